This design comes from an exercise in tuning for small area, a short achievable clock period and few clock cycles on the open sky130 flow, not from production work.
RTL that was checked went through simulation tests only; none was proved equivalent to the original.
The runs stand in the order in which they began. Some may have run side by side, so a run need not build on the results above it, and the first need not be the original design.
Some runs may be left out. An edit can pass the tests and still lose a function that they never use.
For runs 5, 9 to 13, 19 to 21, 26, 29 and 33 to 35, only the layout was checked, not whether the RTL still works.
Power and IR drop assume default switching activity.

$ cat flow/constraint.sdc
create_clock -name core_clock -period 8.0 [get_ports {clk}]
set_input_delay 1.6000 -clock core_clock [delete_from_list [all_inputs] [get_ports {clk}]]
set_output_delay 1.6000 -clock core_clock [all_outputs]
set_load 0.01 [all_outputs]
$ cat flow/run.sh
#!/bin/bash
# synth_recipe.tcl (not shown) runs the flow's synth.tcl, then flattens the netlist and writes it again
# the make line also repeats each setting of config.mk as NAME=value (left out here)
make -C /OpenROAD-flow-scripts/flow DESIGN_CONFIG=/design/flow/config.mk WORK_HOME=/design/flow/orfs CLKGATE_MAP_FILE= SYNTH_SCRIPT=/design/flow/synth_recipe.tcl finish
$ cat flow/design.v
module nrf_host_link (
    input  wire        clk,
    input  wire        rst,
    input  wire        in_valid,
    input  wire [7:0]  in_data,
    input  wire        in_last,
    output wire        in_ready,
    output wire        pay_valid,
    output wire [7:0]  pay_data,
    output wire        pay_last,
    input  wire        pay_ready,
    output wire        cmd_done,
    output reg  [6:0]  cfg_channel,
    output reg  [1:0]  cfg_speed,
    output reg  [39:0] cfg_tx,
    output reg  [39:0] cfg_rx,
    output reg  [3:0]  cfg_opt,       
    input  wire        rx_valid,
    input  wire [7:0]  rx_data,
    input  wire        rx_last,
    output wire        rx_ready,
    output reg         out_valid,
    output reg  [7:0]  out_data,
    output reg         out_last,
    input  wire        out_ready
);
    localparam CAPACITY  = 32;
    localparam CMD_IDENT = 8'h21;
    localparam CR        = 8'h0D;
    localparam LF        = 8'h0A;
    localparam [6:0]  DEFAULT_CHANNEL = 7'h4C;
    localparam [1:0]  DEFAULT_SPEED   = 2'd1;
    localparam [39:0] DEFAULT_TX      = 40'hE7E7E7E7E7;
    localparam [39:0] DEFAULT_RX      = 40'hC2C2C2C2C2;
    localparam [3:0]  DEFAULT_OPTIONS = 4'b1101;    
    function [3:0] hexval;
        input [7:0] c;
        begin
            if (c >= 8'h30 && c <= 8'h39)      hexval = c[3:0];
            else if (c >= 8'h41 && c <= 8'h46) hexval = c[3:0] + 4'd9;
            else if (c >= 8'h61 && c <= 8'h66) hexval = c[3:0] + 4'd9;
            else                               hexval = 4'd0;
        end
    endfunction
    function is_le;
        input [7:0] c;
        is_le = (c == CR) || (c == LF);
    endfunction
    function [7:0] hexch;
        input [3:0] n;
        hexch = (n < 4'd10) ? (8'h30 + {4'd0, n}) : (8'h37 + {4'd0, n});
    endfunction
    localparam F_RECV = 3'd0;    
    localparam F_EOI  = 3'd1;    
    localparam F_SEND = 3'd2;    
    localparam F_EXEC = 3'd3;    
    localparam F_OPT  = 3'd4;    
    localparam F_DONE = 3'd5;    
    reg [2:0] fstate;
    reg       first;             
    reg       cls_cmd;           
    reg [5:0] len;               
    reg       phase_lo;          
    reg [3:0] nib;               
    reg [7:0] buf_mem [0:CAPACITY-1];
    reg [5:0] idx;               
    wire strip = cfg_opt[0];
    wire hex   = cfg_opt[1];
    wire in_fire = in_valid && in_ready;
    assign in_ready = (fstate == F_RECV);
    reg        new_cls_cmd;
    reg        new_phase_lo;
    reg [3:0]  new_nib;
    reg [1:0]  n_app;
    reg [7:0]  app0, app1;
    reg [5:0]  base_len;
    always @(*) begin
        new_cls_cmd  = cls_cmd;
        new_phase_lo = phase_lo;
        new_nib      = nib;
        n_app        = 2'd0;
        app0         = in_data;
        app1         = in_data;
        base_len     = len;
        if (first) begin
            base_len     = 6'd0;
            new_cls_cmd  = (in_data == CMD_IDENT);
            new_phase_lo = 1'b0;
            new_nib      = 4'd0;
        end
        if (new_cls_cmd) begin
            n_app = 2'd1;
        end else if (!hex) begin
            if (!(strip && is_le(in_data)))
                n_app = 2'd1;
        end else if (!new_phase_lo) begin
            if (is_le(in_data)) begin
                if (!strip)
                    n_app = 2'd1;
            end else begin
                new_nib      = hexval(in_data);
                new_phase_lo = 1'b1;
            end
        end else begin
            new_phase_lo = 1'b0;
            if (is_le(in_data)) begin
                app0  = {new_nib, 4'd0};
                n_app = strip ? 2'd1 : 2'd2;
            end else begin
                app0  = {new_nib, hexval(in_data)};
                n_app = 2'd1;
            end
        end
    end
    wire [7:0] chr [2:11];
    genvar g;
    generate
        for (g = 2; g <= 11; g = g + 1) begin : g_chr
            assign chr[g] = (g < len) ? buf_mem[g] : 8'h00;
        end
    endgenerate
    wire [7:0] verb   = (len >= 6'd2) ? buf_mem[1] : 8'h00;
    wire [7:0] arg0   = {hexval(chr[2]), hexval(chr[3])};
    wire [39:0] addr5 = {hexval(chr[10]), hexval(chr[11]),
                         hexval(chr[8]),  hexval(chr[9]),
                         hexval(chr[6]),  hexval(chr[7]),
                         hexval(chr[4]),  hexval(chr[5]),
                         hexval(chr[2]),  hexval(chr[3])};
    wire [7:0] letter = buf_mem[idx[4:0]];
    integer i;
    always @(posedge clk) begin
        if (rst) begin
            fstate      <= F_RECV;
            first       <= 1'b1;
            cls_cmd     <= 1'b0;
            len         <= 6'd0;
            phase_lo    <= 1'b0;
            nib         <= 4'd0;
            idx         <= 6'd0;
            cfg_channel <= DEFAULT_CHANNEL;
            cfg_speed   <= DEFAULT_SPEED;
            cfg_tx      <= DEFAULT_TX;
            cfg_rx      <= DEFAULT_RX;
            cfg_opt     <= DEFAULT_OPTIONS;
        end else begin
            case (fstate)
            F_RECV: begin
                if (in_fire) begin
                    first    <= 1'b0;
                    cls_cmd  <= new_cls_cmd;
                    phase_lo <= new_phase_lo;
                    nib      <= new_nib;
                    if (n_app == 2'd1) begin
                        if (base_len < CAPACITY) begin
                            buf_mem[base_len[4:0]] <= app0;
                            len <= base_len + 6'd1;
                        end else begin
                            len <= base_len;
                        end
                    end else if (n_app == 2'd2) begin
                        if (base_len < CAPACITY - 1) begin
                            buf_mem[base_len[4:0]]        <= app0;
                            buf_mem[base_len[4:0] + 5'd1] <= app1;
                            len <= base_len + 6'd2;
                        end else if (base_len < CAPACITY) begin
                            buf_mem[base_len[4:0]] <= app0;
                            len <= base_len + 6'd1;
                        end else begin
                            len <= base_len;
                        end
                    end else begin
                        len <= base_len;
                    end
                    if (in_last)
                        fstate <= F_EOI;
                end
            end
            F_EOI: begin
                first <= 1'b1;
                idx   <= 6'd0;
                if (cls_cmd) begin
                    fstate <= F_EXEC;
                end else begin
                    if (hex && phase_lo) begin
                        phase_lo <= 1'b0;
                        if (len < CAPACITY) begin
                            buf_mem[len[4:0]] <= {nib, 4'd0};
                            len <= len + 6'd1;
                        end
                    end
                    fstate <= F_SEND;
                end
            end
            F_SEND: begin
                if (len == 6'd0) begin
                    fstate <= F_RECV;
                end else if (pay_ready) begin
                    idx <= idx + 6'd1;
                    if (idx == len - 6'd1)
                        fstate <= F_RECV;
                end
            end
            F_EXEC: begin
                fstate <= F_DONE;
                case (verb)
                    8'h63: cfg_channel <= arg0[6:0];
                    8'h74: cfg_tx      <= addr5;
                    8'h72: cfg_rx      <= addr5;
                    8'h73: cfg_speed   <= (arg0 >= 8'd2) ? 2'd2 : arg0[1:0];
                    8'h6F: begin
                        idx    <= 6'd2;
                        fstate <= F_OPT;
                    end
                    default: ;
                endcase
            end
            F_OPT: begin
                idx <= idx + 6'd1;
                if (idx >= len) begin
                    fstate <= F_DONE;
                end else begin
                    case (letter)
                        8'h6C: cfg_opt[0] <= 1'b0;
                        8'h4C: cfg_opt[0] <= 1'b1;
                        8'h78: cfg_opt[1] <= 1'b0;
                        8'h58: cfg_opt[1] <= 1'b1;
                        8'h61: cfg_opt[2] <= 1'b0;
                        8'h41: cfg_opt[2] <= 1'b1;
                        8'h64: cfg_opt[3] <= 1'b0;
                        8'h44: cfg_opt[3] <= 1'b1;
                        default: fstate <= F_DONE;
                    endcase
                end
            end
            F_DONE: begin
                fstate <= F_RECV;
            end
            default: fstate <= F_RECV;
            endcase
        end
    end
    assign pay_valid = (fstate == F_SEND) && (len != 6'd0);
    assign pay_data  = buf_mem[idx[4:0]];
    assign pay_last  = (idx == len - 6'd1);
    assign cmd_done  = (fstate == F_DONE);
    localparam E_IDLE = 3'd0;
    localparam E_B0   = 3'd1;    
    localparam E_B1   = 3'd2;    
    localparam E_B2   = 3'd3;    
    localparam E_LF   = 3'd4;    
    reg [2:0] estate;
    reg [7:0] ebyte;
    reg       elast;
    wire e_pass = (ebyte >= 8'h20 && ebyte <= 8'h7E) || is_le(ebyte);
    assign rx_ready = (estate == E_IDLE);
    always @(*) begin
        out_valid = 1'b0;
        out_data  = 8'h00;
        out_last  = 1'b0;
        case (estate)
            E_B0: begin
                out_valid = 1'b1;
                out_data  = e_pass ? ebyte : 8'h5C;
                out_last  = e_pass && elast && (ebyte == LF);
            end
            E_B1: begin
                out_valid = 1'b1;
                out_data  = hexch(ebyte[7:4]);
            end
            E_B2: begin
                out_valid = 1'b1;
                out_data  = hexch(ebyte[3:0]);
            end
            E_LF: begin
                out_valid = 1'b1;
                out_data  = LF;
                out_last  = 1'b1;
            end
            default: ;
        endcase
    end
    always @(posedge clk) begin
        if (rst) begin
            estate <= E_IDLE;
            ebyte  <= 8'h00;
            elast  <= 1'b0;
        end else begin
            case (estate)
                E_IDLE: begin
                    if (rx_valid) begin
                        ebyte  <= rx_data;
                        elast  <= rx_last;
                        estate <= E_B0;
                    end
                end
                E_B0: begin
                    if (out_ready) begin
                        if (!e_pass)
                            estate <= E_B1;
                        else if (elast && ebyte != LF)
                            estate <= E_LF;
                        else
                            estate <= E_IDLE;
                    end
                end
                E_B1: if (out_ready) estate <= E_B2;
                E_B2: if (out_ready) estate <= elast ? E_LF : E_IDLE;
                E_LF: if (out_ready) estate <= E_IDLE;
                default: estate <= E_IDLE;
            endcase
        end
    end
endmodule
$ cat flow/config.mk
export PLATFORM = sky130hd
export DESIGN_NAME = nrf_host_link
export DESIGN_NICKNAME = nrf_host_link
export VERILOG_FILES = /design/flow/design.v
export SDC_FILE = /design/flow/constraint.sdc
export NUM_CORES = 4
export LEC_CHECK = 0
export CAP_MARGIN = 20
export CORE_MARGIN = 2
export CORE_UTILIZATION = 40
export SLEW_MARGIN = 20
==> impl_metrics.yaml, run 1 <==
cts:
  cts_buffers: 42
  ctsResizeCount: 0
  cts.clk_slew.worst_paths_ns: 0.06
  holdBufCountCts: 0
  cts_sinks: 388
  insertion_delay_ns: 0.57
  cts-root-buf: "clkbuf_16"
  ctsHtreeMaxLevel: 2
  clock_path_buffers: 3
  cts_tree: "done"
  cts_setup_buffers: 0
routing:
  wire_per_inst_um: 24.24
  routed_wl_um: 67860
  firstDrtPassIters: 8
  viasPerCell: 5.950
  num_vias: 16659
  drtIter0Drc: 1723
  drtAntennaViolNets: 0
  drc_errors: 0
setup_path:
  crit_chain: "buf_4 > and2_1 > a22o_1 > nor3_1 > a211oi_1 > inv_1 > clkdlybuf4s50_1"
  slowest_delay_ns: 0.90
  rr_endpoint: "buf_mem[28][4]"
  cp-end-kind: "output port"
  cp_max_fo: 27
  crit_type: "flop to output port"
  crit_end: "pay_data[6]"
  r2r_slack_ns: 3.13
  r2r_start: "len[2]"
  r2r_cells: 10
  startpoint_type: "flop"
  crit_required_ns: 6.40
  cp.arrival_ns: 4.42
  slowest_stage: "dfxtp_2"
power:
  powerDensity_nw_per_um2: 209.9
  power.leakage_nw: 8.533
  ir_worst_vdd_v: 0.0001318
global_routing:
  grt_pass1_wl_um: 99590
  overflow: 0
  grt_max_degree: 59
  grt_pass1_vias: 15741
  antenna_found_initial: 0
  grt_usage_pct: 24.98
status:
  outcome: "no timing/DRC/antenna violations"
synthesis:
  synthArstFlopShare_pct: 0
  syn_area_per_cell_um2: 10.18
  synth_warnings: 1
  synth_top_flop_cell: "edfxtp_1"
  synth_area_um2: 20520
  synthCells: 2015
  syn_nets: 2096
  ys_seq_area_share_pct: 50.35
  synth-seq-cells: 388
  ys_types: 87
  synth_edf_count: 256
sta:
  rsz0062_at_grt: "no"
  setup_violations: 0
  report.final.slew_viol_count: 0
  finalHoldViolCount: 0
  tightest_slew_ns: 1.105
  finClkSkew_ns: 0.01715
  setup_ws_ns: 1.980
  slew_headroom_pct: 26.06
  finalCriticalPeriod_ns: 6.020
  finalSetupTns_ns: 0
  min_period_over_period_pct: 75.25
  timing.fmax_ghz: 0.1661
final_layout:
  fin_nets: 2176
  diodes: 0
  areaGrowthSynthToFinish_pct: 16.73
  final_common_cell: "nor2_1"
  drive_above_1_share_pct: 9.492
  most-common-layout-cells: "nor2_1 (314), edfxtp_1 (256), nand2_1 (253)"
floorplan:
  rows: 82
  die_area_um2: 53120
  initial_core_util_pct: 40.73
  die_y_um: 230.5
  core_area_um2: 50380
  ios: 140
  die_x_um: 230.5
hold_path:
  hold_depth: 2
  min_path_type: "flop to flop"
run:
  maxCapViolCount: 0
place:
  dpl.hpwl_um: 46800
  dp_worst_setup_slack_ns: 1.738
  io_buffers: 138
  gp_congestion: 0.9219
## critical path, delay by kind of cell (launching register included)
kind	cells	cell delay (ns)
AND/OR/NAND/NOR	2	0.74
flip-flops	1	0.90
buffers and inverters	3	1.04
AO/OA/AOI/OAI	2	1.14
## logic make-up after synthesis
group | count (synthesis) | synth area share (%)
AND/OR/NAND/NOR | 795 | 17.55
AO/OA/AOI/OAI | 456 | 15.53
flip-flops | 388 | 50.35
buffers and inverters | 186 | 4.159
multiplexers | 113 | 8.105
adder cells (fa/ha/maj) | 57 | 3.476
XOR/XNOR | 19 | 0.8111
other | 1 | 0.01828
## through the flow
step | hold slack, ns | power [mW] | cells | utilization, % | area, µm²
final | 0.4653 | 5.028 | 2800 | 47.54 | 23950
after global placement | 0.4600 | 3.008 | 2722 | 44.43 | 22380
after detailed placement | 0.4545 | 3.017 | 2722 | 44.44 | 22390
after floorplan | 0.4448 | 2.732 | 2015 | - | 20520
after global routing | 0.4838 | 5.176 | 2800 | 47.54 | 23950
after CTS | 0.4711 | 5.027 | 2799 | 47.24 | 23800
## state kept, by name, indices dropped and copies added (netlist names), 2 cells and up, named ones only
name         cells
buf_mem        256
cfg_rx          40
cfg_tx          40
ebyte            8
cfg_channel      7
idx              6
len              6
cfg_opt          4
nib              4
estate           3
fstate           3
cfg_speed        2
## where the power goes
group | leakage [nW] | switching (mW) | internal [mW]
clock | 0.690 | 0.817 | 1.20
sequential | 3.37 | 0.0666 | 2.16
combinational | 4.47 | 0.501 | 0.282
total | 8.53 | 1.38 | 3.64
## worst min path at each step
stage,startpoint,endpoint,slack [ns]
final,cfg_tx[38],cfg_tx[38],0.47
after global routing,cfg_tx[38],cfg_tx[38],0.48
after floorplan,elast,elast,0.44
after detailed placement,cfg_tx[38],cfg_tx[38],0.45
after global placement,cfg_tx[21],cfg_tx[21],0.46
after CTS,cfg_tx[38],cfg_tx[38],0.47
## cell type report
class / instances / area (µm²)
Timing Repair Buffer: 163 / 1562
Tap cell: 672 / 840.8
Multi-Input combinational cell: 1441 / 9580
Sequential cell: 388 / 10340
Clock inverter: 22 / 264.0
Clock buffer: 55 / 1145
Inverter: 59 / 221.5
Fill cell: 4677 / 26430
## synthesized netlist by cell type, types with 4 or more instances
master	instances	area, µm²
nor2_1	315	1182
edfxtp_1	256	7687
nand2_1	253	949.7
dfxtp_1	132	2643
o21bai_1	70	525.5
a21oi_1	66	330.3
mux2i_1	66	660.6
clkbuf_1	65	244.0
ha_1	57	713.2
inv_1	57	214.0
nand3_1	48	240.2
a211oi_1	47	352.8
o211ai_1	45	337.8
o21ai_0	45	225.2
mux4_2	42	945.9
buf_2	40	200.2
a21o_1	35	262.8
o31ai_1	29	217.7
nor3_1	28	140.1
a22oi_1	25	187.7
a31oi_1	24	150.1
nor2b_1	22	137.6
nand2b_1	15	93.84
o22ai_1	15	93.84
and2_1	14	87.58
buf_4	14	105.1
nand4_1	13	81.33
and3_1	12	75.07
xnor2_1	12	105.1
nor3b_1	9	67.56
nand3b_1	8	60.06
or3_1	8	50.05
a22o_1	7	61.31
buf_6	7	78.83
xor2_1	7	61.31
nor4_1	6	37.54
a2111oi_0	5	43.79
mux2_2	5	56.30
and3b_1	4	35.03
nand4b_1	4	35.03
or2_2	4	25.02
## layer usage
metal,vias up,part of all wire (%),track usage [%]
li1,7529,-,-
met1,8014,42,33.90
met2,947,44,38.99
met3,169,9.7,5.398
met4,0,4.3,9.940
met5,-,0,0
Testbench counts, summed over its fixed seeds: cycles 51,702.
==> run 2, diff against run 1 <==
==> flow/design.v (replaced) <==
module nrf_host_link (
    input  wire        clk,
    input  wire        rst,
    input  wire        in_valid,
    input  wire [7:0]  in_data,
    input  wire        in_last,
    output reg         in_ready,
    output reg         pay_valid,
    output wire [7:0]  pay_data,
    output wire        pay_last,
    input  wire        pay_ready,
    output reg         cmd_done,
    output reg  [6:0]  cfg_channel,
    output reg  [1:0]  cfg_speed,
    output reg  [39:0] cfg_tx,
    output reg  [39:0] cfg_rx,
    output reg  [3:0]  cfg_opt,       
    input  wire        rx_valid,
    input  wire [7:0]  rx_data,
    input  wire        rx_last,
    output reg         rx_ready,
    output reg         out_valid,
    output reg  [7:0]  out_data,
    output reg         out_last,
    input  wire        out_ready
);
    localparam CAPACITY  = 32;
    localparam CMD_IDENT = 8'h21;
    localparam CR        = 8'h0D;
    localparam LF        = 8'h0A;
    localparam [6:0]  DEFAULT_CHANNEL = 7'h4C;
    localparam [1:0]  DEFAULT_SPEED   = 2'd1;
    localparam [39:0] DEFAULT_TX      = 40'hE7E7E7E7E7;
    localparam [39:0] DEFAULT_RX      = 40'hC2C2C2C2C2;
    localparam [3:0]  DEFAULT_OPTIONS = 4'b1101;    
    function [3:0] hexval;
        input [7:0] c;
        begin
            if (c >= 8'h30 && c <= 8'h39)      hexval = c[3:0];
            else if (c >= 8'h41 && c <= 8'h46) hexval = c[3:0] + 4'd9;
            else if (c >= 8'h61 && c <= 8'h66) hexval = c[3:0] + 4'd9;
            else                               hexval = 4'd0;
        end
    endfunction
    function is_le;
        input [7:0] c;
        is_le = (c == CR) || (c == LF);
    endfunction
    function [7:0] hexch;
        input [3:0] n;
        hexch = (n < 4'd10) ? (8'h30 + {4'd0, n}) : (8'h37 + {4'd0, n});
    endfunction
    reg       first;             
    reg       cmd;               
    reg       lo;                
    reg [5:0] cnt;               
    reg       topen;             
    reg       v_c, v_s, v_t, v_r, optact;
    reg [7:0] qd0, qd1, qd2;
    reg       ql0, ql1, ql2;
    reg [1:0] qn;
    assign pay_data = qd0;
    assign pay_last = ql0;
    wire strip = cfg_opt[0];
    wire hex   = cfg_opt[1];
    wire       in_fire = in_valid && in_ready;
    wire       cmdx    = first ? (in_data == CMD_IDENT) : cmd;
    wire       le      = is_le(in_data);
    wire [3:0] hv      = hexval(in_data);
    wire       room    = (cnt < CAPACITY);
    reg       push, patch, lo_n;
    reg [7:0] pdata;
    always @(*) begin
        push  = 1'b0;
        patch = 1'b0;
        lo_n  = lo;
        pdata = in_data;
        if (!hex) begin
            push = !(strip && le);
        end else if (!lo) begin
            if (le) begin
                push = !strip;
            end else begin
                push  = 1'b1;
                pdata = {hv, 4'd0};
                lo_n  = room;
            end
        end else begin
            lo_n = 1'b0;
            if (le) push  = !strip;
            else    patch = 1'b1;
        end
        push = push && room;
    end
    wire d_fire  = in_fire && !cmdx;
    wire d_push  = d_fire && push;
    wire d_patch = d_fire && patch;
    wire d_close = d_fire && in_last;
    wire      pop = pay_valid && pay_ready;
    reg [7:0] nd0, nd1, nd2;
    reg       nl0, nl1, nl2;
    reg [1:0] np, nn;
    reg       ntopen;
    always @(*) begin
        nd0 = pop ? qd1 : qd0;
        nd1 = pop ? qd2 : qd1;
        nd2 = qd2;
        nl0 = pop ? ql1 : ql0;
        nl1 = pop ? ql2 : ql1;
        nl2 = ql2;
        np  = qn - {1'b0, pop};
        nn  = np;
        ntopen = topen;
        if (d_patch) begin
            case (np)
                2'd1: nd0[3:0] = hv;
                2'd2: nd1[3:0] = hv;
                default: nd2[3:0] = hv;
            endcase
        end
        if (d_push) begin
            case (np)
                2'd0: begin nd0 = pdata; nl0 = in_last; end
                2'd1: begin nd1 = pdata; nl1 = in_last; end
                default: begin nd2 = pdata; nl2 = in_last; end
            endcase
            nn     = np + 2'd1;
            ntopen = !in_last;
        end else if (d_close && topen) begin
            case (np)
                2'd1: nl0 = 1'b1;
                2'd2: nl1 = 1'b1;
                default: nl2 = 1'b1;
            endcase
            ntopen = 1'b0;
        end
    end
    always @(posedge clk) begin
        qd0 <= nd0; qd1 <= nd1; qd2 <= nd2;
        ql0 <= nl0; ql1 <= nl1; ql2 <= nl2;
        if (rst) begin
            qn        <= 2'd0;
            topen     <= 1'b0;
            pay_valid <= 1'b0;
            in_ready  <= 1'b1;
        end else begin
            qn        <= nn;
            topen     <= ntopen;
            pay_valid <= (nn != 2'd0) && !(nn == 2'd1 && ntopen);
            in_ready  <= (nn != 2'd3);
        end
    end
    integer k;
    always @(posedge clk) begin
        if (rst) begin
            first       <= 1'b1;
            cmd         <= 1'b0;
            lo          <= 1'b0;
            cnt         <= 6'd0;
            cmd_done    <= 1'b0;
            v_c <= 1'b0; v_s <= 1'b0; v_t <= 1'b0; v_r <= 1'b0;
            optact      <= 1'b0;
            cfg_channel <= DEFAULT_CHANNEL;
            cfg_speed   <= DEFAULT_SPEED;
            cfg_tx      <= DEFAULT_TX;
            cfg_rx      <= DEFAULT_RX;
            cfg_opt     <= DEFAULT_OPTIONS;
        end else begin
            cmd_done <= in_fire && in_last && cmdx;
            if (in_fire) begin
                first <= in_last;
                cmd   <= cmdx;
                if (in_last) begin
                    cnt <= 6'd0;
                    lo  <= 1'b0;
                end else begin
                    if (cmdx ? room : (d_push || (push && room)))
                        cnt <= cnt + 6'd1;
                    if (!cmdx)
                        lo <= lo_n;
                end
                if (cmdx && cnt == 6'd1) begin
                    v_c    <= (in_data == 8'h63);
                    v_s    <= (in_data == 8'h73);
                    v_t    <= (in_data == 8'h74);
                    v_r    <= (in_data == 8'h72);
                    optact <= (in_data == 8'h6F);
                    if (in_data == 8'h63) cfg_channel <= 7'd0;
                    if (in_data == 8'h73) cfg_speed   <= 2'd0;
                    if (in_data == 8'h74) cfg_tx      <= 40'd0;
                    if (in_data == 8'h72) cfg_rx      <= 40'd0;
                end
                if (cmdx && cnt >= 6'd2 && room) begin
                    if (v_c && cnt == 6'd2) cfg_channel[6:4] <= hv[2:0];
                    if (v_c && cnt == 6'd3) cfg_channel[3:0] <= hv;
                    if (v_s && cnt == 6'd2 && hv != 4'd0) cfg_speed <= 2'd2;
                    if (v_s && cnt == 6'd3 && !cfg_speed[1])
                        cfg_speed <= (hv >= 4'd2) ? 2'd2 : hv[1:0];
                    for (k = 0; k < 5; k = k + 1) begin
                        if (cnt == 2 + 2 * k) begin
                            if (v_t) cfg_tx[8*k+4 +: 4] <= hv;
                            if (v_r) cfg_rx[8*k+4 +: 4] <= hv;
                        end
                        if (cnt == 3 + 2 * k) begin
                            if (v_t) cfg_tx[8*k +: 4] <= hv;
                            if (v_r) cfg_rx[8*k +: 4] <= hv;
                        end
                    end
                    if (optact) begin
                        case (in_data)
                            8'h6C: cfg_opt[0] <= 1'b0;
                            8'h4C: cfg_opt[0] <= 1'b1;
                            8'h78: cfg_opt[1] <= 1'b0;
                            8'h58: cfg_opt[1] <= 1'b1;
                            8'h61: cfg_opt[2] <= 1'b0;
                            8'h41: cfg_opt[2] <= 1'b1;
                            8'h64: cfg_opt[3] <= 1'b0;
                            8'h44: cfg_opt[3] <= 1'b1;
                            default: optact <= 1'b0;
                        endcase
                    end
                end
            end
        end
    end
    localparam W_EMPTY = 3'd0;
    localparam W_START = 3'd1;    
    localparam W_HI    = 3'd2;    
    localparam W_LO    = 3'd3;    
    localparam W_LF    = 3'd4;    
    reg [2:0] ws;
    reg [7:0] wb;
    reg       wl;
    wire       rx_fire = rx_valid && rx_ready;
    wire       w_src   = (ws != W_EMPTY);
    wire [7:0] sb      = w_src ? wb : rx_data;
    wire       sl      = w_src ? wl : rx_last;
    wire [2:0] ss      = w_src ? ws : (rx_fire ? W_START : W_EMPTY);
    wire       spass   = (sb >= 8'h20 && sb <= 8'h7E) || is_le(sb);
    wire       ofree   = !out_valid || out_ready;
    reg        g_v, g_l;
    reg  [7:0] g_d;
    reg  [2:0] g_rem;
    always @(*) begin
        g_v   = 1'b1;
        g_l   = 1'b0;
        g_d   = LF;
        g_rem = W_EMPTY;
        case (ss)
            W_START: begin
                g_d   = spass ? sb : 8'h5C;
                g_l   = spass && sl && (sb == LF);
                g_rem = !spass ? W_HI : (sl && sb != LF) ? W_LF : W_EMPTY;
            end
            W_HI: begin
                g_d   = hexch(sb[7:4]);
                g_rem = W_LO;
            end
            W_LO: begin
                g_d   = hexch(sb[3:0]);
                g_rem = sl ? W_LF : W_EMPTY;
            end
            W_LF: begin
                g_l   = 1'b1;
            end
            default: g_v = 1'b0;
        endcase
    end
    always @(posedge clk) begin
        wb <= sb;
        wl <= sl;
        if (ofree) begin
            out_data <= g_d;
            out_last <= g_l;
        end
        if (rst) begin
            ws        <= W_EMPTY;
            out_valid <= 1'b0;
            rx_ready  <= 1'b1;
        end else if (ofree) begin
            ws        <= g_rem;
            out_valid <= g_v;
            rx_ready  <= (g_rem == W_EMPTY);
        end else begin
            ws        <= ss;
            rx_ready  <= (ss == W_EMPTY);
        end
    end
endmodule
==> run 2 against run 1 <==
  * Design area fell by 58%
  * Area after synthesis fell by 61%
  * Non-clock buffer count fell by 20
  * Critical endpoint is now cfg_channel[4]
  * Setup slack improved by 1.7 ns
  * Fmax increased by 38%
  * Clock power decreased by 58%
  * Total power decreased by 45%
  * Sequential share of layout area decreased by 9.3 points
  * Synthesized cell count decreased by 58%
==> impl_metrics.yaml, run 2 <==
global_routing:
  grt_pass1_vias: 6395
  grt_pass1_wl_um: 35150
  grt_max_degree: 68
  antenna_found_initial: 0
  grt_usage_pct: 20.47
  overflow: 0
floorplan:
  core_area_um2: 19530
  die_x_um: 145.1
  rows: 51
  die_area_um2: 21060
  die_y_um: 145.1
  ios: 140
  initial_core_util_pct: 40.79
sta:
  slew_headroom_pct: 31.22
  finClkSkew_ns: 0.01364
  tightest_slew_ns: 1.032
  min_period_over_period_pct: 54.35
  finalSetupTns_ns: 0
  timing.fmax_ghz: 0.2300
  finalCriticalPeriod_ns: 4.348
  report.final.slew_viol_count: 0
  finalHoldViolCount: 0
  setup_violations: 0
  rsz0062_at_grt: "no"
place:
  dp_cells: 1202
  gp_congestion: 0.8495
  dpl.hpwl_um: 15330
  io_buffers: 139
cts:
  holdBufCountCts: 0
  insertion_delay_ns: 0.43
  ctsResizeCount: 0
  cts_buffers: 17
  cts_sinks: 163
  ctsHtreeMaxLevel: 4
  cts.clk_slew.worst_paths_ns: 0.07
  cts_setup_buffers: 0
  cts_tree: "done"
  clock_path_buffers: 2
  cts-root-buf: "clkbuf_16"
synthesis:
  synth_most_common_cell: "dfxtp_1"
  syn_nets: 887
  synth_warnings: 1
  ys_seq_area_share_pct: 42.73
  ys_types: 82
  synthArstFlopShare_pct: 0
  synth_top_area_share_pct: 37.45
  synth_top_flop_cell: "dfxtp_1"
  synthCells: 843
  synth_edf_count: 14
  synth-seq-cells: 163
  synth.largest_area_cell: "dfxtp_1"
  syn_area_per_cell_um2: 9.449
  synth_area_um2: 7965
  synthTopCellsByArea: "dfxtp_1 (37%), nand2_1 (5.3%), edfxtp_1 (5.3%)"
  synth_common_cells: "dfxtp_1 (149), nand2_1 (113), nor2_1 (62)"
final_layout:
  drive_above_1_share_pct: 10.12
  areaGrowthSynthToFinish_pct: 26.31
  most-common-layout-cells: "dfxtp_1 (149), clkdlybuf4s50_1 (138), nand2_1 (113)"
  fillerInstances: 1865
  final_common_cell: "dfxtp_1"
  fin_nets: 1000
  diodes: 0
  fin_cells: 1233
power:
  powerDensity_nw_per_um2: 273.9
  power.leakage_nw: 3.979
  ir_worst_vdd_v: 0.0001736
  power_mw: 2.756
setup_path:
  crit_type: "input port to flop"
  cp_max_fo: 20
  cp-end-kind: "flop"
  cp.arrival_ns: 4.71
  startpoint_type: "input port"
  r2r_slack_ns: 4.33
  crit_required_ns: 8.37
status:
  outcome: "no timing/DRC/antenna violations"
routing:
  viasPerCell: 5.516
  routed_wl_um: 21670
  firstDrtPassIters: 5
  drc_errors: 0
  drtAntennaViolNets: 0
  drtIter0Drc: 443
  num_vias: 6801
  wire_per_inst_um: 17.57
hold_path:
  min_path_type: "flop to flop"
run:
  maxCapViolCount: 0
run 2: path summary, 6_finish.rpt:
kind / from / to / cells past startpoint
min reg2reg: cfg_rx[1] / cfg_rx[1] / 2
max: in_data[0] / cfg_channel[4] / 9
max reg2reg: ws[1] / out_data[4] / 10
min: cfg_rx[1] / cfg_rx[1] / 2
run 2: logic make-up after synthesis:
kind of cell,Yosys count,share of synthesized area [%]
compound gates,205,18.91
xor+xnor,5,0.5498
fa+ha+maj,20,3.142
buf+inv,77,4.650
flops,163,42.73
mux,52,6.833
other cells,1,0.04708
simple gates,320,23.14
run 2: final cells by class:
type	instances	area (µm²)	share of cell area, %
Inverter	28	105.1	1.045
Clock inverter	13	160.2	1.592
Clock buffer	18	450.4	4.477
Sequential cell	163	3403	33.83
Tap cell	265	331.6	3.296
Multi-Input combinational cell	603	4192	41.66
Timing Repair Buffer	143	1419	14.10
run 2: per-layer routing:
metal | up-vias | wire, µm | global-route usage [%]
li1 | 3345 | - | -
met1 | 3276 | 10600 | 28.88
met2 | 165 | 9857 | 32.31
met3 | 15 | 999 | 3.742
met4 | 0 | 209 | 5.343
met5 | - | 0 | 0
run 2: worst max-delay path, stage by stage:
cell	delay (ns)
clkdlybuf4s50_1	0.58
inv_1	0.11
ha_1	0.27
nor3b_2	0.19
nor4bb_4	0.39
a22o_1	0.46
and2_1	0.77
a22oi_1	0.19
nor2_1	0.13
run 2: where the power goes:
| part | leakage [nW] | internal (mW) | switching [mW] | total, mW |
|---|---|---|---|---|
| clock | 0.299 | 0.488 | 0.366 | 0.855 |
| combinational | 2.32 | 0.370 | 0.475 | 0.846 |
| sequential | 1.36 | 0.976 | 0.0785 | 1.05 |
run 2: metrics by stage:
| step | hold WS, ns | worst slack [ns] | util, % | area (µm²) |
|---|---|---|---|---|
| after floorplan | 0.4418 | 4.094 | - | 7965 |
| after detailed placement | 0.4406 | 3.158 | 48.40 | 9450 |
| after global placement | 0.4412 | 3.236 | 48.40 | 9450 |
| final | 0.4560 | 3.652 | 51.53 | 10060 |
| after CTS | 0.4565 | 3.639 | 51.53 | 10060 |
| after global routing | 0.4759 | 3.362 | 51.53 | 10060 |
Testbench counts for the RTL of run 2, summed over its fixed seeds: cycles 31,100.
==> run 3, diff against run 2 <==
--- a/flow/config.mk
+++ b/flow/config.mk
@@ -5,7 +5,9 @@
 export SDC_FILE = /design/flow/constraint.sdc
 export NUM_CORES = 4
 export LEC_CHECK = 0
+export ABC_CLOCK_PERIOD_IN_PS = 2500
 export CAP_MARGIN = 20
 export CORE_MARGIN = 2
 export CORE_UTILIZATION = 40
+export SETUP_SLACK_MARGIN = 5
 export SLEW_MARGIN = 20
==> run 3 against run 2 <==
  * Still clean
  * Clock skew is 0.0035 ns lower
  * Critical path type unchanged
  * Clock power decreased by 9.5%
  * Cell count increased by 10%
==> impl_metrics.yaml, run 3 <==
hold_path:
  min-delay-start: "cfg_rx[6]"
  min_path_type: "flop to flop"
  holdPathEnd: "cfg_rx[6]"
  hold_depth: 2
global_routing:
  grt_pass1_wl_um: 39500
  grt_max_degree: 62
  grt_usage_pct: 23.20
  antenna_found_initial: 0
  overflow: 0
  grt_pass1_vias: 7304
synthesis:
  synth_top_area_share_pct: 37.45
  ys_seq_area_share_pct: 42.73
  synthCells: 843
  ys_types: 82
  synth-seq-cells: 163
  synth_top_flop_cell: "dfxtp_1"
  syn_area_per_cell_um2: 9.449
  synth_area_um2: 7965
  synth_warnings: 1
  synth_common_cells: "dfxtp_1 (149), nand2_1 (113), nor2_1 (62)"
  synth_edf_count: 14
  synthTopCellsByArea: "dfxtp_1 (37%), nand2_1 (5.3%), edfxtp_1 (5.3%)"
  syn_nets: 887
  synth_most_common_cell: "dfxtp_1"
  synthArstFlopShare_pct: 0
  synth.largest_area_cell: "dfxtp_1"
routing:
  drtAntennaViolNets: 0
  num_vias: 7561
  wire_per_inst_um: 19.23
  drc_errors: 0
  routed_wl_um: 26120
  firstDrtPassIters: 5
  viasPerCell: 5.568
  drtIter0Drc: 399
setup_path:
  cp.arrival_ns: 3.48
  cp-end-kind: "flop"
  cp_max_fo: 2
  slowest_stage: "or4bb_1"
  crit_type: "input port to flop"
  rr_endpoint: "out_data[4]"
  crit_chain: "buf_6 > mux2i_4 > ha_2 > or4bb_1 > a211oi_2 > a32oi_2 > o21ai_2 > or2_4 > or3b_4"
  r2r_slack_ns: 4.80
  startpoint_type: "input port"
  crit_required_ns: 8.18
  slowest_delay_ns: 0.42
  r2r_start: "ws[1]"
  r2r_cells: 11
cts:
  insertion_delay_ns: 0.43
  cts-root-buf: "clkbuf_16"
  cts_tree: "done"
  ctsHtreeMaxLevel: 4
  cts_sinks: 163
  clock_path_buffers: 2
  cts.clk_slew.worst_paths_ns: 0.07
  cts_buffers: 17
sta:
  setup_violations: 0
  timing.fmax_ghz: 0.3027
  finalSetupTns_ns: 0
  min_period_over_period_pct: 41.30
  finalCriticalPeriod_ns: 3.304
  tightest_slew_ns: 0.7144
  finalHoldViolCount: 0
  setup_ws_ns: 4.696
  rsz0062_at_grt: "yes"
  report.final.slew_viol_count: 0
  finClkSkew_ns: 0.01011
  slew_headroom_pct: 52.37
floorplan:
  die_area_um2: 21060
  die_x_um: 145.1
  die_y_um: 145.1
  ios: 140
  initial_core_util_pct: 40.79
  rows: 51
  core_area_um2: 19530
power:
  switching_power_mw: 1.150
  power.leakage_nw: 5.040
  power_frac_seq_pct: 33.3
  powerDensity_nw_per_um2: 259.7
  p_int_mw: 2.063
  combPwrFrac_pct: 42.6
  p_clk_share_pct: 24.1
  swShare_pct: 35.80
  ir_worst_vdd_v: 0.0001560
final_layout:
  fillerInstances: 1623
  most-common-layout-cells: "dfxtp_1 (145), clkdlybuf4s50_1 (115), nand2_1 (91)"
  drive_above_1_share_pct: 35.96
  fin_nets: 1124
  final_common_cell: "dfxtp_1"
  diodes: 0
  areaGrowthSynthToFinish_pct: 55.37
place:
  dp_worst_setup_slack_ns: 3.119
  gp_congestion: 0.8457
  io_buffers: 139
  dpl.hpwl_um: 15260
run:
  maxCapViolCount: 0
status:
  outcome: "no timing/DRC/antenna violations"
run 3: worst max-delay path, delay by kind of cell:
| kind | cells | cell delay (ns) |
|---|---|---|
| simple gates | 3 | 0.95 |
| compound gates | 3 | 0.45 |
| mux | 1 | 0.17 |
| buf+inv | 1 | 0.10 |
| fa+ha+maj | 1 | 0.21 |
run 3: how the worst max path moves through the flow:
| stage | startpoint | slack (ns) | end | cells after the start |
|---|---|---|---|---|
| after floorplan | rx_data[1] | 4.33 | out_data[4] | 9 |
| after global routing | rx_data[0] | 4.68 | out_data[4] | 9 |
| final | rx_data[0] | 4.70 | out_data[4] | 9 |
| after global placement | in_valid | 3.14 | ql0 | 7 |
| after detailed placement | in_valid | 3.12 | ql0 | 7 |
| after CTS | rx_data[0] | 4.69 | out_data[4] | 9 |
run 3: cells by family after synthesis:
| group | after synthesis | share of synthesized area (%) |
|---|---|---|
| flip-flops | 163 | 42.73 |
| XOR/XNOR | 5 | 0.5498 |
| AO/OA/AOI/OAI | 205 | 18.91 |
| multiplexers | 52 | 6.833 |
| AND/OR/NAND/NOR | 320 | 23.14 |
| buffers and inverters | 77 | 4.650 |
| adder cells (fa/ha/maj) | 20 | 3.142 |
| other | 1 | 0.04708 |
run 3: repair_timing:
action,4_1_cts,5_1_grt
pin swaps,54,64
resized for setup,145,117
setup buffers,70,36
hold buffers,0,0
cloned,12,6
endpoints found under the setup margin,158,145
run 3: through the flow:
step	utilization [%]	cell area (µm²)	total power [mW]	instances	hold slack (ns)
after floorplan	-	8546	1.770	843	0.4418
after global placement	50.91	9941	2.012	1202	0.4288
after detailed placement	50.91	9941	2.020	1202	0.4320
after CTS	59.12	11540	3.041	1316	0.4431
after global routing	63.38	12380	3.379	1358	0.4681
final	63.38	12380	3.213	1358	0.4421
run 3: power groups by stage:
stage | clock, mW | sequential (mW) | combinational [mW]
3_5_place_dp | 0 | 1.08 | 0.943
3_3_place_gp | 0 | 1.08 | 0.936
6_report | 0.774 | 1.07 | 1.37
5_1_grt | 0.825 | 1.09 | 1.47
2_1_floorplan | 0 | 1.07 | 0.696
4_1_cts | 0.786 | 1.06 | 1.19
run 3: final cells by class:
type / count / area [µm²] / area share [%]
inverter: 28 / 133.9 / 1.082
timing repair buffer: 253 / 2562 / 20.71
multi-input combinational: 617 / 5389 / 43.54
clock buffer: 20 / 456.7 / 3.690
clock inverter: 12 / 93.84 / 0.7583
sequential: 163 / 3408 / 27.54
tap: 265 / 331.6 / 2.679
run 3: per-layer routing:
layer | up-vias | part of all wire (%) | GRT usage [%]
met5 | - | 0 | 0
met4 | 0 | 1.4 | 8.088
met3 | 27 | 5.0 | 5.409
met2 | 206 | 49 | 38.00
met1 | 3718 | 45 | 30.08
li1 | 3610 | - | -
==> run 4, diff against run 3 <==
==> flow/flow/run.sh (new file) <==
#!/bin/bash
set -euo pipefail
export BUFFER_PORTS_ARGS="-buffer_cell sky130_fd_sc_hd__buf_1"
bash standard.sh > standard.log 2>&1
==> flow/standard.sh (new file) <==
#!/bin/bash
# synth_recipe.tcl (not shown) runs the flow's synth.tcl, then flattens the netlist and writes it again
# the make line also repeats each setting of config.mk as NAME=value (left out here)
make -C /OpenROAD-flow-scripts/flow DESIGN_CONFIG=/design/flow/config.mk WORK_HOME=/design/flow/orfs CLKGATE_MAP_FILE= SYNTH_SCRIPT=/design/flow/synth_recipe.tcl "${@:-finish}"
removed: flow/run.sh
==> run 4 against run 3 <==
  * Hold slack improved by 0.0075 ns
  * First-iteration DRC count shrank 8.0%
  * Synthesized cell count is the same
  * Wire length down 2.9%
  * Setup slack got worse by 0.019 ns
  * Global-route usage shrank 0.80 points
  * Register-to-register slack worse by 0.04 ns
  * Highest routed layer unchanged
==> impl_metrics.yaml, run 4 <==
sta:
  tightest_slew_ns: 0.9299
  setup_ws_ns: 4.677
  hold_slack_ns: 0.4496
  finalCriticalPeriod_ns: 3.323
  finalHoldViolCount: 0
  report.final.slew_viol_count: 0
  setup_violations: 0
  min_period_over_period_pct: 41.54
  finalSetupTns_ns: 0
  finClkSkew_ns: 0.01471
  rsz0062_at_grt: "yes"
  timing.fmax_ghz: 0.3009
  slew_headroom_pct: 38.01
setup_path:
  crit_required_ns: 8.17
  slowest_delay_ns: 0.49
  cp-end-kind: "flop"
  crit_family: "simple AND/OR/NAND/NOR gates"
  startpoint_type: "input port"
  cp.arrival_ns: 3.50
  r2r_slack_ns: 4.76
  r2r_start: "ws[1]"
  crit_buf_inv: 2
  crit_chain: "buf_6 > nand2_4 > nand2_4 > inv_4 > ha_4 > or4bb_1 > a211oi_2 > a32oi_2 > o21ai_2 > or2_4 > or3b_1"
  rr_endpoint: "out_data[4]"
  slowest_stage: "or4bb_1"
  cp_max_fo: 4
  crit_top_cell: "nand2_4"
  crit_type: "input port to flop"
  r2r_cells: 11
synthesis:
  synth.largest_area_cell: "dfxtp_1"
  syn_area_per_cell_um2: 9.449
  synthCells: 843
  synth_warnings: 1
  synth_top_flop_cell: "dfxtp_1"
  synthTopCellsByArea: "dfxtp_1 (37%), nand2_1 (5.3%), edfxtp_1 (5.3%)"
  synth-seq-cells: 163
  ys_types: 82
  synth_area_um2: 7965
  syn_nets: 887
  synthArstFlopShare_pct: 0
  synth_top_area_share_pct: 37.45
  synth_most_common_cell: "dfxtp_1"
  synth_common_cells: "dfxtp_1 (149), nand2_1 (113), nor2_1 (62)"
  ys_seq_area_share_pct: 42.73
  synth_edf_count: 14
routing:
  viasPerCell: 5.542
  num_vias: 7415
  drtAntennaViolNets: 0
  routed_wl_um: 25350
  wire_per_inst_um: 18.95
  firstDrtPassIters: 5
  drtIter0Drc: 367
  drc_errors: 0
status:
  outcome: "no timing/DRC/antenna violations"
place:
  place_area_um2: 9077
  dp_worst_setup_slack_ns: 3.457
  io_buffers: 139
  gp_congestion: 0.8507
  dp_cells: 1202
  dpl.hpwl_um: 14890
cts:
  cts-root-buf: "clkbuf_16"
  clock_path_buffers: 2
  cts_tree: "done"
  insertion_delay_ns: 0.43
  cts_buffers: 17
  cts_sinks: 163
  holdBufCountCts: 0
  cts.clk_slew.worst_paths_ns: 0.07
  ctsHtreeMaxLevel: 4
hold_path:
  holdPathEnd: "cfg_rx[6]"
  hold_depth: 2
  min_path_type: "flop to flop"
  min-delay-start: "cfg_rx[6]"
global_routing:
  use_met1_pct: 28.96
  grtUsageMet3_pct: 4.434
  grt_pass1_vias: 6936
  antenna_found_initial: 0
  grt_usage_pct: 22.40
  overflow: 0
  use_met2_pct: 37.24
  grt_max_degree: 86
  grt_pass1_wl_um: 37920
  busiest_layer: "met2"
power:
  power_frac_seq_pct: 34.4
  power.leakage_nw: 4.531
  ir_worst_vdd_v: 0.0001533
  power_mw: 3.092
  powerDensity_nw_per_um2: 274.0
  p_int_mw: 1.964
  combPwrFrac_pct: 39.4
  p_clk_share_pct: 26.2
  swShare_pct: 36.48
  switching_power_mw: 1.128
floorplan:
  initial_core_util_pct: 40.79
  die_y_um: 145.1
  rows: 51
  die_area_um2: 21060
  ios: 140
  die_x_um: 145.1
  core_area_um2: 19530
final_layout:
  most-common-layout-cells: "dfxtp_1 (149), buf_1 (127), nand2_1 (94)"
  final_cell_area_um2: 11280
  fin_cells: 1338
  areaGrowthSynthToFinish_pct: 41.66
  post-route-util_pct: 57.79
  fin_nets: 1104
  diodes: 0
  drive_above_1_share_pct: 33.08
  final_common_cell: "dfxtp_1"
run:
  maxCapViolCount: 0
run 4: cell count changes in the layout (fill, tap and decap cells not counted), sizes merged:
| cell | delta |
|---|---|
| bufinv | +1 |
| inv | +2 |
| clkdlybuf4s50 | -115 |
| clkinv | -1 |
| and2 | +1 |
| buf | +103 |
| dlygate4sd2 | -7 |
| dlymetal6s2s | -4 |
run 4: worst max path at each step:
stage	from	cells past startpoint	slack (ns)	to
2_1_floorplan	rx_data[1]	9	4.33	out_data[4]
5_1_grt	rx_data[5]	10	4.64	out_data[4]
4_1_cts	rx_data[0]	9	4.73	out_data[4]
6_report	rx_data[4]	11	4.68	out_data[4]
3_3_place_gp	in_data[1]	9	3.55	ql0
3_5_place_dp	in_valid	7	3.46	ql0
run 4: power groups by stage:
| stage | sequential (mW) | combinational, mW | clock (mW) |
|---|---|---|---|
| final | 1.06 | 1.22 | 0.810 |
| after global routing | 1.08 | 1.32 | 0.855 |
| after CTS | 1.06 | 1.03 | 0.823 |
| after detailed placement | 1.08 | 0.875 | 0 |
| after global placement | 1.08 | 0.866 | 0 |
| after floorplan | 1.07 | 0.696 | 0 |
run 4: area by class of cell:
type,count,area [µm²]
well taps,265,331.6
fillers,1763,8243
repair buffers,232,1511
multi-input cells,618,5323
clock inverters,14,141.4
inverters,28,133.9
flip-flops and latches,163,3403
clock buffers,18,439.2
run 4: worst min-delay path: stages (launching register included):
cell and delay (ns):
dfxtp_1 0.31, nand2_1 0.05, nand2_1 0.04
run 4: per-layer routing:
metal  part of all wire [%]  wire (µm)  vias to the layer above
li1                       -          -                     3566
met1                     44      11210                     3582
met2                     48      12160                      230
met3                    5.3       1351                       37
met4                    2.5        629                        0
met5                      0          0                        -
run 4: logic make-up after synthesis:
group           after synthesis  synth area share (%)
mux                          52                 6.833
flops                       163                 42.73
fa+ha+maj                    20                 3.142
compound gates              205                 18.91
xor+xnor                      5                0.5498
other cells                   1               0.04708
simple gates                320                 23.14
buf+inv                      77                 4.650
run 4: timing repair:
| action | in CTS | in global routing |
|---|---|---|
| endpoints found under the setup margin | 154 | 139 |
| pin swaps | 43 | 70 |
| cloned | 10 | 7 |
| setup buffers | 52 | 35 |
| gates resized for setup | 78 | 101 |
==> run 5, diff against run 4 <==
--- a/flow/design.v
+++ b/flow/design.v
@@ -36,10 +36,20 @@
     function [3:0] hexval;
         input [7:0] c;
         begin
-            if (c >= 8'h30 && c <= 8'h39)      hexval = c[3:0];
-            else if (c >= 8'h41 && c <= 8'h46) hexval = c[3:0] + 4'd9;
-            else if (c >= 8'h61 && c <= 8'h66) hexval = c[3:0] + 4'd9;
-            else                               hexval = 4'd0;
+            hexval = 4'd0;
+            if (c[7:4] == 4'h3) begin
+                if (!c[3] || c[2:1] == 2'b00) hexval = c[3:0];
+            end else if (c[7:4] == 4'h4 || c[7:4] == 4'h6) begin
+                case (c[3:0])
+                    4'h1: hexval = 4'hA;
+                    4'h2: hexval = 4'hB;
+                    4'h3: hexval = 4'hC;
+                    4'h4: hexval = 4'hD;
+                    4'h5: hexval = 4'hE;
+                    4'h6: hexval = 4'hF;
+                    default: hexval = 4'd0;
+                endcase
+            end
         end
     endfunction
     function is_le;
@@ -48,7 +58,15 @@
     endfunction
     function [7:0] hexch;
         input [3:0] n;
-        hexch = (n < 4'd10) ? (8'h30 + {4'd0, n}) : (8'h37 + {4'd0, n});
+        case (n)
+            4'hA: hexch = 8'h41;
+            4'hB: hexch = 8'h42;
+            4'hC: hexch = 8'h43;
+            4'hD: hexch = 8'h44;
+            4'hE: hexch = 8'h45;
+            4'hF: hexch = 8'h46;
+            default: hexch = {4'h3, n};
+        endcase
     endfunction
     reg       first;             
     reg       cmd;               
@@ -63,10 +81,20 @@
     assign pay_last = ql0;
     wire strip = cfg_opt[0];
     wire hex   = cfg_opt[1];
-    wire       in_fire = in_valid && in_ready;
-    wire       cmdx    = first ? (in_data == CMD_IDENT) : cmd;
-    wire       le      = is_le(in_data);
-    wire [3:0] hv      = hexval(in_data);
+    reg        iv, il;
+    reg  [7:0] id;
+    wire       proc    = iv && (qn != 2'd3);
+    always @(posedge clk) begin
+        if (in_valid && in_ready) begin
+            id <= in_data;
+            il <= in_last;
+        end
+        if (rst) iv <= 1'b0;
+        else     iv <= (in_valid && in_ready) || (iv && !proc);
+    end
+    wire       cmdx    = first ? (id == CMD_IDENT) : cmd;
+    wire       le      = is_le(id);
+    wire [3:0] hv      = hexval(id);
     wire       room    = (cnt < CAPACITY);
     reg       push, patch, lo_n;
     reg [7:0] pdata;
@@ -74,7 +102,7 @@
         push  = 1'b0;
         patch = 1'b0;
         lo_n  = lo;
-        pdata = in_data;
+        pdata = id;
         if (!hex) begin
             push = !(strip && le);
         end else if (!lo) begin
@@ -92,10 +120,10 @@
         end
         push = push && room;
     end
-    wire d_fire  = in_fire && !cmdx;
+    wire d_fire  = proc && !cmdx;
     wire d_push  = d_fire && push;
     wire d_patch = d_fire && patch;
-    wire d_close = d_fire && in_last;
+    wire d_close = d_fire && il;
     wire      pop = pay_valid && pay_ready;
     reg [7:0] nd0, nd1, nd2;
     reg       nl0, nl1, nl2;
@@ -120,12 +148,12 @@
         end
         if (d_push) begin
             case (np)
-                2'd0: begin nd0 = pdata; nl0 = in_last; end
-                2'd1: begin nd1 = pdata; nl1 = in_last; end
-                default: begin nd2 = pdata; nl2 = in_last; end
+                2'd0: begin nd0 = pdata; nl0 = il; end
+                2'd1: begin nd1 = pdata; nl1 = il; end
+                default: begin nd2 = pdata; nl2 = il; end
             endcase
             nn     = np + 2'd1;
-            ntopen = !in_last;
+            ntopen = !il;
         end else if (d_close && topen) begin
             case (np)
                 2'd1: nl0 = 1'b1;
@@ -147,7 +175,7 @@
             qn        <= nn;
             topen     <= ntopen;
             pay_valid <= (nn != 2'd0) && !(nn == 2'd1 && ntopen);
-            in_ready  <= (nn != 2'd3);
+            in_ready  <= (nn != 2'd3) || !((in_valid && in_ready) || (iv && !proc));
         end
     end
     integer k;
@@ -166,11 +194,11 @@
             cfg_rx      <= DEFAULT_RX;
             cfg_opt     <= DEFAULT_OPTIONS;
         end else begin
-            cmd_done <= in_fire && in_last && cmdx;
-            if (in_fire) begin
-                first <= in_last;
+            cmd_done <= proc && il && cmdx;
+            if (proc) begin
+                first <= il;
                 cmd   <= cmdx;
-                if (in_last) begin
+                if (il) begin
                     cnt <= 6'd0;
                     lo  <= 1'b0;
                 end else begin
@@ -180,15 +208,15 @@
                         lo <= lo_n;
                 end
                 if (cmdx && cnt == 6'd1) begin
-                    v_c    <= (in_data == 8'h63);
-                    v_s    <= (in_data == 8'h73);
-                    v_t    <= (in_data == 8'h74);
-                    v_r    <= (in_data == 8'h72);
-                    optact <= (in_data == 8'h6F);
-                    if (in_data == 8'h63) cfg_channel <= 7'd0;
-                    if (in_data == 8'h73) cfg_speed   <= 2'd0;
-                    if (in_data == 8'h74) cfg_tx      <= 40'd0;
-                    if (in_data == 8'h72) cfg_rx      <= 40'd0;
+                    v_c    <= (id == 8'h63);
+                    v_s    <= (id == 8'h73);
+                    v_t    <= (id == 8'h74);
+                    v_r    <= (id == 8'h72);
+                    optact <= (id == 8'h6F);
+                    if (id == 8'h63) cfg_channel <= 7'd0;
+                    if (id == 8'h73) cfg_speed   <= 2'd0;
+                    if (id == 8'h74) cfg_tx      <= 40'd0;
+                    if (id == 8'h72) cfg_rx      <= 40'd0;
                 end
                 if (cmdx && cnt >= 6'd2 && room) begin
                     if (v_c && cnt == 6'd2) cfg_channel[6:4] <= hv[2:0];
@@ -207,7 +235,7 @@
                         end
                     end
                     if (optact) begin
-                        case (in_data)
+                        case (id)
                             8'h6C: cfg_opt[0] <= 1'b0;
                             8'h4C: cfg_opt[0] <= 1'b1;
                             8'h78: cfg_opt[1] <= 1'b0;
@@ -231,11 +259,12 @@
     reg [2:0] ws;
     reg [7:0] wb;
     reg       wl;
-    wire       rx_fire = rx_valid && rx_ready;
+    reg       rv, rl;
+    reg [7:0] rb;
     wire       w_src   = (ws != W_EMPTY);
-    wire [7:0] sb      = w_src ? wb : rx_data;
-    wire       sl      = w_src ? wl : rx_last;
-    wire [2:0] ss      = w_src ? ws : (rx_fire ? W_START : W_EMPTY);
+    wire [7:0] sb      = w_src ? wb : rb;
+    wire       sl      = w_src ? wl : rl;
+    wire [2:0] ss      = w_src ? ws : (rv ? W_START : W_EMPTY);
     wire       spass   = (sb >= 8'h20 && sb <= 8'h7E) || is_le(sb);
     wire       ofree   = !out_valid || out_ready;
     reg        g_v, g_l;
@@ -266,24 +295,31 @@
             default: g_v = 1'b0;
         endcase
     end
+    wire       rx_fire = rx_valid && rx_ready;
+    wire [2:0] ws_n    = ofree ? g_rem : ss;
+    wire       rv_n    = rx_fire || (rv && w_src);
     always @(posedge clk) begin
         wb <= sb;
         wl <= sl;
+        if (rx_fire) begin
+            rb <= rx_data;
+            rl <= rx_last;
+        end
         if (ofree) begin
             out_data <= g_d;
             out_last <= g_l;
         end
         if (rst) begin
             ws        <= W_EMPTY;
+            rv        <= 1'b0;
             out_valid <= 1'b0;
             rx_ready  <= 1'b1;
-        end else if (ofree) begin
-            ws        <= g_rem;
-            out_valid <= g_v;
-            rx_ready  <= (g_rem == W_EMPTY);
         end else begin
-            ws        <= ss;
-            rx_ready  <= (ss == W_EMPTY);
+            ws        <= ws_n;
+            rv        <= rv_n;
+            if (ofree)
+                out_valid <= g_v;
+            rx_ready  <= !rv_n || (ws_n == W_EMPTY);
         end
     end
 endmodule
==> run 5 against run 4 <==
  * Clock power grew 4.0%
  * Synthesized cell count is 7.6% higher
  * Utilization fell by 10 points
  * Largest power group is now registers
  * Cell count decreased by 1.1%
  * First-iteration DRC count rose by 68%
  * Clock-buffer cell count grew 4
  * Highest routed layer unchanged
==> impl_metrics.yaml, run 5 <==
status:
  outcome: "no timing/DRC/antenna violations"
floorplan:
  core_area_um2: 21020
  ios: 140
  rows: 53
  die_area_um2: 22580
  die_y_um: 150.3
  die_x_um: 150.3
  initial_core_util_pct: 40.71
final_layout:
  drive_above_1_share_pct: 11.64
  multi_input_area_um2: 4259
  fillerInstances: 2025
  fin_cells: 1323
  most-common-layout-cells: "dfxtp_1 (151), buf_1 (137), nand2_1 (98)"
  seq_area_um2: 3984
  areaGrowthSynthToFinish_pct: 17.30
  diodes: 0
  fin_nets: 1067
  final_common_cell: "dfxtp_1"
  final_cell_area_um2: 10040
global_routing:
  grt_max_degree: 72
  grt_pass1_wl_um: 36890
  grt_pass1_vias: 6757
  antenna_found_initial: 0
  overflow: 0
  grt_usage_pct: 20.95
routing:
  drtIter0Drc: 617
  firstDrtPassIters: 5
  drtAntennaViolNets: 0
  drc_errors: 0
  routed_wl_um: 23770
  viasPerCell: 5.609
  wire_per_inst_um: 17.97
  num_vias: 7421
sta:
  hold_slack_ns: 0.4372
  slew_headroom_pct: 37.58
  finClkSkew_ns: 0.009353
  timing.fmax_ghz: 0.3415
  report.final.slew_viol_count: 0
  tightest_slew_ns: 0.9351
  min_period_over_period_pct: 36.61
  rsz0062_at_grt: "no"
  finalCriticalPeriod_ns: 2.928
  setup_violations: 0
  finalSetupTns_ns: 0
  finalHoldViolCount: 0
  setup_ws_ns: 5.072
synthesis:
  synthTopCellsByArea: "dfxtp_1 (35%), edfxtp_1 (11%), mux2i_1 (5.0%)"
  synth.largest_area_cell: "dfxtp_1"
  synth_edf_count: 32
  ys_types: 86
  ys_seq_area_share_pct: 46.56
  synth_common_cells: "dfxtp_1 (151), nand2_1 (99), nor2_1 (76)"
  synthArstFlopShare_pct: 0
  synth_warnings: 1
  synthCells: 907
  synth_most_common_cell: "dfxtp_1"
  synth_area_um2: 8557
  syn_area_per_cell_um2: 9.434
  synth_top_area_share_pct: 35.33
  synth_top_flop_cell: "dfxtp_1"
  synth-seq-cells: 183
  syn_nets: 939
setup_path:
  crit_type: "input port to flop"
  cp-end-kind: "flop"
  cp.arrival_ns: 3.08
  startpoint_type: "input port"
  crit_required_ns: 8.15
  cp_max_fo: 6
power:
  powerDensity_nw_per_um2: 266.7
  ir_worst_vdd_v: 0.0001430
  power.leakage_nw: 3.708
cts:
  cts_sinks: 183
  ctsHtreeMaxLevel: 4
  cts_tree: "done"
  cts-root-buf: "clkbuf_16"
  insertion_delay_ns: 0.44
  cts_buffers: 17
  cts.clk_slew.worst_paths_ns: 0.06
  clock_path_buffers: 2
place:
  gp_congestion: 0.8640
  dp_worst_setup_slack_ns: 4.335
  place_area_um2: 9274
  io_buffers: 139
  dpl.hpwl_um: 16700
  dp_cells: 1271
hold_path:
  min_path_type: "flop to flop"
run:
  maxCapViolCount: 0
[run 5: layer usage]
| layer | vias up | routed length (µm) | GRT usage, % |
|---|---|---|---|
| met3 | 19 | 1491 | 4.364 |
| met4 | 0 | 265 | 5.660 |
| met2 | 243 | 10890 | 32.84 |
| met5 | - | 0 | 0 |
| li1 | 3628 | - | - |
| met1 | 3531 | 11120 | 29.32 |
[run 5: area by class of cell]
class                   instances  share of cell area, %
clock buffers                  22                  4.625
clock inverters                10                  1.159
inverters                      28                  1.097
multi-input cells             635                  42.43
flip-flops and latches        183                  39.69
well taps                     275                  3.428
repair buffers                170                  7.567
[run 5: path summary, 6_finish.rpt]
path,start,endpoint,slack [ns],depth (start not counted)
worst min-delay path,cfg_rx[7],cfg_rx[7],0.44,2
worst min register to register,cfg_rx[7],cfg_rx[7],0.44,2
worst max register to register,id[4],cfg_tx[28],5.14,6
worst max-delay path,pay_ready,qd2[7],5.07,9
[run 5: what timing repair did]
item,in CTS,in global routing
cloned,0,0
setup buffers,0,20
resized for setup,4,2
endpoints found under the setup margin,18,36
hold buffers,0,0
pin swaps,2,1
[run 5: through the flow]
| stage | utilization [%] | total power [mW] |
|---|---|---|
| after CTS | 46.96 | 2.677 |
| after floorplan | - | 1.666 |
| final | 47.75 | 2.677 |
| after global routing | 47.75 | 2.826 |
| after global placement | 44.12 | 1.816 |
| after detailed placement | 44.12 | 1.827 |
[run 5: cell families after synthesis]
logic type / share of synthesized area (%)
muxes: 6.785
and+or+nand+nor: 22.36
other: 0.04382
adders and majority gates: 1.170
DFF: 46.56
xor gates and xnor gates: 0.4095
buffers and inverters: 4.577
AOI/OAI and AO/OA: 18.10
[run 5: where the power goes]
part / switching [mW] / leakage (nW) / internal (mW) / total (mW)
sequential: 0.109 / 1.55 / 1.09 / 1.19
clock: 0.363 / 0.282 / 0.479 / 0.842
combinational: 0.364 / 1.87 / 0.276 / 0.640
[run 5: worst max-delay path, cell delays in order]
cell and delay [ns]:
buf_2 0.13, nand2_8 0.07, inv_4 0.08, ha_4 0.15, xor2_4 0.18, inv_1 0.09, ha_1 0.21, or3_4 0.47
inv_4 0.10
==> run 6, diff against run 5 <==
==> flow/design.v (replaced) <==
module nrf_host_link (
    input  wire        clk,
    input  wire        rst,
    input  wire        in_valid,
    input  wire [7:0]  in_data,
    input  wire        in_last,
    output reg         in_ready,
    output reg         pay_valid,
    output wire [7:0]  pay_data,
    output wire        pay_last,
    input  wire        pay_ready,
    output reg         cmd_done,
    output reg  [6:0]  cfg_channel,
    output reg  [1:0]  cfg_speed,
    output reg  [39:0] cfg_tx,
    output reg  [39:0] cfg_rx,
    output reg  [3:0]  cfg_opt,       
    input  wire        rx_valid,
    input  wire [7:0]  rx_data,
    input  wire        rx_last,
    output reg         rx_ready,
    output reg         out_valid,
    output reg  [7:0]  out_data,
    output reg         out_last,
    input  wire        out_ready
);
    localparam CAPACITY  = 32;
    localparam CMD_IDENT = 8'h21;
    localparam CR        = 8'h0D;
    localparam LF        = 8'h0A;
    localparam [6:0]  DEFAULT_CHANNEL = 7'h4C;
    localparam [1:0]  DEFAULT_SPEED   = 2'd1;
    localparam [39:0] DEFAULT_TX      = 40'hE7E7E7E7E7;
    localparam [39:0] DEFAULT_RX      = 40'hC2C2C2C2C2;
    localparam [3:0]  DEFAULT_OPTIONS = 4'b1101;    
    function [3:0] hexval;
        input [7:0] c;
        begin
            hexval = 4'd0;
            if (c[7:4] == 4'h3) begin
                if (!c[3] || c[2:1] == 2'b00) hexval = c[3:0];
            end else if (c[7:4] == 4'h4 || c[7:4] == 4'h6) begin
                case (c[3:0])
                    4'h1: hexval = 4'hA;
                    4'h2: hexval = 4'hB;
                    4'h3: hexval = 4'hC;
                    4'h4: hexval = 4'hD;
                    4'h5: hexval = 4'hE;
                    4'h6: hexval = 4'hF;
                    default: hexval = 4'd0;
                endcase
            end
        end
    endfunction
    function is_le;
        input [7:0] c;
        is_le = (c == CR) || (c == LF);
    endfunction
    function is_pass;
        input [7:0] c;
        is_pass = (c >= 8'h20 && c <= 8'h7E) || is_le(c);
    endfunction
    function [7:0] hexch;
        input [3:0] n;
        case (n)
            4'hA: hexch = 8'h41;
            4'hB: hexch = 8'h42;
            4'hC: hexch = 8'h43;
            4'hD: hexch = 8'h44;
            4'hE: hexch = 8'h45;
            4'hF: hexch = 8'h46;
            default: hexch = {4'h3, n};
        endcase
    endfunction
    reg        iv;               
    reg  [7:0] id;
    reg        il, ile, i21;
    reg  [3:0] ihv;
    reg [7:0] qd0, qd1, qd2;
    reg       ql0, ql1, ql2;
    reg       v0, v1, v2;
    reg       topen;             
    assign pay_data = qd0;
    assign pay_last = ql0;
    wire in_fire = in_valid && in_ready;
    wire proc    = iv && !v2;    
    wire iv_n    = in_fire || (iv && v2);
    always @(posedge clk) begin
        if (in_fire) begin
            id  <= in_data;
            il  <= in_last;
            ile <= is_le(in_data);
            i21 <= (in_data == CMD_IDENT);
            ihv <= hexval(in_data);
        end
        if (rst) iv <= 1'b0;
        else     iv <= iv_n;
    end
    reg       first;             
    reg       cmd;               
    reg       lo;                
    reg [5:0] cnt;               
    reg       v_c, v_s, v_t, v_r, optact;
    wire strip = cfg_opt[0];
    wire hex   = cfg_opt[1];
    wire cmdx  = first ? i21 : cmd;
    wire room  = !cnt[5];
    reg       push, patch, lo_n;
    reg [7:0] pdata;
    always @(*) begin
        push  = 1'b0;
        patch = 1'b0;
        lo_n  = lo;
        pdata = id;
        if (!hex) begin
            push = !(strip && ile);
        end else if (!lo) begin
            if (ile) begin
                push = !strip;
            end else begin
                push  = 1'b1;
                pdata = {ihv, 4'd0};
                lo_n  = room;
            end
        end else begin
            lo_n = 1'b0;
            if (ile) push  = !strip;
            else     patch = 1'b1;
        end
        push = push && room;
    end
    wire d_fire  = proc && !cmdx;
    wire d_push  = d_fire && push;
    wire d_patch = d_fire && patch;
    wire d_close = d_fire && il;
    wire pop = pay_valid && pay_ready;
    wire a_w0 = d_push && !v0;
    wire a_w1 = d_push && v0 && !v1;
    wire a_w2 = d_push && v1;
    wire a_t0 = v0 && !v1;       
    wire a_t1 = v1 && !v2;
    wire a_t2 = v2;
    wire b_w0 = d_push && !v1;
    wire b_w1 = d_push && v1;
    wire b_t0 = v1 && !v2;
    wire b_t1 = v2;
    wire close_tail = d_close && !d_push && topen;
    reg [7:0] a_d0, a_d1, a_d2, b_d0, b_d1;
    reg       a_l0, a_l1, a_l2, b_l0, b_l1;
    always @(*) begin
        a_d0 = a_w0 ? pdata : qd0;
        a_d1 = a_w1 ? pdata : qd1;
        a_d2 = a_w2 ? pdata : qd2;
        a_l0 = a_w0 ? il : (ql0 || (close_tail && a_t0));
        a_l1 = a_w1 ? il : (ql1 || (close_tail && a_t1));
        a_l2 = a_w2 ? il : (ql2 || (close_tail && a_t2));
        if (d_patch && a_t0) a_d0[3:0] = ihv;
        if (d_patch && a_t1) a_d1[3:0] = ihv;
        if (d_patch && a_t2) a_d2[3:0] = ihv;
        b_d0 = b_w0 ? pdata : qd1;
        b_d1 = b_w1 ? pdata : qd2;
        b_l0 = b_w0 ? il : (ql1 || (close_tail && b_t0));
        b_l1 = b_w1 ? il : (ql2 || (close_tail && b_t1));
        if (d_patch && b_t0) b_d0[3:0] = ihv;
        if (d_patch && b_t1) b_d1[3:0] = ihv;
    end
    wire topen_n = d_push ? !il : (topen && !d_close);
    wire a_v0 = v0 || d_push;
    wire a_v1 = v1 || (d_push && v0);
    wire a_v2 = v2 || (d_push && v1);
    wire b_v0 = v1 || d_push;
    wire b_v1 = v2 || (d_push && v1);
    wire a_pv = a_v0 && (a_v1 || !topen_n);
    wire b_pv = b_v0 && (b_v1 || !topen_n);
    wire a_ir = !iv_n || !a_v2;
    always @(posedge clk) begin
        qd0 <= pop ? b_d0 : a_d0;
        qd1 <= pop ? b_d1 : a_d1;
        qd2 <= a_d2;
        ql0 <= pop ? b_l0 : a_l0;
        ql1 <= pop ? b_l1 : a_l1;
        ql2 <= a_l2;
        if (rst) begin
            v0        <= 1'b0;
            v1        <= 1'b0;
            v2        <= 1'b0;
            topen     <= 1'b0;
            pay_valid <= 1'b0;
            in_ready  <= 1'b1;
        end else begin
            v0        <= pop ? b_v0 : a_v0;
            v1        <= pop ? b_v1 : a_v1;
            v2        <= pop ? 1'b0 : a_v2;
            topen     <= topen_n;
            pay_valid <= pop ? b_pv : a_pv;
            in_ready  <= pop ? 1'b1 : a_ir;
        end
    end
    wire c_fire = proc && cmd;           
    wire c_verb = c_fire && (cnt == 6'd1);
    wire c_arg  = c_fire && room;
    integer k;
    always @(posedge clk) begin
        if (rst) begin
            first       <= 1'b1;
            cmd         <= 1'b0;
            lo          <= 1'b0;
            cnt         <= 6'd0;
            cmd_done    <= 1'b0;
            v_c <= 1'b0; v_s <= 1'b0; v_t <= 1'b0; v_r <= 1'b0;
            optact      <= 1'b0;
            cfg_channel <= DEFAULT_CHANNEL;
            cfg_speed   <= DEFAULT_SPEED;
            cfg_tx      <= DEFAULT_TX;
            cfg_rx      <= DEFAULT_RX;
            cfg_opt     <= DEFAULT_OPTIONS;
        end else begin
            cmd_done <= proc && il && cmdx;
            if (proc) begin
                first <= il;
                cmd   <= cmdx && !il;
                if (il) begin
                    cnt <= 6'd0;
                    lo  <= 1'b0;
                end else begin
                    if (cmdx ? room : push)
                        cnt <= cnt + 6'd1;
                    if (!cmdx)
                        lo <= lo_n;
                end
            end
            if (c_verb) begin
                v_c    <= (id == 8'h63);
                v_s    <= (id == 8'h73);
                v_t    <= (id == 8'h74);
                v_r    <= (id == 8'h72);
                optact <= (id == 8'h6F);
                if (id == 8'h63) cfg_channel <= 7'd0;
                if (id == 8'h73) cfg_speed   <= 2'd0;
                if (id == 8'h74) cfg_tx      <= 40'd0;
                if (id == 8'h72) cfg_rx      <= 40'd0;
            end
            if (c_arg) begin
                if (v_c && cnt == 6'd2) cfg_channel[6:4] <= ihv[2:0];
                if (v_c && cnt == 6'd3) cfg_channel[3:0] <= ihv;
                if (v_s && cnt == 6'd2 && ihv != 4'd0) cfg_speed <= 2'd2;
                if (v_s && cnt == 6'd3 && !cfg_speed[1])
                    cfg_speed <= (ihv[3:1] != 3'd0) ? 2'd2 : ihv[1:0];
                for (k = 0; k < 5; k = k + 1) begin
                    if (cnt == 2 + 2 * k) begin
                        if (v_t) cfg_tx[8*k+4 +: 4] <= ihv;
                        if (v_r) cfg_rx[8*k+4 +: 4] <= ihv;
                    end
                    if (cnt == 3 + 2 * k) begin
                        if (v_t) cfg_tx[8*k +: 4] <= ihv;
                        if (v_r) cfg_rx[8*k +: 4] <= ihv;
                    end
                end
                if (optact && cnt >= 6'd2) begin
                    case (id)
                        8'h6C: cfg_opt[0] <= 1'b0;
                        8'h4C: cfg_opt[0] <= 1'b1;
                        8'h78: cfg_opt[1] <= 1'b0;
                        8'h58: cfg_opt[1] <= 1'b1;
                        8'h61: cfg_opt[2] <= 1'b0;
                        8'h41: cfg_opt[2] <= 1'b1;
                        8'h64: cfg_opt[3] <= 1'b0;
                        8'h44: cfg_opt[3] <= 1'b1;
                        default: optact <= 1'b0;
                    endcase
                end
            end
        end
    end
    localparam W_EMPTY = 3'd0;
    localparam W_START = 3'd1;    
    localparam W_HI    = 3'd2;    
    localparam W_LO    = 3'd3;    
    localparam W_LF    = 3'd4;    
    reg       rv, rl, rpass;
    reg [7:0] rb;
    reg [2:0] ws;
    reg [7:0] wb;
    reg       wl, wpass;
    wire       w_src   = (ws != W_EMPTY);
    wire [7:0] sb      = w_src ? wb : rb;
    wire       sl      = w_src ? wl : rl;
    wire       spass   = w_src ? wpass : rpass;
    wire [2:0] ss      = w_src ? ws : (rv ? W_START : W_EMPTY);
    reg        g_v, g_l;
    reg  [7:0] g_d;
    reg  [2:0] g_rem;
    always @(*) begin
        g_v   = 1'b1;
        g_l   = 1'b0;
        g_d   = LF;
        g_rem = W_EMPTY;
        case (ss)
            W_START: begin
                g_d   = spass ? sb : 8'h5C;
                g_l   = spass && sl && (sb == LF);
                g_rem = !spass ? W_HI : (sl && sb != LF) ? W_LF : W_EMPTY;
            end
            W_HI: begin
                g_d   = hexch(sb[7:4]);
                g_rem = W_LO;
            end
            W_LO: begin
                g_d   = hexch(sb[3:0]);
                g_rem = sl ? W_LF : W_EMPTY;
            end
            W_LF: begin
                g_l   = 1'b1;
            end
            default: g_v = 1'b0;
        endcase
    end
    wire       rx_fire = rx_valid && rx_ready;
    wire       ofree   = !out_valid || out_ready;
    wire       rv_n    = rx_fire || (rv && w_src);
    always @(posedge clk) begin
        wb    <= sb;
        wl    <= sl;
        wpass <= spass;
        if (rx_fire) begin
            rb    <= rx_data;
            rl    <= rx_last;
            rpass <= is_pass(rx_data);
        end
        if (ofree) begin
            out_data <= g_d;
            out_last <= g_l;
        end
        if (rst) begin
            ws        <= W_EMPTY;
            rv        <= 1'b0;
            out_valid <= 1'b0;
            rx_ready  <= 1'b1;
        end else begin
            ws        <= ofree ? g_rem : ss;
            rv        <= rv_n;
            if (ofree)
                out_valid <= g_v;
            rx_ready  <= !rv_n || (ofree ? (g_rem == W_EMPTY) : (ss == W_EMPTY));
        end
    end
endmodule
==> run 6 against run 5 <==
  * Non-clock buffer count shrank 28
  * Clock power grew 3.6%
  * Register-to-register slack gained 0.20 ns
  * First-iteration DRC count shrank 36%
  * Clock skew grew 0.00078 ns
  * Setup slack gained 0.17 ns
  * Total power shrank 16%
  * Critical path depth shrank 5
  * Die area shrank 3.8%
  * Combinational power shrank 62%
==> impl_metrics.yaml, run 6 <==
cts:
  insertion_delay_ns: 0.44
  clock_path_buffers: 2
  cts_setup_buffers: 0
  cts-root-buf: "clkbuf_16"
  ctsHtreeMaxLevel: 4
  cts.clk_slew.worst_paths_ns: 0.07
  cts_tree: "done"
  cts_buffers: 17
  cts_sinks: 192
power:
  combPwrFrac_pct: 10.8
  p_int_mw: 1.646
  p_clk_share_pct: 39.0
  power_frac_seq_pct: 50.2
  switching_power_mw: 0.5916
  swShare_pct: 26.44
  ir_worst_vdd_v: 0.0001462
  powerDensity_nw_per_um2: 235.4
  power.leakage_nw: 3.325
hold_path:
  hold_depth: 2
  holdPathEnd: "cfg_channel[6]"
  min_path_type: "flop to flop"
  min-delay-start: "cfg_channel[6]"
synthesis:
  synth_area_um2: 8223
  ys_seq_area_share_pct: 52.83
  synthArstFlopShare_pct: 0
  syn_nets: 860
  synthTopCellsByArea: "dfxtp_1 (35%), edfxtp_1 (18%), a221o_1 (4.9%)"
  synth_top_area_share_pct: 34.57
  synth-seq-cells: 192
  synthCells: 832
  synth_common_cells: "dfxtp_1 (142), nand2_1 (88), nor2_1 (70)"
  synth.largest_area_cell: "dfxtp_1"
  ys_types: 74
  synth_edf_count: 50
  synth_warnings: 1
  synth_most_common_cell: "dfxtp_1"
  synth_top_flop_cell: "dfxtp_1"
  syn_area_per_cell_um2: 9.883
setup_path:
  crit_required_ns: 8.38
  r2r_start: "ws[0]"
  cp_max_fo: 64
  startpoint_type: "input port"
  rr_endpoint: "out_data[3]"
  cp-end-kind: "flop"
  crit_type: "input port to flop"
  r2r_cells: 5
  r2r_slack_ns: 5.34
  cp.arrival_ns: 3.13
routing:
  drtIter0Drc: 394
  firstDrtPassIters: 5
  drc_errors: 0
  drtAntennaViolNets: 0
  wire_per_inst_um: 16.99
  routed_wl_um: 20880
  viasPerCell: 5.525
  num_vias: 6790
final_layout:
  multi_input_area_um2: 3533
  fin_nets: 974
  most-common-layout-cells: "dfxtp_1 (142), buf_1 (138), nand2_1 (88)"
  diodes: 0
  fillerInstances: 1945
  areaGrowthSynthToFinish_pct: 15.58
  drive_above_1_share_pct: 6.778
  final_common_cell: "dfxtp_1"
  seq_area_um2: 4344
floorplan:
  initial_core_util_pct: 40.64
  rows: 52
  die_y_um: 147.4
  die_area_um2: 21720
  die_x_um: 147.4
  core_area_um2: 20230
  ios: 140
sta:
  min_period_over_period_pct: 34.43
  finalCriticalPeriod_ns: 2.754
  slew_headroom_pct: 33.15
  tightest_slew_ns: 1.003
  hold_slack_ns: 0.4498
  setup_violations: 0
  report.final.slew_viol_count: 0
  timing.fmax_ghz: 0.3631
  finalSetupTns_ns: 0
  finalHoldViolCount: 0
  rsz0062_at_grt: "no"
  finClkSkew_ns: 0.01014
place:
  dpl.hpwl_um: 14620
  io_buffers: 139
  gp_congestion: 0.8352
global_routing:
  antenna_found_initial: 0
  grt_pass1_wl_um: 33380
  grt_max_degree: 65
  overflow: 0
  grt_pass1_vias: 6257
  grt_usage_pct: 19.20
run:
  maxCapViolCount: 0
status:
  outcome: "no timing/DRC/antenna violations"
run 6: how the worst max path moves through the flow:
stage / from / end / slack (ns) / cells after the start
final: rst / cfg_tx[4] / 5.25 / 4
after global routing: i21 / qd0[3] / 5.07 / 4
after CTS: rst / cfg_rx[4] / 5.13 / 4
after detailed placement: rst / cfg_rx[4] / 4.44 / 4
after global placement: rst / cfg_rx[12] / 4.50 / 4
after floorplan: in_data[4] / ihv[1] / 5.22 / 3
run 6: final cells by class:
| type | instances | area share [%] |
|---|---|---|
| well taps | 270 | 3.555 |
| clock inverters | 10 | 1.185 |
| multi-input cells | 559 | 37.18 |
| flip-flops and latches | 192 | 45.71 |
| inverters | 34 | 1.343 |
| clock buffers | 22 | 5.226 |
| repair buffers | 142 | 5.806 |
run 6: metal layers:
| layer | global-route usage [%] | routed length (µm) | share of wire (%) | vias to the layer above |
|---|---|---|---|---|
| met5 | 0 | 0 | 0 | - |
| met4 | 6.587 | 333 | 1.6 | 0 |
| met3 | 3.302 | 965 | 4.6 | 19 |
| met2 | 30.72 | 9960 | 48 | 160 |
| met1 | 26.46 | 9622 | 46 | 3249 |
| li1 | - | - | - | 3362 |
run 6: stage by stage:
stage	std cells	area [µm²]	setup slack [ns]	power, mW	utilization (%)
2_1_floorplan	832	8223	5.224	1.311	-
3_3_place_gp	1197	8885	4.502	1.383	43.91
3_5_place_dp	1197	8885	4.445	1.385	43.91
4_1_cts	1229	9498	5.132	2.250	46.94
5_1_grt	1229	9504	5.067	2.328	46.97
6_report	1229	9504	5.246	2.237	46.97
run 6: timing repair:
action | in CTS | in global routing
setup endpoints to repair | 10 | 14
hold buffers | 0 | 0
resized for setup | 1 | 3
run 6: logic make-up after synthesis:
| family | Yosys count | synth area share [%] |
|---|---|---|
| adders and majority gates | 4 | 0.6087 |
| and+or+nand+nor | 314 | 19.87 |
| muxes | 18 | 2.343 |
| xor gates and xnor gates | 2 | 0.2131 |
| AOI/OAI and AO/OA | 221 | 19.89 |
| DFF | 192 | 52.83 |
| buffers and inverters | 81 | 4.245 |
run 6: power groups by stage:
stage               sequential [mW]  clock [mW]  combinational, mW
floorplan                      1.13           0              0.178
global placement               1.14           0              0.239
detailed placement             1.14           0              0.241
CTS                            1.12       0.885              0.242
global route                   1.13       0.925              0.272
finish                         1.12       0.872              0.241
run 6: worst max-delay path, cell delays in order:
cell and delay [ns]:
clkbuf_4 0.27, buf_6 0.33, nor2b_1 0.66, a32o_1 0.22
Testbench counts for the RTL of run 6, summed over its fixed seeds: cycles 31,116.
==> run 7, diff against run 6 <==
==> flow/flow/run.sh (replaced) <==
#!/bin/bash
set -euo pipefail
export BUFFER_PORTS_ARGS="-buffer_cell sky130_fd_sc_hd__buf_1"
export SETUP_SLACK_MARGIN=5.6
bash standard.sh > standard.log 2>&1
--- a/flow/config.mk
+++ b/flow/config.mk
@@ -9,5 +9,4 @@
 export CAP_MARGIN = 20
 export CORE_MARGIN = 2
 export CORE_UTILIZATION = 40
-export SETUP_SLACK_MARGIN = 5
 export SLEW_MARGIN = 20
==> run 7 against run 6 <==
  * Fmax up 9.1%
  * Clock-buffer cell count down 4
  * Setup slack better by 0.23 ns
  * Critical path depth down 3
  * Wire length up 4.0%
  * Largest power group unchanged
  * Design area up 14%
  * Hold slack better by 0.0080 ns
  * Critical endpoint is now pay_data[5]
  * Flip-flop and latch count unchanged
  * Total power down 0.21%
  * Sequential share of layout area down 4.4 points
  * Cell count up 3.6%
  * Combinational power up 12%
==> impl_metrics.yaml, run 7 <==
sta:
  tightest_slew_ns: 0.9820
  report.final.slew_viol_count: 0
  slew_headroom_pct: 34.53
  finClkSkew_ns: 0.01295
  rsz0062_at_grt: "yes"
  min_period_over_period_pct: 31.57
  finalCriticalPeriod_ns: 2.526
  setup_violations: 0
  timing.fmax_ghz: 0.3959
  hold_slack_ns: 0.4577
  finalHoldViolCount: 0
  finalSetupTns_ns: 0
synthesis:
  synth_most_common_cell: "dfxtp_1"
  synthArstFlopShare_pct: 0
  synth-seq-cells: 192
  synth.largest_area_cell: "dfxtp_1"
  syn_nets: 860
  synthCells: 832
  synthTopCellsByArea: "dfxtp_1 (35%), edfxtp_1 (18%), a221o_1 (4.9%)"
  syn_area_per_cell_um2: 9.883
  synth_area_um2: 8223
  synth_edf_count: 50
  synth_common_cells: "dfxtp_1 (142), nand2_1 (88), nor2_1 (70)"
  ys_seq_area_share_pct: 52.83
  synth_warnings: 1
  ys_types: 74
  synth_top_flop_cell: "dfxtp_1"
  synth_top_area_share_pct: 34.57
power:
  powerDensity_nw_per_um2: 206.5
  ir_worst_vdd_v: 0.0001205
  power.leakage_nw: 4.068
setup_path:
  cp-end-kind: "output port"
  slowest_delay_ns: 0.36
  crit_buf_inv: 1
  crit_type: "flop to output port"
  crit_start: "qd0[5]"
  cp.arrival_ns: 0.93
  crit_chain: "buf_1"
  r2r_slack_ns: 5.72
  r2r_start: "i21"
  slowest_stage: "edfxtp_1"
  crit_family: "flip-flops"
  cp_max_fo: 1
  crit_required_ns: 6.40
  startpoint_type: "flop"
routing:
  num_vias: 7067
  drtIter0Drc: 509
  viasPerCell: 5.551
  firstDrtPassIters: 4
  wire_per_inst_um: 17.06
  drc_errors: 0
  drtAntennaViolNets: 0
  routed_wl_um: 21720
hold_path:
  min_path_type: "flop to flop"
  min-delay-start: "cfg_channel[3]"
floorplan:
  die_area_um2: 21720
  die_y_um: 147.4
  initial_core_util_pct: 40.64
  die_x_um: 147.4
  ios: 140
  rows: 52
  core_area_um2: 20230
global_routing:
  grt_pass1_vias: 6435
  overflow: 0
  grt_max_degree: 56
  grtUsageMet3_pct: 3.735
  busiest_layer: "met2"
  antenna_found_initial: 0
  use_met2_pct: 31.52
  grt_usage_pct: 19.74
  use_met1_pct: 26.75
  grt_pass1_wl_um: 34440
place:
  place_area_um2: 8927
  gp_congestion: 0.8038
  io_buffers: 139
  dpl.hpwl_um: 14620
  dp_cells: 1197
cts:
  cts_sinks: 192
  insertion_delay_ns: 0.44
  clock_path_buffers: 2
  cts.clk_slew.worst_paths_ns: 0.07
  ctsHtreeMaxLevel: 4
  cts-root-buf: "clkbuf_16"
  cts_tree: "done"
  holdBufCountCts: 0
  cts_buffers: 17
status:
  outcome: "no timing/DRC/antenna violations"
final_layout:
  areaGrowthSynthToFinish_pct: 31.50
  seq_area_um2: 4469
  fin_cells: 1273
  final_common_cell: "buf_6"
  final_cell_area_um2: 10810
  fillerInstances: 1763
  drive_above_1_share_pct: 33.70
  post-route-util_pct: 53.44
  diodes: 0
  fin_nets: 1018
  multi_input_area_um2: 3596
  most-common-layout-cells: "buf_6 (98), dfxtp_2 (97), nand2_1 (85)"
run:
  maxCapViolCount: 0
run 7: cell counts after synthesis:
No cell type changed its count.
run 7: cell families after synthesis:
kind of cell | after synthesis | synth area share [%]
mux | 18 | 2.343
flops | 192 | 52.83
buf+inv | 81 | 4.245
compound gates | 221 | 19.89
simple gates | 314 | 19.87
xor+xnor | 2 | 0.2131
fa+ha+maj | 4 | 0.6087
run 7: power by group:
| group | total, mW | switching (mW) | internal (mW) |
|---|---|---|---|
| Sequential | 1.12 | 0.0563 | 1.07 |
| Clock | 0.840 | 0.387 | 0.454 |
| Combinational | 0.269 | 0.153 | 0.116 |
run 7: area by class of cell:
class	instances	share of cell area, %
Clock inverter	14	1.157
Tap cell	270	3.124
Timing Repair inverter	1	0.1041
Sequential cell	192	41.33
Inverter	34	1.458
Clock buffer	18	4.166
Multi-Input combinational cell	559	33.26
Timing Repair Buffer	185	15.40
run 7: metal layers:
layer	share of wire (%)	vias up	wire, µm
li1	-	3447	-
met1	46	3399	9949
met2	48	184	10350
met3	4.0	37	866
met4	2.5	0	552
met5	0	-	0
run 7: metrics by stage:
step	total power, mW	setup slack [ns]
5_1_grt	2.328	5.424
3_3_place_gp	1.386	4.624
6_report	2.233	5.474
2_1_floorplan	1.314	5.379
3_5_place_dp	1.386	4.581
4_1_cts	2.243	5.445
run 7: repair_timing:
action                     CTS  global route
setup buffers               28            15
setup endpoints to repair  225           158
gates cloned                 0             1
resized for setup          317            21
pin swaps                    3             2
run 7: worst paths after layout:
check | end | cells past startpoint
worst min-delay path | cfg_channel[3] | 2
worst min register to register | cfg_channel[3] | 2
worst max-delay path | pay_data[5] | 1
worst max register to register | qd0[1] | 4
==> run 8, diff against run 7 <==
==> flow/flow/run.sh (replaced) <==
#!/bin/bash
set -euo pipefail
export BUFFER_PORTS_ARGS="-buffer_cell sky130_fd_sc_hd__buf_1"
bash standard.sh > standard.log 2>&1
--- a/flow/config.mk
+++ b/flow/config.mk
@@ -9,4 +9,7 @@
 export CAP_MARGIN = 20
 export CORE_MARGIN = 2
 export CORE_UTILIZATION = 40
+export CTS_CLUSTER_DIAMETER = 150
+export CTS_CLUSTER_SIZE = 40
+export SETUP_SLACK_MARGIN = 5
 export SLEW_MARGIN = 20
==> run 8 against run 7 <==
  * Still clean
  * Design area down 12%
  * Combinational power down about 10%
  * Synthesized cell count unchanged
  * Setup slack worse by 0.23 ns
  * Critical endpoint is now cfg_tx[4]
  * Largest cell class unchanged
  * Highest routed layer unchanged
==> impl_metrics.yaml, run 8 <==
place:
  io_buffers: 139
  gp_congestion: 0.8352
  place_area_um2: 8885
  dpl.hpwl_um: 14620
setup_path:
  rr_endpoint: "out_data[3]"
  slowest_delay_ns: 0.66
  r2r_slack_ns: 5.34
  r2r_start: "ws[0]"
  startpoint_type: "input port"
  r2r_cells: 5
  slowest_stage: "nor2b_1"
  cp_max_fo: 64
  cp-end-kind: "flop"
  crit_required_ns: 8.38
  cp.arrival_ns: 3.13
  crit_chain: "clkbuf_4 > buf_6 > nor2b_1 > a32o_1"
  crit_type: "input port to flop"
sta:
  min_period_over_period_pct: 34.43
  finalSetupTns_ns: 0
  timing.fmax_ghz: 0.3631
  setup_violations: 0
  finalHoldViolCount: 0
  finalCriticalPeriod_ns: 2.754
  tightest_slew_ns: 1.003
  slew_headroom_pct: 33.15
  report.final.slew_viol_count: 0
  rsz0062_at_grt: "no"
  finClkSkew_ns: 0.01014
final_layout:
  diodes: 0
  final_common_cell: "dfxtp_1"
  drive_above_1_share_pct: 6.778
  final_cell_area_um2: 9504
  areaGrowthSynthToFinish_pct: 15.58
  most-common-layout-cells: "dfxtp_1 (142), buf_1 (138), nand2_1 (88)"
  fin_nets: 974
global_routing:
  use_met1_pct: 26.46
  antenna_found_initial: 0
  overflow: 0
  grt_usage_pct: 19.20
  use_met2_pct: 30.72
  busiest_layer: "met2"
  grtUsageMet3_pct: 3.302
  grt_max_degree: 65
  grt_pass1_vias: 6257
  grt_pass1_wl_um: 33380
cts:
  cts_setup_buffers: 0
  ctsHtreeMaxLevel: 4
  cts_buffers: 17
  cts.clk_slew.worst_paths_ns: 0.07
  insertion_delay_ns: 0.44
  cts-root-buf: "clkbuf_16"
  clock_path_buffers: 2
  cts_sinks: 192
  cts_tree: "done"
synthesis:
  synth_top_area_share_pct: 34.57
  synth_most_common_cell: "dfxtp_1"
  synth.largest_area_cell: "dfxtp_1"
  synth_edf_count: 50
  syn_nets: 860
  synthTopCellsByArea: "dfxtp_1 (35%), edfxtp_1 (18%), a221o_1 (4.9%)"
  synth-seq-cells: 192
  syn_area_per_cell_um2: 9.883
  synthArstFlopShare_pct: 0
  ys_types: 74
  synthCells: 832
  synth_top_flop_cell: "dfxtp_1"
  synth_area_um2: 8223
  synth_warnings: 1
  synth_common_cells: "dfxtp_1 (142), nand2_1 (88), nor2_1 (70)"
  ys_seq_area_share_pct: 52.83
routing:
  wire_per_inst_um: 16.99
  drc_errors: 0
  drtIter0Drc: 394
  viasPerCell: 5.525
  drtAntennaViolNets: 0
  num_vias: 6790
  firstDrtPassIters: 5
  routed_wl_um: 20880
hold_path:
  holdPathEnd: "cfg_channel[6]"
  hold_depth: 2
  min_path_type: "flop to flop"
  min-delay-start: "cfg_channel[6]"
floorplan:
  die_area_um2: 21720
  die_x_um: 147.4
  core_area_um2: 20230
  rows: 52
  die_y_um: 147.4
  initial_core_util_pct: 40.64
  ios: 140
run:
  maxCapViolCount: 0
power:
  powerDensity_nw_per_um2: 235.4
  ir_worst_vdd_v: 0.0001462
  power.leakage_nw: 3.325
status:
  outcome: "no timing/DRC/antenna violations"
run 8: cell counts after synthesis:
Identical to the previous run, type by type.
run 8: area by class of cell:
type,instances,area [µm²]
clock inverters,10,112.6
multi-input cells,559,3533
well taps,270,337.8
flip-flops and latches,192,4344
fillers,1945,10730
inverters,34,127.6
repair buffers,142,551.8
clock buffers,22,496.7
run 8: critical path: cells and delay by family:
family / cells / cell delay [ns]
buffers and inverters: 2 / 0.60
AND/OR/NAND/NOR: 1 / 0.66
AO/OA/AOI/OAI: 1 / 0.22
run 8: through the flow:
stage | worst slack, ns | utilization, % | std cells | hold WS (ns) | power [mW]
after floorplan | 5.224 | - | 832 | 0.4180 | 1.311
after global placement | 4.502 | 43.91 | 1197 | 0.4304 | 1.383
after detailed placement | 4.445 | 43.91 | 1197 | 0.4366 | 1.385
after CTS | 5.132 | 46.94 | 1229 | 0.4505 | 2.250
after global routing | 5.067 | 46.97 | 1229 | 0.4744 | 2.328
final | 5.246 | 46.97 | 1229 | 0.4498 | 2.237
run 8: power by group:
group / internal, mW / switching [mW]
Sequential: 1.07 / 0.0572
Clock: 0.484 / 0.388
Combinational: 0.0949 / 0.146
Total: 1.65 / 0.592
run 8: worst max-delay path by stage:
stage / start / end / depth (start not counted) / slack [ns]
4_1_cts: rst / cfg_rx[4] / 4 / 5.13
6_report: rst / cfg_tx[4] / 4 / 5.25
5_1_grt: i21 / qd0[3] / 4 / 5.07
3_5_place_dp: rst / cfg_rx[4] / 4 / 4.44
3_3_place_gp: rst / cfg_rx[12] / 4 / 4.50
2_1_floorplan: in_data[4] / ihv[1] / 3 / 5.22
run 8: what timing repair did:
item,in CTS,in global routing
endpoints found under the setup margin,10,14
gates resized for setup,1,3
hold buffers,0,0
run 8: cell families (layout without fill, tap and decap cells):
kind of cell | Yosys count | count (layout) | synth area share [%]
AO/OA/AOI/OAI | 221 | 221 | 19.89
XOR/XNOR | 2 | 2 | 0.2131
adder cells (fa/ha/maj) | 4 | 4 | 0.6087
buffers and inverters | 81 | 208 | 4.245
flip-flops | 192 | 192 | 52.83
multiplexers | 18 | 18 | 2.343
AND/OR/NAND/NOR | 314 | 314 | 19.87
run 8: metal layers:
metal	vias to the layer above	wire length (µm)
met3	19	965
met5	-	0
met2	160	9960
met4	0	333
met1	3249	9622
li1	3362	-
==> run 9, diff against run 8 <==
--- a/flow/design.v
+++ b/flow/design.v
@@ -196,6 +196,8 @@
             in_ready  <= pop ? 1'b1 : a_ir;
         end
     end
+    reg rst_q;
+    always @(posedge clk) rst_q <= rst;
     wire c_fire = proc && cmd;           
     wire c_verb = c_fire && (cnt == 6'd1);
     wire c_arg  = c_fire && room;
@@ -207,13 +209,6 @@
             lo          <= 1'b0;
             cnt         <= 6'd0;
             cmd_done    <= 1'b0;
-            v_c <= 1'b0; v_s <= 1'b0; v_t <= 1'b0; v_r <= 1'b0;
-            optact      <= 1'b0;
-            cfg_channel <= DEFAULT_CHANNEL;
-            cfg_speed   <= DEFAULT_SPEED;
-            cfg_tx      <= DEFAULT_TX;
-            cfg_rx      <= DEFAULT_RX;
-            cfg_opt     <= DEFAULT_OPTIONS;
         end else begin
             cmd_done <= proc && il && cmdx;
             if (proc) begin
@@ -229,12 +224,31 @@
                         lo <= lo_n;
                 end
             end
+        end
+    end
+    always @(posedge clk) begin
+        if (c_verb) begin
+            v_c    <= (id == 8'h63);
+            v_s    <= (id == 8'h73);
+            v_t    <= (id == 8'h74);
+            v_r    <= (id == 8'h72);
+            optact <= (id == 8'h6F);
+        end else if (c_arg && optact && cnt >= 6'd2) begin
+            case (id)
+                8'h6C, 8'h4C, 8'h78, 8'h58, 8'h61, 8'h41, 8'h64, 8'h44: ;
+                default: optact <= 1'b0;
+            endcase
+        end
+    end
+    always @(posedge clk) begin
+        if (rst_q) begin
+            cfg_channel <= DEFAULT_CHANNEL;
+            cfg_speed   <= DEFAULT_SPEED;
+            cfg_tx      <= DEFAULT_TX;
+            cfg_rx      <= DEFAULT_RX;
+            cfg_opt     <= DEFAULT_OPTIONS;
+        end else begin
             if (c_verb) begin
-                v_c    <= (id == 8'h63);
-                v_s    <= (id == 8'h73);
-                v_t    <= (id == 8'h74);
-                v_r    <= (id == 8'h72);
-                optact <= (id == 8'h6F);
                 if (id == 8'h63) cfg_channel <= 7'd0;
                 if (id == 8'h73) cfg_speed   <= 2'd0;
                 if (id == 8'h74) cfg_tx      <= 40'd0;
@@ -266,7 +280,7 @@
                         8'h41: cfg_opt[2] <= 1'b1;
                         8'h64: cfg_opt[3] <= 1'b0;
                         8'h44: cfg_opt[3] <= 1'b1;
-                        default: optact <= 1'b0;
+                        default: ;
                     endcase
                 end
             end
--- a/flow/config.mk
+++ b/flow/config.mk
@@ -9,7 +9,5 @@
 export CAP_MARGIN = 20
 export CORE_MARGIN = 2
 export CORE_UTILIZATION = 40
-export CTS_CLUSTER_DIAMETER = 150
-export CTS_CLUSTER_SIZE = 40
 export SETUP_SLACK_MARGIN = 5
 export SLEW_MARGIN = 20
==> run 9 against run 8 <==
  * Combinational power decreased by 22%
  * Largest cell class unchanged
  * Utilization increased by 0.42 points
  * Clock-buffer cell count decreased by 5
  * Largest power group unchanged
  * Die area increased by 0.92%
  * Setup slack got worse by 0.044 ns
  * Critical path depth increased by 1
  * Sequential share of layout area increased by 0.19 points
  * Fmax decreased by 1.6%
==> impl_metrics.yaml, run 9 <==
cts:
  ctsHtreeMaxLevel: 4
  insertion_delay_ns: 0.44
  cts_tree: "done"
  cts_buffers: 17
  cts_sinks: 193
  cts.clk_slew.worst_paths_ns: 0.08
  clock_path_buffers: 2
  cts-root-buf: "clkbuf_16"
routing:
  drtIter0Drc: 485
  wire_per_inst_um: 17.42
  routed_wl_um: 21750
  drtAntennaViolNets: 0
  firstDrtPassIters: 5
  viasPerCell: 5.552
  drc_errors: 0
  num_vias: 6929
synthesis:
  syn_area_per_cell_um2: 9.708
  synth.largest_area_cell: "dfxtp_1"
  synth_warnings: 1
  synthCells: 855
  synthArstFlopShare_pct: 0
  synth_edf_count: 55
  synthTopCellsByArea: "dfxtp_1 (33%), edfxtp_1 (20%), a221o_1 (5.1%)"
  synth_common_cells: "dfxtp_1 (138), nand2_1 (93), nor2_1 (82)"
  ys_seq_area_share_pct: 53.18
  synth_top_flop_cell: "dfxtp_1"
  synth_top_area_share_pct: 33.28
  synth_area_um2: 8300
  syn_nets: 883
  synth_most_common_cell: "dfxtp_1"
  synth-seq-cells: 193
  ys_types: 73
final_layout:
  diodes: 0
  areaGrowthSynthToFinish_pct: 15.89
  drive_above_1_share_pct: 7.464
  final_common_cell: "buf_1"
  fin_cells: 1248
  most-common-layout-cells: "buf_1 (139), dfxtp_1 (137), nand2_1 (93)"
  fin_nets: 993
global_routing:
  grt_pass1_vias: 6380
  overflow: 0
  grt_usage_pct: 19.74
  grt_max_degree: 78
  grt_pass1_wl_um: 34670
  antenna_found_initial: 0
floorplan:
  core_area_um2: 20300
  die_area_um2: 21920
  ios: 140
  initial_core_util_pct: 40.89
  rows: 52
  die_y_um: 148.1
  die_x_um: 148.1
sta:
  report.final.slew_viol_count: 0
  rsz0062_at_grt: "no"
  finalSetupTns_ns: 0
  setup_violations: 0
  min_period_over_period_pct: 34.98
  slew_headroom_pct: 39.10
  finClkSkew_ns: 0.01500
  timing.fmax_ghz: 0.3573
  finalCriticalPeriod_ns: 2.799
  tightest_slew_ns: 0.9115
  finalHoldViolCount: 0
place:
  dpl.hpwl_um: 15150
  io_buffers: 139
  dp_cells: 1215
  gp_congestion: 0.8334
setup_path:
  crit_type: "input port to flop"
  crit_end: "qd0[1]"
  cp_max_fo: 19
  crit_required_ns: 8.31
  crit_start: "pay_ready"
  rr_endpoint: "qd1[0]"
  cp.arrival_ns: 3.10
  r2r_start: "first"
  r2r_cells: 5
  startpoint_type: "input port"
  r2r_slack_ns: 5.26
  cp-end-kind: "flop"
power:
  ir_worst_vdd_v: 0.0001348
  powerDensity_nw_per_um2: 227.0
  power.leakage_nw: 3.322
  power_mw: 2.183
run:
  maxCapViolCount: 0
hold_path:
  min_path_type: "flop to flop"
status:
  outcome: "no timing/DRC/antenna violations"
-- run 9: worst min-delay path by stage --
stage                    from             end  cells past startpoint  slack (ns)
2_1_floorplan          qd2[0]          qd2[0]                      2        0.42
3_3_place_gp           qd2[3]          qd2[3]                      2        0.43
3_5_place_dp           qd2[3]          qd2[3]                      2        0.44
4_1_cts                qd2[3]          qd2[3]                      2        0.46
5_1_grt        cfg_channel[2]  cfg_channel[2]                      2        0.49
6_report               qd2[3]          qd2[3]                      2        0.46
-- run 9: critical path, cell delays in order --
cell,delay (ns)
buf_1,0.08
and2_1,0.51
a21oi_1,0.14
nor4_1,0.52
a221o_1,0.26
-- run 9: what timing repair did --
action | 4_1_cts | 5_1_grt
resized for setup | 0 | 3
hold buffers | 0 | 0
endpoints found under the setup margin | 0 | 21
setup buffers | 0 | 1
-- run 9: layout make-up --
cell class / count / area, µm²
Clock buffer: 17 / 425.4
Clock inverter: 15 / 209.0
Fill cell: 1969 / 10680
Inverter: 22 / 82.58
Multi-Input combinational cell: 586 / 3582
Sequential cell: 193 / 4415
Tap cell: 270 / 337.8
Timing Repair Buffer: 145 / 566.8
-- run 9: logic make-up after synthesis --
logic type | share of synthesized area (%)
compound gates | 19.13
xor+xnor | 0.1055
fa+ha+maj | 0.6030
buf+inv | 3.723
flops | 53.18
mux | 2.638
simple gates | 20.62
-- run 9: through the flow --
stage          hold WS [ns]  instance area [µm²]  utilization [%]  worst slack [ns]
3_3_place_gp         0.4335                 8972            44.20             4.799
4_1_cts              0.4629                 9607            47.33             5.075
5_1_grt              0.4866                 9619            47.39             5.053
2_1_floorplan        0.4168                 8300                -             5.123
6_report             0.4579                 9619            47.39             5.201
3_5_place_dp         0.4437                 8972            44.20             4.778
-- run 9: routing by layer --
metal  GRT usage (%)  wire, µm
met1           28.93     10570
met4           4.524       198
met3           4.080      1254
met5               0         0
met2           30.07      9724
-- run 9: report_power, final --
group	internal, mW	total [mW]	switching [mW]
Clock	0.435	0.887	0.451
Sequential	1.06	1.11	0.0488
Combinational	0.0727	0.189	0.116
Total	1.57	2.18	0.616
==> run 10, diff against run 9 <==
--- a/flow/config.mk
+++ b/flow/config.mk
@@ -8,6 +8,6 @@
 export ABC_CLOCK_PERIOD_IN_PS = 2500
 export CAP_MARGIN = 20
 export CORE_MARGIN = 2
-export CORE_UTILIZATION = 40
+export CORE_UTILIZATION = 65
 export SETUP_SLACK_MARGIN = 5
 export SLEW_MARGIN = 20
==> run 10 against run 9 <==
  * Cell count down 8.0%
  * Largest power group unchanged
  * Clock-buffer cell count up 5
  * Sequential share of layout area up 0.62 points
  * Wire length down 5.2%
  * Clock skew down 0.0092 ns
  * Highest routed layer unchanged
  * Non-clock buffer count down 2
  * First-iteration DRC count up 70%
  * Die area down 38%
  * Flip-flop and latch count unchanged
  * Via count up 4.3%
==> impl_metrics.yaml, run 10 <==
status:
  outcome: "no timing/DRC/antenna violations"
global_routing:
  grt_pass1_vias: 6551
  antenna_found_initial: 0
  overflow: 0
  grt_max_degree: 78
  grt_pass1_wl_um: 32220
  grt_usage_pct: 30.27
routing:
  num_vias: 7226
  drtAntennaViolNets: 0
  routed_wl_um: 20630
  drtIter0Drc: 824
  firstDrtPassIters: 5
  drc_errors: 0
  wire_per_inst_um: 17.97
  viasPerCell: 6.294
place:
  dpl.hpwl_um: 13950
  io_buffers: 139
  dp_cells: 1114
  dp_worst_setup_slack_ns: 4.745
  gp_congestion: 0.9002
sta:
  finalCriticalPeriod_ns: 2.833
  finalSetupTns_ns: 0
  report.final.slew_viol_count: 0
  hold_slack_ns: 0.4575
  setup_violations: 0
  min_period_over_period_pct: 35.41
  slew_headroom_pct: 30.57
  tightest_slew_ns: 1.042
  timing.fmax_ghz: 0.3530
  finClkSkew_ns: 0.005798
  rsz0062_at_grt: "no"
  setup_ws_ns: 5.167
  finalHoldViolCount: 0
setup_path:
  crit_type: "input port to flop"
  r2r_start: "iv"
  rr_endpoint: "qd1[1]"
  slowest_stage: "and2_1"
  cp-end-kind: "flop"
  crit_family: "simple AND/OR/NAND/NOR gates"
  crit_buf_inv: 1
  slowest_delay_ns: 0.55
  r2r_slack_ns: 5.26
  cp.arrival_ns: 3.02
  crit_required_ns: 8.19
  cp_max_fo: 19
  r2r_cells: 5
  startpoint_type: "input port"
  crit_chain: "buf_1 > and2_1 > nor2_1 > a21oi_1 > nor4_1 > a221o_1"
cts:
  cts.clk_slew.worst_paths_ns: 0.07
  cts_tree: "done"
  insertion_delay_ns: 0.43
  cts_sinks: 193
  holdBufCountCts: 0
  cts_buffers: 17
  clock_path_buffers: 2
  ctsHtreeMaxLevel: 4
  cts-root-buf: "clkbuf_16"
final_layout:
  drive_above_1_share_pct: 7.070
  fin_cells: 1148
  seq_area_um2: 4415
  multi_input_area_um2: 3580
  fillerInstances: 926
  areaGrowthSynthToFinish_pct: 14.35
  fin_nets: 991
  diodes: 0
  final_common_cell: "buf_1"
  most-common-layout-cells: "buf_1 (139), dfxtp_1 (137), nand2_1 (93)"
synthesis:
  synthTopCellsByArea: "dfxtp_1 (33%), edfxtp_1 (20%), a221o_1 (5.1%)"
  synth_warnings: 1
  synth_common_cells: "dfxtp_1 (138), nand2_1 (93), nor2_1 (82)"
  synth_most_common_cell: "dfxtp_1"
  syn_nets: 883
  synth_edf_count: 55
  synthCells: 855
  synth-seq-cells: 193
  synth_top_area_share_pct: 33.28
  ys_types: 73
  syn_area_per_cell_um2: 9.708
  synth_area_um2: 8300
  synth_top_flop_cell: "dfxtp_1"
  synth.largest_area_cell: "dfxtp_1"
  synthArstFlopShare_pct: 0
  ys_seq_area_share_pct: 53.18
power:
  switching_power_mw: 0.5297
  p_clk_share_pct: 40.6
  p_int_mw: 1.649
  power_frac_seq_pct: 50.8
  powerDensity_nw_per_um2: 229.5
  combPwrFrac_pct: 8.5
  power.leakage_nw: 3.323
  swShare_pct: 24.31
  ir_worst_vdd_v: 0.0001805
floorplan:
  initial_core_util_pct: 66.04
  ios: 140
  core_area_um2: 12570
  die_area_um2: 13690
  rows: 41
  die_y_um: 117.0
  die_x_um: 117.0
hold_path:
  hold_depth: 2
  min_path_type: "flop to flop"
  holdPathEnd: "cfg_channel[6]"
  min-delay-start: "cfg_channel[6]"
run:
  maxCapViolCount: 0
run 10: cell types whose count changed in the layout (fill, tap and decap cells not counted), sizes merged:
cell and delta:
buf -2, bufinv +2, clkbuf +5, clkinv -3, clkinvlp +1, inv -5
run 10: layer usage:
layer / track usage [%] / part of all wire, % / up-vias
met2: 48.63 / 49 / 349
met3: 5.716 / 7.2 / 45
met4: 13.10 / 2.3 / 0
met1: 40.35 / 42 / 3452
li1: - / - / 3380
met5: 0 / 0 / -
run 10: what timing repair did:
action | 4_1_cts | 5_1_grt
resized for setup | 0 | 1
setup endpoints to repair | 0 | 26
setup buffers | 0 | 1
run 10: worst max path at each step:
stage,startpoint,to,slack [ns],cells after the start
after detailed placement,pay_ready,qd0[1],4.75,6
final,pay_ready,qd0[1],5.17,6
after global routing,pay_ready,qd0[0],5.00,5
after global placement,pay_ready,qd0[2],4.83,6
after floorplan,pay_ready,qd1[4],5.12,6
after CTS,cnt[1],cfg_tx[29],5.10,7
run 10: logic make-up (layout without fill, tap and decap cells):
kind of cell	Yosys count	count (layout)	share of synthesized area, %
multiplexers	20	20	2.638
AND/OR/NAND/NOR	337	337	20.62
flip-flops	193	193	53.18
buffers and inverters	76	197	3.723
XOR/XNOR	1	1	0.1055
adder cells (fa/ha/maj)	4	4	0.6030
AO/OA/AOI/OAI	224	224	19.13
run 10: final cells by class:
cell class	count	area share (%)
Timing Repair Buffer	143	6.024
Multi-Input combinational cell	586	37.71
Sequential cell	193	46.52
Clock buffer	22	5.339
Clock inverter	10	1.265
Tap cell	172	2.267
Inverter	22	0.8700
run 10: power groups by stage:
stage / clock network (mW) / registers [mW] / logic [mW]
4_1_cts: 0.887 / 1.11 / 0.181
6_report: 0.885 / 1.11 / 0.186
3_5_place_dp: 0 / 1.13 / 0.179
3_3_place_gp: 0 / 1.13 / 0.175
2_1_floorplan: 0 / 1.11 / 0.137
5_1_grt: 0.927 / 1.11 / 0.206
run 10: worst register-to-register path: stages, from the launching register on:
cell and delay [ns]:
dfxtp_1 0.40, nor2b_1 0.49, and4_1 0.50, nand2_1 0.46, and3_1 0.38, a221o_1 0.26
run 10: stage by stage:
step | cell area, µm² | power [mW] | util, %
2_1_floorplan | 8300 | 1.250 | -
3_3_place_gp | 8827 | 1.303 | 70.23
3_5_place_dp | 8827 | 1.308 | 70.23
4_1_cts | 9454 | 2.176 | 75.22
5_1_grt | 9492 | 2.248 | 75.52
6_report | 9492 | 2.179 | 75.52
==> run 11, diff against run 10 <==
==> flow/flow/run.sh (replaced) <==
#!/bin/bash
set -euo pipefail
export BUFFER_PORTS_ARGS="-buffer_cell sky130_fd_sc_hd__buf_1"
export SETUP_SLACK_MARGIN=5.3
bash standard.sh > standard.log 2>&1
--- a/flow/config.mk
+++ b/flow/config.mk
@@ -8,6 +8,5 @@
 export ABC_CLOCK_PERIOD_IN_PS = 2500
 export CAP_MARGIN = 20
 export CORE_MARGIN = 2
-export CORE_UTILIZATION = 65
-export SETUP_SLACK_MARGIN = 5
+export CORE_UTILIZATION = 40
 export SLEW_MARGIN = 20
==> run 11 against run 10 <==
  * First-iteration DRC count decreased by 29%
  * Clock skew up 0.012 ns
  * Global-route usage down 11 points
  * Total power up 0.60%
  * Wire length is 3.5% higher
  * Synthesized cell count is the same
  * Area after synthesis did not move
  * Combinational power grew 3%
  * Die area rose by 60%
  * Sequential share of layout area decreased by 0.78 points
  * Setup slack improved by 0.21 ns
  * Largest power group unchanged
  * Critical path depth did not move
  * Critical path type unchanged
==> impl_metrics.yaml, run 11 <==
place:
  gp_congestion: 0.8181
  io_buffers: 139
  dpl.hpwl_um: 14970
cts:
  cts_tree: "done"
  cts_buffers: 17
  cts.clk_slew.worst_paths_ns: 0.07
  holdBufCountCts: 0
  cts-root-buf: "clkbuf_16"
  insertion_delay_ns: 0.44
  ctsHtreeMaxLevel: 4
  cts_sinks: 193
  clock_path_buffers: 2
final_layout:
  areaGrowthSynthToFinish_pct: 16.37
  fin_nets: 994
  most-common-layout-cells: "buf_1 (138), dfxtp_1 (135), nand2_1 (92)"
  multi_input_area_um2: 3611
  seq_area_um2: 4418
  final_common_cell: "buf_1"
  diodes: 0
  post-route-util_pct: 47.58
  fillerInstances: 1994
  drive_above_1_share_pct: 8.580
setup_path:
  rr_endpoint: "cfg_rx[17]"
  crit_buf_inv: 1
  crit_required_ns: 8.18
  r2r_start: "cnt[1]"
  crit_start: "pay_ready"
  slowest_delay_ns: 0.39
  cp_num_cells: 6
  slowest_stage: "a221o_1"
  crit_type: "input port to flop"
  cp_max_fo: 19
  r2r_cells: 7
  cp-end-kind: "flop"
  crit_chain: "buf_1 > and2_2 > nor2_1 > a21oi_1 > nor4_2 > a221o_1"
  cp.arrival_ns: 2.80
  r2r_slack_ns: 5.50
  startpoint_type: "input port"
  crit_end: "qd0[2]"
  crit_family: "compound AO/OA/AOI/OAI gates"
routing:
  drc_errors: 0
  num_vias: 6969
  drtAntennaViolNets: 0
  drtIter0Drc: 582
  wire_per_inst_um: 17.09
  firstDrtPassIters: 5
  routed_wl_um: 21340
  viasPerCell: 5.580
floorplan:
  die_y_um: 148.1
  die_area_um2: 21920
  initial_core_util_pct: 40.89
  rows: 52
  ios: 140
  core_area_um2: 20300
  die_x_um: 148.1
run:
  maxCapViolCount: 0
synthesis:
  synth-seq-cells: 193
  synth_edf_count: 55
  synth_top_flop_cell: "dfxtp_1"
  syn_nets: 883
  synth.largest_area_cell: "dfxtp_1"
  syn_area_per_cell_um2: 9.708
  synth_warnings: 1
  ys_types: 73
  synthArstFlopShare_pct: 0
  synthTopCellsByArea: "dfxtp_1 (33%), edfxtp_1 (20%), a221o_1 (5.1%)"
  synth_most_common_cell: "dfxtp_1"
  synthCells: 855
  synth_top_area_share_pct: 33.28
  ys_seq_area_share_pct: 53.18
  synth_common_cells: "dfxtp_1 (138), nand2_1 (93), nor2_1 (82)"
  synth_area_um2: 8300
global_routing:
  grt_usage_pct: 19.66
  grt_pass1_wl_um: 34470
  overflow: 0
  antenna_found_initial: 0
  grt_max_degree: 77
  grt_pass1_vias: 6378
sta:
  tightest_slew_ns: 0.9462
  setup_violations: 0
  min_period_over_period_pct: 32.75
  report.final.slew_viol_count: 0
  finalSetupTns_ns: 0
  timing.fmax_ghz: 0.3817
  finClkSkew_ns: 0.01814
  finalHoldViolCount: 0
  rsz0062_at_grt: "yes"
  finalCriticalPeriod_ns: 2.620
  slew_headroom_pct: 36.78
power:
  power.leakage_nw: 3.343
  ir_worst_vdd_v: 0.0001380
  powerDensity_nw_per_um2: 226.9
hold_path:
  min_path_type: "flop to flop"
status:
  outcome: "no timing/DRC/antenna violations"
==> run 11: repair_timing <==
item                                    4_1_cts  5_1_grt
setup buffers                                 1        0
endpoints found under the hold margin         0        0
gates resized for setup                       6        6
endpoints found under the setup margin       56       56
cloned                                        0        0
pin swaps                                     1        0
==> run 11: per-stage QoR <==
step / worst slack [ns] / hold slack [ns] / instance area (µm²) / power [mW] / cells
floorplan: 5.298 / 0.4168 / 8325 / 1.250 / 855
detailed placement: 4.754 / 0.4342 / 8994 / 1.316 / 1216
CTS: 5.305 / 0.4534 / 9646 / 2.206 / 1249
global placement: 4.765 / 0.4318 / 8994 / 1.315 / 1216
finish: 5.380 / 0.4495 / 9659 / 2.192 / 1249
global route: 5.295 / 0.4750 / 9659 / 2.274 / 1249
==> run 11: power breakdown <==
group	internal (mW)	switching (mW)	total, mW
logic	0.0734	0.118	0.192
registers	1.06	0.0450	1.10
clock network	0.471	0.425	0.896
total	1.60	0.588	2.19
==> run 11: cell families (layout without fill, tap and decap cells) <==
| group | count (synthesis) | after routing | share of synthesized area (%) |
|---|---|---|---|
| AO/OA/AOI/OAI | 224 | 224 | 19.13 |
| buffers and inverters | 76 | 200 | 3.723 |
| multiplexers | 20 | 20 | 2.638 |
| XOR/XNOR | 1 | 1 | 0.1055 |
| adder cells (fa/ha/maj) | 4 | 4 | 0.6030 |
| flip-flops | 193 | 193 | 53.18 |
| AND/OR/NAND/NOR | 337 | 337 | 20.62 |
==> run 11: worst min path at each step <==
stage | start | end | cells after the start
after floorplan | qd2[0] | qd2[0] | 2
after CTS | cfg_channel[2] | cfg_channel[2] | 2
after global routing | cfg_channel[2] | cfg_channel[2] | 2
after global placement | qd2[3] | qd2[3] | 2
after detailed placement | qd2[3] | qd2[3] | 2
final | cfg_channel[6] | cfg_channel[6] | 2
==> run 11: cell type report <==
cell class	instances	share of cell area, %
Multi-Input combinational cell	586	37.38
Clock buffer	18	4.663
Inverter	22	0.8549
Tap cell	270	3.497
Clock inverter	14	1.904
Sequential cell	193	45.74
Timing Repair Buffer	146	5.959
==> run 11: routing by layer <==
layer / routed length [µm] / vias to the layer above / global-route usage [%]
met5: 0 / - / 0
met4: 277 / 0 / 6.429
met3: 1182 / 23 / 3.528
met2: 9683 / 194 / 30.21
met1: 10200 / 3341 / 28.15
li1: - / 3411 / -
==> run 11: worst min-delay path, stage by stage, from the launching register on <==
cell and delay [ns]:
dfxtp_1 0.31, nand3_1 0.06, nand2_1 0.04
==> run 12, diff against run 11 <==
==> flow/flow/run.sh (replaced) <==
#!/bin/bash
set -euo pipefail
export BUFFER_PORTS_ARGS="-buffer_cell sky130_fd_sc_hd__buf_1"
export SETUP_SLACK_MARGIN=5.45
bash standard.sh > standard.log 2>&1
==> run 12 against run 11 <==
  * Still clean
  * Hold slack improved by 0.0073 ns
  * Non-clock buffer count grew 2
  * Sequential power about the same
  * Combinational power about the same
  * Wire length rose by 1.4%
  * Via count fell by 1.4%
  * Clock power down 3.3%
  * Total power shrank 1.1%
==> impl_metrics.yaml, run 12 <==
power:
  power_mw: 2.167
  powerDensity_nw_per_um2: 217.2
  ir_worst_vdd_v: 0.0001510
  power.leakage_nw: 3.660
final_layout:
  post-route-util_pct: 49.16
  fin_nets: 996
  most-common-layout-cells: "nand2_1 (92), nor2_1 (80), dfxtp_1 (72)"
  fin_cells: 1251
  diodes: 0
  final_cell_area_um2: 9980
  final_common_cell: "nand2_1"
  fillerInstances: 1963
  areaGrowthSynthToFinish_pct: 20.23
  drive_above_1_share_pct: 26.91
setup_path:
  cp-end-kind: "output port"
  startpoint_type: "flop"
  crit_chain: "clkbuf_2"
  r2r_cells: 7
  slowest_stage: "edfxtp_1"
  crit_family: "flip-flops"
  crit_buf_inv: 1
  cp_num_cells: 1
  cp_max_fo: 1
  cp.arrival_ns: 1.03
  crit_type: "flop to output port"
  crit_required_ns: 6.40
  r2r_slack_ns: 5.62
  slowest_delay_ns: 0.43
run:
  maxCapViolCount: 0
floorplan:
  core_area_um2: 20300
  die_x_um: 148.1
  die_area_um2: 21920
  ios: 140
  initial_core_util_pct: 40.89
  die_y_um: 148.1
  rows: 52
sta:
  finalCriticalPeriod_ns: 2.625
  hold_slack_ns: 0.4568
  min_period_over_period_pct: 32.81
  setup_ws_ns: 5.375
  timing.fmax_ghz: 0.3809
  finClkSkew_ns: 0.01432
  slew_headroom_pct: 34.69
  tightest_slew_ns: 0.9797
  report.final.slew_viol_count: 0
  finalHoldViolCount: 0
  finalSetupTns_ns: 0
  rsz0062_at_grt: "yes"
  setup_violations: 0
synthesis:
  ys_types: 73
  synthCells: 855
  syn_area_per_cell_um2: 9.708
  ys_seq_area_share_pct: 53.18
  synth.largest_area_cell: "dfxtp_1"
  synth-seq-cells: 193
  synth_area_um2: 8300
  synth_most_common_cell: "dfxtp_1"
  synth_top_area_share_pct: 33.28
  synthTopCellsByArea: "dfxtp_1 (33%), edfxtp_1 (20%), a221o_1 (5.1%)"
  synth_common_cells: "dfxtp_1 (138), nand2_1 (93), nor2_1 (82)"
  synth_warnings: 1
  synthArstFlopShare_pct: 0
  syn_nets: 883
  synth_edf_count: 55
  synth_top_flop_cell: "dfxtp_1"
global_routing:
  grt_max_degree: 78
  grt_pass1_vias: 6263
  grt_pass1_wl_um: 34380
  antenna_found_initial: 0
  overflow: 0
  grt_usage_pct: 19.57
hold_path:
  min_path_type: "flop to flop"
  hold_depth: 2
cts:
  cts_sinks: 193
  cts.clk_slew.worst_paths_ns: 0.08
  cts_tree: "done"
  ctsHtreeMaxLevel: 4
  cts-root-buf: "clkbuf_16"
  insertion_delay_ns: 0.45
  cts_buffers: 17
  clock_path_buffers: 2
place:
  gp_congestion: 0.8760
  dpl.hpwl_um: 15030
  io_buffers: 139
  dp_cells: 1214
  dp_worst_setup_slack_ns: 5.072
  place_area_um2: 9001
routing:
  num_vias: 6871
  wire_per_inst_um: 17.30
  viasPerCell: 5.492
  routed_wl_um: 21650
  drc_errors: 0
  firstDrtPassIters: 5
  drtIter0Drc: 552
  drtAntennaViolNets: 0
status:
  outcome: "no timing/DRC/antenna violations"
-- run 12: cell types whose count changed in the layout (fill, tap and decap cells not counted), sizes merged --
| cell | before | now |
|---|---|---|
| clkbuf | 18 | 52 |
| clkinvlp | 0 | 1 |
| bufinv | 1 | 0 |
| inv | 29 | 33 |
| buf | 146 | 113 |
| clkinv | 6 | 3 |
-- run 12: logic make-up after synthesis --
family | Yosys count | share of synthesized area, %
and+or+nand+nor | 337 | 20.62
AOI/OAI and AO/OA | 224 | 19.13
DFF | 193 | 53.18
buffers and inverters | 76 | 3.723
muxes | 20 | 2.638
adders and majority gates | 4 | 0.6030
xor gates and xnor gates | 1 | 0.1055
-- run 12: cell type report --
type,count,area [µm²],share of cell area [%]
Multi-Input combinational cell,586,3650,36.57
Clock buffer,17,425.4,4.263
Inverter,22,82.58,0.8275
Timing Repair Buffer,148,807.0,8.087
Clock inverter,15,175.2,1.755
Sequential cell,193,4502,45.11
Tap cell,270,337.8,3.385
-- run 12: repair_timing --
action	in CTS	in global routing
resized for setup	96	109
pin swaps	1	2
hold endpoints to repair	0	0
cloned	0	0
setup buffers	3	2
hold buffers	0	0
endpoints found under the setup margin	164	169
-- run 12: power breakdown --
group	switching [mW]	internal [mW]	total (mW)
sequential	0.0479	1.06	1.11
combinational	0.117	0.0780	0.195
clock	0.439	0.428	0.866
total	0.603	1.56	2.17
-- run 12: per-layer routing --
metal | vias up | GRT usage [%] | wire [µm]
met3 | 21 | 3.865 | 1112
met4 | 0 | 5.429 | 266
li1 | 3403 | - | -
met5 | - | 0 | 0
met2 | 171 | 29.54 | 9766
met1 | 3276 | 28.65 | 10500
-- run 12: path summary, 6_finish.rpt --
kind | start | endpoint
worst max-delay path | qd0[3] | pay_data[3]
worst max register to register | cnt[1] | cfg_rx[33]
worst min register to register | cfg_channel[2] | cfg_channel[2]
worst min-delay path | cfg_channel[2] | cfg_channel[2]
==> run 13, diff against run 12 <==
--- a/flow/design.v
+++ b/flow/design.v
@@ -74,8 +74,7 @@
     endfunction
     reg        iv;               
     reg  [7:0] id;
-    reg        il, ile, i21;
-    reg  [3:0] ihv;
+    reg        il;
     reg [7:0] qd0, qd1, qd2;
     reg       ql0, ql1, ql2;
     reg       v0, v1, v2;
@@ -89,9 +88,6 @@
         if (in_fire) begin
             id  <= in_data;
             il  <= in_last;
-            ile <= is_le(in_data);
-            i21 <= (in_data == CMD_IDENT);
-            ihv <= hexval(in_data);
         end
         if (rst) iv <= 1'b0;
         else     iv <= iv_n;
@@ -103,6 +99,9 @@
     reg       v_c, v_s, v_t, v_r, optact;
     wire strip = cfg_opt[0];
     wire hex   = cfg_opt[1];
+    wire       i21   = (id == CMD_IDENT);
+    wire       ile   = is_le(id);
+    wire [3:0] ihv   = hexval(id);
     wire cmdx  = first ? i21 : cmd;
     wire room  = !cnt[5];
     reg       push, patch, lo_n;
@@ -291,16 +290,15 @@
     localparam W_HI    = 3'd2;    
     localparam W_LO    = 3'd3;    
     localparam W_LF    = 3'd4;    
-    reg       rv, rl, rpass;
-    reg [7:0] rb;
     reg [2:0] ws;
     reg [7:0] wb;
     reg       wl, wpass;
+    wire       rx_fire = rx_valid && rx_ready;
     wire       w_src   = (ws != W_EMPTY);
-    wire [7:0] sb      = w_src ? wb : rb;
-    wire       sl      = w_src ? wl : rl;
-    wire       spass   = w_src ? wpass : rpass;
-    wire [2:0] ss      = w_src ? ws : (rv ? W_START : W_EMPTY);
+    wire [7:0] sb      = w_src ? wb : rx_data;
+    wire       sl      = w_src ? wl : rx_last;
+    wire       spass   = w_src ? wpass : is_pass(rx_data);
+    wire [2:0] ss      = w_src ? ws : (rx_fire ? W_START : W_EMPTY);
     reg        g_v, g_l;
     reg  [7:0] g_d;
     reg  [2:0] g_rem;
@@ -329,33 +327,25 @@
             default: g_v = 1'b0;
         endcase
     end
-    wire       rx_fire = rx_valid && rx_ready;
-    wire       ofree   = !out_valid || out_ready;
-    wire       rv_n    = rx_fire || (rv && w_src);
+    wire       ofree = !out_valid || out_ready;
+    wire [2:0] ws_n  = ofree ? g_rem : ss;
     always @(posedge clk) begin
         wb    <= sb;
         wl    <= sl;
         wpass <= spass;
-        if (rx_fire) begin
-            rb    <= rx_data;
-            rl    <= rx_last;
-            rpass <= is_pass(rx_data);
-        end
         if (ofree) begin
             out_data <= g_d;
             out_last <= g_l;
         end
         if (rst) begin
             ws        <= W_EMPTY;
-            rv        <= 1'b0;
             out_valid <= 1'b0;
             rx_ready  <= 1'b1;
         end else begin
-            ws        <= ofree ? g_rem : ss;
-            rv        <= rv_n;
+            ws        <= ws_n;
             if (ofree)
                 out_valid <= g_v;
-            rx_ready  <= !rv_n || (ofree ? (g_rem == W_EMPTY) : (ss == W_EMPTY));
+            rx_ready  <= (ws_n == W_EMPTY);
         end
     end
 endmodule
==> flow/flow/run.sh (replaced) <==
#!/bin/bash
set -euo pipefail
export BUFFER_PORTS_ARGS="-buffer_cell sky130_fd_sc_hd__buf_1"
export SETUP_SLACK_MARGIN=5.3
bash standard.sh > standard.log 2>&1
==> run 13 against run 12 <==
  * Area after synthesis shrank 5.8%
  * Design area decreased by 3.9%
  * Cell count is 1.6% higher
  * Die area shrank 5.7%
  * First-iteration DRC count up 0.72%
  * Combinational power rose by 120%
  * Setup slack got worse by 0.093 ns
  * Flip-flop and latch count fell by 17
  * Non-clock buffer count rose by 32
  * Global-route usage increased by 2.0 points
  * Largest power group unchanged
==> impl_metrics.yaml, run 13 <==
status:
  outcome: "no timing/DRC/antenna violations"
setup_path:
  crit_buf_inv: 1
  startpoint_type: "input port"
  cp.arrival_ns: 3.00
  crit_required_ns: 8.28
  slowest_delay_ns: 0.39
  cp-end-kind: "flop"
  crit_chain: "buf_8 > or3b_4 > a21oi_4 > o31ai_4 > o21a_2 > o221a_2 > o22ai_2"
  crit_type: "input port to flop"
  slowest_stage: "or3b_4"
  crit_family: "compound AO/OA/AOI/OAI gates"
  cp_max_fo: 5
sta:
  tightest_slew_ns: 0.9270
  finClkSkew_ns: 0.01473
  finalSetupTns_ns: 0
  min_period_over_period_pct: 33.97
  setup_violations: 0
  timing.fmax_ghz: 0.3680
  report.final.slew_viol_count: 0
  setup_ws_ns: 5.282
  finalHoldViolCount: 0
  rsz0062_at_grt: "yes"
  slew_headroom_pct: 38.20
  finalCriticalPeriod_ns: 2.718
power:
  combPwrFrac_pct: 18.8
  p_clk_share_pct: 35.9
  powerDensity_nw_per_um2: 240.2
  ir_worst_vdd_v: 0.0001956
  p_int_mw: 1.588
  swShare_pct: 31.04
  switching_power_mw: 0.7150
  power.leakage_nw: 3.463
  power_frac_seq_pct: 45.3
place:
  gp_congestion: 0.8273
  io_buffers: 139
  place_area_um2: 8541
  dpl.hpwl_um: 14750
  dp_worst_setup_slack_ns: 4.459
synthesis:
  synth_most_common_cell: "dfxtp_1"
  synth_edf_count: 39
  ys_seq_area_share_pct: 50.08
  synth_common_cells: "dfxtp_1 (137), nor2_1 (98), nand2_1 (78)"
  syn_area_per_cell_um2: 9.238
  synth_top_area_share_pct: 35.09
  synthArstFlopShare_pct: 0
  syn_nets: 874
  synth_area_um2: 7815
  synthTopCellsByArea: "dfxtp_1 (35%), edfxtp_1 (15%), nor2_1 (4.7%)"
  synth_warnings: 1
  synth_top_flop_cell: "dfxtp_1"
  synth.largest_area_cell: "dfxtp_1"
  synthCells: 846
  ys_types: 71
  synth-seq-cells: 176
final_layout:
  fillerInstances: 1861
  seq_area_um2: 3916
  most-common-layout-cells: "dfxtp_1 (135), buf_1 (135), nor2_1 (96)"
  final_cell_area_um2: 9589
  multi_input_area_um2: 3807
  diodes: 0
  drive_above_1_share_pct: 14.41
  fin_nets: 1021
  areaGrowthSynthToFinish_pct: 22.70
routing:
  firstDrtPassIters: 5
  viasPerCell: 5.577
  drtAntennaViolNets: 0
  drtIter0Drc: 556
  routed_wl_um: 22210
  wire_per_inst_um: 17.47
  num_vias: 7088
  drc_errors: 0
global_routing:
  grt_pass1_wl_um: 34720
  overflow: 0
  grt_usage_pct: 21.60
  grt_max_degree: 68
  grt_pass1_vias: 6471
  antenna_found_initial: 1
cts:
  clock_path_buffers: 2
  cts-root-buf: "clkbuf_16"
  cts_sinks: 176
  cts.clk_slew.worst_paths_ns: 0.07
  cts_buffers: 17
  insertion_delay_ns: 0.44
  ctsHtreeMaxLevel: 4
  cts_tree: "done"
floorplan:
  ios: 140
  die_y_um: 143.8
  initial_core_util_pct: 40.42
  die_area_um2: 20670
  die_x_um: 143.8
  rows: 51
  core_area_um2: 19330
run:
  maxCapViolCount: 0
hold_path:
  min_path_type: "flop to flop"
[run 13: per-stage QoR]
step | total power [mW] | std cells | utilization (%) | hold slack [ns]
finish | 2.303 | 1271 | 49.60 | 0.4579
global route | 2.408 | 1271 | 49.60 | 0.4819
CTS | 2.296 | 1262 | 48.83 | 0.4603
detailed placement | 1.443 | 1204 | 44.17 | 0.4427
global placement | 1.440 | 1204 | 44.17 | 0.4374
floorplan | 1.338 | 846 | - | 0.4257
[run 13: power by group through the flow]
stage                     logic [mW]  clock network [mW]  registers [mW]
after detailed placement       0.373                   0            1.07
after floorplan                0.276                   0            1.06
final                          0.432               0.827            1.04
after CTS                      0.405               0.846            1.04
after global placement         0.371                   0            1.07
after global routing           0.476               0.880            1.05
[run 13: metal layers]
| metal | vias to the layer above | part of all wire [%] | GRT usage, % |
|---|---|---|---|
| met2 | 221 | 47 | 34.46 |
| li1 | 3434 | - | - |
| met5 | - | 0.059 | 0 |
| met1 | 3396 | 44 | 28.99 |
| met3 | 35 | 5.8 | 5.065 |
| met4 | 2 | 2.2 | 6.966 |
[run 13: cell families (layout without fill, tap and decap cells)]
logic type | after synthesis | after routing | share of synthesized area (%)
and+or+nand+nor | 325 | 325 | 20.41
AOI/OAI and AO/OA | 234 | 236 | 20.78
DFF | 176 | 176 | 50.08
buffers and inverters | 76 | 234 | 3.826
muxes | 27 | 27 | 3.810
adders and majority gates | 4 | 4 | 0.6404
xor gates and xnor gates | 4 | 4 | 0.4484
[run 13: cell type report]
class	count	area share, %
tap	265	3.458
multi-input combinational	596	39.71
clock inverter	15	1.735
clock buffer	17	4.436
inverter	22	0.8612
timing repair buffer	180	8.964
sequential	176	40.84
[run 13: path summary, 6_finish.rpt]
kind                                  from          end  slack [ns]  depth (start not counted)
worst max-delay path            rx_data[2]  out_data[0]        5.28                          7
worst min-delay path                qd2[2]       qd2[2]        0.46                          2
worst max register to register       id[0]       qd1[3]        5.32                          6
worst min register to register      qd2[2]       qd2[2]        0.46                          2
[run 13: tightest hold or removal path, delay by kind of cell, from the launching register on]
family / cells / cell delay (ns)
flops: 1 / 0.33
simple gates: 1 / 0.05
compound gates: 1 / 0.05
[run 13: repair_timing]
item                       in CTS  in global routing
setup endpoints to repair     119                 75
gates resized for setup        29                 21
hold buffers                    0                  0
setup buffers                  24                  9
pin swaps                       9                  8
cloned                          2                  0
==> run 14, diff against run 13 <==
==> flow/design.v: back to that of run 6 <==
--- a/flow/config.mk
+++ b/flow/config.mk
@@ -5,7 +5,6 @@
 export SDC_FILE = /design/flow/constraint.sdc
 export NUM_CORES = 4
 export LEC_CHECK = 0
-export ABC_CLOCK_PERIOD_IN_PS = 2500
 export CAP_MARGIN = 20
 export CORE_MARGIN = 2
 export CORE_UTILIZATION = 40
==> run 14 against run 13 <==
  * Die area up 5.1%
  * Wire length down 5.3%
  * Sequential power up 8%
  * Flip-flop and latch count up 16
  * Sequential share of layout area up 4.6 points
  * Non-clock buffer count down 26
  * Still clean
  * Critical path depth down 6
  * Fmax up 3.3%
  * Area after synthesis up 5.2%
  * Clock skew down 0.0055 ns
  * Setup slack better by 0.086 ns
  * Global-route usage down 2.4 points
==> impl_metrics.yaml, run 14 <==
setup_path:
  cp.arrival_ns: 1.03
  crit_type: "flop to output port"
  slowest_stage: "dfxtp_2"
  cp-end-kind: "output port"
  cp_max_fo: 9
  r2r_start: "cnt[1]"
  crit_chain: "buf_1"
  slowest_delay_ns: 0.43
  crit_start: "cfg_opt[1]"
  crit_family: "flip-flops"
  crit_buf_inv: 1
  startpoint_type: "flop"
  crit_required_ns: 6.40
floorplan:
  core_area_um2: 20230
  rows: 52
  die_area_um2: 21720
  die_y_um: 147.4
  ios: 140
  die_x_um: 147.4
  initial_core_util_pct: 40.64
place:
  place_area_um2: 8897
  dp_worst_setup_slack_ns: 4.665
  gp_congestion: 0.8263
  io_buffers: 139
  dpl.hpwl_um: 14560
cts:
  cts-root-buf: "clkbuf_16"
  cts_buffers: 17
  insertion_delay_ns: 0.44
  cts_sinks: 192
  holdBufCountCts: 0
  cts.clk_slew.worst_paths_ns: 0.07
  cts_tree: "done"
  clock_path_buffers: 2
  ctsHtreeMaxLevel: 4
global_routing:
  grt_usage_pct: 19.17
  grt_pass1_vias: 6147
  antenna_found_initial: 0
  grt_pass1_wl_um: 33240
  grt_max_degree: 51
  overflow: 0
routing:
  firstDrtPassIters: 5
  wire_per_inst_um: 16.94
  drc_errors: 0
  routed_wl_um: 21020
  viasPerCell: 5.467
  drtIter0Drc: 466
  drtAntennaViolNets: 0
  num_vias: 6784
power:
  power_mw: 2.199
  ir_worst_vdd_v: 0.0001312
  powerDensity_nw_per_um2: 229.7
  power.leakage_nw: 3.367
hold_path:
  min-delay-start: "qd2[3]"
  min_path_type: "flop to flop"
synthesis:
  synth_warnings: 1
  synth_top_flop_cell: "dfxtp_1"
  synth.largest_area_cell: "dfxtp_1"
  synth-seq-cells: 192
  synth_common_cells: "dfxtp_1 (142), nand2_1 (88), nor2_1 (70)"
  synthArstFlopShare_pct: 0
  synth_most_common_cell: "dfxtp_1"
  ys_types: 74
  syn_nets: 860
  synth_top_area_share_pct: 34.57
  syn_area_per_cell_um2: 9.883
  synth_edf_count: 50
  synthTopCellsByArea: "dfxtp_1 (35%), edfxtp_1 (18%), a221o_1 (4.9%)"
  synthCells: 832
  ys_seq_area_share_pct: 52.83
  synth_area_um2: 8223
sta:
  tightest_slew_ns: 0.9589
  min_period_over_period_pct: 32.89
  finalHoldViolCount: 0
  hold_slack_ns: 0.4543
  setup_ws_ns: 5.369
  timing.fmax_ghz: 0.3800
  setup_violations: 0
  finClkSkew_ns: 0.009253
  finalSetupTns_ns: 0
  finalCriticalPeriod_ns: 2.631
  slew_headroom_pct: 36.07
  report.final.slew_viol_count: 0
  rsz0062_at_grt: "no"
final_layout:
  most-common-layout-cells: "dfxtp_1 (141), buf_1 (138), nand2_1 (88)"
  fin_nets: 986
  seq_area_um2: 4345
  final_common_cell: "dfxtp_1"
  multi_input_area_um2: 3553
  diodes: 0
  drive_above_1_share_pct: 8.651
  final_cell_area_um2: 9572
  areaGrowthSynthToFinish_pct: 16.40
  fillerInstances: 1958
run:
  maxCapViolCount: 0
status:
  outcome: "no timing/DRC/antenna violations"
[run 14: cell count changes after synthesis, sizes merged, moves of 10 or more]
cell    delta
a221o     +29
mux2      -12
clkbuf    -15
a31oi     -25
nor2b     +14
edfxtp    +11
a32o      +13
o32ai     +16
nand2b    -11
nand2     +10
o211ai    -27
inv       +14
nor2      -27
[run 14: metal layers]
layer / GRT usage, % / share of wire (%) / vias up
met4: 5.769 / 1.4 / 0
met3: 3.580 / 4.6 / 25
met2: 30.14 / 46 / 177
met1: 27.06 / 48 / 3199
met5: 0 / 0 / -
li1: - / - / 3383
[run 14: through the flow]
step / cells / utilization, %
after floorplan: 832 / -
after detailed placement: 1198 / 43.97
final: 1241 / 47.30
after global routing: 1241 / 47.30
after CTS: 1230 / 46.82
after global placement: 1198 / 43.97
[run 14: kinds of logic (layout without fill, tap and decap cells)]
family | after synthesis | after routing | synth area share, %
compound gates | 221 | 221 | 19.89
xor+xnor | 2 | 2 | 0.2131
fa+ha+maj | 4 | 4 | 0.6087
buf+inv | 81 | 220 | 4.245
flops | 192 | 192 | 52.83
mux | 18 | 18 | 2.343
simple gates | 314 | 314 | 19.87
[run 14: final timing paths]
kind                     end  slack, ns  cells past startpoint
setup reg to reg  cfg_tx[23]       5.53                      7
hold / removal        qd2[3]       0.45                      2
setup / recovery  cfg_opt[1]       5.37                      1
hold reg to reg       qd2[3]       0.45                      2
[run 14: area by class of cell]
class,count,area share [%]
Sequential cell,192,45.40
Multi-Input combinational cell,559,37.12
Timing Repair Buffer,154,6.719
Clock buffer,18,4.588
Tap cell,270,3.529
Inverter,34,1.333
Clock inverter,14,1.307
[run 14: repair_timing]
action | 4_1_cts | 5_1_grt
endpoints found under the setup margin | 27 | 27
gates resized for setup | 5 | 4
pin swaps | 0 | 2
setup buffers | 0 | 11
[run 14: report_power, final]
part           total, mW  switching [mW]  internal (mW)
Sequential          1.12          0.0574           1.07
Combinational      0.263           0.151          0.112
Clock              0.812           0.394          0.418
Testbench counts for the RTL of run 14, summed over its fixed seeds: cycles 31,116.
==> run 15, diff against run 14 <==
--- a/flow/config.mk
+++ b/flow/config.mk
@@ -5,6 +5,7 @@
 export SDC_FILE = /design/flow/constraint.sdc
 export NUM_CORES = 4
 export LEC_CHECK = 0
+export ABC_AREA = 1
 export CAP_MARGIN = 20
 export CORE_MARGIN = 2
 export CORE_UTILIZATION = 40
==> run 15 against run 14 <==
  * Still clean on timing, DRC and antenna
  * Critical path depth unchanged
  * Synthesized cell count grew 26%
  * Non-clock buffer count shrank 12
  * Design area increased by 3.2%
  * Setup slack better by 0.014 ns
  * Via count up 7.8%
  * Clock-buffer cell count decreased by 1
  * Combinational power is about 60% higher
  * First-iteration DRC count down 8.8%
  * Die area is 3.6% higher
  * Largest cell class unchanged
  * Largest power group unchanged
  * Highest routed layer unchanged
==> impl_metrics.yaml, run 15 <==
cts:
  cts-root-buf: "clkbuf_16"
  cts.clk_slew.worst_paths_ns: 0.08
  clock_path_buffers: 2
  ctsHtreeMaxLevel: 4
  insertion_delay_ns: 0.44
  holdBufCountCts: 0
  cts_tree: "done"
  cts_sinks: 192
  cts_buffers: 17
sta:
  finClkSkew_ns: 0.01034
  finalCriticalPeriod_ns: 2.618
  finalSetupTns_ns: 0
  hold_slack_ns: 0.4461
  report.final.slew_viol_count: 0
  timing.fmax_ghz: 0.3820
  finalHoldViolCount: 0
  rsz0062_at_grt: "no"
  setup_violations: 0
  min_period_over_period_pct: 32.72
  slew_headroom_pct: 37.85
  tightest_slew_ns: 0.9312
routing:
  routed_wl_um: 22050
  wire_per_inst_um: 14.99
  firstDrtPassIters: 5
  drtIter0Drc: 425
  drc_errors: 0
  num_vias: 7313
  viasPerCell: 4.971
  drtAntennaViolNets: 0
floorplan:
  core_area_um2: 20960
  initial_core_util_pct: 40.67
  ios: 140
  die_x_um: 150.0
  die_y_um: 150.0
  rows: 53
  die_area_um2: 22490
synthesis:
  synthArstFlopShare_pct: 0
  synth_top_area_share_pct: 33.35
  ys_seq_area_share_pct: 50.97
  synthCells: 1050
  synth_edf_count: 50
  synth_common_cells: "nand2_1 (289), dfxtp_1 (142), inv_1 (119)"
  synth.largest_area_cell: "dfxtp_1"
  synth_top_flop_cell: "dfxtp_1"
  synth_area_um2: 8523
  ys_types: 47
  syn_area_per_cell_um2: 8.117
  synth_most_common_cell: "nand2_1"
  synth-seq-cells: 192
  syn_nets: 1078
  synth_warnings: 1
  synthTopCellsByArea: "dfxtp_1 (33%), edfxtp_1 (18%), nand2_1 (13%)"
setup_path:
  crit_required_ns: 6.40
  crit_chain: "buf_1"
  cp_max_fo: 2
  slowest_stage: "dfxtp_1"
  slowest_delay_ns: 0.41
  crit_type: "flop to output port"
  crit_start: "cfg_channel[6]"
  crit_buf_inv: 1
  cp.arrival_ns: 1.02
  r2r_start: "v2"
  crit_family: "flip-flops"
  startpoint_type: "flop"
  r2r_slack_ns: 5.65
  cp-end-kind: "output port"
global_routing:
  grt_pass1_vias: 6746
  grt_usage_pct: 19.99
  grt_pass1_wl_um: 35200
  grt_max_degree: 73
  overflow: 0
  antenna_found_initial: 0
final_layout:
  fillerInstances: 2123
  diodes: 0
  fin_nets: 1211
  most-common-layout-cells: "nand2_1 (288), dfxtp_1 (141), buf_1 (138)"
  post-route-util_pct: 47.13
  final_common_cell: "nand2_1"
  areaGrowthSynthToFinish_pct: 15.88
  fin_cells: 1471
  drive_above_1_share_pct: 9.114
  final_cell_area_um2: 9877
place:
  gp_congestion: 0.8958
  dp_cells: 1438
  io_buffers: 139
  dpl.hpwl_um: 16120
  place_area_um2: 9238
power:
  powerDensity_nw_per_um2: 243.4
  ir_worst_vdd_v: 0.0001515
  power.leakage_nw: 4.222
hold_path:
  min-delay-start: "cfg_rx[30]"
  min_path_type: "flop to flop"
run:
  maxCapViolCount: 0
status:
  outcome: "no timing/DRC/antenna violations"
-- run 15: path summary, 6_finish.rpt --
check	to	cells past startpoint
worst max-delay path	cfg_channel[6]	1
worst max register to register	cfg_tx[28]	7
worst min register to register	cfg_rx[30]	2
worst min-delay path	cfg_rx[30]	2
-- run 15: final cells by class --
type	count	area, µm²	share of cell area [%]
clock buffer	17	425.4	4.307
tap	275	344.1	3.484
multi-input combinational	690	3488	35.32
sequential	192	4345	44.00
timing repair buffer	142	555.5	5.625
inverter	140	529.3	5.359
clock inverter	15	188.9	1.913
-- run 15: metal layers --
layer | global-route usage [%] | vias to the layer above | part of all wire, %
li1 | - | 3738 | -
met1 | 26.53 | 3329 | 45
met2 | 33.04 | 220 | 47
met3 | 3.872 | 26 | 6.4
met4 | 6.038 | 0 | 1.5
met5 | 0 | - | 0
-- run 15: through the flow --
stage | setup WS (ns) | power (mW)
final | 5.382 | 2.404
after detailed placement | 4.722 | 1.565
after global placement | 4.745 | 1.561
after floorplan | 5.395 | 1.465
after CTS | 5.366 | 2.424
after global routing | 5.330 | 2.536
-- run 15: report_power, final --
group	switching, mW	internal [mW]	total [mW]
clock	0.432	0.427	0.859
combinational	0.300	0.121	0.421
sequential	0.0309	1.09	1.12
total	0.764	1.64	2.40
-- run 15: logic make-up after synthesis --
kind of cell / share of synthesized area (%)
compound gates: 13.64
xor+xnor: 0.1028
fa+ha+maj: 0.5872
buf+inv: 8.133
flops: 50.97
mux: 0.4698
simple gates: 26.10
-- run 15: what timing repair did --
item	4_1_cts	5_1_grt
setup buffers	0	1
endpoints found under the setup margin	18	5
gates resized for setup	4	2
==> run 16, diff against run 15 <==
--- a/flow/config.mk
+++ b/flow/config.mk
@@ -5,7 +5,7 @@
 export SDC_FILE = /design/flow/constraint.sdc
 export NUM_CORES = 4
 export LEC_CHECK = 0
-export ABC_AREA = 1
+export ABC_CLOCK_PERIOD_IN_PS = 2500
 export CAP_MARGIN = 20
 export CORE_MARGIN = 2
 export CORE_UTILIZATION = 40
==> run 16 against run 15 <==
  * Fmax down 0.52%
  * Total power down 8.5%
  * Cell count down 16%
  * Clock power down 5.5%
  * Synthesized cell count down 21%
  * Sequential share of layout area up 1.4 points
  * Wire length down 4.6%
  * Setup slack worse by 0.014 ns
  * Critical path type unchanged
  * Highest routed layer unchanged
==> impl_metrics.yaml, run 16 <==
synthesis:
  ys_types: 74
  synth.largest_area_cell: "dfxtp_1"
  synth_edf_count: 50
  synth_top_flop_cell: "dfxtp_1"
  synth_top_area_share_pct: 34.57
  ys_seq_area_share_pct: 52.83
  synth_area_um2: 8223
  synth-seq-cells: 192
  synth_most_common_cell: "dfxtp_1"
  synth_warnings: 1
  synthTopCellsByArea: "dfxtp_1 (35%), edfxtp_1 (18%), a221o_1 (4.9%)"
  syn_nets: 860
  synth_common_cells: "dfxtp_1 (142), nand2_1 (88), nor2_1 (70)"
  syn_area_per_cell_um2: 9.883
  synthCells: 832
  synthArstFlopShare_pct: 0
cts:
  cts-root-buf: "clkbuf_16"
  holdBufCountCts: 0
  cts.clk_slew.worst_paths_ns: 0.07
  cts_buffers: 17
  cts_sinks: 192
  cts_tree: "done"
  ctsHtreeMaxLevel: 4
  insertion_delay_ns: 0.44
  clock_path_buffers: 2
global_routing:
  grt_pass1_vias: 6147
  grt_pass1_wl_um: 33240
  antenna_found_initial: 0
  grt_max_degree: 51
  grt_usage_pct: 19.17
  overflow: 0
power:
  powerDensity_nw_per_um2: 229.7
  ir_worst_vdd_v: 0.0001312
  combPwrFrac_pct: 12.0
  power.leakage_nw: 3.367
  power_frac_seq_pct: 51.1
  swShare_pct: 27.41
  p_clk_share_pct: 36.9
  switching_power_mw: 0.6028
  p_int_mw: 1.596
sta:
  slew_headroom_pct: 36.07
  finalHoldViolCount: 0
  report.final.slew_viol_count: 0
  finalSetupTns_ns: 0
  setup_violations: 0
  timing.fmax_ghz: 0.3800
  hold_slack_ns: 0.4543
  finClkSkew_ns: 0.009253
  min_period_over_period_pct: 32.89
  tightest_slew_ns: 0.9589
  finalCriticalPeriod_ns: 2.631
  rsz0062_at_grt: "no"
final_layout:
  fillerInstances: 1958
  final_common_cell: "dfxtp_1"
  final_cell_area_um2: 9572
  seq_area_um2: 4345
  multi_input_area_um2: 3553
  areaGrowthSynthToFinish_pct: 16.40
  fin_nets: 986
  diodes: 0
  drive_above_1_share_pct: 8.651
  most-common-layout-cells: "dfxtp_1 (141), buf_1 (138), nand2_1 (88)"
setup_path:
  r2r_start: "cnt[1]"
  cp-end-kind: "output port"
  crit_buf_inv: 1
  r2r_cells: 7
  cp_max_fo: 9
  r2r_slack_ns: 5.53
  crit_required_ns: 6.40
  crit_chain: "buf_1"
  startpoint_type: "flop"
  cp.arrival_ns: 1.03
  crit_type: "flop to output port"
  slowest_stage: "dfxtp_2"
  rr_endpoint: "cfg_tx[23]"
  slowest_delay_ns: 0.43
  crit_family: "flip-flops"
floorplan:
  die_y_um: 147.4
  rows: 52
  core_area_um2: 20230
  ios: 140
  die_x_um: 147.4
  initial_core_util_pct: 40.64
  die_area_um2: 21720
routing:
  firstDrtPassIters: 5
  num_vias: 6784
  drc_errors: 0
  wire_per_inst_um: 16.94
  viasPerCell: 5.467
  drtIter0Drc: 466
  routed_wl_um: 21020
  drtAntennaViolNets: 0
place:
  io_buffers: 139
  gp_congestion: 0.8263
  dpl.hpwl_um: 14560
  place_area_um2: 8897
hold_path:
  hold_depth: 2
  min-delay-start: "qd2[3]"
  min_path_type: "flop to flop"
  holdPathEnd: "qd2[3]"
status:
  outcome: "no timing/DRC/antenna violations"
run:
  maxCapViolCount: 0
[run 16: changes by cell type after synthesis, sizes merged, moves of 16 or more]
cell	change
a21oi	-41
a221o	+40
a32o	+16
clkbuf	+20
inv	-104
nand2	-212
nand3	-22
nor2b	+21
o211ai	-31
o21ai	-24
o32ai	+17
[run 16: worst min-delay path, cell delays in order (launching register included)]
cell and delay, ns:
dfxtp_1 0.31, nand2_1 0.05, nand2_1 0.06
[run 16: through the flow]
step	instances	setup slack [ns]	total power [mW]	util, %
after detailed placement	1198	4.665	1.383	43.97
after global routing	1241	5.315	2.295	47.30
after global placement	1198	4.679	1.384	43.97
final	1241	5.369	2.199	47.30
after floorplan	832	5.356	1.311	-
after CTS	1230	5.310	2.194	46.82
[run 16: layer usage]
metal | GRT usage (%) | vias up | part of all wire, %
met4 | 5.769 | 0 | 1.4
li1 | - | 3383 | -
met3 | 3.580 | 25 | 4.6
met2 | 30.14 | 177 | 46
met5 | 0 | - | 0
met1 | 27.06 | 3199 | 48
[run 16: layout make-up]
| cell class | instances | area share [%] |
|---|---|---|
| clock buffer | 18 | 4.588 |
| inverter | 34 | 1.333 |
| clock inverter | 14 | 1.307 |
| timing repair buffer | 154 | 6.719 |
| sequential | 192 | 45.40 |
| tap | 270 | 3.529 |
| multi-input combinational | 559 | 37.12 |
[run 16: worst max path at each step]
stage               slack [ns]        from         end  cells past startpoint
floorplan                 5.36  in_data[4]      ihv[1]                      3
global placement          4.68         rst  cfg_rx[12]                      5
detailed placement        4.66         rst   cfg_tx[4]                      5
CTS                       5.31         i21      qd0[1]                      4
global route              5.32  cfg_opt[1]  cfg_opt[1]                      1
finish                    5.37  cfg_opt[1]  cfg_opt[1]                      1
[run 16: kinds of logic (layout without fill, tap and decap cells)]
group / count (synthesis) / in the layout / synth area share, %
flip-flops: 192 / 192 / 52.83
buffers and inverters: 81 / 220 / 4.245
XOR/XNOR: 2 / 2 / 0.2131
AND/OR/NAND/NOR: 314 / 314 / 19.87
multiplexers: 18 / 18 / 2.343
AO/OA/AOI/OAI: 221 / 221 / 19.89
adder cells (fa/ha/maj): 4 / 4 / 0.6087
[run 16: repair_timing]
action	4_1_cts	5_1_grt
setup endpoints to repair	27	27
setup buffers	0	11
gates resized for setup	5	4
pin swaps	0	2
[run 16: power groups by stage]
stage	combinational [mW]	clock, mW	sequential [mW]
6_report	0.263	0.812	1.12
5_1_grt	0.292	0.871	1.13
4_1_cts	0.242	0.830	1.12
3_5_place_dp	0.239	0	1.14
3_3_place_gp	0.240	0	1.14
2_1_floorplan	0.179	0	1.13
==> run 17, diff against run 16 <==
--- a/flow/config.mk
+++ b/flow/config.mk
@@ -5,8 +5,7 @@
 export SDC_FILE = /design/flow/constraint.sdc
 export NUM_CORES = 4
 export LEC_CHECK = 0
-export ABC_CLOCK_PERIOD_IN_PS = 2500
 export CAP_MARGIN = 20
 export CORE_MARGIN = 2
-export CORE_UTILIZATION = 40
+export CORE_UTILIZATION = 60
 export SLEW_MARGIN = 20
==> run 17 against run 16 <==
  * Clock power is 13% higher
  * Setup slack better by 0.0097 ns
  * Still clean
  * Cell count down 7.8%
  * Fmax increased by 0.37%
  * Largest cell class unchanged
  * Non-clock buffer count down 3
==> impl_metrics.yaml, run 17 <==
status:
  outcome: "no timing/DRC/antenna violations"
synthesis:
  synth_top_flop_cell: "dfxtp_1"
  synth_top_area_share_pct: 34.57
  synth_edf_count: 50
  synthArstFlopShare_pct: 0
  ys_types: 74
  synth_warnings: 1
  synth_common_cells: "dfxtp_1 (142), nand2_1 (88), nor2_1 (70)"
  synthTopCellsByArea: "dfxtp_1 (35%), edfxtp_1 (18%), a221o_1 (4.9%)"
  synth_most_common_cell: "dfxtp_1"
  ys_seq_area_share_pct: 52.83
  synthCells: 832
  syn_nets: 860
  syn_area_per_cell_um2: 9.883
  synth-seq-cells: 192
  synth.largest_area_cell: "dfxtp_1"
  synth_area_um2: 8223
sta:
  finClkSkew_ns: 0.008536
  hold_slack_ns: 0.4577
  min_period_over_period_pct: 32.77
  tightest_slew_ns: 0.9690
  timing.fmax_ghz: 0.3814
  setup_violations: 0
  report.final.slew_viol_count: 0
  slew_headroom_pct: 35.40
  rsz0062_at_grt: "yes"
  finalSetupTns_ns: 0
  finalHoldViolCount: 0
  finalCriticalPeriod_ns: 2.622
cts:
  cts.clk_slew.worst_paths_ns: 0.07
  holdBufCountCts: 0
  ctsHtreeMaxLevel: 4
  cts_sinks: 192
  insertion_delay_ns: 0.44
  cts_buffers: 17
  clock_path_buffers: 2
  cts_tree: "done"
  cts-root-buf: "clkbuf_16"
place:
  dp_cells: 1103
  io_buffers: 139
  gp_congestion: 0.8886
  dpl.hpwl_um: 14200
floorplan:
  die_x_um: 121.1
  ios: 140
  core_area_um2: 13300
  rows: 42
  die_y_um: 121.1
  die_area_um2: 14660
  initial_core_util_pct: 61.85
run:
  maxCapViolCount: 0
routing:
  drtAntennaViolNets: 0
  num_vias: 7062
  firstDrtPassIters: 6
  drtIter0Drc: 559
  wire_per_inst_um: 17.82
  drc_errors: 0
  viasPerCell: 6.173
  routed_wl_um: 20390
setup_path:
  crit_type: "flop to output port"
  cp.arrival_ns: 1.02
  crit_required_ns: 6.40
  startpoint_type: "flop"
  crit_buf_inv: 1
  slowest_delay_ns: 0.42
  slowest_stage: "dfxtp_2"
  cp-end-kind: "output port"
  cp_max_fo: 9
  crit_chain: "buf_1"
  crit_family: "flip-flops"
final_layout:
  most-common-layout-cells: "dfxtp_1 (141), buf_1 (138), nand2_1 (87)"
  drive_above_1_share_pct: 8.264
  areaGrowthSynthToFinish_pct: 15.79
  fin_cells: 1144
  final_common_cell: "dfxtp_1"
  fin_nets: 983
  diodes: 0
  fillerInstances: 1056
  post-route-util_pct: 71.62
global_routing:
  overflow: 0
  grt_pass1_wl_um: 32350
  grt_pass1_vias: 6551
  grt_max_degree: 66
  antenna_found_initial: 0
  grt_usage_pct: 27.80
power:
  power.leakage_nw: 3.392
  powerDensity_nw_per_um2: 241.9
  power_mw: 2.303
  ir_worst_vdd_v: 0.0001413
hold_path:
  min_path_type: "flop to flop"
-- run 17: final cells by class --
type                            count  area (µm²)  area share [%]
Clock buffer                       24       545.5           5.729
Clock inverter                      8       105.1           1.104
Inverter                           34       127.6           1.340
Multi-Input combinational cell    559        3555           37.33
Sequential cell                   192        4345           45.64
Tap cell                          176       220.2           2.313
Timing Repair Buffer              151       623.1           6.544
-- run 17: timing repair --
action / CTS / global route
pin swaps: 0 / 2
endpoints found under the setup margin: 29 / 14
setup buffers: 0 / 9
gates resized for setup: 7 / 4
-- run 17: cell families (layout without fill, tap and decap cells) --
group	count (synthesis)	after routing	share of synthesized area (%)
simple gates	314	314	19.87
flops	192	192	52.83
fa+ha+maj	4	4	0.6087
compound gates	221	221	19.89
mux	18	18	2.343
buf+inv	81	217	4.245
xor+xnor	2	2	0.2131
-- run 17: path summary, 6_finish.rpt --
kind                       start             end  slack [ns]  cells past startpoint
setup / recovery      cfg_opt[1]      cfg_opt[1]        5.38                      1
hold / removal    cfg_channel[3]  cfg_channel[3]        0.46                      2
setup reg to reg          cnt[1]       cfg_tx[1]        5.53                      6
hold reg to reg   cfg_channel[3]  cfg_channel[3]        0.46                      2
-- run 17: power breakdown --
part           switching [mW]  total, mW  internal, mW
logic                   0.153      0.264         0.111
clock network           0.368      0.914         0.545
registers              0.0584       1.13          1.07
-- run 17: worst reg2reg max path, cell delays in order, from the launching register on --
cell     delay [ns]
dfxtp_1        0.42
ha_1           0.26
nor3b_1        0.58
nand2_1        0.16
nor2_1         0.41
nor2_1         0.18
a221o_1        0.35
-- run 17: per-layer routing --
layer	wire length [µm]	vias up	track usage [%]
met1	8748	3426	35.38
met2	10180	245	47.47
met5	0	-	0
li1	-	3362	-
met4	339	0	9.520
met3	1119	29	5.216
-- run 17: stage by stage --
stage / worst slack, ns / area, µm²
floorplan: 5.356 / 8228
global placement: 4.668 / 8772
detailed placement: 4.532 / 8772
CTS: 5.329 / 9440
global route: 5.276 / 9522
finish: 5.378 / 9522
==> run 18, diff against run 17 <==
--- a/flow/config.mk
+++ b/flow/config.mk
@@ -7,5 +7,6 @@
 export LEC_CHECK = 0
 export CAP_MARGIN = 20
 export CORE_MARGIN = 2
-export CORE_UTILIZATION = 60
+export CORE_UTILIZATION = 40
+export CTS_BUF_LIST = sky130_fd_sc_hd__clkbuf_8
 export SLEW_MARGIN = 20
==> run 18 against run 17 <==
  * Global-route usage shrank 8.7 points
  * Flip-flop and latch count stayed put
  * Critical path type unchanged
  * Non-clock buffer count is 3 higher
  * Utilization down 25 points
  * Cell count up 8.5%
  * Die area is 48% higher
  * Critical endpoint is now cfg_speed[1]
  * Synthesized cell count unchanged
  * Largest cell class unchanged
  * Clock power decreased by 34%
  * Wire length grew 3.3%
  * Clock skew increased by 0.0027 ns
  * Still clean on timing, DRC and antenna
  * Fmax down 0.85%
==> impl_metrics.yaml, run 18 <==
run:
  maxCapViolCount: 0
setup_path:
  cp_max_fo: 3
  startpoint_type: "flop"
  slowest_delay_ns: 0.37
  cp.arrival_ns: 1.04
  crit_buf_inv: 1
  slowest_stage: "dfxtp_1"
  crit_type: "flop to output port"
  crit_chain: "buf_1"
  crit_required_ns: 6.40
  crit_family: "flip-flops"
  cp-end-kind: "output port"
synthesis:
  synth_warnings: 1
  synth_most_common_cell: "dfxtp_1"
  syn_area_per_cell_um2: 9.883
  synthTopCellsByArea: "dfxtp_1 (35%), edfxtp_1 (18%), a221o_1 (4.9%)"
  synthCells: 832
  synthArstFlopShare_pct: 0
  ys_seq_area_share_pct: 52.83
  synth_top_area_share_pct: 34.57
  synth-seq-cells: 192
  synth.largest_area_cell: "dfxtp_1"
  synth_top_flop_cell: "dfxtp_1"
  synth_area_um2: 8223
  syn_nets: 860
  synth_common_cells: "dfxtp_1 (142), nand2_1 (88), nor2_1 (70)"
  ys_types: 74
  synth_edf_count: 50
final_layout:
  drive_above_1_share_pct: 8.754
  fin_nets: 986
  diodes: 0
  areaGrowthSynthToFinish_pct: 14.12
  fillerInstances: 1968
  most-common-layout-cells: "dfxtp_1 (140), buf_1 (137), nand2_1 (88)"
  final_common_cell: "dfxtp_1"
  post-route-util_pct: 46.38
routing:
  viasPerCell: 5.446
  wire_per_inst_um: 16.97
  drc_errors: 0
  num_vias: 6759
  drtAntennaViolNets: 0
  routed_wl_um: 21060
  firstDrtPassIters: 5
  drtIter0Drc: 480
floorplan:
  core_area_um2: 20230
  ios: 140
  rows: 52
  die_y_um: 147.4
  die_x_um: 147.4
  initial_core_util_pct: 40.64
  die_area_um2: 21720
cts:
  cts_buffers: 17
  ctsHtreeMaxLevel: 4
  clock_path_buffers: 2
  cts_sinks: 192
  insertion_delay_ns: 0.47
  cts.clk_slew.worst_paths_ns: 0.10
  cts-root-buf: "clkbuf_8"
  cts_tree: "done"
sta:
  finalSetupTns_ns: 0
  finalCriticalPeriod_ns: 2.644
  setup_ws_ns: 5.356
  finClkSkew_ns: 0.01120
  min_period_over_period_pct: 33.05
  slew_headroom_pct: 35.70
  finalHoldViolCount: 0
  tightest_slew_ns: 0.9645
  rsz0062_at_grt: "yes"
  report.final.slew_viol_count: 0
  setup_violations: 0
  timing.fmax_ghz: 0.3782
power:
  powerDensity_nw_per_um2: 212.4
  ir_worst_vdd_v: 0.00008277
  power.leakage_nw: 3.282
global_routing:
  grt_pass1_vias: 6136
  antenna_found_initial: 0
  overflow: 0
  grt_max_degree: 51
  grt_usage_pct: 19.10
  grt_pass1_wl_um: 33100
status:
  outcome: "no timing/DRC/antenna violations"
place:
  io_buffers: 139
  gp_congestion: 0.8263
  dp_worst_setup_slack_ns: 4.665
  dpl.hpwl_um: 14560
hold_path:
  min_path_type: "flop to flop"
[run 18: cell counts after synthesis]
No cell type changed its count.
[run 18: kinds of logic after synthesis]
group | Yosys count | share of synthesized area [%]
xor gates and xnor gates | 2 | 0.2131
DFF | 192 | 52.83
AOI/OAI and AO/OA | 221 | 19.89
muxes | 18 | 2.343
adders and majority gates | 4 | 0.6087
and+or+nand+nor | 314 | 19.87
buffers and inverters | 81 | 4.245
[run 18: cell type report]
class	count	area, µm²	area share [%]
clock buffer	18	247.7	2.640
clock inverter	14	125.1	1.333
inverter	34	127.6	1.360
multi-input combinational	559	3552	37.85
sequential	192	4349	46.35
tap	270	337.8	3.600
timing repair buffer	154	644.4	6.867
[run 18: metal layers]
metal  part of all wire [%]  GRT usage (%)  up-vias
met5                      0              0        -
met4                    1.2          5.481        0
met3                    4.8          3.673       22
met2                     47          30.21      176
met1                     47          26.84     3186
li1                       -              -     3375
[run 18: path summary, 6_finish.rpt]
check | start | end | slack (ns) | depth (start not counted)
setup reg to reg | i21 | qd1[3] | 5.53 | 5
hold reg to reg | cfg_channel[6] | cfg_channel[6] | 0.46 | 2
setup / recovery | cfg_speed[1] | cfg_speed[1] | 5.36 | 1
hold / removal | cfg_channel[6] | cfg_channel[6] | 0.46 | 2
[run 18: what timing repair did]
item                                    CTS  global route
endpoints found under the hold margin     0             0
setup buffers                             0            11
hold buffers                              0             0
resized for setup                         6             5
endpoints found under the setup margin   23            25
pin swaps                                 0             2
[run 18: worst reg2reg max path, delay by kind of cell, from the launching register on]
family	cells	cell delay [ns]
AO/OA/AOI/OAI	1	0.11
AND/OR/NAND/NOR	3	1.17
flip-flops	1	0.45
multiplexers	1	0.45
[run 18: power breakdown]
| group | switching [mW] | internal (mW) | leakage [nW] | total (mW) |
|---|---|---|---|---|
| clock network | 0.371 | 0.235 | 0.195 | 0.606 |
| registers | 0.0575 | 1.07 | 1.64 | 1.12 |
| logic | 0.151 | 0.112 | 1.44 | 0.263 |
[run 18: stage by stage]
step	std cells	power, mW	cell area [µm²]	hold slack [ns]
finish	1241	1.993	9384	0.4576
global route	1241	2.084	9384	0.4768
CTS	1230	1.984	9283	0.4584
detailed placement	1198	1.383	8897	0.4372
global placement	1198	1.384	8897	0.4327
floorplan	832	1.311	8228	0.4180
==> run 19, diff against run 18 <==
--- a/flow/design.v
+++ b/flow/design.v
@@ -74,8 +74,7 @@
     endfunction
     reg        iv;               
     reg  [7:0] id;
-    reg        il, ile, i21;
-    reg  [3:0] ihv;
+    reg        il;
     reg [7:0] qd0, qd1, qd2;
     reg       ql0, ql1, ql2;
     reg       v0, v1, v2;
@@ -89,9 +88,6 @@
         if (in_fire) begin
             id  <= in_data;
             il  <= in_last;
-            ile <= is_le(in_data);
-            i21 <= (in_data == CMD_IDENT);
-            ihv <= hexval(in_data);
         end
         if (rst) iv <= 1'b0;
         else     iv <= iv_n;
@@ -103,6 +99,9 @@
     reg       v_c, v_s, v_t, v_r, optact;
     wire strip = cfg_opt[0];
     wire hex   = cfg_opt[1];
+    wire       i21   = (id == CMD_IDENT);
+    wire       ile   = is_le(id);
+    wire [3:0] ihv   = hexval(id);
     wire cmdx  = first ? i21 : cmd;
     wire room  = !cnt[5];
     reg       push, patch, lo_n;
@@ -196,6 +195,8 @@
             in_ready  <= pop ? 1'b1 : a_ir;
         end
     end
+    reg rst_q;
+    always @(posedge clk) rst_q <= rst;
     wire c_fire = proc && cmd;           
     wire c_verb = c_fire && (cnt == 6'd1);
     wire c_arg  = c_fire && room;
@@ -207,13 +208,6 @@
             lo          <= 1'b0;
             cnt         <= 6'd0;
             cmd_done    <= 1'b0;
-            v_c <= 1'b0; v_s <= 1'b0; v_t <= 1'b0; v_r <= 1'b0;
-            optact      <= 1'b0;
-            cfg_channel <= DEFAULT_CHANNEL;
-            cfg_speed   <= DEFAULT_SPEED;
-            cfg_tx      <= DEFAULT_TX;
-            cfg_rx      <= DEFAULT_RX;
-            cfg_opt     <= DEFAULT_OPTIONS;
         end else begin
             cmd_done <= proc && il && cmdx;
             if (proc) begin
@@ -229,12 +223,31 @@
                         lo <= lo_n;
                 end
             end
+        end
+    end
+    always @(posedge clk) begin
+        if (c_verb) begin
+            v_c    <= (id == 8'h63);
+            v_s    <= (id == 8'h73);
+            v_t    <= (id == 8'h74);
+            v_r    <= (id == 8'h72);
+            optact <= (id == 8'h6F);
+        end else if (c_arg && optact && cnt >= 6'd2) begin
+            case (id)
+                8'h6C, 8'h4C, 8'h78, 8'h58, 8'h61, 8'h41, 8'h64, 8'h44: ;
+                default: optact <= 1'b0;
+            endcase
+        end
+    end
+    always @(posedge clk) begin
+        if (rst_q) begin
+            cfg_channel <= DEFAULT_CHANNEL;
+            cfg_speed   <= DEFAULT_SPEED;
+            cfg_tx      <= DEFAULT_TX;
+            cfg_rx      <= DEFAULT_RX;
+            cfg_opt     <= DEFAULT_OPTIONS;
+        end else begin
             if (c_verb) begin
-                v_c    <= (id == 8'h63);
-                v_s    <= (id == 8'h73);
-                v_t    <= (id == 8'h74);
-                v_r    <= (id == 8'h72);
-                optact <= (id == 8'h6F);
                 if (id == 8'h63) cfg_channel <= 7'd0;
                 if (id == 8'h73) cfg_speed   <= 2'd0;
                 if (id == 8'h74) cfg_tx      <= 40'd0;
@@ -266,7 +279,7 @@
                         8'h41: cfg_opt[2] <= 1'b1;
                         8'h64: cfg_opt[3] <= 1'b0;
                         8'h44: cfg_opt[3] <= 1'b1;
-                        default: optact <= 1'b0;
+                        default: ;
                     endcase
                 end
             end
--- a/flow/config.mk
+++ b/flow/config.mk
@@ -8,5 +8,4 @@
 export CAP_MARGIN = 20
 export CORE_MARGIN = 2
 export CORE_UTILIZATION = 40
-export CTS_BUF_LIST = sky130_fd_sc_hd__clkbuf_8
 export SLEW_MARGIN = 20
==> run 19 against run 18 <==
  * Critical path type is now input port to flop
  * Global-route usage grew 0.80 points
  * Sequential power barely moved
  * Cell count is 0.16% higher
  * Utilization is 3.4 points higher
  * Hold slack gained 0.027 ns
  * First-iteration DRC count up 12%
  * Fmax shrank 4.1%
  * Via count rose by 2.2%
  * Critical path depth grew 3
  * Non-clock buffer count up 27
==> impl_metrics.yaml, run 19 <==
cts:
  cts_buffers: 17
  ctsHtreeMaxLevel: 4
  cts-root-buf: "clkbuf_16"
  cts_sinks: 187
  clock_path_buffers: 2
  cts_tree: "done"
  holdBufCountCts: 0
  insertion_delay_ns: 0.43
  cts.clk_slew.worst_paths_ns: 0.07
synthesis:
  synth.largest_area_cell: "dfxtp_1"
  synthTopCellsByArea: "dfxtp_1 (34%), edfxtp_1 (18%), nor2_1 (5.9%)"
  ys_types: 73
  syn_nets: 839
  synth_common_cells: "dfxtp_1 (138), nor2_1 (127), edfxtp_1 (49)"
  synth-seq-cells: 187
  synth_area_um2: 8080
  synth_most_common_cell: "dfxtp_1"
  synth_top_flop_cell: "dfxtp_1"
  syn_area_per_cell_um2: 9.963
  synth_top_area_share_pct: 34.19
  synthArstFlopShare_pct: 0
  synth_warnings: 1
  synth_edf_count: 49
  synthCells: 811
  ys_seq_area_share_pct: 52.40
setup_path:
  crit_type: "input port to flop"
  cp.arrival_ns: 2.93
  cp-end-kind: "flop"
  cp_max_fo: 15
  startpoint_type: "input port"
  crit_required_ns: 8.17
  r2r_slack_ns: 5.33
sta:
  report.final.slew_viol_count: 0
  timing.fmax_ghz: 0.3628
  setup_ws_ns: 5.244
  finClkSkew_ns: 0.01363
  tightest_slew_ns: 0.9434
  hold_slack_ns: 0.4844
  slew_headroom_pct: 37.10
  finalCriticalPeriod_ns: 2.756
  finalHoldViolCount: 0
  min_period_over_period_pct: 34.45
  finalSetupTns_ns: 0
  setup_violations: 0
  rsz0062_at_grt: "yes"
place:
  dp_worst_setup_slack_ns: 4.825
  dp_cells: 1175
  gp_congestion: 0.8168
  dpl.hpwl_um: 14440
  io_buffers: 139
routing:
  firstDrtPassIters: 6
  routed_wl_um: 21800
  wirelength_met1_um: 9868
  dr_wl_met2_um: 10270
  drtIter0Drc: 537
  drc_errors: 0
  num_vias: 6911
  drtAntennaViolNets: 0
  wire_per_inst_um: 17.53
  wl_met3_um: 1304
  viasPerCell: 5.560
  routed.top_layer: "met4"
floorplan:
  rows: 51
  initial_core_util_pct: 41.11
  core_area_um2: 19650
  ios: 140
  die_area_um2: 21350
  die_y_um: 146.1
  die_x_um: 146.1
power:
  ir_worst_vdd_v: 0.0001389
  powerDensity_nw_per_um2: 235.5
  power.leakage_nw: 3.476
final_layout:
  areaGrowthSynthToFinish_pct: 21.09
  fin_cells: 1243
  drive_above_1_share_pct: 13.51
  final_common_cell: "buf_1"
  fin_nets: 992
  post-route-util_pct: 49.78
  most-common-layout-cells: "buf_1 (139), dfxtp_1 (136), nor2_1 (125)"
  fillerInstances: 1885
global_routing:
  grt_usage_pct: 19.90
  grt_pass1_wl_um: 34400
  grt_max_degree: 94
  overflow: 0
  antenna_found_initial: 0
  grt_pass1_vias: 6468
run:
  maxCapViolCount: 0
status:
  outcome: "no timing/DRC/antenna violations"
hold_path:
  min_path_type: "flop to flop"
-- run 19: cell types whose count changed in the layout (fill, tap and decap cells not counted), moves of 18 or more --
cell       before  now
nand3_1        49   24
buf_4          13   40
a22oi_1         3   34
nand2_1        88   46
clkbuf_16       0   18
clkbuf_8       18    0
a21oi_1        46   18
nor2_1         70  125
-- run 19: kinds of logic after synthesis --
group           Yosys count  share of synthesized area (%)
flops                   187                          52.40
simple gates            310                          19.02
fa+ha+maj                 4                         0.6194
xor+xnor                  4                         0.4336
buf+inv                  65                          3.345
mux                      30                          4.367
compound gates          211                          19.82
-- run 19: worst paths after layout --
kind / to / depth (start not counted) / startpoint
hold reg to reg: qd2[0] / 2 / qd2[0]
hold / removal: qd2[0] / 2 / qd2[0]
setup reg to reg: qd1[4] / 6 / id[2]
setup / recovery: qd1[4] / 4 / pay_ready
-- run 19: final cells by class --
class / count / area (µm²) / share of cell area (%)
inverters: 18 / 67.56 / 0.6905
well taps: 265 / 331.6 / 3.389
flip-flops and latches: 187 / 4237 / 43.30
clock buffers: 19 / 454.2 / 4.642
diodes: 1 / 2.502 / 0.02558
clock inverters: 13 / 133.9 / 1.368
repair buffers: 181 / 838.3 / 8.568
multi-input cells: 559 / 3720 / 38.02
-- run 19: power by group --
| part | leakage (nW) | internal (mW) | switching [mW] |
|---|---|---|---|
| clock network | 0.294 | 0.457 | 0.385 |
| logic | 1.59 | 0.138 | 0.202 |
| registers | 1.59 | 1.07 | 0.0557 |
-- run 19: stage by stage --
stage | cell area (µm²) | power, mW
2_1_floorplan | 8082 | 1.371
5_1_grt | 9782 | 2.403
3_3_place_gp | 8796 | 1.462
6_report | 9784 | 2.305
4_1_cts | 9578 | 2.313
3_5_place_dp | 8796 | 1.461
-- run 19: metal layers --
| metal | GRT usage, % | up-vias |
|---|---|---|
| met5 | 0 | - |
| met4 | 6.214 | 0 |
| met3 | 4.375 | 22 |
| met2 | 31.98 | 246 |
| met1 | 26.91 | 3298 |
| li1 | - | 3345 |
-- run 19: repair_timing --
action / 4_1_cts / 5_1_grt
pin swaps: 2 / 4
endpoints found under the setup margin: 45 / 118
gates cloned: 0 / 1
resized for setup: 9 / 23
setup buffers: 18 / 16
-- run 19: worst max-delay path, cell delays in order --
cell	delay, ns
buf_1	0.10
nand2_1	0.39
a31oi_4	0.46
mux2_2	0.38
==> run 20, diff against run 19 <==
--- a/flow/design.v
+++ b/flow/design.v
@@ -74,20 +74,28 @@
     endfunction
     reg        iv;               
     reg  [7:0] id;
-    reg        il;
-    reg [7:0] qd0, qd1, qd2;
-    reg       ql0, ql1, ql2;
-    reg       v0, v1, v2;
+    reg        il, ile, i21;
+    reg  [3:0] ihv;
+    reg [7:0] qd0;
+    reg       ql0, e0v;
+    reg [7:0] sd0, sd1;
+    reg       sl0, sl1;
+    reg [1:0] sc;                
+    reg       rp, wp;            
     reg       topen;             
     assign pay_data = qd0;
     assign pay_last = ql0;
     wire in_fire = in_valid && in_ready;
-    wire proc    = iv && !v2;    
-    wire iv_n    = in_fire || (iv && v2);
+    wire full    = e0v && sc[1];
+    wire proc    = iv && !full;  
+    wire iv_n    = in_fire || (iv && full);
     always @(posedge clk) begin
         if (in_fire) begin
             id  <= in_data;
             il  <= in_last;
+            ile <= is_le(in_data);
+            i21 <= (in_data == CMD_IDENT);
+            ihv <= hexval(in_data);
         end
         if (rst) iv <= 1'b0;
         else     iv <= iv_n;
@@ -99,9 +107,6 @@
     reg       v_c, v_s, v_t, v_r, optact;
     wire strip = cfg_opt[0];
     wire hex   = cfg_opt[1];
-    wire       i21   = (id == CMD_IDENT);
-    wire       ile   = is_le(id);
-    wire [3:0] ihv   = hexval(id);
     wire cmdx  = first ? i21 : cmd;
     wire room  = !cnt[5];
     reg       push, patch, lo_n;
@@ -133,70 +138,64 @@
     wire d_patch = d_fire && patch;
     wire d_close = d_fire && il;
     wire pop = pay_valid && pay_ready;
-    wire a_w0 = d_push && !v0;
-    wire a_w1 = d_push && v0 && !v1;
-    wire a_w2 = d_push && v1;
-    wire a_t0 = v0 && !v1;       
-    wire a_t1 = v1 && !v2;
-    wire a_t2 = v2;
-    wire b_w0 = d_push && !v1;
-    wire b_w1 = d_push && v1;
-    wire b_t0 = v1 && !v2;
-    wire b_t1 = v2;
     wire close_tail = d_close && !d_push && topen;
-    reg [7:0] a_d0, a_d1, a_d2, b_d0, b_d1;
-    reg       a_l0, a_l1, a_l2, b_l0, b_l1;
+    wire s_any  = (sc != 2'd0);
+    wire t_e0   = !s_any;                
+    wire t_s0   = s_any && wp;           
+    wire t_s1   = s_any && !wp;
+    wire s_push = d_push && e0v;
+    wire w_s0   = s_push && !wp;
+    wire w_s1   = s_push && wp;
+    reg [7:0] f_d0, f_s0, f_s1;
+    reg       f_l0, f_sl0, f_sl1;
     always @(*) begin
-        a_d0 = a_w0 ? pdata : qd0;
-        a_d1 = a_w1 ? pdata : qd1;
-        a_d2 = a_w2 ? pdata : qd2;
-        a_l0 = a_w0 ? il : (ql0 || (close_tail && a_t0));
-        a_l1 = a_w1 ? il : (ql1 || (close_tail && a_t1));
-        a_l2 = a_w2 ? il : (ql2 || (close_tail && a_t2));
-        if (d_patch && a_t0) a_d0[3:0] = ihv;
-        if (d_patch && a_t1) a_d1[3:0] = ihv;
-        if (d_patch && a_t2) a_d2[3:0] = ihv;
-        b_d0 = b_w0 ? pdata : qd1;
-        b_d1 = b_w1 ? pdata : qd2;
-        b_l0 = b_w0 ? il : (ql1 || (close_tail && b_t0));
-        b_l1 = b_w1 ? il : (ql2 || (close_tail && b_t1));
-        if (d_patch && b_t0) b_d0[3:0] = ihv;
-        if (d_patch && b_t1) b_d1[3:0] = ihv;
-    end
-    wire topen_n = d_push ? !il : (topen && !d_close);
-    wire a_v0 = v0 || d_push;
-    wire a_v1 = v1 || (d_push && v0);
-    wire a_v2 = v2 || (d_push && v1);
-    wire b_v0 = v1 || d_push;
-    wire b_v1 = v2 || (d_push && v1);
-    wire a_pv = a_v0 && (a_v1 || !topen_n);
-    wire b_pv = b_v0 && (b_v1 || !topen_n);
-    wire a_ir = !iv_n || !a_v2;
+        f_d0 = qd0;
+        f_s0 = sd0;
+        f_s1 = sd1;
+        if (d_patch && t_e0) f_d0[3:0] = ihv;
+        if (d_patch && t_s0) f_s0[3:0] = ihv;
+        if (d_patch && t_s1) f_s1[3:0] = ihv;
+        f_l0  = ql0 || (close_tail && t_e0);
+        f_sl0 = sl0 || (close_tail && t_s0);
+        f_sl1 = sl1 || (close_tail && t_s1);
+    end
+    wire [7:0] x_d  = (!e0v && d_push) ? pdata : f_d0;
+    wire       x_l  = (!e0v && d_push) ? il : f_l0;
+    wire [7:0] y_d  = !s_any ? pdata : rp ? f_s1 : f_s0;
+    wire       y_l  = !s_any ? il : rp ? f_sl1 : f_sl0;
+    wire       topen_n = d_push ? !il : (topen && !d_close);
+    wire       x_e0v   = e0v || d_push;
+    wire       y_e0v   = s_any || d_push;
+    wire [1:0] x_sc    = sc + {1'b0, s_push};
+    wire [1:0] y_sc    = s_any ? sc - {1'b0, !d_push} : 2'd0;
+    wire       x_pv    = x_e0v && (x_sc != 2'd0 || !topen_n);
+    wire       y_pv    = y_e0v && (y_sc != 2'd0 || !topen_n);
+    wire       x_ir    = !iv_n || !(x_e0v && x_sc[1]);
     always @(posedge clk) begin
-        qd0 <= pop ? b_d0 : a_d0;
-        qd1 <= pop ? b_d1 : a_d1;
-        qd2 <= a_d2;
-        ql0 <= pop ? b_l0 : a_l0;
-        ql1 <= pop ? b_l1 : a_l1;
-        ql2 <= a_l2;
+        qd0 <= pop ? y_d : x_d;
+        ql0 <= pop ? y_l : x_l;
+        sd0 <= w_s0 ? pdata : f_s0;
+        sd1 <= w_s1 ? pdata : f_s1;
+        sl0 <= w_s0 ? il : f_sl0;
+        sl1 <= w_s1 ? il : f_sl1;
         if (rst) begin
-            v0        <= 1'b0;
-            v1        <= 1'b0;
-            v2        <= 1'b0;
+            e0v       <= 1'b0;
+            sc        <= 2'd0;
+            rp        <= 1'b0;
+            wp        <= 1'b0;
             topen     <= 1'b0;
             pay_valid <= 1'b0;
             in_ready  <= 1'b1;
         end else begin
-            v0        <= pop ? b_v0 : a_v0;
-            v1        <= pop ? b_v1 : a_v1;
-            v2        <= pop ? 1'b0 : a_v2;
+            e0v       <= pop ? y_e0v : x_e0v;
+            sc        <= pop ? y_sc : x_sc;
+            rp        <= rp ^ (pop && s_any);
+            wp        <= wp ^ (s_push && (!pop || s_any));
             topen     <= topen_n;
-            pay_valid <= pop ? b_pv : a_pv;
-            in_ready  <= pop ? 1'b1 : a_ir;
+            pay_valid <= pop ? y_pv : x_pv;
+            in_ready  <= pop ? 1'b1 : x_ir;
         end
     end
-    reg rst_q;
-    always @(posedge clk) rst_q <= rst;
     wire c_fire = proc && cmd;           
     wire c_verb = c_fire && (cnt == 6'd1);
     wire c_arg  = c_fire && room;
@@ -208,6 +207,13 @@
             lo          <= 1'b0;
             cnt         <= 6'd0;
             cmd_done    <= 1'b0;
+            v_c <= 1'b0; v_s <= 1'b0; v_t <= 1'b0; v_r <= 1'b0;
+            optact      <= 1'b0;
+            cfg_channel <= DEFAULT_CHANNEL;
+            cfg_speed   <= DEFAULT_SPEED;
+            cfg_tx      <= DEFAULT_TX;
+            cfg_rx      <= DEFAULT_RX;
+            cfg_opt     <= DEFAULT_OPTIONS;
         end else begin
             cmd_done <= proc && il && cmdx;
             if (proc) begin
@@ -223,31 +229,12 @@
                         lo <= lo_n;
                 end
             end
-        end
-    end
-    always @(posedge clk) begin
-        if (c_verb) begin
-            v_c    <= (id == 8'h63);
-            v_s    <= (id == 8'h73);
-            v_t    <= (id == 8'h74);
-            v_r    <= (id == 8'h72);
-            optact <= (id == 8'h6F);
-        end else if (c_arg && optact && cnt >= 6'd2) begin
-            case (id)
-                8'h6C, 8'h4C, 8'h78, 8'h58, 8'h61, 8'h41, 8'h64, 8'h44: ;
-                default: optact <= 1'b0;
-            endcase
-        end
-    end
-    always @(posedge clk) begin
-        if (rst_q) begin
-            cfg_channel <= DEFAULT_CHANNEL;
-            cfg_speed   <= DEFAULT_SPEED;
-            cfg_tx      <= DEFAULT_TX;
-            cfg_rx      <= DEFAULT_RX;
-            cfg_opt     <= DEFAULT_OPTIONS;
-        end else begin
             if (c_verb) begin
+                v_c    <= (id == 8'h63);
+                v_s    <= (id == 8'h73);
+                v_t    <= (id == 8'h74);
+                v_r    <= (id == 8'h72);
+                optact <= (id == 8'h6F);
                 if (id == 8'h63) cfg_channel <= 7'd0;
                 if (id == 8'h73) cfg_speed   <= 2'd0;
                 if (id == 8'h74) cfg_tx      <= 40'd0;
@@ -279,7 +266,7 @@
                         8'h41: cfg_opt[2] <= 1'b1;
                         8'h64: cfg_opt[3] <= 1'b0;
                         8'h44: cfg_opt[3] <= 1'b1;
-                        default: ;
+                        default: optact <= 1'b0;
                     endcase
                 end
             end
==> run 20 against run 19 <==
  * Combinational power fell by 39%
  * Flip-flop and latch count is 7 higher
  * Sequential share of layout area grew 0.48 points
  * Cell count rose by 8.4%
  * Highest routed layer unchanged
  * Synthesized cell count is 18% higher
  * Largest cell class unchanged
  * Total power is 3.7% lower
  * Design area up 2.4%
  * Utilization down 3.6 points
  * Fmax grew 3.2%
==> impl_metrics.yaml, run 20 <==
status:
  outcome: "no timing/DRC/antenna violations"
setup_path:
  crit_family: "flip-flops"
  r2r_slack_ns: 5.49
  crit_type: "flop to output port"
  crit_chain: "buf_1"
  crit_buf_inv: 1
  rr_endpoint: "pay_valid"
  cp.arrival_ns: 1.07
  crit_required_ns: 6.40
  crit_end: "cfg_opt[1]"
  cp-end-kind: "output port"
  cp_num_cells: 1
  slowest_stage: "dfxtp_1"
  cp_max_fo: 5
  startpoint_type: "flop"
  r2r_start: "sc[1]"
  r2r_cells: 8
  crit_start: "cfg_opt[1]"
  slowest_delay_ns: 0.40
final_layout:
  diodes: 0
  areaGrowthSynthToFinish_pct: 13.76
  final_common_cell: "dfxtp_1"
  final_cell_area_um2: 10010
  multi_input_area_um2: 4024
  seq_area_um2: 4384
  most-common-layout-cells: "dfxtp_1 (144), buf_1 (138), nand2_1 (108)"
  post-route-util_pct: 46.18
  fillerInstances: 2132
  drive_above_1_share_pct: 7.216
  fin_nets: 1084
place:
  dp_worst_setup_slack_ns: 4.767
  io_buffers: 139
  place_area_um2: 9388
  dpl.hpwl_um: 15740
  gp_congestion: 0.8430
synthesis:
  synth.largest_area_cell: "dfxtp_1"
  ys_seq_area_share_pct: 49.80
  synth_top_area_share_pct: 32.75
  synth_common_cells: "dfxtp_1 (144), nand2_1 (108), a21oi_1 (103)"
  synthArstFlopShare_pct: 0
  synth_top_flop_cell: "dfxtp_1"
  syn_area_per_cell_um2: 9.180
  synthTopCellsByArea: "dfxtp_1 (33%), edfxtp_1 (17%), a21oi_1 (5.9%)"
  synthCells: 959
  synth_edf_count: 50
  synth_area_um2: 8803
  synth_most_common_cell: "dfxtp_1"
  syn_nets: 989
  synth-seq-cells: 194
  ys_types: 73
  synth_warnings: 1
global_routing:
  grt_max_degree: 77
  overflow: 0
  grt_pass1_vias: 6783
  antenna_found_initial: 0
  grt_pass1_wl_um: 36670
  grt_usage_pct: 19.32
sta:
  setup_violations: 0
  tightest_slew_ns: 1.057
  finalSetupTns_ns: 0
  finalHoldViolCount: 0
  rsz0062_at_grt: "no"
  slew_headroom_pct: 29.55
  report.final.slew_viol_count: 0
  min_period_over_period_pct: 33.40
  timing.fmax_ghz: 0.3743
  finClkSkew_ns: 0.01094
  finalCriticalPeriod_ns: 2.672
  setup_ws_ns: 5.328
cts:
  cts.clk_slew.worst_paths_ns: 0.07
  cts_buffers: 17
  ctsHtreeMaxLevel: 4
  cts-root-buf: "clkbuf_16"
  insertion_delay_ns: 0.43
  holdBufCountCts: 0
  clock_path_buffers: 2
  cts_tree: "done"
  cts_sinks: 194
  cts_setup_buffers: 0
floorplan:
  ios: 140
  rows: 54
  die_y_um: 152.4
  core_area_um2: 21690
  die_area_um2: 23210
  initial_core_util_pct: 40.59
  die_x_um: 152.4
routing:
  num_vias: 7458
  drc_errors: 0
  routed_wl_um: 22680
  drtAntennaViolNets: 0
  viasPerCell: 5.537
  firstDrtPassIters: 5
  wire_per_inst_um: 16.84
  drtIter0Drc: 536
power:
  power_mw: 2.220
  ir_worst_vdd_v: 0.0001440
  power.leakage_nw: 3.658
  powerDensity_nw_per_um2: 221.7
hold_path:
  min_path_type: "flop to flop"
run:
  maxCapViolCount: 0
[run 20: cell count changes in the layout (fill, tap and decap cells not counted), moves of 15 or more]
| cell | change |
|---|---|
| nand2_1 | +62 |
| a221o_1 | -40 |
| nand3_1 | +62 |
| a21oi_1 | +85 |
| mux2i_1 | +15 |
| buf_4 | -37 |
| nor2_1 | -62 |
| a22oi_1 | -31 |
[run 20: cells by family after synthesis]
kind of cell,synth area share [%]
AND/OR/NAND/NOR,24.57
AO/OA/AOI/OAI,14.61
flip-flops,49.80
buffers and inverters,4.861
multiplexers,4.605
XOR/XNOR,0.6964
adder cells (fa/ha/maj),0.8527
[run 20: worst min-delay path by stage]
| stage | slack (ns) | start | cells past startpoint | endpoint |
|---|---|---|---|---|
| after CTS | 0.45 | cfg_tx[26] | 2 | cfg_tx[26] |
| after floorplan | 0.45 | v_s | 2 | v_s |
| after global placement | 0.44 | cfg_tx[17] | 2 | cfg_tx[17] |
| after detailed placement | 0.44 | cfg_tx[26] | 2 | cfg_tx[26] |
| final | 0.45 | cfg_tx[26] | 2 | cfg_tx[26] |
| after global routing | 0.47 | cfg_tx[2] | 2 | cfg_tx[2] |
[run 20: through the flow]
stage | hold slack (ns) | instances
3_5_place_dp | 0.4408 | 1315
3_3_place_gp | 0.4401 | 1315
4_1_cts | 0.4509 | 1347
6_report | 0.4467 | 1347
5_1_grt | 0.4671 | 1347
2_1_floorplan | 0.4457 | 959
[run 20: timing repair]
item / in CTS / in global routing
setup endpoints to repair: 16 / 8
hold endpoints to repair: 0 / 0
gates resized for setup: 1 / 3
cloned: 0 / 0
[run 20: area by class of cell]
type                    instances  area share (%)
clock buffers                  19           4.523
clock inverters                13           1.612
inverters                      22          0.8246
multi-input cells             676           40.18
flip-flops and latches        194           43.78
well taps                     280           3.498
repair buffers                143           5.585
[run 20: report_power, final]
part           internal (mW)  leakage, nW  total, mW  switching [mW]
Combinational         0.0846         1.68      0.207           0.123
Clock                  0.490        0.299      0.890           0.400
Sequential              1.07         1.68       1.12          0.0519
Total                   1.65         3.66       2.22           0.575
[run 20: metal layers]
layer / vias to the layer above / part of all wire [%] / global-route usage [%]
met4: 0 / 1.6 / 6.008
met3: 27 / 5.8 / 3.612
li1: 3669 / - / -
met1: 3528 / 47 / 27.15
met5: - / 0 / 0
met2: 234 / 46 / 30.29
==> run 21, diff against run 20 <==
--- a/flow/design.v
+++ b/flow/design.v
@@ -74,8 +74,7 @@
     endfunction
     reg        iv;               
     reg  [7:0] id;
-    reg        il, ile, i21;
-    reg  [3:0] ihv;
+    reg        il;
     reg [7:0] qd0;
     reg       ql0, e0v;
     reg [7:0] sd0, sd1;
@@ -93,9 +92,6 @@
         if (in_fire) begin
             id  <= in_data;
             il  <= in_last;
-            ile <= is_le(in_data);
-            i21 <= (in_data == CMD_IDENT);
-            ihv <= hexval(in_data);
         end
         if (rst) iv <= 1'b0;
         else     iv <= iv_n;
@@ -107,6 +103,9 @@
     reg       v_c, v_s, v_t, v_r, optact;
     wire strip = cfg_opt[0];
     wire hex   = cfg_opt[1];
+    wire       i21   = (id == CMD_IDENT);
+    wire       ile   = is_le(id);
+    wire [3:0] ihv   = hexval(id);
     wire cmdx  = first ? i21 : cmd;
     wire room  = !cnt[5];
     reg       push, patch, lo_n;
@@ -196,6 +195,8 @@
             in_ready  <= pop ? 1'b1 : x_ir;
         end
     end
+    reg rst_q;
+    always @(posedge clk) rst_q <= rst;
     wire c_fire = proc && cmd;           
     wire c_verb = c_fire && (cnt == 6'd1);
     wire c_arg  = c_fire && room;
@@ -207,13 +208,6 @@
             lo          <= 1'b0;
             cnt         <= 6'd0;
             cmd_done    <= 1'b0;
-            v_c <= 1'b0; v_s <= 1'b0; v_t <= 1'b0; v_r <= 1'b0;
-            optact      <= 1'b0;
-            cfg_channel <= DEFAULT_CHANNEL;
-            cfg_speed   <= DEFAULT_SPEED;
-            cfg_tx      <= DEFAULT_TX;
-            cfg_rx      <= DEFAULT_RX;
-            cfg_opt     <= DEFAULT_OPTIONS;
         end else begin
             cmd_done <= proc && il && cmdx;
             if (proc) begin
@@ -229,12 +223,31 @@
                         lo <= lo_n;
                 end
             end
+        end
+    end
+    always @(posedge clk) begin
+        if (c_verb) begin
+            v_c    <= (id == 8'h63);
+            v_s    <= (id == 8'h73);
+            v_t    <= (id == 8'h74);
+            v_r    <= (id == 8'h72);
+            optact <= (id == 8'h6F);
+        end else if (c_arg && optact && cnt >= 6'd2) begin
+            case (id)
+                8'h6C, 8'h4C, 8'h78, 8'h58, 8'h61, 8'h41, 8'h64, 8'h44: ;
+                default: optact <= 1'b0;
+            endcase
+        end
+    end
+    always @(posedge clk) begin
+        if (rst_q) begin
+            cfg_channel <= DEFAULT_CHANNEL;
+            cfg_speed   <= DEFAULT_SPEED;
+            cfg_tx      <= DEFAULT_TX;
+            cfg_rx      <= DEFAULT_RX;
+            cfg_opt     <= DEFAULT_OPTIONS;
+        end else begin
             if (c_verb) begin
-                v_c    <= (id == 8'h63);
-                v_s    <= (id == 8'h73);
-                v_t    <= (id == 8'h74);
-                v_r    <= (id == 8'h72);
-                optact <= (id == 8'h6F);
                 if (id == 8'h63) cfg_channel <= 7'd0;
                 if (id == 8'h73) cfg_speed   <= 2'd0;
                 if (id == 8'h74) cfg_tx      <= 40'd0;
@@ -266,7 +279,7 @@
                         8'h41: cfg_opt[2] <= 1'b1;
                         8'h64: cfg_opt[3] <= 1'b0;
                         8'h44: cfg_opt[3] <= 1'b1;
-                        default: optact <= 1'b0;
+                        default: ;
                     endcase
                 end
             end
==> run 21 against run 20 <==
  * Non-clock buffer count rose by 36
  * Clock skew fell by 0.00058 ns
  * Fmax rose by 0.55%
  * Global-route usage rose by 0.35 points
  * Utilization rose by 2.3 points
  * Die area fell by 6.9%
  * Total power rose by 2.8%
  * Largest cell class unchanged
  * Via count fell by 7.9%
==> impl_metrics.yaml, run 21 <==
status:
  outcome: "no timing/DRC/antenna violations"
synthesis:
  synth_most_common_cell: "dfxtp_1"
  syn_area_per_cell_um2: 10.00
  syn_nets: 847
  synth-seq-cells: 189
  ys_seq_area_share_pct: 52.24
  synth_top_flop_cell: "dfxtp_1"
  synth_area_um2: 8182
  synthTopCellsByArea: "dfxtp_1 (34%), edfxtp_1 (18%), a221o_1 (5.6%)"
  synth_common_cells: "dfxtp_1 (140), nor2_1 (114), nand2_1 (52)"
  synthArstFlopShare_pct: 0
  synth_top_area_share_pct: 34.26
  synthCells: 818
  ys_types: 78
  synth_warnings: 1
  synth_edf_count: 49
  synth.largest_area_cell: "dfxtp_1"
final_layout:
  most-common-layout-cells: "dfxtp_1 (138), buf_1 (137), nor2_1 (114)"
  fin_nets: 991
  fillerInstances: 1954
  diodes: 0
  drive_above_1_share_pct: 11.29
  final_cell_area_um2: 9769
  fin_cells: 1244
  areaGrowthSynthToFinish_pct: 19.41
  final_common_cell: "dfxtp_1"
place:
  gp_congestion: 0.8094
  place_area_um2: 8808
  io_buffers: 139
  dp_cells: 1177
  dpl.hpwl_um: 14270
sta:
  report.final.slew_viol_count: 0
  finalSetupTns_ns: 0
  slew_headroom_pct: 35.81
  tightest_slew_ns: 0.9629
  finalCriticalPeriod_ns: 2.657
  timing.fmax_ghz: 0.3763
  min_period_over_period_pct: 33.21
  rsz0062_at_grt: "yes"
  finClkSkew_ns: 0.01036
  setup_violations: 0
  hold_slack_ns: 0.4619
  finalHoldViolCount: 0
global_routing:
  antenna_found_initial: 0
  overflow: 0
  grt_usage_pct: 19.67
  grt_max_degree: 94
  grt_pass1_vias: 6298
  grt_pass1_wl_um: 33900
floorplan:
  die_area_um2: 21610
  die_y_um: 147.0
  initial_core_util_pct: 40.56
  core_area_um2: 20170
  die_x_um: 147.0
  rows: 52
  ios: 140
routing:
  num_vias: 6871
  viasPerCell: 5.523
  wire_per_inst_um: 17.48
  routed_wl_um: 21740
  drtAntennaViolNets: 0
  drc_errors: 0
  firstDrtPassIters: 6
  drtIter0Drc: 455
run:
  maxCapViolCount: 0
hold_path:
  min_path_type: "flop to flop"
  hold_depth: 1
setup_path:
  startpoint_type: "flop"
  slowest_delay_ns: 0.43
  crit_required_ns: 6.40
  cp.arrival_ns: 1.06
  crit_family: "flip-flops"
  r2r_cells: 11
  cp_num_cells: 1
  crit_type: "flop to output port"
  crit_buf_inv: 1
  crit_chain: "clkbuf_2"
  cp_max_fo: 6
  slowest_stage: "dfxtp_1"
  cp-end-kind: "output port"
cts:
  cts.clk_slew.worst_paths_ns: 0.07
  cts_sinks: 189
  ctsHtreeMaxLevel: 4
  cts_tree: "done"
  clock_path_buffers: 2
  insertion_delay_ns: 0.43
  cts-root-buf: "clkbuf_16"
  cts_buffers: 17
power:
  ir_worst_vdd_v: 0.0001372
  power.leakage_nw: 3.466
  powerDensity_nw_per_um2: 233.5
  power_mw: 2.282
[run 21: metal layers]
| metal | vias to the layer above | GRT usage (%) | wire (µm) |
|---|---|---|---|
| met5 | - | 0 | 0 |
| met4 | 0 | 5.288 | 259 |
| met3 | 22 | 4.037 | 1002 |
| met2 | 181 | 32.30 | 10410 |
| met1 | 3343 | 26.59 | 10070 |
| li1 | 3325 | - | - |
[run 21: repair_timing]
item                                    4_1_cts  5_1_grt
gates cloned                                  0        0
setup buffers                                18       18
hold buffers                                  0        0
pin swaps                                     1        7
hold endpoints to repair                      0        0
resized for setup                             6       14
endpoints found under the setup margin       94       73
[run 21: worst paths after layout]
kind	startpoint	end	slack, ns
setup reg to reg	id[4]	pay_valid	5.39
hold / removal	cfg_opt[2]	cfg_opt[2]	0.46
hold reg to reg	cfg_opt[2]	cfg_opt[2]	0.46
setup / recovery	cfg_opt[1]	cfg_opt[1]	5.34
[run 21: layout make-up]
type,count,area [µm²],area share [%]
Sequential cell,189,4277,43.78
Tap cell,270,337.8,3.458
Clock inverter,12,147.6,1.511
Clock buffer,19,464.2,4.752
Timing Repair Buffer,179,830.8,8.504
Multi-Input combinational cell,556,3636,37.22
Inverter,19,76.32,0.7812
[run 21: through the flow]
step	util (%)	worst slack [ns]
final	48.44	5.343
after global routing	48.44	5.279
after CTS	47.48	5.310
after detailed placement	43.67	4.778
after global placement	43.67	4.839
after floorplan	-	5.392
[run 21: report_power, final]
group	internal, mW	switching, mW	total, mW	leakage, nW
clock network	0.496	0.389	0.885	0.302
logic	0.122	0.175	0.297	1.54
registers	1.06	0.0395	1.10	1.62
[run 21: cells by family after synthesis]
family | after synthesis | synth area share, %
adder cells (fa/ha/maj) | 5 | 0.7646
XOR/XNOR | 7 | 0.7494
AO/OA/AOI/OAI | 208 | 18.70
AND/OR/NAND/NOR | 306 | 19.48
multiplexers | 30 | 3.900
buffers and inverters | 73 | 4.160
flip-flops | 189 | 52.24
==> run 22, diff against run 21 <==
==> flow/design.v: back to that of run 6 <==
==> flow/flow/run.sh (replaced) <==
#!/bin/bash
set -euo pipefail
export BUFFER_PORTS_ARGS="-buffer_cell sky130_fd_sc_hd__buf_1"
export SETUP_SLACK_MARGIN=5.3
export CTS_ARGS="-sink_clustering_enable -repair_clock_nets -dont_use_dummy_load"
bash standard.sh > standard.log 2>&1
==> run 22 against run 21 <==
  * Critical path depth did not move
  * Cell count decreased by 1.4%
  * Synthesized cell count grew 1.7%
  * Flip-flop and latch count rose by 3
  * Wire length decreased by 3.9%
  * Sequential power is essentially flat
  * Die area up 0.49%
  * Fmax is 2.0% higher
  * Combinational power shrank 12%
  * Area after synthesis grew 0.50%
  * Clock power is 22% lower
  * Non-clock buffer count decreased by 25
  * Critical path type unchanged
  * Critical endpoint unchanged
==> impl_metrics.yaml, run 22 <==
cts:
  cts_sinks: 192
  cts.clk_slew.worst_paths_ns: 0.05
  cts_tree: "done"
  cts-root-buf: "clkbuf_16"
  cts_buffers: 17
  clock_path_buffers: 2
  insertion_delay_ns: 0.43
  ctsHtreeMaxLevel: 4
  holdBufCountCts: 0
floorplan:
  die_area_um2: 21720
  initial_core_util_pct: 40.64
  die_x_um: 147.4
  rows: 52
  ios: 140
  die_y_um: 147.4
  core_area_um2: 20230
sta:
  tightest_slew_ns: 0.9849
  finalSetupTns_ns: 0
  setup_violations: 0
  timing.fmax_ghz: 0.3840
  finalHoldViolCount: 0
  finalCriticalPeriod_ns: 2.604
  min_period_over_period_pct: 32.55
  setup_ws_ns: 5.396
  slew_headroom_pct: 34.34
  report.final.slew_viol_count: 0
  rsz0062_at_grt: "no"
  finClkSkew_ns: 0.02031
setup_path:
  slowest_stage: "dfxtp_2"
  cp.arrival_ns: 1.00
  startpoint_type: "flop"
  crit_family: "flip-flops"
  cp-end-kind: "output port"
  crit_chain: "buf_1"
  crit_required_ns: 6.40
  crit_buf_inv: 1
  cp_max_fo: 9
  crit_type: "flop to output port"
  slowest_delay_ns: 0.42
final_layout:
  final_common_cell: "dfxtp_1"
  most-common-layout-cells: "dfxtp_1 (141), buf_1 (138), nand2_1 (88)"
  diodes: 0
  drive_above_1_share_pct: 7.218
  fin_nets: 986
  areaGrowthSynthToFinish_pct: 14.71
synthesis:
  syn_nets: 860
  synth-seq-cells: 192
  ys_seq_area_share_pct: 52.83
  synth.largest_area_cell: "dfxtp_1"
  synth_edf_count: 50
  synth_most_common_cell: "dfxtp_1"
  synthTopCellsByArea: "dfxtp_1 (35%), edfxtp_1 (18%), a221o_1 (4.9%)"
  synth_area_um2: 8223
  synth_top_flop_cell: "dfxtp_1"
  synthArstFlopShare_pct: 0
  synth_common_cells: "dfxtp_1 (142), nand2_1 (88), nor2_1 (70)"
  synthCells: 832
  synth_top_area_share_pct: 34.57
  ys_types: 74
  syn_area_per_cell_um2: 9.883
  synth_warnings: 1
routing:
  num_vias: 6746
  viasPerCell: 5.502
  routed_wl_um: 20900
  drtIter0Drc: 449
  firstDrtPassIters: 5
  drtAntennaViolNets: 0
  drc_errors: 0
  wire_per_inst_um: 17.04
global_routing:
  grt_max_degree: 51
  grt_usage_pct: 19.01
  antenna_found_initial: 0
  overflow: 0
  grt_pass1_vias: 6090
  grt_pass1_wl_um: 32930
power:
  powerDensity_nw_per_um2: 219.9
  ir_worst_vdd_v: 0.0001292
  power.leakage_nw: 3.294
place:
  dp_worst_setup_slack_ns: 4.665
  gp_congestion: 0.8263
  io_buffers: 139
  dpl.hpwl_um: 14560
run:
  maxCapViolCount: 0
status:
  outcome: "no timing/DRC/antenna violations"
hold_path:
  min_path_type: "flop to flop"
-- run 22: changes by cell type after synthesis, moves of 16 or more --
cell,delta
nor2_1,-44
nand2_1,+36
a22oi_1,-31
nand3_1,+17
o32ai_1,+17
inv_1,+16
-- run 22: kinds of logic after synthesis --
group,after synthesis,share of synthesized area (%)
buffers and inverters,81,4.245
xor gates and xnor gates,2,0.2131
adders and majority gates,4,0.6087
and+or+nand+nor,314,19.87
muxes,18,2.343
AOI/OAI and AO/OA,221,19.89
DFF,192,52.83
-- run 22: timing repair --
action                                  CTS  global route
pin swaps                                 0             2
gates resized for setup                   5             4
setup buffers                             0            11
endpoints found under the setup margin   27            35
endpoints found under the hold margin     0             0
-- run 22: final cells by class --
type	instances	area (µm²)
Fill cell	1963	10800
Sequential cell	192	4345
Multi-Input combinational cell	559	3553
Timing Repair Buffer	154	643.1
Clock buffer	17	425.4
Tap cell	270	337.8
Inverter	34	127.6
-- run 22: final timing paths --
check / start / to / slack [ns] / cells after the start
setup / recovery: cfg_opt[1] / cfg_opt[1] / 5.40 / 1
hold / removal: qd2[3] / qd2[3] / 0.45 / 2
setup reg to reg: i21 / qd1[3] / 5.54 / 5
hold reg to reg: qd2[3] / qd2[3] / 0.45 / 2
-- run 22: metrics by stage --
step | hold WS [ns] | power, mW | util (%) | cell area, µm² | instances
global route | 0.4698 | 2.165 | 46.62 | 9433 | 1226
finish | 0.4489 | 2.074 | 46.62 | 9433 | 1226
CTS | 0.4501 | 2.068 | 46.13 | 9334 | 1215
floorplan | 0.4180 | 1.311 | - | 8228 | 832
detailed placement | 0.4372 | 1.383 | 43.97 | 8897 | 1198
global placement | 0.4327 | 1.384 | 43.97 | 8897 | 1198
-- run 22: per-layer routing --
metal / global-route usage (%) / routed length, µm / part of all wire (%)
met4: 5.962 / 321 / 1.5
met2: 29.67 / 9726 / 47
met1: 26.83 / 9893 / 47
met5: 0 / 0 / 0
met3: 3.673 / 955 / 4.6
-- run 22: power breakdown --
| part | internal (mW) | switching, mW | total, mW | leakage, nW |
|---|---|---|---|---|
| registers | 1.07 | 0.0570 | 1.12 | 1.64 |
| clock network | 0.370 | 0.318 | 0.687 | 0.209 |
| logic | 0.112 | 0.151 | 0.262 | 1.44 |
| total | 1.55 | 0.525 | 2.07 | 3.29 |
Testbench counts for the RTL of run 22, summed over its fixed seeds: cycles 31,116.
==> run 23, diff against run 22 <==
==> flow/flow/run.sh (replaced) <==
#!/bin/bash
set -euo pipefail
export BUFFER_PORTS_ARGS="-buffer_cell sky130_fd_sc_hd__buf_1"
export SETUP_SLACK_MARGIN=5.3
export CTS_ARGS="-sink_clustering_enable -repair_clock_nets -root_buf sky130_fd_sc_hd__clkbuf_16 -buf_list sky130_fd_sc_hd__clkbuf_8 -dont_use_dummy_load"
bash standard.sh > standard.log 2>&1
==> run 23 against run 22 <==
  * Critical path depth up 6
  * Flip-flop and latch count unchanged
  * Combinational power about the same
  * Fmax is 0.57% lower
  * Clock-buffer cell count did not move
  * Setup slack lost 0.015 ns
  * Cell count unchanged
  * Highest routed layer unchanged
  * Clock power fell by 28%
  * Non-clock buffer count unchanged
  * Total power down 9.3%
  * Largest power group unchanged
  * Critical path type is now input port to flop
==> impl_metrics.yaml, run 23 <==
floorplan:
  ios: 140
  die_x_um: 147.4
  initial_core_util_pct: 40.64
  core_area_um2: 20230
  die_area_um2: 21720
  die_y_um: 147.4
  rows: 52
synthesis:
  synthArstFlopShare_pct: 0
  ys_types: 74
  synth_top_area_share_pct: 34.57
  syn_nets: 860
  synthCells: 832
  synth-seq-cells: 192
  synth_edf_count: 50
  synth_area_um2: 8223
  synthTopCellsByArea: "dfxtp_1 (35%), edfxtp_1 (18%), a221o_1 (4.9%)"
  synth_top_flop_cell: "dfxtp_1"
  synth_most_common_cell: "dfxtp_1"
  syn_area_per_cell_um2: 9.883
  synth_common_cells: "dfxtp_1 (142), nand2_1 (88), nor2_1 (70)"
  ys_seq_area_share_pct: 52.83
  synth_warnings: 1
  synth.largest_area_cell: "dfxtp_1"
final_layout:
  seq_area_um2: 4345
  drive_above_1_share_pct: 7.218
  fin_nets: 986
  fin_cells: 1226
  final_common_cell: "dfxtp_1"
  most-common-layout-cells: "dfxtp_1 (141), buf_1 (138), nand2_1 (88)"
  multi_input_area_um2: 3553
  fillerInstances: 1984
  diodes: 0
  post-route-util_pct: 45.73
  areaGrowthSynthToFinish_pct: 12.52
global_routing:
  overflow: 0
  grt_usage_pct: 19.01
  grt_max_degree: 51
  grt_pass1_vias: 6101
  grt_pass1_wl_um: 32910
  antenna_found_initial: 0
cts:
  cts_tree: "done"
  insertion_delay_ns: 0.40
  holdBufCountCts: 0
  cts.clk_slew.worst_paths_ns: 0.07
  clock_path_buffers: 2
  cts_buffers: 17
  cts_sinks: 192
  cts-root-buf: "clkbuf_16"
  ctsHtreeMaxLevel: 4
sta:
  timing.fmax_ghz: 0.3818
  rsz0062_at_grt: "no"
  tightest_slew_ns: 0.9597
  setup_ws_ns: 5.381
  finClkSkew_ns: 0.03007
  slew_headroom_pct: 36.02
  report.final.slew_viol_count: 0
  finalHoldViolCount: 0
  setup_violations: 0
  min_period_over_period_pct: 32.74
  hold_slack_ns: 0.4535
  finalSetupTns_ns: 0
  finalCriticalPeriod_ns: 2.619
routing:
  dr_wl_met2_um: 9758
  viasPerCell: 5.531
  routed_wl_um: 20940
  routed.top_layer: "met4"
  drtAntennaViolNets: 0
  wirelength_met1_um: 9890
  wl_met3_um: 1032
  num_vias: 6781
  drc_errors: 0
  firstDrtPassIters: 5
  drtIter0Drc: 508
  wire_per_inst_um: 17.08
place:
  dp_worst_setup_slack_ns: 4.665
  dpl.hpwl_um: 14560
  gp_congestion: 0.8263
  io_buffers: 139
  dp_cells: 1198
power:
  power_frac_seq_pct: 59.7
  ir_worst_vdd_v: 0.00009732
  powerDensity_nw_per_um2: 203.5
  power.leakage_nw: 3.212
  p_int_mw: 1.380
  switching_power_mw: 0.5026
  p_clk_share_pct: 26.4
  swShare_pct: 26.70
  combPwrFrac_pct: 14.0
hold_path:
  min_path_type: "flop to flop"
setup_path:
  crit_required_ns: 8.27
  cp.arrival_ns: 2.89
  startpoint_type: "input port"
  crit_type: "input port to flop"
  cp-end-kind: "flop"
  cp_max_fo: 50
run:
  maxCapViolCount: 0
status:
  outcome: "no timing/DRC/antenna violations"
==> run 23: cell counts after synthesis <==
Identical to the previous run, type by type.
==> run 23: area by class of cell <==
type | count | area share, %
flip-flops and latches | 192 | 46.96
multi-input cells | 559 | 38.40
well taps | 270 | 3.651
repair buffers | 154 | 6.951
clock buffers | 17 | 2.650
inverters | 34 | 1.379
==> run 23: logic make-up (layout without fill, tap and decap cells) <==
| group | count (synthesis) | after routing | share of synthesized area, % |
|---|---|---|---|
| adder cells (fa/ha/maj) | 4 | 4 | 0.6087 |
| AO/OA/AOI/OAI | 221 | 221 | 19.89 |
| XOR/XNOR | 2 | 2 | 0.2131 |
| multiplexers | 18 | 18 | 2.343 |
| buffers and inverters | 81 | 205 | 4.245 |
| flip-flops | 192 | 192 | 52.83 |
| AND/OR/NAND/NOR | 314 | 314 | 19.87 |
==> run 23: metal layers <==
layer	up-vias	track usage [%]
li1	3367	-
met1	3207	26.86
met2	182	29.81
met3	25	4.043
met4	0	5.048
met5	-	0
==> run 23: timing repair <==
| action | in CTS | in global routing |
|---|---|---|
| pin swaps | 0 | 2 |
| resized for setup | 6 | 3 |
| endpoints found under the hold margin | 0 | 0 |
| setup buffers | 0 | 11 |
| setup endpoints to repair | 30 | 15 |
==> run 23: per-stage QoR <==
step	instance area (µm²)	power, mW
after floorplan	8228	1.311
after global placement	8897	1.384
after detailed placement	8897	1.383
after CTS	9160	1.874
after global routing	9253	1.970
final	9253	1.883
==> run 23: worst max-delay path: stages <==
cell     delay [ns]
buf_2          0.08
buf_6          0.33
inv_1          0.10
buf_4          0.25
nand2_1        0.20
nor2_1         0.06
a31o_2         0.21
==> run 23: path summary, 6_finish.rpt <==
path                      to  cells after the start   start  slack [ns]
setup / recovery  cfg_rx[37]                      7     rst        5.38
hold / removal        qd2[3]                      2  qd2[3]        0.45
setup reg to reg      qd1[3]                      5     i21        5.53
hold reg to reg       qd2[3]                      2  qd2[3]        0.45
==> run 23: power groups by stage <==
stage	Sequential [mW]	Combinational (mW)	Clock, mW
after global routing	1.13	0.292	0.547
final	1.12	0.263	0.496
after CTS	1.12	0.242	0.510
after global placement	1.14	0.240	0
after detailed placement	1.14	0.239	0
after floorplan	1.13	0.179	0
==> run 24, diff against run 23 <==
==> flow/flow/run.sh (replaced) <==
#!/bin/bash
set -euo pipefail
export BUFFER_PORTS_ARGS="-buffer_cell sky130_fd_sc_hd__buf_1"
export SETUP_SLACK_MARGIN=5.3
export CTS_ARGS="-sink_clustering_enable -repair_clock_nets -root_buf sky130_fd_sc_hd__clkbuf_8 -buf_list sky130_fd_sc_hd__clkbuf_8 -dont_use_dummy_load"
bash standard.sh > standard.log 2>&1
==> run 24 against run 23 <==
  * Critical path depth is 6 lower
  * Sequential share of layout area is 0.078 points higher
  * Hold slack better by 0.00053 ns
  * Synthesized cell count stayed put
  * Wire length is 0.35% lower
  * Design area is 0.11% lower
  * Critical path type is now flop to output port
==> impl_metrics.yaml, run 24 <==
run:
  maxCapViolCount: 0
sta:
  finalCriticalPeriod_ns: 2.637
  finalHoldViolCount: 0
  setup_ws_ns: 5.363
  slew_headroom_pct: 35.39
  min_period_over_period_pct: 32.96
  rsz0062_at_grt: "yes"
  finClkSkew_ns: 0.03082
  report.final.slew_viol_count: 0
  timing.fmax_ghz: 0.3793
  tightest_slew_ns: 0.9692
  setup_violations: 0
  finalSetupTns_ns: 0
final_layout:
  fin_nets: 986
  post-route-util_pct: 45.68
  fin_cells: 1226
  final_common_cell: "dfxtp_1"
  areaGrowthSynthToFinish_pct: 12.40
  final_cell_area_um2: 9243
  diodes: 0
  most-common-layout-cells: "dfxtp_1 (141), buf_1 (138), nand2_1 (88)"
  drive_above_1_share_pct: 7.113
setup_path:
  cp_max_fo: 3
  crit_chain: "buf_1"
  cp.arrival_ns: 1.04
  cp-end-kind: "output port"
  crit_buf_inv: 1
  slowest_delay_ns: 0.41
  slowest_stage: "dfxtp_1"
  crit_family: "flip-flops"
  crit_type: "flop to output port"
  startpoint_type: "flop"
  crit_required_ns: 6.40
place:
  dp_worst_setup_slack_ns: 4.665
  io_buffers: 139
  place_area_um2: 8897
  dpl.hpwl_um: 14560
  gp_congestion: 0.8263
  dp_cells: 1198
power:
  ir_worst_vdd_v: 0.00009394
  power.leakage_nw: 3.206
  powerDensity_nw_per_um2: 202.4
synthesis:
  synth_top_area_share_pct: 34.57
  synthArstFlopShare_pct: 0
  synth.largest_area_cell: "dfxtp_1"
  synthCells: 832
  synth-seq-cells: 192
  synthTopCellsByArea: "dfxtp_1 (35%), edfxtp_1 (18%), a221o_1 (4.9%)"
  synth_warnings: 1
  synth_compound_area_share_pct: 19.89
  synth_edf_count: 50
  syn_nets: 860
  synth_comb_area_leader: "compound AO/OA/AOI/OAI gates"
  ys_seq_area_share_pct: 52.83
  synth_adder_area_share_pct: 0.6086
  synth_common_cells: "dfxtp_1 (142), nand2_1 (88), nor2_1 (70)"
  syn_area_per_cell_um2: 9.883
  synth_most_common_cell: "dfxtp_1"
  synth_top_flop_cell: "dfxtp_1"
  synth_mux_area_share_pct: 2.343
  ys_types: 74
  synth-simple-area-share_pct: 19.87
  yosys.area_share.xor_xnor_pct: 0.2130
  synth_area_um2: 8223
routing:
  drtAntennaViolNets: 0
  drtIter0Drc: 515
  viasPerCell: 5.491
  wire_per_inst_um: 17.02
  drc_errors: 0
  num_vias: 6732
  firstDrtPassIters: 5
  routed_wl_um: 20870
hold_path:
  min_path_type: "flop to flop"
cts:
  cts_sinks: 192
  ctsHtreeMaxLevel: 4
  cts_buffers: 17
  clock_path_buffers: 2
  holdBufCountCts: 0
  cts_tree: "done"
  cts-root-buf: "clkbuf_8"
  insertion_delay_ns: 0.47
  cts.clk_slew.worst_paths_ns: 0.08
floorplan:
  die_area_um2: 21720
  die_y_um: 147.4
  rows: 52
  die_x_um: 147.4
  ios: 140
  core_area_um2: 20230
  initial_core_util_pct: 40.64
global_routing:
  grt_usage_pct: 18.98
  overflow: 0
  grt_max_degree: 51
  grt_pass1_vias: 6112
  antenna_found_initial: 0
  grt_pass1_wl_um: 32890
status:
  outcome: "no timing/DRC/antenna violations"
[run 24: cell counts after synthesis]
Identical to the previous run, type by type.
[run 24: worst paths after layout]
kind,start,endpoint,slack [ns],cells after the start
max,cfg_opt[0],cfg_opt[0],5.36,1
min,cfg_channel[6],cfg_channel[6],0.45,2
max reg2reg,i21,qd1[3],5.53,5
min reg2reg,cfg_channel[6],cfg_channel[6],0.45,2
[run 24: stage by stage]
stage | hold WS [ns] | power (mW)
floorplan | 0.4180 | 1.311
global placement | 0.4327 | 1.384
detailed placement | 0.4372 | 1.383
CTS | 0.4541 | 1.861
global route | 0.4732 | 1.955
finish | 0.4541 | 1.871
[run 24: logic make-up (layout without fill, tap and decap cells)]
logic type / after synthesis / in the layout
and+or+nand+nor: 314 / 314
AOI/OAI and AO/OA: 221 / 221
DFF: 192 / 192
buffers and inverters: 81 / 205
muxes: 18 / 18
adders and majority gates: 4 / 4
xor gates and xnor gates: 2 / 2
[run 24: report_power, final]
part / leakage (nW) / internal (mW) / switching (mW)
registers: 1.64 / 1.07 / 0.0570
logic: 1.44 / 0.112 / 0.151
clock network: 0.122 / 0.188 / 0.297
[run 24: layout make-up]
| cell class | count | area (µm²) |
|---|---|---|
| fill | 1983 | 10990 |
| sequential | 192 | 4348 |
| multi-input combinational | 559 | 3552 |
| timing repair buffer | 154 | 643.1 |
| tap | 270 | 337.8 |
| clock buffer | 17 | 234.0 |
| inverter | 34 | 127.6 |
[run 24: layer usage]
| metal | share of wire (%) | track usage, % | wire length (µm) |
|---|---|---|---|
| met5 | 0 | 0 | 0 |
| met2 | 47 | 29.81 | 9730 |
| met1 | 48 | 26.86 | 9926 |
| met3 | 4.5 | 3.580 | 936 |
| met4 | 1.3 | 5.481 | 272 |
[run 24: timing repair]
action	CTS	global route
pin swaps	0	2
setup buffers	0	11
endpoints found under the setup margin	22	15
resized for setup	6	3
==> run 25, diff against run 24 <==
==> flow/flow/run.sh (replaced) <==
#!/bin/bash
set -euo pipefail
export BUFFER_PORTS_ARGS="-buffer_cell sky130_fd_sc_hd__buf_1"
export SETUP_SLACK_MARGIN=5.4
export CTS_ARGS="-sink_clustering_enable -repair_clock_nets -root_buf sky130_fd_sc_hd__clkbuf_16 -buf_list sky130_fd_sc_hd__clkbuf_8 -dont_use_dummy_load"
bash standard.sh > standard.log 2>&1
==> run 25 against run 24 <==
  * Synthesized cell count unchanged
  * Hold slack got worse by 0.0011 ns
  * Cell count decreased by 0.16%
  * Global-route usage about the same
  * Setup slack improved by 0.082 ns
  * Sequential power about the same
  * Design area increased by 0.45%
  * First-iteration DRC count decreased by 27%
  * Clock-buffer cell count unchanged
  * Area after synthesis unchanged
  * Utilization increased by 0.20 points
  * Critical path depth unchanged
  * Critical path type unchanged
  * Largest cell class unchanged
==> impl_metrics.yaml, run 25 <==
power:
  combPwrFrac_pct: 14.1
  ir_worst_vdd_v: 0.00008618
  switching_power_mw: 0.5046
  p_int_mw: 1.383
  swShare_pct: 26.74
  powerDensity_nw_per_um2: 203.3
  power.leakage_nw: 3.236
  power_frac_seq_pct: 59.5
  p_clk_share_pct: 26.5
  power_mw: 1.887
synthesis:
  synth_common_cells: "dfxtp_1 (142), nand2_1 (88), nor2_1 (70)"
  synthCells: 832
  synth_warnings: 1
  synth_most_common_cell: "dfxtp_1"
  syn_area_per_cell_um2: 9.883
  synth.largest_area_cell: "dfxtp_1"
  ys_types: 74
  synth_top_flop_cell: "dfxtp_1"
  ys_seq_area_share_pct: 52.83
  synth_top_area_share_pct: 34.57
  synth_area_um2: 8223
  synth-seq-cells: 192
  syn_nets: 860
  synth_edf_count: 50
  synthArstFlopShare_pct: 0
  synthTopCellsByArea: "dfxtp_1 (35%), edfxtp_1 (18%), a221o_1 (4.9%)"
global_routing:
  grt_pass1_wl_um: 32980
  overflow: 0
  grt_max_degree: 52
  grt_usage_pct: 18.98
  antenna_found_initial: 0
  grt_pass1_vias: 6165
final_layout:
  areaGrowthSynthToFinish_pct: 12.90
  multi_input_area_um2: 3568
  diodes: 0
  most-common-layout-cells: "dfxtp_1 (140), buf_1 (132), nand2_1 (86)"
  fin_nets: 984
  fillerInstances: 1978
  drive_above_1_share_pct: 8.176
  post-route-util_pct: 45.88
  seq_area_um2: 4349
  final_common_cell: "dfxtp_1"
  final_cell_area_um2: 9284
sta:
  finalHoldViolCount: 0
  report.final.slew_viol_count: 0
  rsz0062_at_grt: "no"
  finalCriticalPeriod_ns: 2.555
  finClkSkew_ns: 0.03557
  min_period_over_period_pct: 31.94
  slew_headroom_pct: 34.11
  setup_violations: 0
  tightest_slew_ns: 0.9884
  timing.fmax_ghz: 0.3914
  finalSetupTns_ns: 0
  setup_ws_ns: 5.445
floorplan:
  initial_core_util_pct: 40.64
  core_area_um2: 20230
  die_area_um2: 21720
  die_x_um: 147.4
  ios: 140
  die_y_um: 147.4
  rows: 52
setup_path:
  crit_buf_inv: 1
  startpoint_type: "flop"
  crit_family: "flip-flops"
  crit_type: "flop to output port"
  crit_chain: "buf_1"
  cp.arrival_ns: 0.96
  cp_max_fo: 2
  slowest_delay_ns: 0.40
  crit_required_ns: 6.40
  cp-end-kind: "output port"
  slowest_stage: "dfxtp_1"
cts:
  cts_buffers: 17
  ctsHtreeMaxLevel: 4
  clock_path_buffers: 2
  cts_sinks: 192
  cts.clk_slew.worst_paths_ns: 0.08
  cts-root-buf: "clkbuf_16"
  cts_tree: "done"
  insertion_delay_ns: 0.40
hold_path:
  min_path_type: "flop to flop"
run:
  maxCapViolCount: 0
routing:
  drc_errors: 0
  viasPerCell: 5.516
  wire_per_inst_um: 16.87
  routed_wl_um: 20650
  drtIter0Drc: 378
  num_vias: 6751
  firstDrtPassIters: 5
  drtAntennaViolNets: 0
place:
  gp_congestion: 0.8153
  place_area_um2: 8901
  dp_worst_setup_slack_ns: 4.674
  io_buffers: 139
  dpl.hpwl_um: 14620
status:
  outcome: "no timing/DRC/antenna violations"
[run 25: per-stage QoR]
| stage | instances | hold WS [ns] |
|---|---|---|
| global placement | 1198 | 0.4371 |
| CTS | 1215 | 0.4516 |
| detailed placement | 1198 | 0.4378 |
| floorplan | 832 | 0.4180 |
| finish | 1224 | 0.4529 |
| global route | 1224 | 0.4705 |
[run 25: per-layer routing]
metal | global-route usage, % | vias to the layer above | part of all wire, %
li1 | - | 3338 | -
met1 | 26.36 | 3211 | 46
met2 | 30.58 | 179 | 47
met3 | 3.302 | 23 | 5.1
met4 | 5.625 | 0 | 1.5
met5 | 0 | - | 0
[run 25: final timing paths]
check / cells after the start / startpoint / slack, ns / end
setup / recovery: 1 / cfg_opt[3] / 5.44 / cfg_opt[3]
setup reg to reg: 5 / cnt[5] / 5.60 / cfg_tx[17]
hold / removal: 2 / qd2[3] / 0.45 / qd2[3]
hold reg to reg: 2 / qd2[3] / 0.45 / qd2[3]
[run 25: cell type report]
cell class,count,share of cell area (%)
Clock buffer,17,2.642
Inverter,34,1.375
Multi-Input combinational cell,559,38.44
Sequential cell,192,46.85
Tap cell,270,3.639
Timing Repair Buffer,152,7.062
[run 25: what timing repair did]
item / in CTS / in global routing
setup endpoints to repair: 49 / 40
pin swaps: 1 / 2
hold buffers: 0 / 0
resized for setup: 10 / 15
setup buffers: 0 / 9
gates cloned: 0 / 0
[run 25: cell families after synthesis]
group                    count (synthesis)  synth area share [%]
XOR/XNOR                                 2                0.2131
AO/OA/AOI/OAI                          221                 19.89
AND/OR/NAND/NOR                        314                 19.87
flip-flops                             192                 52.83
multiplexers                            18                 2.343
buffers and inverters                   81                 4.245
adder cells (fa/ha/maj)                  4                0.6087
[run 25: power groups by stage]
| stage | clock, mW | sequential [mW] | combinational, mW |
|---|---|---|---|
| floorplan | 0 | 1.13 | 0.179 |
| finish | 0.499 | 1.12 | 0.265 |
| CTS | 0.515 | 1.12 | 0.242 |
| global route | 0.554 | 1.13 | 0.296 |
| global placement | 0 | 1.14 | 0.240 |
| detailed placement | 0 | 1.14 | 0.240 |
==> run 26, diff against run 25 <==
--- a/flow/design.v
+++ b/flow/design.v
@@ -196,6 +196,8 @@
             in_ready  <= pop ? 1'b1 : a_ir;
         end
     end
+    reg rst_q;
+    always @(posedge clk) rst_q <= rst;
     wire c_fire = proc && cmd;           
     wire c_verb = c_fire && (cnt == 6'd1);
     wire c_arg  = c_fire && room;
@@ -207,13 +209,6 @@
             lo          <= 1'b0;
             cnt         <= 6'd0;
             cmd_done    <= 1'b0;
-            v_c <= 1'b0; v_s <= 1'b0; v_t <= 1'b0; v_r <= 1'b0;
-            optact      <= 1'b0;
-            cfg_channel <= DEFAULT_CHANNEL;
-            cfg_speed   <= DEFAULT_SPEED;
-            cfg_tx      <= DEFAULT_TX;
-            cfg_rx      <= DEFAULT_RX;
-            cfg_opt     <= DEFAULT_OPTIONS;
         end else begin
             cmd_done <= proc && il && cmdx;
             if (proc) begin
@@ -229,12 +224,31 @@
                         lo <= lo_n;
                 end
             end
+        end
+    end
+    always @(posedge clk) begin
+        if (c_verb) begin
+            v_c    <= (id == 8'h63);
+            v_s    <= (id == 8'h73);
+            v_t    <= (id == 8'h74);
+            v_r    <= (id == 8'h72);
+            optact <= (id == 8'h6F);
+        end else if (c_arg && optact && cnt >= 6'd2) begin
+            case (id)
+                8'h6C, 8'h4C, 8'h78, 8'h58, 8'h61, 8'h41, 8'h64, 8'h44: ;
+                default: optact <= 1'b0;
+            endcase
+        end
+    end
+    always @(posedge clk) begin
+        if (rst_q) begin
+            cfg_channel <= DEFAULT_CHANNEL;
+            cfg_speed   <= DEFAULT_SPEED;
+            cfg_tx      <= DEFAULT_TX;
+            cfg_rx      <= DEFAULT_RX;
+            cfg_opt     <= DEFAULT_OPTIONS;
+        end else begin
             if (c_verb) begin
-                v_c    <= (id == 8'h63);
-                v_s    <= (id == 8'h73);
-                v_t    <= (id == 8'h74);
-                v_r    <= (id == 8'h72);
-                optact <= (id == 8'h6F);
                 if (id == 8'h63) cfg_channel <= 7'd0;
                 if (id == 8'h73) cfg_speed   <= 2'd0;
                 if (id == 8'h74) cfg_tx      <= 40'd0;
@@ -266,7 +280,7 @@
                         8'h41: cfg_opt[2] <= 1'b1;
                         8'h64: cfg_opt[3] <= 1'b0;
                         8'h44: cfg_opt[3] <= 1'b1;
-                        default: optact <= 1'b0;
+                        default: ;
                     endcase
                 end
             end
==> flow/flow/run.sh (replaced) <==
#!/bin/bash
set -euo pipefail
export BUFFER_PORTS_ARGS="-buffer_cell sky130_fd_sc_hd__buf_1"
export SETUP_SLACK_MARGIN=5.3
export CTS_ARGS="-sink_clustering_enable -repair_clock_nets -root_buf sky130_fd_sc_hd__clkbuf_16 -buf_list sky130_fd_sc_hd__clkbuf_8 -dont_use_dummy_load"
bash standard.sh > standard.log 2>&1
==> run 26 against run 25 <==
  * Clock-buffer cell count is the same
  * Highest routed layer unchanged
  * Cell count increased by 0.82%
  * Non-clock buffer count shrank 6
  * Largest cell class unchanged
  * First-iteration DRC count grew 55%
  * Critical path type unchanged
  * Area after synthesis increased by 0.94%
==> impl_metrics.yaml, run 26 <==
synthesis:
  syn_area_per_cell_um2: 9.708
  ys_types: 73
  synth_top_flop_cell: "dfxtp_1"
  synth_common_cells: "dfxtp_1 (138), nand2_1 (93), nor2_1 (82)"
  synthArstFlopShare_pct: 0
  synthCells: 855
  synth-seq-cells: 193
  synth_edf_count: 55
  ys_seq_area_share_pct: 53.18
  synth.largest_area_cell: "dfxtp_1"
  synth_area_um2: 8300
  synth_most_common_cell: "dfxtp_1"
  syn_nets: 883
  synthTopCellsByArea: "dfxtp_1 (33%), edfxtp_1 (20%), a221o_1 (5.1%)"
  synth_warnings: 1
  synth_top_area_share_pct: 33.28
final_layout:
  fin_nets: 994
  diodes: 0
  fillerInstances: 2029
  final_common_cell: "buf_1"
  fin_cells: 1234
  drive_above_1_share_pct: 6.846
  most-common-layout-cells: "buf_1 (138), dfxtp_1 (137), nand2_1 (92)"
  areaGrowthSynthToFinish_pct: 11.73
  post-route-util_pct: 45.69
cts:
  cts-root-buf: "clkbuf_16"
  clock_path_buffers: 2
  cts_buffers: 17
  cts_tree: "done"
  cts_sinks: 193
  cts.clk_slew.worst_paths_ns: 0.06
  insertion_delay_ns: 0.40
  ctsHtreeMaxLevel: 4
sta:
  finClkSkew_ns: 0.04235
  hold_slack_ns: 0.4482
  rsz0062_at_grt: "no"
  finalSetupTns_ns: 0
  slew_headroom_pct: 36.85
  tightest_slew_ns: 0.9452
  setup_ws_ns: 5.360
  setup_violations: 0
  finalCriticalPeriod_ns: 2.640
  report.final.slew_viol_count: 0
  finalHoldViolCount: 0
  min_period_over_period_pct: 33.01
  timing.fmax_ghz: 0.3787
global_routing:
  use_met1_pct: 27.85
  grt_max_degree: 77
  grtUsageMet3_pct: 3.988
  overflow: 0
  use_met2_pct: 30.21
  busiest_layer: "met2"
  grt_pass1_vias: 6338
  antenna_found_initial: 0
  grt_pass1_wl_um: 34220
  grt_usage_pct: 19.54
status:
  outcome: "no timing/DRC/antenna violations"
floorplan:
  core_area_um2: 20300
  die_x_um: 148.1
  initial_core_util_pct: 40.89
  die_area_um2: 21920
  die_y_um: 148.1
  ios: 140
  rows: 52
setup_path:
  crit_buf_inv: 1
  slowest_stage: "dfxtp_1"
  startpoint_type: "flop"
  cp_max_fo: 7
  cp.arrival_ns: 1.04
  rr_endpoint: "cfg_rx[30]"
  crit_start: "cfg_opt[1]"
  r2r_start: "cnt[1]"
  cp-end-kind: "output port"
  cp_num_cells: 1
  crit_type: "flop to output port"
  crit_end: "cfg_opt[1]"
  r2r_slack_ns: 5.52
  crit_chain: "clkbuf_2"
  r2r_cells: 7
  slowest_delay_ns: 0.47
  crit_family: "flip-flops"
  crit_required_ns: 6.40
routing:
  num_vias: 6886
  drtIter0Drc: 586
  drc_errors: 0
  firstDrtPassIters: 5
  routed_wl_um: 21350
  drtAntennaViolNets: 0
  viasPerCell: 5.580
  wire_per_inst_um: 17.30
power:
  ir_worst_vdd_v: 0.0001034
  powerDensity_nw_per_um2: 193.7
  power.leakage_nw: 3.160
place:
  io_buffers: 139
  dp_worst_setup_slack_ns: 4.754
  dpl.hpwl_um: 14970
  dp_cells: 1216
  gp_congestion: 0.8181
run:
  maxCapViolCount: 0
hold_path:
  min_path_type: "flop to flop"
## run 26: cell count changes after synthesis, moves of 9 or more
cell	delta
nor2_1	+12
nand3_1	-9
clkbuf_1	+10
inv_1	-11
a21oi_1	+23
o32ai_1	-13
## run 26: power by group
part / internal (mW) / switching (mW) / leakage [nW]
Clock: 0.202 / 0.298 / 0.127
Combinational: 0.0737 / 0.118 / 1.38
Sequential: 1.06 / 0.0456 / 1.65
Total: 1.33 / 0.461 / 3.16
## run 26: worst min-delay path by stage
stage                              start        endpoint  slack, ns  depth (start not counted)
final                     cfg_channel[6]  cfg_channel[6]       0.45                          2
after detailed placement          qd2[3]          qd2[3]       0.43                          2
after floorplan                   qd2[0]          qd2[0]       0.42                          2
after CTS                 cfg_channel[2]  cfg_channel[2]       0.45                          2
after global routing      cfg_channel[2]  cfg_channel[2]       0.47                          2
after global placement            qd2[3]          qd2[3]       0.43                          2
## run 26: cell families (layout without fill, tap and decap cells)
group,Yosys count,count (layout),share of synthesized area (%)
AOI/OAI and AO/OA,224,224,19.13
xor gates and xnor gates,1,1,0.1055
adders and majority gates,4,4,0.6030
buffers and inverters,76,185,3.723
DFF,193,193,53.18
muxes,20,20,2.638
and+or+nand+nor,337,337,20.62
## run 26: cell type report
type / instances / area, µm² / share of cell area (%)
inverters: 22 / 82.58 / 0.8904
repair buffers: 146 / 575.6 / 6.206
clock buffers: 17 / 245.2 / 2.644
flip-flops and latches: 193 / 4415 / 47.61
well taps: 270 / 337.8 / 3.643
multi-input cells: 586 / 3617 / 39.00
## run 26: per-stage QoR
stage	area (µm²)	total power, mW
2_1_floorplan	8325	1.250
3_3_place_gp	8994	1.315
3_5_place_dp	8994	1.316
4_1_cts	9255	1.813
5_1_grt	9274	1.877
6_report	9274	1.796
## run 26: metal layers
metal / routed length, µm / vias to the layer above
met3: 1343 / 26
met1: 10030 / 3266
met4: 353 / 0
met5: 0 / -
li1: - / 3382
met2: 9622 / 212
## run 26: what timing repair did
| action | in CTS | in global routing |
|---|---|---|
| setup buffers | 1 | 0 |
| pin swaps | 1 | 0 |
| gates resized for setup | 5 | 6 |
| hold buffers | 0 | 0 |
| setup endpoints to repair | 55 | 51 |
| hold endpoints to repair | 0 | 0 |
==> run 27, diff against run 26 <==
--- a/flow/design.v
+++ b/flow/design.v
@@ -196,8 +196,6 @@
             in_ready  <= pop ? 1'b1 : a_ir;
         end
     end
-    reg rst_q;
-    always @(posedge clk) rst_q <= rst;
     wire c_fire = proc && cmd;           
     wire c_verb = c_fire && (cnt == 6'd1);
     wire c_arg  = c_fire && room;
@@ -209,6 +207,13 @@
             lo          <= 1'b0;
             cnt         <= 6'd0;
             cmd_done    <= 1'b0;
+            v_c <= 1'b0; v_s <= 1'b0; v_t <= 1'b0; v_r <= 1'b0;
+            optact      <= 1'b0;
+            cfg_channel <= DEFAULT_CHANNEL;
+            cfg_speed   <= DEFAULT_SPEED;
+            cfg_tx      <= DEFAULT_TX;
+            cfg_rx      <= DEFAULT_RX;
+            cfg_opt     <= DEFAULT_OPTIONS;
         end else begin
             cmd_done <= proc && il && cmdx;
             if (proc) begin
@@ -224,31 +229,12 @@
                         lo <= lo_n;
                 end
             end
-        end
-    end
-    always @(posedge clk) begin
-        if (c_verb) begin
-            v_c    <= (id == 8'h63);
-            v_s    <= (id == 8'h73);
-            v_t    <= (id == 8'h74);
-            v_r    <= (id == 8'h72);
-            optact <= (id == 8'h6F);
-        end else if (c_arg && optact && cnt >= 6'd2) begin
-            case (id)
-                8'h6C, 8'h4C, 8'h78, 8'h58, 8'h61, 8'h41, 8'h64, 8'h44: ;
-                default: optact <= 1'b0;
-            endcase
-        end
-    end
-    always @(posedge clk) begin
-        if (rst_q) begin
-            cfg_channel <= DEFAULT_CHANNEL;
-            cfg_speed   <= DEFAULT_SPEED;
-            cfg_tx      <= DEFAULT_TX;
-            cfg_rx      <= DEFAULT_RX;
-            cfg_opt     <= DEFAULT_OPTIONS;
-        end else begin
             if (c_verb) begin
+                v_c    <= (id == 8'h63);
+                v_s    <= (id == 8'h73);
+                v_t    <= (id == 8'h74);
+                v_r    <= (id == 8'h72);
+                optact <= (id == 8'h6F);
                 if (id == 8'h63) cfg_channel <= 7'd0;
                 if (id == 8'h73) cfg_speed   <= 2'd0;
                 if (id == 8'h74) cfg_tx      <= 40'd0;
@@ -280,7 +266,7 @@
                         8'h41: cfg_opt[2] <= 1'b1;
                         8'h64: cfg_opt[3] <= 1'b0;
                         8'h44: cfg_opt[3] <= 1'b1;
-                        default: ;
+                        default: optact <= 1'b0;
                     endcase
                 end
             end
==> flow/flow/run.sh (replaced) <==
#!/bin/bash
set -euo pipefail
export BUFFER_PORTS_ARGS="-buffer_cell sky130_fd_sc_hd__buf_1"
export SETUP_SLACK_MARGIN=5.5
export CTS_ARGS="-sink_clustering_enable -repair_clock_nets -root_buf sky130_fd_sc_hd__clkbuf_16 -buf_list sky130_fd_sc_hd__clkbuf_8 -dont_use_dummy_load"
bash standard.sh > standard.log 2>&1
==> run 27 against run 26 <==
  * Setup slack better by 0.15 ns
  * Wire length is essentially flat
  * First-iteration DRC count shrank 15%
  * Critical endpoint is now pay_data[1]
  * Sequential power barely moved
  * Clock-buffer cell count did not move
  * Register-to-register slack better by 0.11 ns
==> impl_metrics.yaml, run 27 <==
status:
  outcome: "no timing/DRC/antenna violations"
synthesis:
  ys_seq_area_share_pct: 52.83
  synthArstFlopShare_pct: 0
  synth_compound_area_share_pct: 19.89
  synth_most_common_cell: "dfxtp_1"
  ys_types: 74
  synth_top_area_share_pct: 34.57
  synth_edf_count: 50
  synth_top_flop_cell: "dfxtp_1"
  syn_nets: 860
  synthCells: 832
  synth.largest_area_cell: "dfxtp_1"
  synth_mux_area_share_pct: 2.343
  synthTopCellsByArea: "dfxtp_1 (35%), edfxtp_1 (18%), a221o_1 (4.9%)"
  synth-simple-area-share_pct: 19.87
  synth-seq-cells: 192
  synth_common_cells: "dfxtp_1 (142), nand2_1 (88), nor2_1 (70)"
  synth_warnings: 1
  syn_area_per_cell_um2: 9.883
  synth_comb_area_leader: "compound AO/OA/AOI/OAI gates"
  synth_adder_area_share_pct: 0.6086
  yosys.area_share.xor_xnor_pct: 0.2130
  synth_area_um2: 8223
routing:
  drc_errors: 0
  num_vias: 6862
  routed_wl_um: 21330
  firstDrtPassIters: 5
  viasPerCell: 5.588
  wire_per_inst_um: 17.37
  dr_wl_met2_um: 9970
  wl_met3_um: 987
  routed.top_layer: "met4"
  drtIter0Drc: 496
  drtAntennaViolNets: 0
  wirelength_met1_um: 9937
cts:
  cts-root-buf: "clkbuf_16"
  clock_path_buffers: 2
  cts.clk_slew.worst_paths_ns: 0.08
  cts_buffers: 17
  insertion_delay_ns: 0.40
  ctsHtreeMaxLevel: 4
  holdBufCountCts: 0
  cts_tree: "done"
  cts_sinks: 192
power:
  ir_worst_vdd_v: 0.0001060
  powerDensity_nw_per_um2: 193.5
  power.leakage_nw: 3.571
  power_mw: 1.879
final_layout:
  final_common_cell: "nand2_1"
  fin_nets: 988
  diodes: 0
  post-route-util_pct: 47.99
  fillerInstances: 1956
  drive_above_1_share_pct: 27.24
  most-common-layout-cells: "nand2_1 (86), dfxtp_2 (71), nor2_1 (70)"
  areaGrowthSynthToFinish_pct: 18.09
sta:
  timing.fmax_ghz: 0.4015
  finalCriticalPeriod_ns: 2.491
  setup_violations: 0
  finClkSkew_ns: 0.02826
  slew_headroom_pct: 26.01
  min_period_over_period_pct: 31.13
  tightest_slew_ns: 1.110
  rsz0062_at_grt: "yes"
  finalSetupTns_ns: 0
  report.final.slew_viol_count: 0
  finalHoldViolCount: 0
global_routing:
  grt_max_degree: 67
  grt_pass1_wl_um: 33150
  grt_pass1_vias: 6258
  antenna_found_initial: 0
  overflow: 0
  grt_usage_pct: 19.22
setup_path:
  crit_start: "qd0[1]"
  slowest_stage: "edfxtp_1"
  crit_buf_inv: 1
  crit_type: "flop to output port"
  cp_max_fo: 1
  r2r_slack_ns: 5.63
  slowest_delay_ns: 0.37
  cp_num_cells: 1
  r2r_start: "i21"
  rr_endpoint: "qd0[1]"
  crit_chain: "clkbuf_2"
  startpoint_type: "flop"
  crit_required_ns: 6.40
  r2r_cells: 4
  cp-end-kind: "output port"
  cp.arrival_ns: 0.89
  crit_family: "flip-flops"
floorplan:
  die_area_um2: 21720
  die_x_um: 147.4
  core_area_um2: 20230
  die_y_um: 147.4
  initial_core_util_pct: 40.64
  rows: 52
  ios: 140
hold_path:
  holdPathEnd: "cfg_channel[6]"
  min-delay-start: "cfg_channel[6]"
  hold_depth: 2
  min_path_type: "flop to flop"
place:
  gp_congestion: 0.8389
  io_buffers: 139
  dpl.hpwl_um: 14680
run:
  maxCapViolCount: 0
[run 27: changes by cell type after synthesis, moves of 5 or more]
cell / previous run / this run
clkbuf_1: 43 / 33
nand3_1: 40 / 49
nand2_1: 93 / 88
a21oi_1: 69 / 46
mux2_2: 12 / 7
inv_1: 22 / 33
nor2_1: 82 / 70
edfxtp_1: 55 / 50
o32ai_1: 4 / 17
nor2b_1: 13 / 20
[run 27: layout make-up]
| class | count | area (µm²) | area share (%) |
|---|---|---|---|
| multi-input cells | 559 | 3582 | 36.89 |
| flip-flops and latches | 192 | 4441 | 45.73 |
| well taps | 270 | 337.8 | 3.479 |
| inverters | 34 | 131.4 | 1.353 |
| repair buffers | 156 | 973.4 | 10.02 |
| clock buffers | 17 | 245.2 | 2.525 |
[run 27: worst max path at each step]
stage / end / slack, ns
after floorplan: ihv[1] / 5.38
after global placement: cfg_rx[20] / 4.50
after detailed placement: cfg_tx[28] / 4.47
after CTS: pay_data[7] / 5.48
after global routing: pay_data[1] / 5.44
final: pay_data[1] / 5.51
[run 27: metrics by stage]
stage          instances  setup WS, ns  hold WS [ns]  cell area, µm²
3_3_place_gp        1197         4.504        0.4378            8894
6_report            1228         5.509        0.4479            9711
4_1_cts             1223         5.483        0.4485            9408
5_1_grt             1228         5.439        0.4749            9711
2_1_floorplan        832         5.379        0.4180            8233
3_5_place_dp        1197         4.466        0.4402            8894
[run 27: worst reg2reg max path: stages, from the launching register on]
cell      delay, ns
edfxtp_1       0.45
mux2i_2        0.49
and4_1         0.55
a21oi_2        0.20
o311ai_0       0.45
[run 27: layer usage]
layer,vias up,GRT usage (%)
met5,-,0
met4,0,6.010
met3,36,3.981
met2,195,30.91
met1,3265,26.17
li1,3366,-
[run 27: logic make-up after synthesis]
group	after synthesis
xor+xnor	2
simple gates	314
compound gates	221
mux	18
fa+ha+maj	4
buf+inv	81
flops	192
[run 27: timing repair]
item | in CTS | in global routing
endpoints found under the setup margin | 200 | 161
setup buffers | 9 | 5
gates cloned | 0 | 0
pin swaps | 2 | 1
resized for setup | 126 | 109
[run 27: report_power, final]
group | switching [mW] | internal (mW)
Combinational | 0.151 | 0.108
Sequential | 0.0582 | 1.07
Clock | 0.294 | 0.202
Testbench counts for the RTL of run 27, summed over its fixed seeds: cycles 31,116.
==> run 28, diff against run 27 <==
--- a/flow/design.v
+++ b/flow/design.v
@@ -203,12 +203,9 @@
     always @(posedge clk) begin
         if (rst) begin
             first       <= 1'b1;
-            cmd         <= 1'b0;
             lo          <= 1'b0;
             cnt         <= 6'd0;
             cmd_done    <= 1'b0;
-            v_c <= 1'b0; v_s <= 1'b0; v_t <= 1'b0; v_r <= 1'b0;
-            optact      <= 1'b0;
             cfg_channel <= DEFAULT_CHANNEL;
             cfg_speed   <= DEFAULT_SPEED;
             cfg_tx      <= DEFAULT_TX;
@@ -218,7 +215,6 @@
             cmd_done <= proc && il && cmdx;
             if (proc) begin
                 first <= il;
-                cmd   <= cmdx && !il;
                 if (il) begin
                     cnt <= 6'd0;
                     lo  <= 1'b0;
@@ -230,11 +226,6 @@
                 end
             end
             if (c_verb) begin
-                v_c    <= (id == 8'h63);
-                v_s    <= (id == 8'h73);
-                v_t    <= (id == 8'h74);
-                v_r    <= (id == 8'h72);
-                optact <= (id == 8'h6F);
                 if (id == 8'h63) cfg_channel <= 7'd0;
                 if (id == 8'h73) cfg_speed   <= 2'd0;
                 if (id == 8'h74) cfg_tx      <= 40'd0;
@@ -266,12 +257,28 @@
                         8'h41: cfg_opt[2] <= 1'b1;
                         8'h64: cfg_opt[3] <= 1'b0;
                         8'h44: cfg_opt[3] <= 1'b1;
-                        default: optact <= 1'b0;
+                        default: ;
                     endcase
                 end
             end
         end
     end
+    always @(posedge clk) begin
+        if (proc)
+            cmd <= cmdx && !il;
+        if (c_verb) begin
+            v_c    <= (id == 8'h63);
+            v_s    <= (id == 8'h73);
+            v_t    <= (id == 8'h74);
+            v_r    <= (id == 8'h72);
+            optact <= (id == 8'h6F);
+        end else if (c_arg && optact && cnt >= 6'd2) begin
+            case (id)
+                8'h6C, 8'h4C, 8'h78, 8'h58, 8'h61, 8'h41, 8'h64, 8'h44: ;
+                default: optact <= 1'b0;
+            endcase
+        end
+    end
     localparam W_EMPTY = 3'd0;
     localparam W_START = 3'd1;    
     localparam W_HI    = 3'd2;    
==> flow/flow/run.sh (replaced) <==
#!/bin/bash
set -euo pipefail
export BUFFER_PORTS_ARGS="-buffer_cell sky130_fd_sc_hd__buf_1"
export SETUP_SLACK_MARGIN=5.4
export CTS_ARGS="-sink_clustering_enable -repair_clock_nets -root_buf sky130_fd_sc_hd__clkbuf_16 -buf_list sky130_fd_sc_hd__clkbuf_8 -dont_use_dummy_load"
bash standard.sh > standard.log 2>&1
==> run 28 against run 27 <==
  * Sequential share of layout area rose by 2.3 points
  * Flip-flop and latch count did not move
  * Global-route usage fell by 0.14 points
  * Total power fell by 7.1%
  * Hold slack improved by 0.015 ns
  * Clock power barely moved
  * Largest cell class unchanged
==> impl_metrics.yaml, run 28 <==
cts:
  cts_sinks: 192
  cts.clk_slew.worst_paths_ns: 0.08
  cts_buffers: 17
  cts-root-buf: "clkbuf_16"
  holdBufCountCts: 0
  ctsHtreeMaxLevel: 4
  clock_path_buffers: 2
  cts_tree: "done"
  insertion_delay_ns: 0.39
sta:
  report.final.slew_viol_count: 0
  slew_headroom_pct: 50.10
  min_period_over_period_pct: 31.88
  finalCriticalPeriod_ns: 2.550
  setup_violations: 0
  finalHoldViolCount: 0
  rsz0062_at_grt: "yes"
  finClkSkew_ns: 0.03725
  tightest_slew_ns: 0.7486
  timing.fmax_ghz: 0.3921
  finalSetupTns_ns: 0
hold_path:
  min_path_type: "flop to flop"
final_layout:
  fillerInstances: 1966
  final_common_cell: "buf_1"
  areaGrowthSynthToFinish_pct: 13.05
  post-route-util_pct: 45.76
  drive_above_1_share_pct: 7.127
  most-common-layout-cells: "buf_1 (136), dfxtp_1 (135), nor2_1 (84)"
  diodes: 0
  fin_nets: 956
power:
  ir_worst_vdd_v: 0.0001081
  power.leakage_nw: 3.119
  powerDensity_nw_per_um2: 190.2
place:
  io_buffers: 139
  gp_congestion: 0.8638
  dpl.hpwl_um: 14480
setup_path:
  slowest_delay_ns: 0.40
  crit_required_ns: 6.40
  startpoint_type: "flop"
  crit_chain: "buf_1"
  cp-end-kind: "output port"
  crit_buf_inv: 1
  slowest_stage: "dfxtp_1"
  cp.arrival_ns: 0.95
  crit_family: "flip-flops"
  crit_type: "flop to output port"
  cp_max_fo: 3
floorplan:
  die_y_um: 146.4
  die_x_um: 146.4
  ios: 140
  initial_core_util_pct: 40.48
  core_area_um2: 20040
  die_area_um2: 21430
  rows: 52
global_routing:
  antenna_found_initial: 0
  grt_pass1_wl_um: 32750
  grt_pass1_vias: 6062
  grt_usage_pct: 19.08
  grt_max_degree: 85
  overflow: 0
synthesis:
  syn_area_per_cell_um2: 10.05
  ys_types: 69
  synthCells: 807
  synth_edf_count: 56
  synth_top_flop_cell: "dfxtp_1"
  synth-seq-cells: 192
  ys_seq_area_share_pct: 54.30
  synth_area_um2: 8112
  syn_nets: 835
  synthArstFlopShare_pct: 0
  synth_common_cells: "dfxtp_1 (136), nor2_1 (84), nand2_1 (78)"
  synthTopCellsByArea: "dfxtp_1 (34%), edfxtp_1 (21%), a221o_1 (5.7%)"
  synth.largest_area_cell: "dfxtp_1"
  synth_warnings: 1
  synth_most_common_cell: "dfxtp_1"
  synth_top_area_share_pct: 33.56
routing:
  drtAntennaViolNets: 0
  wire_per_inst_um: 17.27
  routed_wl_um: 20650
  drtIter0Drc: 536
  viasPerCell: 5.583
  drc_errors: 0
  firstDrtPassIters: 5
  num_vias: 6677
status:
  outcome: "no timing/DRC/antenna violations"
run:
  maxCapViolCount: 0
-- run 28: changes by cell type after synthesis, sizes merged, moves of 7 or more --
cell / before / now
nand3: 49 / 26
buf: 14 / 6
o211ai: 4 / 11
nand2b: 5 / 15
nor2b: 21 / 8
nor2: 71 / 86
a21oi: 47 / 40
nand2: 88 / 78
-- run 28: area by class of cell --
class | count | area [µm²] | share of cell area (%)
flip-flops and latches | 192 | 4405 | 48.04
clock buffers | 17 | 245.2 | 2.674
well taps | 270 | 337.8 | 3.684
repair buffers | 146 | 619.3 | 6.754
inverters | 36 | 138.9 | 1.515
multi-input cells | 535 | 3423 | 37.33
-- run 28: power breakdown --
group | switching [mW] | internal [mW]
clock | 0.291 | 0.202
combinational | 0.104 | 0.0648
sequential | 0.0370 | 1.05
total | 0.432 | 1.31
-- run 28: routing by layer --
layer / GRT usage [%] / vias up / share of wire, %
met5: 0 / - / 0
met4: 6.602 / 0 / 2.2
met3: 3.406 / 26 / 5.2
met2: 29.32 / 203 / 45
met1: 27.19 / 3195 / 47
li1: - / 3253 / -
-- run 28: what timing repair did --
action / CTS / global route
gates resized for setup: 7 / 11
gates cloned: 0 / 1
setup buffers: 1 / 0
endpoints found under the setup margin: 63 / 44
-- run 28: final timing paths --
| path | cells past startpoint | start | slack (ns) | end |
|---|---|---|---|---|
| worst min-delay path | 2 | qd2[4] | 0.46 | qd2[4] |
| worst max-delay path | 1 | cfg_opt[0] | 5.45 | cfg_opt[0] |
| worst max register to register | 6 | first | 5.56 | qd1[2] |
| worst min register to register | 2 | qd2[4] | 0.46 | qd2[4] |
-- run 28: logic make-up after synthesis --
| logic type | after synthesis | synth area share (%) |
|---|---|---|
| flops | 192 | 54.30 |
| compound gates | 205 | 19.22 |
| buf+inv | 80 | 3.841 |
| mux | 21 | 2.838 |
| fa+ha+maj | 4 | 0.6170 |
| xor+xnor | 2 | 0.2160 |
| simple gates | 303 | 18.97 |
-- run 28: per-stage QoR --
step	worst slack, ns	hold slack [ns]	area, µm²	instances	power (mW)
after global routing	5.385	0.4894	9170	1196	1.820
after global placement	4.283	0.4364	8836	1177	1.268
final	5.450	0.4632	9170	1196	1.745
after detailed placement	4.264	0.4493	8836	1177	1.269
after floorplan	5.357	0.4247	8130	807	1.213
after CTS	5.407	0.4661	9110	1195	1.761
Testbench counts for the RTL of run 28, summed over its fixed seeds: cycles 31,116.
==> run 29, diff against run 28 <==
--- a/flow/design.v
+++ b/flow/design.v
@@ -196,6 +196,8 @@
             in_ready  <= pop ? 1'b1 : a_ir;
         end
     end
+    reg rst_q;
+    always @(posedge clk) rst_q <= rst;
     wire c_fire = proc && cmd;           
     wire c_verb = c_fire && (cnt == 6'd1);
     wire c_arg  = c_fire && room;
@@ -206,11 +208,6 @@
             lo          <= 1'b0;
             cnt         <= 6'd0;
             cmd_done    <= 1'b0;
-            cfg_channel <= DEFAULT_CHANNEL;
-            cfg_speed   <= DEFAULT_SPEED;
-            cfg_tx      <= DEFAULT_TX;
-            cfg_rx      <= DEFAULT_RX;
-            cfg_opt     <= DEFAULT_OPTIONS;
         end else begin
             cmd_done <= proc && il && cmdx;
             if (proc) begin
@@ -225,6 +222,16 @@
                         lo <= lo_n;
                 end
             end
+        end
+    end
+    always @(posedge clk) begin
+        if (rst_q) begin
+            cfg_channel <= DEFAULT_CHANNEL;
+            cfg_speed   <= DEFAULT_SPEED;
+            cfg_tx      <= DEFAULT_TX;
+            cfg_rx      <= DEFAULT_RX;
+            cfg_opt     <= DEFAULT_OPTIONS;
+        end else begin
             if (c_verb) begin
                 if (id == 8'h63) cfg_channel <= 7'd0;
                 if (id == 8'h73) cfg_speed   <= 2'd0;
==> run 29 against run 28 <==
  * Area after synthesis up 4.0%
  * Sequential share of layout area down 0.93 points
  * Cell count up 8.4%
  * Non-clock buffer count unchanged
  * Synthesized cell count up 14%
  * Setup slack worse by 0.0029 ns
  * First-iteration DRC count up 13%
  * Clock-buffer cell count unchanged
  * Via count up 8.2%
  * Critical path depth unchanged
  * Fmax down 0.11%
==> impl_metrics.yaml, run 29 <==
sta:
  finalSetupTns_ns: 0
  tightest_slew_ns: 0.9851
  rsz0062_at_grt: "yes"
  finClkSkew_ns: 0.04010
  min_period_over_period_pct: 31.91
  report.final.slew_viol_count: 0
  finalCriticalPeriod_ns: 2.553
  finalHoldViolCount: 0
  timing.fmax_ghz: 0.3917
  slew_headroom_pct: 34.33
  setup_violations: 0
  setup_ws_ns: 5.447
synthesis:
  synthArstFlopShare_pct: 0
  synth_top_flop_cell: "dfxtp_1"
  syn_area_per_cell_um2: 9.203
  synth-seq-cells: 193
  synth_adder_area_share_pct: 0.5930
  synth_warnings: 1
  ys_seq_area_share_pct: 52.42
  synth_area_um2: 8439
  synth_top_area_share_pct: 32.50
  synth_edf_count: 56
  syn_nets: 945
  synth_comb_area_leader: "simple AND/OR/NAND/NOR gates"
  ys_types: 69
  synth.largest_area_cell: "dfxtp_1"
  synth_compound_area_share_pct: 15.64
  synth_mux_area_share_pct: 2.654
  synthCells: 917
  yosys.area_share.xor_xnor_pct: 0.2076
  synth_common_cells: "dfxtp_1 (137), nand2_1 (137), a21oi_1 (100)"
  synthTopCellsByArea: "dfxtp_1 (32%), edfxtp_1 (20%), nand2_1 (6.1%)"
  synth-simple-area-share_pct: 24.20
cts:
  clock_path_buffers: 2
  cts.clk_slew.worst_paths_ns: 0.10
  holdBufCountCts: 0
  cts_sinks: 193
  insertion_delay_ns: 0.39
  cts_buffers: 17
  cts_setup_buffers: 0
  cts-root-buf: "clkbuf_16"
  ctsHtreeMaxLevel: 4
  cts_tree: "done"
routing:
  drtAntennaViolNets: 0
  drc_errors: 0
  firstDrtPassIters: 5
  viasPerCell: 5.568
  drtIter0Drc: 603
  wire_per_inst_um: 16.99
  routed_wl_um: 22030
  num_vias: 7222
hold_path:
  min-delay-start: "cfg_tx[25]"
  hold_depth: 2
  holdPathEnd: "cfg_tx[25]"
  min_path_type: "flop to flop"
place:
  dp_cells: 1280
  dpl.hpwl_um: 15230
  place_area_um2: 9105
  dp_worst_setup_slack_ns: 4.934
  gp_congestion: 0.8152
  io_buffers: 139
final_layout:
  final_common_cell: "dfxtp_1"
  most-common-layout-cells: "dfxtp_1 (135), nand2_1 (134), buf_1 (133)"
  multi_input_area_um2: 3724
  diodes: 0
  areaGrowthSynthToFinish_pct: 11.34
  fin_nets: 1052
  seq_area_um2: 4427
  fin_cells: 1297
  final_cell_area_um2: 9397
  drive_above_1_share_pct: 7.339
  fillerInstances: 2085
power:
  ir_worst_vdd_v: 0.0001073
  power.leakage_nw: 3.247
  powerDensity_nw_per_um2: 187.7
floorplan:
  ios: 140
  die_x_um: 149.3
  die_y_um: 149.3
  core_area_um2: 20890
  die_area_um2: 22280
  initial_core_util_pct: 40.40
  rows: 53
global_routing:
  grt_pass1_wl_um: 34440
  antenna_found_initial: 0
  grt_usage_pct: 19.57
  overflow: 0
  grt_pass1_vias: 6283
  grt_max_degree: 95
setup_path:
  cp-end-kind: "output port"
  crit_buf_inv: 1
  r2r_start: "cnt[1]"
  crit_chain: "clkbuf_2"
  slowest_delay_ns: 0.41
  slowest_stage: "edfxtp_1"
  startpoint_type: "flop"
  r2r_slack_ns: 5.52
  r2r_cells: 7
  crit_required_ns: 6.40
  crit_type: "flop to output port"
  cp.arrival_ns: 0.95
  rr_endpoint: "cfg_tx[20]"
  crit_family: "flip-flops"
  cp_max_fo: 1
run:
  maxCapViolCount: 0
status:
  outcome: "no timing/DRC/antenna violations"
==> run 29: changes by cell type after synthesis, moves of 8 or more <==
| cell | change |
|---|---|
| a221o_1 | -25 |
| inv_1 | -16 |
| a32o_1 | -22 |
| nor2_1 | -16 |
| o32ai_1 | -19 |
| a21oi_1 | +60 |
| nand3_1 | +41 |
| a22oi_1 | +9 |
| nand2_1 | +59 |
| buf_6 | +8 |
==> run 29: cell type report <==
| cell class | count | area share [%] |
|---|---|---|
| tap | 275 | 3.662 |
| timing repair buffer | 146 | 6.192 |
| multi-input combinational | 647 | 39.63 |
| clock buffer | 17 | 2.610 |
| sequential | 193 | 47.11 |
| inverter | 19 | 0.7989 |
==> run 29: stage by stage <==
stage	util (%)	hold slack [ns]	power (mW)
6_report	44.98	0.4501	1.764
5_1_grt	44.98	0.4697	1.842
4_1_cts	44.83	0.4510	1.779
3_5_place_dp	43.59	0.4397	1.279
3_3_place_gp	43.59	0.4342	1.278
2_1_floorplan	-	0.4180	1.219
==> run 29: how the worst max path moves through the flow <==
| stage | end | start | cells past startpoint | slack, ns |
|---|---|---|---|---|
| after global placement | ws[0] | out_ready | 7 | 4.93 |
| after global routing | out_data[1] | out_data[1] | 1 | 5.39 |
| final | out_data[1] | out_data[1] | 1 | 5.45 |
| after CTS | cfg_opt[0] | cfg_opt[0] | 1 | 5.42 |
| after detailed placement | ws[0] | out_ready | 7 | 4.93 |
| after floorplan | qd0[1] | pay_ready | 6 | 5.33 |
==> run 29: kinds of logic (layout without fill, tap and decap cells) <==
group | after synthesis | count (layout)
DFF | 193 | 193
buffers and inverters | 77 | 182
xor gates and xnor gates | 2 | 2
muxes | 21 | 21
adders and majority gates | 4 | 4
AOI/OAI and AO/OA | 214 | 214
and+or+nand+nor | 406 | 406
==> run 29: worst register-to-register path, stage by stage (launching register included) <==
cell	delay, ns
dfxtp_1	0.37
inv_1	0.12
ha_2	0.32
nand4b_1	0.26
or3_4	0.48
or2_2	0.53
nand3_1	0.19
a21oi_1	0.07
==> run 29: what timing repair did <==
| item | 4_1_cts | 5_1_grt |
|---|---|---|
| hold endpoints to repair | 0 | 0 |
| pin swaps | 0 | 2 |
| cloned | 0 | 0 |
| setup endpoints to repair | 66 | 34 |
| resized for setup | 8 | 13 |
==> run 29: metal layers <==
layer  vias up  routed length, µm  track usage, %
li1       3525                  -               -
met1      3441              10600           29.44
met2       239               9797           28.50
met3        17               1425           4.465
met4         0                210           4.429
met5         -                  0               0
==> run 29: where the power goes <==
part           internal (mW)  total [mW]  switching (mW)
registers               1.05        1.09          0.0348
clock network          0.202       0.505           0.303
logic                 0.0638       0.173           0.110
total                   1.32        1.76           0.447
==> run 30, diff against run 29 <==
--- a/flow/design.v
+++ b/flow/design.v
@@ -196,8 +196,6 @@
             in_ready  <= pop ? 1'b1 : a_ir;
         end
     end
-    reg rst_q;
-    always @(posedge clk) rst_q <= rst;
     wire c_fire = proc && cmd;           
     wire c_verb = c_fire && (cnt == 6'd1);
     wire c_arg  = c_fire && room;
@@ -208,6 +206,11 @@
             lo          <= 1'b0;
             cnt         <= 6'd0;
             cmd_done    <= 1'b0;
+            cfg_channel <= DEFAULT_CHANNEL;
+            cfg_speed   <= DEFAULT_SPEED;
+            cfg_tx      <= DEFAULT_TX;
+            cfg_rx      <= DEFAULT_RX;
+            cfg_opt     <= DEFAULT_OPTIONS;
         end else begin
             cmd_done <= proc && il && cmdx;
             if (proc) begin
@@ -222,16 +225,6 @@
                         lo <= lo_n;
                 end
             end
-        end
-    end
-    always @(posedge clk) begin
-        if (rst_q) begin
-            cfg_channel <= DEFAULT_CHANNEL;
-            cfg_speed   <= DEFAULT_SPEED;
-            cfg_tx      <= DEFAULT_TX;
-            cfg_rx      <= DEFAULT_RX;
-            cfg_opt     <= DEFAULT_OPTIONS;
-        end else begin
             if (c_verb) begin
                 if (id == 8'h63) cfg_channel <= 7'd0;
                 if (id == 8'h73) cfg_speed   <= 2'd0;
==> flow/flow/run.sh (replaced) <==
#!/bin/bash
set -euo pipefail
export BUFFER_PORTS_ARGS="-buffer_cell sky130_fd_sc_hd__buf_2"
export SETUP_SLACK_MARGIN=5.5
export CTS_ARGS="-sink_clustering_enable -repair_clock_nets -root_buf sky130_fd_sc_hd__clkbuf_16 -buf_list sky130_fd_sc_hd__clkbuf_8 -dont_use_dummy_load"
bash standard.sh > standard.log 2>&1
==> run 30 against run 29 <==
  * Still clean on timing, DRC and antenna
  * Via count shrank 5.9%
  * Clock skew up 0.0063 ns
  * Die area is 3.8% lower
  * Critical path type unchanged
  * Highest routed layer unchanged
==> impl_metrics.yaml, run 30 <==
synthesis:
  ys_seq_area_share_pct: 54.30
  ys_types: 69
  synth_most_common_cell: "dfxtp_1"
  synth_top_flop_cell: "dfxtp_1"
  syn_area_per_cell_um2: 10.05
  synthArstFlopShare_pct: 0
  synthTopCellsByArea: "dfxtp_1 (34%), edfxtp_1 (21%), a221o_1 (5.7%)"
  synth_edf_count: 56
  syn_nets: 835
  synth_warnings: 1
  synth.largest_area_cell: "dfxtp_1"
  synthCells: 807
  synth_top_area_share_pct: 33.56
  synth_common_cells: "dfxtp_1 (136), nor2_1 (84), nand2_1 (78)"
  synth_area_um2: 8112
  synth-seq-cells: 192
floorplan:
  die_x_um: 146.4
  ios: 140
  rows: 52
  die_area_um2: 21430
  core_area_um2: 20040
  initial_core_util_pct: 40.48
  die_y_um: 146.4
sta:
  setup_violations: 0
  finClkSkew_ns: 0.04641
  timing.fmax_ghz: 0.3982
  report.final.slew_viol_count: 0
  setup_ws_ns: 5.488
  slew_headroom_pct: 50.19
  min_period_over_period_pct: 31.39
  hold_slack_ns: 0.4584
  rsz0062_at_grt: "yes"
  tightest_slew_ns: 0.7471
  finalCriticalPeriod_ns: 2.512
  finalSetupTns_ns: 0
  finalHoldViolCount: 0
routing:
  routed_wl_um: 21550
  drtIter0Drc: 459
  wire_per_inst_um: 17.93
  viasPerCell: 5.651
  num_vias: 6793
  drc_errors: 0
  firstDrtPassIters: 5
  drtAntennaViolNets: 0
final_layout:
  fin_nets: 962
  multi_input_area_um2: 3456
  fillerInstances: 1969
  seq_area_um2: 4513
  most-common-layout-cells: "buf_2 (109), nor2_1 (84), dfxtp_2 (84)"
  final_common_cell: "buf_2"
  diodes: 0
  drive_above_1_share_pct: 31.76
  areaGrowthSynthToFinish_pct: 19.82
  post-route-util_pct: 48.50
status:
  outcome: "no timing/DRC/antenna violations"
setup_path:
  cp.arrival_ns: 0.91
  crit_family: "flip-flops"
  cp-end-kind: "output port"
  slowest_stage: "edfxtp_1"
  crit_required_ns: 6.40
  crit_type: "flop to output port"
  startpoint_type: "flop"
  slowest_delay_ns: 0.39
  crit_chain: "buf_2"
  crit_buf_inv: 1
  cp_max_fo: 1
cts:
  clock_path_buffers: 2
  ctsHtreeMaxLevel: 4
  cts.clk_slew.worst_paths_ns: 0.07
  cts_buffers: 17
  cts_tree: "done"
  insertion_delay_ns: 0.42
  cts-root-buf: "clkbuf_16"
  cts_sinks: 192
place:
  gp_congestion: 0.8425
  io_buffers: 139
  dpl.hpwl_um: 14470
  dp_worst_setup_slack_ns: 4.369
global_routing:
  grt_pass1_vias: 6289
  antenna_found_initial: 0
  overflow: 0
  grt_usage_pct: 19.70
  grt_max_degree: 38
  grt_pass1_wl_um: 33470
run:
  maxCapViolCount: 0
power:
  powerDensity_nw_per_um2: 181.3
  power.leakage_nw: 3.591
  ir_worst_vdd_v: 0.0001118
hold_path:
  min_path_type: "flop to flop"
==> run 30: cell type report <==
class / instances / share of cell area (%)
sequential: 192 / 46.43
timing repair buffer: 151 / 10.57
tap: 270 / 3.476
inverter: 36 / 1.442
clock buffer: 17 / 2.523
multi-input combinational: 536 / 35.56
==> run 30: metal layers <==
layer  vias to the layer above  global-route usage [%]  share of wire (%)
met3                        29                   3.531                5.1
met5                         -                       0                  0
met2                       218                   29.79                 45
met1                      3259                   27.95                 47
met4                         0                   8.155                2.4
li1                       3287                       -                  -
==> run 30: kinds of logic (layout without fill, tap and decap cells) <==
kind of cell | Yosys count | count (layout) | synth area share (%)
XOR/XNOR | 2 | 2 | 0.2160
AO/OA/AOI/OAI | 205 | 205 | 19.22
AND/OR/NAND/NOR | 303 | 304 | 18.97
buffers and inverters | 80 | 204 | 3.841
adder cells (fa/ha/maj) | 4 | 4 | 0.6170
multiplexers | 21 | 21 | 2.838
flip-flops | 192 | 192 | 54.30
==> run 30: final timing paths <==
path              startpoint           to  slack (ns)  depth (start not counted)
setup / recovery      qd0[3]  pay_data[3]        5.49                          1
hold reg to reg       qd2[4]       qd2[4]        0.46                          2
hold / removal        qd2[4]       qd2[4]        0.46                          2
setup reg to reg      cnt[1]   cfg_tx[31]        5.59                          7
==> run 30: repair_timing <==
action / 4_1_cts / 5_1_grt
setup buffers: 2 / 4
hold buffers: 0 / 0
endpoints found under the setup margin: 113 / 167
resized for setup: 57 / 79
gates cloned: 1 / 1
pin swaps: 0 / 2
==> run 30: where the power goes <==
group          internal (mW)  switching (mW)  leakage (nW)  total [mW]
Sequential              1.05          0.0371          1.64        1.08
Combinational         0.0731           0.106          1.83       0.180
Clock                  0.202           0.299         0.127       0.500
==> run 30: stage by stage <==
step | power (mW) | cells | cell area, µm²
final | 1.763 | 1202 | 9719
after global placement | 1.275 | 1177 | 9025
after CTS | 1.772 | 1197 | 9472
after global routing | 1.837 | 1202 | 9719
after floorplan | 1.215 | 807 | 8152
after detailed placement | 1.277 | 1177 | 9025
Testbench counts for the RTL of run 30, summed over its fixed seeds: cycles 31,116.
==> run 31, diff against run 30 <==
==> flow/flow/run.sh (replaced) <==
#!/bin/bash
set -euo pipefail
export BUFFER_PORTS_ARGS="-buffer_cell sky130_fd_sc_hd__buf_1"
export SETUP_SLACK_MARGIN=5.45
export CTS_ARGS="-sink_clustering_enable -repair_clock_nets -root_buf sky130_fd_sc_hd__clkbuf_16 -buf_list sky130_fd_sc_hd__clkbuf_8 -dont_use_dummy_load"
bash standard.sh > standard.log 2>&1
==> run 31 against run 30 <==
  * Setup slack is essentially flat
  * Critical endpoint is now cfg_tx[2]
  * Clock power shrank 1%
  * Sequential share of layout area grew 1.6 points
==> impl_metrics.yaml, run 31 <==
final_layout:
  post-route-util_pct: 45.85
  drive_above_1_share_pct: 11.03
  areaGrowthSynthToFinish_pct: 13.28
  final_common_cell: "dfxtp_1"
  seq_area_um2: 4413
  multi_input_area_um2: 3435
  diodes: 0
  fin_nets: 955
  most-common-layout-cells: "dfxtp_1 (129), buf_1 (107), nor2_1 (84)"
  fillerInstances: 1987
sta:
  setup_violations: 0
  finalCriticalPeriod_ns: 2.511
  timing.fmax_ghz: 0.3982
  slew_headroom_pct: 50.37
  finClkSkew_ns: 0.05036
  report.final.slew_viol_count: 0
  finalSetupTns_ns: 0
  min_period_over_period_pct: 31.39
  tightest_slew_ns: 0.7444
  setup_ws_ns: 5.489
  rsz0062_at_grt: "yes"
  finalHoldViolCount: 0
power:
  power_mw: 1.745
  powerDensity_nw_per_um2: 189.9
  power.leakage_nw: 3.187
  ir_worst_vdd_v: 0.00008842
synthesis:
  synth_most_common_cell: "dfxtp_1"
  synth_area_um2: 8112
  synthArstFlopShare_pct: 0
  ys_seq_area_share_pct: 54.30
  synth_top_flop_cell: "dfxtp_1"
  ys_types: 69
  synth_top_area_share_pct: 33.56
  synth_common_cells: "dfxtp_1 (136), nor2_1 (84), nand2_1 (78)"
  synth.largest_area_cell: "dfxtp_1"
  synthTopCellsByArea: "dfxtp_1 (34%), edfxtp_1 (21%), a221o_1 (5.7%)"
  synth_edf_count: 56
  syn_nets: 835
  synthCells: 807
  syn_area_per_cell_um2: 10.05
  synth_warnings: 1
  synth-seq-cells: 192
hold_path:
  min_path_type: "flop to flop"
global_routing:
  grt_pass1_vias: 6074
  grt_max_degree: 84
  use_met2_pct: 28.94
  grt_pass1_wl_um: 32450
  busiest_layer: "met2"
  grtUsageMet3_pct: 3.156
  antenna_found_initial: 0
  overflow: 0
  use_met1_pct: 27.40
  grt_usage_pct: 18.89
floorplan:
  initial_core_util_pct: 40.48
  rows: 52
  die_y_um: 146.4
  die_area_um2: 21430
  ios: 140
  core_area_um2: 20040
  die_x_um: 146.4
setup_path:
  crit_chain: "buf_2"
  cp.arrival_ns: 0.91
  startpoint_type: "flop"
  crit_buf_inv: 1
  slowest_stage: "dfxtp_1"
  cp-end-kind: "output port"
  crit_family: "flip-flops"
  crit_required_ns: 6.40
  slowest_delay_ns: 0.38
  crit_type: "flop to output port"
  cp_max_fo: 2
status:
  outcome: "no timing/DRC/antenna violations"
routing:
  viasPerCell: 5.553
  routed_wl_um: 20260
  firstDrtPassIters: 5
  drc_errors: 0
  wire_per_inst_um: 16.96
  drtAntennaViolNets: 0
  num_vias: 6636
  drtIter0Drc: 405
place:
  io_buffers: 139
  dpl.hpwl_um: 14300
  gp_congestion: 0.8365
  dp_worst_setup_slack_ns: 4.815
cts:
  cts_buffers: 17
  cts.clk_slew.worst_paths_ns: 0.09
  cts-root-buf: "clkbuf_16"
  holdBufCountCts: 0
  clock_path_buffers: 2
  cts_sinks: 192
  ctsHtreeMaxLevel: 4
  insertion_delay_ns: 0.40
  cts_tree: "done"
run:
  maxCapViolCount: 0
-- run 31: cell counts after synthesis --
Identical to the previous run, type by type.
-- run 31: cells by family after synthesis --
| group | after synthesis | synth area share (%) |
|---|---|---|
| mux | 21 | 2.838 |
| simple gates | 303 | 18.97 |
| compound gates | 205 | 19.22 |
| buf+inv | 80 | 3.841 |
| fa+ha+maj | 4 | 0.6170 |
| flops | 192 | 54.30 |
| xor+xnor | 2 | 0.2160 |
-- run 31: area by class of cell --
type / instances / share of cell area, %
sequential: 192 / 48.03
multi-input combinational: 535 / 37.38
timing repair buffer: 145 / 6.740
tap: 270 / 3.676
clock buffer: 17 / 2.669
inverter: 36 / 1.511
-- run 31: power by group --
part	leakage, nW	total, mW	switching, mW	internal [mW]
combinational	1.42	0.168	0.104	0.0633
sequential	1.64	1.08	0.0370	1.05
clock	0.127	0.494	0.293	0.202
total	3.19	1.75	0.434	1.31
-- run 31: through the flow --
stage,hold slack [ns],instances,cell area [µm²]
finish,0.4607,1195,9189
global route,0.4721,1195,9189
CTS,0.4664,1193,9105
detailed placement,0.4494,1176,8838
global placement,0.4367,1176,8838
floorplan,0.4247,807,8144
-- run 31: layer usage --
metal	part of all wire, %	vias to the layer above
li1	-	3265
met1	48	3147
met2	45	198
met3	4.9	26
met4	1.7	0
met5	0	-
-- run 31: path summary, 6_finish.rpt --
check,start,end,slack (ns),cells after the start
worst max register to register,cnt[1],cfg_tx[23],5.57,7
worst max-delay path,cfg_tx[2],cfg_tx[2],5.49,1
worst min-delay path,qd2[7],qd2[7],0.46,2
worst min register to register,qd2[7],qd2[7],0.46,2
-- run 31: timing repair --
| action | in CTS | in global routing |
|---|---|---|
| resized for setup | 11 | 40 |
| endpoints found under the setup margin | 36 | 65 |
| hold endpoints to repair | 0 | 0 |
| pin swaps | 0 | 1 |
| setup buffers | 0 | 2 |
==> run 32, diff against run 31 <==
--- a/flow/config.mk
+++ b/flow/config.mk
@@ -7,5 +7,5 @@
 export LEC_CHECK = 0
 export CAP_MARGIN = 20
 export CORE_MARGIN = 2
-export CORE_UTILIZATION = 40
+export CORE_UTILIZATION = 55
 export SLEW_MARGIN = 20
==> run 32 against run 31 <==
  * Hold slack improved by 0.011 ns
  * Sequential power is essentially flat
  * Cell count is 6.9% lower
  * Area after synthesis unchanged
  * Clock-buffer cell count is the same
  * Wire length rose by 0.23%
  * Synthesized cell count unchanged
  * Die area is 27% lower
  * Sequential share of layout area increased by 0.47 points
  * Clock power shrank 0.8%
  * Clock skew is 0.021 ns lower
  * Critical endpoint is now cfg_rx[20]
==> impl_metrics.yaml, run 32 <==
status:
  outcome: "no timing/DRC/antenna violations"
setup_path:
  r2r_cells: 7
  cp-end-kind: "output port"
  crit_type: "flop to output port"
  crit_buf_inv: 1
  rr_endpoint: "cfg_tx[5]"
  slowest_stage: "dfxtp_1"
  cp_max_fo: 2
  r2r_slack_ns: 5.57
  cp.arrival_ns: 0.92
  crit_required_ns: 6.40
  slowest_delay_ns: 0.37
  crit_chain: "buf_1"
  r2r_start: "cnt[1]"
  startpoint_type: "flop"
  crit_family: "flip-flops"
synthesis:
  synth-seq-cells: 192
  synth.largest_area_cell: "dfxtp_1"
  ys_types: 69
  synth_edf_count: 56
  synthCells: 807
  synthTopCellsByArea: "dfxtp_1 (34%), edfxtp_1 (21%), a221o_1 (5.7%)"
  synth_common_cells: "dfxtp_1 (136), nor2_1 (84), nand2_1 (78)"
  synth_area_um2: 8112
  syn_area_per_cell_um2: 10.05
  synth_top_area_share_pct: 33.56
  synth_top_flop_cell: "dfxtp_1"
  syn_nets: 835
  ys_seq_area_share_pct: 54.30
  synth_most_common_cell: "dfxtp_1"
  synthArstFlopShare_pct: 0
  synth_warnings: 1
place:
  gp_congestion: 0.8693
  dpl.hpwl_um: 14460
  io_buffers: 139
  dp_worst_setup_slack_ns: 4.530
  dp_cells: 1089
  place_area_um2: 8723
cts:
  insertion_delay_ns: 0.38
  cts_tree: "done"
  holdBufCountCts: 0
  cts_sinks: 192
  clock_path_buffers: 2
  cts_buffers: 17
  cts-root-buf: "clkbuf_16"
  ctsHtreeMaxLevel: 4
  cts.clk_slew.worst_paths_ns: 0.09
floorplan:
  die_y_um: 125.4
  die_x_um: 125.4
  core_area_um2: 14480
  rows: 44
  die_area_um2: 15740
  ios: 140
  initial_core_util_pct: 56.02
global_routing:
  grt_pass1_wl_um: 32020
  grt_usage_pct: 25.07
  antenna_found_initial: 0
  grt_max_degree: 53
  overflow: 0
  grt_pass1_vias: 6252
sta:
  finalCriticalPeriod_ns: 2.520
  slew_headroom_pct: 52.93
  rsz0062_at_grt: "yes"
  tightest_slew_ns: 0.7038
  finalHoldViolCount: 0
  setup_violations: 0
  min_period_over_period_pct: 31.50
  finClkSkew_ns: 0.02964
  timing.fmax_ghz: 0.3968
  setup_ws_ns: 5.480
  hold_slack_ns: 0.4719
  report.final.slew_viol_count: 0
  finalSetupTns_ns: 0
routing:
  drc_errors: 0
  drtIter0Drc: 663
  viasPerCell: 6.125
  firstDrtPassIters: 6
  routed_wl_um: 20310
  wire_per_inst_um: 18.25
  num_vias: 6817
  drtAntennaViolNets: 0
power:
  power_frac_seq_pct: 62.2
  p_int_mw: 1.312
  switching_power_mw: 0.4308
  swShare_pct: 24.72
  power_mw: 1.742
  combPwrFrac_pct: 9.7
  powerDensity_nw_per_um2: 191.7
  ir_worst_vdd_v: 0.0001062
  power.leakage_nw: 3.144
  p_clk_share_pct: 28.1
final_layout:
  final_common_cell: "dfxtp_1"
  drive_above_1_share_pct: 9.042
  diodes: 0
  areaGrowthSynthToFinish_pct: 12.06
  most-common-layout-cells: "dfxtp_1 (133), buf_1 (127), nor2_1 (84)"
  post-route-util_pct: 62.78
  fin_cells: 1113
  fin_nets: 959
  fillerInstances: 1239
  final_cell_area_um2: 9090
run:
  maxCapViolCount: 0
hold_path:
  min_path_type: "flop to flop"
  hold_depth: 2
  min-delay-start: "qd2[5]"
  holdPathEnd: "qd2[5]"
-- run 32: what timing repair did --
item / CTS / global route
gates cloned: 0 / 1
gates resized for setup: 7 / 22
setup endpoints to repair: 104 / 78
endpoints found under the hold margin: 0 / 0
pin swaps: 0 / 3
setup buffers: 0 / 6
-- run 32: worst max path at each step --
stage / startpoint / end / slack (ns) / cells past startpoint
after floorplan: pay_ready / qd0[0] / 5.40 / 5
after global placement: rst / cfg_rx[36] / 4.64 / 4
after detailed placement: rst / cfg_tx[4] / 4.53 / 4
after CTS: rst / cfg_tx[4] / 5.38 / 4
after global routing: first / qd1[3] / 5.42 / 5
final: cfg_rx[20] / cfg_rx[20] / 5.48 / 1
-- run 32: area by class of cell --
type / count / area [µm²] / share of cell area (%)
Sequential cell: 192 / 4408 / 48.49
Clock buffer: 17 / 245.2 / 2.698
Timing Repair Buffer: 148 / 614.3 / 6.758
Multi-Input combinational cell: 536 / 3450 / 37.95
Tap cell: 184 / 230.2 / 2.533
Inverter: 36 / 142.6 / 1.569
-- run 32: layer usage --
metal	up-vias	share of wire, %	GRT usage (%)
li1	3263	-	-
met1	3280	46	35.21
met2	252	47	39.87
met3	22	5.0	4.664
met4	0	1.4	7.255
met5	-	0	0
-- run 32: worst register-to-register path: cells and delay by family (launching register included) --
kind | cells | cell delay [ns]
buffers and inverters | 1 | 0.09
and+or+nand+nor | 4 | 1.36
adders and majority gates | 1 | 0.15
AOI/OAI and AO/OA | 1 | 0.33
DFF | 1 | 0.36
-- run 32: logic make-up (layout without fill, tap and decap cells) --
group | after synthesis | after routing | synth area share (%)
muxes | 21 | 21 | 2.838
adders and majority gates | 4 | 4 | 0.6170
DFF | 192 | 192 | 54.30
xor gates and xnor gates | 2 | 2 | 0.2160
AOI/OAI and AO/OA | 205 | 205 | 19.22
buffers and inverters | 80 | 201 | 3.841
and+or+nand+nor | 303 | 304 | 18.97
-- run 32: power by group through the flow --
stage	combinational (mW)	clock (mW)	sequential (mW)
after global routing	0.188	0.533	1.09
after global placement	0.159	0	1.10
after detailed placement	0.163	0	1.11
final	0.168	0.490	1.08
after floorplan	0.116	0	1.10
after CTS	0.165	0.498	1.08
==> run 33, diff against run 32 <==
--- a/flow/design.v
+++ b/flow/design.v
@@ -284,16 +284,15 @@
     localparam W_HI    = 3'd2;    
     localparam W_LO    = 3'd3;    
     localparam W_LF    = 3'd4;    
-    reg       rv, rl, rpass;
-    reg [7:0] rb;
     reg [2:0] ws;
     reg [7:0] wb;
     reg       wl, wpass;
+    wire       rx_fire = rx_valid && rx_ready;
     wire       w_src   = (ws != W_EMPTY);
-    wire [7:0] sb      = w_src ? wb : rb;
-    wire       sl      = w_src ? wl : rl;
-    wire       spass   = w_src ? wpass : rpass;
-    wire [2:0] ss      = w_src ? ws : (rv ? W_START : W_EMPTY);
+    wire [7:0] sb      = w_src ? wb : rx_data;
+    wire       sl      = w_src ? wl : rx_last;
+    wire       spass   = w_src ? wpass : is_pass(rx_data);
+    wire [2:0] ss      = w_src ? ws : (rx_fire ? W_START : W_EMPTY);
     reg        g_v, g_l;
     reg  [7:0] g_d;
     reg  [2:0] g_rem;
@@ -322,33 +321,25 @@
             default: g_v = 1'b0;
         endcase
     end
-    wire       rx_fire = rx_valid && rx_ready;
-    wire       ofree   = !out_valid || out_ready;
-    wire       rv_n    = rx_fire || (rv && w_src);
+    wire       ofree = !out_valid || out_ready;
+    wire [2:0] ws_n  = ofree ? g_rem : ss;
     always @(posedge clk) begin
         wb    <= sb;
         wl    <= sl;
         wpass <= spass;
-        if (rx_fire) begin
-            rb    <= rx_data;
-            rl    <= rx_last;
-            rpass <= is_pass(rx_data);
-        end
         if (ofree) begin
             out_data <= g_d;
             out_last <= g_l;
         end
         if (rst) begin
             ws        <= W_EMPTY;
-            rv        <= 1'b0;
             out_valid <= 1'b0;
             rx_ready  <= 1'b1;
         end else begin
-            ws        <= ofree ? g_rem : ss;
-            rv        <= rv_n;
+            ws        <= ws_n;
             if (ofree)
                 out_valid <= g_v;
-            rx_ready  <= !rv_n || (ofree ? (g_rem == W_EMPTY) : (ss == W_EMPTY));
+            rx_ready  <= (ws_n == W_EMPTY);
         end
     end
 endmodule
--- a/flow/config.mk
+++ b/flow/config.mk
@@ -7,5 +7,5 @@
 export LEC_CHECK = 0
 export CAP_MARGIN = 20
 export CORE_MARGIN = 2
-export CORE_UTILIZATION = 55
+export CORE_UTILIZATION = 40
 export SLEW_MARGIN = 20
==> run 33 against run 32 <==
  * Still clean on timing, DRC and antenna
  * Total power rose by 12%
  * Largest power group unchanged
  * Wire length rose by 11%
  * Critical path depth rose by 6
  * Hold slack got worse by 0.019 ns
  * Largest cell class unchanged
  * Non-clock buffer count rose by 15
  * Critical path type is now input port to flop
  * Sequential share of layout area fell by 4.9 points
  * Fmax fell by 9.0%
==> impl_metrics.yaml, run 33 <==
routing:
  firstDrtPassIters: 5
  drtAntennaViolNets: 0
  wire_per_inst_um: 17.26
  num_vias: 7169
  drtIter0Drc: 494
  viasPerCell: 5.489
  drc_errors: 0
  routed_wl_um: 22540
final_layout:
  fin_nets: 1066
  most-common-layout-cells: "nand2_1 (137), dfxtp_1 (131), buf_1 (102)"
  post-route-util_pct: 46.70
  seq_area_um2: 4089
  fillerInstances: 2011
  drive_above_1_share_pct: 11.68
  final_common_cell: "nand2_1"
  areaGrowthSynthToFinish_pct: 15.01
  diodes: 0
  multi_input_area_um2: 3846
power:
  power.leakage_nw: 3.250
  power_mw: 1.950
  ir_worst_vdd_v: 0.0001124
  powerDensity_nw_per_um2: 207.7
synthesis:
  synth_area_um2: 8163
  synth.largest_area_cell: "dfxtp_1"
  synth_warnings: 1
  synth-seq-cells: 181
  synth_top_area_share_pct: 33.11
  synth_top_flop_cell: "dfxtp_1"
  synth_most_common_cell: "nand2_1"
  ys_types: 64
  synth_common_cells: "nand2_1 (139), dfxtp_1 (135), a21oi_1 (87)"
  synthArstFlopShare_pct: 0
  synthTopCellsByArea: "dfxtp_1 (33%), edfxtp_1 (17%), nand2_1 (6.4%)"
  syn_area_per_cell_um2: 8.882
  syn_nets: 947
  synthCells: 919
  ys_seq_area_share_pct: 50.03
  synth_edf_count: 46
setup_path:
  crit_chain: "buf_6 > or3b_4 > o211a_1 > o31a_1 > buf_4 > o21ai_1 > nand2_1"
  cp_max_fo: 4
  slowest_delay_ns: 0.37
  startpoint_type: "input port"
  crit_required_ns: 8.15
  crit_type: "input port to flop"
  cp.arrival_ns: 2.92
  slowest_stage: "or3b_4"
  cp-end-kind: "flop"
sta:
  finalSetupTns_ns: 0
  finClkSkew_ns: 0.03699
  report.final.slew_viol_count: 0
  tightest_slew_ns: 0.8819
  timing.fmax_ghz: 0.3611
  slew_headroom_pct: 41.21
  finalHoldViolCount: 0
  min_period_over_period_pct: 34.62
  finalCriticalPeriod_ns: 2.769
  rsz0062_at_grt: "yes"
  setup_violations: 0
cts:
  cts-root-buf: "clkbuf_16"
  cts.clk_slew.worst_paths_ns: 0.09
  cts_tree: "done"
  clock_path_buffers: 2
  cts_sinks: 181
  cts_buffers: 17
  ctsHtreeMaxLevel: 4
  insertion_delay_ns: 0.40
hold_path:
  min_path_type: "flop to flop"
status:
  outcome: "no timing/DRC/antenna violations"
global_routing:
  grt_max_degree: 111
  overflow: 0
  grt_usage_pct: 20.66
  grt_pass1_vias: 6683
  grt_pass1_wl_um: 35680
  antenna_found_initial: 0
floorplan:
  ios: 140
  die_x_um: 146.9
  initial_core_util_pct: 40.60
  die_area_um2: 21570
  core_area_um2: 20100
  rows: 52
  die_y_um: 146.9
place:
  dpl.hpwl_um: 15090
  gp_congestion: 0.8835
  io_buffers: 139
run:
  maxCapViolCount: 0
run 33: cell count changes after synthesis, sizes merged, moves of 18 or more:
cell,change
nand3,+37
o32ai,-19
a211o,+39
a221o,-36
a32o,-21
and3,+35
a21oi,+47
nand2,+62
nor2,-18
run 33: repair_timing:
action / CTS / global route
setup endpoints to repair: 84 / 93
gates cloned: 0 / 0
hold buffers: 0 / 0
gates resized for setup: 33 / 41
setup buffers: 8 / 9
pin swaps: 8 / 4
run 33: report_power, final:
part           leakage (nW)  switching [mW]  total, mW  internal (mW)
registers              1.55          0.0624       1.08           1.02
clock network         0.127           0.286      0.488          0.202
logic                  1.57           0.236      0.380          0.144
total                  3.25           0.585       1.95           1.37
run 33: cell families (layout without fill, tap and decap cells):
group / count (synthesis) / in the layout / synth area share, %
AND/OR/NAND/NOR: 420 / 420 / 25.94
multiplexers: 16 / 16 / 2.008
buffers and inverters: 85 / 202 / 4.353
AO/OA/AOI/OAI: 211 / 211 / 16.85
XOR/XNOR: 2 / 2 / 0.2146
adder cells (fa/ha/maj): 4 / 4 / 0.6131
flip-flops: 181 / 181 / 50.03
run 33: worst max-delay path, delay by kind of cell:
| family | cells | cell delay (ns) |
|---|---|---|
| AO/OA/AOI/OAI | 3 | 0.62 |
| buffers and inverters | 2 | 0.26 |
| AND/OR/NAND/NOR | 2 | 0.44 |
run 33: path summary, 6_finish.rpt:
| path | cells after the start | from | to | slack, ns |
|---|---|---|---|---|
| setup reg to reg | 9 | cnt[1] | cfg_rx[38] | 5.54 |
| hold reg to reg | 2 | cfg_rx[1] | cfg_rx[1] | 0.45 |
| hold / removal | 2 | cfg_rx[1] | cfg_rx[1] | 0.45 |
| setup / recovery | 7 | rx_data[2] | out_data[4] | 5.23 |
run 33: area by class of cell:
class	instances	share of cell area [%]
clock buffers	17	2.612
inverters	22	0.9463
multi-input cells	653	40.97
flip-flops and latches	181	43.56
well taps	270	3.599
repair buffers	163	8.317
run 33: metrics by stage:
| step | hold slack, ns | worst slack [ns] | cells | cell area, µm² |
|---|---|---|---|---|
| after floorplan | 0.4254 | 4.986 | 919 | 8243 |
| after global placement | 0.4340 | 4.739 | 1271 | 8841 |
| after detailed placement | 0.4430 | 4.705 | 1271 | 8841 |
| after CTS | 0.4518 | 5.270 | 1296 | 9239 |
| after global routing | 0.4770 | 5.205 | 1306 | 9388 |
| final | 0.4526 | 5.231 | 1306 | 9388 |
run 33: per-layer routing:
layer	up-vias	routed length, µm	global-route usage [%]
met4	0	414	6.990
met1	3363	10510	28.91
met5	-	0	0
met3	28	1464	4.286
met2	243	10150	31.95
li1	3535	-	-
==> run 34, diff against run 33 <==
--- a/flow/design.v
+++ b/flow/design.v
@@ -284,15 +284,16 @@
     localparam W_HI    = 3'd2;    
     localparam W_LO    = 3'd3;    
     localparam W_LF    = 3'd4;    
+    reg       rv, rl;
+    reg [7:0] rb;
     reg [2:0] ws;
     reg [7:0] wb;
-    reg       wl, wpass;
-    wire       rx_fire = rx_valid && rx_ready;
+    reg       wl;
     wire       w_src   = (ws != W_EMPTY);
-    wire [7:0] sb      = w_src ? wb : rx_data;
-    wire       sl      = w_src ? wl : rx_last;
-    wire       spass   = w_src ? wpass : is_pass(rx_data);
-    wire [2:0] ss      = w_src ? ws : (rx_fire ? W_START : W_EMPTY);
+    wire [7:0] sb      = w_src ? wb : rb;
+    wire       sl      = w_src ? wl : rl;
+    wire       spass   = is_pass(sb);
+    wire [2:0] ss      = w_src ? ws : (rv ? W_START : W_EMPTY);
     reg        g_v, g_l;
     reg  [7:0] g_d;
     reg  [2:0] g_rem;
@@ -321,25 +322,31 @@
             default: g_v = 1'b0;
         endcase
     end
-    wire       ofree = !out_valid || out_ready;
-    wire [2:0] ws_n  = ofree ? g_rem : ss;
+    wire       rx_fire = rx_valid && rx_ready;
+    wire       ofree   = !out_valid || out_ready;
+    wire       rv_n    = rx_fire || (rv && w_src);
     always @(posedge clk) begin
         wb    <= sb;
         wl    <= sl;
-        wpass <= spass;
+        if (rx_fire) begin
+            rb    <= rx_data;
+            rl    <= rx_last;
+        end
         if (ofree) begin
             out_data <= g_d;
             out_last <= g_l;
         end
         if (rst) begin
             ws        <= W_EMPTY;
+            rv        <= 1'b0;
             out_valid <= 1'b0;
             rx_ready  <= 1'b1;
         end else begin
-            ws        <= ws_n;
+            ws        <= ofree ? g_rem : ss;
+            rv        <= rv_n;
             if (ofree)
                 out_valid <= g_v;
-            rx_ready  <= (ws_n == W_EMPTY);
+            rx_ready  <= !rv_n || (ofree ? (g_rem == W_EMPTY) : (ss == W_EMPTY));
         end
     end
 endmodule
==> run 34 against run 33 <==
  * First-iteration DRC count rose by 3.4%
  * Combinational power up 2%
  * Global-route usage fell by 0.89 points
  * Die area grew 1.4%
  * Setup slack improved by 0.21 ns
  * Clock-buffer cell count is the same
  * Sequential power is 6% higher
  * Non-clock buffer count decreased by 15
  * Register-to-register slack better by 0.06 ns
  * Wire length fell by 3.4%
  * Flip-flop and latch count is 9 higher
  * Sequential share of layout area grew 3.0 points
==> impl_metrics.yaml, run 34 <==
status:
  outcome: "no timing/DRC/antenna violations"
setup_path:
  crit_type: "flop to output port"
  cp-end-kind: "output port"
  cp.arrival_ns: 0.96
  slowest_stage: "edfxtp_1"
  crit_chain: "buf_1"
  crit_family: "flip-flops"
  startpoint_type: "flop"
  cp_max_fo: 1
  r2r_slack_ns: 5.60
  crit_buf_inv: 1
  crit_required_ns: 6.40
  slowest_delay_ns: 0.42
global_routing:
  grt_usage_pct: 19.77
  grt_pass1_wl_um: 34560
  antenna_found_initial: 0
  overflow: 0
  grt_pass1_vias: 6606
  grt_max_degree: 72
routing:
  firstDrtPassIters: 5
  drtIter0Drc: 511
  routed_wl_um: 21780
  drc_errors: 0
  viasPerCell: 5.439
  drtAntennaViolNets: 0
  wire_per_inst_um: 16.50
  num_vias: 7179
cts:
  cts_buffers: 17
  holdBufCountCts: 0
  cts_tree: "done"
  insertion_delay_ns: 0.39
  cts-root-buf: "clkbuf_16"
  clock_path_buffers: 2
  cts.clk_slew.worst_paths_ns: 0.10
  cts_sinks: 190
  ctsHtreeMaxLevel: 4
sta:
  tightest_slew_ns: 0.9205
  min_period_over_period_pct: 31.97
  setup_ws_ns: 5.443
  finalSetupTns_ns: 0
  timing.fmax_ghz: 0.3910
  hold_slack_ns: 0.4616
  finClkSkew_ns: 0.03766
  slew_headroom_pct: 38.63
  report.final.slew_viol_count: 0
  finalHoldViolCount: 0
  finalCriticalPeriod_ns: 2.557
  setup_violations: 0
  rsz0062_at_grt: "yes"
power:
  powerDensity_nw_per_um2: 216.4
  swShare_pct: 29.72
  p_int_mw: 1.425
  ir_worst_vdd_v: 0.0001063
  power.leakage_nw: 3.410
  power_frac_seq_pct: 56.7
  p_clk_share_pct: 24.3
  switching_power_mw: 0.6028
  power_mw: 2.028
  combPwrFrac_pct: 19.1
place:
  gp_congestion: 0.8524
  io_buffers: 139
  dp_worst_setup_slack_ns: 4.258
  place_area_um2: 8994
  dp_cells: 1303
  dpl.hpwl_um: 15110
final_layout:
  final_cell_area_um2: 9373
  drive_above_1_share_pct: 9.524
  fin_cells: 1320
  areaGrowthSynthToFinish_pct: 13.16
  most-common-layout-cells: "nand2_1 (148), dfxtp_1 (128), nand3_1 (121)"
  post-route-util_pct: 46.17
  diodes: 0
  fin_nets: 1080
  final_common_cell: "nand2_1"
floorplan:
  rows: 52
  core_area_um2: 20300
  initial_core_util_pct: 40.80
  die_area_um2: 21870
  die_y_um: 147.9
  ios: 140
  die_x_um: 147.9
synthesis:
  synth_edf_count: 55
  synth-seq-cells: 190
  synthArstFlopShare_pct: 0
  syn_area_per_cell_um2: 8.793
  ys_seq_area_share_pct: 52.57
  synth_area_um2: 8283
  synthTopCellsByArea: "dfxtp_1 (33%), edfxtp_1 (20%), nand3_1 (7.3%)"
  synth.largest_area_cell: "dfxtp_1"
  synth_top_area_share_pct: 32.63
  synth_warnings: 1
  syn_nets: 970
  synthCells: 942
  synth_top_flop_cell: "dfxtp_1"
  synth_most_common_cell: "nand2_1"
  ys_types: 65
  synth_common_cells: "nand2_1 (151), dfxtp_1 (135), nand3_1 (121)"
run:
  maxCapViolCount: 0
hold_path:
  min_path_type: "flop to flop"
==> run 34: cell types whose count changed after synthesis, moves of 6 or more <==
cell	delta
inv_1	-7
edfxtp_1	+9
a22oi_1	+14
nand3_1	+58
a211o_1	-38
nor2_1	+20
a21oi_1	-18
and3_1	-38
o211ai_1	+12
nand4_1	-6
nand2_1	+12
==> run 34: worst paths after layout <==
kind | from | to | cells after the start
setup reg to reg | ws[0] | out_data[3] | 6
hold reg to reg | cfg_rx[6] | cfg_rx[6] | 2
setup / recovery | qd0[7] | pay_data[7] | 1
hold / removal | cfg_rx[6] | cfg_rx[6] | 2
==> run 34: timing repair <==
item                                    CTS  global route
hold endpoints to repair                  0             0
endpoints found under the setup margin   65            54
pin swaps                                 0             1
gates resized for setup                  13            49
setup buffers                             0             0
==> run 34: area by class of cell <==
type	count	area, µm²
tap	270	337.8
clock buffer	17	245.2
fill	2051	10930
sequential	190	4365
inverter	17	90.09
multi-input combinational	678	3687
timing repair buffer	148	646.9
==> run 34: tightest hold or removal path: stages (launching register included) <==
cell and delay [ns]:
dfxtp_1 0.32, nand2_1 0.05, o21ai_0 0.06
==> run 34: power by group through the flow <==
stage                     clock network, mW  registers (mW)  logic (mW)
after floorplan                           0            1.15       0.285
after detailed placement                  0            1.17       0.374
after global placement                    0            1.17       0.371
after CTS                             0.510            1.15       0.379
after global routing                  0.547            1.16       0.431
final                                 0.492            1.15       0.387
==> run 34: logic make-up (layout without fill, tap and decap cells) <==
group | Yosys count | count (layout) | share of synthesized area [%]
adder cells (fa/ha/maj) | 4 | 4 | 0.6043
flip-flops | 190 | 190 | 52.57
AND/OR/NAND/NOR | 471 | 471 | 27.04
multiplexers | 17 | 17 | 2.100
AO/OA/AOI/OAI | 182 | 182 | 13.70
other | 1 | 1 | 0.04527
XOR/XNOR | 3 | 3 | 0.3173
buffers and inverters | 74 | 182 | 3.625
==> run 34: per-layer routing <==
| layer | vias up | part of all wire [%] | track usage (%) |
|---|---|---|---|
| met3 | 22 | 5.8 | 4.846 |
| met5 | - | 0 | 0 |
| li1 | 3565 | - | - |
| met4 | 0 | 1.3 | 5.048 |
| met2 | 204 | 46 | 31.02 |
| met1 | 3388 | 47 | 27.51 |
==> run 35, diff against run 34 <==
--- a/flow/design.v
+++ b/flow/design.v
@@ -133,7 +133,6 @@
     wire d_push  = d_fire && push;
     wire d_patch = d_fire && patch;
     wire d_close = d_fire && il;
-    wire pop = pay_valid && pay_ready;
     wire a_w0 = d_push && !v0;
     wire a_w1 = d_push && v0 && !v1;
     wire a_w2 = d_push && v1;
@@ -173,12 +172,21 @@
     wire a_pv = a_v0 && (a_v1 || !topen_n);
     wire b_pv = b_v0 && (b_v1 || !topen_n);
     wire a_ir = !iv_n || !a_v2;
+    wire [7:0] c_d0 = pay_valid ? b_d0 : a_d0;
+    wire [7:0] c_d1 = pay_valid ? b_d1 : a_d1;
+    wire       c_l0 = pay_valid ? b_l0 : a_l0;
+    wire       c_l1 = pay_valid ? b_l1 : a_l1;
+    wire       c_v0 = pay_valid ? b_v0 : a_v0;
+    wire       c_v1 = pay_valid ? b_v1 : a_v1;
+    wire       c_v2 = !pay_valid && a_v2;
+    wire       c_pv = pay_valid ? b_pv : a_pv;
+    wire       c_ir = pay_valid || a_ir;
     always @(posedge clk) begin
-        qd0 <= pop ? b_d0 : a_d0;
-        qd1 <= pop ? b_d1 : a_d1;
+        qd0 <= pay_ready ? c_d0 : a_d0;
+        qd1 <= pay_ready ? c_d1 : a_d1;
         qd2 <= a_d2;
-        ql0 <= pop ? b_l0 : a_l0;
-        ql1 <= pop ? b_l1 : a_l1;
+        ql0 <= pay_ready ? c_l0 : a_l0;
+        ql1 <= pay_ready ? c_l1 : a_l1;
         ql2 <= a_l2;
         if (rst) begin
             v0        <= 1'b0;
@@ -188,12 +196,12 @@
             pay_valid <= 1'b0;
             in_ready  <= 1'b1;
         end else begin
-            v0        <= pop ? b_v0 : a_v0;
-            v1        <= pop ? b_v1 : a_v1;
-            v2        <= pop ? 1'b0 : a_v2;
+            v0        <= pay_ready ? c_v0 : a_v0;
+            v1        <= pay_ready ? c_v1 : a_v1;
+            v2        <= pay_ready ? c_v2 : a_v2;
             topen     <= topen_n;
-            pay_valid <= pop ? b_pv : a_pv;
-            in_ready  <= pop ? 1'b1 : a_ir;
+            pay_valid <= pay_ready ? c_pv : a_pv;
+            in_ready  <= pay_ready ? c_ir : a_ir;
         end
     end
     wire c_fire = proc && cmd;           
@@ -284,15 +292,15 @@
     localparam W_HI    = 3'd2;    
     localparam W_LO    = 3'd3;    
     localparam W_LF    = 3'd4;    
-    reg       rv, rl;
+    reg       rv, rl, rpass;
     reg [7:0] rb;
     reg [2:0] ws;
     reg [7:0] wb;
-    reg       wl;
+    reg       wl, wpass;
     wire       w_src   = (ws != W_EMPTY);
     wire [7:0] sb      = w_src ? wb : rb;
     wire       sl      = w_src ? wl : rl;
-    wire       spass   = is_pass(sb);
+    wire       spass   = w_src ? wpass : rpass;
     wire [2:0] ss      = w_src ? ws : (rv ? W_START : W_EMPTY);
     reg        g_v, g_l;
     reg  [7:0] g_d;
@@ -328,9 +336,11 @@
     always @(posedge clk) begin
         wb    <= sb;
         wl    <= sl;
+        wpass <= spass;
         if (rx_fire) begin
             rb    <= rx_data;
             rl    <= rx_last;
+            rpass <= is_pass(rx_data);
         end
         if (ofree) begin
             out_data <= g_d;
==> run 35 against run 34 <==
  * Die area increased by 3.1%
  * Fmax increased by 1.4%
  * Cell count down 2.4%
  * Synthesized cell count shrank 3.6%
  * Critical path type unchanged
  * Flip-flop and latch count up 2
  * Setup slack better by 0.035 ns
  * Critical endpoint is now cfg_rx[38]
==> impl_metrics.yaml, run 35 <==
routing:
  viasPerCell: 5.680
  wire_per_inst_um: 17.87
  routed_wl_um: 23020
  drtIter0Drc: 691
  firstDrtPassIters: 5
  num_vias: 7316
  drc_errors: 0
  drtAntennaViolNets: 0
cts:
  insertion_delay_ns: 0.40
  cts-root-buf: "clkbuf_16"
  cts_tree: "done"
  clock_path_buffers: 2
  cts_sinks: 192
  cts_buffers: 17
  cts.clk_slew.worst_paths_ns: 0.09
  ctsHtreeMaxLevel: 4
global_routing:
  grt_max_degree: 104
  grt_usage_pct: 20.29
  grt_pass1_vias: 6551
  antenna_found_initial: 0
  grt_pass1_wl_um: 36050
  overflow: 0
final_layout:
  fillerInstances: 2082
  seq_area_um2: 4258
  most-common-layout-cells: "dfxtp_1 (141), buf_1 (93), nand2_1 (84)"
  drive_above_1_share_pct: 11.94
  post-route-util_pct: 45.69
  fin_nets: 1043
  final_common_cell: "dfxtp_1"
  diodes: 0
  multi_input_area_um2: 4031
  areaGrowthSynthToFinish_pct: 12.32
power:
  swShare_pct: 28.50
  p_int_mw: 1.405
  p_clk_share_pct: 25.5
  power.leakage_nw: 3.300
  power_frac_seq_pct: 58.8
  powerDensity_nw_per_um2: 204.6
  ir_worst_vdd_v: 0.0001104
  combPwrFrac_pct: 15.7
  switching_power_mw: 0.5600
sta:
  finalSetupTns_ns: 0
  finalHoldViolCount: 0
  tightest_slew_ns: 1.009
  setup_violations: 0
  rsz0062_at_grt: "yes"
  finClkSkew_ns: 0.03016
  finalCriticalPeriod_ns: 2.522
  report.final.slew_viol_count: 0
  min_period_over_period_pct: 31.53
  slew_headroom_pct: 32.18
  timing.fmax_ghz: 0.3965
place:
  io_buffers: 139
  gp_congestion: 0.8690
  dpl.hpwl_um: 15560
synthesis:
  synth_top_area_share_pct: 35.59
  synth_most_common_cell: "dfxtp_1"
  synthCells: 908
  syn_nets: 936
  ys_types: 77
  synth_area_um2: 8551
  synthArstFlopShare_pct: 0
  synth_top_flop_cell: "dfxtp_1"
  synth_common_cells: "dfxtp_1 (152), nand2_1 (85), nor2_1 (75)"
  synth_edf_count: 40
  syn_area_per_cell_um2: 9.417
  synth_warnings: 1
  ys_seq_area_share_pct: 49.63
  synthTopCellsByArea: "dfxtp_1 (36%), edfxtp_1 (14%), nand2_1 (3.7%)"
  synth.largest_area_cell: "dfxtp_1"
  synth-seq-cells: 192
floorplan:
  ios: 140
  initial_core_util_pct: 40.68
  rows: 53
  die_y_um: 150.2
  core_area_um2: 21020
  die_x_um: 150.2
  die_area_um2: 22560
setup_path:
  crit_chain: "buf_1"
  startpoint_type: "flop"
  crit_family: "flip-flops"
  slowest_delay_ns: 0.36
  crit_type: "flop to output port"
  cp_num_cells: 1
  slowest_stage: "dfxtp_1"
  cp.arrival_ns: 0.92
  crit_buf_inv: 1
  cp_max_fo: 2
  cp-end-kind: "output port"
  r2r_cells: 4
  crit_required_ns: 6.40
hold_path:
  hold_depth: 2
  min_path_type: "flop to flop"
status:
  outcome: "no timing/DRC/antenna violations"
run:
  maxCapViolCount: 0
run 35: power groups by stage:
stage	clock [mW]	combinational, mW	sequential (mW)
detailed placement	0	0.302	1.18
global placement	0	0.301	1.18
finish	0.501	0.308	1.16
global route	0.552	0.345	1.17
CTS	0.515	0.306	1.15
floorplan	0	0.213	1.17
run 35: logic make-up after synthesis:
logic type | count (synthesis) | synth area share [%]
muxes | 17 | 2.034
AOI/OAI and AO/OA | 230 | 18.82
adders and majority gates | 4 | 0.5853
xor gates and xnor gates | 3 | 0.3073
buffers and inverters | 79 | 4.038
and+or+nand+nor | 383 | 24.58
DFF | 192 | 49.63
run 35: layer usage:
metal / wire, µm / vias up / track usage [%]
met5: 0 / - / 0
met4: 345 / 0 / 6.698
met3: 1423 / 33 / 3.364
met2: 10190 / 249 / 29.93
met1: 11060 / 3453 / 30.08
li1: - / 3581 / -
run 35: what timing repair did:
action / 4_1_cts / 5_1_grt
gates resized for setup: 15 / 58
pin swaps: 1 / 0
setup buffers: 3 / 0
hold buffers: 0 / 0
gates cloned: 1 / 0
setup endpoints to repair: 48 / 71
run 35: cell type report:
cell class | instances | share of cell area (%)
timing repair buffer | 147 | 6.813
tap | 275 | 3.583
multi-input combinational | 638 | 41.98
inverter | 19 | 0.7426
sequential | 192 | 44.33
clock buffer | 17 | 2.553
run 35: path summary, 6_finish.rpt:
| path | from | endpoint | slack [ns] |
|---|---|---|---|
| max reg2reg | cnt[5] | cfg_rx[6] | 5.55 |
| min reg2reg | cfg_speed[0] | cfg_speed[0] | 0.47 |
| min | cfg_speed[0] | cfg_speed[0] | 0.47 |
| max | cfg_rx[38] | cfg_rx[38] | 5.48 |
run 35: tightest hold or removal path, stage by stage (launching register included):
cell     delay (ns)
dfxtp_1        0.32
nand2_1        0.05
o21ai_0        0.06
run 35: stage by stage:
step	cells	cell area [µm²]	setup slack, ns	total power, mW	hold slack (ns)
floorplan	908	8556	5.370	1.378	0.4190
global placement	1267	9195	4.790	1.476	0.4493
detailed placement	1267	9195	4.759	1.477	0.4554
CTS	1288	9504	5.434	1.975	0.4738
global route	1288	9604	5.444	2.065	0.4996
finish	1288	9604	5.478	1.965	0.4652

static timing again, ports no longer ideal:
No port has a modelled driver above. Below, the same layouts with a new extraction and two added sets of constraints. Step 1 (the two cells are an assumption about what drives the block):
set clk [get_ports {clk}]
set_driving_cell -lib_cell sky130_fd_sc_hd__clkbuf_16 $clk
set_driving_cell -lib_cell sky130_fd_sc_hd__buf_2 [delete_from_list [all_inputs] $clk]
Step 2 also shifts input and output timing later by t, the mid clock arrival at the registers, as if the neighbouring blocks saw the same clock. a / b / c = no drivers / after step 1 / after step 2; a / b = the first two.
| run | t, ns | setup WS [ns] | worst hold slack (ns) |
|---|---|---|---|
| run 1 | 0.618 | 1.980 / 1.926 / 1.899 | 0.465 / 0.465 / 0.465 |
| run 2 | 0.469 | 3.652 / 3.664 / 3.195 | 0.456 / 0.456 / 0.456 |
| run 3 | 0.469 | 4.696 / 4.707 / 4.239 | 0.442 / 0.442 / 0.442 |
| run 4 | 0.476 | 4.677 / 4.694 / 4.218 | 0.450 / 0.450 / 0.450 |
| run 5 | 0.474 | 5.072 / 5.094 / 4.620 | 0.437 / 0.437 / 0.437 |
| run 6 | 0.476 | 5.246 / 5.232 / 4.792 | 0.450 / 0.450 / 0.450 |
| run 7 | 0.469 | 5.474 / 5.434 / 5.186 | 0.458 / 0.458 / 0.458 |
| run 8 | 0.476 | 5.246 / 5.232 / 4.792 | 0.450 / 0.450 / 0.450 |
| run 9 | 0.480 | 5.201 / 5.223 / 4.743 | 0.458 / 0.458 / 0.458 |
| run 10 | 0.475 | 5.167 / 5.188 / 4.713 | 0.458 / 0.458 / 0.458 |
| run 11 | 0.477 | 5.380 / 5.350 / 4.925 | 0.450 / 0.450 / 0.450 |
| run 12 | 0.483 | 5.375 / 5.331 / 5.055 | 0.457 / 0.457 / 0.457 |
| run 13 | 0.479 | 5.282 / 5.290 / 4.811 | 0.458 / 0.458 / 0.458 |
| run 14 | 0.476 | 5.369 / 5.324 / 4.970 | 0.454 / 0.454 / 0.454 |
| run 15 | 0.485 | 5.382 / 5.334 / 4.988 | 0.446 / 0.446 / 0.446 |
| run 16 | 0.476 | 5.369 / 5.324 / 4.970 | 0.454 / 0.454 / 0.454 |
| run 17 | 0.472 | 5.378 / 5.337 / 4.959 | 0.458 / 0.458 / 0.458 |
| run 18 | 0.507 | 5.356 / 5.316 / 4.876 | 0.458 / 0.458 / 0.458 |
| run 19 | 0.470 | 5.244 / 5.255 / 4.785 | 0.484 / 0.484 / 0.484 |
| run 20 | 0.474 | 5.328 / 5.281 / 4.943 | 0.447 / 0.447 / 0.447 |
| run 21 | 0.473 | 5.343 / 5.296 / 4.991 | 0.462 / 0.462 / 0.462 |
| run 22 | 0.468 | 5.396 / 5.349 / 4.969 | 0.449 / 0.449 / 0.449 |
| run 23 | 0.423 | 5.381 / 5.386 / 4.981 | 0.454 / 0.454 / 0.454 |
| run 24 | 0.495 | 5.363 / 5.323 / 4.883 | 0.454 / 0.454 / 0.454 |
| run 25 | 0.424 | 5.445 / 5.403 / 5.079 | 0.453 / 0.453 / 0.453 |
| run 26 | 0.421 | 5.360 / 5.315 / 5.018 | 0.448 / 0.448 / 0.448 |
| run 27 | 0.426 | 5.509 / 5.466 / 5.173 | 0.448 / 0.448 / 0.448 |
| run 28 | 0.419 | 5.450 / 5.403 / 5.086 | 0.463 / 0.463 / 0.463 |
| run 29 | 0.418 | 5.447 / 5.402 / 5.073 | 0.450 / 0.450 / 0.450 |
| run 30 | 0.434 | 5.488 / 5.441 / 5.098 | 0.458 / 0.458 / 0.458 |
| run 31 | 0.422 | 5.489 / 5.444 / 5.101 | 0.461 / 0.461 / 0.461 |
| run 32 | 0.411 | 5.480 / 5.436 / 5.095 | 0.472 / 0.472 / 0.472 |
| run 33 | 0.423 | 5.231 / 5.238 / 4.815 | 0.453 / 0.453 / 0.453 |
| run 34 | 0.418 | 5.443 / 5.394 / 5.163 | 0.462 / 0.462 / 0.462 |
| run 35 | 0.426 | 5.478 / 5.433 / 5.101 | 0.465 / 0.465 / 0.465 |
After both steps setup and hold are still met in every run listed.
